This design comes from an exercise in tuning for small area, a short achievable clock period and few clock cycles on the open sky130 flow, not from production work. Where RTL was checked, it was by simulation tests only, not by an equivalence proof against the original. The runs stand in the order in which they began. Some may have run side by side, so a run need not build on the results above it, and the first need not be the original design. Not every run is shown, and edits may drop behaviour that the tests do not exercise. No functional check of the RTL was part of runs 2, 4 and 6 to 8. Power and IR drop assume default switching activity.

==> design/flow/run.sh <==
#!/bin/bash
# synth_recipe.tcl (not shown) runs the flow's synth.tcl, then flattens the netlist and writes it again
# the make line also repeats each setting of config.mk as NAME=value (left out here)
make -C /OpenROAD-flow-scripts/flow DESIGN_CONFIG=/design/flow/config.mk WORK_HOME=/design/flow/orfs CLKGATE_MAP_FILE= SYNTH_SCRIPT=/design/flow/synth_recipe.tcl finish
==> design/flow/config.mk <==
export PLATFORM = sky130hd
export DESIGN_NAME = stokast_core
export DESIGN_NICKNAME = stokast_core
export VERILOG_FILES = /design/flow/design.v
export SDC_FILE = /design/flow/constraint.sdc
export NUM_CORES = 4
export LEC_CHECK = 0
export CAP_MARGIN = 20
export CORE_MARGIN = 2
export CORE_UTILIZATION = 40
export SLEW_MARGIN = 20
==> design/flow/constraint.sdc <==
create_clock -name core_clock -period 20.0 [get_ports {clk}]
set_input_delay 4.0000 -clock core_clock [delete_from_list [all_inputs] [get_ports {clk}]]
set_output_delay 4.0000 -clock core_clock [all_outputs]
set_load 0.01 [all_outputs]
==> design/flow/design.v <==
module stokast_dpt (
  input  wire [6:0] len,
  output wire [31:0] dpt
);
  assign dpt = (len[6] ? (len[5] ? 32'd0 :
        (len[4] ? 32'd0 :
        (len[3] ? 32'd0 :
        (len[2] ? 32'd0 :
        (len[1] ? 32'd0 :
        (len[0] ? 32'd0 :
        32'd67108863)))))) :
        (len[5] ? (len[4] ? (len[3] ? (len[2] ? (len[1] ? (len[0] ? 32'd68174084 :
        32'd69273666) :
        (len[0] ? 32'd70409299 :
        32'd71582788)) :
        (len[1] ? (len[0] ? 32'd72796055 :
        32'd74051160) :
        (len[0] ? 32'd75350303 :
        32'd76695844))) :
        (len[2] ? (len[1] ? (len[0] ? 32'd78090314 :
        32'd79536431) :
        (len[0] ? 32'd81037118 :
        32'd82595524)) :
        (len[1] ? (len[0] ? 32'd84215045 :
        32'd85899345) :
        (len[0] ? 32'd87652393 :
        32'd89478485)))) :
        (len[3] ? (len[2] ? (len[1] ? (len[0] ? 32'd91382282 :
        32'd93368854) :
        (len[0] ? 32'd95443717 :
        32'd97612893)) :
        (len[1] ? (len[0] ? 32'd99882960 :
        32'd102261126) :
        (len[0] ? 32'd104755299 :
        32'd107374182))) :
        (len[2] ? (len[1] ? (len[0] ? 32'd110127366 :
        32'd113025455) :
        (len[0] ? 32'd116080197 :
        32'd119304647)) :
        (len[1] ? (len[0] ? 32'd122713351 :
        32'd126322567) :
        (len[0] ? 32'd130150524 :
        32'd134217727))))) :
        (len[4] ? (len[3] ? (len[2] ? (len[1] ? (len[0] ? 32'd138547332 :
        32'd143165576) :
        (len[0] ? 32'd148102320 :
        32'd153391689)) :
        (len[1] ? (len[0] ? 32'd159072862 :
        32'd165191049) :
        (len[0] ? 32'd171798691 :
        32'd178956970))) :
        (len[2] ? (len[1] ? (len[0] ? 32'd186737708 :
        32'd195225786) :
        (len[0] ? 32'd204522252 :
        32'd214748364)) :
        (len[1] ? (len[0] ? 32'd226050910 :
        32'd238609294) :
        (len[0] ? 32'd252645135 :
        32'd268435455)))) :
        (len[3] ? (len[2] ? (len[1] ? (len[0] ? 32'd286331153 :
        32'd306783378) :
        (len[0] ? 32'd330382099 :
        32'd357913941)) :
        (len[1] ? (len[0] ? 32'd390451572 :
        32'd429496729) :
        (len[0] ? 32'd477218588 :
        32'd536870911))) :
        (len[2] ? (len[1] ? (len[0] ? 32'd613566756 :
        32'd715827882) :
        (len[0] ? 32'd858993459 :
        32'd1073741823)) :
        (len[1] ? (len[0] ? 32'd1431655765 :
        32'd2147483647) :
        32'd0))))));
endmodule
module stokast_sine_q (
  input  wire [10:0] idx,
  output wire [10:0] q_out
);
  assign q_out = (idx[10] ? (idx[9] ? 11'd0 :
        (idx[8] ? 11'd0 :
        (idx[7] ? 11'd0 :
        (idx[6] ? 11'd0 :
        (idx[5] ? 11'd0 :
        (idx[4] ? 11'd0 :
        (idx[3] ? 11'd0 :
        (idx[2] ? 11'd0 :
        (idx[1] ? 11'd0 :
        (idx[0] ? 11'd0 :
        11'd2047)))))))))) :
        (idx[9] ? (idx[8] ? (idx[7] ? (idx[6] ? (idx[5] ? (idx[4] ? (idx[3] ? 11'd2047 :
        (idx[2] ? 11'd2047 :
        (idx[1] ? 11'd2047 :
        11'd2046))) :
        (idx[3] ? 11'd2046 :
        11'd2045)) :
        (idx[4] ? (idx[3] ? (idx[2] ? 11'd2044 :
        (idx[1] ? 11'd2044 :
        11'd2043)) :
        (idx[2] ? (idx[1] ? 11'd2043 :
        (idx[0] ? 11'd2043 :
        11'd2042)) :
        (idx[1] ? 11'd2042 :
        (idx[0] ? 11'd2042 :
        11'd2041)))) :
        (idx[3] ? (idx[2] ? (idx[1] ? 11'd2041 :
        (idx[0] ? 11'd2041 :
        11'd2040)) :
        (idx[1] ? 11'd2040 :
        (idx[0] ? 11'd2040 :
        11'd2039))) :
        (idx[2] ? (idx[1] ? 11'd2039 :
        (idx[0] ? 11'd2039 :
        11'd2038)) :
        (idx[1] ? 11'd2038 :
        11'd2037))))) :
        (idx[5] ? (idx[4] ? (idx[3] ? (idx[2] ? (idx[1] ? 11'd2037 :
        11'd2036) :
        (idx[1] ? (idx[0] ? 11'd2036 :
        11'd2035) :
        11'd2035)) :
        (idx[2] ? (idx[1] ? 11'd2034 :
        11'd2033) :
        (idx[1] ? (idx[0] ? 11'd2033 :
        11'd2032) :
        11'd2032))) :
        (idx[3] ? (idx[2] ? (idx[1] ? 11'd2031 :
        11'd2030) :
        (idx[1] ? (idx[0] ? 11'd2030 :
        11'd2029) :
        (idx[0] ? 11'd2029 :
        11'd2028))) :
        (idx[2] ? (idx[1] ? 11'd2028 :
        11'd2027) :
        (idx[1] ? 11'd2026 :
        11'd2025)))) :
        (idx[4] ? (idx[3] ? (idx[2] ? (idx[1] ? 11'd2024 :
        11'd2023) :
        (idx[1] ? 11'd2022 :
        (idx[0] ? 11'd2022 :
        11'd2021))) :
        (idx[2] ? (idx[1] ? (idx[0] ? 11'd2021 :
        11'd2020) :
        11'd2019) :
        (idx[1] ? 11'd2018 :
        11'd2017))) :
        (idx[3] ? (idx[2] ? (idx[1] ? 11'd2016 :
        11'd2015) :
        (idx[1] ? 11'd2014 :
        (idx[0] ? 11'd2013 :
        11'd2012))) :
        (idx[2] ? (idx[1] ? (idx[0] ? 11'd2012 :
        11'd2011) :
        (idx[0] ? 11'd2011 :
        11'd2010)) :
        (idx[1] ? 11'd2009 :
        11'd2008)))))) :
        (idx[6] ? (idx[5] ? (idx[4] ? (idx[3] ? (idx[2] ? (idx[1] ? (idx[0] ? 11'd2007 :
        11'd2006) :
        (idx[0] ? 11'd2006 :
        11'd2005)) :
        (idx[1] ? (idx[0] ? 11'd2005 :
        11'd2004) :
        11'd2003)) :
        (idx[2] ? (idx[1] ? (idx[0] ? 11'd2002 :
        11'd2001) :
        (idx[0] ? 11'd2001 :
        11'd2000)) :
        (idx[1] ? 11'd1999 :
        (idx[0] ? 11'd1998 :
        11'd1997)))) :
        (idx[3] ? (idx[2] ? (idx[1] ? (idx[0] ? 11'd1997 :
        11'd1996) :
        (idx[0] ? 11'd1995 :
        11'd1994)) :
        (idx[1] ? (idx[0] ? 11'd1994 :
        11'd1993) :
        11'd1992)) :
        (idx[2] ? (idx[1] ? (idx[0] ? 11'd1991 :
        11'd1990) :
        11'd1989) :
        (idx[1] ? (idx[0] ? 11'd1988 :
        11'd1987) :
        11'd1986)))) :
        (idx[4] ? (idx[3] ? (idx[2] ? (idx[1] ? (idx[0] ? 11'd1985 :
        11'd1984) :
        11'd1983) :
        (idx[1] ? (idx[0] ? 11'd1982 :
        11'd1981) :
        (idx[0] ? 11'd1980 :
        11'd1979))) :
        (idx[2] ? (idx[1] ? (idx[0] ? 11'd1979 :
        11'd1978) :
        (idx[0] ? 11'd1977 :
        11'd1976)) :
        (idx[1] ? 11'd1975 :
        (idx[0] ? 11'd1974 :
        11'd1973)))) :
        (idx[3] ? (idx[2] ? (idx[1] ? (idx[0] ? 11'd1972 :
        11'd1971) :
        (idx[0] ? 11'd1970 :
        11'd1969)) :
        (idx[1] ? (idx[0] ? 11'd1969 :
        11'd1968) :
        (idx[0] ? 11'd1967 :
        11'd1966))) :
        (idx[2] ? (idx[1] ? (idx[0] ? 11'd1965 :
        11'd1964) :
        (idx[0] ? 11'd1963 :
        11'd1962)) :
        (idx[1] ? (idx[0] ? 11'd1962 :
        11'd1961) :
        (idx[0] ? 11'd1960 :
        11'd1959)))))) :
        (idx[5] ? (idx[4] ? (idx[3] ? (idx[2] ? (idx[1] ? (idx[0] ? 11'd1958 :
        11'd1957) :
        (idx[0] ? 11'd1956 :
        11'd1955)) :
        (idx[1] ? (idx[0] ? 11'd1954 :
        11'd1953) :
        (idx[0] ? 11'd1952 :
        11'd1951))) :
        (idx[2] ? (idx[1] ? 11'd1950 :
        (idx[0] ? 11'd1949 :
        11'd1948)) :
        (idx[1] ? (idx[0] ? 11'd1947 :
        11'd1946) :
        (idx[0] ? 11'd1945 :
        11'd1944)))) :
        (idx[3] ? (idx[2] ? (idx[1] ? (idx[0] ? 11'd1943 :
        11'd1942) :
        (idx[0] ? 11'd1941 :
        11'd1940)) :
        (idx[1] ? (idx[0] ? 11'd1939 :
        11'd1938) :
        (idx[0] ? 11'd1937 :
        11'd1936))) :
        (idx[2] ? (idx[1] ? (idx[0] ? 11'd1935 :
        11'd1934) :
        (idx[0] ? 11'd1933 :
        11'd1932)) :
        (idx[1] ? (idx[0] ? 11'd1930 :
        11'd1929) :
        (idx[0] ? 11'd1928 :
        11'd1927))))) :
        (idx[4] ? (idx[3] ? (idx[2] ? (idx[1] ? (idx[0] ? 11'd1926 :
        11'd1925) :
        (idx[0] ? 11'd1924 :
        11'd1923)) :
        (idx[1] ? (idx[0] ? 11'd1922 :
        11'd1921) :
        (idx[0] ? 11'd1920 :
        11'd1919))) :
        (idx[2] ? (idx[1] ? (idx[0] ? 11'd1918 :
        11'd1917) :
        (idx[0] ? 11'd1915 :
        11'd1914)) :
        (idx[1] ? (idx[0] ? 11'd1913 :
        11'd1912) :
        (idx[0] ? 11'd1911 :
        11'd1910)))) :
        (idx[3] ? (idx[2] ? (idx[1] ? (idx[0] ? 11'd1909 :
        11'd1908) :
        (idx[0] ? 11'd1906 :
        11'd1905)) :
        (idx[1] ? (idx[0] ? 11'd1904 :
        11'd1903) :
        (idx[0] ? 11'd1902 :
        11'd1901))) :
        (idx[2] ? (idx[1] ? (idx[0] ? 11'd1899 :
        11'd1898) :
        (idx[0] ? 11'd1897 :
        11'd1896)) :
        (idx[1] ? (idx[0] ? 11'd1895 :
        11'd1894) :
        (idx[0] ? 11'd1892 :
        11'd1891)))))))) :
        (idx[7] ? (idx[6] ? (idx[5] ? (idx[4] ? (idx[3] ? (idx[2] ? (idx[1] ? (idx[0] ? 11'd1890 :
        11'd1889) :
        (idx[0] ? 11'd1888 :
        11'd1886)) :
        (idx[1] ? (idx[0] ? 11'd1885 :
        11'd1884) :
        (idx[0] ? 11'd1883 :
        11'd1881))) :
        (idx[2] ? (idx[1] ? (idx[0] ? 11'd1880 :
        11'd1879) :
        (idx[0] ? 11'd1878 :
        11'd1876)) :
        (idx[1] ? (idx[0] ? 11'd1875 :
        11'd1874) :
        (idx[0] ? 11'd1873 :
        11'd1871)))) :
        (idx[3] ? (idx[2] ? (idx[1] ? (idx[0] ? 11'd1870 :
        11'd1869) :
        (idx[0] ? 11'd1868 :
        11'd1866)) :
        (idx[1] ? (idx[0] ? 11'd1865 :
        11'd1864) :
        (idx[0] ? 11'd1862 :
        11'd1861))) :
        (idx[2] ? (idx[1] ? (idx[0] ? 11'd1860 :
        11'd1858) :
        (idx[0] ? 11'd1857 :
        11'd1856)) :
        (idx[1] ? (idx[0] ? 11'd1854 :
        11'd1853) :
        (idx[0] ? 11'd1852 :
        11'd1850))))) :
        (idx[4] ? (idx[3] ? (idx[2] ? (idx[1] ? (idx[0] ? 11'd1849 :
        11'd1848) :
        (idx[0] ? 11'd1846 :
        11'd1845)) :
        (idx[1] ? (idx[0] ? 11'd1844 :
        11'd1842) :
        (idx[0] ? 11'd1841 :
        11'd1840))) :
        (idx[2] ? (idx[1] ? (idx[0] ? 11'd1838 :
        11'd1837) :
        (idx[0] ? 11'd1835 :
        11'd1834)) :
        (idx[1] ? (idx[0] ? 11'd1833 :
        11'd1831) :
        (idx[0] ? 11'd1830 :
        11'd1828)))) :
        (idx[3] ? (idx[2] ? (idx[1] ? (idx[0] ? 11'd1827 :
        11'd1826) :
        (idx[0] ? 11'd1824 :
        11'd1823)) :
        (idx[1] ? (idx[0] ? 11'd1821 :
        11'd1820) :
        (idx[0] ? 11'd1818 :
        11'd1817))) :
        (idx[2] ? (idx[1] ? (idx[0] ? 11'd1816 :
        11'd1814) :
        (idx[0] ? 11'd1813 :
        11'd1811)) :
        (idx[1] ? (idx[0] ? 11'd1810 :
        11'd1808) :
        (idx[0] ? 11'd1807 :
        11'd1805)))))) :
        (idx[5] ? (idx[4] ? (idx[3] ? (idx[2] ? (idx[1] ? (idx[0] ? 11'd1804 :
        11'd1802) :
        (idx[0] ? 11'd1801 :
        11'd1799)) :
        (idx[1] ? (idx[0] ? 11'd1798 :
        11'd1796) :
        (idx[0] ? 11'd1795 :
        11'd1793))) :
        (idx[2] ? (idx[1] ? (idx[0] ? 11'd1792 :
        11'd1790) :
        (idx[0] ? 11'd1789 :
        11'd1787)) :
        (idx[1] ? (idx[0] ? 11'd1786 :
        11'd1784) :
        (idx[0] ? 11'd1783 :
        11'd1781)))) :
        (idx[3] ? (idx[2] ? (idx[1] ? (idx[0] ? 11'd1780 :
        11'd1778) :
        (idx[0] ? 11'd1776 :
        11'd1775)) :
        (idx[1] ? (idx[0] ? 11'd1773 :
        11'd1772) :
        (idx[0] ? 11'd1770 :
        11'd1769))) :
        (idx[2] ? (idx[1] ? (idx[0] ? 11'd1767 :
        11'd1765) :
        (idx[0] ? 11'd1764 :
        11'd1762)) :
        (idx[1] ? (idx[0] ? 11'd1761 :
        11'd1759) :
        (idx[0] ? 11'd1757 :
        11'd1756))))) :
        (idx[4] ? (idx[3] ? (idx[2] ? (idx[1] ? (idx[0] ? 11'd1754 :
        11'd1753) :
        (idx[0] ? 11'd1751 :
        11'd1749)) :
        (idx[1] ? (idx[0] ? 11'd1748 :
        11'd1746) :
        (idx[0] ? 11'd1744 :
        11'd1743))) :
        (idx[2] ? (idx[1] ? (idx[0] ? 11'd1741 :
        11'd1739) :
        (idx[0] ? 11'd1738 :
        11'd1736)) :
        (idx[1] ? (idx[0] ? 11'd1734 :
        11'd1733) :
        (idx[0] ? 11'd1731 :
        11'd1729)))) :
        (idx[3] ? (idx[2] ? (idx[1] ? (idx[0] ? 11'd1728 :
        11'd1726) :
        (idx[0] ? 11'd1724 :
        11'd1723)) :
        (idx[1] ? (idx[0] ? 11'd1721 :
        11'd1719) :
        (idx[0] ? 11'd1718 :
        11'd1716))) :
        (idx[2] ? (idx[1] ? (idx[0] ? 11'd1714 :
        11'd1712) :
        (idx[0] ? 11'd1711 :
        11'd1709)) :
        (idx[1] ? (idx[0] ? 11'd1707 :
        11'd1705) :
        (idx[0] ? 11'd1704 :
        11'd1702))))))) :
        (idx[6] ? (idx[5] ? (idx[4] ? (idx[3] ? (idx[2] ? (idx[1] ? (idx[0] ? 11'd1700 :
        11'd1699) :
        (idx[0] ? 11'd1697 :
        11'd1695)) :
        (idx[1] ? (idx[0] ? 11'd1693 :
        11'd1691) :
        (idx[0] ? 11'd1690 :
        11'd1688))) :
        (idx[2] ? (idx[1] ? (idx[0] ? 11'd1686 :
        11'd1684) :
        (idx[0] ? 11'd1683 :
        11'd1681)) :
        (idx[1] ? (idx[0] ? 11'd1679 :
        11'd1677) :
        (idx[0] ? 11'd1675 :
        11'd1674)))) :
        (idx[3] ? (idx[2] ? (idx[1] ? (idx[0] ? 11'd1672 :
        11'd1670) :
        (idx[0] ? 11'd1668 :
        11'd1666)) :
        (idx[1] ? (idx[0] ? 11'd1665 :
        11'd1663) :
        (idx[0] ? 11'd1661 :
        11'd1659))) :
        (idx[2] ? (idx[1] ? (idx[0] ? 11'd1657 :
        11'd1655) :
        (idx[0] ? 11'd1653 :
        11'd1652)) :
        (idx[1] ? (idx[0] ? 11'd1650 :
        11'd1648) :
        (idx[0] ? 11'd1646 :
        11'd1644))))) :
        (idx[4] ? (idx[3] ? (idx[2] ? (idx[1] ? (idx[0] ? 11'd1642 :
        11'd1640) :
        (idx[0] ? 11'd1639 :
        11'd1637)) :
        (idx[1] ? (idx[0] ? 11'd1635 :
        11'd1633) :
        (idx[0] ? 11'd1631 :
        11'd1629))) :
        (idx[2] ? (idx[1] ? (idx[0] ? 11'd1627 :
        11'd1625) :
        (idx[0] ? 11'd1623 :
        11'd1621)) :
        (idx[1] ? (idx[0] ? 11'd1620 :
        11'd1618) :
        (idx[0] ? 11'd1616 :
        11'd1614)))) :
        (idx[3] ? (idx[2] ? (idx[1] ? (idx[0] ? 11'd1612 :
        11'd1610) :
        (idx[0] ? 11'd1608 :
        11'd1606)) :
        (idx[1] ? (idx[0] ? 11'd1604 :
        11'd1602) :
        (idx[0] ? 11'd1600 :
        11'd1598))) :
        (idx[2] ? (idx[1] ? (idx[0] ? 11'd1596 :
        11'd1594) :
        (idx[0] ? 11'd1592 :
        11'd1590)) :
        (idx[1] ? (idx[0] ? 11'd1588 :
        11'd1586) :
        (idx[0] ? 11'd1584 :
        11'd1582)))))) :
        (idx[5] ? (idx[4] ? (idx[3] ? (idx[2] ? (idx[1] ? (idx[0] ? 11'd1580 :
        11'd1578) :
        (idx[0] ? 11'd1576 :
        11'd1574)) :
        (idx[1] ? (idx[0] ? 11'd1572 :
        11'd1570) :
        (idx[0] ? 11'd1568 :
        11'd1566))) :
        (idx[2] ? (idx[1] ? (idx[0] ? 11'd1564 :
        11'd1562) :
        (idx[0] ? 11'd1560 :
        11'd1558)) :
        (idx[1] ? (idx[0] ? 11'd1556 :
        11'd1554) :
        (idx[0] ? 11'd1552 :
        11'd1550)))) :
        (idx[3] ? (idx[2] ? (idx[1] ? (idx[0] ? 11'd1548 :
        11'd1546) :
        (idx[0] ? 11'd1544 :
        11'd1542)) :
        (idx[1] ? (idx[0] ? 11'd1540 :
        11'd1538) :
        (idx[0] ? 11'd1536 :
        11'd1533))) :
        (idx[2] ? (idx[1] ? (idx[0] ? 11'd1531 :
        11'd1529) :
        (idx[0] ? 11'd1527 :
        11'd1525)) :
        (idx[1] ? (idx[0] ? 11'd1523 :
        11'd1521) :
        (idx[0] ? 11'd1519 :
        11'd1517))))) :
        (idx[4] ? (idx[3] ? (idx[2] ? (idx[1] ? (idx[0] ? 11'd1515 :
        11'd1513) :
        (idx[0] ? 11'd1510 :
        11'd1508)) :
        (idx[1] ? (idx[0] ? 11'd1506 :
        11'd1504) :
        (idx[0] ? 11'd1502 :
        11'd1500))) :
        (idx[2] ? (idx[1] ? (idx[0] ? 11'd1498 :
        11'd1495) :
        (idx[0] ? 11'd1493 :
        11'd1491)) :
        (idx[1] ? (idx[0] ? 11'd1489 :
        11'd1487) :
        (idx[0] ? 11'd1485 :
        11'd1483)))) :
        (idx[3] ? (idx[2] ? (idx[1] ? (idx[0] ? 11'd1480 :
        11'd1478) :
        (idx[0] ? 11'd1476 :
        11'd1474)) :
        (idx[1] ? (idx[0] ? 11'd1472 :
        11'd1469) :
        (idx[0] ? 11'd1467 :
        11'd1465))) :
        (idx[2] ? (idx[1] ? (idx[0] ? 11'd1463 :
        11'd1461) :
        (idx[0] ? 11'd1459 :
        11'd1456)) :
        (idx[1] ? (idx[0] ? 11'd1454 :
        11'd1452) :
        (idx[0] ? 11'd1450 :
        11'd1447))))))))) :
        (idx[8] ? (idx[7] ? (idx[6] ? (idx[5] ? (idx[4] ? (idx[3] ? (idx[2] ? (idx[1] ? (idx[0] ? 11'd1445 :
        11'd1443) :
        (idx[0] ? 11'd1441 :
        11'd1439)) :
        (idx[1] ? (idx[0] ? 11'd1436 :
        11'd1434) :
        (idx[0] ? 11'd1432 :
        11'd1430))) :
        (idx[2] ? (idx[1] ? (idx[0] ? 11'd1427 :
        11'd1425) :
        (idx[0] ? 11'd1423 :
        11'd1421)) :
        (idx[1] ? (idx[0] ? 11'd1418 :
        11'd1416) :
        (idx[0] ? 11'd1414 :
        11'd1411)))) :
        (idx[3] ? (idx[2] ? (idx[1] ? (idx[0] ? 11'd1409 :
        11'd1407) :
        (idx[0] ? 11'd1405 :
        11'd1402)) :
        (idx[1] ? (idx[0] ? 11'd1400 :
        11'd1398) :
        (idx[0] ? 11'd1395 :
        11'd1393))) :
        (idx[2] ? (idx[1] ? (idx[0] ? 11'd1391 :
        11'd1389) :
        (idx[0] ? 11'd1386 :
        11'd1384)) :
        (idx[1] ? (idx[0] ? 11'd1382 :
        11'd1379) :
        (idx[0] ? 11'd1377 :
        11'd1375))))) :
        (idx[4] ? (idx[3] ? (idx[2] ? (idx[1] ? (idx[0] ? 11'd1372 :
        11'd1370) :
        (idx[0] ? 11'd1368 :
        11'd1365)) :
        (idx[1] ? (idx[0] ? 11'd1363 :
        11'd1361) :
        (idx[0] ? 11'd1358 :
        11'd1356))) :
        (idx[2] ? (idx[1] ? (idx[0] ? 11'd1354 :
        11'd1351) :
        (idx[0] ? 11'd1349 :
        11'd1347)) :
        (idx[1] ? (idx[0] ? 11'd1344 :
        11'd1342) :
        (idx[0] ? 11'd1339 :
        11'd1337)))) :
        (idx[3] ? (idx[2] ? (idx[1] ? (idx[0] ? 11'd1335 :
        11'd1332) :
        (idx[0] ? 11'd1330 :
        11'd1328)) :
        (idx[1] ? (idx[0] ? 11'd1325 :
        11'd1323) :
        (idx[0] ? 11'd1320 :
        11'd1318))) :
        (idx[2] ? (idx[1] ? (idx[0] ? 11'd1316 :
        11'd1313) :
        (idx[0] ? 11'd1311 :
        11'd1308)) :
        (idx[1] ? (idx[0] ? 11'd1306 :
        11'd1303) :
        (idx[0] ? 11'd1301 :
        11'd1299)))))) :
        (idx[5] ? (idx[4] ? (idx[3] ? (idx[2] ? (idx[1] ? (idx[0] ? 11'd1296 :
        11'd1294) :
        (idx[0] ? 11'd1291 :
        11'd1289)) :
        (idx[1] ? (idx[0] ? 11'd1286 :
        11'd1284) :
        (idx[0] ? 11'd1282 :
        11'd1279))) :
        (idx[2] ? (idx[1] ? (idx[0] ? 11'd1277 :
        11'd1274) :
        (idx[0] ? 11'd1272 :
        11'd1269)) :
        (idx[1] ? (idx[0] ? 11'd1267 :
        11'd1264) :
        (idx[0] ? 11'd1262 :
        11'd1259)))) :
        (idx[3] ? (idx[2] ? (idx[1] ? (idx[0] ? 11'd1257 :
        11'd1254) :
        (idx[0] ? 11'd1252 :
        11'd1249)) :
        (idx[1] ? (idx[0] ? 11'd1247 :
        11'd1244) :
        (idx[0] ? 11'd1242 :
        11'd1239))) :
        (idx[2] ? (idx[1] ? (idx[0] ? 11'd1237 :
        11'd1234) :
        (idx[0] ? 11'd1232 :
        11'd1229)) :
        (idx[1] ? (idx[0] ? 11'd1227 :
        11'd1224) :
        (idx[0] ? 11'd1222 :
        11'd1219))))) :
        (idx[4] ? (idx[3] ? (idx[2] ? (idx[1] ? (idx[0] ? 11'd1217 :
        11'd1214) :
        (idx[0] ? 11'd1212 :
        11'd1209)) :
        (idx[1] ? (idx[0] ? 11'd1207 :
        11'd1204) :
        (idx[0] ? 11'd1202 :
        11'd1199))) :
        (idx[2] ? (idx[1] ? (idx[0] ? 11'd1197 :
        11'd1194) :
        (idx[0] ? 11'd1191 :
        11'd1189)) :
        (idx[1] ? (idx[0] ? 11'd1186 :
        11'd1184) :
        (idx[0] ? 11'd1181 :
        11'd1179)))) :
        (idx[3] ? (idx[2] ? (idx[1] ? (idx[0] ? 11'd1176 :
        11'd1174) :
        (idx[0] ? 11'd1171 :
        11'd1168)) :
        (idx[1] ? (idx[0] ? 11'd1166 :
        11'd1163) :
        (idx[0] ? 11'd1161 :
        11'd1158))) :
        (idx[2] ? (idx[1] ? (idx[0] ? 11'd1155 :
        11'd1153) :
        (idx[0] ? 11'd1150 :
        11'd1148)) :
        (idx[1] ? (idx[0] ? 11'd1145 :
        11'd1142) :
        (idx[0] ? 11'd1140 :
        11'd1137))))))) :
        (idx[6] ? (idx[5] ? (idx[4] ? (idx[3] ? (idx[2] ? (idx[1] ? (idx[0] ? 11'd1135 :
        11'd1132) :
        (idx[0] ? 11'd1129 :
        11'd1127)) :
        (idx[1] ? (idx[0] ? 11'd1124 :
        11'd1122) :
        (idx[0] ? 11'd1119 :
        11'd1116))) :
        (idx[2] ? (idx[1] ? (idx[0] ? 11'd1114 :
        11'd1111) :
        (idx[0] ? 11'd1108 :
        11'd1106)) :
        (idx[1] ? (idx[0] ? 11'd1103 :
        11'd1100) :
        (idx[0] ? 11'd1098 :
        11'd1095)))) :
        (idx[3] ? (idx[2] ? (idx[1] ? (idx[0] ? 11'd1092 :
        11'd1090) :
        (idx[0] ? 11'd1087 :
        11'd1085)) :
        (idx[1] ? (idx[0] ? 11'd1082 :
        11'd1079) :
        (idx[0] ? 11'd1077 :
        11'd1074))) :
        (idx[2] ? (idx[1] ? (idx[0] ? 11'd1071 :
        11'd1068) :
        (idx[0] ? 11'd1066 :
        11'd1063)) :
        (idx[1] ? (idx[0] ? 11'd1060 :
        11'd1058) :
        (idx[0] ? 11'd1055 :
        11'd1052))))) :
        (idx[4] ? (idx[3] ? (idx[2] ? (idx[1] ? (idx[0] ? 11'd1050 :
        11'd1047) :
        (idx[0] ? 11'd1044 :
        11'd1042)) :
        (idx[1] ? (idx[0] ? 11'd1039 :
        11'd1036) :
        (idx[0] ? 11'd1033 :
        11'd1031))) :
        (idx[2] ? (idx[1] ? (idx[0] ? 11'd1028 :
        11'd1025) :
        (idx[0] ? 11'd1023 :
        11'd1020)) :
        (idx[1] ? (idx[0] ? 11'd1017 :
        11'd1014) :
        (idx[0] ? 11'd1012 :
        11'd1009)))) :
        (idx[3] ? (idx[2] ? (idx[1] ? (idx[0] ? 11'd1006 :
        11'd1003) :
        (idx[0] ? 11'd1001 :
        11'd998)) :
        (idx[1] ? (idx[0] ? 11'd995 :
        11'd993) :
        (idx[0] ? 11'd990 :
        11'd987))) :
        (idx[2] ? (idx[1] ? (idx[0] ? 11'd984 :
        11'd982) :
        (idx[0] ? 11'd979 :
        11'd976)) :
        (idx[1] ? (idx[0] ? 11'd973 :
        11'd970) :
        (idx[0] ? 11'd968 :
        11'd965)))))) :
        (idx[5] ? (idx[4] ? (idx[3] ? (idx[2] ? (idx[1] ? (idx[0] ? 11'd962 :
        11'd959) :
        (idx[0] ? 11'd957 :
        11'd954)) :
        (idx[1] ? (idx[0] ? 11'd951 :
        11'd948) :
        (idx[0] ? 11'd946 :
        11'd943))) :
        (idx[2] ? (idx[1] ? (idx[0] ? 11'd940 :
        11'd937) :
        (idx[0] ? 11'd934 :
        11'd932)) :
        (idx[1] ? (idx[0] ? 11'd929 :
        11'd926) :
        (idx[0] ? 11'd923 :
        11'd920)))) :
        (idx[3] ? (idx[2] ? (idx[1] ? (idx[0] ? 11'd918 :
        11'd915) :
        (idx[0] ? 11'd912 :
        11'd909)) :
        (idx[1] ? (idx[0] ? 11'd906 :
        11'd903) :
        (idx[0] ? 11'd901 :
        11'd898))) :
        (idx[2] ? (idx[1] ? (idx[0] ? 11'd895 :
        11'd892) :
        (idx[0] ? 11'd889 :
        11'd887)) :
        (idx[1] ? (idx[0] ? 11'd884 :
        11'd881) :
        (idx[0] ? 11'd878 :
        11'd875))))) :
        (idx[4] ? (idx[3] ? (idx[2] ? (idx[1] ? (idx[0] ? 11'd872 :
        11'd870) :
        (idx[0] ? 11'd867 :
        11'd864)) :
        (idx[1] ? (idx[0] ? 11'd861 :
        11'd858) :
        (idx[0] ? 11'd855 :
        11'd852))) :
        (idx[2] ? (idx[1] ? (idx[0] ? 11'd850 :
        11'd847) :
        (idx[0] ? 11'd844 :
        11'd841)) :
        (idx[1] ? (idx[0] ? 11'd838 :
        11'd835) :
        (idx[0] ? 11'd832 :
        11'd830)))) :
        (idx[3] ? (idx[2] ? (idx[1] ? (idx[0] ? 11'd827 :
        11'd824) :
        (idx[0] ? 11'd821 :
        11'd818)) :
        (idx[1] ? (idx[0] ? 11'd815 :
        11'd812) :
        (idx[0] ? 11'd809 :
        11'd807))) :
        (idx[2] ? (idx[1] ? (idx[0] ? 11'd804 :
        11'd801) :
        (idx[0] ? 11'd798 :
        11'd795)) :
        (idx[1] ? (idx[0] ? 11'd792 :
        11'd789) :
        (idx[0] ? 11'd786 :
        11'd783)))))))) :
        (idx[7] ? (idx[6] ? (idx[5] ? (idx[4] ? (idx[3] ? (idx[2] ? (idx[1] ? (idx[0] ? 11'd780 :
        11'd778) :
        (idx[0] ? 11'd775 :
        11'd772)) :
        (idx[1] ? (idx[0] ? 11'd769 :
        11'd766) :
        (idx[0] ? 11'd763 :
        11'd760))) :
        (idx[2] ? (idx[1] ? (idx[0] ? 11'd757 :
        11'd754) :
        (idx[0] ? 11'd751 :
        11'd748)) :
        (idx[1] ? (idx[0] ? 11'd745 :
        11'd743) :
        (idx[0] ? 11'd740 :
        11'd737)))) :
        (idx[3] ? (idx[2] ? (idx[1] ? (idx[0] ? 11'd734 :
        11'd731) :
        (idx[0] ? 11'd728 :
        11'd725)) :
        (idx[1] ? (idx[0] ? 11'd722 :
        11'd719) :
        (idx[0] ? 11'd716 :
        11'd713))) :
        (idx[2] ? (idx[1] ? (idx[0] ? 11'd710 :
        11'd707) :
        (idx[0] ? 11'd704 :
        11'd701)) :
        (idx[1] ? (idx[0] ? 11'd698 :
        11'd696) :
        (idx[0] ? 11'd693 :
        11'd690))))) :
        (idx[4] ? (idx[3] ? (idx[2] ? (idx[1] ? (idx[0] ? 11'd687 :
        11'd684) :
        (idx[0] ? 11'd681 :
        11'd678)) :
        (idx[1] ? (idx[0] ? 11'd675 :
        11'd672) :
        (idx[0] ? 11'd669 :
        11'd666))) :
        (idx[2] ? (idx[1] ? (idx[0] ? 11'd663 :
        11'd660) :
        (idx[0] ? 11'd657 :
        11'd654)) :
        (idx[1] ? (idx[0] ? 11'd651 :
        11'd648) :
        (idx[0] ? 11'd645 :
        11'd642)))) :
        (idx[3] ? (idx[2] ? (idx[1] ? (idx[0] ? 11'd639 :
        11'd636) :
        (idx[0] ? 11'd633 :
        11'd630)) :
        (idx[1] ? (idx[0] ? 11'd627 :
        11'd624) :
        (idx[0] ? 11'd621 :
        11'd618))) :
        (idx[2] ? (idx[1] ? (idx[0] ? 11'd615 :
        11'd612) :
        (idx[0] ? 11'd609 :
        11'd606)) :
        (idx[1] ? (idx[0] ? 11'd603 :
        11'd600) :
        (idx[0] ? 11'd597 :
        11'd594)))))) :
        (idx[5] ? (idx[4] ? (idx[3] ? (idx[2] ? (idx[1] ? (idx[0] ? 11'd591 :
        11'd588) :
        (idx[0] ? 11'd585 :
        11'd582)) :
        (idx[1] ? (idx[0] ? 11'd579 :
        11'd576) :
        (idx[0] ? 11'd573 :
        11'd570))) :
        (idx[2] ? (idx[1] ? (idx[0] ? 11'd567 :
        11'd564) :
        (idx[0] ? 11'd561 :
        11'd558)) :
        (idx[1] ? (idx[0] ? 11'd555 :
        11'd552) :
        (idx[0] ? 11'd549 :
        11'd546)))) :
        (idx[3] ? (idx[2] ? (idx[1] ? (idx[0] ? 11'd543 :
        11'd540) :
        (idx[0] ? 11'd537 :
        11'd534)) :
        (idx[1] ? (idx[0] ? 11'd531 :
        11'd528) :
        (idx[0] ? 11'd525 :
        11'd522))) :
        (idx[2] ? (idx[1] ? (idx[0] ? 11'd519 :
        11'd516) :
        (idx[0] ? 11'd513 :
        11'd510)) :
        (idx[1] ? (idx[0] ? 11'd507 :
        11'd503) :
        (idx[0] ? 11'd500 :
        11'd497))))) :
        (idx[4] ? (idx[3] ? (idx[2] ? (idx[1] ? (idx[0] ? 11'd494 :
        11'd491) :
        (idx[0] ? 11'd488 :
        11'd485)) :
        (idx[1] ? (idx[0] ? 11'd482 :
        11'd479) :
        (idx[0] ? 11'd476 :
        11'd473))) :
        (idx[2] ? (idx[1] ? (idx[0] ? 11'd470 :
        11'd467) :
        (idx[0] ? 11'd464 :
        11'd461)) :
        (idx[1] ? (idx[0] ? 11'd458 :
        11'd455) :
        (idx[0] ? 11'd452 :
        11'd449)))) :
        (idx[3] ? (idx[2] ? (idx[1] ? (idx[0] ? 11'd445 :
        11'd442) :
        (idx[0] ? 11'd439 :
        11'd436)) :
        (idx[1] ? (idx[0] ? 11'd433 :
        11'd430) :
        (idx[0] ? 11'd427 :
        11'd424))) :
        (idx[2] ? (idx[1] ? (idx[0] ? 11'd421 :
        11'd418) :
        (idx[0] ? 11'd415 :
        11'd412)) :
        (idx[1] ? (idx[0] ? 11'd409 :
        11'd406) :
        (idx[0] ? 11'd402 :
        11'd399))))))) :
        (idx[6] ? (idx[5] ? (idx[4] ? (idx[3] ? (idx[2] ? (idx[1] ? (idx[0] ? 11'd396 :
        11'd393) :
        (idx[0] ? 11'd390 :
        11'd387)) :
        (idx[1] ? (idx[0] ? 11'd384 :
        11'd381) :
        (idx[0] ? 11'd378 :
        11'd375))) :
        (idx[2] ? (idx[1] ? (idx[0] ? 11'd372 :
        11'd369) :
        (idx[0] ? 11'd365 :
        11'd362)) :
        (idx[1] ? (idx[0] ? 11'd359 :
        11'd356) :
        (idx[0] ? 11'd353 :
        11'd350)))) :
        (idx[3] ? (idx[2] ? (idx[1] ? (idx[0] ? 11'd347 :
        11'd344) :
        (idx[0] ? 11'd341 :
        11'd338)) :
        (idx[1] ? (idx[0] ? 11'd334 :
        11'd331) :
        (idx[0] ? 11'd328 :
        11'd325))) :
        (idx[2] ? (idx[1] ? (idx[0] ? 11'd322 :
        11'd319) :
        (idx[0] ? 11'd316 :
        11'd313)) :
        (idx[1] ? (idx[0] ? 11'd310 :
        11'd307) :
        (idx[0] ? 11'd303 :
        11'd300))))) :
        (idx[4] ? (idx[3] ? (idx[2] ? (idx[1] ? (idx[0] ? 11'd297 :
        11'd294) :
        (idx[0] ? 11'd291 :
        11'd288)) :
        (idx[1] ? (idx[0] ? 11'd285 :
        11'd282) :
        (idx[0] ? 11'd279 :
        11'd275))) :
        (idx[2] ? (idx[1] ? (idx[0] ? 11'd272 :
        11'd269) :
        (idx[0] ? 11'd266 :
        11'd263)) :
        (idx[1] ? (idx[0] ? 11'd260 :
        11'd257) :
        (idx[0] ? 11'd254 :
        11'd251)))) :
        (idx[3] ? (idx[2] ? (idx[1] ? (idx[0] ? 11'd247 :
        11'd244) :
        (idx[0] ? 11'd241 :
        11'd238)) :
        (idx[1] ? (idx[0] ? 11'd235 :
        11'd232) :
        (idx[0] ? 11'd229 :
        11'd226))) :
        (idx[2] ? (idx[1] ? (idx[0] ? 11'd223 :
        11'd219) :
        (idx[0] ? 11'd216 :
        11'd213)) :
        (idx[1] ? (idx[0] ? 11'd210 :
        11'd207) :
        (idx[0] ? 11'd204 :
        11'd201)))))) :
        (idx[5] ? (idx[4] ? (idx[3] ? (idx[2] ? (idx[1] ? (idx[0] ? 11'd198 :
        11'd194) :
        (idx[0] ? 11'd191 :
        11'd188)) :
        (idx[1] ? (idx[0] ? 11'd185 :
        11'd182) :
        (idx[0] ? 11'd179 :
        11'd176))) :
        (idx[2] ? (idx[1] ? (idx[0] ? 11'd172 :
        11'd169) :
        (idx[0] ? 11'd166 :
        11'd163)) :
        (idx[1] ? (idx[0] ? 11'd160 :
        11'd157) :
        (idx[0] ? 11'd154 :
        11'd151)))) :
        (idx[3] ? (idx[2] ? (idx[1] ? (idx[0] ? 11'd147 :
        11'd144) :
        (idx[0] ? 11'd141 :
        11'd138)) :
        (idx[1] ? (idx[0] ? 11'd135 :
        11'd132) :
        (idx[0] ? 11'd129 :
        11'd126))) :
        (idx[2] ? (idx[1] ? (idx[0] ? 11'd122 :
        11'd119) :
        (idx[0] ? 11'd116 :
        11'd113)) :
        (idx[1] ? (idx[0] ? 11'd110 :
        11'd107) :
        (idx[0] ? 11'd104 :
        11'd100))))) :
        (idx[4] ? (idx[3] ? (idx[2] ? (idx[1] ? (idx[0] ? 11'd97 :
        11'd94) :
        (idx[0] ? 11'd91 :
        11'd88)) :
        (idx[1] ? (idx[0] ? 11'd85 :
        11'd82) :
        (idx[0] ? 11'd78 :
        11'd75))) :
        (idx[2] ? (idx[1] ? (idx[0] ? 11'd72 :
        11'd69) :
        (idx[0] ? 11'd66 :
        11'd63)) :
        (idx[1] ? (idx[0] ? 11'd60 :
        11'd57) :
        (idx[0] ? 11'd53 :
        11'd50)))) :
        (idx[3] ? (idx[2] ? (idx[1] ? (idx[0] ? 11'd47 :
        11'd44) :
        (idx[0] ? 11'd41 :
        11'd38)) :
        (idx[1] ? (idx[0] ? 11'd35 :
        11'd31) :
        (idx[0] ? 11'd28 :
        11'd25))) :
        (idx[2] ? (idx[1] ? (idx[0] ? 11'd22 :
        11'd19) :
        (idx[0] ? 11'd16 :
        11'd13)) :
        (idx[1] ? (idx[0] ? 11'd9 :
        11'd6) :
        (idx[0] ? 11'd3 :
        11'd0)))))))))));
endmodule
module stokast_core (
    input  wire        clk,
    input  wire        rst,
    input  wire        cmd_valid,
    output wire        cmd_ready,
    input  wire        cmd_pass,
    input  wire [63:0] cmd_word,
    input  wire [31:0] cmd_now,
    input  wire [79:0] cmd_fate,
    output reg         resp_valid,
    output reg  [3:0]  resp_emit,
    output reg  [47:0] resp_dac,
    output reg  [4:0]  resp_mode,
    output reg         resp_fault
);
    localparam [2:0] K_RUN = 3'd0, K_SEED = 3'd1, K_FATE = 3'd2, K_LENGTH = 3'd3,
                     K_OFFSET = 3'd4, K_LFO = 3'd5, K_STEPS = 3'd6, K_TSYNC = 3'd7;
    localparam [1:0] SYNC_SYNC = 2'd0, SYNC_FREE = 2'd1, SYNC_LOOP = 2'd2;
    localparam [3:0] OP_TICK = 4'd0, OP_RESET = 4'd1, OP_SEED = 4'd2, OP_SEEDCLICK = 4'd3,
                     OP_LENGTH = 4'd4, OP_LENGTHCLICK = 4'd5, OP_OFFSET = 4'd6,
                     OP_OFFSETCLICK = 4'd7, OP_STEPS = 4'd8, OP_STEPSCLICK = 4'd9;
    localparam [31:0] IDLE_TIMEOUT = 32'd5000;
    localparam [3:0] S_IDLE = 4'd0, S_TICK = 4'd1, S_MODOP = 4'd2, S_STEPS = 4'd3,
                     S_PHASE = 4'd4, S_GATE = 4'd5, S_RESP = 4'd6;
    localparam [1:0] MK_LFO = 2'd0, MK_OFS = 2'd1, MK_SYNC = 2'd2;
    reg [13:0] seed;
    reg [6:0]  plen;
    reg [6:0]  length   [0:3];
    reg [6:0]  steps    [0:3];
    reg [5:0]  offset   [0:3];
    reg [1:0]  sync     [0:3];
    reg [3:0]  lfo_mode [0:3];
    reg [4:0]  mode;
    reg [31:0] tick_count;
    reg [31:0] gph;
    reg [5:0]  tph      [0:3];
    reg        reset_armed;
    reg [31:0] predicted;
    reg [31:0] last_tick_time;
    reg [31:0] last_action;
    reg [11:0] last_out [0:3];
    reg [3:0]  last_ok;
    reg [3:0]  gate_high;
    reg [31:0] rand_idx [0:3];
    reg        regen;
    reg        acted;
    reg        fault;
    reg [3:0]  state;
    reg [1:0]  trk;         
    reg        dv_wait;     
    reg [31:0] pnow;        
    reg [7:0]  gcmd;        
    reg [1:0]  mod_kind;
    reg        mod_neg;
    reg [7:0]  step_cnt;
    reg        step_up;
    reg [5:0]  dv_cnt;
    reg [32:0] dv_r;
    reg [31:0] dv_q;
    reg [31:0] dv_d;
    wire [32:0] dv_shift = {dv_r[31:0], dv_q[31]};
    wire [33:0] dv_sub   = {1'b0, dv_shift} - {2'b0, dv_d};
    wire        dv_done  = dv_wait && (dv_cnt == 6'd0);
    assign cmd_ready = (state == S_IDLE);
    wire [3:0]  w_opc = cmd_word[3:0];
    wire [1:0]  w_trk = cmd_word[5:4];
    wire [25:0] w_rsv = cmd_word[31:6];
    wire [31:0] w_pay = cmd_word[63:32];
    wire        w_small = (w_pay[31:7] == 25'd0) || (w_pay[31:7] == {25{1'b1}});
    wire signed [8:0] w_d = {w_pay[7], w_pay[7:0]};
    reg w_ok;
    always @(*) begin
        w_ok = (w_opc <= 4'd9) && (w_rsv == 26'd0);
        if (w_opc <= 4'd5 && w_trk != 2'd0) w_ok = 1'b0;
        if ((w_opc == OP_RESET || w_opc == OP_SEEDCLICK || w_opc == OP_LENGTHCLICK ||
             w_opc == OP_OFFSETCLICK || w_opc == OP_STEPSCLICK) && w_pay != 32'd0)
            w_ok = 1'b0;
        if ((w_opc == OP_SEED || w_opc == OP_LENGTH || w_opc == OP_OFFSET ||
             w_opc == OP_STEPS) && !w_small)
            w_ok = 1'b0;
    end
    wire [2:0] mode_kind = mode[4:2];
    wire [1:0] mode_trk  = mode[1:0];
    function [6:0] fate_len(input [3:0] sel);
        case (sel)
            4'd0:  fate_len = 7'd2;
            4'd1:  fate_len = 7'd4;
            4'd2:  fate_len = 7'd8;
            4'd3:  fate_len = 7'd16;
            4'd4:  fate_len = 7'd32;
            4'd5:  fate_len = 7'd64;
            4'd6:  fate_len = 7'd3;
            4'd7:  fate_len = 7'd5;
            4'd8:  fate_len = 7'd6;
            4'd9:  fate_len = 7'd7;
            4'd10: fate_len = 7'd12;
            4'd11: fate_len = 7'd24;
            4'd12: fate_len = 7'd2;
            4'd13: fate_len = 7'd4;
            4'd14: fate_len = 7'd8;
            default: fate_len = 7'd16;
        endcase
    endfunction
    wire [6:0]  cur_len   = length[trk];
    wire [6:0]  cur_steps = steps[trk];
    wire [1:0]  cur_sync  = sync[trk];
    wire [3:0]  cur_mode  = lfo_mode[trk];
    wire [31:0] cur_dpt;
    stokast_dpt u_dpt (.len(cur_len), .dpt(cur_dpt));
    wire [6:0]  tick_den  = (cur_sync == SYNC_SYNC && plen < cur_len) ? plen : cur_len;
    wire [31:0] tick_num  = (cur_sync == SYNC_LOOP) ? tick_count : gph;
    wire [31:0] elapsed   = pnow - last_tick_time;
    wire [31:0] m_clamp   = (elapsed < predicted) ? elapsed : predicted;
    wire [63:0] interp_prod = m_clamp * cur_dpt;
    wire [31:0] interp    = dv_wait ? dv_q : 32'd0;
    wire [31:0] phase     = tph[trk] * cur_dpt + interp;
    wire [11:0] wave_val;
    stokast_wave u_wave (.mode(cur_mode), .phase(phase), .value(wave_val));
    wire [6:0]  rnd_n = (cur_steps != 7'd0) ? cur_steps : cur_len;
    wire [11:0] rnd_val;
    stokast_table u_table (.seed(seed), .trk(trk), .idx(dv_r[5:0]), .value(rnd_val));
    wire [1:0]  cur_gcmd = gcmd[2*trk +: 2];
    wire [6:0]  op_len = length[w_trk];
    wire [6:0]  mod_den = (mod_kind == MK_LFO) ? 7'd12 :
                          (mod_kind == MK_SYNC) ? 7'd3 : length[trk];
    wire [6:0]  mod_res = (mod_neg && dv_r[6:0] != 7'd0) ? (mod_den - dv_r[6:0]) : dv_r[6:0];
    reg [7:0] so_n, so_l;
    always @(*) begin
        so_n = {1'b0, steps[trk]};
        so_l = {1'b0, length[trk]};
        if (step_up) begin
            so_n = so_n + 8'd1;
            if (so_n > so_l) begin
                so_l = so_l + 8'd1;
                so_n = 8'd0;
            end
        end else begin
            if (so_n == 8'd0) begin
                so_l = so_l - 8'd1;
                so_n = so_l;
            end else begin
                so_n = so_n - 8'd1;
            end
        end
        if (so_l < 8'd2)  so_l = 8'd2;
        if (so_l > 8'd64) so_l = 8'd64;
        if (so_n > 8'd64) so_n = 8'd64;
        if (so_n > so_l)  so_n = so_l;
    end
    reg signed [15:0] sv;    
    reg [15:0]        sabs;
    integer t;
    always @(posedge clk) begin
        if (rst) begin
            seed           <= 14'd0;
            plen           <= 7'd16;
            for (t = 0; t < 4; t = t + 1) begin
                length[t]   <= 7'd16;
                steps[t]    <= 7'd0;
                offset[t]   <= 6'd0;
                sync[t]     <= SYNC_SYNC;
                lfo_mode[t] <= 4'd0;
                tph[t]      <= 6'd0;
                last_out[t] <= 12'd0;
                rand_idx[t] <= 32'd0;
            end
            mode           <= 5'd0;
            tick_count     <= 32'd0;
            gph            <= 32'd0;
            reset_armed    <= 1'b1;
            predicted      <= 32'd0;
            last_tick_time <= 32'd0;
            last_action    <= 32'd0;
            last_ok        <= 4'd0;
            gate_high      <= 4'd0;
            regen          <= 1'b0;
            acted          <= 1'b0;
            fault          <= 1'b0;
            state          <= S_IDLE;
            trk            <= 2'd0;
            dv_wait        <= 1'b0;
            dv_cnt         <= 6'd0;
            pnow           <= 32'd0;
            gcmd           <= 8'd0;
            mod_kind       <= MK_LFO;
            mod_neg        <= 1'b0;
            step_cnt       <= 8'd0;
            step_up        <= 1'b0;
            resp_valid     <= 1'b0;
            resp_emit      <= 4'd0;
            resp_dac       <= 48'd0;
            resp_mode      <= 5'd0;
            resp_fault     <= 1'b0;
        end else begin
            resp_valid <= 1'b0;
            if (dv_cnt != 6'd0) begin
                dv_cnt <= dv_cnt - 6'd1;
                if (!dv_sub[33]) begin
                    dv_r <= dv_sub[32:0];
                    dv_q <= {dv_q[30:0], 1'b1};
                end else begin
                    dv_r <= dv_shift;
                    dv_q <= {dv_q[30:0], 1'b0};
                end
            end
            case (state)
            S_IDLE: if (cmd_valid) begin
                pnow <= cmd_now;
                if (cmd_pass) begin
                    gcmd <= cmd_word[7:0];
                    resp_emit <= 4'd0;
                    resp_dac  <= 48'd0;
                    if (fault) begin
                        state <= S_RESP;
                    end else begin
                        if (regen) begin
                            for (t = 0; t < 4; t = t + 1) rand_idx[t] <= 32'd0;
                            regen <= 1'b0;
                        end
                        if (acted) begin
                            last_action <= cmd_now;
                            acted <= 1'b0;
                        end else if (mode != 5'd0 && (cmd_now - last_action) >= IDLE_TIMEOUT) begin
                            mode <= 5'd0;
                        end
                        trk   <= 2'd0;
                        state <= S_PHASE;
                    end
                end else if (!fault) begin
                    if (!w_ok) begin
                        fault <= 1'b1;
                    end else begin
                        trk <= w_trk;
                        case (w_opc)
                        OP_TICK: begin
                            last_tick_time <= cmd_now;
                            predicted      <= w_pay;
                            tick_count     <= tick_count + 32'd1;
                            if (reset_armed) begin
                                gph <= 32'd0;
                                reset_armed <= 1'b0;
                            end else begin
                                gph <= gph + 32'd1;
                            end
                            trk   <= 2'd0;
                            state <= S_TICK;
                        end
                        OP_RESET: reset_armed <= 1'b1;
                        OP_SEED: begin
                            if (mode_kind == K_FATE) begin
                                for (t = 0; t < 4; t = t + 1) begin
                                    length[t] <= fate_len(cmd_fate[16*t +: 4]);
                                    steps[t]  <= ({1'b0, cmd_fate[16*t+4 +: 6]} > fate_len(cmd_fate[16*t +: 4])) ?
                                                 fate_len(cmd_fate[16*t +: 4]) : {1'b0, cmd_fate[16*t+4 +: 6]};
                                    offset[t] <= ({1'b0, cmd_fate[16*t+10 +: 6]} >= fate_len(cmd_fate[16*t +: 4])) ?
                                                 (fate_len(cmd_fate[16*t +: 4]) - 7'd1) : cmd_fate[16*t+10 +: 6];
                                end
                                seed        <= (cmd_fate[79:64] > 16'd9999) ? 14'd9999 : cmd_fate[77:64];
                                regen       <= 1'b1;
                                reset_armed <= 1'b1;
                                acted       <= 1'b1;
                            end else begin
                                sv = $signed({2'b0, seed}) + w_d;
                                if (sv >= 0 && sv <= 9999) begin
                                    seed  <= sv[13:0];
                                    regen <= 1'b1;
                                    mode  <= {K_SEED, 2'd0};
                                    acted <= 1'b1;
                                end
                            end
                        end
                        OP_SEEDCLICK: begin
                            mode  <= (mode_kind == K_FATE) ? {K_SEED, 2'd0} : {K_FATE, 2'd0};
                            acted <= 1'b1;
                        end
                        OP_LENGTH: begin
                            sv = $signed({9'b0, plen}) + w_d;
                            if (sv >= 2 && sv <= 64) begin
                                plen  <= sv[6:0];
                                regen <= 1'b1;
                                mode  <= {K_LENGTH, 2'd0};
                                acted <= 1'b1;
                            end
                        end
                        OP_LENGTHCLICK: ;
                        OP_OFFSET: begin
                            if (mode == {K_LFO, w_trk}) begin
                                sv = $signed({12'b0, lfo_mode[w_trk]}) + w_d;
                                mod_kind <= MK_LFO;
                            end else begin
                                sv = $signed({10'b0, offset[w_trk]}) + w_d;
                                mod_kind <= MK_OFS;
                                mode <= {K_OFFSET, w_trk};
                            end
                            sabs = sv[15] ? -sv : sv;
                            mod_neg <= sv[15];
                            dv_r    <= 33'd0;
                            dv_q    <= {16'd0, sabs};
                            dv_d    <= (mode == {K_LFO, w_trk}) ? 32'd12 : {25'd0, op_len};
                            dv_cnt  <= 6'd32;
                            dv_wait <= 1'b1;
                            regen   <= 1'b1;
                            acted   <= 1'b1;
                            state   <= S_MODOP;
                        end
                        OP_OFFSETCLICK: begin
                            mode  <= (mode == {K_LFO, w_trk}) ? {K_OFFSET, w_trk} : {K_LFO, w_trk};
                            acted <= 1'b1;
                        end
                        OP_STEPS: begin
                            acted <= 1'b1;
                            if (mode == {K_TSYNC, w_trk}) begin
                                sv = $signed({14'b0, sync[w_trk]}) + w_d;
                                sabs = sv[15] ? -sv : sv;
                                mod_kind <= MK_SYNC;
                                mod_neg  <= sv[15];
                                dv_r     <= 33'd0;
                                dv_q     <= {16'd0, sabs};
                                dv_d     <= 32'd3;
                                dv_cnt   <= 6'd32;
                                dv_wait  <= 1'b1;
                                state    <= S_MODOP;
                            end else begin
                                regen    <= 1'b1;
                                mode     <= {K_STEPS, w_trk};
                                step_up  <= !w_d[8];
                                step_cnt <= w_d[8] ? -w_d[7:0] : w_d[7:0];
                                state    <= S_STEPS;
                            end
                        end
                        OP_STEPSCLICK: begin
                            mode  <= (mode == {K_TSYNC, w_trk}) ? {K_STEPS, w_trk} : {K_TSYNC, w_trk};
                            acted <= 1'b1;
                        end
                        default: ;
                        endcase
                    end
                end
            end
            S_TICK: begin
                if (!dv_wait) begin
                    dv_r    <= 33'd0;
                    dv_q    <= tick_num;
                    dv_d    <= {25'd0, tick_den};
                    dv_cnt  <= 6'd32;
                    dv_wait <= 1'b1;
                end else if (dv_done) begin
                    dv_wait  <= 1'b0;
                    tph[trk] <= dv_r[5:0];
                    trk      <= trk + 2'd1;
                    if (trk == 2'd3) state <= S_IDLE;
                end
            end
            S_MODOP: begin
                if (dv_done) begin
                    dv_wait <= 1'b0;
                    case (mod_kind)
                        MK_LFO:  lfo_mode[trk] <= mod_res[3:0];
                        MK_SYNC: sync[trk]     <= mod_res[1:0];
                        default: offset[trk]   <= mod_res[5:0];
                    endcase
                    state <= S_IDLE;
                end
            end
            S_STEPS: begin
                if (step_cnt != 8'd0) begin
                    steps[trk]  <= so_n[6:0];
                    length[trk] <= so_l[6:0];
                    step_cnt    <= step_cnt - 8'd1;
                end else begin
                    mod_kind <= MK_OFS;
                    mod_neg  <= 1'b0;
                    dv_r     <= 33'd0;
                    dv_q     <= {26'd0, offset[trk]};
                    dv_d     <= {25'd0, length[trk]};
                    dv_cnt   <= 6'd32;
                    dv_wait  <= 1'b1;
                    state    <= S_MODOP;
                end
            end
            S_PHASE: begin
                if (!dv_wait && predicted != 32'd0) begin
                    dv_r    <= {1'b0, interp_prod[63:32]};
                    dv_q    <= interp_prod[31:0];
                    dv_d    <= predicted;
                    dv_cnt  <= 6'd32;
                    dv_wait <= 1'b1;
                end else if (!dv_wait || dv_done) begin
                    dv_wait <= 1'b0;
                    if (cur_mode != 4'd0 && (!last_ok[trk] || last_out[trk] != wave_val)) begin
                        resp_emit[trk]         <= 1'b1;
                        resp_dac[12*trk +: 12] <= wave_val;
                        last_out[trk]          <= wave_val;
                        last_ok[trk]           <= 1'b1;
                    end
                    trk <= trk + 2'd1;
                    if (trk == 2'd3) state <= S_GATE;
                end
            end
            S_GATE: begin
                if (!dv_wait) begin
                    case (cur_gcmd)
                    2'd1: begin
                        gate_high[trk] <= 1'b1;
                        if (!gate_high[trk] && cur_mode == 4'd0) begin
                            dv_r    <= 33'd0;
                            dv_q    <= rand_idx[trk];
                            dv_d    <= {25'd0, rnd_n};
                            dv_cnt  <= 6'd32;
                            dv_wait <= 1'b1;
                        end else begin
                            trk <= trk + 2'd1;
                            if (trk == 2'd3) state <= S_RESP;
                        end
                    end
                    2'd2: begin
                        gate_high[trk] <= 1'b0;
                        trk <= trk + 2'd1;
                        if (trk == 2'd3) state <= S_RESP;
                    end
                    2'd3: begin
                        fault <= 1'b1;
                        state <= S_RESP;
                    end
                    default: begin
                        trk <= trk + 2'd1;
                        if (trk == 2'd3) state <= S_RESP;
                    end
                    endcase
                end else if (dv_done) begin
                    dv_wait                <= 1'b0;
                    resp_emit[trk]         <= 1'b1;
                    resp_dac[12*trk +: 12] <= rnd_val;
                    last_out[trk]          <= rnd_val;
                    last_ok[trk]           <= 1'b1;
                    rand_idx[trk]          <= rand_idx[trk] + 32'd1;
                    trk <= trk + 2'd1;
                    if (trk == 2'd3) state <= S_RESP;
                end
            end
            S_RESP: begin
                resp_valid <= 1'b1;
                resp_mode  <= mode;
                resp_fault <= fault;
                state      <= S_IDLE;
            end
            default: state <= S_IDLE;
            endcase
        end
    end
endmodule
module stokast_wave (
    input  wire [3:0]  mode,
    input  wire [31:0] phase,
    output reg  [11:0] value
);
    reg  [31:0] add;
    always @(*) begin
        case (mode)
            4'd4, 4'd7, 4'd10: add = 32'h40000000;
            4'd5, 4'd8, 4'd11: add = 32'h80000000;
            default:           add = 32'h00000000;
        endcase
    end
    wire [31:0] q = phase + add;
    wire [10:0] s_idx = q[30] ? (11'd1024 - {1'b0, q[29:20]}) : {1'b0, q[29:20]};
    wire [10:0] s_q;
    stokast_sine_q u_sine (.idx(s_idx), .q_out(s_q));
    wire [11:0] sine_v = q[31] ? (12'd2048 - {1'b0, s_q}) : (12'd2048 + {1'b0, s_q});
    wire               tri_mid = (q[31:30] == 2'b01) || (q[31:30] == 2'b10);
    wire signed [32:0] tri_d   = tri_mid ? ($signed(33'h080000000) - $signed({1'b0, q}))
                                         : $signed({q[31], q});
    wire signed [47:0] tri_p   = tri_d * $signed(48'd2047) + $signed(48'h20000000);
    wire signed [47:0] tri_s   = tri_p >>> 30;
    wire [11:0]        tri_v   = 12'd2048 + tri_s[11:0];
    always @(*) begin
        case (mode)
            4'd1:                value = q[31:20];
            4'd2:                value = ~q[31:20];
            4'd3, 4'd4, 4'd5:    value = sine_v;
            4'd6, 4'd7, 4'd8:    value = tri_v;
            4'd9, 4'd10, 4'd11:  value = q[31] ? 12'd0 : 12'd4095;
            default:             value = 12'd0;
        endcase
    end
endmodule
module stokast_table (
    input  wire [13:0] seed,
    input  wire [1:0]  trk,
    input  wire [5:0]  idx,
    output wire [11:0] value
);
    wire [31:0] x0 = {10'd0, seed, trk, idx};
    wire [31:0] x1 = x0 * 32'h9E3779B1;
    wire [31:0] x2 = x1 ^ (x1 >> 15);
    wire [31:0] x3 = x2 * 32'h85EBCA77;
    wire [31:0] x4 = x3 ^ (x3 >> 13);
    assign value = x4[31:20];
endmodule
==> results.ini, run 1 <==
[die]
core_area_sq_mm=0.300
initial_utilization_pct=40.2
die_area_sq_mm=0.306
die_h_microns=553
die_x_microns=553
num_rows=201
pin_count=240

[clock_network]
clk_pin_slew_ps=60
htreeDepth=3
cts_tree=built
cts-root-buf=clkbuf_16
cts_made_buffers=82
clk_latency_ps=740
cts.sinks=724
clockBufferDepth=3

[grt]
grt_pass1_vias=102554
grt_overflow_total=0
grt_max_degree=139
grt_pass1_wl_microns=653000
grtUsageTotal_pct=27.8
antenna_found_initial=7

[hold_path]
hp-class=reg -> reg
min_from=last_ok[2]$_SDFFE_PP0P_
min_path_cells=2
min_to=last_ok[2]$_SDFFE_PP0P_

[synth]
synthTopCellsByArea=fa_1 27%, ha_1 11%, edfxtp_1 10%, inv_1 7.6%, dfxtp_1 5.4%
synth_cells=14110
synth_most_common_cell=inv_1
synth_common_cells=2,444 x inv_1, 1,725 x nand2_1, 1,621 x fa_1
synth_top_cell_area_share_pct=26.9
ys_types=125
synth-main-ff-cell=edfxtp_1
yosysSeqAreaShare_pct=15.3
avgSynthCellArea_sq_um=8.55
ys_async_sr_fraction_pct=0
synth-edff-count=400
ys_ff_latch=724
syn-cell-area_sq_mm=0.121
synth_warnings=2
synth_top_area_cell=fa_1

[critical_path]
max_stage_delay_ps=580
reg2reg_setup_slack_ps=1320
reg2reg_to=last_out[0][7]$_SDFFCE_PN0P_
worstSetupPathType=reg -> reg
rr_worst_depth=66
arrival_ps=19000
cp_data_required_time_ps=20320
end_kind=flip-flop
cp_slowest_cell=dfxtp_4
start_kind=flip-flop
crit_fanout=22

[place]
dpl.hpwl_microns=337000
place_congestion=0.995
numPortBuffers=239
dpl_cell_area_sq_mm=0.128

[sta]
maxSlewHeadroom_pct=16.7
slew_viol_final=0
max_freq_ghz=0.0535
timing.final.crit_share_pct=93.4
setup-violations-final=0
rsz0062_at_grt=no
skew_ps=61.1
hold_violations=0
period_minus_slack_ps=18680
setup_tns_ps=0
worst_pin_slew_ps=1250

[final_layout]
layout.nets=16923
final_area_sq_mm=0.131
area_growth_pct=8.46
drive_above_1_share_pct=5.61
fillers=29864

[status]
status=timing/DRC/antenna clean

[detailed_routing]
drc=0
drt_iter0_drc=11259
wl_microns=429000
drt_first_pass_iters=9
ant_nets=0
via_count=103156
via_per_inst=5.71
wire_per_inst_microns=23.8

[job]
cap_viol_max_count=0

[how the worst max path moves through the flow]
stage               cells past startpoint  slack, ps  startpoint                            to
global placement                       67       1360   flip-flop  last_out[0][7]$_SDFFCE_PN0P_
detailed placement                     67       1210   flip-flop  last_out[0][7]$_SDFFCE_PN0P_
global route                           66        100   flip-flop  last_out[0][7]$_SDFFCE_PN0P_
floorplan                              70        230   flip-flop      last_out[3][0]$_DFFE_PP_
finish                                 66       1320   flip-flop  last_out[0][7]$_SDFFCE_PN0P_
CTS                                    67       1130   flip-flop  last_out[0][7]$_SDFFCE_PN0P_
[through the flow]
step | setup slack, ps | std cells | util (%) | hold WS (ps)
6_report | 1320 | 18057 | 43.6 | 452
5_1_grt | 96.4 | 18052 | 43.6 | 468
4_1_cts | 1130 | 18049 | 43.6 | 454
3_5_place_dp | 1210 | 17896 | 42.7 | 446
3_3_place_gp | 1360 | 17896 | 42.7 | 441
2_1_floorplan | 234 | 14111 | - | 426
[sequential cells by signal (all words and copies together) (netlist names), 28 cells and up, named ones only]
signal / flops
gph: 32
steps: 28
dv_d: 32
last_action: 32
tick_count: 32
length: 28
predicted: 32
resp_dac: 48
dv_r: 32
last_out: 48
dv_q: 32
last_tick_time: 32
rand_idx: 128
pnow: 32
[area by class of cell]
cell class / count / area [sq um] / share of cell area (%)
clock buffer: 112 / 2360 / 1.81
tap: 3958 / 4950 / 3.79
clock inverter: 41 / 404 / 0.309
antenna: 7 / 17.5 / 0.0134
sequential: 724 / 18500 / 14.1
timing repair buffer: 556 / 4820 / 3.68
inverter: 2460 / 9240 / 7.06
multi-input combinational: 10199 / 90500 / 69.2
[layer usage]
layer	share of wire [%]	vias up	track usage (%)
met4	4.4	4	10.6
met3	9.5	953	5.41
met2	43	5064	42.4
met5	0.020	-	0.172
li1	-	46261	-
met1	43	50874	38.9
[cells in the final DEF, fill, tap and decap left out, types with 37 or more instances in the layout]
cell type / n
mux4_2: 88
a211oi_1: 99
nand2_1: 1723
o21ai_0: 432
xnor2_1: 330
o2111ai_1: 37
nor2b_1: 153
clkdlybuf4s50_1: 236
buf_4: 312
fa_1: 1621
a31oi_1: 83
ha_1: 1098
a21oi_1: 766
edfxtp_1: 400
mux2i_1: 135
or3_1: 71
o221ai_1: 51
and3_1: 76
mux2_2: 56
inv_1: 2443
nand4_1: 55
nand2b_1: 119
a221oi_1: 48
clkbuf_16: 88
and2_1: 172
dfxtp_1: 319
o21bai_1: 45
o211ai_1: 110
nor2_1: 1109
a21o_1: 90
xor2_1: 177
o22ai_1: 161
a21boi_0: 38
o21a_1: 62
nor4_1: 60
nand3_1: 200
nor3_1: 221
[worst max-delay path: cells and delay by family, from the launching register on]
| family | cells | cell delay, ps |
|---|---|---|
| compound gates | 26 | 6540 |
| fa+ha+maj | 13 | 5870 |
| simple gates | 11 | 2480 |
| buf+inv | 11 | 1620 |
| xor+xnor | 3 | 780 |
| flops | 1 | 580 |
| mux | 2 | 390 |
[cells by family after synthesis]
family	Yosys count	synth area share, %
flip-flops	724	15.3
XOR/XNOR	525	3.92
AND/OR/NAND/NOR	4104	15.1
other	2	0.00623
multiplexers	289	3.37
adder cells (fa/ha/maj)	2725	38.3
buffers and inverters	3188	10.1
AO/OA/AOI/OAI	2553	13.8
[repair_timing]
action | in CTS | in global routing
gates resized for setup | 0 | 2
endpoints found under the setup margin | 0 | 36
setup buffers | 0 | 0
hold buffers | 0 | 0
Testbench counts, summed over its fixed seeds: cycles 735,425.
Power of run 1 is not shown: default switching activity piles up to over one toggle a cycle in this logic, so the estimate is an artifact.
==> inputs of run 2 (changes only) <==
--- a/design/flow/design.v
+++ b/design/flow/design.v
@@ -73,6 +73,79 @@
         32'd2147483647) :
         32'd0))))));
 endmodule
+module stokast_hmul1 (input wire [3:0] d, output reg [31:0] v);
+    always @(*) begin
+        case (d)
+            4'd0: v = 32'h00000000;
+            4'd1: v = 32'h9E3779B1;
+            4'd2: v = 32'h3C6EF362;
+            4'd3: v = 32'hDAA66D13;
+            4'd4: v = 32'h78DDE6C4;
+            4'd5: v = 32'h17156075;
+            4'd6: v = 32'hB54CDA26;
+            4'd7: v = 32'h538453D7;
+            4'd8: v = 32'hF1BBCD88;
+            4'd9: v = 32'h8FF34739;
+            4'd10: v = 32'h2E2AC0EA;
+            4'd11: v = 32'hCC623A9B;
+            4'd12: v = 32'h6A99B44C;
+            4'd13: v = 32'h08D12DFD;
+            4'd14: v = 32'hA708A7AE;
+            4'd15: v = 32'h4540215F;
+            default: v = 32'h0;
+        endcase
+    end
+endmodule
+module stokast_hmul2 (input wire [3:0] d, output reg [31:0] v);
+    always @(*) begin
+        case (d)
+            4'd0: v = 32'h00000000;
+            4'd1: v = 32'h85EBCA77;
+            4'd2: v = 32'h0BD794EE;
+            4'd3: v = 32'h91C35F65;
+            4'd4: v = 32'h17AF29DC;
+            4'd5: v = 32'h9D9AF453;
+            4'd6: v = 32'h2386BECA;
+            4'd7: v = 32'hA9728941;
+            4'd8: v = 32'h2F5E53B8;
+            4'd9: v = 32'hB54A1E2F;
+            4'd10: v = 32'h3B35E8A6;
+            4'd11: v = 32'hC121B31D;
+            4'd12: v = 32'h470D7D94;
+            4'd13: v = 32'hCCF9480B;
+            4'd14: v = 32'h52E51282;
+            4'd15: v = 32'hD8D0DCF9;
+            default: v = 32'h0;
+        endcase
+    end
+endmodule
+module stokast_trik (input wire [4:0] w, output reg [29:0] k);
+    always @(*) begin
+        case (w)
+            5'd0: k = 30'd0;
+            5'd1: k = 30'd2047;
+            5'd2: k = 30'd6141;
+            5'd3: k = 30'd14329;
+            5'd4: k = 30'd30705;
+            5'd5: k = 30'd63457;
+            5'd6: k = 30'd128961;
+            5'd7: k = 30'd259969;
+            5'd8: k = 30'd521985;
+            5'd9: k = 30'd1046017;
+            5'd10: k = 30'd2094081;
+            5'd11: k = 30'd4190209;
+            5'd12: k = 30'd8382465;
+            5'd13: k = 30'd16766977;
+            5'd14: k = 30'd33536001;
+            5'd15: k = 30'd67074049;
+            5'd16: k = 30'd134150145;
+            5'd17: k = 30'd268302337;
+            5'd18: k = 30'd536606721;
+            5'd19: k = 30'd1073215489;
+            default: k = 30'h3FFFFFFF;
+        endcase
+    end
+endmodule
 module stokast_sine_q (
   input  wire [10:0] idx,
   output wire [10:0] q_out
@@ -1066,8 +1139,8 @@
                      OP_LENGTH = 4'd4, OP_LENGTHCLICK = 4'd5, OP_OFFSET = 4'd6,
                      OP_OFFSETCLICK = 4'd7, OP_STEPS = 4'd8, OP_STEPSCLICK = 4'd9;
     localparam [31:0] IDLE_TIMEOUT = 32'd5000;
-    localparam [3:0] S_IDLE = 4'd0, S_TICK = 4'd1, S_MODOP = 4'd2, S_STEPS = 4'd3,
-                     S_PHASE = 4'd4, S_GATE = 4'd5, S_RESP = 4'd6;
+    localparam [2:0] S_IDLE = 3'd0, S_SETUP = 3'd1, S_PASS = 3'd2, S_TICK = 3'd3,
+                     S_MOD = 3'd4, S_STEPS = 3'd5;
     localparam [1:0] MK_LFO = 2'd0, MK_OFS = 2'd1, MK_SYNC = 2'd2;
     reg [13:0] seed;
     reg [6:0]  plen;
@@ -1088,25 +1161,20 @@
     reg [3:0]  last_ok;
     reg [3:0]  gate_high;
     reg [31:0] rand_idx [0:3];
+    reg [5:0]  rand_mod [0:3];    
     reg        regen;
     reg        acted;
     reg        fault;
-    reg [3:0]  state;
-    reg [1:0]  trk;         
-    reg        dv_wait;     
+    reg [3:0]  tph_ok;            
+    reg [2:0]  state;
     reg [31:0] pnow;        
     reg [7:0]  gcmd;        
+    reg        chk_idle;    
+    reg [1:0]  otrk;        
     reg [1:0]  mod_kind;
     reg        mod_neg;
     reg [7:0]  step_cnt;
     reg        step_up;
-    reg [5:0]  dv_cnt;
-    reg [32:0] dv_r;
-    reg [31:0] dv_q;
-    reg [31:0] dv_d;
-    wire [32:0] dv_shift = {dv_r[31:0], dv_q[31]};
-    wire [33:0] dv_sub   = {1'b0, dv_shift} - {2'b0, dv_d};
-    wire        dv_done  = dv_wait && (dv_cnt == 6'd0);
     assign cmd_ready = (state == S_IDLE);
     wire [3:0]  w_opc = cmd_word[3:0];
     wire [1:0]  w_trk = cmd_word[5:4];
@@ -1126,7 +1194,6 @@
             w_ok = 1'b0;
     end
     wire [2:0] mode_kind = mode[4:2];
-    wire [1:0] mode_trk  = mode[1:0];
     function [6:0] fate_len(input [3:0] sel);
         case (sel)
             4'd0:  fate_len = 7'd2;
@@ -1147,33 +1214,48 @@
             default: fate_len = 7'd16;
         endcase
     endfunction
-    wire [6:0]  cur_len   = length[trk];
-    wire [6:0]  cur_steps = steps[trk];
-    wire [1:0]  cur_sync  = sync[trk];
-    wire [3:0]  cur_mode  = lfo_mode[trk];
-    wire [31:0] cur_dpt;
-    stokast_dpt u_dpt (.len(cur_len), .dpt(cur_dpt));
-    wire [6:0]  tick_den  = (cur_sync == SYNC_SYNC && plen < cur_len) ? plen : cur_len;
-    wire [31:0] tick_num  = (cur_sync == SYNC_LOOP) ? tick_count : gph;
-    wire [31:0] elapsed   = pnow - last_tick_time;
-    wire [31:0] m_clamp   = (elapsed < predicted) ? elapsed : predicted;
-    wire [63:0] interp_prod = m_clamp * cur_dpt;
-    wire [31:0] interp    = dv_wait ? dv_q : 32'd0;
-    wire [31:0] phase     = tph[trk] * cur_dpt + interp;
-    wire [11:0] wave_val;
-    stokast_wave u_wave (.mode(cur_mode), .phase(phase), .value(wave_val));
-    wire [6:0]  rnd_n = (cur_steps != 7'd0) ? cur_steps : cur_len;
-    wire [11:0] rnd_val;
-    stokast_table u_table (.seed(seed), .trk(trk), .idx(dv_r[5:0]), .value(rnd_val));
-    wire [1:0]  cur_gcmd = gcmd[2*trk +: 2];
-    wire [6:0]  op_len = length[w_trk];
-    wire [6:0]  mod_den = (mod_kind == MK_LFO) ? 7'd12 :
-                          (mod_kind == MK_SYNC) ? 7'd3 : length[trk];
-    wire [6:0]  mod_res = (mod_neg && dv_r[6:0] != 7'd0) ? (mod_den - dv_r[6:0]) : dv_r[6:0];
+    reg [6:0] den [0:3];
+    reg [3:0] is_loop;
+    integer t;
+    always @(*) begin
+        for (t = 0; t < 4; t = t + 1) begin
+            den[t]     = (sync[t] == SYNC_SYNC && plen < length[t]) ? plen : length[t];
+            is_loop[t] = (sync[t] == SYNC_LOOP);
+        end
+    end
+    reg        me_busy;
+    reg [2:0]  me_nib;      
+    reg [5:0]  me_r;
+    reg [6:0]  me_den;
+    reg [1:0]  me_src;      
+    reg [7:0]  me_val;
+    wire [31:0] me_word = (me_src == 2'd0) ? gph : (me_src == 2'd1) ? tick_count : {24'd0, me_val};
+    wire [3:0]  me_bits = me_word[4*me_nib +: 4];
+    reg  [6:0]  me_x;
+    reg  [5:0]  me_rn;
+    integer ms;
+    always @(*) begin
+        me_rn = me_r;
+        for (ms = 3; ms >= 0; ms = ms - 1) begin
+            me_x = {me_rn, me_bits[ms]};
+            if (me_x >= me_den) me_x = me_x - me_den;
+            me_rn = me_x[5:0];
+        end
+    end
+    wire        me_last = (me_nib == 3'd0);
+    wire [5:0]  me_res  = (mod_neg && me_rn != 6'd0) ? (me_den[5:0] - me_rn) : me_rn;
+    function [2:0] top_nib(input [31:0] x);
+        integer i;
+        begin
+            top_nib = 3'd0;
+            for (i = 1; i < 8; i = i + 1)
+                if (x[4*i +: 4] != 4'd0) top_nib = i[2:0];
+        end
+    endfunction
     reg [7:0] so_n, so_l;
     always @(*) begin
-        so_n = {1'b0, steps[trk]};
-        so_l = {1'b0, length[trk]};
+        so_n = {1'b0, steps[otrk]};
+        so_l = {1'b0, length[otrk]};
         if (step_up) begin
             so_n = so_n + 8'd1;
             if (so_n > so_l) begin
@@ -1193,9 +1275,70 @@
         if (so_n > 8'd64) so_n = 8'd64;
         if (so_n > so_l)  so_n = so_l;
     end
+    reg [31:0] pm;         
+    reg [33:0] pm1;        
+    reg [33:0] pm2;        
+    reg [33:0] pn1;        
+    reg        p_zero;     
+    reg        p_full;     
+    wire [31:0] s_e   = pnow - last_tick_time;
+    wire [33:0] s_e1  = {2'b0, s_e} - {2'b0, predicted};
+    wire [33:0] s_e2  = {2'b0, s_e} - {1'b0, predicted, 1'b0};
+    reg [3:0]  ipend;      
+    reg        i_v;
+    reg [1:0]  i_t;
+    reg [6:0]  i_k;
+    reg [31:0] i_dpt;
+    wire [1:0] ipick = ipend[0] ? 2'd0 : ipend[1] ? 2'd1 : ipend[2] ? 2'd2 : 2'd3;
+    wire [31:0] pick_dpt;
+    stokast_dpt u_dpt (.len(length[ipick]), .dpt(pick_dpt));
+    wire [31:0] i_base = i_dpt * i_k;
+    reg [31:0] u_R [0:3];
+    reg [31:0] u_P [0:3];
+    reg [4:0]  u_J [0:3];    
+    reg [5:0]  u_g [0:3];    
+    reg [3:0]  u_busy;
+    wire [31:0] un_R [0:3];
+    wire [31:0] un_P [0:3];
+    wire [5:0]  un_g [0:3];
+    wire [3:0]  u_fin;        
+    genvar gi;
+    generate
+        for (gi = 0; gi < 4; gi = gi + 1) begin : g_unit
+            stokast_unit u_unit (
+                .L(length[gi]), .md(lfo_mode[gi]), .R(u_R[gi]), .P(u_P[gi]), .J(u_J[gi]), .g(u_g[gi]),
+                .pm(pm), .pm1(pm1), .pm2(pm2), .pn1(pn1),
+                .nR(un_R[gi]), .nP(un_P[gi]), .ng(un_g[gi]), .fin(u_fin[gi]));
+        end
+    endgenerate
+    wire [3:0] rdy = u_busy & u_fin;
+    wire [1:0] wpick = rdy[0] ? 2'd0 : rdy[1] ? 2'd1 : rdy[2] ? 2'd2 : 2'd3;
+    reg        w_v;
+    reg [1:0]  w_t;
+    reg [31:0] w_P;
+    wire [11:0] wave_val;
+    stokast_wave u_wave (.mode(lfo_mode[w_t]), .phase(w_P), .value(wave_val));
+    reg [3:0]  gpend;
+    reg        h_busy;
+    reg        h_ph2;
+    reg [2:0]  h_cnt;
+    reg [1:0]  h_t;
+    reg [31:0] h_acc;
+    reg [31:0] h_x;
+    wire [1:0]  hpick = gpend[0] ? 2'd0 : gpend[1] ? 2'd1 : gpend[2] ? 2'd2 : 2'd3;
+    wire [31:0] h_m1, h_m2;
+    stokast_hmul1 u_hm1 (.d(h_x[31:28]), .v(h_m1));
+    wire [31:0] h_sum1 = {h_acc[27:0], 4'd0} + h_m1;
+    wire [31:0] h_x2   = h_sum1 ^ {15'd0, h_sum1[31:15]};
+    wire [3:0]  h_d2   = (h_ph2) ? h_x[31:28] : h_x2[31:28];
+    stokast_hmul2 u_hm2 (.d(h_d2), .v(h_m2));
+    wire [31:0] h_sum2 = (h_ph2 ? {h_acc[27:0], 4'd0} : 32'd0) + h_m2;
+    wire [6:0]  h_n    = (steps[h_t] != 7'd0) ? steps[h_t] : length[h_t];
     reg signed [15:0] sv;    
     reg [15:0]        sabs;
-    integer t;
+    reg [3:0]         tslow;
+    reg [5:0]         tinc;
+    wire tick_slow = |(~tph_ok & ~({4{reset_armed}} & ~is_loop));
     always @(posedge clk) begin
         if (rst) begin
             seed           <= 14'd0;
@@ -1209,6 +1352,7 @@
                 tph[t]      <= 6'd0;
                 last_out[t] <= 12'd0;
                 rand_idx[t] <= 32'd0;
+                rand_mod[t] <= 6'd0;
             end
             mode           <= 5'd0;
             tick_count     <= 32'd0;
@@ -1222,16 +1366,21 @@
             regen          <= 1'b0;
             acted          <= 1'b0;
             fault          <= 1'b0;
+            tph_ok         <= 4'hF;
             state          <= S_IDLE;
-            trk            <= 2'd0;
-            dv_wait        <= 1'b0;
-            dv_cnt         <= 6'd0;
-            pnow           <= 32'd0;
-            gcmd           <= 8'd0;
+            otrk           <= 2'd0;
             mod_kind       <= MK_LFO;
             mod_neg        <= 1'b0;
             step_cnt       <= 8'd0;
             step_up        <= 1'b0;
+            me_busy        <= 1'b0;
+            tslow          <= 4'd0;
+            ipend          <= 4'd0;
+            i_v            <= 1'b0;
+            u_busy         <= 4'd0;
+            w_v            <= 1'b0;
+            gpend          <= 4'd0;
+            h_busy         <= 1'b0;
             resp_valid     <= 1'b0;
             resp_emit      <= 4'd0;
             resp_dac       <= 48'd0;
@@ -1239,44 +1388,41 @@
             resp_fault     <= 1'b0;
         end else begin
             resp_valid <= 1'b0;
-            if (dv_cnt != 6'd0) begin
-                dv_cnt <= dv_cnt - 6'd1;
-                if (!dv_sub[33]) begin
-                    dv_r <= dv_sub[32:0];
-                    dv_q <= {dv_q[30:0], 1'b1};
-                end else begin
-                    dv_r <= dv_shift;
-                    dv_q <= {dv_q[30:0], 1'b0};
-                end
+            if (me_busy) begin
+                me_r   <= me_rn;
+                me_nib <= me_nib - 3'd1;
+                if (me_last) me_busy <= 1'b0;
             end
             case (state)
             S_IDLE: if (cmd_valid) begin
-                pnow <= cmd_now;
                 if (cmd_pass) begin
-                    gcmd <= cmd_word[7:0];
+                    pnow      <= cmd_now;
+                    gcmd      <= cmd_word[7:0];
                     resp_emit <= 4'd0;
-                    resp_dac  <= 48'd0;
                     if (fault) begin
-                        state <= S_RESP;
+                        resp_valid <= 1'b1;
+                        resp_fault <= 1'b1;
+                        resp_mode  <= mode;
                     end else begin
                         if (regen) begin
-                            for (t = 0; t < 4; t = t + 1) rand_idx[t] <= 32'd0;
+                            for (t = 0; t < 4; t = t + 1) begin
+                                rand_idx[t] <= 32'd0;
+                                rand_mod[t] <= 6'd0;
+                            end
                             regen <= 1'b0;
                         end
+                        chk_idle <= !acted;
                         if (acted) begin
                             last_action <= cmd_now;
                             acted <= 1'b0;
-                        end else if (mode != 5'd0 && (cmd_now - last_action) >= IDLE_TIMEOUT) begin
-                            mode <= 5'd0;
                         end
-                        trk   <= 2'd0;
-                        state <= S_PHASE;
+                        state <= S_SETUP;
                     end
                 end else if (!fault) begin
                     if (!w_ok) begin
                         fault <= 1'b1;
                     end else begin
-                        trk <= w_trk;
+                        otrk <= w_trk;
                         case (w_opc)
                         OP_TICK: begin
                             last_tick_time <= cmd_now;
@@ -1288,8 +1434,20 @@
                             end else begin
                                 gph <= gph + 32'd1;
                             end
-                            trk   <= 2'd0;
-                            state <= S_TICK;
+                            for (t = 0; t < 4; t = t + 1) begin
+                                tinc = tph[t] + 6'd1;
+                                if (reset_armed && !is_loop[t]) begin
+                                    tph[t]    <= 6'd0;
+                                    tph_ok[t] <= 1'b1;
+                                    tslow[t]  <= 1'b0;
+                                end else if (tph_ok[t]) begin
+                                    tph[t]    <= ({1'b0, tinc} == den[t]) ? 6'd0 : tinc;
+                                    tslow[t]  <= 1'b0;
+                                end else begin
+                                    tslow[t]  <= 1'b1;
+                                end
+                            end
+                            state <= tick_slow ? S_TICK : S_IDLE;
                         end
                         OP_RESET: reset_armed <= 1'b1;
                         OP_SEED: begin
@@ -1301,6 +1459,7 @@
                                     offset[t] <= ({1'b0, cmd_fate[16*t+10 +: 6]} >= fate_len(cmd_fate[16*t +: 4])) ?
                                                  (fate_len(cmd_fate[16*t +: 4]) - 7'd1) : cmd_fate[16*t+10 +: 6];
                                 end
+                                tph_ok      <= 4'd0;
                                 seed        <= (cmd_fate[79:64] > 16'd9999) ? 14'd9999 : cmd_fate[77:64];
                                 regen       <= 1'b1;
                                 reset_armed <= 1'b1;
@@ -1322,10 +1481,11 @@
                         OP_LENGTH: begin
                             sv = $signed({9'b0, plen}) + w_d;
                             if (sv >= 2 && sv <= 64) begin
-                                plen  <= sv[6:0];
-                                regen <= 1'b1;
-                                mode  <= {K_LENGTH, 2'd0};
-                                acted <= 1'b1;
+                                plen   <= sv[6:0];
+                                regen  <= 1'b1;
+                                mode   <= {K_LENGTH, 2'd0};
+                                acted  <= 1'b1;
+                                tph_ok <= 4'd0;
                             end
                         end
                         OP_LENGTHCLICK: ;
@@ -1333,21 +1493,23 @@
                             if (mode == {K_LFO, w_trk}) begin
                                 sv = $signed({12'b0, lfo_mode[w_trk]}) + w_d;
                                 mod_kind <= MK_LFO;
+                                me_den   <= 7'd12;
                             end else begin
                                 sv = $signed({10'b0, offset[w_trk]}) + w_d;
                                 mod_kind <= MK_OFS;
-                                mode <= {K_OFFSET, w_trk};
+                                mode     <= {K_OFFSET, w_trk};
+                                me_den   <= length[w_trk];
                             end
                             sabs = sv[15] ? -sv : sv;
                             mod_neg <= sv[15];
-                            dv_r    <= 33'd0;
-                            dv_q    <= {16'd0, sabs};
-                            dv_d    <= (mode == {K_LFO, w_trk}) ? 32'd12 : {25'd0, op_len};
-                            dv_cnt  <= 6'd32;
-                            dv_wait <= 1'b1;
+                            me_val  <= sabs[7:0];
+                            me_src  <= 2'd2;
+                            me_r    <= 6'd0;
+                            me_nib  <= 3'd1;
+                            me_busy <= 1'b1;
                             regen   <= 1'b1;
                             acted   <= 1'b1;
-                            state   <= S_MODOP;
+                            state   <= S_MOD;
                         end
                         OP_OFFSETCLICK: begin
                             mode  <= (mode == {K_LFO, w_trk}) ? {K_OFFSET, w_trk} : {K_LFO, w_trk};
@@ -1355,17 +1517,19 @@
                         end
                         OP_STEPS: begin
                             acted <= 1'b1;
+                            tph_ok[w_trk] <= 1'b0;
                             if (mode == {K_TSYNC, w_trk}) begin
                                 sv = $signed({14'b0, sync[w_trk]}) + w_d;
                                 sabs = sv[15] ? -sv : sv;
                                 mod_kind <= MK_SYNC;
                                 mod_neg  <= sv[15];
-                                dv_r     <= 33'd0;
-                                dv_q     <= {16'd0, sabs};
-                                dv_d     <= 32'd3;
-                                dv_cnt   <= 6'd32;
-                                dv_wait  <= 1'b1;
-                                state    <= S_MODOP;
+                                me_den   <= 7'd3;
+                                me_val   <= sabs[7:0];
+                                me_src   <= 2'd2;
+                                me_r     <= 6'd0;
+                                me_nib   <= 3'd1;
+                                me_busy  <= 1'b1;
+                                state    <= S_MOD;
                             end else begin
                                 regen    <= 1'b1;
                                 mode     <= {K_STEPS, w_trk};
@@ -1384,111 +1548,171 @@
                 end
             end
             S_TICK: begin
-                if (!dv_wait) begin
-                    dv_r    <= 33'd0;
-                    dv_q    <= tick_num;
-                    dv_d    <= {25'd0, tick_den};
-                    dv_cnt  <= 6'd32;
-                    dv_wait <= 1'b1;
-                end else if (dv_done) begin
-                    dv_wait  <= 1'b0;
-                    tph[trk] <= dv_r[5:0];
-                    trk      <= trk + 2'd1;
-                    if (trk == 2'd3) state <= S_IDLE;
+                if (!me_busy) begin
+                    if (tslow == 4'd0) begin
+                        state <= S_IDLE;
+                    end else begin
+                        otrk    <= tslow[0] ? 2'd0 : tslow[1] ? 2'd1 : tslow[2] ? 2'd2 : 2'd3;
+                        me_den  <= den[tslow[0] ? 0 : tslow[1] ? 1 : tslow[2] ? 2 : 3];
+                        me_src  <= is_loop[tslow[0] ? 0 : tslow[1] ? 1 : tslow[2] ? 2 : 3] ? 2'd1 : 2'd0;
+                        me_nib  <= top_nib(is_loop[tslow[0] ? 0 : tslow[1] ? 1 : tslow[2] ? 2 : 3] ? tick_count : gph);
+                        me_r    <= 6'd0;
+                        me_busy <= 1'b1;
+                        mod_neg <= 1'b0;
+                        tslow[tslow[0] ? 0 : tslow[1] ? 1 : tslow[2] ? 2 : 3] <= 1'b0;
+                    end
+                end else if (me_last) begin
+                    tph[otrk]    <= me_rn;
+                    tph_ok[otrk] <= 1'b1;
                 end
             end
-            S_MODOP: begin
-                if (dv_done) begin
-                    dv_wait <= 1'b0;
+            S_MOD: begin
+                if (me_last) begin
                     case (mod_kind)
-                        MK_LFO:  lfo_mode[trk] <= mod_res[3:0];
-                        MK_SYNC: sync[trk]     <= mod_res[1:0];
-                        default: offset[trk]   <= mod_res[5:0];
+                        MK_LFO:  lfo_mode[otrk] <= me_res[3:0];
+                        MK_SYNC: sync[otrk]     <= me_res[1:0];
+                        default: offset[otrk]   <= me_res[5:0];
                     endcase
                     state <= S_IDLE;
                 end
             end
             S_STEPS: begin
                 if (step_cnt != 8'd0) begin
-                    steps[trk]  <= so_n[6:0];
-                    length[trk] <= so_l[6:0];
-                    step_cnt    <= step_cnt - 8'd1;
+                    steps[otrk]  <= so_n[6:0];
+                    length[otrk] <= so_l[6:0];
+                    step_cnt     <= step_cnt - 8'd1;
                 end else begin
                     mod_kind <= MK_OFS;
                     mod_neg  <= 1'b0;
-                    dv_r     <= 33'd0;
-                    dv_q     <= {26'd0, offset[trk]};
-                    dv_d     <= {25'd0, length[trk]};
-                    dv_cnt   <= 6'd32;
-                    dv_wait  <= 1'b1;
-                    state    <= S_MODOP;
+                    me_den   <= length[otrk];
+                    me_val   <= {2'd0, offset[otrk]};
+                    me_src   <= 2'd2;
+                    me_r     <= 6'd0;
+                    me_nib   <= 3'd1;
+                    me_busy  <= 1'b1;
+                    state    <= S_MOD;
                 end
             end
-            S_PHASE: begin
-                if (!dv_wait && predicted != 32'd0) begin
-                    dv_r    <= {1'b0, interp_prod[63:32]};
-                    dv_q    <= interp_prod[31:0];
-                    dv_d    <= predicted;
-                    dv_cnt  <= 6'd32;
-                    dv_wait <= 1'b1;
-                end else if (!dv_wait || dv_done) begin
-                    dv_wait <= 1'b0;
-                    if (cur_mode != 4'd0 && (!last_ok[trk] || last_out[trk] != wave_val)) begin
-                        resp_emit[trk]         <= 1'b1;
-                        resp_dac[12*trk +: 12] <= wave_val;
-                        last_out[trk]          <= wave_val;
-                        last_ok[trk]           <= 1'b1;
-                    end
-                    trk <= trk + 2'd1;
-                    if (trk == 2'd3) state <= S_GATE;
+            S_SETUP: begin
+                if (chk_idle && mode != 5'd0 && (pnow - last_action) >= IDLE_TIMEOUT)
+                    mode <= 5'd0;
+                pm     <= s_e;
+                pm1    <= s_e1;
+                pm2    <= s_e2;
+                pn1    <= -{2'b0, predicted};
+                p_zero <= (predicted == 32'd0) || (s_e == 32'd0);
+                p_full <= (predicted != 32'd0) && !s_e1[33];
+                for (t = 0; t < 4; t = t + 1) begin
+                    ipend[t] <= (lfo_mode[t] != 4'd0);
+                    gpend[t] <= (gcmd[2*t +: 2] == 2'd1) && !gate_high[t] && (lfo_mode[t] == 4'd0);
+                    if (gcmd[2*t +: 2] == 2'd1) gate_high[t] <= 1'b1;
+                    if (gcmd[2*t +: 2] == 2'd2) gate_high[t] <= 1'b0;
+                end
+                if (gcmd[1:0] == 2'd3 || gcmd[3:2] == 2'd3 || gcmd[5:4] == 2'd3 || gcmd[7:6] == 2'd3) begin
+                    fault      <= 1'b1;
+                    resp_valid <= 1'b1;
+                    resp_fault <= 1'b1;
+                    resp_mode  <= mode;
+                    ipend      <= 4'd0;
+                    gpend      <= 4'd0;
+                    state      <= S_IDLE;
+                end else begin
+                    state <= S_PASS;
                 end
             end
-            S_GATE: begin
-                if (!dv_wait) begin
-                    case (cur_gcmd)
-                    2'd1: begin
-                        gate_high[trk] <= 1'b1;
-                        if (!gate_high[trk] && cur_mode == 4'd0) begin
-                            dv_r    <= 33'd0;
-                            dv_q    <= rand_idx[trk];
-                            dv_d    <= {25'd0, rnd_n};
-                            dv_cnt  <= 6'd32;
-                            dv_wait <= 1'b1;
-                        end else begin
-                            trk <= trk + 2'd1;
-                            if (trk == 2'd3) state <= S_RESP;
-                        end
+            S_PASS: begin
+                i_v <= 1'b0;
+                if (ipend != 4'd0) begin
+                    i_v   <= 1'b1;
+                    i_t   <= ipick;
+                    i_k   <= {1'b0, tph[ipick]} + {6'd0, p_full};
+                    i_dpt <= pick_dpt;
+                    ipend[ipick] <= 1'b0;
+                end
+                for (t = 0; t < 4; t = t + 1) begin
+                    if (u_busy[t] && !u_fin[t]) begin
+                        u_R[t] <= un_R[t];
+                        u_P[t] <= un_P[t];
+                        u_g[t] <= un_g[t];
+                        u_J[t] <= u_J[t] - 5'd1;
                     end
-                    2'd2: begin
-                        gate_high[trk] <= 1'b0;
-                        trk <= trk + 2'd1;
-                        if (trk == 2'd3) state <= S_RESP;
+                end
+                if (i_v) begin
+                    u_busy[i_t] <= 1'b1;
+                    u_P[i_t]    <= i_base;
+                    u_R[i_t]    <= pm;
+                    if (p_zero || p_full) begin
+                        u_J[i_t] <= 5'd0;
+                    end else begin
+                        case (length[i_t][6:2])
+                            5'd0:           begin u_J[i_t] <= 5'd30; u_g[i_t] <= 6'd3  - {4'd0, length[i_t][1:0]}; end
+                            5'd1:           begin u_J[i_t] <= 5'd29; u_g[i_t] <= 6'd7  - {3'd0, length[i_t][2:0]}; end
+                            5'd2, 5'd3:     begin u_J[i_t] <= 5'd28; u_g[i_t] <= 6'd15 - {2'd0, length[i_t][3:0]}; end
+                            5'd4, 5'd5, 5'd6, 5'd7:
+                                            begin u_J[i_t] <= 5'd27; u_g[i_t] <= 6'd31 - {1'd0, length[i_t][4:0]}; end
+                            5'd16:          begin u_J[i_t] <= 5'd25; u_g[i_t] <= 6'd63; end
+                            default:        begin u_J[i_t] <= 5'd26; u_g[i_t] <= 6'd63 - length[i_t][5:0]; end
+                        endcase
                     end
-                    2'd3: begin
-                        fault <= 1'b1;
-                        state <= S_RESP;
+                end
+                w_v <= 1'b0;
+                if (rdy != 4'd0) begin
+                    w_v <= 1'b1;
+                    w_t <= wpick;
+                    w_P <= u_P[wpick];
+                    u_busy[wpick] <= 1'b0;
+                end
+                if (w_v) begin
+                    if (!last_ok[w_t] || last_out[w_t] != wave_val) begin
+                        resp_emit[w_t]         <= 1'b1;
+                        resp_dac[12*w_t +: 12] <= wave_val;
+                        last_out[w_t]          <= wave_val;
+                        last_ok[w_t]           <= 1'b1;
                     end
-                    default: begin
-                        trk <= trk + 2'd1;
-                        if (trk == 2'd3) state <= S_RESP;
+                end
+                if (!h_busy) begin
+                    if (gpend != 4'd0) begin
+                        h_busy <= 1'b1;
+                        h_ph2  <= 1'b0;
+                        h_cnt  <= 3'd5;
+                        h_t    <= hpick;
+                        h_acc  <= 32'd0;
+                        h_x    <= {2'd0, seed, hpick, rand_mod[hpick], 8'd0};
+                        gpend[hpick] <= 1'b0;
+                    end
+                end else if (!h_ph2) begin
+                    h_x   <= {h_x[27:0], 4'd0};
+                    h_acc <= h_sum1;
+                    if (h_cnt == 3'd0) begin
+                        h_ph2 <= 1'b1;
+                        h_cnt <= 3'd6;
+                        h_acc <= h_sum2;
+                        h_x   <= {h_x2[27:0], 4'd0};
+                    end else begin
+                        h_cnt <= h_cnt - 3'd1;
+                    end
+                end else begin
+                    h_x   <= {h_x[27:0], 4'd0};
+                    h_acc <= h_sum2;
+                    h_cnt <= h_cnt - 3'd1;
+                    if (h_cnt == 3'd0) begin
+                        h_busy                 <= 1'b0;
+                        resp_emit[h_t]         <= 1'b1;
+                        resp_dac[12*h_t +: 12] <= h_sum2[31:20];
+                        last_out[h_t]          <= h_sum2[31:20];
+                        last_ok[h_t]           <= 1'b1;
+                        rand_idx[h_t]          <= rand_idx[h_t] + 32'd1;
+                        rand_mod[h_t]          <= (rand_idx[h_t] == 32'hFFFFFFFF ||
+                                                   {1'b0, rand_mod[h_t]} + 7'd1 == h_n) ? 6'd0 : rand_mod[h_t] + 6'd1;
                     end
-                    endcase
-                end else if (dv_done) begin
-                    dv_wait                <= 1'b0;
-                    resp_emit[trk]         <= 1'b1;
-                    resp_dac[12*trk +: 12] <= rnd_val;
-                    last_out[trk]          <= rnd_val;
-                    last_ok[trk]           <= 1'b1;
-                    rand_idx[trk]          <= rand_idx[trk] + 32'd1;
-                    trk <= trk + 2'd1;
-                    if (trk == 2'd3) state <= S_RESP;
                 end
-            end
-            S_RESP: begin
-                resp_valid <= 1'b1;
-                resp_mode  <= mode;
-                resp_fault <= fault;
-                state      <= S_IDLE;
+                if (ipend == 4'd0 && !i_v && u_busy == 4'd0 && gpend == 4'd0 &&
+                    (!h_busy || (h_ph2 && h_cnt == 3'd0))) begin
+                    resp_valid <= 1'b1;
+                    resp_fault <= 1'b0;
+                    resp_mode  <= mode;
+                    state      <= S_IDLE;
+                end
             end
             default: state <= S_IDLE;
             endcase
@@ -1530,16 +1754,49 @@
         endcase
     end
 endmodule
-module stokast_table (
-    input  wire [13:0] seed,
-    input  wire [1:0]  trk,
-    input  wire [5:0]  idx,
-    output wire [11:0] value
+module stokast_unit (
+    input  wire [6:0]  L,
+    input  wire [3:0]  md,
+    input  wire [31:0] R,
+    input  wire [31:0] P,
+    input  wire [4:0]  J,
+    input  wire [5:0]  g,
+    input  wire [31:0] pm,
+    input  wire [33:0] pm1,
+    input  wire [33:0] pm2,
+    input  wire [33:0] pn1,
+    output wire [31:0] nR,
+    output wire [31:0] nP,
+    output wire [5:0]  ng,
+    output wire        fin
 );
-    wire [31:0] x0 = {10'd0, seed, trk, idx};
-    wire [31:0] x1 = x0 * 32'h9E3779B1;
-    wire [31:0] x2 = x1 ^ (x1 >> 15);
-    wire [31:0] x3 = x2 * 32'h85EBCA77;
-    wire [31:0] x4 = x3 ^ (x3 >> 13);
-    assign value = x4[31:20];
+    wire [6:0]  g2 = {g, 1'b1};
+    wire        gb = (g2 >= L);
+    wire [6:0]  g3 = gb ? (g2 - L) : g2;
+    wire [33:0] R2 = {1'b0, R, 1'b0};
+    wire [33:0] A0 = R2 + (gb ? {2'b0, pm} : 34'd0);
+    wire [33:0] A1 = R2 + (gb ? pm1 : pn1);
+    wire [33:0] A2 = R2 + pm2;
+    wire        c2 = gb & ~A2[33];
+    wire        c1 = ~A1[33];
+    wire [31:0] one = 32'd1 << (J - 5'd1);
+    assign nR = c2 ? A2[31:0] : c1 ? A1[31:0] : A0[31:0];
+    assign nP = c2 ? (P + {one[30:0], 1'b0}) : c1 ? (P + one) : P;
+    assign ng = g3[5:0];
+    wire [1:0]  addq = (md == 4'd4 || md == 4'd7 || md == 4'd10) ? 2'b01 :
+                       (md == 4'd5 || md == 4'd8 || md == 4'd11) ? 2'b10 : 2'b00;
+    wire [31:0] q  = {P[31:30] + addq, P[29:0]};
+    wire [31:0] mk = (J == 5'd0) ? 32'd0 : ((32'd2 << J) - 32'd1);
+    wire        x20 = (&(q[19:0] | mk[19:0])) & (|(q[19:0] & mk[19:0]));
+    wire        x30 = (&(q[29:0] | mk[29:0])) & (|(q[29:0] & mk[29:0]));
+    wire        x31 = (&(q[30:0] | mk[30:0])) & (|(q[30:0] & mk[30:0]));
+    wire        inc = (q[31:30] == 2'b00) || (q[31:30] == 2'b11);
+    wire [29:0] z   = (q[29:0] + ~{q[18:0], 11'd0} + {29'd0, ~inc}) ^ 30'h20000000;
+    wire [4:0]  w   = (J == 5'd0) ? 5'd0 : (J + 5'd1);
+    wire [29:0] kw;
+    stokast_trik u_k (.w(w), .k(kw));
+    wire ok_saw = (J < 5'd20) & ~x20;
+    wire ok_sq  = (J < 5'd31) & ~x31;
+    wire ok_tri = (J < 5'd19) & ~x30 & (z >= kw);
+    assign fin = (md >= 4'd9) ? ok_sq : (md >= 4'd6) ? ok_tri : ok_saw;
 endmodule
==> run 2 against run 1 <==
Still clean on timing, DRC and antenna; global-route usage is 1.5 points higher; non-clock buffer count is 34 higher; sequential share of layout area is 7.5 points higher; critical path depth is 30 lower; via count is 40% higher; clock-buffer cell count is 102 higher; flip-flop and latch count is 574 higher; area after synthesis is 24% higher; final cell count is 31% higher; setup slack better by 5100 ps; worst hold slack better by 2.0 ps; largest cell class unchanged.
==> results.ini, run 2 <==
[die]
die_h_microns=617  ; was 553 microns
die_x_microns=617  ; was 553 microns
initial_utilization_pct=40.3  ; was 40.2%
pin_count=240  ; unchanged
num_rows=224  ; was 201
core_area_sq_mm=0.373  ; was 0.300 sq mm
die_area_sq_mm=0.380  ; was 0.306 sq mm

[clock_network]
clk_latency_ps=910  ; was 740 ps
clk_pin_slew_ps=60  ; about the same
clockBufferDepth=4  ; was 3
cts_tree=built  ; unchanged
cts_resized=0  ; unchanged
hold_buffers=0  ; unchanged
cts-root-buf=clkbuf_16  ; unchanged
htreeDepth=4  ; was 3
cts_setup_buffers=0  ; unchanged
cts.sinks=1298  ; was 724
cts_made_buffers=170  ; was 82

[final_layout]
stdcell_count=23624  ; was 18.1k
final_common_cell=nand2_1  ; was inv_1
area_growth_pct=9.65  ; was 8.46%
top_regs=rand_idx x128, u_P x128, u_R x128  ; was rand_idx x128, last_out x48, resp_dac x48
drive_above_1_share_pct=5.91  ; was 5.61%
layout.nets=20542  ; was 16.9k
layout.cells.most_common_list=1,980 x nand2_1, 1,941 x nor2_1, 1,505 x a21oi_1  ; was 2,443 x inv_1, 1,723 x nand2_1, 1,621 x fa_1

[detailed_routing]
wire_per_inst_microns=24.6  ; was 23.8 microns
drt_iter0_drc=16018  ; was 11.3k
ant_nets=0  ; unchanged
via_per_inst=6.13  ; was 5.71
via_count=144863  ; was 103k
drc=0  ; unchanged
wl_microns=581000  ; was 429,000 microns
drt_first_pass_iters=9  ; unchanged

[pwr]
irDropWorstVdd_mv=0.283
pwr-share-clk_pct=29.6
switching_share_pct=38.9
p_leak_nw=67.0
power_density_mw_per_mm2=69.0
p_int_w=0.00694
p_switching_w=0.00441
combPwrFrac_pct=44.0
fin_total_pwr_w=0.0114
p_seq_share_pct=26.4

[synth]
synth_cells=18611  ; was 14.1k
synth-main-ff-cell=edfxtp_1  ; unchanged
synth_common_cells=1,995 x nand2_1, 1,956 x nor2_1, 1,507 x a21oi_1  ; was 2,444 x inv_1, 1,725 x nand2_1, 1,621 x fa_1
avgSynthCellArea_sq_um=8.06  ; was 8.55 sq um
ys_async_sr_fraction_pct=0  ; unchanged
synthTopCellsByArea=edfxtp_1 19%, ha_1 12%, fa_1 5.0%, a21oi_1 5.0%, nand2_1 5.0%  ; was fa_1 27%, ha_1 11%, edfxtp_1 10%, inv_1 7.6%, dfxtp_1 5.4%
synth_top_area_cell=edfxtp_1  ; was fa_1
ys_types=117  ; was 125
synth_top_cell_area_share_pct=19.3  ; was 26.9%
yosysSeqAreaShare_pct=23.8  ; was 15.3%
ys_ff_latch=1298  ; was 724
synth_warnings=7  ; was 2
synth-edff-count=965  ; was 400
syn-cell-area_sq_mm=0.150  ; was 0.121 sq mm
synth_most_common_cell=nand2_1  ; was inv_1

[grt]
antenna_found_initial=26  ; was 7
grt_pass1_wl_microns=862000  ; was 653,000 microns
grt_overflow_total=0  ; unchanged
grtUsageTotal_pct=29.3  ; was 27.8%
use_met3_pct=5.50  ; was 5.41%
grt_max_degree=96  ; was 139
grt_busiest_layer=met2  ; unchanged
grtUsageMet1_pct=40.6  ; was 38.9%
grt_pass1_vias=135094  ; was 103k
grt.met2_usage_pct=45.0  ; was 42.4%

[sta]
setup_tns_ps=0  ; unchanged
timing.final.crit_share_pct=68.1  ; was 93.4%
setup-violations-final=0  ; unchanged
maxSlewHeadroom_pct=12.7  ; was 16.7%
slew_viol_final=0  ; unchanged
max_freq_ghz=0.0734  ; was 0.0535 GHz
whs_ps=454  ; was 452 ps
skew_ps=89.6  ; was 61.1 ps
worst_pin_slew_ps=1310  ; was 1250 ps
period_minus_slack_ps=13620  ; was 18,680 ps
hold_violations=0  ; unchanged
rsz0062_at_grt=no  ; unchanged

[critical_path]
arrival_ps=14150  ; was 19,000 ps
critPathBufInv=5  ; was 11
worstSetupPathType=reg -> reg  ; unchanged
path_depth=36  ; was 66
cpMostUsedCell=fa_1
cp_data_required_time_ps=20540  ; was 20,320 ps
endpoint=last_out[0][7]$_DFFE_PP_  ; was last_out[0][7]$_SDFFCE_PN0P_
cp_slowest_cell=dfxtp_1  ; was dfxtp_4
reg2reg_to=last_out[0][7]$_DFFE_PP_  ; was last_out[0][7]$_SDFFCE_PN0P_
crit_family=compound AO/OA/AOI/OAI gates  ; unchanged
max_stage_delay_ps=900  ; was 580 ps
end_kind=flip-flop  ; unchanged
crit_fanout=28  ; was 22
rr_worst_depth=36  ; was 66
reg2reg_setup_slack_ps=6380  ; was 1320 ps
start_kind=flip-flop  ; unchanged

[place]
place_congestion=1.01  ; was 0.995
placed_cells=23300  ; was 17.9k
numPortBuffers=239  ; unchanged
dpl.hpwl_microns=442000  ; was 337,000 microns

[hold_path]
min_from=last_action[12]$_SDFFE_PP0P_  ; was last_ok[2]$_SDFFE_PP0P_
hp-class=reg -> reg  ; unchanged

[status]
status=timing/DRC/antenna clean  ; unchanged

[job]
cap_viol_max_count=0  ; unchanged

==> run 2: power by group through the flow <==
| stage | logic [W] | registers [W] | clock network (W) |
|---|---|---|---|
| finish | 0.00500 | 0.00299 | 0.00336 |
| global route | 0.00568 | 0.00299 | 0.00349 |
| global placement | 0.00497 | 0.00305 | 0 |
| floorplan | 0.00359 | 0.00302 | 0 |
| CTS | 0.00498 | 0.00299 | 0.00340 |
| detailed placement | 0.00494 | 0.00305 | 0 |
==> run 2: tightest hold or removal path: stages, from the launching register on <==
cell and delay, ps:
dfxtp_1 310, nand2_1 50, a21oi_1 50
==> run 2: cell families (layout without fill, tap and decap cells) <==
kind of cell | after synthesis | count (layout) | share of synthesized area (%)
flops | 1298 | 1298 | 23.8
other cells | 2 | 14 | 0.00500
fa+ha+maj | 1875 | 1875 | 17.5
buf+inv | 2071 | 2100 | 5.28
simple gates | 6585 | 6585 | 20.3
xor+xnor | 1230 | 1230 | 7.18
mux | 464 | 464 | 4.26
compound gates | 5086 | 5086 | 21.7
==> run 2: cell type report <==
cell class | instances | area (sq um)
fillers | 37313 | 208000
well taps | 4972 | 6220
diodes | 12 | 30.0
clock buffers | 214 | 4810
flip-flops and latches | 1298 | 35700
inverters | 1201 | 4510
repair buffers | 590 | 5060
clock inverters | 95 | 1200
multi-input cells | 15242 | 107000
==> run 2: how the worst min path moves through the flow <==
stage                                    to  slack, ps  cells past startpoint
2_1_floorplan       last_ok[1]$_SDFFE_PP0P_        420                      2
3_3_place_gp               w_v$_SDFFE_PP0P_        430                      1
3_5_place_dp        last_ok[1]$_SDFFE_PP0P_        440                      2
4_1_cts             last_ok[1]$_SDFFE_PP0P_        450                      2
5_1_grt        last_action[18]$_SDFFE_PP0P_        470                      2
6_report       last_action[12]$_SDFFE_PP0P_        450                      2
==> run 2: metrics by stage <==
stage	utilization (%)	setup slack [ps]	instance area, sq um
2_1_floorplan	-	7230	150000
3_3_place_gp	42.5	6120	158000
3_5_place_dp	42.5	5890	158000
4_1_cts	44.1	5860	164000
5_1_grt	44.1	5470	165000
6_report	44.1	6380	165000
==> run 2: routing by layer <==
| metal | part of all wire [%] | vias to the layer above |
|---|---|---|
| li1 | - | 67163 |
| met1 | 43 | 69576 |
| met2 | 43 | 6961 |
| met3 | 9.6 | 1153 |
| met4 | 4.5 | 10 |
| met5 | 0.012 | - |
==> inputs of run 3 (changes only) <==
--- a/design/flow/design.v
+++ b/design/flow/design.v
@@ -119,30 +119,29 @@
         endcase
     end
 endmodule
-module stokast_trik (input wire [4:0] w, output reg [29:0] k);
+module stokast_trik (input wire [4:0] w, output reg [18:0] k);
     always @(*) begin
         case (w)
-            5'd0: k = 30'd0;
-            5'd1: k = 30'd2047;
-            5'd2: k = 30'd6141;
-            5'd3: k = 30'd14329;
-            5'd4: k = 30'd30705;
-            5'd5: k = 30'd63457;
-            5'd6: k = 30'd128961;
-            5'd7: k = 30'd259969;
-            5'd8: k = 30'd521985;
-            5'd9: k = 30'd1046017;
-            5'd10: k = 30'd2094081;
-            5'd11: k = 30'd4190209;
-            5'd12: k = 30'd8382465;
-            5'd13: k = 30'd16766977;
-            5'd14: k = 30'd33536001;
-            5'd15: k = 30'd67074049;
-            5'd16: k = 30'd134150145;
-            5'd17: k = 30'd268302337;
-            5'd18: k = 30'd536606721;
-            5'd19: k = 30'd1073215489;
-            default: k = 30'h3FFFFFFF;
+            5'd0: k = 19'd0;
+            5'd1: k = 19'd1;
+            5'd2: k = 19'd3;
+            5'd3: k = 19'd7;
+            5'd4: k = 19'd15;
+            5'd5: k = 19'd31;
+            5'd6: k = 19'd63;
+            5'd7: k = 19'd127;
+            5'd8: k = 19'd255;
+            5'd9: k = 19'd511;
+            5'd10: k = 19'd1023;
+            5'd11: k = 19'd2047;
+            5'd12: k = 19'd4094;
+            5'd13: k = 19'd8188;
+            5'd14: k = 19'd16376;
+            5'd15: k = 19'd32752;
+            5'd16: k = 19'd65504;
+            5'd17: k = 19'd131008;
+            5'd18: k = 19'd262016;
+            default: k = 19'h7FFFF;
         endcase
     end
 endmodule
@@ -1128,9 +1127,9 @@
     input  wire [79:0] cmd_fate,
     output reg         resp_valid,
     output reg  [3:0]  resp_emit,
-    output reg  [47:0] resp_dac,
-    output reg  [4:0]  resp_mode,
-    output reg         resp_fault
+    output wire [47:0] resp_dac,
+    output wire [4:0]  resp_mode,
+    output wire        resp_fault
 );
     localparam [2:0] K_RUN = 3'd0, K_SEED = 3'd1, K_FATE = 3'd2, K_LENGTH = 3'd3,
                      K_OFFSET = 3'd4, K_LFO = 3'd5, K_STEPS = 3'd6, K_TSYNC = 3'd7;
@@ -1139,8 +1138,7 @@
                      OP_LENGTH = 4'd4, OP_LENGTHCLICK = 4'd5, OP_OFFSET = 4'd6,
                      OP_OFFSETCLICK = 4'd7, OP_STEPS = 4'd8, OP_STEPSCLICK = 4'd9;
     localparam [31:0] IDLE_TIMEOUT = 32'd5000;
-    localparam [2:0] S_IDLE = 3'd0, S_SETUP = 3'd1, S_PASS = 3'd2, S_TICK = 3'd3,
-                     S_MOD = 3'd4, S_STEPS = 3'd5;
+    localparam [2:0] S_IDLE = 3'd0, S_PASS = 3'd1, S_TICK = 3'd2, S_MOD = 3'd3, S_STEPS = 3'd4;
     localparam [1:0] MK_LFO = 2'd0, MK_OFS = 2'd1, MK_SYNC = 2'd2;
     reg [13:0] seed;
     reg [6:0]  plen;
@@ -1166,20 +1164,30 @@
     reg        acted;
     reg        fault;
     reg [3:0]  tph_ok;            
+    reg [31:0] base     [0:3];    
+    reg [3:0]  dirty;
+    assign resp_dac   = {last_out[3], last_out[2], last_out[1], last_out[0]};
+    assign resp_mode  = mode;
+    assign resp_fault = fault;
+    reg        cv;
+    reg        c_pass;
+    reg [63:0] c_word;
+    reg [31:0] c_now;
+    reg [79:0] c_fate;
     reg [2:0]  state;
-    reg [31:0] pnow;        
-    reg [7:0]  gcmd;        
-    reg        chk_idle;    
+    reg        up_v;        
+    wire base_rdy = (dirty == 4'd0) && !up_v;
+    wire consume  = cv && (state == S_IDLE) && (!c_pass || base_rdy);
+    assign cmd_ready = !cv || consume;
     reg [1:0]  otrk;        
     reg [1:0]  mod_kind;
     reg        mod_neg;
     reg [7:0]  step_cnt;
     reg        step_up;
-    assign cmd_ready = (state == S_IDLE);
-    wire [3:0]  w_opc = cmd_word[3:0];
-    wire [1:0]  w_trk = cmd_word[5:4];
-    wire [25:0] w_rsv = cmd_word[31:6];
-    wire [31:0] w_pay = cmd_word[63:32];
+    wire [3:0]  w_opc = c_word[3:0];
+    wire [1:0]  w_trk = c_word[5:4];
+    wire [25:0] w_rsv = c_word[31:6];
+    wire [31:0] w_pay = c_word[63:32];
     wire        w_small = (w_pay[31:7] == 25'd0) || (w_pay[31:7] == {25{1'b1}});
     wire signed [8:0] w_d = {w_pay[7], w_pay[7:0]};
     reg w_ok;
@@ -1232,14 +1240,15 @@
     wire [31:0] me_word = (me_src == 2'd0) ? gph : (me_src == 2'd1) ? tick_count : {24'd0, me_val};
     wire [3:0]  me_bits = me_word[4*me_nib +: 4];
     reg  [6:0]  me_x;
+    reg  [7:0]  me_d;
     reg  [5:0]  me_rn;
     integer ms;
     always @(*) begin
         me_rn = me_r;
         for (ms = 3; ms >= 0; ms = ms - 1) begin
             me_x = {me_rn, me_bits[ms]};
-            if (me_x >= me_den) me_x = me_x - me_den;
-            me_rn = me_x[5:0];
+            me_d = {1'b0, me_x} - {1'b0, me_den};
+            me_rn = me_d[7] ? me_x[5:0] : me_d[5:0];
         end
     end
     wire        me_last = (me_nib == 3'd0);
@@ -1275,24 +1284,23 @@
         if (so_n > 8'd64) so_n = 8'd64;
         if (so_n > so_l)  so_n = so_l;
     end
+    wire [1:0]  upick = dirty[0] ? 2'd0 : dirty[1] ? 2'd1 : dirty[2] ? 2'd2 : 2'd3;
+    wire [31:0] up_dpt_w;
+    stokast_dpt u_dpt (.len(length[upick]), .dpt(up_dpt_w));
+    reg  [1:0]  up_t;
+    reg  [5:0]  up_k;
+    reg  [31:0] up_dpt;
+    wire [31:0] up_prod = up_dpt * up_k;
+    reg  [3:0]  dset;      
+    wire [31:0] s_e   = c_now - last_tick_time;
+    wire [33:0] s_e1  = {2'b0, c_now} - {2'b0, last_tick_time} - {2'b0, predicted};
+    wire [33:0] s_e2  = {2'b0, c_now} - {2'b0, last_tick_time} - {1'b0, predicted, 1'b0};
+    wire        s_zero = (predicted == 32'd0) || (s_e == 32'd0);
+    wire        s_full = !s_zero && !s_e1[33];
+    wire        s_idle = (c_now - last_action) >= IDLE_TIMEOUT;
     reg [31:0] pm;         
     reg [33:0] pm1;        
     reg [33:0] pm2;        
-    reg [33:0] pn1;        
-    reg        p_zero;     
-    reg        p_full;     
-    wire [31:0] s_e   = pnow - last_tick_time;
-    wire [33:0] s_e1  = {2'b0, s_e} - {2'b0, predicted};
-    wire [33:0] s_e2  = {2'b0, s_e} - {1'b0, predicted, 1'b0};
-    reg [3:0]  ipend;      
-    reg        i_v;
-    reg [1:0]  i_t;
-    reg [6:0]  i_k;
-    reg [31:0] i_dpt;
-    wire [1:0] ipick = ipend[0] ? 2'd0 : ipend[1] ? 2'd1 : ipend[2] ? 2'd2 : 2'd3;
-    wire [31:0] pick_dpt;
-    stokast_dpt u_dpt (.len(length[ipick]), .dpt(pick_dpt));
-    wire [31:0] i_base = i_dpt * i_k;
     reg [31:0] u_R [0:3];
     reg [31:0] u_P [0:3];
     reg [4:0]  u_J [0:3];    
@@ -1302,25 +1310,40 @@
     wire [31:0] un_P [0:3];
     wire [5:0]  un_g [0:3];
     wire [3:0]  u_fin;        
+    wire [3:0]  u_fns;        
+    reg  [3:0]  tri_ok;       
+    reg  [3:0]  is_tri;
+    always @(*)
+        for (t = 0; t < 4; t = t + 1)
+            is_tri[t] = (lfo_mode[t] >= 4'd6) && (lfo_mode[t] <= 4'd8);
+    assign u_fin = (is_tri & tri_ok) | (~is_tri & u_fns);
+    wire [3:0] tel = u_busy & is_tri & ~tri_ok;
+    reg  [1:0] tptr;
+    wire [1:0] tp1 = tptr + 2'd1, tp2 = tptr + 2'd2, tp3 = tptr + 2'd3;
+    wire [1:0] tsel = tel[tp1] ? tp1 : tel[tp2] ? tp2 : tel[tp3] ? tp3 : tptr;
+    wire       tchk;
+    stokast_tchk u_tchk (.md(lfo_mode[tsel]), .P(u_P[tsel]), .J(u_J[tsel]), .ok(tchk));
     genvar gi;
     generate
         for (gi = 0; gi < 4; gi = gi + 1) begin : g_unit
             stokast_unit u_unit (
                 .L(length[gi]), .md(lfo_mode[gi]), .R(u_R[gi]), .P(u_P[gi]), .J(u_J[gi]), .g(u_g[gi]),
-                .pm(pm), .pm1(pm1), .pm2(pm2), .pn1(pn1),
-                .nR(un_R[gi]), .nP(un_P[gi]), .ng(un_g[gi]), .fin(u_fin[gi]));
+                .pm(pm), .pm1(pm1), .pm2(pm2), .pd(predicted),
+                .nR(un_R[gi]), .nP(un_P[gi]), .ng(un_g[gi]), .fin(u_fns[gi]));
         end
     endgenerate
     wire [3:0] rdy = u_busy & u_fin;
     wire [1:0] wpick = rdy[0] ? 2'd0 : rdy[1] ? 2'd1 : rdy[2] ? 2'd2 : 2'd3;
     reg        w_v;
     reg [1:0]  w_t;
-    reg [31:0] w_P;
+    reg        w2_v;
+    reg [1:0]  w2_t;
+    reg [11:0] w2_val;
     wire [11:0] wave_val;
-    stokast_wave u_wave (.mode(lfo_mode[w_t]), .phase(w_P), .value(wave_val));
+    stokast_wave u_wave (.mode(lfo_mode[w_t]), .phase(u_P[w_t]), .value(wave_val));
     reg [3:0]  gpend;
     reg        h_busy;
-    reg        h_ph2;
+    reg [1:0]  h_ph;        
     reg [2:0]  h_cnt;
     reg [1:0]  h_t;
     reg [31:0] h_acc;
@@ -1328,17 +1351,15 @@
     wire [1:0]  hpick = gpend[0] ? 2'd0 : gpend[1] ? 2'd1 : gpend[2] ? 2'd2 : 2'd3;
     wire [31:0] h_m1, h_m2;
     stokast_hmul1 u_hm1 (.d(h_x[31:28]), .v(h_m1));
-    wire [31:0] h_sum1 = {h_acc[27:0], 4'd0} + h_m1;
-    wire [31:0] h_x2   = h_sum1 ^ {15'd0, h_sum1[31:15]};
-    wire [3:0]  h_d2   = (h_ph2) ? h_x[31:28] : h_x2[31:28];
-    stokast_hmul2 u_hm2 (.d(h_d2), .v(h_m2));
-    wire [31:0] h_sum2 = (h_ph2 ? {h_acc[27:0], 4'd0} : 32'd0) + h_m2;
+    stokast_hmul2 u_hm2 (.d(h_x[31:28]), .v(h_m2));
+    wire [31:0] h_sum  = {h_acc[27:0], 4'd0} + (h_ph[1] ? h_m2 : h_m1);
     wire [6:0]  h_n    = (steps[h_t] != 7'd0) ? steps[h_t] : length[h_t];
     reg signed [15:0] sv;    
     reg [15:0]        sabs;
     reg [3:0]         tslow;
     reg [5:0]         tinc;
     wire tick_slow = |(~tph_ok & ~({4{reset_armed}} & ~is_loop));
+    wire [1:0] tpick = tslow[0] ? 2'd0 : tslow[1] ? 2'd1 : tslow[2] ? 2'd2 : 2'd3;
     always @(posedge clk) begin
         if (rst) begin
             seed           <= 14'd0;
@@ -1353,6 +1374,7 @@
                 last_out[t] <= 12'd0;
                 rand_idx[t] <= 32'd0;
                 rand_mod[t] <= 6'd0;
+                base[t]     <= 32'd0;
             end
             mode           <= 5'd0;
             tick_count     <= 32'd0;
@@ -1367,6 +1389,9 @@
             acted          <= 1'b0;
             fault          <= 1'b0;
             tph_ok         <= 4'hF;
+            dirty          <= 4'd0;
+            up_v           <= 1'b0;
+            cv             <= 1'b0;
             state          <= S_IDLE;
             otrk           <= 2'd0;
             mod_kind       <= MK_LFO;
@@ -1375,34 +1400,50 @@
             step_up        <= 1'b0;
             me_busy        <= 1'b0;
             tslow          <= 4'd0;
-            ipend          <= 4'd0;
-            i_v            <= 1'b0;
             u_busy         <= 4'd0;
             w_v            <= 1'b0;
+            w2_v           <= 1'b0;
+            tri_ok         <= 4'd0;
+            tptr           <= 2'd0;
             gpend          <= 4'd0;
             h_busy         <= 1'b0;
             resp_valid     <= 1'b0;
             resp_emit      <= 4'd0;
-            resp_dac       <= 48'd0;
-            resp_mode      <= 5'd0;
-            resp_fault     <= 1'b0;
         end else begin
             resp_valid <= 1'b0;
+            dset = 4'd0;
+            if (cmd_ready) begin
+                cv <= cmd_valid;
+                if (cmd_valid) begin
+                    c_pass <= cmd_pass;
+                    c_word <= cmd_word;
+                    c_now  <= cmd_now;
+                    c_fate <= cmd_fate;
+                end
+            end
+            for (t = 0; t < 4; t = t + 1) begin
+                if (u_J[t] != 5'd0) begin
+                    u_R[t] <= un_R[t];
+                    u_P[t] <= un_P[t];
+                    u_g[t] <= un_g[t];
+                    u_J[t] <= u_J[t] - 5'd1;
+                end
+            end
             if (me_busy) begin
                 me_r   <= me_rn;
                 me_nib <= me_nib - 3'd1;
                 if (me_last) me_busy <= 1'b0;
             end
             case (state)
-            S_IDLE: if (cmd_valid) begin
-                if (cmd_pass) begin
-                    pnow      <= cmd_now;
-                    gcmd      <= cmd_word[7:0];
+            S_IDLE: if (consume) begin
+                if (c_pass) begin
                     resp_emit <= 4'd0;
                     if (fault) begin
                         resp_valid <= 1'b1;
-                        resp_fault <= 1'b1;
-                        resp_mode  <= mode;
+                    end else if (c_word[1:0] == 2'd3 || c_word[3:2] == 2'd3 ||
+                                 c_word[5:4] == 2'd3 || c_word[7:6] == 2'd3) begin
+                        fault      <= 1'b1;
+                        resp_valid <= 1'b1;
                     end else begin
                         if (regen) begin
                             for (t = 0; t < 4; t = t + 1) begin
@@ -1411,12 +1452,46 @@
                             end
                             regen <= 1'b0;
                         end
-                        chk_idle <= !acted;
                         if (acted) begin
-                            last_action <= cmd_now;
+                            last_action <= c_now;
                             acted <= 1'b0;
+                        end else if (mode != 5'd0 && s_idle) begin
+                            mode <= 5'd0;
                         end
-                        state <= S_SETUP;
+                        pm  <= s_full ? predicted : s_e;
+                        pm1 <= s_full ? 34'd0 : s_e1;
+                        pm2 <= s_full ? -{2'b0, predicted} : s_e2;
+                        tri_ok <= 4'd0;
+                        for (t = 0; t < 4; t = t + 1) begin
+                            u_busy[t] <= (lfo_mode[t] != 4'd0);
+                            u_P[t]    <= base[t];
+                            u_R[t]    <= s_full ? 32'd0 : s_e;
+                            if (s_zero) begin
+                                u_J[t] <= 5'd0;
+                            end else begin
+                                case (length[t][6:2])
+                                    5'd0:       begin u_J[t] <= s_full ? 5'd31 : 5'd30;
+                                                      u_g[t] <= s_full ? 6'd1  : (6'd3  - {4'd0, length[t][1:0]}); end
+                                    5'd1:       begin u_J[t] <= s_full ? 5'd30 : 5'd29;
+                                                      u_g[t] <= s_full ? 6'd3  : (6'd7  - {3'd0, length[t][2:0]}); end
+                                    5'd2, 5'd3: begin u_J[t] <= s_full ? 5'd29 : 5'd28;
+                                                      u_g[t] <= s_full ? 6'd7  : (6'd15 - {2'd0, length[t][3:0]}); end
+                                    5'd4, 5'd5, 5'd6, 5'd7:
+                                                begin u_J[t] <= s_full ? 5'd28 : 5'd27;
+                                                      u_g[t] <= s_full ? 6'd15 : (6'd31 - {1'd0, length[t][4:0]}); end
+                                    5'd16:      begin u_J[t] <= s_full ? 5'd26 : 5'd25;
+                                                      u_g[t] <= s_full ? 6'd63 : 6'd63; end
+                                    default:    begin u_J[t] <= s_full ? 5'd27 : 5'd26;
+                                                      u_g[t] <= s_full ? 6'd31 : (6'd63 - length[t][5:0]); end
+                                endcase
+                            end
+                        end
+                        for (t = 0; t < 4; t = t + 1) begin
+                            gpend[t] <= (c_word[2*t +: 2] == 2'd1) && !gate_high[t] && (lfo_mode[t] == 4'd0);
+                            if (c_word[2*t +: 2] == 2'd1) gate_high[t] <= 1'b1;
+                            if (c_word[2*t +: 2] == 2'd2) gate_high[t] <= 1'b0;
+                        end
+                        state <= S_PASS;
                     end
                 end else if (!fault) begin
                     if (!w_ok) begin
@@ -1425,7 +1500,7 @@
                         otrk <= w_trk;
                         case (w_opc)
                         OP_TICK: begin
-                            last_tick_time <= cmd_now;
+                            last_tick_time <= c_now;
                             predicted      <= w_pay;
                             tick_count     <= tick_count + 32'd1;
                             if (reset_armed) begin
@@ -1447,20 +1522,22 @@
                                     tslow[t]  <= 1'b1;
                                 end
                             end
+                            dset  = 4'hF;
                             state <= tick_slow ? S_TICK : S_IDLE;
                         end
                         OP_RESET: reset_armed <= 1'b1;
                         OP_SEED: begin
                             if (mode_kind == K_FATE) begin
                                 for (t = 0; t < 4; t = t + 1) begin
-                                    length[t] <= fate_len(cmd_fate[16*t +: 4]);
-                                    steps[t]  <= ({1'b0, cmd_fate[16*t+4 +: 6]} > fate_len(cmd_fate[16*t +: 4])) ?
-                                                 fate_len(cmd_fate[16*t +: 4]) : {1'b0, cmd_fate[16*t+4 +: 6]};
-                                    offset[t] <= ({1'b0, cmd_fate[16*t+10 +: 6]} >= fate_len(cmd_fate[16*t +: 4])) ?
-                                                 (fate_len(cmd_fate[16*t +: 4]) - 7'd1) : cmd_fate[16*t+10 +: 6];
+                                    length[t] <= fate_len(c_fate[16*t +: 4]);
+                                    steps[t]  <= ({1'b0, c_fate[16*t+4 +: 6]} > fate_len(c_fate[16*t +: 4])) ?
+                                                 fate_len(c_fate[16*t +: 4]) : {1'b0, c_fate[16*t+4 +: 6]};
+                                    offset[t] <= ({1'b0, c_fate[16*t+10 +: 6]} >= fate_len(c_fate[16*t +: 4])) ?
+                                                 (fate_len(c_fate[16*t +: 4]) - 7'd1) : c_fate[16*t+10 +: 6];
                                 end
+                                dset        = 4'hF;
                                 tph_ok      <= 4'd0;
-                                seed        <= (cmd_fate[79:64] > 16'd9999) ? 14'd9999 : cmd_fate[77:64];
+                                seed        <= (c_fate[79:64] > 16'd9999) ? 14'd9999 : c_fate[77:64];
                                 regen       <= 1'b1;
                                 reset_armed <= 1'b1;
                                 acted       <= 1'b1;
@@ -1552,18 +1629,19 @@
                     if (tslow == 4'd0) begin
                         state <= S_IDLE;
                     end else begin
-                        otrk    <= tslow[0] ? 2'd0 : tslow[1] ? 2'd1 : tslow[2] ? 2'd2 : 2'd3;
-                        me_den  <= den[tslow[0] ? 0 : tslow[1] ? 1 : tslow[2] ? 2 : 3];
-                        me_src  <= is_loop[tslow[0] ? 0 : tslow[1] ? 1 : tslow[2] ? 2 : 3] ? 2'd1 : 2'd0;
-                        me_nib  <= top_nib(is_loop[tslow[0] ? 0 : tslow[1] ? 1 : tslow[2] ? 2 : 3] ? tick_count : gph);
+                        otrk    <= tpick;
+                        me_den  <= den[tpick];
+                        me_src  <= is_loop[tpick] ? 2'd1 : 2'd0;
+                        me_nib  <= top_nib(is_loop[tpick] ? tick_count : gph);
                         me_r    <= 6'd0;
                         me_busy <= 1'b1;
                         mod_neg <= 1'b0;
-                        tslow[tslow[0] ? 0 : tslow[1] ? 1 : tslow[2] ? 2 : 3] <= 1'b0;
+                        tslow[tpick] <= 1'b0;
                     end
                 end else if (me_last) begin
                     tph[otrk]    <= me_rn;
                     tph_ok[otrk] <= 1'b1;
+                    dset[otrk]   = 1'b1;
                 end
             end
             S_MOD: begin
@@ -1581,6 +1659,7 @@
                     steps[otrk]  <= so_n[6:0];
                     length[otrk] <= so_l[6:0];
                     step_cnt     <= step_cnt - 8'd1;
+                    dset[otrk]   = 1'b1;
                 end else begin
                     mod_kind <= MK_OFS;
                     mod_neg  <= 1'b0;
@@ -1593,167 +1672,80 @@
                     state    <= S_MOD;
                 end
             end
-            S_SETUP: begin
-                if (chk_idle && mode != 5'd0 && (pnow - last_action) >= IDLE_TIMEOUT)
-                    mode <= 5'd0;
-                pm     <= s_e;
-                pm1    <= s_e1;
-                pm2    <= s_e2;
-                pn1    <= -{2'b0, predicted};
-                p_zero <= (predicted == 32'd0) || (s_e == 32'd0);
-                p_full <= (predicted != 32'd0) && !s_e1[33];
-                for (t = 0; t < 4; t = t + 1) begin
-                    ipend[t] <= (lfo_mode[t] != 4'd0);
-                    gpend[t] <= (gcmd[2*t +: 2] == 2'd1) && !gate_high[t] && (lfo_mode[t] == 4'd0);
-                    if (gcmd[2*t +: 2] == 2'd1) gate_high[t] <= 1'b1;
-                    if (gcmd[2*t +: 2] == 2'd2) gate_high[t] <= 1'b0;
-                end
-                if (gcmd[1:0] == 2'd3 || gcmd[3:2] == 2'd3 || gcmd[5:4] == 2'd3 || gcmd[7:6] == 2'd3) begin
-                    fault      <= 1'b1;
-                    resp_valid <= 1'b1;
-                    resp_fault <= 1'b1;
-                    resp_mode  <= mode;
-                    ipend      <= 4'd0;
-                    gpend      <= 4'd0;
-                    state      <= S_IDLE;
-                end else begin
-                    state <= S_PASS;
-                end
-            end
             S_PASS: begin
-                i_v <= 1'b0;
-                if (ipend != 4'd0) begin
-                    i_v   <= 1'b1;
-                    i_t   <= ipick;
-                    i_k   <= {1'b0, tph[ipick]} + {6'd0, p_full};
-                    i_dpt <= pick_dpt;
-                    ipend[ipick] <= 1'b0;
-                end
-                for (t = 0; t < 4; t = t + 1) begin
-                    if (u_busy[t] && !u_fin[t]) begin
-                        u_R[t] <= un_R[t];
-                        u_P[t] <= un_P[t];
-                        u_g[t] <= un_g[t];
-                        u_J[t] <= u_J[t] - 5'd1;
-                    end
-                end
-                if (i_v) begin
-                    u_busy[i_t] <= 1'b1;
-                    u_P[i_t]    <= i_base;
-                    u_R[i_t]    <= pm;
-                    if (p_zero || p_full) begin
-                        u_J[i_t] <= 5'd0;
-                    end else begin
-                        case (length[i_t][6:2])
-                            5'd0:           begin u_J[i_t] <= 5'd30; u_g[i_t] <= 6'd3  - {4'd0, length[i_t][1:0]}; end
-                            5'd1:           begin u_J[i_t] <= 5'd29; u_g[i_t] <= 6'd7  - {3'd0, length[i_t][2:0]}; end
-                            5'd2, 5'd3:     begin u_J[i_t] <= 5'd28; u_g[i_t] <= 6'd15 - {2'd0, length[i_t][3:0]}; end
-                            5'd4, 5'd5, 5'd6, 5'd7:
-                                            begin u_J[i_t] <= 5'd27; u_g[i_t] <= 6'd31 - {1'd0, length[i_t][4:0]}; end
-                            5'd16:          begin u_J[i_t] <= 5'd25; u_g[i_t] <= 6'd63; end
-                            default:        begin u_J[i_t] <= 5'd26; u_g[i_t] <= 6'd63 - length[i_t][5:0]; end
-                        endcase
-                    end
+                if (tel != 4'd0) begin
+                    tptr <= tsel;
+                    if (tchk) tri_ok[tsel] <= 1'b1;
                 end
                 w_v <= 1'b0;
                 if (rdy != 4'd0) begin
                     w_v <= 1'b1;
                     w_t <= wpick;
-                    w_P <= u_P[wpick];
                     u_busy[wpick] <= 1'b0;
                 end
-                if (w_v) begin
-                    if (!last_ok[w_t] || last_out[w_t] != wave_val) begin
-                        resp_emit[w_t]         <= 1'b1;
-                        resp_dac[12*w_t +: 12] <= wave_val;
-                        last_out[w_t]          <= wave_val;
-                        last_ok[w_t]           <= 1'b1;
+                w2_v <= w_v;
+                w2_t <= w_t;
+                w2_val <= wave_val;
+                if (w2_v) begin
+                    if (!last_ok[w2_t] || last_out[w2_t] != w2_val) begin
+                        resp_emit[w2_t]         <= 1'b1;
+                        last_out[w2_t]          <= w2_val;
+                        last_ok[w2_t]           <= 1'b1;
                     end
                 end
                 if (!h_busy) begin
                     if (gpend != 4'd0) begin
                         h_busy <= 1'b1;
-                        h_ph2  <= 1'b0;
+                        h_ph   <= 2'd0;
                         h_cnt  <= 3'd5;
                         h_t    <= hpick;
                         h_acc  <= 32'd0;
                         h_x    <= {2'd0, seed, hpick, rand_mod[hpick], 8'd0};
                         gpend[hpick] <= 1'b0;
                     end
-                end else if (!h_ph2) begin
+                end else if (h_ph == 2'd0) begin
                     h_x   <= {h_x[27:0], 4'd0};
-                    h_acc <= h_sum1;
-                    if (h_cnt == 3'd0) begin
-                        h_ph2 <= 1'b1;
-                        h_cnt <= 3'd6;
-                        h_acc <= h_sum2;
-                        h_x   <= {h_x2[27:0], 4'd0};
-                    end else begin
-                        h_cnt <= h_cnt - 3'd1;
-                    end
+                    h_acc <= h_sum;
+                    h_cnt <= h_cnt - 3'd1;
+                    if (h_cnt == 3'd0) h_ph <= 2'd1;
+                end else if (h_ph == 2'd1) begin
+                    h_x   <= h_acc ^ {15'd0, h_acc[31:15]};
+                    h_acc <= 32'd0;
+                    h_cnt <= 3'd7;
+                    h_ph  <= 2'd2;
                 end else begin
                     h_x   <= {h_x[27:0], 4'd0};
-                    h_acc <= h_sum2;
+                    h_acc <= h_sum;
                     h_cnt <= h_cnt - 3'd1;
                     if (h_cnt == 3'd0) begin
                         h_busy                 <= 1'b0;
                         resp_emit[h_t]         <= 1'b1;
-                        resp_dac[12*h_t +: 12] <= h_sum2[31:20];
-                        last_out[h_t]          <= h_sum2[31:20];
+                        last_out[h_t]          <= h_sum[31:20];
                         last_ok[h_t]           <= 1'b1;
                         rand_idx[h_t]          <= rand_idx[h_t] + 32'd1;
                         rand_mod[h_t]          <= (rand_idx[h_t] == 32'hFFFFFFFF ||
                                                    {1'b0, rand_mod[h_t]} + 7'd1 == h_n) ? 6'd0 : rand_mod[h_t] + 6'd1;
                     end
                 end
-                if (ipend == 4'd0 && !i_v && u_busy == 4'd0 && gpend == 4'd0 &&
-                    (!h_busy || (h_ph2 && h_cnt == 3'd0))) begin
+                if (u_busy == 4'd0 && !w_v && gpend == 4'd0 && (!h_busy || (h_ph == 2'd2 && h_cnt == 3'd0))) begin
                     resp_valid <= 1'b1;
-                    resp_fault <= 1'b0;
-                    resp_mode  <= mode;
                     state      <= S_IDLE;
                 end
             end
             default: state <= S_IDLE;
             endcase
+            up_v <= 1'b0;
+            if (dirty != 4'd0) begin
+                up_v   <= 1'b1;
+                up_t   <= upick;
+                up_k   <= tph[upick];
+                up_dpt <= up_dpt_w;
+            end
+            if (up_v) base[up_t] <= up_prod;
+            dirty <= (dirty & ~((dirty != 4'd0) ? (4'd1 << upick) : 4'd0)) | dset;
         end
     end
 endmodule
-module stokast_wave (
-    input  wire [3:0]  mode,
-    input  wire [31:0] phase,
-    output reg  [11:0] value
-);
-    reg  [31:0] add;
-    always @(*) begin
-        case (mode)
-            4'd4, 4'd7, 4'd10: add = 32'h40000000;
-            4'd5, 4'd8, 4'd11: add = 32'h80000000;
-            default:           add = 32'h00000000;
-        endcase
-    end
-    wire [31:0] q = phase + add;
-    wire [10:0] s_idx = q[30] ? (11'd1024 - {1'b0, q[29:20]}) : {1'b0, q[29:20]};
-    wire [10:0] s_q;
-    stokast_sine_q u_sine (.idx(s_idx), .q_out(s_q));
-    wire [11:0] sine_v = q[31] ? (12'd2048 - {1'b0, s_q}) : (12'd2048 + {1'b0, s_q});
-    wire               tri_mid = (q[31:30] == 2'b01) || (q[31:30] == 2'b10);
-    wire signed [32:0] tri_d   = tri_mid ? ($signed(33'h080000000) - $signed({1'b0, q}))
-                                         : $signed({q[31], q});
-    wire signed [47:0] tri_p   = tri_d * $signed(48'd2047) + $signed(48'h20000000);
-    wire signed [47:0] tri_s   = tri_p >>> 30;
-    wire [11:0]        tri_v   = 12'd2048 + tri_s[11:0];
-    always @(*) begin
-        case (mode)
-            4'd1:                value = q[31:20];
-            4'd2:                value = ~q[31:20];
-            4'd3, 4'd4, 4'd5:    value = sine_v;
-            4'd6, 4'd7, 4'd8:    value = tri_v;
-            4'd9, 4'd10, 4'd11:  value = q[31] ? 12'd0 : 12'd4095;
-            default:             value = 12'd0;
-        endcase
-    end
-endmodule
 module stokast_unit (
     input  wire [6:0]  L,
     input  wire [3:0]  md,
@@ -1764,7 +1756,7 @@
     input  wire [31:0] pm,
     input  wire [33:0] pm1,
     input  wire [33:0] pm2,
-    input  wire [33:0] pn1,
+    input  wire [31:0] pd,
     output wire [31:0] nR,
     output wire [31:0] nP,
     output wire [5:0]  ng,
@@ -1773,30 +1765,127 @@
     wire [6:0]  g2 = {g, 1'b1};
     wire        gb = (g2 >= L);
     wire [6:0]  g3 = gb ? (g2 - L) : g2;
+    assign ng = g3[5:0];
     wire [33:0] R2 = {1'b0, R, 1'b0};
-    wire [33:0] A0 = R2 + (gb ? {2'b0, pm} : 34'd0);
-    wire [33:0] A1 = R2 + (gb ? pm1 : pn1);
-    wire [33:0] A2 = R2 + pm2;
+    wire [33:0] A0, A1, A2;
+    wire        co0, co1, co2;
+    stokast_add #(34) u_a0 (.a(R2), .b(gb ? {2'b0, pm} : 34'd0), .ci(1'b0), .s(A0), .co(co0));
+    stokast_add #(34) u_a1 (.a(R2), .b(gb ? pm1 : {2'b11, ~pd}), .ci(~gb), .s(A1), .co(co1));
+    stokast_add #(34) u_a2 (.a(R2), .b(pm2), .ci(1'b0), .s(A2), .co(co2));
     wire        c2 = gb & ~A2[33];
     wire        c1 = ~A1[33];
-    wire [31:0] one = 32'd1 << (J - 5'd1);
     assign nR = c2 ? A2[31:0] : c1 ? A1[31:0] : A0[31:0];
-    assign nP = c2 ? (P + {one[30:0], 1'b0}) : c1 ? (P + one) : P;
-    assign ng = g3[5:0];
+    reg  [31:0] tge, oh, mk;
+    integer i;
+    always @(*) begin
+        for (i = 0; i < 32; i = i + 1) begin
+            tge[i] = (J <= i);
+            oh[i]  = (J == i + 1);
+            mk[i]  = (J != 5'd0) && (J >= i);
+        end
+    end
+    wire        pk = |(P & oh);
+    reg  [31:0] cy;        
+    reg  [31:0] pa;
+    integer l;
+    always @(*) begin
+        pa = P | ~tge;
+        cy = {pa[30:0], 1'b1};
+        for (l = 1; l < 32; l = l * 2)
+            cy = cy & ((cy << l) | ((32'd1 << l) - 32'd1));
+    end
+    wire [31:0] flip = (oh & {32{c1 & ~c2}}) | (tge & cy & {32{c2 | (c1 & pk)}});
+    assign nP = P ^ flip;
     wire [1:0]  addq = (md == 4'd4 || md == 4'd7 || md == 4'd10) ? 2'b01 :
                        (md == 4'd5 || md == 4'd8 || md == 4'd11) ? 2'b10 : 2'b00;
     wire [31:0] q  = {P[31:30] + addq, P[29:0]};
-    wire [31:0] mk = (J == 5'd0) ? 32'd0 : ((32'd2 << J) - 32'd1);
     wire        x20 = (&(q[19:0] | mk[19:0])) & (|(q[19:0] & mk[19:0]));
-    wire        x30 = (&(q[29:0] | mk[29:0])) & (|(q[29:0] & mk[29:0]));
     wire        x31 = (&(q[30:0] | mk[30:0])) & (|(q[30:0] & mk[30:0]));
+    wire ok_saw = (J < 5'd20) & ~x20;
+    wire ok_sq  = (J < 5'd31) & ~x31;
+    assign fin = (md >= 4'd9) ? ok_sq : ok_saw;
+endmodule
+module stokast_tchk (
+    input  wire [3:0]  md,
+    input  wire [31:0] P,
+    input  wire [4:0]  J,
+    output wire        ok
+);
+    reg  [29:0] mk;
+    integer i;
+    always @(*)
+        for (i = 0; i < 30; i = i + 1)
+            mk[i] = (J != 5'd0) && (J >= i);
+    wire [1:0]  addq = (md == 4'd7) ? 2'b01 : (md == 4'd8) ? 2'b10 : 2'b00;
+    wire [31:0] q   = {P[31:30] + addq, P[29:0]};
+    wire        x30 = (&(q[29:0] | mk)) & (|(q[29:0] & mk));
     wire        inc = (q[31:30] == 2'b00) || (q[31:30] == 2'b11);
-    wire [29:0] z   = (q[29:0] + ~{q[18:0], 11'd0} + {29'd0, ~inc}) ^ 30'h20000000;
+    wire [18:0] zh  = (q[29:11] + ~q[18:0] + {18'd0, (|q[10:0]) | ~inc}) ^ 19'h40000;
     wire [4:0]  w   = (J == 5'd0) ? 5'd0 : (J + 5'd1);
-    wire [29:0] kw;
+    wire [18:0] kw;
     stokast_trik u_k (.w(w), .k(kw));
-    wire ok_saw = (J < 5'd20) & ~x20;
-    wire ok_sq  = (J < 5'd31) & ~x31;
-    wire ok_tri = (J < 5'd19) & ~x30 & (z >= kw);
-    assign fin = (md >= 4'd9) ? ok_sq : (md >= 4'd6) ? ok_tri : ok_saw;
+    assign ok = (J < 5'd19) & ~x30 & (zh >= kw);
+endmodule
+module stokast_add #(parameter W = 34) (
+    input  wire [W-1:0] a,
+    input  wire [W-1:0] b,
+    input  wire         ci,
+    output wire [W-1:0] s,
+    output wire         co
+);
+    localparam LG = (W <= 2) ? 1 : (W <= 4) ? 2 : (W <= 8) ? 3 : (W <= 16) ? 4 : (W <= 32) ? 5 : 6;
+    wire [W-1:0] g0 = a & b;
+    wire [W-1:0] p0 = a ^ b;
+    reg  [W-1:0] G, P;
+    integer l, i;
+    always @(*) begin
+        G = g0;
+        P = p0;
+        G[0] = g0[0] | (p0[0] & ci);
+        for (l = 0; l < LG; l = l + 1)
+            for (i = (2 << l) - 1; i < W; i = i + (2 << l)) begin
+                G[i] = G[i] | (P[i] & G[i - (1 << l)]);
+                P[i] = P[i] & P[i - (1 << l)];
+            end
+        for (l = LG - 2; l >= 0; l = l - 1)
+            for (i = (3 << l) - 1; i < W; i = i + (2 << l)) begin
+                G[i] = G[i] | (P[i] & G[i - (1 << l)]);
+                P[i] = P[i] & P[i - (1 << l)];
+            end
+    end
+    assign s  = p0 ^ {G[W-2:0], ci};
+    assign co = G[W-1];
+endmodule
+module stokast_wave (
+    input  wire [3:0]  mode,
+    input  wire [31:0] phase,
+    output reg  [11:0] value
+);
+    reg  [1:0] add;
+    always @(*) begin
+        case (mode)
+            4'd4, 4'd7, 4'd10: add = 2'b01;
+            4'd5, 4'd8, 4'd11: add = 2'b10;
+            default:           add = 2'b00;
+        endcase
+    end
+    wire [31:0] q = {phase[31:30] + add, phase[29:0]};
+    wire [10:0] s_idx = q[30] ? (11'd1024 - {1'b0, q[29:20]}) : {1'b0, q[29:20]};
+    wire [10:0] s_q;
+    stokast_sine_q u_sine (.idx(s_idx), .q_out(s_q));
+    wire [11:0] sine_v = q[31] ? (12'd2048 - {1'b0, s_q}) : (12'd2048 + {1'b0, s_q});
+    wire        tri_mid = (q[31:30] == 2'b01) || (q[31:30] == 2'b10);
+    wire [31:0] tri_d   = tri_mid ? (32'h80000000 - q) : q;
+    wire [32:0] tri_w   = {2'b0, tri_d[18:0], 11'd0} + {~tri_d[31], ~tri_d} + 33'h020000001;
+    wire [11:0] tri_v   = 12'd2048 + tri_d[30:19] + {{9{tri_w[32]}}, tri_w[32:30]};
+    always @(*) begin
+        case (mode)
+            4'd1:                value = q[31:20];
+            4'd2:                value = ~q[31:20];
+            4'd3, 4'd4, 4'd5:    value = sine_v;
+            4'd6, 4'd7, 4'd8:    value = tri_v;
+            4'd9, 4'd10, 4'd11:  value = q[31] ? 12'd0 : 12'd4095;
+            default:             value = 12'd0;
+        endcase
+    end
 endmodule
==> run 3 against run 2 <==
Still clean; wire length fell by 9.2%; clock power grew 6%; sequential share of layout area rose by 7.0 points; area after synthesis down 11%; global-route usage rose by 0.60 points; register-to-register slack improved by 360 ps; power increased by 61%; fmax is 2.7% higher; die area decreased by 11%; final cell count fell by 15%; clock skew fell by 9.2 ps.
==> results.ini, run 3 <==
[pwr]
p_leak_nw=57.3  ; was 67.0 nW
irDropWorstVdd_mv=0.163  ; was 0.283 mV
fin_total_pwr_w=0.0183  ; was 0.0114 W
power_density_mw_per_mm2=124  ; was 69.0 mW/mm^2

[detailed_routing]
via_count=125284  ; was 145k
via_per_inst=6.25  ; was 6.13
drc=0  ; unchanged
drt_iter0_drc=16519  ; was 16.0k
drt_first_pass_iters=7  ; was 9
wire_per_inst_microns=26.3  ; was 24.6 microns
wl_microns=528000  ; was 581,000 microns
ant_nets=0  ; unchanged

[sta]
rsz0062_at_grt=no  ; unchanged
hold_violations=0  ; unchanged
period_minus_slack_ps=13250  ; was 13,620 ps
slew_viol_final=0  ; unchanged
skew_ps=80.5  ; was 89.6 ps
worst_pin_slew_ps=1300  ; was 1310 ps
maxSlewHeadroom_pct=13.4  ; was 12.7%
setup_tns_ps=0  ; unchanged
max_freq_ghz=0.0755  ; was 0.0734 GHz
setup-violations-final=0  ; unchanged
setup_ws_ps=6750  ; was 6380 ps
timing.final.crit_share_pct=66.3  ; was 68.1%

[clock_network]
cts_made_buffers=181  ; was 170
cts_setup_buffers=0  ; unchanged
cts.sinks=1523  ; was 1,298
clk_pin_slew_ps=60  ; about the same
cts_tree=built  ; unchanged
cts-root-buf=clkbuf_16  ; unchanged
clk_latency_ps=910  ; about the same
htreeDepth=4  ; unchanged
cts_resized=0  ; unchanged
clockBufferDepth=4  ; unchanged
hold_buffers=0  ; unchanged

[critical_path]
arrival_ps=13840  ; was 14,150 ps
cpMostUsedCell=o21ai_0  ; was fa_1
worstSetupPathType=reg -> reg  ; unchanged
reg2reg_setup_slack_ps=6750  ; was 6380 ps
rr_startpoint=me_nib[0]$_DFFE_PN_
cp_data_required_time_ps=20590  ; was 20,540 ps
crit_family=compound AO/OA/AOI/OAI gates  ; unchanged
critPathLaunch=me_nib[0]$_DFFE_PN_
crit_fanout=17  ; was 28
reg2reg_to=offset[2][2]$_DFFE_PP_  ; was last_out[0][7]$_DFFE_PP_
rr_worst_depth=49  ; was 36
critPathBufInv=3  ; was 5
max_stage_delay_ps=890  ; was 900 ps
end_kind=flip-flop  ; unchanged
cp_slowest_cell=a21oi_1  ; was dfxtp_1
start_kind=flip-flop  ; unchanged

[status]
status=timing/DRC/antenna clean  ; unchanged

[grt]
grt_pass1_wl_microns=775000  ; was 862,000 microns
grtUsageTotal_pct=29.9  ; was 29.3%
grt_overflow_total=0  ; unchanged
antenna_found_initial=26  ; unchanged
grt_pass1_vias=116155  ; was 135k
grt_max_degree=112  ; was 96

[synth]
synth_adder_area_share_pct=13.5  ; was 17.5%
avgSynthCellArea_sq_um=8.55  ; was 8.06 sq um
synth_top_cell_area_share_pct=26.5  ; was 19.3%
synth-main-ff-cell=edfxtp_1  ; unchanged
synth_comb_area_leader=compound AO/OA/AOI/OAI gates  ; unchanged
synth.area.mux_share_pct=5.02  ; was 4.26%
ys_ff_latch=1523  ; was 1,298
synth_cells=15683  ; was 18.6k
synthTopCellsByArea=edfxtp_1 27%, ha_1 8.7%, nand2_1 5.1%, dfxtp_1 5.1%, fa_1 4.7%  ; was edfxtp_1 19%, ha_1 12%, fa_1 5.0%, a21oi_1 5.0%, nand2_1 5.0%
synth_common_cells=1,821 x nand2_1, 1,441 x nor2_1, 1,222 x o21ai_0  ; was 1,995 x nand2_1, 1,956 x nor2_1, 1,507 x a21oi_1
synth_top_area_cell=edfxtp_1  ; unchanged
yosysSeqAreaShare_pct=31.6  ; was 23.8%
syn-cell-area_sq_mm=0.134  ; was 0.150 sq mm
synth_warnings=18  ; was 7
synth-edff-count=1184  ; was 965
synth_xor_area_share_pct=5.31  ; was 7.18%
synth_simple_gate_area_share_pct=17.9  ; was 20.3%
ys_async_sr_fraction_pct=0  ; unchanged
synth_most_common_cell=nand2_1  ; unchanged
synth_compound_area_share_pct=21.6  ; was 21.7%
ys_types=99  ; was 117

[die]
die_h_microns=583  ; was 617 microns
pin_count=240  ; unchanged
die_x_microns=583  ; was 617 microns
initial_utilization_pct=40.2  ; was 40.3%
core_area_sq_mm=0.334  ; was 0.373 sq mm
die_area_sq_mm=0.340  ; was 0.380 sq mm
num_rows=212  ; was 224

[job]
cap_viol_max_count=0  ; unchanged

[hold_path]
min_path_cells=0  ; was 2
hp-class=reg -> reg  ; unchanged
min_to=w2_t[0]$_DFFE_PP_  ; was last_action[12]$_SDFFE_PP0P_
min_from=w_t[0]$_DFFE_PP_  ; was last_action[12]$_SDFFE_PP0P_

[place]
numPortBuffers=239  ; unchanged
placed_cells=19708  ; was 23.3k
post-place-ws_ps=6980  ; was 5890 ps
place_congestion=0.993  ; was 1.01
dpl_cell_area_sq_mm=0.142  ; was 0.158 sq mm
dpl.hpwl_microns=389000  ; was 442,000 microns

[final_layout]
area_growth_pct=10.3  ; was 9.65%
drive_above_1_share_pct=7.05  ; was 5.91%
multiInputGateArea_sq_mm=0.0854  ; was 0.107 sq mm
fillers=32743  ; was 37.3k
regArea_sq_mm=0.0423  ; was 0.0357 sq mm
final_area_sq_mm=0.148  ; was 0.165 sq mm
final_common_cell=nand2_1  ; unchanged
stdcell_count=20050  ; was 23.6k
layout.nets=16937  ; was 20.5k
layout.cells.most_common_list=1,807 x nand2_1, 1,432 x nor2_1, 1,216 x o21ai_0  ; was 1,980 x nand2_1, 1,941 x nor2_1, 1,505 x a21oi_1

==> run 3: where the power goes <==
part | total (W) | internal [W] | switching (W)
clock network | 0.00356 | 0.00208 | 0.00149
logic | 0.0103 | 0.00394 | 0.00634
registers | 0.00448 | 0.00394 | 0.000541
==> run 3: area by class of cell <==
type / count / share of cell area (%)
tap: 4387 / 3.71
clock buffer: 238 / 3.50
inverter: 834 / 2.12
clock inverter: 90 / 0.716
multi-input combinational: 12352 / 57.8
timing repair buffer: 614 / 3.54
antenna: 12 / 0.0203
sequential: 1523 / 28.6
==> run 3: per-stage QoR <==
stage	hold slack [ps]	util, %
detailed placement	443	42.4
floorplan	421	-
CTS	444	44.3
global route	466	44.3
global placement	439	42.4
finish	442	44.3
==> run 3: cell families (layout without fill, tap and decap cells) <==
logic type | after synthesis | after routing
DFF | 1523 | 1523
other | 2 | 14
xor gates and xnor gates | 811 | 811
muxes | 466 | 466
adders and majority gates | 1255 | 1255
buffers and inverters | 1808 | 1776
AOI/OAI and AO/OA | 4589 | 4589
and+or+nand+nor | 5229 | 5229
==> run 3: layer usage <==
layer / track usage, % / vias to the layer above / part of all wire [%]
met5: 0 / - / 0.026
met4: 11.9 / 18 / 4.6
met3: 7.02 / 1255 / 11
met2: 44.3 / 6925 / 42
met1: 41.8 / 60310 / 42
li1: - / 56776 / -
==> run 3: worst register-to-register path, delay by kind of cell (launching register included) <==
family / cells / cell delay (ps)
mux: 4 / 1730
fa+ha+maj: 5 / 1460
compound gates: 25 / 6290
simple gates: 11 / 2050
flops: 1 / 520
buf+inv: 3 / 730
xor+xnor: 1 / 150
==> run 3: worst max-delay path by stage <==
stage | slack (ps) | depth (start not counted) | end
2_1_floorplan | 1410 | 5 | base[0][0]$_SDFFCE_PN0P_
3_3_place_gp | 6730 | 49 | offset[3][2]$_DFFE_PP_
4_1_cts | 6890 | 49 | offset[1][2]$_DFFE_PP_
6_report | 6750 | 49 | offset[2][2]$_DFFE_PP_
5_1_grt | 5480 | 49 | offset[1][2]$_DFFE_PP_
3_5_place_dp | 6980 | 49 | offset[1][2]$_DFFE_PP_
Testbench counts for the RTL of run 3, summed over its fixed seeds: cycles 87,117.
==> inputs of run 4 (changes only) <==
--- a/design/flow/design.v
+++ b/design/flow/design.v
@@ -1232,33 +1232,49 @@
         end
     end
     reg        me_busy;
-    reg [2:0]  me_nib;      
+    reg [3:0]  me_nib;      
     reg [5:0]  me_r;
     reg [6:0]  me_den;
     reg [1:0]  me_src;      
     reg [7:0]  me_val;
     wire [31:0] me_word = (me_src == 2'd0) ? gph : (me_src == 2'd1) ? tick_count : {24'd0, me_val};
-    wire [3:0]  me_bits = me_word[4*me_nib +: 4];
+    wire [1:0]  me_bits = me_word[2*me_nib +: 2];
     reg  [6:0]  me_x;
     reg  [7:0]  me_d;
     reg  [5:0]  me_rn;
     integer ms;
     always @(*) begin
         me_rn = me_r;
-        for (ms = 3; ms >= 0; ms = ms - 1) begin
+        for (ms = 1; ms >= 0; ms = ms - 1) begin
             me_x = {me_rn, me_bits[ms]};
             me_d = {1'b0, me_x} - {1'b0, me_den};
             me_rn = me_d[7] ? me_x[5:0] : me_d[5:0];
         end
     end
-    wire        me_last = (me_nib == 3'd0);
+    wire        me_last = (me_nib == 4'd0);
     wire [5:0]  me_res  = (mod_neg && me_rn != 6'd0) ? (me_den[5:0] - me_rn) : me_rn;
-    function [2:0] top_nib(input [31:0] x);
+    function [6:0] fmod(input signed [15:0] x, input [6:0] den);
+        reg signed [15:0] d, y;
+        begin
+            d = {9'd0, den};
+            if (x < 0) begin
+                y = x + d;
+                fmod = {!y[15], y[5:0]};
+            end else if (x < d) begin
+                fmod = {1'b1, x[5:0]};
+            end else begin
+                y = x - d;
+                fmod = {(y < d), y[5:0]};
+            end
+        end
+    endfunction
+    reg [6:0] fm;
+    function [3:0] top_nib(input [31:0] x);
         integer i;
         begin
-            top_nib = 3'd0;
-            for (i = 1; i < 8; i = i + 1)
-                if (x[4*i +: 4] != 4'd0) top_nib = i[2:0];
+            top_nib = 4'd0;
+            for (i = 1; i < 16; i = i + 1)
+                if (x[2*i +: 2] != 2'd0) top_nib = i[3:0];
         end
     endfunction
     reg [7:0] so_n, so_l;
@@ -1317,7 +1333,7 @@
         for (t = 0; t < 4; t = t + 1)
             is_tri[t] = (lfo_mode[t] >= 4'd6) && (lfo_mode[t] <= 4'd8);
     assign u_fin = (is_tri & tri_ok) | (~is_tri & u_fns);
-    wire [3:0] tel = u_busy & is_tri & ~tri_ok;
+    wire [3:0] tel = u_busy & is_tri & ~tri_ok & {u_J[3] < 5'd19, u_J[2] < 5'd19, u_J[1] < 5'd19, u_J[0] < 5'd19};
     reg  [1:0] tptr;
     wire [1:0] tp1 = tptr + 2'd1, tp2 = tptr + 2'd2, tp3 = tptr + 2'd3;
     wire [1:0] tsel = tel[tp1] ? tp1 : tel[tp2] ? tp2 : tel[tp3] ? tp3 : tptr;
@@ -1431,7 +1447,7 @@
             end
             if (me_busy) begin
                 me_r   <= me_rn;
-                me_nib <= me_nib - 3'd1;
+                me_nib <= me_nib - 4'd1;
                 if (me_last) me_busy <= 1'b0;
             end
             case (state)
@@ -1578,15 +1594,21 @@
                                 me_den   <= length[w_trk];
                             end
                             sabs = sv[15] ? -sv : sv;
+                            fm   = fmod(sv, (mode == {K_LFO, w_trk}) ? 7'd12 : length[w_trk]);
                             mod_neg <= sv[15];
                             me_val  <= sabs[7:0];
                             me_src  <= 2'd2;
                             me_r    <= 6'd0;
-                            me_nib  <= 3'd1;
-                            me_busy <= 1'b1;
+                            me_nib  <= 4'd3;
                             regen   <= 1'b1;
                             acted   <= 1'b1;
-                            state   <= S_MOD;
+                            if (fm[6]) begin
+                                if (mode == {K_LFO, w_trk}) lfo_mode[w_trk] <= fm[3:0];
+                                else                        offset[w_trk]   <= fm[5:0];
+                            end else begin
+                                me_busy <= 1'b1;
+                                state   <= S_MOD;
+                            end
                         end
                         OP_OFFSETCLICK: begin
                             mode  <= (mode == {K_LFO, w_trk}) ? {K_OFFSET, w_trk} : {K_LFO, w_trk};
@@ -1598,15 +1620,20 @@
                             if (mode == {K_TSYNC, w_trk}) begin
                                 sv = $signed({14'b0, sync[w_trk]}) + w_d;
                                 sabs = sv[15] ? -sv : sv;
+                                fm   = fmod(sv, 7'd3);
                                 mod_kind <= MK_SYNC;
                                 mod_neg  <= sv[15];
                                 me_den   <= 7'd3;
                                 me_val   <= sabs[7:0];
                                 me_src   <= 2'd2;
                                 me_r     <= 6'd0;
-                                me_nib   <= 3'd1;
-                                me_busy  <= 1'b1;
-                                state    <= S_MOD;
+                                me_nib   <= 4'd3;
+                                if (fm[6]) begin
+                                    sync[w_trk] <= fm[1:0];
+                                end else begin
+                                    me_busy  <= 1'b1;
+                                    state    <= S_MOD;
+                                end
                             end else begin
                                 regen    <= 1'b1;
                                 mode     <= {K_STEPS, w_trk};
@@ -1660,6 +1687,11 @@
                     length[otrk] <= so_l[6:0];
                     step_cnt     <= step_cnt - 8'd1;
                     dset[otrk]   = 1'b1;
+                end else if ({1'b0, offset[otrk]} < length[otrk]) begin
+                    state    <= S_IDLE;
+                end else if ({1'b0, offset[otrk]} - length[otrk] < length[otrk]) begin
+                    offset[otrk] <= offset[otrk] - length[otrk][5:0];
+                    state    <= S_IDLE;
                 end else begin
                     mod_kind <= MK_OFS;
                     mod_neg  <= 1'b0;
@@ -1667,7 +1699,7 @@
                     me_val   <= {2'd0, offset[otrk]};
                     me_src   <= 2'd2;
                     me_r     <= 6'd0;
-                    me_nib   <= 3'd1;
+                    me_nib   <= 4'd3;
                     me_busy  <= 1'b1;
                     state    <= S_MOD;
                 end
==> design/flow/flow/run.sh (new file) <==
#!/bin/bash
# The standard layout (standard.sh), with ORFS's timing repair asked to leave
# 12 ns of setup slack at the design's own clock period and constraints.
set -euo pipefail
bash standard.sh SETUP_SLACK_MARGIN=12 finish > standard_flow.log 2>&1
==> design/flow/standard.sh (new file) <==
#!/bin/bash
# synth_recipe.tcl (not shown) runs the flow's synth.tcl, then flattens the netlist and writes it again
# the make line also repeats each setting of config.mk as NAME=value (left out here)
make -C /OpenROAD-flow-scripts/flow DESIGN_CONFIG=/design/flow/config.mk WORK_HOME=/design/flow/orfs CLKGATE_MAP_FILE= SYNTH_SCRIPT=/design/flow/synth_recipe.tcl "${@:-finish}"
removed: design/flow/run.sh
==> run 4 against run 3 <==
Flip-flop and latch count rose by 1; utilization is 0.78 points higher; combinational power about the same; wire length is 4.0% higher; largest cell class unchanged; critical endpoint is now w2_val[10]$_DFFE_PP_; sequential power decreased by 1%; still clean; worst hold slack better by 8.1 ps; clock power hardly changed; highest routed layer unchanged; critical path type unchanged; clock-buffer cell count did not move.
==> results.ini, run 4 <==
[sta]
setup_ws_ps=11620  ; was 6750 ps
period_minus_slack_ps=8380  ; was 13,250 ps
hold_violations=0  ; unchanged
maxSlewHeadroom_pct=17.5  ; was 13.4%
timing.final.crit_share_pct=41.9  ; was 66.3%
slew_viol_final=0  ; unchanged
whs_ps=450  ; was 442 ps
max_freq_ghz=0.119  ; was 0.0755 GHz
worst_pin_slew_ps=1240  ; was 1300 ps
setup-violations-final=0  ; unchanged
skew_ps=94.5  ; was 80.5 ps
rsz0062_at_grt=yes  ; was no
setup_tns_ps=0  ; unchanged

[clock_network]
cts_tree=built  ; unchanged
clk_pin_slew_ps=60  ; about the same
htreeDepth=4  ; unchanged
cts-root-buf=clkbuf_16  ; unchanged
cts_made_buffers=188  ; was 181
clockBufferDepth=4  ; unchanged
clk_latency_ps=930  ; was 910 ps
cts.sinks=1524  ; was 1,523

[die]
initial_utilization_pct=40.3  ; was 40.2%
num_rows=214  ; was 212
die_area_sq_mm=0.347  ; was 0.340 sq mm
pin_count=240  ; unchanged
die_x_microns=589  ; was 583 microns
core_area_sq_mm=0.340  ; was 0.334 sq mm
die_h_microns=589  ; was 583 microns

[grt]
antenna_found_initial=26  ; unchanged
grtUsageTotal_pct=30.2  ; was 29.9%
grt_pass1_vias=119946  ; was 116k
grt_pass1_wl_microns=802000  ; was 775,000 microns
grt_overflow_total=0  ; unchanged
grt_max_degree=158  ; was 112

[detailed_routing]
drt_iter0_drc=17270  ; was 16.5k
drt_first_pass_iters=7  ; unchanged
drc=0  ; unchanged
via_per_inst=6.24  ; was 6.25
wl_microns=549000  ; was 528,000 microns
wire_per_inst_microns=26.5  ; was 26.3 microns
ant_nets=0  ; unchanged
via_count=129257  ; was 125k

[pwr]
p_int_w=0.0100  ; was 0.00995 W
power_density_mw_per_mm2=119  ; was 124 mW/mm^2
fin_total_pwr_w=0.0182  ; was 0.0183 W
p_seq_share_pct=24.3  ; was 24.5%
irDropWorstVdd_mv=0.120  ; was 0.163 mV
p_switching_w=0.00819  ; was 0.00837 W
combPwrFrac_pct=56.1  ; about the same
pwr-share-clk_pct=19.6  ; was 19.4%
switching_share_pct=45.0  ; was 45.7%
p_leak_nw=59.3  ; was 57.3 nW

[place]
numPortBuffers=239  ; unchanged
post-place-ws_ps=10080  ; was 6980 ps
dpl.hpwl_microns=394000  ; was 389,000 microns
place_congestion=1.01  ; was 0.993

[critical_path]
arrival_ps=8980  ; was 13,840 ps
end_kind=flip-flop  ; unchanged
cp_slowest_cell=mux4_2  ; was a21oi_1
worstSetupPathType=reg -> reg  ; unchanged
crit_fanout=8  ; was 17
cp_data_required_time_ps=20600  ; was 20,590 ps
cpMostUsedCell=buf_4  ; was o21ai_0
max_stage_delay_ps=580  ; was 890 ps
start_kind=flip-flop  ; unchanged

[synth]
syn-cell-area_sq_mm=0.137  ; was 0.134 sq mm
synth_top_area_cell=edfxtp_1  ; unchanged
synth_most_common_cell=nand2_1  ; unchanged
ys_async_sr_fraction_pct=0  ; unchanged
ys_types=129  ; was 99
yosysSeqAreaShare_pct=30.9  ; was 31.6%
ys_ff_latch=1524  ; was 1,523
synth_common_cells=1,877 x nand2_1, 1,466 x nor2_1, 1,371 x a21oi_1  ; was 1,821 x nand2_1, 1,441 x nor2_1, 1,222 x o21ai_0
synth-edff-count=1185  ; was 1,184
synth_top_cell_area_share_pct=26.0  ; was 26.5%
synth_cells=16074  ; was 15.7k
avgSynthCellArea_sq_um=8.53  ; was 8.55 sq um
synth_warnings=18  ; unchanged
synth-main-ff-cell=edfxtp_1  ; unchanged
synthTopCellsByArea=edfxtp_1 26%, ha_1 8.8%, nand2_1 5.1%, a21oi_1 5.0%, dfxtp_1 5.0%  ; was edfxtp_1 27%, ha_1 8.7%, nand2_1 5.1%, dfxtp_1 5.1%, fa_1 4.7%

[hold_path]
hp-class=reg -> reg  ; unchanged

[final_layout]
layout.nets=17454  ; was 16.9k
fillers=33194  ; was 32.7k
area_growth_pct=12.0  ; was 10.3%
layout.cells.most_common_list=1,855 x nand2_1, 1,446 x nor2_1, 1,344 x a21oi_1  ; was 1,807 x nand2_1, 1,432 x nor2_1, 1,216 x o21ai_0
final_util_pct=45.1  ; was 44.3%
final_common_cell=nand2_1  ; unchanged
drive_above_1_share_pct=9.44  ; was 7.05%

[status]
status=timing/DRC/antenna clean  ; unchanged

[job]
cap_viol_max_count=0  ; unchanged

-- run 4: logic make-up after synthesis --
family | share of synthesized area, %
DFF | 30.9
xor gates and xnor gates | 5.34
buffers and inverters | 5.44
muxes | 4.95
other | 0.00548
adders and majority gates | 13.4
and+or+nand+nor | 17.7
AOI/OAI and AO/OA | 22.3
-- run 4: path summary, 6_finish.rpt --
| check | start | to | slack, ps | depth (start not counted) |
|---|---|---|---|---|
| worst max register to register | w_t[1]$_DFFE_PP_ | w2_val[10]$_DFFE_PP_ | 11620 | 49 |
| worst min register to register | last_tick_time[25]$_SDFFE_PP0P_ | last_tick_time[25]$_SDFFE_PP0P_ | 450 | 2 |
| worst min-delay path | last_tick_time[25]$_SDFFE_PP0P_ | last_tick_time[25]$_SDFFE_PP0P_ | 450 | 2 |
| worst max-delay path | w_t[1]$_DFFE_PP_ | w2_val[10]$_DFFE_PP_ | 11620 | 49 |
-- run 4: cell type report --
type / instances / area [sq um] / area share [%]
multi-input cells: 12677 / 89000 / 58.0
flip-flops and latches: 1524 / 42400 / 27.6
diodes: 19 / 47.5 / 0.0310
inverters: 832 / 3140 / 2.05
clock buffers: 238 / 5150 / 3.36
well taps: 4536 / 5680 / 3.70
repair buffers: 777 / 7000 / 4.56
clock inverters: 99 / 1080 / 0.702
-- run 4: what timing repair did --
action | CTS | global route
setup buffers | 127 | 53
pin swaps | 85 | 56
gates cloned | 11 | 8
endpoints found under the setup margin | 318 | 376
gates resized for setup | 174 | 133
hold buffers | 0 | 0
-- run 4: worst max-delay path: cells and delay by family, from the launching register on --
kind	cells	cell delay [ps]
AOI/OAI and AO/OA	20	3250
xor gates and xnor gates	2	230
adders and majority gates	4	800
buffers and inverters	15	1780
DFF	1	380
muxes	1	580
and+or+nand+nor	7	1070
-- run 4: per-stage QoR --
| stage | cells | instance area, sq um |
|---|---|---|
| finish | 20702 | 154000 |
| CTS | 20619 | 152000 |
| detailed placement | 20144 | 144000 |
| floorplan | 16074 | 137000 |
| global route | 20686 | 153000 |
| global placement | 20143 | 144000 |
-- run 4: metal layers --
layer	GRT usage [%]	routed length, microns	vias to the layer above	share of wire, %
li1	-	-	58503	-
met1	42.5	232000	62358	42
met2	44.7	230000	7137	42
met3	6.41	59600	1245	11
met4	12.9	26600	14	4.8
met5	0	98	-	0.018
-- run 4: power by group through the flow --
stage               sequential (W)  clock, W  combinational [W]
floorplan                  0.00420         0            0.00692
global placement           0.00448         0            0.00922
detailed placement         0.00448         0            0.00928
CTS                        0.00440   0.00361            0.00970
global route               0.00445   0.00371             0.0111
finish                     0.00443   0.00357             0.0102
==> inputs of run 5 (changes only) <==
--- a/design/flow/design.v
+++ b/design/flow/design.v
@@ -1128,8 +1128,8 @@
     output reg         resp_valid,
     output reg  [3:0]  resp_emit,
     output wire [47:0] resp_dac,
-    output wire [4:0]  resp_mode,
-    output wire        resp_fault
+    output reg  [4:0]  resp_mode,
+    output reg         resp_fault
 );
     localparam [2:0] K_RUN = 3'd0, K_SEED = 3'd1, K_FATE = 3'd2, K_LENGTH = 3'd3,
                      K_OFFSET = 3'd4, K_LFO = 3'd5, K_STEPS = 3'd6, K_TSYNC = 3'd7;
@@ -1167,8 +1167,7 @@
     reg [31:0] base     [0:3];    
     reg [3:0]  dirty;
     assign resp_dac   = {last_out[3], last_out[2], last_out[1], last_out[0]};
-    assign resp_mode  = mode;
-    assign resp_fault = fault;
+    reg [3:0]  pe;                
     reg        cv;
     reg        c_pass;
     reg [63:0] c_word;
@@ -1177,7 +1176,11 @@
     reg [2:0]  state;
     reg        up_v;        
     wire base_rdy = (dirty == 4'd0) && !up_v;
-    wire consume  = cv && (state == S_IDLE) && (!c_pass || base_rdy);
+    wire pass_done;         
+    wire c_pfault = fault || (c_word[1:0] == 2'd3) || (c_word[3:2] == 2'd3) ||
+                    (c_word[5:4] == 2'd3) || (c_word[7:6] == 2'd3);
+    wire consume  = cv && (!c_pass || base_rdy) &&
+                    ((state == S_IDLE) || (pass_done && !(c_pass && c_pfault)));
     assign cmd_ready = !cv || consume;
     reg [1:0]  otrk;        
     reg [1:0]  mod_kind;
@@ -1325,8 +1328,13 @@
     wire [31:0] un_R [0:3];
     wire [31:0] un_P [0:3];
     wire [5:0]  un_g [0:3];
+    wire [3:0]  un_b;
+    reg  [3:0]  u_b;          
     wire [3:0]  u_fin;        
     wire [3:0]  u_fns;        
+    wire [3:0]  un_fin;       
+    reg  [3:0]  u_fr;
+    assign u_fns = u_fr;
     reg  [3:0]  tri_ok;       
     reg  [3:0]  is_tri;
     always @(*)
@@ -1337,30 +1345,39 @@
     reg  [1:0] tptr;
     wire [1:0] tp1 = tptr + 2'd1, tp2 = tptr + 2'd2, tp3 = tptr + 2'd3;
     wire [1:0] tsel = tel[tp1] ? tp1 : tel[tp2] ? tp2 : tel[tp3] ? tp3 : tptr;
+    reg  [1:0] tsr;           
+    reg        tsv;
     wire       tchk;
-    stokast_tchk u_tchk (.md(lfo_mode[tsel]), .P(u_P[tsel]), .J(u_J[tsel]), .ok(tchk));
+    stokast_tchk u_tchk (.md(lfo_mode[tsr]), .P(u_P[tsr]), .J(u_J[tsr]), .ok(tchk));
     genvar gi;
     generate
         for (gi = 0; gi < 4; gi = gi + 1) begin : g_unit
             stokast_unit u_unit (
-                .L(length[gi]), .md(lfo_mode[gi]), .R(u_R[gi]), .P(u_P[gi]), .J(u_J[gi]), .g(u_g[gi]),
+                .L(length[gi]), .md(lfo_mode[gi]), .R(u_R[gi]), .P(u_P[gi]), .J(u_J[gi]), .g(u_g[gi]), .b(u_b[gi]),
                 .pm(pm), .pm1(pm1), .pm2(pm2), .pd(predicted),
-                .nR(un_R[gi]), .nP(un_P[gi]), .ng(un_g[gi]), .fin(u_fns[gi]));
+                .nR(un_R[gi]), .nP(un_P[gi]), .ng(un_g[gi]), .nb(un_b[gi]), .fin(un_fin[gi]));
         end
     endgenerate
     wire [3:0] rdy = u_busy & u_fin;
-    wire [1:0] wpick = rdy[0] ? 2'd0 : rdy[1] ? 2'd1 : rdy[2] ? 2'd2 : 2'd3;
-    reg        w_v;
-    reg [1:0]  w_t;
-    reg        w2_v;
-    reg [1:0]  w2_t;
-    reg [11:0] w2_val;
-    wire [11:0] wave_val;
-    stokast_wave u_wave (.mode(lfo_mode[w_t]), .phase(u_P[w_t]), .value(wave_val));
-    reg [3:0]  gpend;
     reg        h_busy;
     reg [1:0]  h_ph;        
     reg [2:0]  h_cnt;
+    reg [3:0]  gpend;
+    assign pass_done = (state == S_PASS) && (u_busy == 4'd0) && (gpend == 4'd0) &&
+                       (!h_busy || (h_ph == 2'd2 && h_cnt == 3'd0));
+    wire [1:0] wpick = rdy[0] ? 2'd0 : rdy[1] ? 2'd1 : rdy[2] ? 2'd2 : 2'd3;
+    reg        w2_v;
+    reg [1:0]  w2_t;
+    reg [12:0] wa_q;
+    reg [10:0] wa_sq;
+    reg [10:0] wa_kh;
+    reg        wa_knz, wa_qnz;
+    wire [12:0] wq;
+    wire [10:0] wsq, wkh;
+    wire        wknz, wqnz;
+    stokast_wave_a u_wa (.mode(lfo_mode[wpick]), .phase(u_P[wpick]), .qh(wq), .sq(wsq), .kh(wkh), .knz(wknz), .qnz(wqnz));
+    wire [11:0] w2_val;
+    stokast_wave_b u_wb (.mode(lfo_mode[w2_t]), .qh(wa_q), .sq(wa_sq), .kh(wa_kh), .knz(wa_knz), .qnz(wa_qnz), .value(w2_val));
     reg [1:0]  h_t;
     reg [31:0] h_acc;
     reg [31:0] h_x;
@@ -1374,6 +1391,8 @@
     reg [15:0]        sabs;
     reg [3:0]         tslow;
     reg [5:0]         tinc;
+    reg [4:0]         ji;
+    reg [5:0]         g_i;
     wire tick_slow = |(~tph_ok & ~({4{reset_armed}} & ~is_loop));
     wire [1:0] tpick = tslow[0] ? 2'd0 : tslow[1] ? 2'd1 : tslow[2] ? 2'd2 : 2'd3;
     always @(posedge clk) begin
@@ -1417,31 +1436,35 @@
             me_busy        <= 1'b0;
             tslow          <= 4'd0;
             u_busy         <= 4'd0;
-            w_v            <= 1'b0;
             w2_v           <= 1'b0;
             tri_ok         <= 4'd0;
             tptr           <= 2'd0;
+            tsv            <= 1'b0;
+            tsr            <= 2'd0;
             gpend          <= 4'd0;
             h_busy         <= 1'b0;
             resp_valid     <= 1'b0;
             resp_emit      <= 4'd0;
+            resp_mode      <= 5'd0;
+            resp_fault     <= 1'b0;
+            pe             <= 4'd0;
         end else begin
             resp_valid <= 1'b0;
             dset = 4'd0;
             if (cmd_ready) begin
-                cv <= cmd_valid;
-                if (cmd_valid) begin
-                    c_pass <= cmd_pass;
-                    c_word <= cmd_word;
-                    c_now  <= cmd_now;
-                    c_fate <= cmd_fate;
-                end
+                cv     <= cmd_valid;
+                c_pass <= cmd_pass;
+                c_word <= cmd_word;
+                c_now  <= cmd_now;
+                c_fate <= cmd_fate;
             end
             for (t = 0; t < 4; t = t + 1) begin
                 if (u_J[t] != 5'd0) begin
+                    u_fr[t] <= un_fin[t];
                     u_R[t] <= un_R[t];
                     u_P[t] <= un_P[t];
                     u_g[t] <= un_g[t];
+                    u_b[t] <= un_b[t];
                     u_J[t] <= u_J[t] - 5'd1;
                 end
             end
@@ -1451,15 +1474,136 @@
                 if (me_last) me_busy <= 1'b0;
             end
             case (state)
-            S_IDLE: if (consume) begin
+            S_IDLE: ;
+            S_TICK: begin
+                if (!me_busy) begin
+                    if (tslow == 4'd0) begin
+                        state <= S_IDLE;
+                    end else begin
+                        otrk    <= tpick;
+                        me_den  <= den[tpick];
+                        me_src  <= is_loop[tpick] ? 2'd1 : 2'd0;
+                        me_nib  <= top_nib(is_loop[tpick] ? tick_count : gph);
+                        me_r    <= 6'd0;
+                        me_busy <= 1'b1;
+                        mod_neg <= 1'b0;
+                        tslow[tpick] <= 1'b0;
+                    end
+                end else if (me_last) begin
+                    tph[otrk]    <= me_rn;
+                    tph_ok[otrk] <= 1'b1;
+                    dset[otrk]   = 1'b1;
+                end
+            end
+            S_MOD: begin
+                if (me_last) begin
+                    case (mod_kind)
+                        MK_LFO:  lfo_mode[otrk] <= me_res[3:0];
+                        MK_SYNC: sync[otrk]     <= me_res[1:0];
+                        default: offset[otrk]   <= me_res[5:0];
+                    endcase
+                    state <= S_IDLE;
+                end
+            end
+            S_STEPS: begin
+                if (step_cnt != 8'd0) begin
+                    steps[otrk]  <= so_n[6:0];
+                    length[otrk] <= so_l[6:0];
+                    step_cnt     <= step_cnt - 8'd1;
+                    dset[otrk]   = 1'b1;
+                end else if ({1'b0, offset[otrk]} < length[otrk]) begin
+                    state    <= S_IDLE;
+                end else if ({1'b0, offset[otrk]} - length[otrk] < length[otrk]) begin
+                    offset[otrk] <= offset[otrk] - length[otrk][5:0];
+                    state    <= S_IDLE;
+                end else begin
+                    mod_kind <= MK_OFS;
+                    mod_neg  <= 1'b0;
+                    me_den   <= length[otrk];
+                    me_val   <= {2'd0, offset[otrk]};
+                    me_src   <= 2'd2;
+                    me_r     <= 6'd0;
+                    me_nib   <= 4'd3;
+                    me_busy  <= 1'b1;
+                    state    <= S_MOD;
+                end
+            end
+            S_PASS: begin
+                tsv <= (tel != 4'd0);
+                tsr <= tsel;
+                if (tel != 4'd0) tptr <= tsel;
+                if (tsv && tchk) tri_ok[tsr] <= 1'b1;
+                w2_v <= 1'b0;
+                if (rdy != 4'd0) begin
+                    w2_v   <= 1'b1;
+                    w2_t   <= wpick;
+                    wa_q   <= wq;
+                    wa_sq  <= wsq;
+                    wa_kh  <= wkh;
+                    wa_knz <= wknz;
+                    wa_qnz <= wqnz;
+                    u_busy[wpick] <= 1'b0;
+                end
+                if (w2_v) begin
+                    if (!last_ok[w2_t] || last_out[w2_t] != w2_val) begin
+                        pe[w2_t]                <= 1'b1;
+                        last_out[w2_t]          <= w2_val;
+                        last_ok[w2_t]           <= 1'b1;
+                    end
+                end
+                if (!h_busy) begin
+                    if (gpend != 4'd0) begin
+                        h_busy <= 1'b1;
+                        h_ph   <= 2'd0;
+                        h_cnt  <= 3'd5;
+                        h_t    <= hpick;
+                        h_acc  <= 32'd0;
+                        h_x    <= {2'd0, seed, hpick, rand_mod[hpick], 8'd0};
+                        gpend[hpick] <= 1'b0;
+                    end
+                end else if (h_ph == 2'd0) begin
+                    h_x   <= {h_x[27:0], 4'd0};
+                    h_acc <= h_sum;
+                    h_cnt <= h_cnt - 3'd1;
+                    if (h_cnt == 3'd0) h_ph <= 2'd1;
+                end else if (h_ph == 2'd1) begin
+                    h_x   <= h_acc ^ {15'd0, h_acc[31:15]};
+                    h_acc <= 32'd0;
+                    h_cnt <= 3'd7;
+                    h_ph  <= 2'd2;
+                end else begin
+                    h_x   <= {h_x[27:0], 4'd0};
+                    h_acc <= h_sum;
+                    h_cnt <= h_cnt - 3'd1;
+                    if (h_cnt == 3'd0) begin
+                        h_busy                 <= 1'b0;
+                        pe[h_t]                <= 1'b1;
+                        last_out[h_t]          <= h_sum[31:20];
+                        last_ok[h_t]           <= 1'b1;
+                        rand_idx[h_t]          <= rand_idx[h_t] + 32'd1;
+                        rand_mod[h_t]          <= (rand_idx[h_t] == 32'hFFFFFFFF ||
+                                                   {1'b0, rand_mod[h_t]} + 7'd1 == h_n) ? 6'd0 : rand_mod[h_t] + 6'd1;
+                    end
+                end
+                if (pass_done) begin
+                    resp_valid <= 1'b1;
+                    resp_emit  <= pe | ((w2_v && (!last_ok[w2_t] || last_out[w2_t] != w2_val)) ? (4'd1 << w2_t) : 4'd0)
+                                     | ((h_busy && h_ph == 2'd2 && h_cnt == 3'd0) ? (4'd1 << h_t) : 4'd0);
+                    resp_mode  <= mode;
+                    resp_fault <= 1'b0;
+                    state      <= S_IDLE;
+                end
+            end
+            default: state <= S_IDLE;
+            endcase
+            if (consume) begin
                 if (c_pass) begin
-                    resp_emit <= 4'd0;
-                    if (fault) begin
-                        resp_valid <= 1'b1;
-                    end else if (c_word[1:0] == 2'd3 || c_word[3:2] == 2'd3 ||
-                                 c_word[5:4] == 2'd3 || c_word[7:6] == 2'd3) begin
+                    pe <= 4'd0;
+                    if (c_pfault) begin
                         fault      <= 1'b1;
                         resp_valid <= 1'b1;
+                        resp_fault <= 1'b1;
+                        resp_mode  <= mode;
                     end else begin
                         if (regen) begin
                             for (t = 0; t < 4; t = t + 1) begin
@@ -1478,29 +1622,29 @@
                         pm1 <= s_full ? 34'd0 : s_e1;
                         pm2 <= s_full ? -{2'b0, predicted} : s_e2;
                         tri_ok <= 4'd0;
+                        u_fr   <= {4{s_zero}};
                         for (t = 0; t < 4; t = t + 1) begin
                             u_busy[t] <= (lfo_mode[t] != 4'd0);
                             u_P[t]    <= base[t];
                             u_R[t]    <= s_full ? 32'd0 : s_e;
-                            if (s_zero) begin
-                                u_J[t] <= 5'd0;
-                            end else begin
-                                case (length[t][6:2])
-                                    5'd0:       begin u_J[t] <= s_full ? 5'd31 : 5'd30;
-                                                      u_g[t] <= s_full ? 6'd1  : (6'd3  - {4'd0, length[t][1:0]}); end
-                                    5'd1:       begin u_J[t] <= s_full ? 5'd30 : 5'd29;
-                                                      u_g[t] <= s_full ? 6'd3  : (6'd7  - {3'd0, length[t][2:0]}); end
-                                    5'd2, 5'd3: begin u_J[t] <= s_full ? 5'd29 : 5'd28;
-                                                      u_g[t] <= s_full ? 6'd7  : (6'd15 - {2'd0, length[t][3:0]}); end
-                                    5'd4, 5'd5, 5'd6, 5'd7:
-                                                begin u_J[t] <= s_full ? 5'd28 : 5'd27;
-                                                      u_g[t] <= s_full ? 6'd15 : (6'd31 - {1'd0, length[t][4:0]}); end
-                                    5'd16:      begin u_J[t] <= s_full ? 5'd26 : 5'd25;
-                                                      u_g[t] <= s_full ? 6'd63 : 6'd63; end
-                                    default:    begin u_J[t] <= s_full ? 5'd27 : 5'd26;
-                                                      u_g[t] <= s_full ? 6'd31 : (6'd63 - length[t][5:0]); end
-                                endcase
-                            end
+                            case (length[t][6:2])
+                                5'd0:       begin ji = s_full ? 5'd31 : 5'd30;
+                                                  g_i = s_full ? 6'd1  : (6'd3  - {4'd0, length[t][1:0]}); end
+                                5'd1:       begin ji = s_full ? 5'd30 : 5'd29;
+                                                  g_i = s_full ? 6'd3  : (6'd7  - {3'd0, length[t][2:0]}); end
+                                5'd2, 5'd3: begin ji = s_full ? 5'd29 : 5'd28;
+                                                  g_i = s_full ? 6'd7  : (6'd15 - {2'd0, length[t][3:0]}); end
+                                5'd4, 5'd5, 5'd6, 5'd7:
+                                            begin ji = s_full ? 5'd28 : 5'd27;
+                                                  g_i = s_full ? 6'd15 : (6'd31 - {1'd0, length[t][4:0]}); end
+                                5'd16:      begin ji = s_full ? 5'd26 : 5'd25;
+                                                  g_i = 6'd63; end
+                                default:    begin ji = s_full ? 5'd27 : 5'd26;
+                                                  g_i = s_full ? 6'd31 : (6'd63 - length[t][5:0]); end
+                            endcase
+                            u_J[t] <= s_zero ? 5'd0 : ji;
+                            u_g[t] <= g_i;
+                            u_b[t] <= s_full | ({g_i, 1'b1} >= length[t]);
                         end
                         for (t = 0; t < 4; t = t + 1) begin
                             gpend[t] <= (c_word[2*t +: 2] == 2'd1) && !gate_high[t] && (lfo_mode[t] == 4'd0);
@@ -1651,121 +1795,6 @@
                     end
                 end
             end
-            S_TICK: begin
-                if (!me_busy) begin
-                    if (tslow == 4'd0) begin
-                        state <= S_IDLE;
-                    end else begin
-                        otrk    <= tpick;
-                        me_den  <= den[tpick];
-                        me_src  <= is_loop[tpick] ? 2'd1 : 2'd0;
-                        me_nib  <= top_nib(is_loop[tpick] ? tick_count : gph);
-                        me_r    <= 6'd0;
-                        me_busy <= 1'b1;
-                        mod_neg <= 1'b0;
-                        tslow[tpick] <= 1'b0;
-                    end
-                end else if (me_last) begin
-                    tph[otrk]    <= me_rn;
-                    tph_ok[otrk] <= 1'b1;
-                    dset[otrk]   = 1'b1;
-                end
-            end
-            S_MOD: begin
-                if (me_last) begin
-                    case (mod_kind)
-                        MK_LFO:  lfo_mode[otrk] <= me_res[3:0];
-                        MK_SYNC: sync[otrk]     <= me_res[1:0];
-                        default: offset[otrk]   <= me_res[5:0];
-                    endcase
-                    state <= S_IDLE;
-                end
-            end
-            S_STEPS: begin
-                if (step_cnt != 8'd0) begin
-                    steps[otrk]  <= so_n[6:0];
-                    length[otrk] <= so_l[6:0];
-                    step_cnt     <= step_cnt - 8'd1;
-                    dset[otrk]   = 1'b1;
-                end else if ({1'b0, offset[otrk]} < length[otrk]) begin
-                    state    <= S_IDLE;
-                end else if ({1'b0, offset[otrk]} - length[otrk] < length[otrk]) begin
-                    offset[otrk] <= offset[otrk] - length[otrk][5:0];
-                    state    <= S_IDLE;
-                end else begin
-                    mod_kind <= MK_OFS;
-                    mod_neg  <= 1'b0;
-                    me_den   <= length[otrk];
-                    me_val   <= {2'd0, offset[otrk]};
-                    me_src   <= 2'd2;
-                    me_r     <= 6'd0;
-                    me_nib   <= 4'd3;
-                    me_busy  <= 1'b1;
-                    state    <= S_MOD;
-                end
-            end
-            S_PASS: begin
-                if (tel != 4'd0) begin
-                    tptr <= tsel;
-                    if (tchk) tri_ok[tsel] <= 1'b1;
-                end
-                w_v <= 1'b0;
-                if (rdy != 4'd0) begin
-                    w_v <= 1'b1;
-                    w_t <= wpick;
-                    u_busy[wpick] <= 1'b0;
-                end
-                w2_v <= w_v;
-                w2_t <= w_t;
-                w2_val <= wave_val;
-                if (w2_v) begin
-                    if (!last_ok[w2_t] || last_out[w2_t] != w2_val) begin
-                        resp_emit[w2_t]         <= 1'b1;
-                        last_out[w2_t]          <= w2_val;
-                        last_ok[w2_t]           <= 1'b1;
-                    end
-                end
-                if (!h_busy) begin
-                    if (gpend != 4'd0) begin
-                        h_busy <= 1'b1;
-                        h_ph   <= 2'd0;
-                        h_cnt  <= 3'd5;
-                        h_t    <= hpick;
-                        h_acc  <= 32'd0;
-                        h_x    <= {2'd0, seed, hpick, rand_mod[hpick], 8'd0};
-                        gpend[hpick] <= 1'b0;
-                    end
-                end else if (h_ph == 2'd0) begin
-                    h_x   <= {h_x[27:0], 4'd0};
-                    h_acc <= h_sum;
-                    h_cnt <= h_cnt - 3'd1;
-                    if (h_cnt == 3'd0) h_ph <= 2'd1;
-                end else if (h_ph == 2'd1) begin
-                    h_x   <= h_acc ^ {15'd0, h_acc[31:15]};
-                    h_acc <= 32'd0;
-                    h_cnt <= 3'd7;
-                    h_ph  <= 2'd2;
-                end else begin
-                    h_x   <= {h_x[27:0], 4'd0};
-                    h_acc <= h_sum;
-                    h_cnt <= h_cnt - 3'd1;
-                    if (h_cnt == 3'd0) begin
-                        h_busy                 <= 1'b0;
-                        resp_emit[h_t]         <= 1'b1;
-                        last_out[h_t]          <= h_sum[31:20];
-                        last_ok[h_t]           <= 1'b1;
-                        rand_idx[h_t]          <= rand_idx[h_t] + 32'd1;
-                        rand_mod[h_t]          <= (rand_idx[h_t] == 32'hFFFFFFFF ||
-                                                   {1'b0, rand_mod[h_t]} + 7'd1 == h_n) ? 6'd0 : rand_mod[h_t] + 6'd1;
-                    end
-                end
-                if (u_busy == 4'd0 && !w_v && gpend == 4'd0 && (!h_busy || (h_ph == 2'd2 && h_cnt == 3'd0))) begin
-                    resp_valid <= 1'b1;
-                    state      <= S_IDLE;
-                end
-            end
-            default: state <= S_IDLE;
-            endcase
             up_v <= 1'b0;
             if (dirty != 4'd0) begin
                 up_v   <= 1'b1;
@@ -1785,6 +1814,7 @@
     input  wire [31:0] P,
     input  wire [4:0]  J,
     input  wire [5:0]  g,
+    input  wire        b,
     input  wire [31:0] pm,
     input  wire [33:0] pm1,
     input  wire [33:0] pm2,
@@ -1792,12 +1822,14 @@
     output wire [31:0] nR,
     output wire [31:0] nP,
     output wire [5:0]  ng,
+    output wire        nb,
     output wire        fin
 );
+    wire        gb = b;
     wire [6:0]  g2 = {g, 1'b1};
-    wire        gb = (g2 >= L);
     wire [6:0]  g3 = gb ? (g2 - L) : g2;
     assign ng = g3[5:0];
+    assign nb = ({g3[5:0], 1'b1} >= L);
     wire [33:0] R2 = {1'b0, R, 1'b0};
     wire [33:0] A0, A1, A2;
     wire        co0, co1, co2;
@@ -1807,13 +1839,12 @@
     wire        c2 = gb & ~A2[33];
     wire        c1 = ~A1[33];
     assign nR = c2 ? A2[31:0] : c1 ? A1[31:0] : A0[31:0];
-    reg  [31:0] tge, oh, mk;
+    reg  [31:0] tge, oh;
     integer i;
     always @(*) begin
         for (i = 0; i < 32; i = i + 1) begin
             tge[i] = (J <= i);
             oh[i]  = (J == i + 1);
-            mk[i]  = (J != 5'd0) && (J >= i);
         end
     end
     wire        pk = |(P & oh);
@@ -1828,14 +1859,23 @@
     end
     wire [31:0] flip = (oh & {32{c1 & ~c2}}) | (tge & cy & {32{c2 | (c1 & pk)}});
     assign nP = P ^ flip;
-    wire [1:0]  addq = (md == 4'd4 || md == 4'd7 || md == 4'd10) ? 2'b01 :
-                       (md == 4'd5 || md == 4'd8 || md == 4'd11) ? 2'b10 : 2'b00;
-    wire [31:0] q  = {P[31:30] + addq, P[29:0]};
-    wire        x20 = (&(q[19:0] | mk[19:0])) & (|(q[19:0] & mk[19:0]));
-    wire        x31 = (&(q[30:0] | mk[30:0])) & (|(q[30:0] & mk[30:0]));
-    wire ok_saw = (J < 5'd20) & ~x20;
-    wire ok_sq  = (J < 5'd31) & ~x31;
-    assign fin = (md >= 4'd9) ? ok_sq : ok_saw;
+    wire [1:0]  addq = (md == 4'd4 || md == 4'd10) ? 2'b01 :
+                       (md == 4'd5 || md == 4'd11) ? 2'b10 : 2'b00;
+    wire [31:0] mn   = ~tge;
+    wire [31:0] pp1  = P ^ (oh | (tge & cy & {32{pk}}));    
+    wire [31:0] pp2  = P ^ (tge & cy);                       
+    function okv(input [31:0] pc);
+        reg [31:0] q;
+        reg x20, x31;
+        begin
+            q   = {pc[31:30] + addq, pc[29:0]};
+            x20 = (&(q[19:0] | mn[19:0])) & (|(q[19:0] & mn[19:0]));
+            x31 = (&(q[30:0] | mn[30:0])) & (|(q[30:0] & mn[30:0]));
+            okv = (md >= 4'd9) ? ~x31 : ((J <= 5'd20) & ~x20);
+        end
+    endfunction
+    wire f0 = okv(P), f1 = okv(pp1), f2 = okv(pp2);
+    assign fin = (J == 5'd1) | (c2 ? f2 : c1 ? f1 : f0);
 endmodule
 module stokast_tchk (
     input  wire [3:0]  md,
@@ -1888,35 +1928,48 @@
     assign s  = p0 ^ {G[W-2:0], ci};
     assign co = G[W-1];
 endmodule
-module stokast_wave (
+module stokast_wave_a (
     input  wire [3:0]  mode,
     input  wire [31:0] phase,
-    output reg  [11:0] value
+    output wire [12:0] qh,
+    output wire [10:0] sq,
+    output wire [10:0] kh,
+    output wire        knz,
+    output wire        qnz
 );
-    reg  [1:0] add;
-    always @(*) begin
-        case (mode)
-            4'd4, 4'd7, 4'd10: add = 2'b01;
-            4'd5, 4'd8, 4'd11: add = 2'b10;
-            default:           add = 2'b00;
-        endcase
-    end
+    wire [1:0]  add = (mode == 4'd4 || mode == 4'd7 || mode == 4'd10) ? 2'b01 :
+                      (mode == 4'd5 || mode == 4'd8 || mode == 4'd11) ? 2'b10 : 2'b00;
     wire [31:0] q = {phase[31:30] + add, phase[29:0]};
+    assign qh = q[31:19];
     wire [10:0] s_idx = q[30] ? (11'd1024 - {1'b0, q[29:20]}) : {1'b0, q[29:20]};
-    wire [10:0] s_q;
-    stokast_sine_q u_sine (.idx(s_idx), .q_out(s_q));
-    wire [11:0] sine_v = q[31] ? (12'd2048 - {1'b0, s_q}) : (12'd2048 + {1'b0, s_q});
-    wire        tri_mid = (q[31:30] == 2'b01) || (q[31:30] == 2'b10);
-    wire [31:0] tri_d   = tri_mid ? (32'h80000000 - q) : q;
-    wire [32:0] tri_w   = {2'b0, tri_d[18:0], 11'd0} + {~tri_d[31], ~tri_d} + 33'h020000001;
-    wire [11:0] tri_v   = 12'd2048 + tri_d[30:19] + {{9{tri_w[32]}}, tri_w[32:30]};
+    stokast_sine_q u_sine (.idx(s_idx), .q_out(sq));
+    wire [29:0] k = {q[18:0], 11'd0} - {11'd0, q[18:0]};
+    assign kh  = k[29:19];
+    assign knz = |k[18:0];
+    assign qnz = |q[18:0];
+endmodule
+module stokast_wave_b (
+    input  wire [3:0]  mode,
+    input  wire [12:0] qh,
+    input  wire [10:0] sq,
+    input  wire [10:0] kh,
+    input  wire        knz,
+    input  wire        qnz,
+    output reg  [11:0] value
+);
+    wire [11:0] sine_v = qh[12] ? (12'd2048 - {1'b0, sq}) : (12'd2048 + {1'b0, sq});
+    wire        mid = (qh[12:11] == 2'b01) || (qh[12:11] == 2'b10);
+    wire [12:0] dh  = mid ? (13'd4096 - qh - {12'd0, qnz}) : qh;
+    wire [12:0] a   = (mid && qnz) ? (13'd3071 - {2'd0, kh} - {12'd0, knz}) : (13'd1024 + {2'd0, kh});
+    wire [13:0] df  = {1'b0, a} - {dh[12], dh};
+    wire [11:0] tri_v = 12'd2048 + dh[11:0] + {{9{df[13]}}, df[13:11]};
     always @(*) begin
         case (mode)
-            4'd1:                value = q[31:20];
-            4'd2:                value = ~q[31:20];
+            4'd1:                value = qh[12:1];
+            4'd2:                value = ~qh[12:1];
             4'd3, 4'd4, 4'd5:    value = sine_v;
             4'd6, 4'd7, 4'd8:    value = tri_v;
-            4'd9, 4'd10, 4'd11:  value = q[31] ? 12'd0 : 12'd4095;
+            4'd9, 4'd10, 4'd11:  value = qh[12] ? 12'd0 : 12'd4095;
             default:             value = 12'd0;
         endcase
     end
==> design/flow/flow/run.sh (replaced) <==
#!/bin/bash
# The standard layout (standard.sh), with ORFS's timing repair asked to leave
# 13.5 ns of setup slack at the design's own clock period and constraints.
set -euo pipefail
bash standard.sh SETUP_SLACK_MARGIN=13.5 finish > standard_flow.log 2>&1
==> run 5 against run 4 <==
Still clean on timing, DRC and antenna; clock power rose by 6.2%; die area rose by 6.7%; combinational power rose by 11%; setup slack improved by 1100 ps; non-clock buffer count rose by 245; critical path depth fell by 11; synthesized cell count rose by 8.0%; first-iteration DRC count rose by 12%; power rose by 7.4%; highest routed layer unchanged.
==> results.ini, run 5 <==
[clock_network]
hold_buffers=0  ; unchanged
clockBufferDepth=4  ; unchanged
clk_latency_ps=940  ; was 930 ps
htreeDepth=4  ; unchanged
cts-root-buf=clkbuf_16  ; unchanged
cts_tree=built  ; unchanged
cts_made_buffers=189  ; was 188
clk_pin_slew_ps=60  ; about the same
cts.sinks=1561  ; was 1,524

[detailed_routing]
via_count=143278  ; was 129k
drt_iter0_drc=19379  ; was 17.3k
via_per_inst=6.38  ; was 6.24
ant_nets=0  ; unchanged
wire_per_inst_microns=28.2  ; was 26.5 microns
wl_microns=634000  ; was 549,000 microns
drt_first_pass_iters=8  ; was 7
drc=0  ; unchanged

[place]
dpl_cell_area_sq_mm=0.154  ; was 0.144 sq mm
dpl.hpwl_microns=455000  ; was 394,000 microns
post-place-ws_ps=11480  ; was 10,080 ps
numPortBuffers=239  ; unchanged
place_congestion=1.03  ; was 1.01

[hold_path]
min_from=last_tick_time[22]$_SDFFE_PP0P_  ; was last_tick_time[25]$_SDFFE_PP0P_
hp-class=reg -> reg  ; unchanged
min_path_cells=2  ; unchanged

[final_layout]
area_growth_pct=15.0  ; was 12.0%
layout.cells.most_common_list=1,815 x nand2_1, 1,589 x nor2_1, 1,350 x a21oi_1  ; was 1,855 x nand2_1, 1,446 x nor2_1, 1,344 x a21oi_1
final_common_cell=nand2_1  ; unchanged
drive_above_1_share_pct=12.2  ; was 9.44%
layout.nets=18944  ; was 17.5k
final_area_sq_mm=0.168  ; was 0.154 sq mm

[critical_path]
end_kind=flip-flop  ; unchanged
worstSetupPathType=reg -> reg  ; unchanged
crit_family=compound AO/OA/AOI/OAI gates  ; unchanged
rr_startpoint=wa_qnz$_DFFE_PP_  ; was w_t[1]$_DFFE_PP_
start_kind=flip-flop  ; unchanged
arrival_ps=7880  ; was 8980 ps
cp_data_required_time_ps=20570  ; was 20,600 ps
cpMostUsedCell=a21oi_2  ; was buf_4
critPathBufInv=8  ; was 15
crit_fanout=4  ; was 8
path_depth=38  ; was 49
rr_worst_depth=38  ; was 49
critPathLaunch=wa_qnz$_DFFE_PP_  ; was w_t[1]$_DFFE_PP_
cp_slowest_cell=maj3_1  ; was mux4_2
max_stage_delay_ps=410  ; was 580 ps

[grt]
grt_pass1_vias=133255  ; was 120k
grt_overflow_total=0  ; unchanged
antenna_found_initial=33  ; was 26
grt_max_degree=137  ; was 158
grtUsageTotal_pct=32.5  ; was 30.2%
grt_pass1_wl_microns=913000  ; was 802,000 microns

[synth]
syn-cell-area_sq_mm=0.146  ; was 0.137 sq mm
synth-main-ff-cell=edfxtp_1  ; unchanged
synth_common_cells=1,851 x nand2_1, 1,644 x nor2_1, 1,436 x a21oi_1  ; was 1,877 x nand2_1, 1,466 x nor2_1, 1,371 x a21oi_1
synth-edff-count=1212  ; was 1,185
synth_top_cell_area_share_pct=24.9  ; was 26.0%
ys_async_sr_fraction_pct=0  ; unchanged
ys_types=117  ; was 129
synth_most_common_cell=nand2_1  ; unchanged
synth_top_area_cell=edfxtp_1  ; unchanged
synth_cells=17359  ; was 16.1k
yosysSeqAreaShare_pct=29.6  ; was 30.9%
synth_warnings=18  ; unchanged
ys_ff_latch=1561  ; was 1,524
avgSynthCellArea_sq_um=8.43  ; was 8.53 sq um
synthTopCellsByArea=edfxtp_1 25%, ha_1 8.5%, a21oi_1 4.9%, dfxtp_1 4.8%, nand2_1 4.7%  ; was edfxtp_1 26%, ha_1 8.8%, nand2_1 5.1%, a21oi_1 5.0%, dfxtp_1 5.0%

[pwr]
irDropWorstVdd_mv=0.128  ; was 0.120 mV
power_density_mw_per_mm2=116  ; was 119 mW/mm^2
p_leak_nw=65.0  ; was 59.3 nW

[die]
die_h_microns=609  ; was 589 microns
num_rows=222  ; was 214
initial_utilization_pct=40.1  ; was 40.3%
die_x_microns=609  ; was 589 microns
core_area_sq_mm=0.365  ; was 0.340 sq mm
pin_count=240  ; unchanged
die_area_sq_mm=0.371  ; was 0.347 sq mm

[sta]
slew_viol_final=0  ; unchanged
skew_ps=106  ; was 94.5 ps
setup-violations-final=0  ; unchanged
maxSlewHeadroom_pct=18.3  ; was 17.5%
max_freq_ghz=0.137  ; was 0.119 GHz
period_minus_slack_ps=7300  ; was 8380 ps
timing.final.crit_share_pct=36.5  ; was 41.9%
setup_ws_ps=12700  ; was 11,620 ps
rsz0062_at_grt=yes  ; unchanged
worst_pin_slew_ps=1220  ; was 1240 ps
setup_tns_ps=0  ; unchanged
hold_violations=0  ; unchanged

[status]
status=timing/DRC/antenna clean  ; unchanged

[job]
cap_viol_max_count=0  ; unchanged

## run 5: worst paths after layout
check                                    end  slack (ps)
max reg2reg         last_out[0][1]$_DFFE_PP_       12700
min          last_tick_time[22]$_SDFFE_PP0P_         450
max                 last_out[0][1]$_DFFE_PP_       12700
min reg2reg  last_tick_time[22]$_SDFFE_PP0P_         450
## run 5: where the power goes
part / internal, W / switching [W] / total [W]
clock: 0.00221 / 0.00158 / 0.00379
sequential: 0.00401 / 0.000492 / 0.00450
combinational: 0.00421 / 0.00705 / 0.0113
total: 0.0104 / 0.00912 / 0.0196
## run 5: layout make-up
type                            instances  area, sq um
Inverter                              908         3470
Fill cell                           35555       197000
Sequential cell                      1561        43400
Tap cell                             4816         6030
Antenna cell                           22         55.1
Clock inverter                        108         1300
Timing Repair Buffer                 1022         9470
Multi-Input combinational cell      13767        99100
Clock buffer                          242         5360
Timing Repair inverter                  1         5.00
## run 5: worst reg2reg max path: cells and delay by family, from the launching register on
family | cells | cell delay, ps
adders and majority gates | 8 | 1970
DFF | 1 | 390
AOI/OAI and AO/OA | 14 | 2510
and+or+nand+nor | 4 | 570
buffers and inverters | 8 | 960
xor gates and xnor gates | 4 | 590
## run 5: per-layer routing
metal | vias to the layer above | part of all wire, % | GRT usage, %
li1 | 63722 | - | -
met1 | 69268 | 41 | 44.7
met2 | 8539 | 42 | 48.0
met3 | 1729 | 11 | 7.47
met4 | 20 | 5.8 | 15.7
met5 | - | 0.028 | 0
## run 5: repair_timing
action	CTS	global route
pin swaps	157	177
gates cloned	18	13
setup endpoints to repair	720	601
resized for setup	492	336
setup buffers	220	136
## run 5: cell families (layout without fill, tap and decap cells)
family | after synthesis | after routing | share of synthesized area [%]
other cells | 2 | 24 | 0.00513
buf+inv | 2041 | 2281 | 5.41
xor+xnor | 1089 | 1089 | 6.53
mux | 437 | 437 | 4.49
compound gates | 5189 | 5191 | 22.9
simple gates | 5724 | 5732 | 18.1
fa+ha+maj | 1316 | 1316 | 12.9
flops | 1561 | 1561 | 29.6
## run 5: stage by stage
step | instances | total power (W) | hold slack (ps) | utilization [%]
finish | 22447 | 0.0196 | 449 | 46.1
global route | 22430 | 0.0206 | 465 | 46.1
CTS | 22274 | 0.0190 | 452 | 45.3
detailed placement | 21686 | 0.0149 | 444 | 42.3
global placement | 21685 | 0.0148 | 438 | 42.3
floorplan | 17359 | 0.0116 | 432 | -
Testbench counts for the RTL of run 5, summed over its fixed seeds: cycles 76,114.
==> inputs of run 6 (changes only) <==
--- a/design/flow/design.v
+++ b/design/flow/design.v
@@ -122,26 +122,26 @@
 module stokast_trik (input wire [4:0] w, output reg [18:0] k);
     always @(*) begin
         case (w)
-            5'd0: k = 19'd0;
-            5'd1: k = 19'd1;
-            5'd2: k = 19'd3;
-            5'd3: k = 19'd7;
-            5'd4: k = 19'd15;
-            5'd5: k = 19'd31;
-            5'd6: k = 19'd63;
-            5'd7: k = 19'd127;
-            5'd8: k = 19'd255;
-            5'd9: k = 19'd511;
-            5'd10: k = 19'd1023;
-            5'd11: k = 19'd2047;
-            5'd12: k = 19'd4094;
-            5'd13: k = 19'd8188;
-            5'd14: k = 19'd16376;
-            5'd15: k = 19'd32752;
-            5'd16: k = 19'd65504;
-            5'd17: k = 19'd131008;
-            5'd18: k = 19'd262016;
-            default: k = 19'h7FFFF;
+            5'd0: k = 19'd262144;
+            5'd1: k = 19'd262143;
+            5'd2: k = 19'd262141;
+            5'd3: k = 19'd262137;
+            5'd4: k = 19'd262129;
+            5'd5: k = 19'd262113;
+            5'd6: k = 19'd262081;
+            5'd7: k = 19'd262017;
+            5'd8: k = 19'd261889;
+            5'd9: k = 19'd261633;
+            5'd10: k = 19'd261121;
+            5'd11: k = 19'd260097;
+            5'd12: k = 19'd258050;
+            5'd13: k = 19'd253956;
+            5'd14: k = 19'd245768;
+            5'd15: k = 19'd229392;
+            5'd16: k = 19'd196640;
+            5'd17: k = 19'd131136;
+            5'd18: k = 19'd128;
+            default: k = 19'd0;
         endcase
     end
 endmodule
@@ -1171,17 +1171,18 @@
     reg        cv;
     reg        c_pass;
     reg [63:0] c_word;
+    reg        c_rz;        
+    reg        c_pg;        
     reg [31:0] c_now;
     reg [79:0] c_fate;
     reg [2:0]  state;
     reg        up_v;        
-    wire base_rdy = (dirty == 4'd0) && !up_v;
+    reg  base_rdy;          
     wire pass_done;         
-    wire c_pfault = fault || (c_word[1:0] == 2'd3) || (c_word[3:2] == 2'd3) ||
-                    (c_word[5:4] == 2'd3) || (c_word[7:6] == 2'd3);
+    wire c_pfault = fault || c_pg;
     wire consume  = cv && (!c_pass || base_rdy) &&
                     ((state == S_IDLE) || (pass_done && !(c_pass && c_pfault)));
-    assign cmd_ready = !cv || consume;
+    assign cmd_ready = !cv || (cv && (state == S_IDLE) && (!c_pass || base_rdy));
     reg [1:0]  otrk;        
     reg [1:0]  mod_kind;
     reg        mod_neg;
@@ -1189,13 +1190,13 @@
     reg        step_up;
     wire [3:0]  w_opc = c_word[3:0];
     wire [1:0]  w_trk = c_word[5:4];
-    wire [25:0] w_rsv = c_word[31:6];
+    wire        w_rz  = c_rz && (c_word[7:6] == 2'd0);
     wire [31:0] w_pay = c_word[63:32];
     wire        w_small = (w_pay[31:7] == 25'd0) || (w_pay[31:7] == {25{1'b1}});
     wire signed [8:0] w_d = {w_pay[7], w_pay[7:0]};
     reg w_ok;
     always @(*) begin
-        w_ok = (w_opc <= 4'd9) && (w_rsv == 26'd0);
+        w_ok = (w_opc <= 4'd9) && w_rz;
         if (w_opc <= 4'd5 && w_trk != 2'd0) w_ok = 1'b0;
         if ((w_opc == OP_RESET || w_opc == OP_SEEDCLICK || w_opc == OP_LENGTHCLICK ||
              w_opc == OP_OFFSETCLICK || w_opc == OP_STEPSCLICK) && w_pay != 32'd0)
@@ -1256,19 +1257,16 @@
     end
     wire        me_last = (me_nib == 4'd0);
     wire [5:0]  me_res  = (mod_neg && me_rn != 6'd0) ? (me_den[5:0] - me_rn) : me_rn;
-    function [6:0] fmod(input signed [15:0] x, input [6:0] den);
-        reg signed [15:0] d, y;
+    function [6:0] fmod(input [5:0] x, input signed [8:0] dd, input [6:0] den);
+        reg signed [11:0] s0, s1, s2, s3;
         begin
-            d = {9'd0, den};
-            if (x < 0) begin
-                y = x + d;
-                fmod = {!y[15], y[5:0]};
-            end else if (x < d) begin
-                fmod = {1'b1, x[5:0]};
-            end else begin
-                y = x - d;
-                fmod = {(y < d), y[5:0]};
-            end
+            s0 = $signed({6'd0, x}) + dd;
+            s1 = $signed({6'd0, x}) + dd - $signed({5'd0, den});
+            s2 = $signed({6'd0, x}) + dd + $signed({5'd0, den});
+            s3 = $signed({6'd0, x}) + dd - $signed({4'd0, den, 1'b0});
+            if (s0[11])      fmod = {~s2[11], s2[5:0]};
+            else if (s1[11]) fmod = {1'b1, s0[5:0]};
+            else             fmod = {s3[11], s1[5:0]};
         end
     endfunction
     reg [6:0] fm;
@@ -1368,16 +1366,18 @@
     wire [1:0] wpick = rdy[0] ? 2'd0 : rdy[1] ? 2'd1 : rdy[2] ? 2'd2 : 2'd3;
     reg        w2_v;
     reg [1:0]  w2_t;
-    reg [12:0] wa_q;
+    reg [11:0] wa_va;
     reg [10:0] wa_sq;
-    reg [10:0] wa_kh;
-    reg        wa_knz, wa_qnz;
-    wire [12:0] wq;
-    wire [10:0] wsq, wkh;
-    wire        wknz, wqnz;
-    stokast_wave_a u_wa (.mode(lfo_mode[wpick]), .phase(u_P[wpick]), .qh(wq), .sq(wsq), .kh(wkh), .knz(wknz), .qnz(wqnz));
+    reg        wa_q31;
+    reg [12:0] wa_dh, wa_a;
+    reg [1:0]  wa_kind;
+    wire [11:0] wva;
+    wire [10:0] wsq;
+    wire        wq31;
+    wire [12:0] wdh, wa;
+    stokast_wave_a u_wa (.mode(lfo_mode[wpick]), .phase(u_P[wpick]), .va(wva), .sq(wsq), .q31(wq31), .dh(wdh), .a(wa));
     wire [11:0] w2_val;
-    stokast_wave_b u_wb (.mode(lfo_mode[w2_t]), .qh(wa_q), .sq(wa_sq), .kh(wa_kh), .knz(wa_knz), .qnz(wa_qnz), .value(w2_val));
+    stokast_wave_b u_wb (.kind(wa_kind), .va(wa_va), .sq(wa_sq), .q31(wa_q31), .dh(wa_dh), .a(wa_a), .value(w2_val));
     reg [1:0]  h_t;
     reg [31:0] h_acc;
     reg [31:0] h_x;
@@ -1425,6 +1425,7 @@
             fault          <= 1'b0;
             tph_ok         <= 4'hF;
             dirty          <= 4'd0;
+            base_rdy       <= 1'b1;
             up_v           <= 1'b0;
             cv             <= 1'b0;
             state          <= S_IDLE;
@@ -1451,10 +1452,14 @@
         end else begin
             resp_valid <= 1'b0;
             dset = 4'd0;
+            if (!cmd_ready && consume) cv <= 1'b0;
             if (cmd_ready) begin
                 cv     <= cmd_valid;
                 c_pass <= cmd_pass;
                 c_word <= cmd_word;
+                c_rz   <= (cmd_word[31:8] == 24'd0);
+                c_pg   <= (cmd_word[1:0] == 2'd3) || (cmd_word[3:2] == 2'd3) ||
+                          (cmd_word[5:4] == 2'd3) || (cmd_word[7:6] == 2'd3);
                 c_now  <= cmd_now;
                 c_fate <= cmd_fate;
             end
@@ -1537,11 +1542,12 @@
                 if (rdy != 4'd0) begin
                     w2_v   <= 1'b1;
                     w2_t   <= wpick;
-                    wa_q   <= wq;
-                    wa_sq  <= wsq;
-                    wa_kh  <= wkh;
-                    wa_knz <= wknz;
-                    wa_qnz <= wqnz;
+                    wa_va   <= wva;
+                    wa_sq   <= wsq;
+                    wa_q31  <= wq31;
+                    wa_dh   <= wdh;
+                    wa_a    <= wa;
+                    wa_kind <= {is_tri[wpick], (lfo_mode[wpick] >= 4'd3) && (lfo_mode[wpick] <= 4'd5)};
                     u_busy[wpick] <= 1'b0;
                 end
                 if (w2_v) begin
@@ -1738,7 +1744,8 @@
                                 me_den   <= length[w_trk];
                             end
                             sabs = sv[15] ? -sv : sv;
-                            fm   = fmod(sv, (mode == {K_LFO, w_trk}) ? 7'd12 : length[w_trk]);
+                            fm   = (mode == {K_LFO, w_trk}) ? fmod({2'd0, lfo_mode[w_trk]}, w_d, 7'd12)
+                                                            : fmod(offset[w_trk], w_d, length[w_trk]);
                             mod_neg <= sv[15];
                             me_val  <= sabs[7:0];
                             me_src  <= 2'd2;
@@ -1764,7 +1771,7 @@
                             if (mode == {K_TSYNC, w_trk}) begin
                                 sv = $signed({14'b0, sync[w_trk]}) + w_d;
                                 sabs = sv[15] ? -sv : sv;
-                                fm   = fmod(sv, 7'd3);
+                                fm   = fmod({4'd0, sync[w_trk]}, w_d, 7'd3);
                                 mod_kind <= MK_SYNC;
                                 mod_neg  <= sv[15];
                                 me_den   <= 7'd3;
@@ -1804,6 +1811,7 @@
             end
             if (up_v) base[up_t] <= up_prod;
             dirty <= (dirty & ~((dirty != 4'd0) ? (4'd1 << upick) : 4'd0)) | dset;
+            base_rdy <= (dirty == 4'd0) && (dset == 4'd0);
         end
     end
 endmodule
@@ -1829,7 +1837,9 @@
     wire [6:0]  g2 = {g, 1'b1};
     wire [6:0]  g3 = gb ? (g2 - L) : g2;
     assign ng = g3[5:0];
-    assign nb = ({g3[5:0], 1'b1} >= L);
+    wire [7:0]  g4 = {g, 2'b11};                 
+    wire [7:0]  l3 = {1'b0, L} + {L, 1'b0};      
+    assign nb = gb ? (g4 >= l3) : (g4 >= {1'b0, L});
     wire [33:0] R2 = {1'b0, R, 1'b0};
     wire [33:0] A0, A1, A2;
     wire        co0, co1, co2;
@@ -1892,11 +1902,14 @@
     wire [31:0] q   = {P[31:30] + addq, P[29:0]};
     wire        x30 = (&(q[29:0] | mk)) & (|(q[29:0] & mk));
     wire        inc = (q[31:30] == 2'b00) || (q[31:30] == 2'b11);
-    wire [18:0] zh  = (q[29:11] + ~q[18:0] + {18'd0, (|q[10:0]) | ~inc}) ^ 19'h40000;
+    wire        cin = (|q[10:0]) | ~inc;
+    wire [19:0] S   = {1'b0, q[29:11]} + {1'b0, ~q[18:0]} + {19'd0, cin};
     wire [4:0]  w   = (J == 5'd0) ? 5'd0 : (J + 5'd1);
-    wire [18:0] kw;
-    stokast_trik u_k (.w(w), .k(kw));
-    assign ok = (J < 5'd19) & ~x30 & (zh >= kw);
+    wire [18:0] tw;
+    stokast_trik u_k (.w(w), .k(tw));
+    wire [20:0] D0  = {2'b0, q[29:11]} + {2'b0, ~q[18:0]} + {2'b0, tw} + {20'd0, cin};
+    wire [1:0]  f   = (S[19:18] == 2'b00) ? 2'd0 : (S[19:18] == 2'b11) ? 2'd2 : 2'd1;
+    assign ok = (J < 5'd19) & ~x30 & (D0[20:19] >= f);
 endmodule
 module stokast_add #(parameter W = 34) (
     input  wire [W-1:0] a,
@@ -1931,46 +1944,44 @@
 module stokast_wave_a (
     input  wire [3:0]  mode,
     input  wire [31:0] phase,
-    output wire [12:0] qh,
+    output reg  [11:0] va,
     output wire [10:0] sq,
-    output wire [10:0] kh,
-    output wire        knz,
-    output wire        qnz
+    output wire        q31,
+    output wire [12:0] dh,
+    output wire [12:0] a
 );
     wire [1:0]  add = (mode == 4'd4 || mode == 4'd7 || mode == 4'd10) ? 2'b01 :
                       (mode == 4'd5 || mode == 4'd8 || mode == 4'd11) ? 2'b10 : 2'b00;
     wire [31:0] q = {phase[31:30] + add, phase[29:0]};
-    assign qh = q[31:19];
+    assign q31 = q[31];
     wire [10:0] s_idx = q[30] ? (11'd1024 - {1'b0, q[29:20]}) : {1'b0, q[29:20]};
     stokast_sine_q u_sine (.idx(s_idx), .q_out(sq));
-    wire [29:0] k = {q[18:0], 11'd0} - {11'd0, q[18:0]};
-    assign kh  = k[29:19];
-    assign knz = |k[18:0];
-    assign qnz = |q[18:0];
-endmodule
-module stokast_wave_b (
-    input  wire [3:0]  mode,
-    input  wire [12:0] qh,
-    input  wire [10:0] sq,
-    input  wire [10:0] kh,
-    input  wire        knz,
-    input  wire        qnz,
-    output reg  [11:0] value
-);
-    wire [11:0] sine_v = qh[12] ? (12'd2048 - {1'b0, sq}) : (12'd2048 + {1'b0, sq});
-    wire        mid = (qh[12:11] == 2'b01) || (qh[12:11] == 2'b10);
-    wire [12:0] dh  = mid ? (13'd4096 - qh - {12'd0, qnz}) : qh;
-    wire [12:0] a   = (mid && qnz) ? (13'd3071 - {2'd0, kh} - {12'd0, knz}) : (13'd1024 + {2'd0, kh});
-    wire [13:0] df  = {1'b0, a} - {dh[12], dh};
-    wire [11:0] tri_v = 12'd2048 + dh[11:0] + {{9{df[13]}}, df[13:11]};
     always @(*) begin
         case (mode)
-            4'd1:                value = qh[12:1];
-            4'd2:                value = ~qh[12:1];
-            4'd3, 4'd4, 4'd5:    value = sine_v;
-            4'd6, 4'd7, 4'd8:    value = tri_v;
-            4'd9, 4'd10, 4'd11:  value = qh[12] ? 12'd0 : 12'd4095;
-            default:             value = 12'd0;
+            4'd1:                va = q[31:20];
+            4'd2:                va = ~q[31:20];
+            4'd9, 4'd10, 4'd11:  va = q[31] ? 12'd0 : 12'd4095;
+            default:             va = 12'd0;
         endcase
     end
+    wire [29:0] k   = {q[18:0], 11'd0} - {11'd0, q[18:0]};    
+    wire        knz = |k[18:0];
+    wire        qnz = |q[18:0];
+    wire        mid = (q[31:30] == 2'b01) || (q[31:30] == 2'b10);
+    assign dh = mid ? (13'd4096 - q[31:19] - {12'd0, qnz}) : q[31:19];
+    assign a  = (mid && qnz) ? (13'd3071 - {2'd0, k[29:19]} - {12'd0, knz}) : (13'd1024 + {2'd0, k[29:19]});
+endmodule
+module stokast_wave_b (
+    input  wire [1:0]  kind,
+    input  wire [11:0] va,
+    input  wire [10:0] sq,
+    input  wire        q31,
+    input  wire [12:0] dh,
+    input  wire [12:0] a,
+    output wire [11:0] value
+);
+    wire [11:0] sine_v = q31 ? (12'd2048 - {1'b0, sq}) : (12'd2048 + {1'b0, sq});
+    wire [13:0] df     = {1'b0, a} - {dh[12], dh};
+    wire [11:0] tri_v  = {~dh[11], dh[10:0]} + {{9{df[13]}}, df[13:11]};
+    assign value = kind[1] ? tri_v : kind[0] ? sine_v : va;
 endmodule
==> run 6 against run 5 <==
First-iteration DRC count is 0.26% lower; power decreased by 2.4%; flip-flop and latch count shrank 3; clock-buffer cell count grew 1; final cell count increased by 2.0%; critical endpoint is now offset[2][5]$_DFFE_PP_.
==> results.ini, run 6 <==
[sta]
maxSlewHeadroom_pct=15.6  ; was 18.3%
hold_violations=0  ; unchanged
timing.final.crit_share_pct=33.9  ; was 36.5%
setup_ws_ps=13230  ; was 12,700 ps
whs_ps=447  ; was 449 ps
setup-violations-final=0  ; unchanged
skew_ps=107  ; was 106 ps
rsz0062_at_grt=yes  ; unchanged
setup_tns_ps=0  ; unchanged
worst_pin_slew_ps=1250  ; was 1220 ps
max_freq_ghz=0.148  ; was 0.137 GHz
period_minus_slack_ps=6770  ; was 7300 ps
slew_viol_final=0  ; unchanged

[critical_path]
max_stage_delay_ps=530  ; was 410 ps
cp_slowest_cell=mux4_2  ; was maj3_1
cpMostUsedCell=buf_6  ; was a21oi_2
crit_fanout=6  ; was 4
end_kind=flip-flop  ; unchanged
worstSetupPathType=reg -> reg  ; unchanged
arrival_ps=7420  ; was 7880 ps
start_kind=flip-flop  ; unchanged
cp_data_required_time_ps=20640  ; was 20,570 ps

[die]
die_h_microns=613  ; was 609 microns
core_area_sq_mm=0.369  ; was 0.365 sq mm
initial_utilization_pct=40.2  ; was 40.1%
pin_count=240  ; unchanged
die_x_microns=613  ; was 609 microns
num_rows=223  ; was 222
die_area_sq_mm=0.376  ; was 0.371 sq mm

[clock_network]
clk_latency_ps=930  ; was 940 ps
cts-root-buf=clkbuf_16  ; unchanged
hold_buffers=0  ; unchanged
htreeDepth=4  ; unchanged
cts_made_buffers=192  ; was 189
clk_pin_slew_ps=60  ; about the same
cts_tree=built  ; unchanged
clockBufferDepth=4  ; unchanged
cts.sinks=1558  ; was 1,561

[pwr]
irDropWorstVdd_mv=0.114  ; was 0.128 mV
pwr-share-clk_pct=19.7  ; was 19.4%
p_seq_share_pct=23.4  ; was 23.0%
p_int_w=0.0102  ; was 0.0104 W
power_density_mw_per_mm2=113  ; was 116 mW/mm^2
switching_share_pct=46.4  ; was 46.6%
p_switching_w=0.00886  ; was 0.00912 W
p_leak_nw=65.2  ; was 65.0 nW
combPwrFrac_pct=56.9  ; was 57.6%

[synth]
synth_most_common_cell=nand2_1  ; unchanged
synth_comb_area_leader=compound AO/OA/AOI/OAI gates  ; unchanged
synthTopCellsByArea=edfxtp_1 24%, ha_1 9.0%, a21oi_1 5.2%, nand2_1 4.9%, dfxtp_1 4.7%  ; was edfxtp_1 25%, ha_1 8.5%, a21oi_1 4.9%, dfxtp_1 4.8%, nand2_1 4.7%
ys_types=139  ; was 117
synth.area.mux_share_pct=4.19  ; was 4.49%
synth_simple_gate_area_share_pct=18.6  ; was 18.1%
synth-edff-count=1208  ; was 1,212
synth_adder_area_share_pct=13.3  ; was 12.9%
synth_warnings=18  ; unchanged
synth_common_cells=1,933 x nand2_1, 1,786 x nor2_1, 1,541 x a21oi_1  ; was 1,851 x nand2_1, 1,644 x nor2_1, 1,436 x a21oi_1
syn-cell-area_sq_mm=0.148  ; was 0.146 sq mm
avgSynthCellArea_sq_um=8.38  ; was 8.43 sq um
synth-main-ff-cell=edfxtp_1  ; unchanged
synth_cells=17719  ; was 17.4k
ys_ff_latch=1558  ; was 1,561
ys_async_sr_fraction_pct=0  ; unchanged
synth_top_cell_area_share_pct=24.4  ; was 24.9%
synth_xor_area_share_pct=6.36  ; was 6.53%
synth_compound_area_share_pct=23.0  ; was 22.9%
synth_top_area_cell=edfxtp_1  ; unchanged
yosysSeqAreaShare_pct=29.1  ; was 29.6%

[status]
status=timing/DRC/antenna clean  ; unchanged

[detailed_routing]
drt_first_pass_iters=12  ; was 8
wire_per_inst_microns=27.2  ; was 28.2 microns
via_per_inst=6.35  ; was 6.38
wl_microns=623000  ; was 634,000 microns
ant_nets=0  ; unchanged
drt_iter0_drc=19328  ; was 19.4k
drc=0  ; unchanged
via_count=145392  ; was 143k

[place]
numPortBuffers=239  ; unchanged
dpl.hpwl_microns=447000  ; was 455,000 microns
place_congestion=1.03  ; about the same
post-place-ws_ps=11480  ; about the same

[final_layout]
drive_above_1_share_pct=11.0  ; was 12.2%
layout.cells.most_common_list=1,895 x nand2_1, 1,744 x nor2_1, 1,481 x a21oi_1  ; was 1,815 x nand2_1, 1,589 x nor2_1, 1,350 x a21oi_1
final_common_cell=nand2_1  ; unchanged
multiInputGateArea_sq_mm=0.101  ; was 0.0991 sq mm
regArea_sq_mm=0.0433  ; was 0.0434 sq mm
fillers=36092  ; was 35.6k
area_growth_pct=14.0  ; was 15.0%
layout.nets=19342  ; was 18.9k

[job]
cap_viol_max_count=0  ; unchanged

[grt]
grt_overflow_total=0  ; unchanged
grt_max_degree=105  ; was 137
grt_pass1_wl_microns=902000  ; was 913,000 microns
grtUsageTotal_pct=31.5  ; was 32.5%
antenna_found_initial=30  ; was 33
grt_pass1_vias=135206  ; was 133k

[hold_path]
hp-class=reg -> reg  ; unchanged

## run 6: changes by cell type in the layout (fill, tap and decap cells not counted), moves of 51 or more
cell / before / now
o21a_1: 169 / 118
nand2_1: 1815 / 1895
ha_1: 954 / 1026
o22ai_1: 188 / 263
nor2_1: 1589 / 1744
a21oi_1: 1350 / 1481
## run 6: critical path, delay by kind of cell, from the launching register on
family / cells / cell delay [ps]
XOR/XNOR: 1 / 150
flip-flops: 1 / 370
AND/OR/NAND/NOR: 6 / 440
AO/OA/AOI/OAI: 15 / 2440
multiplexers: 3 / 1130
adder cells (fa/ha/maj): 3 / 700
buffers and inverters: 13 / 1260
## run 6: power groups by stage
stage / registers (W) / logic, W / clock network (W)
after detailed placement: 0.00454 / 0.00976 / 0
after floorplan: 0.00429 / 0.00701 / 0
after global placement: 0.00453 / 0.00971 / 0
after global routing: 0.00448 / 0.0117 / 0.00392
after CTS: 0.00444 / 0.0101 / 0.00381
final: 0.00446 / 0.0109 / 0.00377
## run 6: timing repair
action / CTS / global route
gates resized for setup: 388 / 348
endpoints found under the setup margin: 815 / 535
setup buffers: 188 / 130
pin swaps: 83 / 166
gates cloned: 14 / 22
## run 6: through the flow
step,util [%],cell area [sq um],power [W],cells
final,45.9,169000,0.0191,22903
after global routing,45.9,169000,0.0201,22891
after CTS,45.0,166000,0.0184,22735
after detailed placement,42.3,156000,0.0143,22177
after global placement,42.2,156000,0.0142,22177
after floorplan,-,149000,0.0113,17719
## run 6: cell type report
type / instances / share of cell area [%]
Inverter: 876 / 1.98
Tap cell: 4950 / 3.66
Clock inverter: 113 / 0.771
Timing Repair inverter: 2 / 0.00813
Timing Repair Buffer: 960 / 5.33
Clock buffer: 243 / 3.17
Antenna cell: 15 / 0.0222
Multi-Input combinational cell: 14186 / 59.5
Sequential cell: 1558 / 25.6
## run 6: path summary, 6_finish.rpt
check	startpoint	slack [ps]	cells past startpoint	end
setup reg to reg	me_src[0]$_DFFE_PN_	13230	41	offset[2][5]$_DFFE_PP_
hold / removal	last_ok[3]$_SDFFE_PP0P_	450	2	last_ok[3]$_SDFFE_PP0P_
setup / recovery	me_src[0]$_DFFE_PN_	13230	41	offset[2][5]$_DFFE_PP_
hold reg to reg	last_ok[3]$_SDFFE_PP0P_	450	2	last_ok[3]$_SDFFE_PP0P_
## run 6: per-layer routing
| metal | part of all wire (%) | GRT usage, % | routed length, microns | up-vias |
|---|---|---|---|---|
| met5 | 0.052 | 0.271 | 326 | - |
| met4 | 5.8 | 15.2 | 35900 | 22 |
| met3 | 11 | 7.22 | 67200 | 1817 |
| met2 | 43 | 47.8 | 267000 | 8390 |
| met1 | 41 | 42.1 | 253000 | 70127 |
| li1 | - | - | - | 65036 |
## run 6: logic make-up after synthesis
kind of cell / count (synthesis)
xor+xnor: 1072
other cells: 2
flops: 1558
compound gates: 5340
simple gates: 5965
fa+ha+maj: 1389
buf+inv: 1986
mux: 407
==> inputs of run 7 (changes only) <==
--- a/design/flow/design.v
+++ b/design/flow/design.v
@@ -147,974 +147,621 @@
 endmodule
 module stokast_sine_q (
   input  wire [10:0] idx,
-  output wire [10:0] q_out
+  output wire [10:0] q_b,
+  output wire [9:0] q_s,
+  output wire [0:0] q_r
 );
-  assign q_out = (idx[10] ? (idx[9] ? 11'd0 :
-        (idx[8] ? 11'd0 :
-        (idx[7] ? 11'd0 :
-        (idx[6] ? 11'd0 :
-        (idx[5] ? 11'd0 :
-        (idx[4] ? 11'd0 :
-        (idx[3] ? 11'd0 :
-        (idx[2] ? 11'd0 :
-        (idx[1] ? 11'd0 :
-        (idx[0] ? 11'd0 :
-        11'd2047)))))))))) :
-        (idx[9] ? (idx[8] ? (idx[7] ? (idx[6] ? (idx[5] ? (idx[4] ? (idx[3] ? 11'd2047 :
-        (idx[2] ? 11'd2047 :
-        (idx[1] ? 11'd2047 :
-        11'd2046))) :
-        (idx[3] ? 11'd2046 :
-        11'd2045)) :
-        (idx[4] ? (idx[3] ? (idx[2] ? 11'd2044 :
-        (idx[1] ? 11'd2044 :
-        11'd2043)) :
-        (idx[2] ? (idx[1] ? 11'd2043 :
-        (idx[0] ? 11'd2043 :
-        11'd2042)) :
-        (idx[1] ? 11'd2042 :
-        (idx[0] ? 11'd2042 :
-        11'd2041)))) :
-        (idx[3] ? (idx[2] ? (idx[1] ? 11'd2041 :
-        (idx[0] ? 11'd2041 :
-        11'd2040)) :
-        (idx[1] ? 11'd2040 :
-        (idx[0] ? 11'd2040 :
-        11'd2039))) :
-        (idx[2] ? (idx[1] ? 11'd2039 :
-        (idx[0] ? 11'd2039 :
-        11'd2038)) :
-        (idx[1] ? 11'd2038 :
-        11'd2037))))) :
-        (idx[5] ? (idx[4] ? (idx[3] ? (idx[2] ? (idx[1] ? 11'd2037 :
-        11'd2036) :
-        (idx[1] ? (idx[0] ? 11'd2036 :
-        11'd2035) :
-        11'd2035)) :
-        (idx[2] ? (idx[1] ? 11'd2034 :
-        11'd2033) :
-        (idx[1] ? (idx[0] ? 11'd2033 :
-        11'd2032) :
-        11'd2032))) :
-        (idx[3] ? (idx[2] ? (idx[1] ? 11'd2031 :
-        11'd2030) :
-        (idx[1] ? (idx[0] ? 11'd2030 :
-        11'd2029) :
-        (idx[0] ? 11'd2029 :
-        11'd2028))) :
-        (idx[2] ? (idx[1] ? 11'd2028 :
-        11'd2027) :
-        (idx[1] ? 11'd2026 :
-        11'd2025)))) :
-        (idx[4] ? (idx[3] ? (idx[2] ? (idx[1] ? 11'd2024 :
-        11'd2023) :
-        (idx[1] ? 11'd2022 :
-        (idx[0] ? 11'd2022 :
-        11'd2021))) :
-        (idx[2] ? (idx[1] ? (idx[0] ? 11'd2021 :
-        11'd2020) :
-        11'd2019) :
-        (idx[1] ? 11'd2018 :
-        11'd2017))) :
-        (idx[3] ? (idx[2] ? (idx[1] ? 11'd2016 :
-        11'd2015) :
-        (idx[1] ? 11'd2014 :
-        (idx[0] ? 11'd2013 :
-        11'd2012))) :
-        (idx[2] ? (idx[1] ? (idx[0] ? 11'd2012 :
-        11'd2011) :
-        (idx[0] ? 11'd2011 :
-        11'd2010)) :
-        (idx[1] ? 11'd2009 :
-        11'd2008)))))) :
-        (idx[6] ? (idx[5] ? (idx[4] ? (idx[3] ? (idx[2] ? (idx[1] ? (idx[0] ? 11'd2007 :
-        11'd2006) :
-        (idx[0] ? 11'd2006 :
-        11'd2005)) :
-        (idx[1] ? (idx[0] ? 11'd2005 :
-        11'd2004) :
-        11'd2003)) :
-        (idx[2] ? (idx[1] ? (idx[0] ? 11'd2002 :
-        11'd2001) :
-        (idx[0] ? 11'd2001 :
-        11'd2000)) :
-        (idx[1] ? 11'd1999 :
-        (idx[0] ? 11'd1998 :
-        11'd1997)))) :
-        (idx[3] ? (idx[2] ? (idx[1] ? (idx[0] ? 11'd1997 :
-        11'd1996) :
-        (idx[0] ? 11'd1995 :
-        11'd1994)) :
-        (idx[1] ? (idx[0] ? 11'd1994 :
-        11'd1993) :
-        11'd1992)) :
-        (idx[2] ? (idx[1] ? (idx[0] ? 11'd1991 :
-        11'd1990) :
-        11'd1989) :
-        (idx[1] ? (idx[0] ? 11'd1988 :
-        11'd1987) :
-        11'd1986)))) :
-        (idx[4] ? (idx[3] ? (idx[2] ? (idx[1] ? (idx[0] ? 11'd1985 :
-        11'd1984) :
-        11'd1983) :
-        (idx[1] ? (idx[0] ? 11'd1982 :
-        11'd1981) :
-        (idx[0] ? 11'd1980 :
-        11'd1979))) :
-        (idx[2] ? (idx[1] ? (idx[0] ? 11'd1979 :
-        11'd1978) :
-        (idx[0] ? 11'd1977 :
-        11'd1976)) :
-        (idx[1] ? 11'd1975 :
-        (idx[0] ? 11'd1974 :
-        11'd1973)))) :
-        (idx[3] ? (idx[2] ? (idx[1] ? (idx[0] ? 11'd1972 :
-        11'd1971) :
-        (idx[0] ? 11'd1970 :
-        11'd1969)) :
-        (idx[1] ? (idx[0] ? 11'd1969 :
-        11'd1968) :
-        (idx[0] ? 11'd1967 :
-        11'd1966))) :
-        (idx[2] ? (idx[1] ? (idx[0] ? 11'd1965 :
-        11'd1964) :
-        (idx[0] ? 11'd1963 :
-        11'd1962)) :
-        (idx[1] ? (idx[0] ? 11'd1962 :
-        11'd1961) :
-        (idx[0] ? 11'd1960 :
-        11'd1959)))))) :
-        (idx[5] ? (idx[4] ? (idx[3] ? (idx[2] ? (idx[1] ? (idx[0] ? 11'd1958 :
-        11'd1957) :
-        (idx[0] ? 11'd1956 :
-        11'd1955)) :
-        (idx[1] ? (idx[0] ? 11'd1954 :
-        11'd1953) :
-        (idx[0] ? 11'd1952 :
-        11'd1951))) :
-        (idx[2] ? (idx[1] ? 11'd1950 :
-        (idx[0] ? 11'd1949 :
-        11'd1948)) :
-        (idx[1] ? (idx[0] ? 11'd1947 :
-        11'd1946) :
-        (idx[0] ? 11'd1945 :
-        11'd1944)))) :
-        (idx[3] ? (idx[2] ? (idx[1] ? (idx[0] ? 11'd1943 :
-        11'd1942) :
-        (idx[0] ? 11'd1941 :
-        11'd1940)) :
-        (idx[1] ? (idx[0] ? 11'd1939 :
-        11'd1938) :
-        (idx[0] ? 11'd1937 :
-        11'd1936))) :
-        (idx[2] ? (idx[1] ? (idx[0] ? 11'd1935 :
-        11'd1934) :
-        (idx[0] ? 11'd1933 :
-        11'd1932)) :
-        (idx[1] ? (idx[0] ? 11'd1930 :
-        11'd1929) :
-        (idx[0] ? 11'd1928 :
-        11'd1927))))) :
-        (idx[4] ? (idx[3] ? (idx[2] ? (idx[1] ? (idx[0] ? 11'd1926 :
-        11'd1925) :
-        (idx[0] ? 11'd1924 :
-        11'd1923)) :
-        (idx[1] ? (idx[0] ? 11'd1922 :
-        11'd1921) :
-        (idx[0] ? 11'd1920 :
-        11'd1919))) :
-        (idx[2] ? (idx[1] ? (idx[0] ? 11'd1918 :
-        11'd1917) :
-        (idx[0] ? 11'd1915 :
-        11'd1914)) :
-        (idx[1] ? (idx[0] ? 11'd1913 :
-        11'd1912) :
-        (idx[0] ? 11'd1911 :
-        11'd1910)))) :
-        (idx[3] ? (idx[2] ? (idx[1] ? (idx[0] ? 11'd1909 :
-        11'd1908) :
-        (idx[0] ? 11'd1906 :
-        11'd1905)) :
-        (idx[1] ? (idx[0] ? 11'd1904 :
-        11'd1903) :
-        (idx[0] ? 11'd1902 :
-        11'd1901))) :
-        (idx[2] ? (idx[1] ? (idx[0] ? 11'd1899 :
-        11'd1898) :
-        (idx[0] ? 11'd1897 :
-        11'd1896)) :
-        (idx[1] ? (idx[0] ? 11'd1895 :
-        11'd1894) :
-        (idx[0] ? 11'd1892 :
-        11'd1891)))))))) :
-        (idx[7] ? (idx[6] ? (idx[5] ? (idx[4] ? (idx[3] ? (idx[2] ? (idx[1] ? (idx[0] ? 11'd1890 :
-        11'd1889) :
-        (idx[0] ? 11'd1888 :
-        11'd1886)) :
-        (idx[1] ? (idx[0] ? 11'd1885 :
-        11'd1884) :
-        (idx[0] ? 11'd1883 :
-        11'd1881))) :
-        (idx[2] ? (idx[1] ? (idx[0] ? 11'd1880 :
-        11'd1879) :
-        (idx[0] ? 11'd1878 :
-        11'd1876)) :
-        (idx[1] ? (idx[0] ? 11'd1875 :
-        11'd1874) :
-        (idx[0] ? 11'd1873 :
-        11'd1871)))) :
-        (idx[3] ? (idx[2] ? (idx[1] ? (idx[0] ? 11'd1870 :
-        11'd1869) :
-        (idx[0] ? 11'd1868 :
-        11'd1866)) :
-        (idx[1] ? (idx[0] ? 11'd1865 :
-        11'd1864) :
-        (idx[0] ? 11'd1862 :
-        11'd1861))) :
-        (idx[2] ? (idx[1] ? (idx[0] ? 11'd1860 :
-        11'd1858) :
-        (idx[0] ? 11'd1857 :
-        11'd1856)) :
-        (idx[1] ? (idx[0] ? 11'd1854 :
-        11'd1853) :
-        (idx[0] ? 11'd1852 :
-        11'd1850))))) :
-        (idx[4] ? (idx[3] ? (idx[2] ? (idx[1] ? (idx[0] ? 11'd1849 :
-        11'd1848) :
-        (idx[0] ? 11'd1846 :
-        11'd1845)) :
-        (idx[1] ? (idx[0] ? 11'd1844 :
-        11'd1842) :
-        (idx[0] ? 11'd1841 :
-        11'd1840))) :
-        (idx[2] ? (idx[1] ? (idx[0] ? 11'd1838 :
-        11'd1837) :
-        (idx[0] ? 11'd1835 :
-        11'd1834)) :
-        (idx[1] ? (idx[0] ? 11'd1833 :
-        11'd1831) :
-        (idx[0] ? 11'd1830 :
-        11'd1828)))) :
-        (idx[3] ? (idx[2] ? (idx[1] ? (idx[0] ? 11'd1827 :
-        11'd1826) :
-        (idx[0] ? 11'd1824 :
-        11'd1823)) :
-        (idx[1] ? (idx[0] ? 11'd1821 :
-        11'd1820) :
-        (idx[0] ? 11'd1818 :
-        11'd1817))) :
-        (idx[2] ? (idx[1] ? (idx[0] ? 11'd1816 :
-        11'd1814) :
-        (idx[0] ? 11'd1813 :
-        11'd1811)) :
-        (idx[1] ? (idx[0] ? 11'd1810 :
-        11'd1808) :
-        (idx[0] ? 11'd1807 :
-        11'd1805)))))) :
-        (idx[5] ? (idx[4] ? (idx[3] ? (idx[2] ? (idx[1] ? (idx[0] ? 11'd1804 :
-        11'd1802) :
-        (idx[0] ? 11'd1801 :
-        11'd1799)) :
-        (idx[1] ? (idx[0] ? 11'd1798 :
-        11'd1796) :
-        (idx[0] ? 11'd1795 :
-        11'd1793))) :
-        (idx[2] ? (idx[1] ? (idx[0] ? 11'd1792 :
-        11'd1790) :
-        (idx[0] ? 11'd1789 :
-        11'd1787)) :
-        (idx[1] ? (idx[0] ? 11'd1786 :
-        11'd1784) :
-        (idx[0] ? 11'd1783 :
-        11'd1781)))) :
-        (idx[3] ? (idx[2] ? (idx[1] ? (idx[0] ? 11'd1780 :
-        11'd1778) :
-        (idx[0] ? 11'd1776 :
-        11'd1775)) :
-        (idx[1] ? (idx[0] ? 11'd1773 :
-        11'd1772) :
-        (idx[0] ? 11'd1770 :
-        11'd1769))) :
-        (idx[2] ? (idx[1] ? (idx[0] ? 11'd1767 :
-        11'd1765) :
-        (idx[0] ? 11'd1764 :
-        11'd1762)) :
-        (idx[1] ? (idx[0] ? 11'd1761 :
-        11'd1759) :
-        (idx[0] ? 11'd1757 :
-        11'd1756))))) :
-        (idx[4] ? (idx[3] ? (idx[2] ? (idx[1] ? (idx[0] ? 11'd1754 :
-        11'd1753) :
-        (idx[0] ? 11'd1751 :
-        11'd1749)) :
-        (idx[1] ? (idx[0] ? 11'd1748 :
-        11'd1746) :
-        (idx[0] ? 11'd1744 :
-        11'd1743))) :
-        (idx[2] ? (idx[1] ? (idx[0] ? 11'd1741 :
-        11'd1739) :
-        (idx[0] ? 11'd1738 :
-        11'd1736)) :
-        (idx[1] ? (idx[0] ? 11'd1734 :
-        11'd1733) :
-        (idx[0] ? 11'd1731 :
-        11'd1729)))) :
-        (idx[3] ? (idx[2] ? (idx[1] ? (idx[0] ? 11'd1728 :
-        11'd1726) :
-        (idx[0] ? 11'd1724 :
-        11'd1723)) :
-        (idx[1] ? (idx[0] ? 11'd1721 :
-        11'd1719) :
-        (idx[0] ? 11'd1718 :
-        11'd1716))) :
-        (idx[2] ? (idx[1] ? (idx[0] ? 11'd1714 :
-        11'd1712) :
-        (idx[0] ? 11'd1711 :
-        11'd1709)) :
-        (idx[1] ? (idx[0] ? 11'd1707 :
-        11'd1705) :
-        (idx[0] ? 11'd1704 :
-        11'd1702))))))) :
-        (idx[6] ? (idx[5] ? (idx[4] ? (idx[3] ? (idx[2] ? (idx[1] ? (idx[0] ? 11'd1700 :
-        11'd1699) :
-        (idx[0] ? 11'd1697 :
-        11'd1695)) :
-        (idx[1] ? (idx[0] ? 11'd1693 :
-        11'd1691) :
-        (idx[0] ? 11'd1690 :
-        11'd1688))) :
-        (idx[2] ? (idx[1] ? (idx[0] ? 11'd1686 :
-        11'd1684) :
-        (idx[0] ? 11'd1683 :
-        11'd1681)) :
-        (idx[1] ? (idx[0] ? 11'd1679 :
-        11'd1677) :
-        (idx[0] ? 11'd1675 :
-        11'd1674)))) :
-        (idx[3] ? (idx[2] ? (idx[1] ? (idx[0] ? 11'd1672 :
-        11'd1670) :
-        (idx[0] ? 11'd1668 :
-        11'd1666)) :
-        (idx[1] ? (idx[0] ? 11'd1665 :
-        11'd1663) :
-        (idx[0] ? 11'd1661 :
-        11'd1659))) :
-        (idx[2] ? (idx[1] ? (idx[0] ? 11'd1657 :
-        11'd1655) :
-        (idx[0] ? 11'd1653 :
-        11'd1652)) :
-        (idx[1] ? (idx[0] ? 11'd1650 :
-        11'd1648) :
-        (idx[0] ? 11'd1646 :
-        11'd1644))))) :
-        (idx[4] ? (idx[3] ? (idx[2] ? (idx[1] ? (idx[0] ? 11'd1642 :
-        11'd1640) :
-        (idx[0] ? 11'd1639 :
-        11'd1637)) :
-        (idx[1] ? (idx[0] ? 11'd1635 :
-        11'd1633) :
-        (idx[0] ? 11'd1631 :
-        11'd1629))) :
-        (idx[2] ? (idx[1] ? (idx[0] ? 11'd1627 :
-        11'd1625) :
-        (idx[0] ? 11'd1623 :
-        11'd1621)) :
-        (idx[1] ? (idx[0] ? 11'd1620 :
-        11'd1618) :
-        (idx[0] ? 11'd1616 :
-        11'd1614)))) :
-        (idx[3] ? (idx[2] ? (idx[1] ? (idx[0] ? 11'd1612 :
-        11'd1610) :
-        (idx[0] ? 11'd1608 :
-        11'd1606)) :
-        (idx[1] ? (idx[0] ? 11'd1604 :
-        11'd1602) :
-        (idx[0] ? 11'd1600 :
-        11'd1598))) :
-        (idx[2] ? (idx[1] ? (idx[0] ? 11'd1596 :
-        11'd1594) :
-        (idx[0] ? 11'd1592 :
-        11'd1590)) :
-        (idx[1] ? (idx[0] ? 11'd1588 :
-        11'd1586) :
-        (idx[0] ? 11'd1584 :
-        11'd1582)))))) :
-        (idx[5] ? (idx[4] ? (idx[3] ? (idx[2] ? (idx[1] ? (idx[0] ? 11'd1580 :
-        11'd1578) :
-        (idx[0] ? 11'd1576 :
-        11'd1574)) :
-        (idx[1] ? (idx[0] ? 11'd1572 :
-        11'd1570) :
-        (idx[0] ? 11'd1568 :
-        11'd1566))) :
-        (idx[2] ? (idx[1] ? (idx[0] ? 11'd1564 :
-        11'd1562) :
-        (idx[0] ? 11'd1560 :
-        11'd1558)) :
-        (idx[1] ? (idx[0] ? 11'd1556 :
-        11'd1554) :
-        (idx[0] ? 11'd1552 :
-        11'd1550)))) :
-        (idx[3] ? (idx[2] ? (idx[1] ? (idx[0] ? 11'd1548 :
-        11'd1546) :
-        (idx[0] ? 11'd1544 :
-        11'd1542)) :
-        (idx[1] ? (idx[0] ? 11'd1540 :
-        11'd1538) :
-        (idx[0] ? 11'd1536 :
-        11'd1533))) :
-        (idx[2] ? (idx[1] ? (idx[0] ? 11'd1531 :
-        11'd1529) :
-        (idx[0] ? 11'd1527 :
-        11'd1525)) :
-        (idx[1] ? (idx[0] ? 11'd1523 :
-        11'd1521) :
-        (idx[0] ? 11'd1519 :
-        11'd1517))))) :
-        (idx[4] ? (idx[3] ? (idx[2] ? (idx[1] ? (idx[0] ? 11'd1515 :
-        11'd1513) :
-        (idx[0] ? 11'd1510 :
-        11'd1508)) :
-        (idx[1] ? (idx[0] ? 11'd1506 :
-        11'd1504) :
-        (idx[0] ? 11'd1502 :
-        11'd1500))) :
-        (idx[2] ? (idx[1] ? (idx[0] ? 11'd1498 :
-        11'd1495) :
-        (idx[0] ? 11'd1493 :
-        11'd1491)) :
-        (idx[1] ? (idx[0] ? 11'd1489 :
-        11'd1487) :
-        (idx[0] ? 11'd1485 :
-        11'd1483)))) :
-        (idx[3] ? (idx[2] ? (idx[1] ? (idx[0] ? 11'd1480 :
-        11'd1478) :
-        (idx[0] ? 11'd1476 :
-        11'd1474)) :
-        (idx[1] ? (idx[0] ? 11'd1472 :
-        11'd1469) :
-        (idx[0] ? 11'd1467 :
-        11'd1465))) :
-        (idx[2] ? (idx[1] ? (idx[0] ? 11'd1463 :
-        11'd1461) :
-        (idx[0] ? 11'd1459 :
-        11'd1456)) :
-        (idx[1] ? (idx[0] ? 11'd1454 :
-        11'd1452) :
-        (idx[0] ? 11'd1450 :
-        11'd1447))))))))) :
-        (idx[8] ? (idx[7] ? (idx[6] ? (idx[5] ? (idx[4] ? (idx[3] ? (idx[2] ? (idx[1] ? (idx[0] ? 11'd1445 :
-        11'd1443) :
-        (idx[0] ? 11'd1441 :
-        11'd1439)) :
-        (idx[1] ? (idx[0] ? 11'd1436 :
-        11'd1434) :
-        (idx[0] ? 11'd1432 :
-        11'd1430))) :
-        (idx[2] ? (idx[1] ? (idx[0] ? 11'd1427 :
-        11'd1425) :
-        (idx[0] ? 11'd1423 :
-        11'd1421)) :
-        (idx[1] ? (idx[0] ? 11'd1418 :
-        11'd1416) :
-        (idx[0] ? 11'd1414 :
-        11'd1411)))) :
-        (idx[3] ? (idx[2] ? (idx[1] ? (idx[0] ? 11'd1409 :
-        11'd1407) :
-        (idx[0] ? 11'd1405 :
-        11'd1402)) :
-        (idx[1] ? (idx[0] ? 11'd1400 :
-        11'd1398) :
-        (idx[0] ? 11'd1395 :
-        11'd1393))) :
-        (idx[2] ? (idx[1] ? (idx[0] ? 11'd1391 :
-        11'd1389) :
-        (idx[0] ? 11'd1386 :
-        11'd1384)) :
-        (idx[1] ? (idx[0] ? 11'd1382 :
-        11'd1379) :
-        (idx[0] ? 11'd1377 :
-        11'd1375))))) :
-        (idx[4] ? (idx[3] ? (idx[2] ? (idx[1] ? (idx[0] ? 11'd1372 :
-        11'd1370) :
-        (idx[0] ? 11'd1368 :
-        11'd1365)) :
-        (idx[1] ? (idx[0] ? 11'd1363 :
-        11'd1361) :
-        (idx[0] ? 11'd1358 :
-        11'd1356))) :
-        (idx[2] ? (idx[1] ? (idx[0] ? 11'd1354 :
-        11'd1351) :
-        (idx[0] ? 11'd1349 :
-        11'd1347)) :
-        (idx[1] ? (idx[0] ? 11'd1344 :
-        11'd1342) :
-        (idx[0] ? 11'd1339 :
-        11'd1337)))) :
-        (idx[3] ? (idx[2] ? (idx[1] ? (idx[0] ? 11'd1335 :
-        11'd1332) :
-        (idx[0] ? 11'd1330 :
-        11'd1328)) :
-        (idx[1] ? (idx[0] ? 11'd1325 :
-        11'd1323) :
-        (idx[0] ? 11'd1320 :
-        11'd1318))) :
-        (idx[2] ? (idx[1] ? (idx[0] ? 11'd1316 :
-        11'd1313) :
-        (idx[0] ? 11'd1311 :
-        11'd1308)) :
-        (idx[1] ? (idx[0] ? 11'd1306 :
-        11'd1303) :
-        (idx[0] ? 11'd1301 :
-        11'd1299)))))) :
-        (idx[5] ? (idx[4] ? (idx[3] ? (idx[2] ? (idx[1] ? (idx[0] ? 11'd1296 :
-        11'd1294) :
-        (idx[0] ? 11'd1291 :
-        11'd1289)) :
-        (idx[1] ? (idx[0] ? 11'd1286 :
-        11'd1284) :
-        (idx[0] ? 11'd1282 :
-        11'd1279))) :
-        (idx[2] ? (idx[1] ? (idx[0] ? 11'd1277 :
-        11'd1274) :
-        (idx[0] ? 11'd1272 :
-        11'd1269)) :
-        (idx[1] ? (idx[0] ? 11'd1267 :
-        11'd1264) :
-        (idx[0] ? 11'd1262 :
-        11'd1259)))) :
-        (idx[3] ? (idx[2] ? (idx[1] ? (idx[0] ? 11'd1257 :
-        11'd1254) :
-        (idx[0] ? 11'd1252 :
-        11'd1249)) :
-        (idx[1] ? (idx[0] ? 11'd1247 :
-        11'd1244) :
-        (idx[0] ? 11'd1242 :
-        11'd1239))) :
-        (idx[2] ? (idx[1] ? (idx[0] ? 11'd1237 :
-        11'd1234) :
-        (idx[0] ? 11'd1232 :
-        11'd1229)) :
-        (idx[1] ? (idx[0] ? 11'd1227 :
-        11'd1224) :
-        (idx[0] ? 11'd1222 :
-        11'd1219))))) :
-        (idx[4] ? (idx[3] ? (idx[2] ? (idx[1] ? (idx[0] ? 11'd1217 :
-        11'd1214) :
-        (idx[0] ? 11'd1212 :
-        11'd1209)) :
-        (idx[1] ? (idx[0] ? 11'd1207 :
-        11'd1204) :
-        (idx[0] ? 11'd1202 :
-        11'd1199))) :
-        (idx[2] ? (idx[1] ? (idx[0] ? 11'd1197 :
-        11'd1194) :
-        (idx[0] ? 11'd1191 :
-        11'd1189)) :
-        (idx[1] ? (idx[0] ? 11'd1186 :
-        11'd1184) :
-        (idx[0] ? 11'd1181 :
-        11'd1179)))) :
-        (idx[3] ? (idx[2] ? (idx[1] ? (idx[0] ? 11'd1176 :
-        11'd1174) :
-        (idx[0] ? 11'd1171 :
-        11'd1168)) :
-        (idx[1] ? (idx[0] ? 11'd1166 :
-        11'd1163) :
-        (idx[0] ? 11'd1161 :
-        11'd1158))) :
-        (idx[2] ? (idx[1] ? (idx[0] ? 11'd1155 :
-        11'd1153) :
-        (idx[0] ? 11'd1150 :
-        11'd1148)) :
-        (idx[1] ? (idx[0] ? 11'd1145 :
-        11'd1142) :
-        (idx[0] ? 11'd1140 :
-        11'd1137))))))) :
-        (idx[6] ? (idx[5] ? (idx[4] ? (idx[3] ? (idx[2] ? (idx[1] ? (idx[0] ? 11'd1135 :
-        11'd1132) :
-        (idx[0] ? 11'd1129 :
-        11'd1127)) :
-        (idx[1] ? (idx[0] ? 11'd1124 :
-        11'd1122) :
-        (idx[0] ? 11'd1119 :
-        11'd1116))) :
-        (idx[2] ? (idx[1] ? (idx[0] ? 11'd1114 :
-        11'd1111) :
-        (idx[0] ? 11'd1108 :
-        11'd1106)) :
-        (idx[1] ? (idx[0] ? 11'd1103 :
-        11'd1100) :
-        (idx[0] ? 11'd1098 :
-        11'd1095)))) :
-        (idx[3] ? (idx[2] ? (idx[1] ? (idx[0] ? 11'd1092 :
-        11'd1090) :
-        (idx[0] ? 11'd1087 :
-        11'd1085)) :
-        (idx[1] ? (idx[0] ? 11'd1082 :
-        11'd1079) :
-        (idx[0] ? 11'd1077 :
-        11'd1074))) :
-        (idx[2] ? (idx[1] ? (idx[0] ? 11'd1071 :
-        11'd1068) :
-        (idx[0] ? 11'd1066 :
-        11'd1063)) :
-        (idx[1] ? (idx[0] ? 11'd1060 :
-        11'd1058) :
-        (idx[0] ? 11'd1055 :
-        11'd1052))))) :
-        (idx[4] ? (idx[3] ? (idx[2] ? (idx[1] ? (idx[0] ? 11'd1050 :
-        11'd1047) :
-        (idx[0] ? 11'd1044 :
-        11'd1042)) :
-        (idx[1] ? (idx[0] ? 11'd1039 :
-        11'd1036) :
-        (idx[0] ? 11'd1033 :
-        11'd1031))) :
-        (idx[2] ? (idx[1] ? (idx[0] ? 11'd1028 :
-        11'd1025) :
-        (idx[0] ? 11'd1023 :
-        11'd1020)) :
-        (idx[1] ? (idx[0] ? 11'd1017 :
-        11'd1014) :
-        (idx[0] ? 11'd1012 :
-        11'd1009)))) :
-        (idx[3] ? (idx[2] ? (idx[1] ? (idx[0] ? 11'd1006 :
-        11'd1003) :
-        (idx[0] ? 11'd1001 :
-        11'd998)) :
-        (idx[1] ? (idx[0] ? 11'd995 :
-        11'd993) :
-        (idx[0] ? 11'd990 :
-        11'd987))) :
-        (idx[2] ? (idx[1] ? (idx[0] ? 11'd984 :
-        11'd982) :
-        (idx[0] ? 11'd979 :
-        11'd976)) :
-        (idx[1] ? (idx[0] ? 11'd973 :
-        11'd970) :
-        (idx[0] ? 11'd968 :
-        11'd965)))))) :
-        (idx[5] ? (idx[4] ? (idx[3] ? (idx[2] ? (idx[1] ? (idx[0] ? 11'd962 :
-        11'd959) :
-        (idx[0] ? 11'd957 :
-        11'd954)) :
-        (idx[1] ? (idx[0] ? 11'd951 :
-        11'd948) :
-        (idx[0] ? 11'd946 :
-        11'd943))) :
-        (idx[2] ? (idx[1] ? (idx[0] ? 11'd940 :
-        11'd937) :
-        (idx[0] ? 11'd934 :
-        11'd932)) :
-        (idx[1] ? (idx[0] ? 11'd929 :
-        11'd926) :
-        (idx[0] ? 11'd923 :
-        11'd920)))) :
-        (idx[3] ? (idx[2] ? (idx[1] ? (idx[0] ? 11'd918 :
-        11'd915) :
-        (idx[0] ? 11'd912 :
-        11'd909)) :
-        (idx[1] ? (idx[0] ? 11'd906 :
-        11'd903) :
-        (idx[0] ? 11'd901 :
-        11'd898))) :
-        (idx[2] ? (idx[1] ? (idx[0] ? 11'd895 :
-        11'd892) :
-        (idx[0] ? 11'd889 :
-        11'd887)) :
-        (idx[1] ? (idx[0] ? 11'd884 :
-        11'd881) :
-        (idx[0] ? 11'd878 :
-        11'd875))))) :
-        (idx[4] ? (idx[3] ? (idx[2] ? (idx[1] ? (idx[0] ? 11'd872 :
-        11'd870) :
-        (idx[0] ? 11'd867 :
-        11'd864)) :
-        (idx[1] ? (idx[0] ? 11'd861 :
-        11'd858) :
-        (idx[0] ? 11'd855 :
-        11'd852))) :
-        (idx[2] ? (idx[1] ? (idx[0] ? 11'd850 :
-        11'd847) :
-        (idx[0] ? 11'd844 :
-        11'd841)) :
-        (idx[1] ? (idx[0] ? 11'd838 :
-        11'd835) :
-        (idx[0] ? 11'd832 :
-        11'd830)))) :
-        (idx[3] ? (idx[2] ? (idx[1] ? (idx[0] ? 11'd827 :
-        11'd824) :
-        (idx[0] ? 11'd821 :
-        11'd818)) :
-        (idx[1] ? (idx[0] ? 11'd815 :
-        11'd812) :
-        (idx[0] ? 11'd809 :
-        11'd807))) :
-        (idx[2] ? (idx[1] ? (idx[0] ? 11'd804 :
-        11'd801) :
-        (idx[0] ? 11'd798 :
-        11'd795)) :
-        (idx[1] ? (idx[0] ? 11'd792 :
-        11'd789) :
-        (idx[0] ? 11'd786 :
-        11'd783)))))))) :
-        (idx[7] ? (idx[6] ? (idx[5] ? (idx[4] ? (idx[3] ? (idx[2] ? (idx[1] ? (idx[0] ? 11'd780 :
-        11'd778) :
-        (idx[0] ? 11'd775 :
-        11'd772)) :
-        (idx[1] ? (idx[0] ? 11'd769 :
-        11'd766) :
-        (idx[0] ? 11'd763 :
-        11'd760))) :
-        (idx[2] ? (idx[1] ? (idx[0] ? 11'd757 :
-        11'd754) :
-        (idx[0] ? 11'd751 :
-        11'd748)) :
-        (idx[1] ? (idx[0] ? 11'd745 :
-        11'd743) :
-        (idx[0] ? 11'd740 :
-        11'd737)))) :
-        (idx[3] ? (idx[2] ? (idx[1] ? (idx[0] ? 11'd734 :
-        11'd731) :
-        (idx[0] ? 11'd728 :
-        11'd725)) :
-        (idx[1] ? (idx[0] ? 11'd722 :
-        11'd719) :
-        (idx[0] ? 11'd716 :
-        11'd713))) :
-        (idx[2] ? (idx[1] ? (idx[0] ? 11'd710 :
-        11'd707) :
-        (idx[0] ? 11'd704 :
-        11'd701)) :
-        (idx[1] ? (idx[0] ? 11'd698 :
-        11'd696) :
-        (idx[0] ? 11'd693 :
-        11'd690))))) :
-        (idx[4] ? (idx[3] ? (idx[2] ? (idx[1] ? (idx[0] ? 11'd687 :
-        11'd684) :
-        (idx[0] ? 11'd681 :
-        11'd678)) :
-        (idx[1] ? (idx[0] ? 11'd675 :
-        11'd672) :
-        (idx[0] ? 11'd669 :
-        11'd666))) :
-        (idx[2] ? (idx[1] ? (idx[0] ? 11'd663 :
-        11'd660) :
-        (idx[0] ? 11'd657 :
-        11'd654)) :
-        (idx[1] ? (idx[0] ? 11'd651 :
-        11'd648) :
-        (idx[0] ? 11'd645 :
-        11'd642)))) :
-        (idx[3] ? (idx[2] ? (idx[1] ? (idx[0] ? 11'd639 :
-        11'd636) :
-        (idx[0] ? 11'd633 :
-        11'd630)) :
-        (idx[1] ? (idx[0] ? 11'd627 :
-        11'd624) :
-        (idx[0] ? 11'd621 :
-        11'd618))) :
-        (idx[2] ? (idx[1] ? (idx[0] ? 11'd615 :
-        11'd612) :
-        (idx[0] ? 11'd609 :
-        11'd606)) :
-        (idx[1] ? (idx[0] ? 11'd603 :
-        11'd600) :
-        (idx[0] ? 11'd597 :
-        11'd594)))))) :
-        (idx[5] ? (idx[4] ? (idx[3] ? (idx[2] ? (idx[1] ? (idx[0] ? 11'd591 :
-        11'd588) :
-        (idx[0] ? 11'd585 :
-        11'd582)) :
-        (idx[1] ? (idx[0] ? 11'd579 :
-        11'd576) :
-        (idx[0] ? 11'd573 :
-        11'd570))) :
-        (idx[2] ? (idx[1] ? (idx[0] ? 11'd567 :
-        11'd564) :
-        (idx[0] ? 11'd561 :
-        11'd558)) :
-        (idx[1] ? (idx[0] ? 11'd555 :
-        11'd552) :
-        (idx[0] ? 11'd549 :
-        11'd546)))) :
-        (idx[3] ? (idx[2] ? (idx[1] ? (idx[0] ? 11'd543 :
-        11'd540) :
-        (idx[0] ? 11'd537 :
-        11'd534)) :
-        (idx[1] ? (idx[0] ? 11'd531 :
-        11'd528) :
-        (idx[0] ? 11'd525 :
-        11'd522))) :
-        (idx[2] ? (idx[1] ? (idx[0] ? 11'd519 :
-        11'd516) :
-        (idx[0] ? 11'd513 :
-        11'd510)) :
-        (idx[1] ? (idx[0] ? 11'd507 :
-        11'd503) :
-        (idx[0] ? 11'd500 :
-        11'd497))))) :
-        (idx[4] ? (idx[3] ? (idx[2] ? (idx[1] ? (idx[0] ? 11'd494 :
-        11'd491) :
-        (idx[0] ? 11'd488 :
-        11'd485)) :
-        (idx[1] ? (idx[0] ? 11'd482 :
-        11'd479) :
-        (idx[0] ? 11'd476 :
-        11'd473))) :
-        (idx[2] ? (idx[1] ? (idx[0] ? 11'd470 :
-        11'd467) :
-        (idx[0] ? 11'd464 :
-        11'd461)) :
-        (idx[1] ? (idx[0] ? 11'd458 :
-        11'd455) :
-        (idx[0] ? 11'd452 :
-        11'd449)))) :
-        (idx[3] ? (idx[2] ? (idx[1] ? (idx[0] ? 11'd445 :
-        11'd442) :
-        (idx[0] ? 11'd439 :
-        11'd436)) :
-        (idx[1] ? (idx[0] ? 11'd433 :
-        11'd430) :
-        (idx[0] ? 11'd427 :
-        11'd424))) :
-        (idx[2] ? (idx[1] ? (idx[0] ? 11'd421 :
-        11'd418) :
-        (idx[0] ? 11'd415 :
-        11'd412)) :
-        (idx[1] ? (idx[0] ? 11'd409 :
-        11'd406) :
-        (idx[0] ? 11'd402 :
-        11'd399))))))) :
-        (idx[6] ? (idx[5] ? (idx[4] ? (idx[3] ? (idx[2] ? (idx[1] ? (idx[0] ? 11'd396 :
-        11'd393) :
-        (idx[0] ? 11'd390 :
-        11'd387)) :
-        (idx[1] ? (idx[0] ? 11'd384 :
-        11'd381) :
-        (idx[0] ? 11'd378 :
-        11'd375))) :
-        (idx[2] ? (idx[1] ? (idx[0] ? 11'd372 :
-        11'd369) :
-        (idx[0] ? 11'd365 :
-        11'd362)) :
-        (idx[1] ? (idx[0] ? 11'd359 :
-        11'd356) :
-        (idx[0] ? 11'd353 :
-        11'd350)))) :
-        (idx[3] ? (idx[2] ? (idx[1] ? (idx[0] ? 11'd347 :
-        11'd344) :
-        (idx[0] ? 11'd341 :
-        11'd338)) :
-        (idx[1] ? (idx[0] ? 11'd334 :
-        11'd331) :
-        (idx[0] ? 11'd328 :
-        11'd325))) :
-        (idx[2] ? (idx[1] ? (idx[0] ? 11'd322 :
-        11'd319) :
-        (idx[0] ? 11'd316 :
-        11'd313)) :
-        (idx[1] ? (idx[0] ? 11'd310 :
-        11'd307) :
-        (idx[0] ? 11'd303 :
-        11'd300))))) :
-        (idx[4] ? (idx[3] ? (idx[2] ? (idx[1] ? (idx[0] ? 11'd297 :
-        11'd294) :
-        (idx[0] ? 11'd291 :
-        11'd288)) :
-        (idx[1] ? (idx[0] ? 11'd285 :
-        11'd282) :
-        (idx[0] ? 11'd279 :
-        11'd275))) :
-        (idx[2] ? (idx[1] ? (idx[0] ? 11'd272 :
-        11'd269) :
-        (idx[0] ? 11'd266 :
-        11'd263)) :
-        (idx[1] ? (idx[0] ? 11'd260 :
-        11'd257) :
-        (idx[0] ? 11'd254 :
-        11'd251)))) :
-        (idx[3] ? (idx[2] ? (idx[1] ? (idx[0] ? 11'd247 :
-        11'd244) :
-        (idx[0] ? 11'd241 :
-        11'd238)) :
-        (idx[1] ? (idx[0] ? 11'd235 :
-        11'd232) :
-        (idx[0] ? 11'd229 :
-        11'd226))) :
-        (idx[2] ? (idx[1] ? (idx[0] ? 11'd223 :
-        11'd219) :
-        (idx[0] ? 11'd216 :
-        11'd213)) :
-        (idx[1] ? (idx[0] ? 11'd210 :
-        11'd207) :
-        (idx[0] ? 11'd204 :
-        11'd201)))))) :
-        (idx[5] ? (idx[4] ? (idx[3] ? (idx[2] ? (idx[1] ? (idx[0] ? 11'd198 :
-        11'd194) :
-        (idx[0] ? 11'd191 :
-        11'd188)) :
-        (idx[1] ? (idx[0] ? 11'd185 :
-        11'd182) :
-        (idx[0] ? 11'd179 :
-        11'd176))) :
-        (idx[2] ? (idx[1] ? (idx[0] ? 11'd172 :
-        11'd169) :
-        (idx[0] ? 11'd166 :
-        11'd163)) :
-        (idx[1] ? (idx[0] ? 11'd160 :
-        11'd157) :
-        (idx[0] ? 11'd154 :
-        11'd151)))) :
-        (idx[3] ? (idx[2] ? (idx[1] ? (idx[0] ? 11'd147 :
-        11'd144) :
-        (idx[0] ? 11'd141 :
-        11'd138)) :
-        (idx[1] ? (idx[0] ? 11'd135 :
-        11'd132) :
-        (idx[0] ? 11'd129 :
-        11'd126))) :
-        (idx[2] ? (idx[1] ? (idx[0] ? 11'd122 :
-        11'd119) :
-        (idx[0] ? 11'd116 :
-        11'd113)) :
-        (idx[1] ? (idx[0] ? 11'd110 :
-        11'd107) :
-        (idx[0] ? 11'd104 :
-        11'd100))))) :
-        (idx[4] ? (idx[3] ? (idx[2] ? (idx[1] ? (idx[0] ? 11'd97 :
-        11'd94) :
-        (idx[0] ? 11'd91 :
-        11'd88)) :
-        (idx[1] ? (idx[0] ? 11'd85 :
-        11'd82) :
-        (idx[0] ? 11'd78 :
-        11'd75))) :
-        (idx[2] ? (idx[1] ? (idx[0] ? 11'd72 :
-        11'd69) :
-        (idx[0] ? 11'd66 :
-        11'd63)) :
-        (idx[1] ? (idx[0] ? 11'd60 :
-        11'd57) :
-        (idx[0] ? 11'd53 :
-        11'd50)))) :
-        (idx[3] ? (idx[2] ? (idx[1] ? (idx[0] ? 11'd47 :
-        11'd44) :
-        (idx[0] ? 11'd41 :
-        11'd38)) :
-        (idx[1] ? (idx[0] ? 11'd35 :
-        11'd31) :
-        (idx[0] ? 11'd28 :
-        11'd25))) :
-        (idx[2] ? (idx[1] ? (idx[0] ? 11'd22 :
-        11'd19) :
-        (idx[0] ? 11'd16 :
-        11'd13)) :
-        (idx[1] ? (idx[0] ? 11'd9 :
-        11'd6) :
-        (idx[0] ? 11'd3 :
-        11'd0)))))))))));
+  wire [6:0] ia = idx[10:4];
+  wire [3:0] ib = idx[3:0];
+  wire [10:0] tb = (ia[6] ? 11'd2047 :
+        (ia[5] ? (ia[4] ? (ia[3] ? (ia[2] ? (ia[1] ? (ia[0] ? 11'd2046 :
+        11'd2045) :
+        (ia[0] ? 11'd2041 :
+        11'd2037)) :
+        (ia[1] ? (ia[0] ? 11'd2032 :
+        11'd2025) :
+        (ia[0] ? 11'd2017 :
+        11'd2008))) :
+        (ia[2] ? (ia[1] ? (ia[0] ? 11'd1997 :
+        11'd1986) :
+        (ia[0] ? 11'd1973 :
+        11'd1959)) :
+        (ia[1] ? (ia[0] ? 11'd1944 :
+        11'd1927) :
+        (ia[0] ? 11'd1910 :
+        11'd1891)))) :
+        (ia[3] ? (ia[2] ? (ia[1] ? (ia[0] ? 11'd1871 :
+        11'd1850) :
+        (ia[0] ? 11'd1828 :
+        11'd1805)) :
+        (ia[1] ? (ia[0] ? 11'd1781 :
+        11'd1756) :
+        (ia[0] ? 11'd1729 :
+        11'd1702))) :
+        (ia[2] ? (ia[1] ? (ia[0] ? 11'd1674 :
+        11'd1644) :
+        (ia[0] ? 11'd1614 :
+        11'd1582)) :
+        (ia[1] ? (ia[0] ? 11'd1550 :
+        11'd1517) :
+        (ia[0] ? 11'd1483 :
+        11'd1447))))) :
+        (ia[4] ? (ia[3] ? (ia[2] ? (ia[1] ? (ia[0] ? 11'd1411 :
+        11'd1375) :
+        (ia[0] ? 11'd1337 :
+        11'd1299)) :
+        (ia[1] ? (ia[0] ? 11'd1259 :
+        11'd1219) :
+        (ia[0] ? 11'd1179 :
+        11'd1137))) :
+        (ia[2] ? (ia[1] ? (ia[0] ? 11'd1095 :
+        11'd1052) :
+        (ia[0] ? 11'd1009 :
+        11'd965)) :
+        (ia[1] ? (ia[0] ? 11'd920 :
+        11'd875) :
+        (ia[0] ? 11'd830 :
+        11'd783)))) :
+        (ia[3] ? (ia[2] ? (ia[1] ? (ia[0] ? 11'd737 :
+        11'd690) :
+        (ia[0] ? 11'd642 :
+        11'd594)) :
+        (ia[1] ? (ia[0] ? 11'd546 :
+        11'd497) :
+        (ia[0] ? 11'd449 :
+        11'd399))) :
+        (ia[2] ? (ia[1] ? (ia[0] ? 11'd350 :
+        11'd300) :
+        (ia[0] ? 11'd251 :
+        11'd201)) :
+        (ia[1] ? (ia[0] ? 11'd151 :
+        11'd100) :
+        (ia[0] ? 11'd50 :
+        11'd0)))))));
+  wire [5:0] ts = (ia[6] ? 6'd0 :
+        (ia[5] ? (ia[4] ? (ia[3] ? (ia[2] ? (ia[1] ? (ia[0] ? 6'd0 :
+        6'd2) :
+        6'd4) :
+        (ia[1] ? 6'd6 :
+        6'd8)) :
+        (ia[2] ? (ia[1] ? 6'd11 :
+        (ia[0] ? 6'd12 :
+        6'd14)) :
+        (ia[1] ? (ia[0] ? 6'd14 :
+        6'd16) :
+        (ia[0] ? 6'd16 :
+        6'd19)))) :
+        (ia[3] ? (ia[2] ? (ia[1] ? (ia[0] ? 6'd20 :
+        6'd21) :
+        (ia[0] ? 6'd22 :
+        6'd23)) :
+        (ia[1] ? (ia[0] ? 6'd24 :
+        6'd25) :
+        6'd27)) :
+        (ia[2] ? (ia[1] ? (ia[0] ? 6'd28 :
+        6'd30) :
+        (ia[0] ? 6'd30 :
+        6'd32)) :
+        (ia[1] ? 6'd32 :
+        (ia[0] ? 6'd34 :
+        6'd36))))) :
+        (ia[4] ? (ia[3] ? (ia[2] ? (ia[1] ? 6'd36 :
+        (ia[0] ? 6'd37 :
+        6'd38)) :
+        (ia[1] ? 6'd40 :
+        (ia[0] ? 6'd40 :
+        6'd42))) :
+        (ia[2] ? (ia[1] ? (ia[0] ? 6'd42 :
+        6'd43) :
+        (ia[0] ? 6'd43 :
+        6'd44)) :
+        (ia[1] ? 6'd45 :
+        (ia[0] ? 6'd45 :
+        6'd46)))) :
+        (ia[3] ? (ia[2] ? (ia[1] ? 6'd46 :
+        6'd48) :
+        6'd48) :
+        (ia[2] ? (ia[1] ? (ia[0] ? 6'd48 :
+        6'd50) :
+        6'd48) :
+        6'd50)))));
+  wire [0:0] tr = (idx[10] ? 1'd0 :
+        (idx[9] ? (idx[8] ? (idx[7] ? (idx[6] ? (idx[5] ? (idx[4] ? (idx[3] ? 1'd1 :
+        (idx[2] ? 1'd1 :
+        (idx[1] ? 1'd1 :
+        1'd0))) :
+        1'd0) :
+        (idx[4] ? (idx[3] ? (idx[2] ? 1'd0 :
+        (idx[1] ? 1'd1 :
+        1'd0)) :
+        (idx[2] ? (idx[1] ? 1'd1 :
+        (idx[0] ? 1'd1 :
+        1'd0)) :
+        (idx[1] ? 1'd1 :
+        (idx[0] ? 1'd1 :
+        1'd0)))) :
+        (idx[3] ? (idx[2] ? (idx[1] ? 1'd1 :
+        (idx[0] ? 1'd1 :
+        1'd0)) :
+        (idx[1] ? 1'd1 :
+        (idx[0] ? 1'd1 :
+        1'd0))) :
+        (idx[2] ? (idx[1] ? 1'd1 :
+        (idx[0] ? 1'd1 :
+        1'd0)) :
+        (idx[1] ? 1'd1 :
+        1'd0))))) :
+        (idx[5] ? (idx[4] ? 1'd0 :
+        (idx[3] ? (idx[2] ? 1'd1 :
+        (idx[1] ? 1'd1 :
+        (idx[0] ? 1'd1 :
+        1'd0))) :
+        (idx[2] ? 1'd1 :
+        (idx[1] ? (idx[0] ? 1'd0 :
+        1'd1) :
+        1'd0)))) :
+        (idx[4] ? (idx[3] ? (idx[2] ? 1'd0 :
+        (idx[1] ? 1'd0 :
+        (idx[0] ? 1'd1 :
+        1'd0))) :
+        (idx[2] ? (idx[1] ? (idx[0] ? 1'd1 :
+        1'd0) :
+        1'd0) :
+        1'd0)) :
+        (idx[3] ? (idx[2] ? 1'd1 :
+        (idx[1] ? 1'd1 :
+        (idx[0] ? 1'd1 :
+        1'd0))) :
+        (idx[2] ? (idx[1] ? (idx[0] ? 1'd1 :
+        1'd0) :
+        (idx[0] ? 1'd1 :
+        1'd0)) :
+        1'd0))))) :
+        (idx[6] ? (idx[5] ? (idx[4] ? (idx[3] ? (idx[2] ? (idx[1] ? 1'd0 :
+        (idx[0] ? 1'd1 :
+        1'd0)) :
+        (idx[1] ? 1'd1 :
+        (idx[0] ? 1'd0 :
+        1'd1))) :
+        (idx[2] ? (idx[1] ? (idx[0] ? 1'd1 :
+        1'd0) :
+        1'd1) :
+        (idx[1] ? (idx[0] ? 1'd0 :
+        1'd1) :
+        (idx[0] ? 1'd1 :
+        1'd0)))) :
+        (idx[3] ? (idx[2] ? (idx[1] ? 1'd1 :
+        (idx[0] ? 1'd1 :
+        1'd0)) :
+        (idx[1] ? 1'd1 :
+        (idx[0] ? 1'd0 :
+        1'd1))) :
+        (idx[2] ? (idx[1] ? (idx[0] ? 1'd1 :
+        1'd0) :
+        (idx[0] ? 1'd0 :
+        1'd1)) :
+        1'd0))) :
+        (idx[4] ? (idx[3] ? (idx[2] ? 1'd1 :
+        (idx[1] ? 1'd1 :
+        (idx[0] ? 1'd1 :
+        1'd0))) :
+        (idx[2] ? (idx[1] ? 1'd1 :
+        (idx[0] ? 1'd1 :
+        1'd0)) :
+        (idx[1] ? (idx[0] ? 1'd0 :
+        1'd1) :
+        (idx[0] ? 1'd1 :
+        1'd0)))) :
+        (idx[3] ? (idx[2] ? 1'd0 :
+        (idx[1] ? 1'd1 :
+        (idx[0] ? 1'd1 :
+        1'd0))) :
+        (idx[2] ? 1'd0 :
+        (idx[1] ? 1'd1 :
+        (idx[0] ? 1'd1 :
+        1'd0)))))) :
+        (idx[5] ? (idx[4] ? (idx[3] ? (idx[2] ? 1'd1 :
+        (idx[1] ? 1'd1 :
+        (idx[0] ? 1'd1 :
+        1'd0))) :
+        (idx[2] ? (idx[1] ? (idx[0] ? 1'd0 :
+        1'd1) :
+        1'd1) :
+        (idx[1] ? 1'd1 :
+        (idx[0] ? 1'd1 :
+        1'd0)))) :
+        (idx[3] ? 1'd1 :
+        (idx[2] ? 1'd1 :
+        1'd0))) :
+        (idx[4] ? (idx[3] ? 1'd1 :
+        (idx[2] ? (idx[1] ? 1'd1 :
+        1'd0) :
+        1'd0)) :
+        (idx[3] ? (idx[2] ? (idx[1] ? 1'd1 :
+        1'd0) :
+        (idx[1] ? (idx[0] ? 1'd0 :
+        1'd1) :
+        1'd1)) :
+        (idx[2] ? (idx[1] ? 1'd0 :
+        1'd1) :
+        (idx[1] ? 1'd1 :
+        1'd0))))))) :
+        (idx[7] ? (idx[6] ? (idx[5] ? (idx[4] ? (idx[3] ? (idx[2] ? (idx[1] ? 1'd1 :
+        (idx[0] ? 1'd1 :
+        1'd0)) :
+        (idx[1] ? 1'd1 :
+        (idx[0] ? 1'd1 :
+        1'd0))) :
+        (idx[2] ? (idx[1] ? 1'd1 :
+        (idx[0] ? 1'd1 :
+        1'd0)) :
+        (idx[1] ? 1'd1 :
+        (idx[0] ? 1'd1 :
+        1'd0)))) :
+        (idx[3] ? 1'd1 :
+        (idx[2] ? 1'd1 :
+        (idx[1] ? 1'd1 :
+        (idx[0] ? 1'd1 :
+        1'd0))))) :
+        (idx[4] ? (idx[3] ? 1'd1 :
+        (idx[2] ? 1'd1 :
+        (idx[1] ? 1'd1 :
+        (idx[0] ? 1'd1 :
+        1'd0)))) :
+        (idx[3] ? 1'd1 :
+        (idx[2] ? 1'd1 :
+        (idx[1] ? 1'd1 :
+        (idx[0] ? 1'd1 :
+        1'd0)))))) :
+        (idx[5] ? (idx[4] ? (idx[3] ? (idx[2] ? (idx[1] ? (idx[0] ? 1'd1 :
+        1'd0) :
+        (idx[0] ? 1'd1 :
+        1'd0)) :
+        (idx[1] ? (idx[0] ? 1'd1 :
+        1'd0) :
+        (idx[0] ? 1'd1 :
+        1'd0))) :
+        (idx[2] ? (idx[1] ? (idx[0] ? 1'd1 :
+        1'd0) :
+        (idx[0] ? 1'd1 :
+        1'd0)) :
+        (idx[1] ? (idx[0] ? 1'd1 :
+        1'd0) :
+        (idx[0] ? 1'd1 :
+        1'd0)))) :
+        (idx[3] ? (idx[2] ? (idx[1] ? 1'd1 :
+        (idx[0] ? 1'd0 :
+        1'd1)) :
+        (idx[1] ? (idx[0] ? 1'd0 :
+        1'd1) :
+        (idx[0] ? 1'd0 :
+        1'd1))) :
+        (idx[2] ? (idx[1] ? (idx[0] ? 1'd1 :
+        1'd0) :
+        (idx[0] ? 1'd1 :
+        1'd0)) :
+        (idx[1] ? (idx[0] ? 1'd1 :
+        1'd0) :
+        1'd0)))) :
+        (idx[4] ? (idx[3] ? (idx[2] ? (idx[1] ? (idx[0] ? 1'd0 :
+        1'd1) :
+        (idx[0] ? 1'd1 :
+        1'd0)) :
+        (idx[1] ? 1'd1 :
+        (idx[0] ? 1'd0 :
+        1'd1))) :
+        (idx[2] ? (idx[1] ? (idx[0] ? 1'd1 :
+        1'd0) :
+        1'd1) :
+        (idx[1] ? (idx[0] ? 1'd0 :
+        1'd1) :
+        (idx[0] ? 1'd1 :
+        1'd0)))) :
+        (idx[3] ? 1'd1 :
+        (idx[2] ? (idx[1] ? (idx[0] ? 1'd1 :
+        1'd0) :
+        1'd1) :
+        (idx[1] ? 1'd0 :
+        (idx[0] ? 1'd1 :
+        1'd0))))))) :
+        (idx[6] ? (idx[5] ? (idx[4] ? (idx[3] ? (idx[2] ? (idx[1] ? (idx[0] ? 1'd0 :
+        1'd1) :
+        (idx[0] ? 1'd1 :
+        1'd0)) :
+        (idx[1] ? 1'd0 :
+        (idx[0] ? 1'd1 :
+        1'd0))) :
+        (idx[2] ? (idx[1] ? 1'd0 :
+        (idx[0] ? 1'd1 :
+        1'd0)) :
+        1'd0)) :
+        (idx[3] ? (idx[2] ? 1'd0 :
+        (idx[1] ? 1'd1 :
+        (idx[0] ? 1'd1 :
+        1'd0))) :
+        (idx[2] ? (idx[1] ? 1'd0 :
+        (idx[0] ? 1'd0 :
+        1'd1)) :
+        (idx[1] ? 1'd1 :
+        (idx[0] ? 1'd1 :
+        1'd0))))) :
+        (idx[4] ? (idx[3] ? (idx[2] ? (idx[1] ? 1'd0 :
+        1'd1) :
+        (idx[1] ? 1'd1 :
+        (idx[0] ? 1'd1 :
+        1'd0))) :
+        (idx[2] ? 1'd0 :
+        (idx[1] ? 1'd1 :
+        (idx[0] ? 1'd1 :
+        1'd0)))) :
+        1'd0)) :
+        (idx[5] ? (idx[4] ? 1'd0 :
+        (idx[3] ? (idx[2] ? 1'd1 :
+        (idx[1] ? 1'd1 :
+        (idx[0] ? 1'd1 :
+        1'd0))) :
+        1'd0)) :
+        (idx[4] ? (idx[3] ? (idx[2] ? (idx[1] ? 1'd1 :
+        1'd0) :
+        1'd0) :
+        (idx[2] ? (idx[1] ? (idx[0] ? 1'd1 :
+        1'd0) :
+        1'd0) :
+        1'd0)) :
+        (idx[3] ? (idx[2] ? 1'd0 :
+        (idx[1] ? (idx[0] ? 1'd1 :
+        1'd0) :
+        1'd0)) :
+        (idx[2] ? (idx[1] ? 1'd1 :
+        (idx[0] ? 1'd1 :
+        1'd0)) :
+        (idx[1] ? 1'd1 :
+        (idx[0] ? 1'd1 :
+        1'd0))))))))) :
+        (idx[8] ? (idx[7] ? (idx[6] ? (idx[5] ? (idx[4] ? (idx[3] ? 1'd1 :
+        (idx[2] ? 1'd1 :
+        (idx[1] ? 1'd1 :
+        (idx[0] ? 1'd1 :
+        1'd0)))) :
+        (idx[3] ? (idx[2] ? (idx[1] ? 1'd1 :
+        (idx[0] ? 1'd1 :
+        1'd0)) :
+        (idx[1] ? 1'd1 :
+        1'd0)) :
+        (idx[2] ? (idx[1] ? 1'd1 :
+        1'd0) :
+        (idx[1] ? (idx[0] ? 1'd1 :
+        1'd0) :
+        1'd0)))) :
+        (idx[4] ? (idx[3] ? 1'd1 :
+        (idx[2] ? 1'd1 :
+        (idx[1] ? 1'd1 :
+        1'd0))) :
+        (idx[3] ? (idx[2] ? (idx[1] ? (idx[0] ? 1'd1 :
+        1'd0) :
+        1'd1) :
+        (idx[1] ? (idx[0] ? 1'd0 :
+        1'd1) :
+        1'd0)) :
+        (idx[2] ? (idx[1] ? (idx[0] ? 1'd1 :
+        1'd0) :
+        (idx[0] ? 1'd1 :
+        1'd0)) :
+        1'd0)))) :
+        (idx[5] ? (idx[4] ? (idx[3] ? (idx[2] ? 1'd0 :
+        (idx[1] ? 1'd0 :
+        (idx[0] ? 1'd1 :
+        1'd0))) :
+        (idx[2] ? (idx[1] ? (idx[0] ? 1'd1 :
+        1'd0) :
+        (idx[0] ? 1'd1 :
+        1'd0)) :
+        (idx[1] ? (idx[0] ? 1'd1 :
+        1'd0) :
+        (idx[0] ? 1'd1 :
+        1'd0)))) :
+        (idx[3] ? (idx[2] ? (idx[1] ? (idx[0] ? 1'd1 :
+        1'd0) :
+        (idx[0] ? 1'd1 :
+        1'd0)) :
+        (idx[1] ? (idx[0] ? 1'd1 :
+        1'd0) :
+        (idx[0] ? 1'd1 :
+        1'd0))) :
+        (idx[2] ? (idx[1] ? (idx[0] ? 1'd1 :
+        1'd0) :
+        (idx[0] ? 1'd1 :
+        1'd0)) :
+        (idx[1] ? (idx[0] ? 1'd1 :
+        1'd0) :
+        (idx[0] ? 1'd1 :
+        1'd0))))) :
+        (idx[4] ? (idx[3] ? (idx[2] ? (idx[1] ? (idx[0] ? 1'd1 :
+        1'd0) :
+        (idx[0] ? 1'd1 :
+        1'd0)) :
+        (idx[1] ? (idx[0] ? 1'd1 :
+        1'd0) :
+        (idx[0] ? 1'd1 :
+        1'd0))) :
+        (idx[2] ? (idx[1] ? (idx[0] ? 1'd1 :
+        1'd0) :
+        1'd0) :
+        1'd0)) :
+        (idx[3] ? (idx[2] ? (idx[1] ? (idx[0] ? 1'd0 :
+        1'd1) :
+        1'd0) :
+        (idx[1] ? (idx[0] ? 1'd1 :
+        1'd0) :
+        (idx[0] ? 1'd1 :
+        1'd0))) :
+        (idx[2] ? (idx[1] ? (idx[0] ? 1'd0 :
+        1'd1) :
+        (idx[0] ? 1'd0 :
+        1'd1)) :
+        (idx[1] ? (idx[0] ? 1'd1 :
+        1'd0) :
+        (idx[0] ? 1'd1 :
+        1'd0))))))) :
+        (idx[6] ? (idx[5] ? (idx[4] ? (idx[3] ? (idx[2] ? (idx[1] ? 1'd1 :
+        (idx[0] ? 1'd0 :
+        1'd1)) :
+        (idx[1] ? 1'd1 :
+        (idx[0] ? 1'd1 :
+        1'd0))) :
+        (idx[2] ? (idx[1] ? 1'd1 :
+        (idx[0] ? 1'd0 :
+        1'd1)) :
+        (idx[1] ? (idx[0] ? 1'd1 :
+        1'd0) :
+        (idx[0] ? 1'd1 :
+        1'd0)))) :
+        (idx[3] ? (idx[2] ? (idx[1] ? (idx[0] ? 1'd0 :
+        1'd1) :
+        1'd1) :
+        1'd1) :
+        (idx[2] ? (idx[1] ? (idx[0] ? 1'd1 :
+        1'd0) :
+        1'd1) :
+        (idx[1] ? (idx[0] ? 1'd0 :
+        1'd1) :
+        (idx[0] ? 1'd1 :
+        1'd0))))) :
+        (idx[4] ? (idx[3] ? (idx[2] ? 1'd1 :
+        (idx[1] ? 1'd1 :
+        (idx[0] ? 1'd0 :
+        1'd1))) :
+        (idx[2] ? (idx[1] ? (idx[0] ? 1'd1 :
+        1'd0) :
+        1'd1) :
+        (idx[1] ? 1'd0 :
+        (idx[0] ? 1'd1 :
+        1'd0)))) :
+        (idx[3] ? (idx[2] ? (idx[1] ? 1'd0 :
+        (idx[0] ? 1'd1 :
+        1'd0)) :
+        (idx[1] ? (idx[0] ? 1'd0 :
+        1'd1) :
+        (idx[0] ? 1'd1 :
+        1'd0))) :
+        (idx[2] ? (idx[1] ? (idx[0] ? 1'd0 :
+        1'd1) :
+        (idx[0] ? 1'd1 :
+        1'd0)) :
+        (idx[1] ? 1'd0 :
+        (idx[0] ? 1'd1 :
+        1'd0)))))) :
+        (idx[5] ? (idx[4] ? (idx[3] ? (idx[2] ? (idx[1] ? 1'd0 :
+        1'd1) :
+        (idx[1] ? (idx[0] ? 1'd1 :
+        1'd0) :
+        1'd1)) :
+        (idx[2] ? (idx[1] ? 1'd1 :
+        (idx[0] ? 1'd0 :
+        1'd1)) :
+        (idx[1] ? 1'd1 :
+        (idx[0] ? 1'd1 :
+        1'd0)))) :
+        (idx[3] ? (idx[2] ? 1'd1 :
+        (idx[1] ? (idx[0] ? 1'd1 :
+        1'd0) :
+        1'd1)) :
+        (idx[2] ? (idx[1] ? 1'd1 :
+        (idx[0] ? 1'd0 :
+        1'd1)) :
+        (idx[1] ? 1'd1 :
+        (idx[0] ? 1'd1 :
+        1'd0))))) :
+        (idx[4] ? (idx[3] ? (idx[2] ? (idx[1] ? (idx[0] ? 1'd0 :
+        1'd1) :
+        1'd1) :
+        (idx[1] ? (idx[0] ? 1'd1 :
+        1'd0) :
+        1'd0)) :
+        (idx[2] ? (idx[1] ? 1'd1 :
+        1'd0) :
+        1'd0)) :
+        (idx[3] ? 1'd1 :
+        (idx[2] ? 1'd1 :
+        (idx[1] ? 1'd1 :
+        (idx[0] ? 1'd1 :
+        1'd0)))))))) :
+        (idx[7] ? (idx[6] ? (idx[5] ? (idx[4] ? (idx[3] ? (idx[2] ? (idx[1] ? (idx[0] ? 1'd0 :
+        1'd1) :
+        1'd1) :
+        (idx[1] ? 1'd1 :
+        (idx[0] ? 1'd1 :
+        1'd0))) :
+        (idx[2] ? 1'd0 :
+        (idx[1] ? (idx[0] ? 1'd0 :
+        1'd1) :
+        (idx[0] ? 1'd1 :
+        1'd0)))) :
+        (idx[3] ? (idx[2] ? 1'd1 :
+        (idx[1] ? 1'd1 :
+        (idx[0] ? 1'd1 :
+        1'd0))) :
+        (idx[2] ? 1'd0 :
+        (idx[1] ? (idx[0] ? 1'd0 :
+        1'd1) :
+        (idx[0] ? 1'd1 :
+        1'd0))))) :
+        1'd0) :
+        (idx[5] ? (idx[4] ? 1'd0 :
+        (idx[3] ? 1'd1 :
+        (idx[2] ? 1'd1 :
+        (idx[1] ? (idx[0] ? 1'd1 :
+        1'd0) :
+        1'd0)))) :
+        (idx[4] ? 1'd0 :
+        (idx[3] ? 1'd1 :
+        (idx[2] ? 1'd1 :
+        (idx[1] ? 1'd1 :
+        1'd0)))))) :
+        (idx[6] ? (idx[5] ? (idx[4] ? (idx[3] ? 1'd1 :
+        (idx[2] ? (idx[1] ? 1'd1 :
+        1'd0) :
+        1'd0)) :
+        (idx[3] ? (idx[2] ? 1'd1 :
+        1'd0) :
+        (idx[2] ? 1'd1 :
+        (idx[1] ? 1'd1 :
+        1'd0)))) :
+        (idx[4] ? (idx[3] ? (idx[2] ? 1'd1 :
+        (idx[1] ? 1'd1 :
+        (idx[0] ? 1'd1 :
+        1'd0))) :
+        1'd0) :
+        (idx[3] ? 1'd1 :
+        (idx[2] ? (idx[1] ? (idx[0] ? 1'd1 :
+        1'd0) :
+        1'd0) :
+        1'd0)))) :
+        (idx[5] ? (idx[4] ? (idx[3] ? (idx[2] ? (idx[1] ? (idx[0] ? 1'd1 :
+        1'd0) :
+        1'd0) :
+        1'd0) :
+        1'd0) :
+        (idx[3] ? 1'd1 :
+        (idx[2] ? 1'd1 :
+        (idx[1] ? 1'd1 :
+        (idx[0] ? 1'd1 :
+        1'd0))))) :
+        (idx[4] ? (idx[3] ? (idx[2] ? 1'd1 :
+        (idx[1] ? 1'd1 :
+        1'd0)) :
+        (idx[2] ? 1'd1 :
+        (idx[1] ? 1'd1 :
+        1'd0))) :
+        (idx[3] ? (idx[2] ? 1'd1 :
+        (idx[1] ? (idx[0] ? 1'd1 :
+        1'd0) :
+        1'd0)) :
+        (idx[2] ? 1'd1 :
+        1'd0)))))))));
+  assign q_b = tb;
+  assign q_s = {ts, ib};
+  assign q_r = tr;
 endmodule
 module stokast_core (
     input  wire        clk,
@@ -1171,7 +818,6 @@
     reg        cv;
     reg        c_pass;
     reg [63:0] c_word;
-    reg        c_rz;        
     reg        c_pg;        
     reg [31:0] c_now;
     reg [79:0] c_fate;
@@ -1190,21 +836,26 @@
     reg        step_up;
     wire [3:0]  w_opc = c_word[3:0];
     wire [1:0]  w_trk = c_word[5:4];
-    wire        w_rz  = c_rz && (c_word[7:6] == 2'd0);
     wire [31:0] w_pay = c_word[63:32];
-    wire        w_small = (w_pay[31:7] == 25'd0) || (w_pay[31:7] == {25{1'b1}});
     wire signed [8:0] w_d = {w_pay[7], w_pay[7:0]};
-    reg w_ok;
-    always @(*) begin
-        w_ok = (w_opc <= 4'd9) && w_rz;
-        if (w_opc <= 4'd5 && w_trk != 2'd0) w_ok = 1'b0;
-        if ((w_opc == OP_RESET || w_opc == OP_SEEDCLICK || w_opc == OP_LENGTHCLICK ||
-             w_opc == OP_OFFSETCLICK || w_opc == OP_STEPSCLICK) && w_pay != 32'd0)
-            w_ok = 1'b0;
-        if ((w_opc == OP_SEED || w_opc == OP_LENGTH || w_opc == OP_OFFSET ||
-             w_opc == OP_STEPS) && !w_small)
-            w_ok = 1'b0;
-    end
+    function word_ok(input [63:0] wd);
+        reg [3:0] o;
+        reg [31:0] y;
+        begin
+            o = wd[3:0];
+            y = wd[63:32];
+            word_ok = (o <= 4'd9) && (wd[31:6] == 26'd0);
+            if (o <= 4'd5 && wd[5:4] != 2'd0) word_ok = 1'b0;
+            if ((o == OP_RESET || o == OP_SEEDCLICK || o == OP_LENGTHCLICK ||
+                 o == OP_OFFSETCLICK || o == OP_STEPSCLICK) && y != 32'd0)
+                word_ok = 1'b0;
+            if ((o == OP_SEED || o == OP_LENGTH || o == OP_OFFSET || o == OP_STEPS) &&
+                !((y[31:7] == 25'd0) || (y[31:7] == {25{1'b1}})))
+                word_ok = 1'b0;
+        end
+    endfunction
+    reg  c_ok;
+    wire w_ok = c_ok;
     wire [2:0] mode_kind = mode[4:2];
     function [6:0] fate_len(input [3:0] sel);
         case (sel)
@@ -1312,8 +963,9 @@
     wire [31:0] s_e   = c_now - last_tick_time;
     wire [33:0] s_e1  = {2'b0, c_now} - {2'b0, last_tick_time} - {2'b0, predicted};
     wire [33:0] s_e2  = {2'b0, c_now} - {2'b0, last_tick_time} - {1'b0, predicted, 1'b0};
-    wire        s_zero = (predicted == 32'd0) || (s_e == 32'd0);
+    wire        s_zero = (predicted == 32'd0) || (c_now == last_tick_time);
     wire        s_full = !s_zero && !s_e1[33];
+    reg         p_fix;     
     wire        s_idle = (c_now - last_action) >= IDLE_TIMEOUT;
     reg [31:0] pm;         
     reg [33:0] pm1;        
@@ -1367,17 +1019,21 @@
     reg        w2_v;
     reg [1:0]  w2_t;
     reg [11:0] wa_va;
-    reg [10:0] wa_sq;
+    reg [10:0] wa_sqb;
+    reg [9:0]  wa_sqs;
+    reg        wa_sqr;
     reg        wa_q31;
     reg [12:0] wa_dh, wa_a;
     reg [1:0]  wa_kind;
     wire [11:0] wva;
-    wire [10:0] wsq;
+    wire [10:0] wsqb;
+    wire [9:0]  wsqs;
+    wire        wsqr;
     wire        wq31;
     wire [12:0] wdh, wa;
-    stokast_wave_a u_wa (.mode(lfo_mode[wpick]), .phase(u_P[wpick]), .va(wva), .sq(wsq), .q31(wq31), .dh(wdh), .a(wa));
+    stokast_wave_a u_wa (.mode(lfo_mode[wpick]), .phase(u_P[wpick]), .va(wva), .sqb(wsqb), .sqs(wsqs), .sqr(wsqr), .q31(wq31), .dh(wdh), .a(wa));
     wire [11:0] w2_val;
-    stokast_wave_b u_wb (.kind(wa_kind), .va(wa_va), .sq(wa_sq), .q31(wa_q31), .dh(wa_dh), .a(wa_a), .value(w2_val));
+    stokast_wave_b u_wb (.kind(wa_kind), .va(wa_va), .sqb(wa_sqb), .sqs(wa_sqs), .sqr(wa_sqr), .q31(wa_q31), .dh(wa_dh), .a(wa_a), .value(w2_val));
     reg [1:0]  h_t;
     reg [31:0] h_acc;
     reg [31:0] h_x;
@@ -1387,11 +1043,23 @@
     stokast_hmul2 u_hm2 (.d(h_x[31:28]), .v(h_m2));
     wire [31:0] h_sum  = {h_acc[27:0], 4'd0} + (h_ph[1] ? h_m2 : h_m1);
     wire [6:0]  h_n    = (steps[h_t] != 7'd0) ? steps[h_t] : length[h_t];
+    wire [32:0] r_inc  = {1'b0, rand_idx[h_t]} + 33'd1;
     reg signed [15:0] sv;    
     reg [15:0]        sabs;
     reg [3:0]         tslow;
     reg [5:0]         tinc;
     reg [4:0]         ji;
+    function [10:0] unit_init(input [6:0] len, input full);
+        case (len[6:2])
+            5'd0:       unit_init = full ? {5'd31, 6'd1}  : {5'd30, 6'd3  - {4'd0, len[1:0]}};
+            5'd1:       unit_init = full ? {5'd30, 6'd3}  : {5'd29, 6'd7  - {3'd0, len[2:0]}};
+            5'd2, 5'd3: unit_init = full ? {5'd29, 6'd7}  : {5'd28, 6'd15 - {2'd0, len[3:0]}};
+            5'd4, 5'd5, 5'd6, 5'd7:
+                        unit_init = full ? {5'd28, 6'd15} : {5'd27, 6'd31 - {1'd0, len[4:0]}};
+            5'd16:      unit_init = full ? {5'd26, 6'd63} : {5'd25, 6'd63};
+            default:    unit_init = full ? {5'd27, 6'd31} : {5'd26, 6'd63 - len[5:0]};
+        endcase
+    endfunction
     reg [5:0]         g_i;
     wire tick_slow = |(~tph_ok & ~({4{reset_armed}} & ~is_loop));
     wire [1:0] tpick = tslow[0] ? 2'd0 : tslow[1] ? 2'd1 : tslow[2] ? 2'd2 : 2'd3;
@@ -1439,6 +1107,7 @@
             u_busy         <= 4'd0;
             w2_v           <= 1'b0;
             tri_ok         <= 4'd0;
+            p_fix          <= 1'b0;
             tptr           <= 2'd0;
             tsv            <= 1'b0;
             tsr            <= 2'd0;
@@ -1457,7 +1126,7 @@
                 cv     <= cmd_valid;
                 c_pass <= cmd_pass;
                 c_word <= cmd_word;
-                c_rz   <= (cmd_word[31:8] == 24'd0);
+                c_ok   <= word_ok(cmd_word);
                 c_pg   <= (cmd_word[1:0] == 2'd3) || (cmd_word[3:2] == 2'd3) ||
                           (cmd_word[5:4] == 2'd3) || (cmd_word[7:6] == 2'd3);
                 c_now  <= cmd_now;
@@ -1543,7 +1212,9 @@
                     w2_v   <= 1'b1;
                     w2_t   <= wpick;
                     wa_va   <= wva;
-                    wa_sq   <= wsq;
+                    wa_sqb  <= wsqb;
+                    wa_sqs  <= wsqs;
+                    wa_sqr  <= wsqr;
                     wa_q31  <= wq31;
                     wa_dh   <= wdh;
                     wa_a    <= wa;
@@ -1586,11 +1257,27 @@
                         pe[h_t]                <= 1'b1;
                         last_out[h_t]          <= h_sum[31:20];
                         last_ok[h_t]           <= 1'b1;
-                        rand_idx[h_t]          <= rand_idx[h_t] + 32'd1;
-                        rand_mod[h_t]          <= (rand_idx[h_t] == 32'hFFFFFFFF ||
+                        rand_idx[h_t]          <= r_inc[31:0];
+                        rand_mod[h_t]          <= (r_inc[32] ||
                                                    {1'b0, rand_mod[h_t]} + 7'd1 == h_n) ? 6'd0 : rand_mod[h_t] + 6'd1;
                     end
                 end
+                if (p_fix) begin
+                    p_fix  <= 1'b0;
+                    pm     <= predicted;
+                    pm1    <= 34'd0;
+                    pm2    <= -{2'b0, predicted};
+                    tri_ok <= 4'd0;
+                    for (t = 0; t < 4; t = t + 1) begin
+                        {ji, g_i} = unit_init(length[t], 1'b1);
+                        u_R[t]  <= 32'd0;
+                        u_P[t]  <= base[t];
+                        u_J[t]  <= ji;
+                        u_g[t]  <= g_i;
+                        u_b[t]  <= 1'b1;
+                        u_fr[t] <= 1'b0;
+                    end
+                end
                 if (pass_done) begin
                     resp_valid <= 1'b1;
                     resp_emit  <= pe | ((w2_v && (!last_ok[w2_t] || last_out[w2_t] != w2_val)) ? (4'd1 << w2_t) : 4'd0)
@@ -1624,33 +1311,20 @@
                         end else if (mode != 5'd0 && s_idle) begin
                             mode <= 5'd0;
                         end
-                        pm  <= s_full ? predicted : s_e;
-                        pm1 <= s_full ? 34'd0 : s_e1;
-                        pm2 <= s_full ? -{2'b0, predicted} : s_e2;
+                        pm    <= s_e;
+                        pm1   <= s_e1;
+                        pm2   <= s_e2;
+                        p_fix <= s_full;
                         tri_ok <= 4'd0;
                         u_fr   <= {4{s_zero}};
                         for (t = 0; t < 4; t = t + 1) begin
                             u_busy[t] <= (lfo_mode[t] != 4'd0);
                             u_P[t]    <= base[t];
-                            u_R[t]    <= s_full ? 32'd0 : s_e;
-                            case (length[t][6:2])
-                                5'd0:       begin ji = s_full ? 5'd31 : 5'd30;
-                                                  g_i = s_full ? 6'd1  : (6'd3  - {4'd0, length[t][1:0]}); end
-                                5'd1:       begin ji = s_full ? 5'd30 : 5'd29;
-                                                  g_i = s_full ? 6'd3  : (6'd7  - {3'd0, length[t][2:0]}); end
-                                5'd2, 5'd3: begin ji = s_full ? 5'd29 : 5'd28;
-                                                  g_i = s_full ? 6'd7  : (6'd15 - {2'd0, length[t][3:0]}); end
-                                5'd4, 5'd5, 5'd6, 5'd7:
-                                            begin ji = s_full ? 5'd28 : 5'd27;
-                                                  g_i = s_full ? 6'd15 : (6'd31 - {1'd0, length[t][4:0]}); end
-                                5'd16:      begin ji = s_full ? 5'd26 : 5'd25;
-                                                  g_i = 6'd63; end
-                                default:    begin ji = s_full ? 5'd27 : 5'd26;
-                                                  g_i = s_full ? 6'd31 : (6'd63 - length[t][5:0]); end
-                            endcase
+                            u_R[t]    <= s_e;
+                            {ji, g_i} = unit_init(length[t], 1'b0);
                             u_J[t] <= s_zero ? 5'd0 : ji;
                             u_g[t] <= g_i;
-                            u_b[t] <= s_full | ({g_i, 1'b1} >= length[t]);
+                            u_b[t] <= ({g_i, 1'b1} >= length[t]);
                         end
                         for (t = 0; t < 4; t = t + 1) begin
                             gpend[t] <= (c_word[2*t +: 2] == 2'd1) && !gate_high[t] && (lfo_mode[t] == 4'd0);
@@ -1945,7 +1619,9 @@
     input  wire [3:0]  mode,
     input  wire [31:0] phase,
     output reg  [11:0] va,
-    output wire [10:0] sq,
+    output wire [10:0] sqb,
+    output wire [9:0]  sqs,
+    output wire        sqr,
     output wire        q31,
     output wire [12:0] dh,
     output wire [12:0] a
@@ -1955,7 +1631,7 @@
     wire [31:0] q = {phase[31:30] + add, phase[29:0]};
     assign q31 = q[31];
     wire [10:0] s_idx = q[30] ? (11'd1024 - {1'b0, q[29:20]}) : {1'b0, q[29:20]};
-    stokast_sine_q u_sine (.idx(s_idx), .q_out(sq));
+    stokast_sine_q u_sine (.idx(s_idx), .q_b(sqb), .q_s(sqs), .q_r(sqr));
     always @(*) begin
         case (mode)
             4'd1:                va = q[31:20];
@@ -1974,12 +1650,16 @@
 module stokast_wave_b (
     input  wire [1:0]  kind,
     input  wire [11:0] va,
-    input  wire [10:0] sq,
+    input  wire [10:0] sqb,
+    input  wire [9:0]  sqs,
+    input  wire        sqr,
     input  wire        q31,
     input  wire [12:0] dh,
     input  wire [12:0] a,
     output wire [11:0] value
 );
+    wire [9:0]  sqm    = sqs[9:4] * sqs[3:0];
+    wire [10:0] sq     = sqb + {5'd0, sqm[9:4]} + {10'd0, sqr};
     wire [11:0] sine_v = q31 ? (12'd2048 - {1'b0, sq}) : (12'd2048 + {1'b0, sq});
     wire [13:0] df     = {1'b0, a} - {dh[12], dh};
     wire [11:0] tri_v  = {~dh[11], dh[10:0]} + {{9{df[13]}}, df[13:11]};
==> run 7 against run 6 <==
Area after synthesis down 1.7%; sequential share of layout area up 0.89 points; synthesized cell count down 3.3%; via count down 4.8%; clock power about the same; highest routed layer unchanged.
==> results.ini, run 7 <==
[clock_network]
cts-root-buf=clkbuf_16  ; unchanged
cts.sinks=1571  ; was 1,558
htreeDepth=4  ; unchanged
cts_made_buffers=191  ; was 192
clk_pin_slew_ps=60  ; about the same
clockBufferDepth=4  ; unchanged
clk_latency_ps=940  ; was 930 ps
cts_tree=built  ; unchanged

[pwr]
power_density_mw_per_mm2=111  ; was 113 mW/mm^2
p_leak_nw=63.7  ; was 65.2 nW
fin_total_pwr_w=0.0184  ; was 0.0191 W
p_seq_share_pct=25.0  ; was 23.4%
switching_share_pct=45.3  ; was 46.4%
pwr-share-clk_pct=20.6  ; was 19.7%
combPwrFrac_pct=54.4  ; was 56.9%
irDropWorstVdd_mv=0.110  ; was 0.114 mV
p_int_w=0.0101  ; was 0.0102 W
p_switching_w=0.00833  ; was 0.00886 W

[critical_path]
crit_family=compound AO/OA/AOI/OAI gates  ; unchanged
critPathBufInv=14  ; was 13
max_stage_delay_ps=500  ; was 530 ps
end_kind=flip-flop  ; unchanged
arrival_ps=7590  ; was 7420 ps
reg2reg_to=offset[1][3]$_DFFE_PP_  ; was offset[2][5]$_DFFE_PP_
rr_worst_depth=39  ; was 41
rr_startpoint=me_nib[0]$_DFFE_PN_  ; was me_src[0]$_DFFE_PN_
cpMostUsedCell=buf_4  ; was buf_6
worstSetupPathType=reg -> reg  ; unchanged
cp_data_required_time_ps=20660  ; was 20,640 ps
crit_fanout=5  ; was 6
critPathLaunch=me_nib[0]$_DFFE_PN_  ; was me_src[0]$_DFFE_PN_
start_kind=flip-flop  ; unchanged
cp_slowest_cell=edfxtp_1  ; was mux4_2
reg2reg_setup_slack_ps=13060  ; was 13,230 ps

[synth]
synth_common_cells=2,014 x nand2_1, 1,711 x nor2_1, 1,220 x edfxtp_1  ; was 1,933 x nand2_1, 1,786 x nor2_1, 1,541 x a21oi_1
synth_comb_area_leader=compound AO/OA/AOI/OAI gates  ; unchanged
synth_top_cell_area_share_pct=25.1  ; was 24.4%
synthTopCellsByArea=edfxtp_1 25%, ha_1 9.5%, nand2_1 5.2%, dfxtp_1 4.8%, fa_1 4.5%  ; was edfxtp_1 24%, ha_1 9.0%, a21oi_1 5.2%, nand2_1 4.9%, dfxtp_1 4.7%
synth_xor_area_share_pct=6.51  ; was 6.36%
avgSynthCellArea_sq_um=8.52  ; was 8.38 sq um
synth-edff-count=1220  ; was 1,208
synth.area.mux_share_pct=4.51  ; was 4.19%
ys_async_sr_fraction_pct=0  ; unchanged
synth_top_area_cell=edfxtp_1  ; unchanged
synth_most_common_cell=nand2_1  ; unchanged
synth_adder_area_share_pct=14.1  ; was 13.3%
yosysSeqAreaShare_pct=29.9  ; was 29.1%
synth_cells=17139  ; was 17.7k
synth_warnings=18  ; unchanged
ys_types=120  ; was 139
syn-cell-area_sq_mm=0.146  ; was 0.148 sq mm
synth-main-ff-cell=edfxtp_1  ; unchanged
ys_ff_latch=1571  ; was 1,558
synth_compound_area_share_pct=21.4  ; was 23.0%
synth_simple_gate_area_share_pct=18.6  ; about the same

[die]
initial_utilization_pct=40.3  ; was 40.2%
die_h_microns=608  ; was 613 microns
die_x_microns=608  ; was 613 microns
core_area_sq_mm=0.363  ; was 0.369 sq mm
pin_count=240  ; unchanged
die_area_sq_mm=0.370  ; was 0.376 sq mm
num_rows=221  ; was 223

[detailed_routing]
ant_nets=0  ; unchanged
wl_met3_microns=62700  ; was 67,200 microns
wl_met2_microns=254000  ; was 267,000 microns
drc=0  ; unchanged
via_count=138407  ; was 145k
via_per_inst=6.25  ; was 6.35
drt_iter0_drc=17235  ; was 19.3k
wl_microns=596000  ; was 623,000 microns
drt_first_pass_iters=14  ; was 12
wire_per_inst_microns=26.9  ; was 27.2 microns
top_layer=met5  ; unchanged
met1_length_microns=249000  ; was 253,000 microns

[final_layout]
layout.cells.most_common_list=1,988 x nand2_1, 1,683 x nor2_1, 1,220 x edfxtp_1  ; was 1,895 x nand2_1, 1,744 x nor2_1, 1,481 x a21oi_1
area_growth_pct=13.0  ; was 14.0%
drive_above_1_share_pct=9.85  ; was 11.0%
layout.nets=18811  ; was 19.3k
final_util_pct=45.5  ; was 45.9%
fillers=35647  ; was 36.1k
final_common_cell=nand2_1  ; unchanged

[sta]
rsz0062_at_grt=yes  ; unchanged
hold_violations=0  ; unchanged
maxSlewHeadroom_pct=9.69  ; was 15.6%
period_minus_slack_ps=6940  ; was 6770 ps
timing.final.crit_share_pct=34.7  ; was 33.9%
slew_viol_final=0  ; unchanged
setup-violations-final=0  ; unchanged
max_freq_ghz=0.144  ; was 0.148 GHz
worst_pin_slew_ps=1350  ; was 1250 ps
setup_tns_ps=0  ; unchanged
skew_ps=94.6  ; was 107 ps
whs_ps=452  ; was 447 ps

[job]
cap_viol_max_count=0  ; unchanged

[grt]
grt_pass1_wl_microns=872000  ; was 902,000 microns
antenna_found_initial=16  ; was 30
grtUsageTotal_pct=30.9  ; was 31.5%
grt_max_degree=180  ; was 105
grt_overflow_total=0  ; unchanged
grt_pass1_vias=130662  ; was 135k

[place]
dpl.hpwl_microns=442000  ; was 447,000 microns
numPortBuffers=239  ; unchanged
place_congestion=1.01  ; was 1.03

[hold_path]
min_path_cells=2  ; unchanged
min_to=last_tick_time[8]$_SDFFE_PP0P_  ; was last_ok[3]$_SDFFE_PP0P_
hp-class=reg -> reg  ; unchanged
min_from=last_tick_time[8]$_SDFFE_PP0P_  ; was last_ok[3]$_SDFFE_PP0P_

[status]
status=timing/DRC/antenna clean  ; unchanged

[run 7: cell types whose count changed in the layout (fill, tap and decap cells not counted), sizes merged, moves of 54 or more]
cell	delta
buf	-84
o21a	+72
nor2	-86
xor2	+54
a21oi	-381
a21o	-101
nand2	+73
o22ai	-76
[run 7: per-layer routing]
layer	up-vias	global-route usage, %
met4	16	13.5
met3	1347	6.88
met2	7259	46.5
met5	-	0
met1	67142	42.3
li1	62643	-
[run 7: kinds of logic (layout without fill, tap and decap cells)]
| group | after synthesis | in the layout |
|---|---|---|
| xor+xnor | 1081 | 1081 |
| flops | 1571 | 1571 |
| fa+ha+maj | 1446 | 1446 |
| simple gates | 5888 | 5890 |
| buf+inv | 1898 | 2110 |
| mux | 444 | 445 |
| compound gates | 4809 | 4810 |
| other cells | 2 | 12 |
[run 7: layout make-up]
| type | instances | area (sq um) | share of cell area, % |
|---|---|---|---|
| inverters | 892 | 3400 | 2.06 |
| well taps | 4794 | 6000 | 3.63 |
| clock buffers | 237 | 5360 | 3.25 |
| flip-flops and latches | 1571 | 43700 | 26.5 |
| clock inverters | 118 | 1330 | 0.808 |
| multi-input cells | 13674 | 97500 | 59.1 |
| repair buffers | 863 | 7720 | 4.68 |
| diodes | 10 | 25.0 | 0.0152 |
[run 7: how the worst max path moves through the flow]
stage	to	slack, ps	cells past startpoint
6_report	offset[1][3]$_DFFE_PP_	13060	39
4_1_cts	offset[2][5]$_DFFE_PP_	13140	38
3_5_place_dp	offset[1][5]$_DFFE_PP_	11520	35
2_1_floorplan	h_m1[10]$_DFF_P_	13470	9
5_1_grt	offset[2][5]$_DFFE_PP_	12760	44
3_3_place_gp	offset[1][5]$_DFFE_PP_	11490	36
[run 7: worst min-delay path: cells and delay by family, from the launching register on]
kind	cells	cell delay, ps
compound gates	1	50
flops	1	310
simple gates	1	50
[run 7: power by group through the flow]
stage / Sequential [W] / Clock, W / Combinational [W]
after floorplan: 0.00437 / 0 / 0.00673
after global placement: 0.00465 / 0 / 0.00933
after detailed placement: 0.00465 / 0 / 0.00940
after CTS: 0.00457 / 0.00383 / 0.00961
after global routing: 0.00462 / 0.00395 / 0.0109
final: 0.00460 / 0.00379 / 0.0100
[run 7: timing repair]
| item | 4_1_cts | 5_1_grt |
|---|---|---|
| gates cloned | 12 | 3 |
| setup buffers | 151 | 90 |
| endpoints found under the setup margin | 391 | 335 |
| hold buffers | 0 | 0 |
| pin swaps | 87 | 147 |
| gates resized for setup | 234 | 254 |
[run 7: metrics by stage]
stage          cells  setup slack (ps)  instance area, sq um
3_3_place_gp   21537             11490                154000
5_1_grt        22150             12760                165000
2_1_floorplan  17139             13470                146000
6_report       22159             13060                165000
3_5_place_dp   21537             11520                154000
4_1_cts        22055             13140                163000
==> inputs of run 8 (changes only) <==
--- a/design/flow/config.mk
+++ b/design/flow/config.mk
@@ -7,5 +7,5 @@
 export LEC_CHECK = 0
 export CAP_MARGIN = 20
 export CORE_MARGIN = 2
-export CORE_UTILIZATION = 40
+export CORE_UTILIZATION = 60
 export SLEW_MARGIN = 20
==> run 8 against run 7 <==
Still clean; area after synthesis did not move; first-iteration DRC count rose by 22%; global-route usage up 13 points; critical path type unchanged; largest power group unchanged.
==> results.ini, run 8 <==
[detailed_routing]
wl_microns=570000  ; was 596,000 microns
drc=0  ; unchanged
wire_per_inst_microns=27.8  ; was 26.9 microns
via_per_inst=6.91  ; was 6.25
drt_iter0_drc=20964  ; was 17.2k
drt_first_pass_iters=14  ; unchanged
ant_nets=0  ; unchanged
via_count=141627  ; was 138k

[die]
num_rows=181  ; was 221
die_h_microns=497  ; was 608 microns
die_area_sq_mm=0.247  ; was 0.370 sq mm
initial_utilization_pct=60.2  ; was 40.3%
pin_count=240  ; unchanged
core_area_sq_mm=0.243  ; was 0.363 sq mm
die_x_microns=497  ; was 608 microns

[grt]
grt_overflow_total=0  ; unchanged
grt_pass1_vias=130832  ; about the same
antenna_found_initial=27  ; was 16
grt_pass1_wl_microns=835000  ; was 872,000 microns
grt_max_degree=173  ; was 180
grtUsageTotal_pct=43.9  ; was 30.9%

[final_layout]
final_area_sq_mm=0.162  ; was 0.165 sq mm
layout.nets=18737  ; was 18.8k
final_common_cell=nand2_1  ; unchanged
drive_above_1_share_pct=9.41  ; was 9.85%
final_util_pct=66.9  ; was 45.5%
area_growth_pct=11.2  ; was 13.0%
layout.cells.most_common_list=1,994 x nand2_1, 1,676 x nor2_1, 1,220 x edfxtp_1  ; was 1,988 x nand2_1, 1,683 x nor2_1, 1,220 x edfxtp_1
stdcell_count=20499  ; was 22.2k

[sta]
setup-violations-final=0  ; unchanged
worst_pin_slew_ps=1320  ; was 1350 ps
slew_viol_final=0  ; unchanged
maxSlewHeadroom_pct=11.4  ; was 9.69%
skew_ps=98.8  ; was 94.6 ps
timing.final.crit_share_pct=34.3  ; was 34.7%
hold_violations=0  ; unchanged
setup_ws_ps=13140  ; was 13,060 ps
max_freq_ghz=0.146  ; was 0.144 GHz
setup_tns_ps=0  ; unchanged
period_minus_slack_ps=6860  ; was 6940 ps
rsz0062_at_grt=yes  ; unchanged

[clock_network]
clk_latency_ps=930  ; was 940 ps
cts_tree=built  ; unchanged
cts-root-buf=clkbuf_16  ; unchanged
cts.sinks=1571  ; unchanged
hold_buffers=0  ; unchanged
htreeDepth=4  ; unchanged
clk_pin_slew_ps=60  ; about the same
clockBufferDepth=3  ; was 4
cts_made_buffers=179  ; was 191

[synth]
synth_common_cells=2,014 x nand2_1, 1,711 x nor2_1, 1,220 x edfxtp_1  ; unchanged
syn-cell-area_sq_mm=0.146  ; unchanged
synth_most_common_cell=nand2_1  ; unchanged
synth_top_area_cell=edfxtp_1  ; unchanged
ys_ff_latch=1571  ; unchanged
synth_top_cell_area_share_pct=25.1  ; unchanged
synth_cells=17139  ; unchanged
synth-main-ff-cell=edfxtp_1  ; unchanged
ys_async_sr_fraction_pct=0  ; unchanged
synth-edff-count=1220  ; unchanged
avgSynthCellArea_sq_um=8.52  ; unchanged
synth_warnings=18  ; unchanged
ys_types=120  ; unchanged
yosysSeqAreaShare_pct=29.9  ; unchanged
synthTopCellsByArea=edfxtp_1 25%, ha_1 9.5%, nand2_1 5.2%, dfxtp_1 4.8%, fa_1 4.5%  ; unchanged

[critical_path]
worstSetupPathType=reg -> reg  ; unchanged
end_kind=flip-flop  ; unchanged
crit_fanout=8  ; was 5
cp_data_required_time_ps=20640  ; was 20,660 ps
cpMostUsedCell=a21o_1  ; was buf_4
arrival_ps=7500  ; was 7590 ps
max_stage_delay_ps=510  ; was 500 ps
start_kind=flip-flop  ; unchanged
cp_slowest_cell=mux4_2  ; was edfxtp_1

[hold_path]
hp-class=reg -> reg  ; unchanged

[pwr]
irDropWorstVdd_mv=0.111  ; was 0.110 mV
p_leak_nw=63.1  ; was 63.7 nW
power_density_mw_per_mm2=111  ; about the same

[place]
placed_cells=19907  ; was 21.5k
place_congestion=1.07  ; was 1.01
dpl_cell_area_sq_mm=0.152  ; was 0.154 sq mm
post-place-ws_ps=11510  ; was 11,520 ps
dpl.hpwl_microns=413000  ; was 442,000 microns
numPortBuffers=239  ; unchanged

[status]
status=timing/DRC/antenna clean  ; unchanged

[job]
cap_viol_max_count=0  ; unchanged

## run 8: stage by stage
stage               hold slack [ps]  total power [W]
finish                          453           0.0181
CTS                             454           0.0174
global placement                442           0.0137
global route                    468           0.0190
floorplan                       435           0.0111
detailed placement              446           0.0138
## run 8: final cells by class
| class | instances | area (sq um) |
|---|---|---|
| timing repair buffer | 796 | 7260 |
| clock buffer | 238 | 4990 |
| inverter | 892 | 3390 |
| tap | 3202 | 4010 |
| multi-input combinational | 13679 | 97900 |
| fill | 20438 | 80200 |
| sequential | 1571 | 43700 |
| antenna | 23 | 57.6 |
| clock inverter | 98 | 1080 |
## run 8: critical path, delay by kind of cell, from the launching register on
| family | cells | cell delay [ps] |
|---|---|---|
| AO/OA/AOI/OAI | 14 | 2440 |
| multiplexers | 4 | 1570 |
| AND/OR/NAND/NOR | 7 | 710 |
| adder cells (fa/ha/maj) | 3 | 650 |
| buffers and inverters | 5 | 620 |
| flip-flops | 1 | 400 |
| XOR/XNOR | 1 | 140 |
## run 8: kinds of logic after synthesis
group	synth area share, %
AO/OA/AOI/OAI	21.4
XOR/XNOR	6.51
adder cells (fa/ha/maj)	14.1
buffers and inverters	5.00
flip-flops	29.9
multiplexers	4.51
other	0.00514
AND/OR/NAND/NOR	18.6
## run 8: path summary, 6_finish.rpt
kind | start | end | slack (ps) | cells after the start
setup / recovery | me_nib[0]$_DFFE_PN_ | offset[2][3]$_DFFE_PP_ | 13140 | 34
hold reg to reg | last_tick_time[1]$_SDFFE_PP0P_ | last_tick_time[1]$_SDFFE_PP0P_ | 450 | 2
setup reg to reg | me_nib[0]$_DFFE_PN_ | offset[2][3]$_DFFE_PP_ | 13140 | 34
hold / removal | last_tick_time[1]$_SDFFE_PP0P_ | last_tick_time[1]$_SDFFE_PP0P_ | 450 | 2
## run 8: routing by layer
metal  GRT usage, %  routed length, microns
met5              0                     302
met4           24.4                   37900
met3           13.7                   79800
met2           63.1                  235000
met1           58.7                  217000
## run 8: timing repair
item | in CTS | in global routing
endpoints found under the setup margin | 426 | 524
setup buffers | 83 | 128
pin swaps | 50 | 155
endpoints found under the hold margin | 0 | 0
resized for setup | 203 | 341
gates cloned | 8 | 11
## run 8: power by group
part | switching, W | internal, W
registers | 0.000532 | 0.00406
clock network | 0.00155 | 0.00189
logic | 0.00620 | 0.00381
==> inputs of run 9 (changes only) <==
--- a/design/flow/design.v
+++ b/design/flow/design.v
@@ -907,7 +907,7 @@
         end
     end
     wire        me_last = (me_nib == 4'd0);
-    wire [5:0]  me_res  = (mod_neg && me_rn != 6'd0) ? (me_den[5:0] - me_rn) : me_rn;
+    wire [5:0]  me_res  = (mod_neg && me_r != 6'd0) ? (me_den[5:0] - me_r) : me_r;
     function [6:0] fmod(input [5:0] x, input signed [8:0] dd, input [6:0] den);
         reg signed [11:0] s0, s1, s2, s3;
         begin
@@ -960,9 +960,14 @@
     reg  [31:0] up_dpt;
     wire [31:0] up_prod = up_dpt * up_k;
     reg  [3:0]  dset;      
-    wire [31:0] s_e   = c_now - last_tick_time;
-    wire [33:0] s_e1  = {2'b0, c_now} - {2'b0, last_tick_time} - {2'b0, predicted};
-    wire [33:0] s_e2  = {2'b0, c_now} - {2'b0, last_tick_time} - {1'b0, predicted, 1'b0};
+    wire [31:0] s_e;
+    wire [33:0] s_e1, s_e2;
+    wire        s_co;
+    stokast_add  #(32) u_se  (.a(c_now), .b(~last_tick_time), .ci(1'b1), .s(s_e), .co(s_co));
+    stokast_add3 #(34) u_se1 (.a({2'b0, c_now}), .b({2'b11, ~last_tick_time}), .c({2'b11, ~predicted}),
+                              .ci(1'b1), .ci2(1'b1), .s(s_e1));
+    stokast_add3 #(34) u_se2 (.a({2'b0, c_now}), .b({2'b11, ~last_tick_time}), .c({1'b1, ~predicted, 1'b1}),
+                              .ci(1'b1), .ci2(1'b1), .s(s_e2));
     wire        s_zero = (predicted == 32'd0) || (c_now == last_tick_time);
     wire        s_full = !s_zero && !s_e1[33];
     reg         p_fix;     
@@ -1038,10 +1043,15 @@
     reg [31:0] h_acc;
     reg [31:0] h_x;
     wire [1:0]  hpick = gpend[0] ? 2'd0 : gpend[1] ? 2'd1 : gpend[2] ? 2'd2 : 2'd3;
-    wire [31:0] h_m1, h_m2;
-    stokast_hmul1 u_hm1 (.d(h_x[31:28]), .v(h_m1));
-    stokast_hmul2 u_hm2 (.d(h_x[31:28]), .v(h_m2));
-    wire [31:0] h_sum  = {h_acc[27:0], 4'd0} + (h_ph[1] ? h_m2 : h_m1);
+    wire [31:0] h_m1a, h_m1b, h_m2a, h_m2b;
+    stokast_hmul1 u_hm1a (.d(h_x[31:28]), .v(h_m1a));
+    stokast_hmul1 u_hm1b (.d(h_x[27:24]), .v(h_m1b));
+    stokast_hmul2 u_hm2a (.d(h_x[31:28]), .v(h_m2a));
+    stokast_hmul2 u_hm2b (.d(h_x[27:24]), .v(h_m2b));
+    wire [31:0] h_ta   = h_ph[1] ? h_m2a : h_m1a;
+    wire [31:0] h_tb   = h_ph[1] ? h_m2b : h_m1b;
+    wire [31:0] h_sum;
+    stokast_add3 #(32) u_hs (.a({h_acc[23:0], 8'd0}), .b({h_ta[27:0], 4'd0}), .c(h_tb), .ci(1'b0), .ci2(1'b0), .s(h_sum));
     wire [6:0]  h_n    = (steps[h_t] != 7'd0) ? steps[h_t] : length[h_t];
     wire [32:0] r_inc  = {1'b0, rand_idx[h_t]} + 33'd1;
     reg signed [15:0] sv;    
@@ -1170,7 +1180,7 @@
                 end
             end
             S_MOD: begin
-                if (me_last) begin
+                if (!me_busy) begin
                     case (mod_kind)
                         MK_LFO:  lfo_mode[otrk] <= me_res[3:0];
                         MK_SYNC: sync[otrk]     <= me_res[1:0];
@@ -1232,24 +1242,24 @@
                     if (gpend != 4'd0) begin
                         h_busy <= 1'b1;
                         h_ph   <= 2'd0;
-                        h_cnt  <= 3'd5;
+                        h_cnt  <= 3'd2;
                         h_t    <= hpick;
                         h_acc  <= 32'd0;
                         h_x    <= {2'd0, seed, hpick, rand_mod[hpick], 8'd0};
                         gpend[hpick] <= 1'b0;
                     end
                 end else if (h_ph == 2'd0) begin
-                    h_x   <= {h_x[27:0], 4'd0};
+                    h_x   <= {h_x[23:0], 8'd0};
                     h_acc <= h_sum;
                     h_cnt <= h_cnt - 3'd1;
                     if (h_cnt == 3'd0) h_ph <= 2'd1;
                 end else if (h_ph == 2'd1) begin
                     h_x   <= h_acc ^ {15'd0, h_acc[31:15]};
                     h_acc <= 32'd0;
-                    h_cnt <= 3'd7;
+                    h_cnt <= 3'd3;
                     h_ph  <= 2'd2;
                 end else begin
-                    h_x   <= {h_x[27:0], 4'd0};
+                    h_x   <= {h_x[23:0], 8'd0};
                     h_acc <= h_sum;
                     h_cnt <= h_cnt - 3'd1;
                     if (h_cnt == 3'd0) begin
@@ -1577,14 +1587,30 @@
     wire        x30 = (&(q[29:0] | mk)) & (|(q[29:0] & mk));
     wire        inc = (q[31:30] == 2'b00) || (q[31:30] == 2'b11);
     wire        cin = (|q[10:0]) | ~inc;
-    wire [19:0] S   = {1'b0, q[29:11]} + {1'b0, ~q[18:0]} + {19'd0, cin};
+    wire [19:0] S;
+    wire        S_co;
+    stokast_add  #(20) u_s  (.a({1'b0, q[29:11]}), .b({1'b0, ~q[18:0]}), .ci(cin), .s(S), .co(S_co));
     wire [4:0]  w   = (J == 5'd0) ? 5'd0 : (J + 5'd1);
     wire [18:0] tw;
     stokast_trik u_k (.w(w), .k(tw));
-    wire [20:0] D0  = {2'b0, q[29:11]} + {2'b0, ~q[18:0]} + {2'b0, tw} + {20'd0, cin};
+    wire [20:0] D0;
+    stokast_add3 #(21) u_d0 (.a({2'b0, q[29:11]}), .b({2'b0, ~q[18:0]}), .c({2'b0, tw}), .ci(cin), .ci2(1'b0), .s(D0));
     wire [1:0]  f   = (S[19:18] == 2'b00) ? 2'd0 : (S[19:18] == 2'b11) ? 2'd2 : 2'd1;
     assign ok = (J < 5'd19) & ~x30 & (D0[20:19] >= f);
 endmodule
+module stokast_add3 #(parameter W = 34) (
+    input  wire [W-1:0] a,
+    input  wire [W-1:0] b,
+    input  wire [W-1:0] c,
+    input  wire         ci,
+    input  wire         ci2,
+    output wire [W-1:0] s
+);
+    wire [W-1:0] x = a ^ b ^ c;
+    wire [W-1:0] y = (a & b) | (a & c) | (b & c);
+    wire         co;
+    stokast_add #(W) u_add (.a(x), .b({y[W-2:0], ci2}), .ci(ci), .s(s), .co(co));
+endmodule
 module stokast_add #(parameter W = 34) (
     input  wire [W-1:0] a,
     input  wire [W-1:0] b,
@@ -1640,12 +1666,19 @@
             default:             va = 12'd0;
         endcase
     end
-    wire [29:0] k   = {q[18:0], 11'd0} - {11'd0, q[18:0]};    
+    wire [29:0] k;                                            
+    wire        k_co;
+    stokast_add #(30) u_k (.a({q[18:0], 11'd0}), .b(~{11'd0, q[18:0]}), .ci(1'b1), .s(k), .co(k_co));
     wire        knz = |k[18:0];
     wire        qnz = |q[18:0];
     wire        mid = (q[31:30] == 2'b01) || (q[31:30] == 2'b10);
-    assign dh = mid ? (13'd4096 - q[31:19] - {12'd0, qnz}) : q[31:19];
-    assign a  = (mid && qnz) ? (13'd3071 - {2'd0, k[29:19]} - {12'd0, knz}) : (13'd1024 + {2'd0, k[29:19]});
+    wire [12:0] dm, am, ap;
+    wire        c_dm, c_am, c_ap;
+    stokast_add #(13) u_dm (.a(13'h1000), .b(~q[31:19]), .ci(~qnz), .s(dm), .co(c_dm));         
+    stokast_add #(13) u_am (.a(13'd3071), .b(~{2'd0, k[29:19]}), .ci(~knz), .s(am), .co(c_am));  
+    stokast_add #(13) u_ap (.a(13'd1024), .b({2'd0, k[29:19]}), .ci(1'b0), .s(ap), .co(c_ap));   
+    assign dh = mid ? dm : q[31:19];
+    assign a  = (mid && qnz) ? am : ap;
 endmodule
 module stokast_wave_b (
     input  wire [1:0]  kind,
@@ -1659,9 +1692,15 @@
     output wire [11:0] value
 );
     wire [9:0]  sqm    = sqs[9:4] * sqs[3:0];
-    wire [10:0] sq     = sqb + {5'd0, sqm[9:4]} + {10'd0, sqr};
-    wire [11:0] sine_v = q31 ? (12'd2048 - {1'b0, sq}) : (12'd2048 + {1'b0, sq});
-    wire [13:0] df     = {1'b0, a} - {dh[12], dh};
-    wire [11:0] tri_v  = {~dh[11], dh[10:0]} + {{9{df[13]}}, df[13:11]};
+    wire [10:0] sq;
+    wire [11:0] sng;
+    wire [13:0] df;
+    wire [11:0] tri_v;
+    wire        c1, c2, c3, c4;
+    stokast_add #(11) u_sq (.a(sqb), .b({5'd0, sqm[9:4]}), .ci(sqr), .s(sq), .co(c1));
+    stokast_add #(12) u_sn (.a({1'b0, ~sq}), .b(12'd0), .ci(1'b1), .s(sng), .co(c2));               
+    wire [11:0] sine_v = q31 ? sng : {1'b1, sq};
+    stokast_add #(14) u_df (.a({1'b0, a}), .b(~{dh[12], dh}), .ci(1'b1), .s(df), .co(c3));           
+    stokast_add #(12) u_tv (.a({~dh[11], dh[10:0]}), .b({{9{df[13]}}, df[13:11]}), .ci(1'b0), .s(tri_v), .co(c4));
     assign value = kind[1] ? tri_v : kind[0] ? sine_v : va;
 endmodule
==> run 9 against run 8 <==
Fmax is essentially flat; via count shrank 1.0%; area after synthesis grew 1.2%; wire length grew 2.5%; first-iteration DRC count grew 3.3%; sequential share of layout area grew 0.34 points; setup slack gained 3.7 ps; final cell count shrank 0.65%; combinational power is essentially flat.
==> results.ini, run 9 <==
[clock_network]
clk_latency_ps=950  ; was 930 ps
cts-root-buf=clkbuf_16  ; unchanged
cts.sinks=1615  ; was 1,571
cts_made_buffers=187  ; was 179
clockBufferDepth=3  ; unchanged
htreeDepth=4  ; unchanged
clk_pin_slew_ps=70  ; was 60 ps
cts_tree=built  ; unchanged

[critical_path]
max_stage_delay_ps=560  ; was 510 ps
arrival_ps=7560  ; was 7500 ps
crit_family=adder cells  ; was compound AO/OA/AOI/OAI gates
end_kind=flip-flop  ; unchanged
crit_fanout=11  ; was 8
start_kind=flip-flop  ; unchanged
critPathBufInv=6  ; was 5
reg2reg_setup_slack_ps=13140  ; about the same
worstSetupPathType=reg -> reg  ; unchanged
cp_slowest_cell=fa_1  ; was mux4_2
cp_data_required_time_ps=20710  ; was 20,640 ps

[detailed_routing]
drt_first_pass_iters=9  ; was 14
drt_iter0_drc=21647  ; was 21.0k
drc=0  ; unchanged
wire_per_inst_microns=28.7  ; was 27.8 microns
via_count=140173  ; was 142k
wl_microns=584000  ; was 570,000 microns
ant_nets=0  ; unchanged
via_per_inst=6.88  ; was 6.91

[place]
post-place-ws_ps=12220  ; was 11,510 ps
placed_cells=19791  ; was 19.9k
place_congestion=1.06  ; was 1.07
dpl.hpwl_microns=427000  ; was 413,000 microns
numPortBuffers=239  ; unchanged

[sta]
whs_ps=453  ; about the same
hold_violations=0  ; unchanged
maxSlewHeadroom_pct=8.40  ; was 11.4%
max_freq_ghz=0.146  ; about the same
worst_pin_slew_ps=1370  ; was 1320 ps
rsz0062_at_grt=yes  ; unchanged
period_minus_slack_ps=6860  ; about the same
skew_ps=117  ; was 98.8 ps
setup_tns_ps=0  ; unchanged
setup-violations-final=0  ; unchanged
slew_viol_final=0  ; unchanged
timing.final.crit_share_pct=34.3  ; about the same
setup_ws_ps=13140  ; about the same

[synth]
synth_common_cells=1,965 x nand2_1, 1,673 x nor2_1, 1,220 x edfxtp_1  ; was 2,014 x nand2_1, 1,711 x nor2_1, 1,220 x edfxtp_1
yosysSeqAreaShare_pct=30.1  ; was 29.9%
synth_top_cell_area_share_pct=24.8  ; was 25.1%
synth_top_area_cell=edfxtp_1  ; unchanged
synth_warnings=26  ; was 18
synth-main-ff-cell=edfxtp_1  ; unchanged
synthTopCellsByArea=edfxtp_1 25%, ha_1 9.5%, fa_1 6.8%, dfxtp_1 5.3%, nand2_1 5.0%  ; was edfxtp_1 25%, ha_1 9.5%, nand2_1 5.2%, dfxtp_1 4.8%, fa_1 4.5%
ys_ff_latch=1615  ; was 1,571
ys_async_sr_fraction_pct=0  ; unchanged
synth-edff-count=1220  ; unchanged
synth_most_common_cell=nand2_1  ; unchanged
ys_types=136  ; was 120
avgSynthCellArea_sq_um=8.69  ; was 8.52 sq um
synth_cells=17010  ; was 17.1k
syn-cell-area_sq_mm=0.148  ; was 0.146 sq mm

[die]
core_area_sq_mm=0.245  ; was 0.243 sq mm
die_x_microns=500  ; was 497 microns
pin_count=240  ; unchanged
initial_utilization_pct=60.2  ; about the same
die_area_sq_mm=0.250  ; was 0.247 sq mm
num_rows=182  ; was 181
die_h_microns=500  ; was 497 microns

[status]
status=timing/DRC/antenna clean  ; unchanged

[grt]
grt_max_degree=185  ; was 173
grtUsageTotal_pct=45.2  ; was 43.9%
antenna_found_initial=33  ; was 27
grt_pass1_wl_microns=855000  ; was 835,000 microns
grt_pass1_vias=130874  ; about the same
grt_overflow_total=0  ; unchanged

[final_layout]
layout.nets=18752  ; was 18.7k
layout.cells.most_common_list=1,941 x nand2_1, 1,645 x nor2_1, 1,220 x edfxtp_1  ; was 1,994 x nand2_1, 1,676 x nor2_1, 1,220 x edfxtp_1
final_common_cell=nand2_1  ; unchanged
stdcell_count=20365  ; was 20.5k
drive_above_1_share_pct=9.21  ; was 9.41%
area_growth_pct=10.6  ; was 11.2%
fillers=20472  ; was 20.4k

[pwr]
irDropWorstVdd_mv=0.122  ; was 0.111 mV
power_density_mw_per_mm2=112  ; was 111 mW/mm^2
p_leak_nw=63.3  ; was 63.1 nW
fin_total_pwr_w=0.0183  ; was 0.0181 W

[job]
cap_viol_max_count=0  ; unchanged

[hold_path]
hp-class=reg -> reg  ; unchanged

==> run 9: cell count changes after synthesis, moves of 48 or more <==
cell / delta
and2_1: -48
xor2_1: -103
o21a_1: -73
fa_1: +171
xnor2_1: +56
nand3_1: -62
nand2_1: -49
o21ai_0: +102
a22oi_1: -53
o2111ai_1: -51
==> run 9: metal layers <==
layer / wire length [microns] / part of all wire (%) / global-route usage, %
met1: 222000 / 38 / 60.1
met2: 238000 / 41 / 64.0
met3: 83900 / 14 / 15.0
met4: 40600 / 6.9 / 26.1
met5: 150 / 0.026 / 0
==> run 9: worst min-delay path: cells and delay by family, from the launching register on <==
kind             cells  cell delay, ps
flip-flops           1             300
AO/OA/AOI/OAI        1              50
AND/OR/NAND/NOR      1              50
==> run 9: power by group <==
part	total, W	switching, W	internal [W]	leakage, nW
sequential	0.00471	0.000554	0.00415	15.3
clock	0.00369	0.00160	0.00209	3.17
combinational	0.00993	0.00620	0.00373	44.9
==> run 9: through the flow <==
step	util, %	instance area (sq um)
floorplan	-	148000
global placement	62.5	153000
detailed placement	62.5	153000
CTS	65.8	162000
global route	66.6	163000
finish	66.6	164000
==> run 9: worst paths after layout <==
check | start | end | depth (start not counted)
max | wa_sqs[3]$_DFFE_PP_ | last_out[1][5]$_DFFE_PP_ | 30
min | last_action[17]$_SDFFE_PP0P_ | last_action[17]$_SDFFE_PP0P_ | 2
max reg2reg | wa_sqs[3]$_DFFE_PP_ | last_out[1][5]$_DFFE_PP_ | 30
min reg2reg | last_action[17]$_SDFFE_PP0P_ | last_action[17]$_SDFFE_PP0P_ | 2
==> run 9: logic make-up after synthesis <==
kind of cell / Yosys count / synth area share [%]
xor gates and xnor gates: 1041 / 6.26
adders and majority gates: 1621 / 16.3
AOI/OAI and AO/OA: 4688 / 20.2
other: 2 / 0.00508
DFF: 1615 / 30.1
buffers and inverters: 1952 / 5.13
and+or+nand+nor: 5628 / 17.5
muxes: 463 / 4.57
==> run 9: timing repair <==
| action | 4_1_cts | 5_1_grt |
|---|---|---|
| cloned | 7 | 9 |
| setup buffers | 81 | 90 |
| resized for setup | 181 | 204 |
| endpoints found under the setup margin | 411 | 387 |
| pin swaps | 64 | 80 |
| hold buffers | 0 | 0 |
==> run 9: area by class of cell <==
class,instances,area [sq um],area share (%)
diodes,28,70.1,0.0428
clock buffers,249,5160,3.16
clock inverters,103,1410,0.864
inverters,917,3480,2.13
multi-input cells,13451,97700,59.8
flip-flops and latches,1615,44600,27.2
well taps,3220,4030,2.46
repair buffers,781,7080,4.33
repair inverters,1,5.00,0.00306
Testbench counts for the RTL of run 9, summed over its fixed seeds: cycles 75,399.
==> inputs of run 10 (changes only) <==
--- a/design/flow/design.v
+++ b/design/flow/design.v
@@ -908,18 +908,10 @@
     end
     wire        me_last = (me_nib == 4'd0);
     wire [5:0]  me_res  = (mod_neg && me_r != 6'd0) ? (me_den[5:0] - me_r) : me_r;
-    function [6:0] fmod(input [5:0] x, input signed [8:0] dd, input [6:0] den);
-        reg signed [11:0] s0, s1, s2, s3;
-        begin
-            s0 = $signed({6'd0, x}) + dd;
-            s1 = $signed({6'd0, x}) + dd - $signed({5'd0, den});
-            s2 = $signed({6'd0, x}) + dd + $signed({5'd0, den});
-            s3 = $signed({6'd0, x}) + dd - $signed({4'd0, den, 1'b0});
-            if (s0[11])      fmod = {~s2[11], s2[5:0]};
-            else if (s1[11]) fmod = {1'b1, s0[5:0]};
-            else             fmod = {s3[11], s1[5:0]};
-        end
-    endfunction
+    wire [6:0] fm_l, fm_o, fm_s;
+    stokast_fmod u_fml (.x({2'd0, lfo_mode[w_trk]}), .dd(w_d), .den(7'd12),          .r(fm_l));
+    stokast_fmod u_fmo (.x(offset[w_trk]),           .dd(w_d), .den(length[w_trk]),  .r(fm_o));
+    stokast_fmod u_fms (.x({4'd0, sync[w_trk]}),     .dd(w_d), .den(7'd3),           .r(fm_s));
     reg [6:0] fm;
     function [3:0] top_nib(input [31:0] x);
         integer i;
@@ -1428,8 +1420,7 @@
                                 me_den   <= length[w_trk];
                             end
                             sabs = sv[15] ? -sv : sv;
-                            fm   = (mode == {K_LFO, w_trk}) ? fmod({2'd0, lfo_mode[w_trk]}, w_d, 7'd12)
-                                                            : fmod(offset[w_trk], w_d, length[w_trk]);
+                            fm   = (mode == {K_LFO, w_trk}) ? fm_l : fm_o;
                             mod_neg <= sv[15];
                             me_val  <= sabs[7:0];
                             me_src  <= 2'd2;
@@ -1455,7 +1446,7 @@
                             if (mode == {K_TSYNC, w_trk}) begin
                                 sv = $signed({14'b0, sync[w_trk]}) + w_d;
                                 sabs = sv[15] ? -sv : sv;
-                                fm   = fmod({4'd0, sync[w_trk]}, w_d, 7'd3);
+                                fm   = fm_s;
                                 mod_kind <= MK_SYNC;
                                 mod_neg  <= sv[15];
                                 me_den   <= 7'd3;
@@ -1553,22 +1544,34 @@
     end
     wire [31:0] flip = (oh & {32{c1 & ~c2}}) | (tge & cy & {32{c2 | (c1 & pk)}});
     assign nP = P ^ flip;
-    wire [1:0]  addq = (md == 4'd4 || md == 4'd10) ? 2'b01 :
-                       (md == 4'd5 || md == 4'd11) ? 2'b10 : 2'b00;
-    wire [31:0] mn   = ~tge;
-    wire [31:0] pp1  = P ^ (oh | (tge & cy & {32{pk}}));    
-    wire [31:0] pp2  = P ^ (tge & cy);                       
-    function okv(input [31:0] pc);
-        reg [31:0] q;
-        reg x20, x31;
-        begin
-            q   = {pc[31:30] + addq, pc[29:0]};
-            x20 = (&(q[19:0] | mn[19:0])) & (|(q[19:0] & mn[19:0]));
-            x31 = (&(q[30:0] | mn[30:0])) & (|(q[30:0] & mn[30:0]));
-            okv = (md >= 4'd9) ? ~x31 : ((J <= 5'd20) & ~x20);
+    wire        a30  = (md == 4'd10);                     
+    wire [31:0] q0   = {P[31], P[30] ^ a30, P[29:0]};
+    reg  [31:0] tg1, ohJ, mn2;
+    always @(*) begin
+        for (i = 0; i < 32; i = i + 1) begin
+            tg1[i] = (J < i);
+            ohJ[i] = (J == i);
+            mn2[i] = (J > i + 1);
         end
-    endfunction
-    wire f0 = okv(P), f1 = okv(pp1), f2 = okv(pp2);
+    end
+    wire [31:0] mn   = ~tge;
+    wire        lh   = |(q0 & oh);                        
+    wire        lz2  = ~|(q0 & mn2);                      
+    wire        hs   = &(q0[19:0] | ~tg1[19:0]);
+    wire        qjs  = |(q0[19:0] & ohJ[19:0]);
+    wire        as_  = (J >= 5'd20) | (hs & qjs);
+    wire        bs_  = (J >= 5'd20) | (hs & ~qjs);
+    wire        lns  = |(q0[19:0] & mn[19:0]);
+    wire        hq   = &(q0[30:0] | ~tg1[30:0]);
+    wire        qjq  = |(q0[30:0] & ohJ[30:0]);
+    wire        aq_  = (J >= 5'd31) | (hq & qjq);
+    wire        bq_  = (J >= 5'd31) | (hq & ~qjq);
+    wire        lnq  = |(q0[30:0] & mn[30:0]);
+    wire        sq_m = (md >= 4'd9);
+    wire        sok  = (J <= 5'd20);
+    wire f0 = sq_m ? ~(aq_ & lnq) : (sok & ~(as_ & lns));
+    wire f1 = sq_m ? ~(lh ? (bq_ & ~lz2) : aq_) : (sok & ~(lh ? (bs_ & ~lz2) : as_));
+    wire f2 = sq_m ? ~(bq_ & lnq) : (sok & ~(bs_ & lns));
     assign fin = (J == 5'd1) | (c2 ? f2 : c1 ? f1 : f0);
 endmodule
 module stokast_tchk (
@@ -1598,6 +1601,22 @@
     wire [1:0]  f   = (S[19:18] == 2'b00) ? 2'd0 : (S[19:18] == 2'b11) ? 2'd2 : 2'd1;
     assign ok = (J < 5'd19) & ~x30 & (D0[20:19] >= f);
 endmodule
+module stokast_fmod (
+    input  wire [5:0]  x,
+    input  wire [8:0]  dd,
+    input  wire [6:0]  den,
+    output wire [6:0]  r
+);
+    wire [11:0] xe = {6'd0, x};
+    wire [11:0] de = {{3{dd[8]}}, dd};
+    wire [11:0] s0, s1, s2, s3;
+    wire        co0;
+    stokast_add  #(12) u_s0 (.a(xe), .b(de), .ci(1'b0), .s(s0), .co(co0));
+    stokast_add3 #(12) u_s1 (.a(xe), .b(de), .c(~{5'd0, den}),       .ci(1'b1), .ci2(1'b0), .s(s1));
+    stokast_add3 #(12) u_s2 (.a(xe), .b(de), .c({5'd0, den}),        .ci(1'b0), .ci2(1'b0), .s(s2));
+    stokast_add3 #(12) u_s3 (.a(xe), .b(de), .c(~{4'd0, den, 1'b0}), .ci(1'b1), .ci2(1'b0), .s(s3));
+    assign r = s0[11] ? {~s2[11], s2[5:0]} : s1[11] ? {1'b1, s0[5:0]} : {s3[11], s1[5:0]};
+endmodule
 module stokast_add3 #(parameter W = 34) (
     input  wire [W-1:0] a,
     input  wire [W-1:0] b,
==> run 10 against run 9 <==
Still clean on timing, DRC and antenna; via count fell by 0.66%; die area fell by 2.1%; first-iteration DRC count shrank 1.7%; highest routed layer unchanged.
==> results.ini, run 10 <==
[detailed_routing]
wl_met3_microns=87500  ; was 83,900 microns
drc=0  ; unchanged
via_per_inst=7.06  ; was 6.88
wl_microns=588000  ; was 584,000 microns
top_layer=met5  ; unchanged
met1_length_microns=213000  ; was 222,000 microns
ant_nets=0  ; unchanged
wl_met2_microns=242000  ; was 238,000 microns
drt_iter0_drc=21279  ; was 21.6k
via_count=139242  ; was 140k
drt_first_pass_iters=10  ; was 9
wire_per_inst_microns=29.8  ; was 28.7 microns

[final_layout]
area_growth_pct=11.0  ; was 10.6%
layout.cells.most_common_list=1,845 x nand2_1, 1,525 x nor2_1, 1,220 x edfxtp_1  ; was 1,941 x nand2_1, 1,645 x nor2_1, 1,220 x edfxtp_1
final_util_pct=66.9  ; was 66.6%
fillers=18888  ; was 20.5k
layout.nets=18242  ; was 18.8k
drive_above_1_share_pct=9.51  ; was 9.21%
final_common_cell=nand2_1  ; unchanged

[critical_path]
cp_slowest_cell=edfxtp_1  ; was fa_1
max_stage_delay_ps=490  ; was 560 ps
arrival_ps=7540  ; was 7560 ps
crit_fanout=7  ; was 11
cpMostUsedCell=a21oi_4
cp_data_required_time_ps=20630  ; was 20,710 ps
start_kind=flip-flop  ; unchanged
end_kind=flip-flop  ; unchanged
worstSetupPathType=reg -> reg  ; unchanged

[place]
dpl.hpwl_microns=424000  ; was 427,000 microns
numPortBuffers=239  ; unchanged
place_congestion=1.08  ; was 1.06

[die]
initial_utilization_pct=60.2  ; about the same
num_rows=180  ; was 182
pin_count=240  ; unchanged
core_area_sq_mm=0.240  ; was 0.245 sq mm
die_h_microns=495  ; was 500 microns
die_x_microns=495  ; was 500 microns
die_area_sq_mm=0.245  ; was 0.250 sq mm

[sta]
rsz0062_at_grt=yes  ; unchanged
slew_viol_final=0  ; unchanged
maxSlewHeadroom_pct=9.80  ; was 8.40%
period_minus_slack_ps=6910  ; was 6860 ps
setup_tns_ps=0  ; unchanged
setup-violations-final=0  ; unchanged
skew_ps=117  ; about the same
hold_violations=0  ; unchanged
worst_pin_slew_ps=1350  ; was 1370 ps
max_freq_ghz=0.145  ; was 0.146 GHz
timing.final.crit_share_pct=34.6  ; was 34.3%

[clock_network]
cts.sinks=1615  ; unchanged
clk_pin_slew_ps=60  ; was 70 ps
clockBufferDepth=3  ; unchanged
cts-root-buf=clkbuf_16  ; unchanged
htreeDepth=4  ; unchanged
cts_made_buffers=183  ; was 187
cts_tree=built  ; unchanged
clk_latency_ps=940  ; was 950 ps

[grt]
grt_pass1_vias=132734  ; was 131k
grt_pass1_wl_microns=854000  ; was 855,000 microns
grt_overflow_total=0  ; unchanged
grt_max_degree=113  ; was 185
antenna_found_initial=43  ; was 33
grtUsageTotal_pct=46.2  ; was 45.2%

[synth]
synth_most_common_cell=nand2_1  ; unchanged
synthTopCellsByArea=edfxtp_1 25%, ha_1 10%, fa_1 7.3%, dfxtp_1 5.5%, nand2_1 4.9%  ; was edfxtp_1 25%, ha_1 9.5%, fa_1 6.8%, dfxtp_1 5.3%, nand2_1 5.0%
synth_top_area_cell=edfxtp_1  ; unchanged
synth_top_cell_area_share_pct=25.3  ; was 24.8%
ys_types=115  ; was 136
synth_cells=16458  ; was 17.0k
ys_ff_latch=1615  ; unchanged
synth-main-ff-cell=edfxtp_1  ; unchanged
synth_warnings=26  ; unchanged
synth-edff-count=1220  ; unchanged
ys_async_sr_fraction_pct=0  ; unchanged
syn-cell-area_sq_mm=0.145  ; was 0.148 sq mm
avgSynthCellArea_sq_um=8.79  ; was 8.69 sq um
yosysSeqAreaShare_pct=30.8  ; was 30.1%
synth_common_cells=1,871 x nand2_1, 1,557 x nor2_1, 1,220 x edfxtp_1  ; was 1,965 x nand2_1, 1,673 x nor2_1, 1,220 x edfxtp_1

[pwr]
irDropWorstVdd_mv=0.186  ; was 0.122 mV
p_seq_share_pct=26.6  ; was 25.7%
p_switching_w=0.00820  ; was 0.00836 W
pwr-share-clk_pct=20.2  ; about the same
combPwrFrac_pct=53.2  ; was 54.2%
power_density_mw_per_mm2=112  ; about the same
switching_share_pct=45.4  ; was 45.6%
p_int_w=0.00986  ; was 0.00998 W
p_leak_nw=64.1  ; was 63.3 nW

[job]
cap_viol_max_count=0  ; unchanged

[status]
status=timing/DRC/antenna clean  ; unchanged

[hold_path]
hp-class=reg -> reg  ; unchanged

run 10: layout make-up:
type / count / area, sq um / area share [%]
Inverter: 1001 / 3830 / 2.38
Sequential cell: 1615 / 44600 / 27.7
Antenna cell: 22 / 55.1 / 0.0343
Multi-Input combinational cell: 12831 / 95100 / 59.2
Timing Repair Buffer: 736 / 6740 / 4.20
Clock inverter: 109 / 1480 / 0.922
Clock buffer: 232 / 4940 / 3.07
Timing Repair inverter: 2 / 16.3 / 0.0101
Tap cell: 3185 / 3990 / 2.48
run 10: critical path: cells and delay by family (launching register included):
family                     cells  cell delay [ps]
and+or+nand+nor                9             1550
xor gates and xnor gates       2              290
buffers and inverters          3              290
AOI/OAI and AO/OA             11             2070
adders and majority gates      6             1970
DFF                            1              490
run 10: stage by stage:
step / hold WS, ps / setup WS (ps) / area (sq um) / std cells / total power, W
finish: 455 / 13090 / 161000 / 19733 / 0.0181
global route: 479 / 12820 / 161000 / 19713 / 0.0189
CTS: 456 / 13200 / 159000 / 19601 / 0.0174
detailed placement: 447 / 12060 / 150000 / 19163 / 0.0137
global placement: 441 / 12090 / 150000 / 19161 / 0.0134
floorplan: 435 / 13380 / 145000 / 16458 / 0.0109
run 10: cells by family after synthesis:
logic type	count (synthesis)	synth area share (%)
adder cells (fa/ha/maj)	1696	17.4
AND/OR/NAND/NOR	5276	16.7
AO/OA/AOI/OAI	4533	19.9
buffers and inverters	2022	5.33
flip-flops	1615	30.8
XOR/XNOR	789	4.81
other	2	0.00519
multiplexers	525	5.13
run 10: final timing paths:
check,slack (ps),to,start,cells past startpoint
setup / recovery,13090,last_out[1][7]$_DFFE_PP_,wa_sqs[1]$_DFFE_PP_,31
setup reg to reg,13090,last_out[1][7]$_DFFE_PP_,wa_sqs[1]$_DFFE_PP_,31
hold / removal,450,last_tick_time[7]$_SDFFE_PP0P_,last_tick_time[7]$_SDFFE_PP0P_,2
hold reg to reg,450,last_tick_time[7]$_SDFFE_PP0P_,last_tick_time[7]$_SDFFE_PP0P_,2
run 10: routing by layer:
| metal | vias to the layer above | GRT usage (%) |
|---|---|---|
| li1 | 59323 | - |
| met1 | 66694 | 59.9 |
| met2 | 10621 | 66.1 |
| met3 | 2564 | 16.1 |
| met4 | 40 | 28.7 |
| met5 | - | 0 |
run 10: what timing repair did:
action                     4_1_cts  5_1_grt
hold buffers                     0        0
setup endpoints to repair      550      595
resized for setup              205      233
gates cloned                    13        8
setup buffers                   84       99
pin swaps                       74      102
run 10: power by group through the flow:
stage                     logic, W  registers (W)  clock network (W)
after floorplan            0.00644        0.00446                  0
after global placement     0.00861        0.00481                  0
after detailed placement   0.00890        0.00482                  0
after CTS                  0.00907        0.00475            0.00363
after global routing        0.0104        0.00480            0.00376
final                      0.00960        0.00480            0.00365
Testbench counts for the RTL of run 10, summed over its fixed seeds: cycles 75,399.
==> inputs of run 11 (changes only) <==
--- a/design/flow/design.v
+++ b/design/flow/design.v
@@ -826,9 +826,10 @@
     reg  base_rdy;          
     wire pass_done;         
     wire c_pfault = fault || c_pg;
-    wire consume  = cv && (!c_pass || base_rdy) &&
-                    ((state == S_IDLE) || (pass_done && !(c_pass && c_pfault)));
-    assign cmd_ready = !cv || (cv && (state == S_IDLE) && (!c_pass || base_rdy));
+    reg  w2_last;           
+    wire consume  = cv && (!c_pass || base_rdy) && ((state == S_IDLE) || pass_done) &&
+                    !(c_pass && c_pfault && (pass_done || w2_last));
+    assign cmd_ready = !cv || (cv && (state == S_IDLE) && (!c_pass || (base_rdy && !(c_pfault && w2_last))));
     reg [1:0]  otrk;        
     reg [1:0]  mod_kind;
     reg        mod_neg;
@@ -1010,21 +1011,22 @@
     reg [1:0]  h_ph;        
     reg [2:0]  h_cnt;
     reg [3:0]  gpend;
-    assign pass_done = (state == S_PASS) && (u_busy == 4'd0) && (gpend == 4'd0) &&
-                       (!h_busy || (h_ph == 2'd2 && h_cnt == 3'd0));
     wire [1:0] wpick = rdy[0] ? 2'd0 : rdy[1] ? 2'd1 : rdy[2] ? 2'd2 : 2'd3;
+    wire       pickv = (rdy != 4'd0);
+    assign pass_done = (state == S_PASS) && ((u_busy & ~(pickv ? (4'd1 << wpick) : 4'd0)) == 4'd0) &&
+                       (gpend == 4'd0) && (!h_busy || (h_ph == 2'd2 && h_cnt == 3'd0)) && !w2_last;
     reg        w2_v;
     reg [1:0]  w2_t;
     reg [11:0] wa_va;
     reg [10:0] wa_sqb;
-    reg [9:0]  wa_sqs;
+    reg [5:0]  wa_sqs;
     reg        wa_sqr;
     reg        wa_q31;
     reg [12:0] wa_dh, wa_a;
     reg [1:0]  wa_kind;
     wire [11:0] wva;
     wire [10:0] wsqb;
-    wire [9:0]  wsqs;
+    wire [5:0]  wsqs;
     wire        wsqr;
     wire        wq31;
     wire [12:0] wdh, wa;
@@ -1108,6 +1110,7 @@
             tslow          <= 4'd0;
             u_busy         <= 4'd0;
             w2_v           <= 1'b0;
+            w2_last        <= 1'b0;
             tri_ok         <= 4'd0;
             p_fix          <= 1'b0;
             tptr           <= 2'd0;
@@ -1209,7 +1212,6 @@
                 tsr <= tsel;
                 if (tel != 4'd0) tptr <= tsel;
                 if (tsv && tchk) tri_ok[tsr] <= 1'b1;
-                w2_v <= 1'b0;
                 if (rdy != 4'd0) begin
                     w2_v   <= 1'b1;
                     w2_t   <= wpick;
@@ -1223,13 +1225,6 @@
                     wa_kind <= {is_tri[wpick], (lfo_mode[wpick] >= 4'd3) && (lfo_mode[wpick] <= 4'd5)};
                     u_busy[wpick] <= 1'b0;
                 end
-                if (w2_v) begin
-                    if (!last_ok[w2_t] || last_out[w2_t] != w2_val) begin
-                        pe[w2_t]                <= 1'b1;
-                        last_out[w2_t]          <= w2_val;
-                        last_ok[w2_t]           <= 1'b1;
-                    end
-                end
                 if (!h_busy) begin
                     if (gpend != 4'd0) begin
                         h_busy <= 1'b1;
@@ -1281,19 +1276,37 @@
                     end
                 end
                 if (pass_done) begin
-                    resp_valid <= 1'b1;
-                    resp_emit  <= pe | ((w2_v && (!last_ok[w2_t] || last_out[w2_t] != w2_val)) ? (4'd1 << w2_t) : 4'd0)
-                                     | ((h_busy && h_ph == 2'd2 && h_cnt == 3'd0) ? (4'd1 << h_t) : 4'd0);
                     resp_mode  <= mode;
                     resp_fault <= 1'b0;
                     state      <= S_IDLE;
+                    if (pickv) begin
+                        w2_last <= 1'b1;
+                    end else begin
+                        resp_valid <= 1'b1;
+                        resp_emit  <= pe | ((w2_v && (!last_ok[w2_t] || last_out[w2_t] != w2_val)) ? (4'd1 << w2_t) : 4'd0)
+                                         | ((h_busy && h_ph == 2'd2 && h_cnt == 3'd0) ? (4'd1 << h_t) : 4'd0);
+                    end
                 end
             end
             default: state <= S_IDLE;
             endcase
+            w2_v <= (state == S_PASS) && pickv;
+            if (w2_v) begin
+                if (!last_ok[w2_t] || last_out[w2_t] != w2_val) begin
+                    pe[w2_t]       <= 1'b1;
+                    last_out[w2_t] <= w2_val;
+                    last_ok[w2_t]  <= 1'b1;
+                end
+            end
+            if (w2_last) begin
+                w2_last    <= 1'b0;
+                resp_valid <= 1'b1;
+                resp_emit  <= pe | ((!last_ok[w2_t] || last_out[w2_t] != w2_val) ? (4'd1 << w2_t) : 4'd0);
+                pe         <= 4'd0;
+            end
             if (consume) begin
                 if (c_pass) begin
-                    pe <= 4'd0;
+                    if (!(pass_done && pickv)) pe <= 4'd0;
                     if (c_pfault) begin
                         fault      <= 1'b1;
                         resp_valid <= 1'b1;
@@ -1665,7 +1678,7 @@
     input  wire [31:0] phase,
     output reg  [11:0] va,
     output wire [10:0] sqb,
-    output wire [9:0]  sqs,
+    output wire [5:0]  sqs,
     output wire        sqr,
     output wire        q31,
     output wire [12:0] dh,
@@ -1676,7 +1689,10 @@
     wire [31:0] q = {phase[31:30] + add, phase[29:0]};
     assign q31 = q[31];
     wire [10:0] s_idx = q[30] ? (11'd1024 - {1'b0, q[29:20]}) : {1'b0, q[29:20]};
-    stokast_sine_q u_sine (.idx(s_idx), .q_b(sqb), .q_s(sqs), .q_r(sqr));
+    wire [9:0]  sqsb;
+    stokast_sine_q u_sine (.idx(s_idx), .q_b(sqb), .q_s(sqsb), .q_r(sqr));
+    wire [9:0]  sqm = sqsb[9:4] * sqsb[3:0];
+    assign sqs = sqm[9:4];
     always @(*) begin
         case (mode)
             4'd1:                va = q[31:20];
@@ -1703,20 +1719,19 @@
     input  wire [1:0]  kind,
     input  wire [11:0] va,
     input  wire [10:0] sqb,
-    input  wire [9:0]  sqs,
+    input  wire [5:0]  sqs,
     input  wire        sqr,
     input  wire        q31,
     input  wire [12:0] dh,
     input  wire [12:0] a,
     output wire [11:0] value
 );
-    wire [9:0]  sqm    = sqs[9:4] * sqs[3:0];
     wire [10:0] sq;
     wire [11:0] sng;
     wire [13:0] df;
     wire [11:0] tri_v;
     wire        c1, c2, c3, c4;
-    stokast_add #(11) u_sq (.a(sqb), .b({5'd0, sqm[9:4]}), .ci(sqr), .s(sq), .co(c1));
+    stokast_add #(11) u_sq (.a(sqb), .b({5'd0, sqs}), .ci(sqr), .s(sq), .co(c1));
     stokast_add #(12) u_sn (.a({1'b0, ~sq}), .b(12'd0), .ci(1'b1), .s(sng), .co(c2));               
     wire [11:0] sine_v = q31 ? sng : {1'b1, sq};
     stokast_add #(14) u_df (.a({1'b0, a}), .b(~{dh[12], dh}), .ci(1'b1), .s(df), .co(c3));           
==> run 11 against run 10 <==
The layout now fails its checks (capacitance limit, slew limit); sequential share of layout area is 0.11 points lower; clock skew is 13 ps higher; wire length is 0.31% lower; worst hold slack better by 0.66 ps; global-route usage hardly changed; die area is 0.71% lower; register-to-register slack worse by 210 ps; final cell count is 0.17% higher; area after synthesis is 0.72% lower; cell area is 0.18% higher; setup slack worse by 210 ps; critical path type unchanged.
==> results.ini, run 11 <==
[critical_path]
max_stage_delay_ps=980  ; was 490 ps
cp_data_required_time_ps=20640  ; was 20,630 ps
reg2reg_to=last_out[1][5]$_DFFE_PP_  ; was last_out[1][7]$_DFFE_PP_
reg2reg_setup_slack_ps=12880  ; was 13,090 ps
cp_slowest_cell=mux2i_1  ; was edfxtp_1
crit_fanout=5  ; was 7
worstSetupPathType=reg -> reg  ; unchanged
end_kind=flip-flop  ; unchanged
rr_startpoint=wa_dh[1]$_DFFE_PP_  ; was wa_sqs[1]$_DFFE_PP_
start_kind=flip-flop  ; unchanged
arrival_ps=7770  ; was 7540 ps
rr_worst_depth=34  ; was 31

[die]
die_h_microns=493  ; was 495 microns
core_area_sq_mm=0.238  ; was 0.240 sq mm
pin_count=240  ; unchanged
die_x_microns=493  ; was 495 microns
initial_utilization_pct=60.4  ; was 60.2%
num_rows=179  ; was 180
die_area_sq_mm=0.243  ; was 0.245 sq mm

[clock_network]
clockBufferDepth=3  ; unchanged
cts_tree=built  ; unchanged
hold_buffers=0  ; unchanged
clk_latency_ps=950  ; was 940 ps
htreeDepth=4  ; unchanged
cts.sinks=1612  ; was 1,615
clk_pin_slew_ps=70  ; was 60 ps
cts-root-buf=clkbuf_16  ; unchanged
cts_made_buffers=181  ; was 183

[hold_path]
min_path_cells=2  ; unchanged
hp-class=reg -> reg  ; unchanged
min_to=last_tick_time[15]$_SDFFE_PP0P_  ; was last_tick_time[7]$_SDFFE_PP0P_
min_from=last_tick_time[15]$_SDFFE_PP0P_  ; was last_tick_time[7]$_SDFFE_PP0P_

[detailed_routing]
ant_nets=0  ; unchanged
drc=0  ; unchanged
drt_first_pass_iters=17  ; was 10
wire_per_inst_microns=29.6  ; was 29.8 microns
drt_iter0_drc=21208  ; was 21.3k
via_count=139299  ; about the same
via_per_inst=7.05  ; was 7.06
wl_microns=586000  ; was 588,000 microns

[final_layout]
fillers=18396  ; was 18.9k
layout.nets=18280  ; was 18.2k
drive_above_1_share_pct=10.3  ; was 9.51%
layout.cells.most_common_list=1,903 x nand2_1, 1,510 x nor2_1, 1,216 x edfxtp_1  ; was 1,845 x nand2_1, 1,525 x nor2_1, 1,220 x edfxtp_1
multiInputGateArea_sq_mm=0.0945  ; was 0.0951 sq mm
final_common_cell=nand2_1  ; unchanged
area_growth_pct=12.0  ; was 11.0%
regArea_sq_mm=0.0445  ; was 0.0446 sq mm

[place]
numPortBuffers=239  ; unchanged
place_congestion=1.08  ; about the same
post-place-ws_ps=10430  ; was 12,060 ps
dpl.hpwl_microns=421000  ; was 424,000 microns

[pwr]
power_density_mw_per_mm2=109  ; was 112 mW/mm^2
p_leak_nw=63.8  ; was 64.1 nW
irDropWorstVdd_mv=0.0887  ; was 0.186 mV

[synth]
synth_cells=16409  ; was 16.5k
yosysSeqAreaShare_pct=30.9  ; was 30.8%
synthTopCellsByArea=edfxtp_1 25%, ha_1 10%, fa_1 7.4%, dfxtp_1 5.5%, nand2_1 5.1%  ; was edfxtp_1 25%, ha_1 10%, fa_1 7.3%, dfxtp_1 5.5%, nand2_1 4.9%
synth_warnings=26  ; unchanged
ys_types=125  ; was 115
synth_top_area_cell=edfxtp_1  ; unchanged
ys_async_sr_fraction_pct=0  ; unchanged
syn-cell-area_sq_mm=0.144  ; was 0.145 sq mm
avgSynthCellArea_sq_um=8.76  ; was 8.79 sq um
synth_common_cells=1,946 x nand2_1, 1,545 x nor2_1, 1,223 x o21ai_0  ; was 1,871 x nand2_1, 1,557 x nor2_1, 1,220 x edfxtp_1
synth_top_cell_area_share_pct=25.4  ; was 25.3%
synth-edff-count=1216  ; was 1,220
synth_most_common_cell=nand2_1  ; unchanged
synth-main-ff-cell=edfxtp_1  ; unchanged
ys_ff_latch=1612  ; was 1,615

[sta]
rsz0062_at_grt=yes  ; unchanged
worst_pin_slew_ps=1580  ; was 1350 ps
setup_ws_ps=12880  ; was 13,090 ps
skew_ps=130  ; was 117 ps
slew_viol_final=6  ; was 0
maxSlewHeadroom_pct=-7.13  ; was 9.80%
max_freq_ghz=0.140  ; was 0.145 GHz
timing.final.crit_share_pct=35.6  ; was 34.6%
period_minus_slack_ps=7120  ; was 6910 ps
hold_violations=0  ; unchanged
setup_tns_ps=0  ; unchanged
setup-violations-final=0  ; unchanged

[grt]
grt_pass1_wl_microns=851000  ; was 854,000 microns
grtUsageTotal_pct=46.2  ; about the same
antenna_found_initial=50  ; was 43
grt_max_degree=223  ; was 113
grt_pass1_vias=133940  ; was 133k
grt_overflow_total=0  ; unchanged

[status]
status=failed layout checks  ; was timing/DRC/antenna clean
so_faults=capacitance limit, slew limit

[job]
cap_viol_max_count=1  ; was 0

run 11: changes by cell type after synthesis, moves of 20 or more:
cell / delta
a31oi_1: -21
or3_1: -20
xor2_1: -29
nor3_1: +23
xnor2_1: +79
nand2_1: +75
mux2i_1: -63
o21ai_0: +91
a21o_1: -42
nand2b_1: +39
o31ai_1: +21
run 11: per-stage QoR:
stage | cells | hold WS [ps] | cell area (sq um) | power, W | utilization (%)
global route | 19745 | 469 | 161000 | 0.0183 | 67.6
finish | 19766 | 455 | 161000 | 0.0175 | 67.6
detailed placement | 19135 | 439 | 149000 | 0.0129 | 62.6
global placement | 19134 | 436 | 149000 | 0.0126 | 62.6
CTS | 19620 | 448 | 158000 | 0.0169 | 66.5
floorplan | 16409 | 422 | 144000 | 0.0103 | -
run 11: timing repair:
| action | CTS | global route |
|---|---|---|
| pin swaps | 53 | 114 |
| endpoints found under the hold margin | 0 | 0 |
| endpoints found under the setup margin | 588 | 772 |
| gates resized for setup | 288 | 354 |
| cloned | 11 | 20 |
| setup buffers | 132 | 97 |
run 11: routing by layer:
layer / vias to the layer above / GRT usage [%] / wire length, microns
li1: 59053 / - / -
met3: 2681 / 16.5 / 88400
met4: 38 / 28.5 / 44500
met5: - / 0 / 461
met2: 10989 / 67.3 / 245000
met1: 66538 / 58.6 / 208000
run 11: power by group:
part | internal [W] | switching (W) | total, W
logic | 0.00352 | 0.00550 | 0.00902
clock network | 0.00215 | 0.00160 | 0.00375
registers | 0.00411 | 0.000590 | 0.00471
run 11: cell type report:
type,instances,share of cell area [%]
Tap cell,3167,2.46
Sequential cell,1612,27.6
Antenna cell,27,0.0420
Clock inverter,113,1.06
Clock buffer,229,3.08
Inverter,1005,2.40
Multi-Input combinational cell,12806,58.7
Timing Repair Buffer,806,4.65
Timing Repair inverter,1,0.00544
run 11: cell families (layout without fill, tap and decap cells):
logic type / after synthesis / count (layout) / synth area share (%)
AOI/OAI and AO/OA: 4495 / 4496 / 19.7
xor gates and xnor gates: 835 / 835 / 5.10
adders and majority gates: 1690 / 1690 / 17.5
buffers and inverters: 2001 / 2154 / 5.30
DFF: 1612 / 1612 / 30.9
muxes: 468 / 470 / 4.81
other: 2 / 29 / 0.00523
and+or+nand+nor: 5306 / 5313 / 16.7
run 11: critical path, delay by kind of cell, from the launching register on:
kind	cells	cell delay, ps
compound gates	10	1430
buf+inv	7	1010
xor+xnor	1	210
flops	1	380
mux	2	1440
simple gates	10	1140
fa+ha+maj	4	1260
run 11: worst max path at each step:
stage	startpoint	end	slack [ps]	cells after the start
after floorplan	rst	base[0][0]$_SDFFCE_PN0P_	12820	4
after global placement	lfo_mode[2][2]$_SDFFCE_PN0P_	wa_sqs[3]$_DFFE_PP_	10430	33
after detailed placement	lfo_mode[2][2]$_SDFFCE_PN0P_	wa_sqs[5]$_DFFE_PP_	10430	33
after CTS	lfo_mode[2][2]$_SDFFCE_PN0P_	wa_sqs[4]$_DFFE_PP_	13240	32
after global routing	wa_a[1]$_DFFE_PP_	last_out[1][5]$_DFFE_PP_	12740	39
final	wa_dh[1]$_DFFE_PP_	last_out[1][5]$_DFFE_PP_	12880	34
Testbench counts for the RTL of run 11, summed over its fixed seeds: cycles 70,864.
==> inputs of run 12 (changes only) <==
--- a/design/flow/design.v
+++ b/design/flow/design.v
@@ -827,8 +827,9 @@
     wire pass_done;         
     wire c_pfault = fault || c_pg;
     reg  w2_last;           
-    wire consume  = cv && (!c_pass || base_rdy) && ((state == S_IDLE) || pass_done) &&
-                    !(c_pass && c_pfault && (pass_done || w2_last));
+    reg  [4:0] pmode;       
+    wire op_safe;           
+    wire consume;           
     assign cmd_ready = !cv || (cv && (state == S_IDLE) && (!c_pass || (base_rdy && !(c_pfault && w2_last))));
     reg [1:0]  otrk;        
     reg [1:0]  mod_kind;
@@ -1015,6 +1016,13 @@
     wire       pickv = (rdy != 4'd0);
     assign pass_done = (state == S_PASS) && ((u_busy & ~(pickv ? (4'd1 << wpick) : 4'd0)) == 4'd0) &&
                        (gpend == 4'd0) && (!h_busy || (h_ph == 2'd2 && h_cnt == 3'd0)) && !w2_last;
+    assign op_safe = fault || !c_ok || (c_word[3:0] == OP_RESET) || (c_word[3:0] == OP_SEEDCLICK) ||
+                    (c_word[3:0] == OP_LENGTH) || (c_word[3:0] == OP_LENGTHCLICK) ||
+                    (c_word[3:0] == OP_OFFSETCLICK) || (c_word[3:0] == OP_STEPSCLICK) ||
+                    ((c_word[3:0] == OP_SEED) && (mode[4:2] != K_FATE) && (gpend == 4'd0) && !h_busy);
+    assign consume = cv && (!c_pass || base_rdy) &&
+                    ((state == S_IDLE) || pass_done || ((state == S_PASS) && !c_pass && op_safe)) &&
+                    !(c_pass && c_pfault && (pass_done || w2_last));
     reg        w2_v;
     reg [1:0]  w2_t;
     reg [11:0] wa_va;
@@ -1178,7 +1186,10 @@
                 if (!me_busy) begin
                     case (mod_kind)
                         MK_LFO:  lfo_mode[otrk] <= me_res[3:0];
-                        MK_SYNC: sync[otrk]     <= me_res[1:0];
+                        MK_SYNC: begin
+                                     sync[otrk]   <= me_res[1:0];
+                                     tph_ok[otrk] <= 1'b0;
+                                 end
                         default: offset[otrk]   <= me_res[5:0];
                     endcase
                     state <= S_IDLE;
@@ -1189,7 +1200,10 @@
                     steps[otrk]  <= so_n[6:0];
                     length[otrk] <= so_l[6:0];
                     step_cnt     <= step_cnt - 8'd1;
-                    dset[otrk]   = 1'b1;
+                    if (so_l[6:0] != length[otrk]) begin
+                        dset[otrk]   = 1'b1;
+                        tph_ok[otrk] <= 1'b0;
+                    end
                 end else if ({1'b0, offset[otrk]} < length[otrk]) begin
                     state    <= S_IDLE;
                 end else if ({1'b0, offset[otrk]} - length[otrk] < length[otrk]) begin
@@ -1276,7 +1290,7 @@
                     end
                 end
                 if (pass_done) begin
-                    resp_mode  <= mode;
+                    resp_mode  <= pmode;
                     resp_fault <= 1'b0;
                     state      <= S_IDLE;
                     if (pickv) begin
@@ -1320,11 +1334,13 @@
                             end
                             regen <= 1'b0;
                         end
+                        pmode <= mode;
                         if (acted) begin
                             last_action <= c_now;
                             acted <= 1'b0;
                         end else if (mode != 5'd0 && s_idle) begin
-                            mode <= 5'd0;
+                            mode  <= 5'd0;
+                            pmode <= 5'd0;
                         end
                         pm    <= s_e;
                         pm1   <= s_e1;
@@ -1417,7 +1433,10 @@
                                 regen  <= 1'b1;
                                 mode   <= {K_LENGTH, 2'd0};
                                 acted  <= 1'b1;
-                                tph_ok <= 4'd0;
+                                for (t = 0; t < 4; t = t + 1)
+                                    if (sync[t] == SYNC_SYNC &&
+                                        den[t] != ((sv[6:0] < length[t]) ? sv[6:0] : length[t]))
+                                        tph_ok[t] <= 1'b0;
                             end
                         end
                         OP_LENGTHCLICK: ;
@@ -1455,7 +1474,6 @@
                         end
                         OP_STEPS: begin
                             acted <= 1'b1;
-                            tph_ok[w_trk] <= 1'b0;
                             if (mode == {K_TSYNC, w_trk}) begin
                                 sv = $signed({14'b0, sync[w_trk]}) + w_d;
                                 sabs = sv[15] ? -sv : sv;
@@ -1469,6 +1487,7 @@
                                 me_nib   <= 4'd3;
                                 if (fm[6]) begin
                                     sync[w_trk] <= fm[1:0];
+                                    if (fm[1:0] != sync[w_trk]) tph_ok[w_trk] <= 1'b0;
                                 end else begin
                                     me_busy  <= 1'b1;
                                     state    <= S_MOD;
==> run 12 against run 11 <==
Wire length is 3.3% lower; first-iteration DRC count is 3.9% lower; via count is 1.6% lower; die area is 1.6% higher; critical path type unchanged; sequential share of layout area is 0.32 points lower; global-route usage is 2.1 points lower; critical endpoint is now wa_sqs[2]$_DFFE_PP_; the run now finishes clean; synthesized cell count is 2.0% higher; largest power group unchanged; highest routed layer unchanged.
==> results.ini, run 12 <==
[status]
status=timing/DRC/antenna clean  ; was failed layout checks

[final_layout]
layout.cells.most_common_list=1,934 x nand2_1, 1,530 x nor2_1, 1,221 x edfxtp_1  ; was 1,903 x nand2_1, 1,510 x nor2_1, 1,216 x edfxtp_1
layout.nets=18651  ; was 18.3k
final_common_cell=nand2_1  ; unchanged
fillers=19796  ; was 18.4k
area_growth_pct=11.9  ; was 12.0%
drive_above_1_share_pct=9.83  ; was 10.3%
final_util_pct=67.4  ; was 67.6%

[hold_path]
hp-class=reg -> reg  ; unchanged

[sta]
setup_tns_ps=0  ; unchanged
worst_pin_slew_ps=1350  ; was 1580 ps
whs_ps=451  ; was 455 ps
hold_violations=0  ; unchanged
setup-violations-final=0  ; unchanged
max_freq_ghz=0.134  ; was 0.140 GHz
timing.final.crit_share_pct=37.3  ; was 35.6%
skew_ps=95.2  ; was 130 ps
rsz0062_at_grt=yes  ; unchanged
setup_ws_ps=12540  ; was 12,880 ps
maxSlewHeadroom_pct=9.89  ; was -7.13%
period_minus_slack_ps=7460  ; was 7120 ps
slew_viol_final=0  ; was 6

[synth]
synth_common_cells=1,976 x nand2_1, 1,562 x nor2_1, 1,244 x o21ai_0  ; was 1,946 x nand2_1, 1,545 x nor2_1, 1,223 x o21ai_0
ys_types=123  ; was 125
ys_ff_latch=1617  ; was 1,612
synthTopCellsByArea=edfxtp_1 25%, ha_1 10%, fa_1 7.3%, dfxtp_1 5.4%, nand2_1 5.1%  ; was edfxtp_1 25%, ha_1 10%, fa_1 7.4%, dfxtp_1 5.5%, nand2_1 5.1%
syn-cell-area_sq_mm=0.146  ; was 0.144 sq mm
yosysSeqAreaShare_pct=30.5  ; was 30.9%
synth-edff-count=1221  ; was 1,216
synth_cells=16735  ; was 16.4k
synth-main-ff-cell=edfxtp_1  ; unchanged
avgSynthCellArea_sq_um=8.72  ; was 8.76 sq um
ys_async_sr_fraction_pct=0  ; unchanged
synth_most_common_cell=nand2_1  ; unchanged
synth_top_cell_area_share_pct=25.1  ; was 25.4%
synth_warnings=26  ; unchanged
synth_top_area_cell=edfxtp_1  ; unchanged

[grt]
grt_overflow_total=0  ; unchanged
grt_pass1_wl_microns=829000  ; was 851,000 microns
grtUsageTotal_pct=44.1  ; was 46.2%
grt_pass1_vias=128052  ; was 134k
grt_max_degree=162  ; was 223
antenna_found_initial=52  ; was 50

[pwr]
p_leak_nw=64.9  ; was 63.8 nW
p_switching_w=0.00745  ; was 0.00769 W
p_seq_share_pct=27.3  ; was 26.9%
pwr-share-clk_pct=21.4  ; about the same
switching_share_pct=43.2  ; was 44.0%
power_density_mw_per_mm2=105  ; was 109 mW/mm^2
combPwrFrac_pct=51.3  ; was 51.6%
irDropWorstVdd_mv=0.0940  ; was 0.0887 mV
fin_total_pwr_w=0.0172  ; was 0.0175 W
p_int_w=0.00977  ; was 0.00979 W

[detailed_routing]
ant_nets=0  ; unchanged
via_per_inst=6.80  ; was 7.05
drc=0  ; unchanged
wire_per_inst_microns=28.1  ; was 29.6 microns
drt_first_pass_iters=17  ; unchanged
drt_iter0_drc=20372  ; was 21.2k
via_count=137061  ; was 139k
wl_microns=566000  ; was 586,000 microns

[die]
pin_count=240  ; unchanged
initial_utilization_pct=60.2  ; was 60.4%
num_rows=181  ; was 179
die_h_microns=497  ; was 493 microns
die_area_sq_mm=0.247  ; was 0.243 sq mm
core_area_sq_mm=0.243  ; was 0.238 sq mm
die_x_microns=497  ; was 493 microns

[critical_path]
end_kind=flip-flop  ; unchanged
arrival_ps=8090  ; was 7770 ps
crit_fanout=34  ; was 5
cp_data_required_time_ps=20630  ; was 20,640 ps
max_stage_delay_ps=750  ; was 980 ps
worstSetupPathType=reg -> reg  ; unchanged
cp_slowest_cell=o211ai_1  ; was mux2i_1
start_kind=flip-flop  ; unchanged

[clock_network]
cts.sinks=1617  ; was 1,612
cts_tree=built  ; unchanged
clockBufferDepth=3  ; unchanged
clk_latency_ps=930  ; was 950 ps
htreeDepth=4  ; unchanged
clk_pin_slew_ps=60  ; was 70 ps
cts-root-buf=clkbuf_16  ; unchanged
cts_made_buffers=188  ; was 181
hold_buffers=0  ; unchanged

[place]
post-place-ws_ps=10390  ; was 10,430 ps
place_congestion=1.06  ; was 1.08
numPortBuffers=239  ; unchanged
dpl.hpwl_microns=404000  ; was 421,000 microns

[job]
cap_viol_max_count=0  ; was 1

==> run 12: cell count changes after synthesis, moves of 20 or more <==
cell and delta:
a21oi_1 +54, o21ai_0 +21, nand2b_1 +29, a211oi_1 -33, or3_1 +40, mux2i_1 +77, inv_1 +25, ha_1 +37
a21o_1 +50, a31oi_1 +40, nand2_1 +30, nand4_1 -34, clkbuf_1 -20, o211ai_1 -48
==> run 12: power by group through the flow <==
stage | sequential, W | clock, W | combinational, W
floorplan | 0.00442 | 0 | 0.00595
global placement | 0.00473 | 0 | 0.00783
detailed placement | 0.00473 | 0 | 0.00796
CTS | 0.00466 | 0.00369 | 0.00835
global route | 0.00471 | 0.00382 | 0.00961
finish | 0.00470 | 0.00369 | 0.00883
==> run 12: cell families after synthesis <==
group	Yosys count	synth area share [%]
AND/OR/NAND/NOR	5400	16.8
XOR/XNOR	843	5.08
AO/OA/AOI/OAI	4605	19.8
adder cells (fa/ha/maj)	1724	17.5
buffers and inverters	2031	5.35
flip-flops	1617	30.5
other	2	0.00514
multiplexers	513	4.90
==> run 12: critical path, delay by kind of cell (launching register included) <==
kind            cells  cell delay [ps]
buf+inv             9             1100
flops               1              490
fa+ha+maj           5             1490
compound gates     10             3040
simple gates        5              770
xor+xnor            2              290
==> run 12: through the flow <==
stage                     cell area [sq um]  instances
final                                163000      20163
after global routing                 163000      20129
after CTS                            161000      20005
after detailed placement             151000      19470
after global placement               151000      19470
after floorplan                      146000      16735
==> run 12: final cells by class <==
cell class                 instances  area [sq um]  share of cell area [%]
sequential                      1617         44600                    27.3
antenna                           48           120                  0.0735
clock buffer                     256          5290                    3.24
inverter                        1022          3910                    2.39
timing repair buffer             820          7730                    4.73
tap                             3202          4010                    2.45
clock inverter                    99          1290                   0.792
multi-input combinational      13099         96400                    59.0
==> run 12: metal layers <==
layer	vias to the layer above	GRT usage (%)	routed length [microns]
met1	65338	58.3	214000
met5	-	0.347	430
met3	2109	14.9	79700
met4	40	24.5	38100
li1	60201	-	-
met2	9373	63.4	234000
==> run 12: worst paths after layout <==
path / from / to / slack [ps] / cells past startpoint
setup / recovery: lfo_mode[2][3]$_SDFFCE_PN0P_ / wa_sqs[2]$_DFFE_PP_ / 12540 / 31
hold / removal: last_action[22]$_SDFFE_PP0P_ / last_action[22]$_SDFFE_PP0P_ / 450 / 2
setup reg to reg: lfo_mode[2][3]$_SDFFCE_PN0P_ / wa_sqs[2]$_DFFE_PP_ / 12540 / 31
hold reg to reg: last_action[22]$_SDFFE_PP0P_ / last_action[22]$_SDFFE_PP0P_ / 450 / 2
==> run 12: repair_timing <==
| action | 4_1_cts | 5_1_grt |
|---|---|---|
| gates cloned | 21 | 11 |
| pin swaps | 93 | 153 |
| setup endpoints to repair | 511 | 559 |
| endpoints found under the hold margin | 0 | 0 |
| resized for setup | 259 | 334 |
| setup buffers | 159 | 97 |
Testbench counts for the RTL of run 12, summed over its fixed seeds: cycles 69,457.
==> inputs of run 13 (changes only) <==
--- a/design/flow/config.mk
+++ b/design/flow/config.mk
@@ -5,7 +5,7 @@
 export SDC_FILE = /design/flow/constraint.sdc
 export NUM_CORES = 4
 export LEC_CHECK = 0
-export CAP_MARGIN = 20
+export CAP_MARGIN = 35
 export CORE_MARGIN = 2
 export CORE_UTILIZATION = 60
-export SLEW_MARGIN = 20
+export SLEW_MARGIN = 35
==> run 13 against run 12 <==
Global-route usage is 0.34 points lower; still clean; register-to-register slack about the same; non-clock buffer count down 16; flip-flop and latch count unchanged; largest cell class unchanged; sequential share of layout area is essentially flat; critical path depth is 1 higher; clock power hardly changed; critical endpoint is now wa_sqs[5]$_DFFE_PP_; highest routed layer unchanged.
==> results.ini, run 13 <==
[synth]
synth_common_cells=1,976 x nand2_1, 1,562 x nor2_1, 1,244 x o21ai_0  ; unchanged
synth_top_cell_area_share_pct=25.1  ; unchanged
synth-main-ff-cell=edfxtp_1  ; unchanged
synth_compound_area_share_pct=19.8  ; unchanged
synth-edff-count=1221  ; unchanged
ys_ff_latch=1617  ; unchanged
synth_comb_area_leader=compound AO/OA/AOI/OAI gates  ; unchanged
synth_top_area_cell=edfxtp_1  ; unchanged
synthTopCellsByArea=edfxtp_1 25%, ha_1 10%, fa_1 7.3%, dfxtp_1 5.4%, nand2_1 5.1%  ; unchanged
ys_types=123  ; unchanged
synth_warnings=26  ; unchanged
synth_most_common_cell=nand2_1  ; unchanged
avgSynthCellArea_sq_um=8.72  ; unchanged
ys_async_sr_fraction_pct=0  ; unchanged
synth.area.mux_share_pct=4.90  ; unchanged
synth_adder_area_share_pct=17.5  ; unchanged
synth_cells=16735  ; unchanged
synth_xor_area_share_pct=5.08  ; unchanged
yosysSeqAreaShare_pct=30.5  ; unchanged
synth_simple_gate_area_share_pct=16.8  ; unchanged
syn-cell-area_sq_mm=0.146  ; unchanged

[grt]
grt_max_degree=162  ; unchanged
grtUsageMet1_pct=58.7  ; was 58.3%
antenna_found_initial=48  ; was 52
grt_pass1_wl_microns=823000  ; was 829,000 microns
grt_busiest_layer=met2  ; unchanged
grt_pass1_vias=126967  ; was 128k
grt_overflow_total=0  ; unchanged
grt.met2_usage_pct=63.5  ; was 63.4%
grtUsageTotal_pct=43.8  ; was 44.1%
use_met3_pct=13.3  ; was 14.9%

[final_layout]
final_common_cell=nand2_1  ; unchanged
area_growth_pct=11.8  ; was 11.9%
layout.nets=18635  ; was 18.7k
final_util_pct=67.3  ; was 67.4%
fillers=20007  ; was 19.8k
multiInputGateArea_sq_mm=0.0964  ; about the same
layout.cells.most_common_list=1,935 x nand2_1, 1,525 x nor2_1, 1,221 x edfxtp_1  ; was 1,934 x nand2_1, 1,530 x nor2_1, 1,221 x edfxtp_1
final_area_sq_mm=0.163  ; about the same
drive_above_1_share_pct=9.83  ; about the same
regArea_sq_mm=0.0446  ; unchanged

[die]
initial_utilization_pct=60.2  ; unchanged
die_x_microns=497  ; unchanged
pin_count=240  ; unchanged
core_area_sq_mm=0.243  ; unchanged
die_area_sq_mm=0.247  ; unchanged
num_rows=181  ; unchanged
die_h_microns=497  ; unchanged

[critical_path]
cp_slowest_cell=o211ai_1  ; unchanged
start_kind=flip-flop  ; unchanged
crit_family=compound AO/OA/AOI/OAI gates  ; unchanged
end_kind=flip-flop  ; unchanged
critPathLaunch=lfo_mode[2][1]$_SDFFCE_PN0P_  ; was lfo_mode[2][3]$_SDFFCE_PN0P_
crit_fanout=10  ; was 34
rr_startpoint=lfo_mode[2][1]$_SDFFCE_PN0P_  ; was lfo_mode[2][3]$_SDFFCE_PN0P_
cp_data_required_time_ps=20620  ; was 20,630 ps
arrival_ps=8090  ; about the same
critPathBufInv=6  ; was 9
worstSetupPathType=reg -> reg  ; unchanged
max_stage_delay_ps=760  ; was 750 ps

[sta]
period_minus_slack_ps=7470  ; was 7460 ps
skew_ps=97.3  ; was 95.2 ps
worst_pin_slew_ps=1280  ; was 1350 ps
slew_viol_final=0  ; unchanged
setup_tns_ps=0  ; unchanged
timing.final.crit_share_pct=37.4  ; was 37.3%
max_freq_ghz=0.134  ; about the same
setup_ws_ps=12530  ; was 12,540 ps
maxSlewHeadroom_pct=14.7  ; was 9.89%
rsz0062_at_grt=yes  ; unchanged
hold_violations=0  ; unchanged
setup-violations-final=0  ; unchanged

[place]
dpl_cell_area_sq_mm=0.152  ; was 0.151 sq mm
numPortBuffers=239  ; unchanged
post-place-ws_ps=10350  ; was 10,390 ps
dpl.hpwl_microns=404000  ; about the same
place_congestion=1.06  ; unchanged

[status]
status=timing/DRC/antenna clean  ; unchanged

[detailed_routing]
ant_nets=0  ; unchanged
drt_iter0_drc=20151  ; was 20.4k
via_per_inst=6.78  ; was 6.80
via_count=136406  ; was 137k
wl_microns=563000  ; was 566,000 microns
wire_per_inst_microns=28.0  ; was 28.1 microns
drc=0  ; unchanged
drt_first_pass_iters=10  ; was 17

[clock_network]
cts.sinks=1617  ; unchanged
clk_pin_slew_ps=70  ; was 60 ps
hold_buffers=0  ; unchanged
cts-root-buf=clkbuf_16  ; unchanged
htreeDepth=4  ; unchanged
clockBufferDepth=3  ; unchanged
clk_latency_ps=930  ; about the same
cts_tree=built  ; unchanged
cts_made_buffers=188  ; unchanged

[pwr]
power_density_mw_per_mm2=105  ; about the same
irDropWorstVdd_mv=0.133  ; was 0.0940 mV
p_leak_nw=64.8  ; was 64.9 nW

[hold_path]
hp-class=reg -> reg  ; unchanged
min_from=last_action[29]$_SDFFE_PP0P_  ; was last_action[22]$_SDFFE_PP0P_

[job]
cap_viol_max_count=0  ; unchanged

run 13: path summary, 6_finish.rpt:
path                                        to  slack (ps)  cells past startpoint
setup / recovery           wa_sqs[5]$_DFFE_PP_       12530                     32
setup reg to reg           wa_sqs[5]$_DFFE_PP_       12530                     32
hold reg to reg   last_action[29]$_SDFFE_PP0P_         450                      2
hold / removal    last_action[29]$_SDFFE_PP0P_         450                      2
run 13: per-layer routing:
metal	vias to the layer above	wire, microns	share of wire (%)
met3	1970	77600	14
li1	60182	-	-
met2	9227	233000	41
met1	64983	215000	38
met4	44	36800	6.5
met5	-	923	0.16
run 13: power breakdown:
| group | switching (W) | leakage (nW) | internal [W] |
|---|---|---|---|
| registers | 0.000573 | 15.3 | 0.00412 |
| clock network | 0.00162 | 3.20 | 0.00210 |
| logic | 0.00523 | 46.3 | 0.00354 |
run 13: logic make-up after synthesis:
logic type                 Yosys count
AOI/OAI and AO/OA                 4605
xor gates and xnor gates           843
adders and majority gates         1724
buffers and inverters             2031
DFF                               1617
muxes                              513
other                                2
and+or+nand+nor                   5400
run 13: stage by stage:
step           cells  hold WS, ps  total power [W]
2_1_floorplan  16735          422           0.0104
3_3_place_gp   19470          432           0.0126
3_5_place_dp   19478          436           0.0127
4_1_cts        19985          446           0.0167
5_1_grt        20106          470           0.0181
6_report       20121          452           0.0172
run 13: worst reg2reg max path, delay by kind of cell (launching register included):
kind | cells | cell delay, ps
buf+inv | 6 | 730
compound gates | 13 | 2960
flops | 1 | 500
fa+ha+maj | 5 | 1590
simple gates | 6 | 1120
xor+xnor | 2 | 300
run 13: area by class of cell:
cell class	count	area share (%)
antenna	21	0.0322
clock buffer	255	3.26
clock inverter	101	0.819
inverter	1022	2.39
multi-input combinational	13099	59.1
sequential	1617	27.3
tap	3202	2.45
timing repair buffer	804	4.64
run 13: timing repair:
item	CTS	global route
pin swaps	54	151
setup endpoints to repair	504	439
gates resized for setup	200	353
setup buffers	133	95
gates cloned	18	14
==> inputs of run 14 (changes only) <==
--- a/design/flow/design.v
+++ b/design/flow/design.v
@@ -1027,14 +1027,14 @@
     reg [1:0]  w2_t;
     reg [11:0] wa_va;
     reg [10:0] wa_sqb;
-    reg [5:0]  wa_sqs;
+    reg [9:0]  wa_sqs;
     reg        wa_sqr;
     reg        wa_q31;
     reg [12:0] wa_dh, wa_a;
     reg [1:0]  wa_kind;
     wire [11:0] wva;
     wire [10:0] wsqb;
-    wire [5:0]  wsqs;
+    wire [9:0]  wsqs;
     wire        wsqr;
     wire        wq31;
     wire [12:0] wdh, wa;
@@ -1697,7 +1697,7 @@
     input  wire [31:0] phase,
     output reg  [11:0] va,
     output wire [10:0] sqb,
-    output wire [5:0]  sqs,
+    output wire [9:0]  sqs,
     output wire        sqr,
     output wire        q31,
     output wire [12:0] dh,
@@ -1708,10 +1708,7 @@
     wire [31:0] q = {phase[31:30] + add, phase[29:0]};
     assign q31 = q[31];
     wire [10:0] s_idx = q[30] ? (11'd1024 - {1'b0, q[29:20]}) : {1'b0, q[29:20]};
-    wire [9:0]  sqsb;
-    stokast_sine_q u_sine (.idx(s_idx), .q_b(sqb), .q_s(sqsb), .q_r(sqr));
-    wire [9:0]  sqm = sqsb[9:4] * sqsb[3:0];
-    assign sqs = sqm[9:4];
+    stokast_sine_q u_sine (.idx(s_idx), .q_b(sqb), .q_s(sqs), .q_r(sqr));
     always @(*) begin
         case (mode)
             4'd1:                va = q[31:20];
@@ -1738,19 +1735,20 @@
     input  wire [1:0]  kind,
     input  wire [11:0] va,
     input  wire [10:0] sqb,
-    input  wire [5:0]  sqs,
+    input  wire [9:0]  sqs,
     input  wire        sqr,
     input  wire        q31,
     input  wire [12:0] dh,
     input  wire [12:0] a,
     output wire [11:0] value
 );
+    wire [9:0]  sqm    = sqs[9:4] * sqs[3:0];
     wire [10:0] sq;
     wire [11:0] sng;
     wire [13:0] df;
     wire [11:0] tri_v;
     wire        c1, c2, c3, c4;
-    stokast_add #(11) u_sq (.a(sqb), .b({5'd0, sqs}), .ci(sqr), .s(sq), .co(c1));
+    stokast_add #(11) u_sq (.a(sqb), .b({5'd0, sqm[9:4]}), .ci(sqr), .s(sq), .co(c1));
     stokast_add #(12) u_sn (.a({1'b0, ~sq}), .b(12'd0), .ci(1'b1), .s(sng), .co(c2));               
     wire [11:0] sine_v = q31 ? sng : {1'b1, sq};
     stokast_add #(14) u_df (.a({1'b0, a}), .b(~{dh[12], dh}), .ci(1'b1), .s(df), .co(c3));           
==> run 14 against run 13 <==
Utilization down 0.61 points; synthesized cell count down 0.22%; setup slack better by 570 ps; critical path type unchanged.
==> results.ini, run 14 <==
[synth]
ys_ff_latch=1621  ; was 1,617
avgSynthCellArea_sq_um=8.75  ; was 8.72 sq um
synth_most_common_cell=nand2_1  ; unchanged
synth_top_area_cell=edfxtp_1  ; unchanged
synth_common_cells=1,912 x nand2_1, 1,486 x nor2_1, 1,295 x o21ai_0  ; was 1,976 x nand2_1, 1,562 x nor2_1, 1,244 x o21ai_0
ys_types=120  ; was 123
yosysSeqAreaShare_pct=30.6  ; was 30.5%
synth_top_cell_area_share_pct=25.2  ; was 25.1%
synth-edff-count=1225  ; was 1,221
synth_warnings=26  ; unchanged
synthTopCellsByArea=edfxtp_1 25%, ha_1 10%, fa_1 7.2%, dfxtp_1 5.4%, nand2_1 4.9%  ; was edfxtp_1 25%, ha_1 10%, fa_1 7.3%, dfxtp_1 5.4%, nand2_1 5.1%
syn-cell-area_sq_mm=0.146  ; about the same
synth_cells=16698  ; about the same
ys_async_sr_fraction_pct=0  ; unchanged
synth-main-ff-cell=edfxtp_1  ; unchanged

[hold_path]
min_to=last_action[23]$_SDFFE_PP0P_  ; was last_action[29]$_SDFFE_PP0P_
min_from=last_action[23]$_SDFFE_PP0P_  ; was last_action[29]$_SDFFE_PP0P_
hp-class=reg -> reg  ; unchanged
min_path_cells=2  ; unchanged

[detailed_routing]
drt_iter0_drc=20185  ; about the same
wl_microns=559000  ; was 563,000 microns
drt_first_pass_iters=12  ; was 10
via_per_inst=6.80  ; was 6.78
via_count=136080  ; about the same
wire_per_inst_microns=27.9  ; was 28.0 microns
ant_nets=0  ; unchanged
drc=0  ; unchanged

[clock_network]
clk_latency_ps=940  ; was 930 ps
cts_tree=built  ; unchanged
htreeDepth=4  ; unchanged
clockBufferDepth=3  ; unchanged
cts_made_buffers=190  ; was 188
cts.sinks=1621  ; was 1,617
cts-root-buf=clkbuf_16  ; unchanged
clk_pin_slew_ps=60  ; was 70 ps

[sta]
max_freq_ghz=0.145  ; was 0.134 GHz
rsz0062_at_grt=yes  ; unchanged
setup_tns_ps=0  ; unchanged
maxSlewHeadroom_pct=21.4  ; was 14.7%
slew_viol_final=0  ; unchanged
hold_violations=0  ; unchanged
timing.final.crit_share_pct=34.5  ; was 37.4%
worst_pin_slew_ps=1170  ; was 1280 ps
whs_ps=453  ; was 452 ps
setup-violations-final=0  ; unchanged
period_minus_slack_ps=6910  ; was 7470 ps
skew_ps=130  ; was 97.3 ps

[pwr]
p_leak_nw=64.7  ; was 64.8 nW
power_density_mw_per_mm2=102  ; was 105 mW/mm^2
p_int_w=0.00947  ; was 0.00977 W
fin_total_pwr_w=0.0166  ; was 0.0172 W
irDropWorstVdd_mv=0.114  ; was 0.133 mV
p_seq_share_pct=28.2  ; was 27.3%
switching_share_pct=42.8  ; was 43.2%
pwr-share-clk_pct=22.7  ; was 21.6%
p_switching_w=0.00710  ; was 0.00742 W
combPwrFrac_pct=49.1  ; was 51.0%

[grt]
antenna_found_initial=32  ; was 48
use_met3_pct=13.9  ; was 13.3%
grtUsageMet1_pct=58.4  ; was 58.7%
grt_busiest_layer=met2  ; unchanged
grt_pass1_wl_microns=813000  ; was 823,000 microns
grt_overflow_total=0  ; unchanged
grtUsageTotal_pct=43.3  ; was 43.8%
grt.met2_usage_pct=61.7  ; was 63.5%
grt_pass1_vias=125110  ; was 127k
grt_max_degree=131  ; was 162

[critical_path]
worstSetupPathType=reg -> reg  ; unchanged
reg2reg_setup_slack_ps=13090  ; was 12,530 ps
arrival_ps=7650  ; was 8090 ps
end_kind=flip-flop  ; unchanged
rr_worst_depth=36  ; was 32
cp_data_required_time_ps=20740  ; was 20,620 ps
max_stage_delay_ps=510  ; was 760 ps
rr_startpoint=wa_sqs[2]$_DFFE_PP_  ; was lfo_mode[2][1]$_SDFFCE_PN0P_
start_kind=flip-flop  ; unchanged
cp_slowest_cell=fa_1  ; was o211ai_1
reg2reg_to=last_out[0][11]$_DFFE_PP_  ; was wa_sqs[5]$_DFFE_PP_
crit_fanout=7  ; was 10

[job]
cap_viol_max_count=0  ; unchanged

[die]
die_h_microns=498  ; was 497 microns
core_area_sq_mm=0.243  ; about the same
pin_count=240  ; unchanged
die_x_microns=498  ; was 497 microns
die_area_sq_mm=0.248  ; was 0.247 sq mm
num_rows=181  ; unchanged
initial_utilization_pct=60.2  ; about the same

[final_layout]
fillers=20183  ; was 20.0k
final_common_cell=nand2_1  ; unchanged
area_growth_pct=10.7  ; was 11.8%
multiInputGateArea_sq_mm=0.0957  ; was 0.0964 sq mm
final_util_pct=66.7  ; was 67.3%
stdcell_count=20016  ; was 20.1k
layout.cells.most_common_list=1,888 x nand2_1, 1,456 x nor2_1, 1,246 x o21ai_0  ; was 1,935 x nand2_1, 1,525 x nor2_1, 1,221 x edfxtp_1
layout.nets=18519  ; was 18.6k
drive_above_1_share_pct=9.34  ; was 9.83%
regArea_sq_mm=0.0447  ; was 0.0446 sq mm

[place]
numPortBuffers=239  ; unchanged
placed_cells=19458  ; about the same
dpl.hpwl_microns=405000  ; was 404,000 microns
place_congestion=1.06  ; about the same

[status]
status=timing/DRC/antenna clean  ; unchanged

## run 14: worst max-delay path, delay by kind of cell (launching register included)
family,cells,cell delay (ps)
xor+xnor,3,420
flops,1,420
compound gates,10,1650
buf+inv,6,650
simple gates,11,1800
fa+ha+maj,6,1820
## run 14: how the worst max path moves through the flow
stage | slack (ps) | from | cells after the start | to
3_5_place_dp | 11680 | tsr[0]$_SDFFE_PP0P_ | 30 | tri_ok[2]$_SDFF_PP0_
4_1_cts | 13380 | wa_sqs[2]$_DFFE_PP_ | 33 | last_out[1][7]$_DFFE_PP_
2_1_floorplan | 13090 | wa_dh[1]$_DFFE_PP_ | 37 | last_out[3][0]$_DFFE_PP_
3_3_place_gp | 11810 | tsr[1]$_SDFFE_PP0P_ | 30 | tri_ok[2]$_SDFF_PP0_
6_report | 13090 | wa_sqs[2]$_DFFE_PP_ | 36 | last_out[0][11]$_DFFE_PP_
5_1_grt | 12810 | wa_sqs[5]$_SDFFCE_PP0P_ | 36 | last_out[0][11]$_DFFE_PP_
## run 14: metal layers
metal	share of wire, %	up-vias	wire length (microns)
met5	0.056	-	313
met4	6.4	34	35900
met3	14	1905	79800
met2	41	9296	229000
met1	38	64816	213000
li1	-	60029	-
## run 14: per-stage QoR
step	worst slack (ps)	instance area (sq um)
2_1_floorplan	13090	146000
3_3_place_gp	11810	152000
3_5_place_dp	11680	152000
4_1_cts	13380	160000
5_1_grt	12810	162000
6_report	13090	162000
## run 14: timing repair
item	CTS	global route
endpoints found under the setup margin	290	301
pin swaps	54	44
setup buffers	56	96
endpoints found under the hold margin	0	0
cloned	9	12
hold buffers	0	0
gates resized for setup	165	240
## run 14: cell type report
cell class,count,area share (%)
Antenna cell,24,0.0371
Sequential cell,1621,27.6
Timing Repair Buffer,754,4.26
Clock buffer,251,3.27
Clock inverter,108,0.894
Multi-Input combinational cell,13053,59.1
Tap cell,3202,2.47
Inverter,1003,2.34
## run 14: logic make-up after synthesis
family	synth area share, %
mux	4.94
fa+ha+maj	17.4
xor+xnor	5.21
other cells	0.00514
simple gates	16.1
flops	30.6
buf+inv	5.34
compound gates	20.4
## run 14: power by group through the flow
stage          clock network, W  logic, W  registers, W
2_1_floorplan                 0   0.00571       0.00442
3_3_place_gp                  0   0.00752       0.00471
3_5_place_dp                  0   0.00764       0.00471
4_1_cts                 0.00377   0.00776       0.00464
5_1_grt                 0.00390   0.00887       0.00469
6_report                0.00376   0.00813       0.00468
Testbench counts for the RTL of run 14, summed over its fixed seeds: cycles 69,457.

==> what the ideal ports hide <==
How much do the figures lean on ideal ports? The routed layouts below were timed once more, with nothing changed but the port constraints.
Step 1 (the two cells are an assumption about what drives the block):
set clk [get_ports {clk}]
set_driving_cell -lib_cell sky130_fd_sc_hd__clkbuf_16 $clk
set_driving_cell -lib_cell sky130_fd_sc_hd__buf_2 [delete_from_list [all_inputs] $clk]
Step 2, shift: input delay + t, output delay - t, t = (earliest + latest rising clock arrival at the registers) / 2. This alone moves slack from input paths to output paths.
a / b / c = ideal / step 1 / step 2; a / b = the first two.
run	t (ns)	slack for setup (ns)	clock arrival spread, ns	worst register clock-pin slew, ns
run 1	0.800	1.321 / 1.321 / 1.321	0.061 / 0.061	0.07 / 0.07
run 2	0.968	6.384 / 6.384 / 6.384	0.101 / 0.102	0.07 / 0.07
run 3	0.990	6.747 / 6.747 / 6.747	0.080 / 0.081	0.07 / 0.07
run 4	0.983	11.622 / 11.622 / 11.622	0.105 / 0.106	0.08 / 0.08
run 5	0.995	12.699 / 12.605 / 12.688	0.110 / 0.110	0.08 / 0.08
run 6	0.988	13.226 / 13.226 / 12.526	0.113 / 0.112	0.07 / 0.07
run 7	1.004	13.064 / 13.064 / 12.666	0.097 / 0.097	0.07 / 0.07
run 8	0.998	13.137 / 13.137 / 12.581	0.101 / 0.101	0.07 / 0.07
run 9	0.996	13.141 / 13.141 / 12.671	0.117 / 0.117	0.07 / 0.07
run 10	1.000	13.088 / 13.088 / 12.512	0.136 / 0.137	0.07 / 0.07
run 11	1.003	12.876 / 12.876 / 12.538	0.130 / 0.130	0.07 / 0.07
run 12	0.994	12.540 / 12.540 / 12.540	0.096 / 0.096	0.07 / 0.07
run 13	0.991	12.528 / 12.528 / 12.528	0.098 / 0.098	0.07 / 0.07
run 14	0.972	13.094 / 13.095 / 12.905	0.129 / 0.130	0.07 / 0.07
The setup slack of run 6, which loses most, moves by 0.000 ns with the drivers and by -0.700 ns with both steps.
